Source: an optimization exercise on an open RTL-to-GDS flow (aim: small area, a short achievable clock period and few clock cycles per item). Production flows keep margins and buffers that such runs may drop. The RTL was checked by simulation tests, not by an equivalence proof against the original design. The runs stand in the order in which they began. Some may have run side by side, so a run need not build on the results above it, and the first need not be the original design. Some runs may be left out. An edit can pass the tests and still lose a function that they never use. No activity file was given, so power comes from the tool's default toggle rates.

$ cat flow/run.sh
#!/bin/bash
# synth_recipe.tcl (not shown) runs the flow's synth.tcl, then flattens the netlist and writes it again
# the make line also repeats each setting of config.mk as NAME=value (left out here)
make -C /OpenROAD-flow-scripts/flow DESIGN_CONFIG=/design/flow/config.mk WORK_HOME=/design/flow/orfs CLKGATE_MAP_FILE= SYNTH_SCRIPT=/design/flow/synth_recipe.tcl finish
$ cat flow/config.mk
export PLATFORM = sky130hd
export DESIGN_NAME = modsynth
export DESIGN_NICKNAME = modsynth
export VERILOG_FILES = /design/flow/design.v
export SDC_FILE = /design/flow/constraint.sdc
export NUM_CORES = 4
export LEC_CHECK = 0
export CAP_MARGIN = 20
export CORE_MARGIN = 2
export CORE_UTILIZATION = 30
export SLEW_MARGIN = 20
export SYNTH_MEMORY_MAX_BITS = 65536
$ cat flow/constraint.sdc
create_clock -name core_clock -period 14.0 [get_ports {clk}]
set_input_delay 2.8000 -clock core_clock [delete_from_list [all_inputs] [get_ports {clk}]]
set_output_delay 2.8000 -clock core_clock [all_outputs]
set_load 0.01 [all_outputs]
$ cat flow/design.v
module modsynth (
    input  wire        clk,
    input  wire        rst,
    input  wire        cmd_valid,
    output wire        cmd_ready,
    input  wire [2:0]  cmd_data,
    output wire        smp_valid,
    input  wire        smp_ready,
    output wire [15:0] smp_data
);
    localparam integer W = 40;
    localparam [9:0] K_LAST = 10'd999;
    localparam signed [41:0] C5  = 42'sd2197935997070;
    localparam signed [41:0] C2  = 42'sd2198849282152;
    localparam signed [41:0] S15 = 42'sd34571054518;
    localparam signed [41:0] S12 = 42'sd13830336575;
    reg       busy;    
    reg       f2;      
    reg       half;    
    reg       inv;     
    reg [9:0] k;       
    reg signed [41:0] s_cur;    
    reg signed [41:0] s_prev;   
    assign cmd_ready = ~busy & ~rst;
    assign smp_valid =  busy & ~rst;
    wire accept = cmd_valid & cmd_ready & (cmd_data[2:1] != 2'b11);
    wire emit   = smp_valid & smp_ready;
    wire signed [41:0] c      = f2 ? C2 : C5;
    wire signed [83:0] prod   = s_cur * c;
    wire signed [83:0] scaled = prod >>> W;
    wire signed [41:0] s_next = scaled[41:0] - s_prev;
    always @(posedge clk) begin
        if (rst) begin
            busy <= 1'b0;
            k    <= 10'd0;
        end else if (accept) begin
            busy <= 1'b1;
            k    <= 10'd0;
        end else if (emit) begin
            if (k == K_LAST) begin
                busy <= 1'b0;
                k    <= 10'd0;
            end else begin
                k    <= k + 10'd1;
            end
        end
    end
    always @(posedge clk) begin
        if (accept) begin
            f2     <= (cmd_data == 3'b010);
            half   <= (cmd_data == 3'b000);
            inv    <= (cmd_data == 3'b100);
            s_cur  <= 42'sd0;
            s_prev <= (cmd_data == 3'b010) ? -S12 : -S15;
        end else if (emit) begin
            s_prev <= s_cur;
            s_cur  <= s_next;
        end
    end
    wire signed [41:0] r_full = s_cur + (42'sd1 <<< (W - 15));
    wire signed [41:0] r_half = s_cur + (42'sd1 <<< (W - 14));
    wire signed [41:0] q_full = r_full >>> (W - 14);
    wire signed [41:0] q_half = r_half >>> (W - 13);
    assign smp_data = half ? q_half[15:0] :
                      inv  ? 16'd0 - q_full[15:0] :
                             q_full[15:0];
endmodule
==> reports/metrics.sh, run 1 <==
FINAL_NET_COUNT=6777
SLEW_VIOLATIONS=0
FMAX_GHz=0.0779
SYNTH-SEQ-CELLS=98
MAPPEDNETLISTAREA_UM2=48100
ANTENNA_CELLS=0
CRITICAL_PATH.N_BUFFERS_INVERTERS=7
TRACK_USAGE_PCT=20.6
ROUTED_WL_MM=163
HOLD_SLACK_PS=493
DOMINANT_CELL_TYPE_BY_AREA_AFTER_SYNTHESIS='sky130_fd_sc_hd__fa_1'
FIRST_ITER_VIOLATIONS=2568
CAP_VIOL_MAX_COUNT=0
CRITICAL_PATH.MAX_STAGE_DELAY_PS=870
PERIOD_NEEDED_PS=12840
CLOCK_PATH_BUFFERS=2
MULTI_INPUT_AREA_UM2=39400
CLOCK-SINKS=98
CORE_AREA_UM2=159000
WORST_PATH_DOMINANT_CELL_FAMILY='adder cells'
YS_ASYNC_SR_FRACTION_PCT=0
FINAL_CELLS=7142
TOTAL_HALF_PERIMETER_WIRELENGTH_AFTER_LEGALIZATION_AND_DETAILED_PLACEMENT_MM=146
CTSRESIZECOUNT=0
FINAL_ANTENNA_NET_COUNT=0
GRT_OVERFLOW=0
NUMBER_OF_BUFFERS_INSERTED_FOR_HOLD_REPAIR_AFTER_CLOCK_TREE_SYNTHESIS=0
TIMING.MAX_SLEW.REL_SLACK_PCT=32.2
WORSTSETUPPATHTYPE='register to register'
SYN_AVG_CELL_AREA_UM2=9.59
CLOCK_SKEW_PS=21.4
CLK_LATENCY_PS=410
MAXIMUM_NUMBER_OF_PINS_ON_ONE_NET_BEFORE_GLOBAL_ROUTE_REPAIR=87
GRT_PASS1_WL_MM=245
POST_ROUTE_CELLS_DRIVE_ABOVE_1_SHARE_PCT=2.54
WL_PER_CELL_UM=22.8
CLOCK_TREE_FROM_TRITONCTS='done'
PLACEMENTROWS=146
PLACE_INST=7126
DIE_HEIGHT_UM=404
REGAREA_UM2=2410
TOP_LEVEL_PORTS=25
UNREPAIRED_SETUP_ENDPOINTS_AFTER_GLOBAL_ROUTING='no'
PORT_BUFFERS=24
CRIT_SLOWEST_CELL='sky130_fd_sc_hd__dfxtp_1'
DIE_W_UM=404
OUTCOME='finished clean'
YOSYS.AREA.TOP_TYPE_SHARE_PCT=47.3
FILLERS=16500
POST-ROUTE-PERIOD-UTIL_PCT=91.7
TOP_FANOUT_VALUE_ON_THE_CRITICAL_PATH=13
INITIAL_UTILIZATION_PCT=30.3
ROUTE.DETAILED.VIAS_PER_INST=4.77
FIRST_GLOBAL_VIAS=37500
REMAINING_DRC_ERRORS=0
SYNTH_MOST_COMMON_CELL='sky130_fd_sc_hd__inv_1'
POST_SYNTH_INST_COUNT=5020
POSTLAYOUTCOREUTIL_PCT=32.5
CTS_MADE_BUFFERS=9
CLKSLEWWORSTSETUPHOLDPATHS_PS=90
CRIT_TOP_CELL='sky130_fd_sc_hd__fa_1'
H-TREE-DEPTH=3
HP-CLASS='register to register'
TIMING.CRITICAL_PATH.FROM_TYPE='register'
DRT_PASS1_ITERATIONS=8
SETUP.WORST_PATH.END_CLASS='register'
HOLD_VIOL_FINAL=0
SYNTH.YOSYS.SEQ_AREA_SHARE_PCT=5.01
DR_TOTAL_VIAS=34100
WORSTMARGINPINSLEW_PS=1010
CLOCK_TREE_ROOT_BUFFER_CELL='sky130_fd_sc_hd__clkbuf_16'
SETUP_VIOL=0
DIE_OUTLINE_AREA_UM2=164000
YS_DOMINANT_REG_CELL='sky130_fd_sc_hd__dfxtp_1'
WORST-ENDPOINT-REQUIRED_PS=14270
SETUP_FIX_BUFFERS_ADDED_AFTER_CLOCK_TREE_SYNTHESIS=0
YOSYSUNIQUECELLTYPES=83
WORST_EP_ARRIVAL_TIME_PS=13110
SYN2LAYOUT_AREA_GROWTH_PCT=7.07
ROUTABILITYCONGESTION=1.01
SYNTH-EDFF-COUNT=45
GRT_ANTENNA_BEFORE_REPAIR=2
SYNTHTOPCELLSBYAREA='sky130_fd_sc_hd__fa_1, sky130_fd_sc_hd__ha_1, sky130_fd_sc_hd__inv_1'
SYNTH.TOP_CELLS.BY_COUNT='sky130_fd_sc_hd__inv_1, sky130_fd_sc_hd__fa_1, sky130_fd_sc_hd__ha_1, sky130_fd_sc_hd__nand2_1, sky130_fd_sc_hd__xnor2_1'
YOSYS_WARNINGS=1
FIN_SETUP_TNS_PS=0
cell usage in the layout, fill, tap and decap left out, drive strengths merged, types with 7 or more instances in the layout:
cell	instances
a211o	9
a211oi	12
a21boi	12
a21o	123
a21oi	130
a31oi	23
and2	17
and3	11
buf	55
clkbuf	9
clkdlybuf4s50	24
clkinv	18
conb	54
dfxtp	53
edfxtp	45
fa	1137
ha	568
inv	1619
nand2	215
nand2b	45
nand3	58
nand4	36
nor2	148
nor2b	17
nor3	30
nor4	7
o211ai	10
o21a	17
o21ai	111
o21bai	29
o22ai	18
o31ai	10
or2	32
or3	7
xnor2	195
xor2	102
sequential cells by signal, indices dropped and copies added, names as in the netlist:
name	count
busy	1
half	1
s_cur	42
s_prev	42
inv	1
f2	1
k	10
per-stage QoR:
step	cell area [um2]	worst slack [ps]
final	51500	1160
after global routing	51500	723
after CTS	51500	1320
after detailed placement	51200	1360
after global placement	51200	1410
after floorplan	48300	3850
cell families (layout without fill, tap and decap cells):
logic type	Yosys count	count (layout)	synth area share, %
flops	98	98	5.01
xor+xnor	298	298	5.45
other cells	2	54	0.0156
simple gates	639	639	6.30
buf+inv	1727	1725	13.5
fa+ha+maj	1710	1710	62.2
compound gates	542	542	7.44
mux	4	4	0.0858
worst register-to-register path: cells and delay by family (launching register included):
kind / cells / cell delay, ps
simple gates: 4 / 1430
compound gates: 16 / 4160
flops: 1 / 870
buf+inv: 7 / 1290
fa+ha+maj: 10 / 4310
xor+xnor: 3 / 660
cell type report:
type                    instances  area share (%)
clock inverters                 7           0.158
clock buffers                   9           0.437
multi-input cells            3247            76.5
flip-flops and latches         98            4.68
inverters                    1630            11.9
well taps                    2072            5.03
repair buffers                 79            1.32
worst paths after layout:
path | from | to | slack, ps | cells past startpoint
setup reg to reg | s_cur[10] | s_cur[40] | 1160 | 40
hold / removal | k[9] | k[9] | 490 | 2
setup / recovery | s_cur[10] | s_cur[40] | 1160 | 40
hold reg to reg | k[9] | k[9] | 490 | 2
routing by layer:
metal	GRT usage, %	vias to the layer above	wire [um]	part of all wire [%]
met2	34.5	1099	78100	48
met1	27.2	17800	68500	42
met3	3.07	217	9660	5.9
li1	-	15000	-	-
met4	6.66	0	6320	3.9
met5	0	-	0	0
Testbench counts, summed over its fixed seeds: cycles 128,128, items 128,000.
Power of run 1 is not shown: default switching activity piles up to over one toggle a cycle in this logic, so the estimate is an artifact.
==> run 2, diff against run 1 <==
==> flow/design.v (replaced) <==
module modsynth (
    input  wire        clk,
    input  wire        rst,
    input  wire        cmd_valid,
    output wire        cmd_ready,
    input  wire [2:0]  cmd_data,
    output wire        smp_valid,
    input  wire        smp_ready,
    output wire [15:0] smp_data
);
    reg       busy;    
    reg       past0;   
    reg       f2;      
    reg       half;    
    reg       neg;     
    reg       dir;     
    reg [8:0] m;       
    assign cmd_ready = ~busy & ~rst;
    assign smp_valid =  busy & ~rst;
    wire accept = cmd_valid & cmd_ready & (cmd_data[2:1] != 2'b11);
    wire emit   = smp_valid & smp_ready;
    wire last   = past0 & (m == 9'd0);
    wire [3:0]  d    = f2 ? 4'd4 : 4'd10;
    wire [9:0]  up   = {1'b0, m} + {6'd0, d};         
    wire [9:0]  dn   = {1'b0, m} - {6'd0, d};         
    wire        up_o = (up > 10'd499);
    wire        dn_o = dn[9];
    wire [9:0]  up_r = 10'd999 - up;
    wire [9:0]  dn_r = {6'd0, d} - {1'b0, m};
    reg  [8:0] m_n;
    reg        dir_n, neg_n;
    always @* begin
        m_n = m; dir_n = dir; neg_n = neg;
        if (!dir) begin
            if (up_o) begin m_n = up_r[8:0]; dir_n = 1'b1; end
            else            m_n = up[8:0];
        end else begin
            if (dn_o) begin m_n = dn_r[8:0]; dir_n = 1'b0; neg_n = ~neg; end
            else            m_n = dn[8:0];
        end
    end
    always @(posedge clk) begin
        if (rst)
            busy <= 1'b0;
        else if (accept)
            busy <= 1'b1;
        else if (emit && last)
            busy <= 1'b0;
    end
    always @(posedge clk) begin
        if (accept) begin
            f2    <= (cmd_data == 3'b010);
            half  <= (cmd_data == 3'b000);
            neg   <= (cmd_data == 3'b100);
            dir   <= 1'b0;
            m     <= 9'd0;
            past0 <= 1'b0;
        end else if (emit) begin
            m     <= m_n;
            dir   <= dir_n;
            neg   <= neg_n;
            past0 <= 1'b1;
        end
    end
    reg [14:0] f;
    always @* begin
        case (m)
            9'd0: f = 15'd0;
            9'd1: f = 15'd103;
            9'd2: f = 15'd206;
            9'd3: f = 15'd309;
            9'd4: f = 15'd412;
            9'd5: f = 15'd515;
            9'd6: f = 15'd618;
            9'd7: f = 15'd721;
            9'd8: f = 15'd824;
            9'd9: f = 15'd927;
            9'd10: f = 15'd1030;
            9'd11: f = 15'd1133;
            9'd12: f = 15'd1236;
            9'd13: f = 15'd1339;
            9'd14: f = 15'd1442;
            9'd15: f = 15'd1545;
            9'd16: f = 15'd1648;
            9'd17: f = 15'd1750;
            9'd18: f = 15'd1853;
            9'd19: f = 15'd1956;
            9'd20: f = 15'd2059;
            9'd21: f = 15'd2162;
            9'd22: f = 15'd2265;
            9'd23: f = 15'd2368;
            9'd24: f = 15'd2470;
            9'd25: f = 15'd2573;
            9'd26: f = 15'd2676;
            9'd27: f = 15'd2778;
            9'd28: f = 15'd2881;
            9'd29: f = 15'd2984;
            9'd30: f = 15'd3086;
            9'd31: f = 15'd3189;
            9'd32: f = 15'd3291;
            9'd33: f = 15'd3394;
            9'd34: f = 15'd3496;
            9'd35: f = 15'd3599;
            9'd36: f = 15'd3701;
            9'd37: f = 15'd3804;
            9'd38: f = 15'd3906;
            9'd39: f = 15'd4008;
            9'd40: f = 15'd4111;
            9'd41: f = 15'd4213;
            9'd42: f = 15'd4315;
            9'd43: f = 15'd4417;
            9'd44: f = 15'd4519;
            9'd45: f = 15'd4621;
            9'd46: f = 15'd4723;
            9'd47: f = 15'd4825;
            9'd48: f = 15'd4927;
            9'd49: f = 15'd5029;
            9'd50: f = 15'd5131;
            9'd51: f = 15'd5232;
            9'd52: f = 15'd5334;
            9'd53: f = 15'd5436;
            9'd54: f = 15'd5537;
            9'd55: f = 15'd5639;
            9'd56: f = 15'd5740;
            9'd57: f = 15'd5842;
            9'd58: f = 15'd5943;
            9'd59: f = 15'd6044;
            9'd60: f = 15'd6146;
            9'd61: f = 15'd6247;
            9'd62: f = 15'd6348;
            9'd63: f = 15'd6449;
            9'd64: f = 15'd6550;
            9'd65: f = 15'd6651;
            9'd66: f = 15'd6752;
            9'd67: f = 15'd6853;
            9'd68: f = 15'd6953;
            9'd69: f = 15'd7054;
            9'd70: f = 15'd7155;
            9'd71: f = 15'd7255;
            9'd72: f = 15'd7356;
            9'd73: f = 15'd7456;
            9'd74: f = 15'd7556;
            9'd75: f = 15'd7657;
            9'd76: f = 15'd7757;
            9'd77: f = 15'd7857;
            9'd78: f = 15'd7957;
            9'd79: f = 15'd8057;
            9'd80: f = 15'd8157;
            9'd81: f = 15'd8256;
            9'd82: f = 15'd8356;
            9'd83: f = 15'd8456;
            9'd84: f = 15'd8555;
            9'd85: f = 15'd8655;
            9'd86: f = 15'd8754;
            9'd87: f = 15'd8853;
            9'd88: f = 15'd8952;
            9'd89: f = 15'd9051;
            9'd90: f = 15'd9150;
            9'd91: f = 15'd9249;
            9'd92: f = 15'd9348;
            9'd93: f = 15'd9447;
            9'd94: f = 15'd9545;
            9'd95: f = 15'd9644;
            9'd96: f = 15'd9742;
            9'd97: f = 15'd9841;
            9'd98: f = 15'd9939;
            9'd99: f = 15'd10037;
            9'd100: f = 15'd10135;
            9'd101: f = 15'd10233;
            9'd102: f = 15'd10331;
            9'd103: f = 15'd10429;
            9'd104: f = 15'd10526;
            9'd105: f = 15'd10624;
            9'd106: f = 15'd10721;
            9'd107: f = 15'd10819;
            9'd108: f = 15'd10916;
            9'd109: f = 15'd11013;
            9'd110: f = 15'd11110;
            9'd111: f = 15'd11207;
            9'd112: f = 15'd11304;
            9'd113: f = 15'd11400;
            9'd114: f = 15'd11497;
            9'd115: f = 15'd11593;
            9'd116: f = 15'd11690;
            9'd117: f = 15'd11786;
            9'd118: f = 15'd11882;
            9'd119: f = 15'd11978;
            9'd120: f = 15'd12074;
            9'd121: f = 15'd12169;
            9'd122: f = 15'd12265;
            9'd123: f = 15'd12361;
            9'd124: f = 15'd12456;
            9'd125: f = 15'd12551;
            9'd126: f = 15'd12646;
            9'd127: f = 15'd12741;
            9'd128: f = 15'd12836;
            9'd129: f = 15'd12931;
            9'd130: f = 15'd13026;
            9'd131: f = 15'd13120;
            9'd132: f = 15'd13214;
            9'd133: f = 15'd13309;
            9'd134: f = 15'd13403;
            9'd135: f = 15'd13497;
            9'd136: f = 15'd13591;
            9'd137: f = 15'd13684;
            9'd138: f = 15'd13778;
            9'd139: f = 15'd13871;
            9'd140: f = 15'd13964;
            9'd141: f = 15'd14058;
            9'd142: f = 15'd14151;
            9'd143: f = 15'd14244;
            9'd144: f = 15'd14336;
            9'd145: f = 15'd14429;
            9'd146: f = 15'd14521;
            9'd147: f = 15'd14614;
            9'd148: f = 15'd14706;
            9'd149: f = 15'd14798;
            9'd150: f = 15'd14890;
            9'd151: f = 15'd14981;
            9'd152: f = 15'd15073;
            9'd153: f = 15'd15164;
            9'd154: f = 15'd15256;
            9'd155: f = 15'd15347;
            9'd156: f = 15'd15438;
            9'd157: f = 15'd15529;
            9'd158: f = 15'd15619;
            9'd159: f = 15'd15710;
            9'd160: f = 15'd15800;
            9'd161: f = 15'd15890;
            9'd162: f = 15'd15980;
            9'd163: f = 15'd16070;
            9'd164: f = 15'd16160;
            9'd165: f = 15'd16249;
            9'd166: f = 15'd16339;
            9'd167: f = 15'd16428;
            9'd168: f = 15'd16517;
            9'd169: f = 15'd16606;
            9'd170: f = 15'd16695;
            9'd171: f = 15'd16783;
            9'd172: f = 15'd16872;
            9'd173: f = 15'd16960;
            9'd174: f = 15'd17048;
            9'd175: f = 15'd17136;
            9'd176: f = 15'd17224;
            9'd177: f = 15'd17311;
            9'd178: f = 15'd17399;
            9'd179: f = 15'd17486;
            9'd180: f = 15'd17573;
            9'd181: f = 15'd17660;
            9'd182: f = 15'd17747;
            9'd183: f = 15'd17833;
            9'd184: f = 15'd17920;
            9'd185: f = 15'd18006;
            9'd186: f = 15'd18092;
            9'd187: f = 15'd18178;
            9'd188: f = 15'd18263;
            9'd189: f = 15'd18349;
            9'd190: f = 15'd18434;
            9'd191: f = 15'd18519;
            9'd192: f = 15'd18604;
            9'd193: f = 15'd18689;
            9'd194: f = 15'd18773;
            9'd195: f = 15'd18858;
            9'd196: f = 15'd18942;
            9'd197: f = 15'd19026;
            9'd198: f = 15'd19110;
            9'd199: f = 15'd19193;
            9'd200: f = 15'd19277;
            9'd201: f = 15'd19360;
            9'd202: f = 15'd19443;
            9'd203: f = 15'd19526;
            9'd204: f = 15'd19608;
            9'd205: f = 15'd19691;
            9'd206: f = 15'd19773;
            9'd207: f = 15'd19855;
            9'd208: f = 15'd19937;
            9'd209: f = 15'd20019;
            9'd210: f = 15'd20100;
            9'd211: f = 15'd20182;
            9'd212: f = 15'd20263;
            9'd213: f = 15'd20344;
            9'd214: f = 15'd20424;
            9'd215: f = 15'd20505;
            9'd216: f = 15'd20585;
            9'd217: f = 15'd20665;
            9'd218: f = 15'd20745;
            9'd219: f = 15'd20825;
            9'd220: f = 15'd20904;
            9'd221: f = 15'd20983;
            9'd222: f = 15'd21062;
            9'd223: f = 15'd21141;
            9'd224: f = 15'd21220;
            9'd225: f = 15'd21298;
            9'd226: f = 15'd21376;
            9'd227: f = 15'd21454;
            9'd228: f = 15'd21532;
            9'd229: f = 15'd21610;
            9'd230: f = 15'd21687;
            9'd231: f = 15'd21764;
            9'd232: f = 15'd21841;
            9'd233: f = 15'd21918;
            9'd234: f = 15'd21994;
            9'd235: f = 15'd22071;
            9'd236: f = 15'd22147;
            9'd237: f = 15'd22223;
            9'd238: f = 15'd22298;
            9'd239: f = 15'd22374;
            9'd240: f = 15'd22449;
            9'd241: f = 15'd22524;
            9'd242: f = 15'd22598;
            9'd243: f = 15'd22673;
            9'd244: f = 15'd22747;
            9'd245: f = 15'd22821;
            9'd246: f = 15'd22895;
            9'd247: f = 15'd22969;
            9'd248: f = 15'd23042;
            9'd249: f = 15'd23115;
            9'd250: f = 15'd23188;
            9'd251: f = 15'd23261;
            9'd252: f = 15'd23333;
            9'd253: f = 15'd23406;
            9'd254: f = 15'd23478;
            9'd255: f = 15'd23549;
            9'd256: f = 15'd23621;
            9'd257: f = 15'd23692;
            9'd258: f = 15'd23763;
            9'd259: f = 15'd23834;
            9'd260: f = 15'd23905;
            9'd261: f = 15'd23975;
            9'd262: f = 15'd24045;
            9'd263: f = 15'd24115;
            9'd264: f = 15'd24185;
            9'd265: f = 15'd24254;
            9'd266: f = 15'd24323;
            9'd267: f = 15'd24392;
            9'd268: f = 15'd24461;
            9'd269: f = 15'd24529;
            9'd270: f = 15'd24598;
            9'd271: f = 15'd24665;
            9'd272: f = 15'd24733;
            9'd273: f = 15'd24801;
            9'd274: f = 15'd24868;
            9'd275: f = 15'd24935;
            9'd276: f = 15'd25002;
            9'd277: f = 15'd25068;
            9'd278: f = 15'd25134;
            9'd279: f = 15'd25200;
            9'd280: f = 15'd25266;
            9'd281: f = 15'd25332;
            9'd282: f = 15'd25397;
            9'd283: f = 15'd25462;
            9'd284: f = 15'd25527;
            9'd285: f = 15'd25591;
            9'd286: f = 15'd25655;
            9'd287: f = 15'd25719;
            9'd288: f = 15'd25783;
            9'd289: f = 15'd25846;
            9'd290: f = 15'd25910;
            9'd291: f = 15'd25973;
            9'd292: f = 15'd26035;
            9'd293: f = 15'd26098;
            9'd294: f = 15'd26160;
            9'd295: f = 15'd26222;
            9'd296: f = 15'd26283;
            9'd297: f = 15'd26345;
            9'd298: f = 15'd26406;
            9'd299: f = 15'd26467;
            9'd300: f = 15'd26528;
            9'd301: f = 15'd26588;
            9'd302: f = 15'd26648;
            9'd303: f = 15'd26708;
            9'd304: f = 15'd26767;
            9'd305: f = 15'd26827;
            9'd306: f = 15'd26886;
            9'd307: f = 15'd26945;
            9'd308: f = 15'd27003;
            9'd309: f = 15'd27061;
            9'd310: f = 15'd27119;
            9'd311: f = 15'd27177;
            9'd312: f = 15'd27234;
            9'd313: f = 15'd27292;
            9'd314: f = 15'd27348;
            9'd315: f = 15'd27405;
            9'd316: f = 15'd27461;
            9'd317: f = 15'd27517;
            9'd318: f = 15'd27573;
            9'd319: f = 15'd27629;
            9'd320: f = 15'd27684;
            9'd321: f = 15'd27739;
            9'd322: f = 15'd27794;
            9'd323: f = 15'd27848;
            9'd324: f = 15'd27902;
            9'd325: f = 15'd27956;
            9'd326: f = 15'd28010;
            9'd327: f = 15'd28063;
            9'd328: f = 15'd28116;
            9'd329: f = 15'd28169;
            9'd330: f = 15'd28222;
            9'd331: f = 15'd28274;
            9'd332: f = 15'd28326;
            9'd333: f = 15'd28377;
            9'd334: f = 15'd28429;
            9'd335: f = 15'd28480;
            9'd336: f = 15'd28531;
            9'd337: f = 15'd28581;
            9'd338: f = 15'd28632;
            9'd339: f = 15'd28681;
            9'd340: f = 15'd28731;
            9'd341: f = 15'd28781;
            9'd342: f = 15'd28830;
            9'd343: f = 15'd28879;
            9'd344: f = 15'd28927;
            9'd345: f = 15'd28975;
            9'd346: f = 15'd29023;
            9'd347: f = 15'd29071;
            9'd348: f = 15'd29118;
            9'd349: f = 15'd29166;
            9'd350: f = 15'd29212;
            9'd351: f = 15'd29259;
            9'd352: f = 15'd29305;
            9'd353: f = 15'd29351;
            9'd354: f = 15'd29397;
            9'd355: f = 15'd29442;
            9'd356: f = 15'd29487;
            9'd357: f = 15'd29532;
            9'd358: f = 15'd29577;
            9'd359: f = 15'd29621;
            9'd360: f = 15'd29665;
            9'd361: f = 15'd29708;
            9'd362: f = 15'd29752;
            9'd363: f = 15'd29795;
            9'd364: f = 15'd29837;
            9'd365: f = 15'd29880;
            9'd366: f = 15'd29922;
            9'd367: f = 15'd29964;
            9'd368: f = 15'd30005;
            9'd369: f = 15'd30047;
            9'd370: f = 15'd30088;
            9'd371: f = 15'd30128;
            9'd372: f = 15'd30169;
            9'd373: f = 15'd30209;
            9'd374: f = 15'd30248;
            9'd375: f = 15'd30288;
            9'd376: f = 15'd30327;
            9'd377: f = 15'd30366;
            9'd378: f = 15'd30405;
            9'd379: f = 15'd30443;
            9'd380: f = 15'd30481;
            9'd381: f = 15'd30518;
            9'd382: f = 15'd30556;
            9'd383: f = 15'd30593;
            9'd384: f = 15'd30630;
            9'd385: f = 15'd30666;
            9'd386: f = 15'd30702;
            9'd387: f = 15'd30738;
            9'd388: f = 15'd30774;
            9'd389: f = 15'd30809;
            9'd390: f = 15'd30844;
            9'd391: f = 15'd30879;
            9'd392: f = 15'd30913;
            9'd393: f = 15'd30947;
            9'd394: f = 15'd30981;
            9'd395: f = 15'd31014;
            9'd396: f = 15'd31047;
            9'd397: f = 15'd31080;
            9'd398: f = 15'd31112;
            9'd399: f = 15'd31145;
            9'd400: f = 15'd31176;
            9'd401: f = 15'd31208;
            9'd402: f = 15'd31239;
            9'd403: f = 15'd31270;
            9'd404: f = 15'd31301;
            9'd405: f = 15'd31331;
            9'd406: f = 15'd31361;
            9'd407: f = 15'd31391;
            9'd408: f = 15'd31420;
            9'd409: f = 15'd31449;
            9'd410: f = 15'd31478;
            9'd411: f = 15'd31507;
            9'd412: f = 15'd31535;
            9'd413: f = 15'd31563;
            9'd414: f = 15'd31590;
            9'd415: f = 15'd31617;
            9'd416: f = 15'd31644;
            9'd417: f = 15'd31671;
            9'd418: f = 15'd31697;
            9'd419: f = 15'd31723;
            9'd420: f = 15'd31749;
            9'd421: f = 15'd31774;
            9'd422: f = 15'd31799;
            9'd423: f = 15'd31824;
            9'd424: f = 15'd31848;
            9'd425: f = 15'd31872;
            9'd426: f = 15'd31896;
            9'd427: f = 15'd31920;
            9'd428: f = 15'd31943;
            9'd429: f = 15'd31965;
            9'd430: f = 15'd31988;
            9'd431: f = 15'd32010;
            9'd432: f = 15'd32032;
            9'd433: f = 15'd32054;
            9'd434: f = 15'd32075;
            9'd435: f = 15'd32096;
            9'd436: f = 15'd32116;
            9'd437: f = 15'd32137;
            9'd438: f = 15'd32157;
            9'd439: f = 15'd32176;
            9'd440: f = 15'd32196;
            9'd441: f = 15'd32215;
            9'd442: f = 15'd32233;
            9'd443: f = 15'd32252;
            9'd444: f = 15'd32270;
            9'd445: f = 15'd32287;
            9'd446: f = 15'd32305;
            9'd447: f = 15'd32322;
            9'd448: f = 15'd32339;
            9'd449: f = 15'd32355;
            9'd450: f = 15'd32371;
            9'd451: f = 15'd32387;
            9'd452: f = 15'd32403;
            9'd453: f = 15'd32418;
            9'd454: f = 15'd32433;
            9'd455: f = 15'd32447;
            9'd456: f = 15'd32461;
            9'd457: f = 15'd32475;
            9'd458: f = 15'd32489;
            9'd459: f = 15'd32502;
            9'd460: f = 15'd32515;
            9'd461: f = 15'd32528;
            9'd462: f = 15'd32540;
            9'd463: f = 15'd32552;
            9'd464: f = 15'd32564;
            9'd465: f = 15'd32575;
            9'd466: f = 15'd32586;
            9'd467: f = 15'd32597;
            9'd468: f = 15'd32607;
            9'd469: f = 15'd32617;
            9'd470: f = 15'd32627;
            9'd471: f = 15'd32636;
            9'd472: f = 15'd32645;
            9'd473: f = 15'd32654;
            9'd474: f = 15'd32662;
            9'd475: f = 15'd32670;
            9'd476: f = 15'd32678;
            9'd477: f = 15'd32686;
            9'd478: f = 15'd32693;
            9'd479: f = 15'd32699;
            9'd480: f = 15'd32706;
            9'd481: f = 15'd32712;
            9'd482: f = 15'd32718;
            9'd483: f = 15'd32723;
            9'd484: f = 15'd32729;
            9'd485: f = 15'd32733;
            9'd486: f = 15'd32738;
            9'd487: f = 15'd32742;
            9'd488: f = 15'd32746;
            9'd489: f = 15'd32750;
            9'd490: f = 15'd32753;
            9'd491: f = 15'd32756;
            9'd492: f = 15'd32758;
            9'd493: f = 15'd32761;
            9'd494: f = 15'd32763;
            9'd495: f = 15'd32764;
            9'd496: f = 15'd32766;
            9'd497: f = 15'd32766;
            9'd498: f = 15'd32767;
            9'd499: f = 15'd32767;
            default: f = 15'd0;
        endcase
    end
    wire [15:0] g  = neg ? ~{1'b0, f} : {1'b0, f};
    wire [15:0] gs = half ? {g[15], g[15:1]} : g;
    wire [16:0] r  = {gs[15], gs} + 17'd1;
    assign smp_data = r[16:1];
endmodule
==> run 2 against run 1 <==
Cell count down 74%. Final area down 80%. Count of clock-buffer cells in the layout down 4. Clock skew down 2.9 ps. Via count down 58%. Critical path type is now primary input to register. Highest routed layer is now met5.
==> reports/metrics.sh, run 2 <==
OUTCOME='finished clean'
STDCELL_AREA_UM2=10400
INITIAL_UTILIZATION_PCT=30.4
P_PER_AREA_nW_PER_UM2=108
REG2REG_FROM='f2'
CAP_VIOL_MAX_COUNT=0
ROUTABILITYCONGESTION=1.09
YOSYS_WARNINGS=1
SWITCHING_POWER_mW=0.667
GRT_PASS1_WL_MM=103
ROUTE.MET3.WL_MM=10.6
SYNTH.TOP_CELLS.BY_COUNT='sky130_fd_sc_hd__nand2_1, sky130_fd_sc_hd__o21ai_0, sky130_fd_sc_hd__nor2_1, sky130_fd_sc_hd__a21oi_1, sky130_fd_sc_hd__clkbuf_1'
SETUP.WORST_PATH.END_CLASS='register'
DIE_HEIGHT_UM=183
SYN2LAYOUT_AREA_GROWTH_PCT=8.62
CORE_AREA_UM2=31500
TOP_LEVEL_PORTS=25
PORT_BUFFERS=24
P_SEQ_SHARE_PCT=12.1
TIMING.CRITICAL_PATH.FROM='rst'
FINAL_ANTENNA_NET_COUNT=0
DOMINANT_CELL_TYPE_BY_AREA_AFTER_SYNTHESIS='sky130_fd_sc_hd__o21ai_0'
DIE_OUTLINE_AREA_UM2=33400
WORST_IR_DROP_VDD_V=0.0000568
TOP_FANOUT_VALUE_ON_THE_CRITICAL_PATH=30
P_CLK_SHARE_PCT=13.9
YS_DOMINANT_REG_CELL='sky130_fd_sc_hd__dfxtp_1'
DRT_PASS1_ITERATIONS=8
CLOCK_TREE_ROOT_BUFFER_CELL='sky130_fd_sc_hd__clkbuf_16'
YS_ASYNC_SR_FRACTION_PCT=0
CLOCK_PATH_BUFFERS=2
TIMING.CRITICAL_PATH.FROM_TYPE='primary input'
CLK_LATENCY_PS=310
WL_PER_CELL_UM=39.4
POST_SYNTH_INST_COUNT=1521
SYNTH-EDFF-COUNT=3
CLOCK_SKEW_PS=18.5
SYNTHTOPCELLSBYAREA='sky130_fd_sc_hd__o21ai_0, sky130_fd_sc_hd__a21oi_1, sky130_fd_sc_hd__nand2_1'
WORSTMARGINPINSLEW_PS=1310
FILLERS=3517
SYNTH_MOST_COMMON_CELL='sky130_fd_sc_hd__nand2_1'
POST-ROUTE-PERIOD-UTIL_PCT=64.8
SW_FRAC_OF_TOTAL_PCT=59.3
FIN_SETUP_TNS_PS=0
FINAL_NET_COUNT=1504
H-TREE-DEPTH=2
MOST-COMMON-LAYOUT-CELLS='sky130_fd_sc_hd__nand2_1, sky130_fd_sc_hd__o21ai_0, sky130_fd_sc_hd__nor2_1'
PLACEMENTROWS=65
POST_ROUTE_CELLS_DRIVE_ABOVE_1_SHARE_PCT=9.73
FMAX_GHz=0.110
SYNTH-SEQ-CELLS=30
YOSYS.AREA.TOP_TYPE_SHARE_PCT=8.04
WORST_EP_ARRIVAL_TIME_PS=9300
SETUP_FIX_BUFFERS_ADDED_AFTER_CLOCK_TREE_SYNTHESIS=0
SETUP_VIOL=0
ROUTE.DETAILED.VIAS_PER_INST=7.70
MAXIMUM_NUMBER_OF_PINS_ON_ONE_NET_BEFORE_GLOBAL_ROUTE_REPAIR=62
GRT_OVERFLOW=0
YOSYSUNIQUECELLTYPES=104
HP-CLASS='register to register'
WORST-ENDPOINT-REQUIRED_PS=14230
MOSTFREQUENTLAYOUTCELL='sky130_fd_sc_hd__nand2_1'
CLOCK_TREE_FROM_TRITONCTS='done'
UNREPAIRED_SETUP_ENDPOINTS_AFTER_GLOBAL_ROUTING='no'
MAPPEDNETLISTAREA_UM2=9580
MIN-DELAY-START='past0'
REMAINING_DRC_ERRORS=0
CLKSLEWWORSTSETUPHOLDPATHS_PS=80
WL_MET2_MM=29.6
CTS_MADE_BUFFERS=5
WORSTSETUPPATHTYPE='primary input to register'
FIRST_GLOBAL_VIAS=13300
ROUTED_WL_MM=73.9
DR_TOTAL_VIAS=14400
PERIOD_NEEDED_PS=9070
SYNTH.YOSYS.SEQ_AREA_SHARE_PCT=6.58
NUMBER_OF_BUFFERS_INSERTED_FOR_HOLD_REPAIR_AFTER_CLOCK_TREE_SYNTHESIS=0
HOLD_VIOL_FINAL=0
TRACK_USAGE_PCT=43.3
GRT_ANTENNA_BEFORE_REPAIR=7
DIE_W_UM=183
DPL_CELL_AREA_UM2=10200
POWER.SHARE.COMBINATIONAL_PCT=74.0
FIRST_ITER_VIOLATIONS=2851
SYN_AVG_CELL_AREA_UM2=6.30
P_LEAK_nW=3.55
ROUTEDLENGTHMET1_MM=26.8
TOTAL_HALF_PERIMETER_WIRELENGTH_AFTER_LEGALIZATION_AND_DETAILED_PLACEMENT_MM=50.3
CLOCK-SINKS=30
TIMING.MAX_SLEW.REL_SLACK_PCT=12.2
LARGEST_REG_FLOPS=15
CTSRESIZECOUNT=0
CELL_INTERNAL_PWR_mW=0.458
SLEW_VIOLATIONS=0
ROUTE.TOP_LAYER_USED='met5'
==> run 2: changes by cell type in the layout (fill, tap and decap cells not counted), sizes merged, moves of 30 or more <==
cell,before,now
a21o,123,7
conb,54,0
edfxtp,45,3
fa,1137,3
ha,568,26
inv,1619,25
nand2,215,162
nand2b,45,15
nor3,30,63
o21ai,111,165
or2,32,2
xnor2,195,29
xor2,102,5
==> run 2: worst paths after layout <==
| path | end | slack (ps) | cells past startpoint |
|---|---|---|---|
| max | f[6] | 4930 | 15 |
| min | past0 | 470 | 2 |
| max reg2reg | f[6] | 6100 | 19 |
| min reg2reg | past0 | 470 | 2 |
==> run 2: final cells by class <==
cell class	count	area (um2)	share of cell area [%]
Clock inverter	3	63.8	0.613
Timing Repair Buffer	94	766	7.36
Tap cell	402	503	4.83
Antenna cell	2	5.00	0.0481
Multi-Input combinational cell	1308	8210	78.8
Sequential cell	30	631	6.06
Clock buffer	5	125	1.20
Inverter	29	109	1.05
==> run 2: power groups by stage <==
| stage | Clock [mW] | Sequential [mW] | Combinational (mW) |
|---|---|---|---|
| final | 0.157 | 0.136 | 0.832 |
| after global routing | 0.159 | 0.137 | 0.848 |
| after CTS | 0.156 | 0.134 | 0.779 |
| after detailed placement | 0 | 0.136 | 0.776 |
| after floorplan | 0 | 0.117 | 0.474 |
| after global placement | 0 | 0.136 | 0.792 |
==> run 2: stage by stage <==
step           util, %  hold WS (ps)  setup WS [ps]  instances  total power, mW
2_1_floorplan        -           441           7730       1521            0.591
3_3_place_gp      32.4           471           5210       1863            0.928
3_5_place_dp      32.5           463           5180       1863            0.912
4_1_cts           33.1           477           5470       1871             1.07
5_1_grt           33.1           530           5020       1872             1.14
6_report          33.1           469           4930       1873             1.13
==> run 2: logic make-up (layout without fill, tap and decap cells) <==
group                    after synthesis  in the layout  synth area share, %
AO/OA/AOI/OAI                        678            678                 47.5
other                                  0              2                    0
flip-flops                            30             30                 6.58
adder cells (fa/ha/maj)               29             29                 4.02
XOR/XNOR                              34             34                 3.11
AND/OR/NAND/NOR                      538            538                 27.1
buffers and inverters                183            131                 8.51
multiplexers                          29             29                 3.17
==> run 2: per-layer routing <==
metal	track usage (%)	up-vias
met5	0	-
met4	29.9	2
met3	14.2	437
met2	62.9	1430
met1	53.8	6816
li1	-	5739
==> run 2: worst max-delay path: stages <==
cell	delay [ps]
sky130_fd_sc_hd__clkdlybuf4s50_1	450
sky130_fd_sc_hd__nand3b_1	610
sky130_fd_sc_hd__or4_4	750
sky130_fd_sc_hd__nand3_2	650
sky130_fd_sc_hd__nand2_1	510
sky130_fd_sc_hd__ha_1	450
sky130_fd_sc_hd__buf_4	430
sky130_fd_sc_hd__inv_1	410
sky130_fd_sc_hd__nor3_1	930
sky130_fd_sc_hd__o21ai_0	160
sky130_fd_sc_hd__buf_4	220
sky130_fd_sc_hd__o211a_1	190
sky130_fd_sc_hd__nor2_1	320
sky130_fd_sc_hd__o21ai_0	170
sky130_fd_sc_hd__a41oi_1	220
Testbench counts for the RTL of run 2, summed over its fixed seeds: cycles 128,128, items 128,000.
==> run 3, diff against run 2 <==
==> flow/design.v (replaced) <==
module modsynth (
    input  wire        clk,
    input  wire        rst,
    input  wire        cmd_valid,
    output wire        cmd_ready,
    input  wire [2:0]  cmd_data,
    output wire        smp_valid,
    input  wire        smp_ready,
    output wire [15:0] smp_data
);
    reg        busy;    
    reg        past0;   
    reg        f2;      
    reg        half;    
    reg        neg;     
    reg        dir;     
    reg  [8:0] a;       
    reg [15:0] smp_q;   
    assign cmd_ready = ~busy & ~rst;
    assign smp_valid =  busy & ~rst;
    assign smp_data  = smp_q;
    wire accept = cmd_valid & cmd_ready & (cmd_data[2:1] != 2'b11);
    wire emit   = smp_valid & smp_ready;
    wire last   = past0 & ~dir & (a == (f2 ? 9'd4 : 9'd10));
    wire [3:0]  d    = f2 ? 4'd4 : 4'd10;
    wire [9:0]  up   = {1'b0, a} + {6'd0, d};         
    wire [9:0]  dn   = {1'b0, a} - {6'd0, d};         
    wire        up_o = (up > 10'd499);
    wire        dn_o = dn[9];
    wire [9:0]  up_r = 10'd999 - up;
    wire [9:0]  dn_r = {6'd0, d} - {1'b0, a};
    reg  [8:0] a_n;
    reg        dir_n, neg_n;
    always @* begin
        a_n = a; dir_n = dir; neg_n = neg;
        if (!dir) begin
            if (up_o) begin a_n = up_r[8:0]; dir_n = 1'b1; end
            else            a_n = up[8:0];
        end else begin
            if (dn_o) begin a_n = dn_r[8:0]; dir_n = 1'b0; neg_n = ~neg; end
            else            a_n = dn[8:0];
        end
    end
    wire [14:0] f;
    wire [5:0] ah = a[8:3];
    wire [2:0] al = a[2:0];
    wire [14:0] tb = (ah[5] ? (ah[4] ? (ah[3] ? (ah[2] ? (ah[1] ? 15'd32766 : (ah[0] ? 15'd32743 : 15'd32706)) : (ah[1] ? (ah[0] ? 15'd32643 : 15'd32564) : (ah[0] ? 15'd32461 : 15'd32339))) : (ah[2] ? (ah[1] ? (ah[0] ? 15'd32196 : 15'd32029) : (ah[0] ? 15'd31848 : 15'd31642)) : (ah[1] ? (ah[0] ? 15'd31420 : 15'd31174) : (ah[0] ? 15'd30913 : 15'd30627)))) : (ah[3] ? (ah[2] ? (ah[1] ? (ah[0] ? 15'd30327 : 15'd30005) : (ah[0] ? 15'd29663 : 15'd29305)) : (ah[1] ? (ah[0] ? 15'd28927 : 15'd28529) : (ah[0] ? 15'd28116 : 15'd27684))) : (ah[2] ? (ah[1] ? (ah[0] ? 15'd27234 : 15'd26767) : (ah[0] ? 15'd26281 : 15'd25781)) : (ah[1] ? (ah[0] ? 15'd25264 : 15'd24731) : (ah[0] ? 15'd24182 : 15'd23618))))) : (ah[4] ? (ah[3] ? (ah[2] ? (ah[1] ? (ah[0] ? 15'd23042 : 15'd22449) : (ah[0] ? 15'd21841 : 15'd21218)) : (ah[1] ? (ah[0] ? 15'd20585 : 15'd19937) : (ah[0] ? 15'd19274 : 15'd18604))) : (ah[2] ? (ah[1] ? (ah[0] ? 15'd17917 : 15'd17224) : (ah[0] ? 15'd16517 : 15'd15798)) : (ah[1] ? (ah[0] ? 15'd15073 : 15'd14336) : (ah[0] ? 15'd13591 : 15'd12836)))) : (ah[3] ? (ah[2] ? (ah[1] ? (ah[0] ? 15'd12074 : 15'd11304) : (ah[0] ? 15'd10526 : 15'd9742)) : (ah[1] ? (ah[0] ? 15'd8951 : 15'd8157) : (ah[0] ? 15'd7356 : 15'd6548))) : (ah[2] ? (ah[1] ? (ah[0] ? 15'd5740 : 15'd4925) : (ah[0] ? 15'd4111 : 15'd3291)) : (ah[1] ? (ah[0] ? 15'd2468 : 15'd1647) : (ah[0] ? 15'd824 : 15'd0))))));
    wire [6:0] ts = (ah[5] ? (ah[4] ? (ah[3] ? (ah[2] ? (ah[1] ? 7'd0 : (ah[0] ? 7'd3 : 7'd5)) : (ah[1] ? (ah[0] ? 7'd8 : 7'd10) : (ah[0] ? 7'd13 : 7'd15))) : (ah[2] ? (ah[1] ? (ah[0] ? 7'd18 : 7'd21) : (ah[0] ? 7'd23 : 7'd26)) : (ah[1] ? (ah[0] ? 7'd28 : 7'd31) : (ah[0] ? 7'd33 : 7'd36)))) : (ah[3] ? (ah[2] ? (ah[1] ? (ah[0] ? 7'd38 : 7'd40) : (ah[0] ? 7'd43 : 7'd45)) : (ah[1] ? (ah[0] ? 7'd47 : 7'd50) : (ah[0] ? 7'd52 : 7'd54))) : (ah[2] ? (ah[1] ? (ah[0] ? 7'd56 : 7'd58) : (ah[0] ? 7'd61 : 7'd63)) : (ah[1] ? (ah[0] ? 7'd65 : 7'd67) : (ah[0] ? 7'd69 : 7'd71))))) : (ah[4] ? (ah[3] ? (ah[2] ? (ah[1] ? (ah[0] ? 7'd72 : 7'd74) : (ah[0] ? 7'd76 : 7'd78)) : (ah[1] ? (ah[0] ? 7'd79 : 7'd81) : (ah[0] ? 7'd83 : 7'd84))) : (ah[2] ? (ah[1] ? (ah[0] ? 7'd86 : 7'd87) : (ah[0] ? 7'd88 : 7'd90)) : (ah[1] ? (ah[0] ? 7'd91 : 7'd92) : (ah[0] ? 7'd93 : 7'd94)))) : (ah[3] ? (ah[2] ? (ah[1] ? (ah[0] ? 7'd95 : 7'd96) : (ah[0] ? 7'd97 : 7'd98)) : (ah[1] ? (ah[0] ? 7'd99 : 7'd99) : (ah[0] ? 7'd100 : 7'd101))) : (ah[2] ? (ah[1] ? (ah[0] ? 7'd101 : 7'd102) : (ah[0] ? 7'd102 : 7'd102)) : (ah[1] ? (ah[0] ? 7'd103 : 7'd103) : (ah[0] ? 7'd103 : 7'd103))))));
    wire [2:0] tr = (a[8] ? (a[7] ? (a[6] ? (a[5] ? (a[4] ? (a[1] ? (a[0] ? 3'd1 : 3'd1) : (a[0] ? 3'd0 : 3'd0)) : (a[3] ? (a[2] ? (a[1] ? (a[0] ? 3'd0 : 3'd2) : (a[0] ? 3'd3 : 3'd3)) : (a[1] ? (a[0] ? 3'd4 : 3'd4) : (a[0] ? 3'd4 : 3'd3))) : (a[2] ? (a[1] ? (a[0] ? 3'd1 : 3'd2) : (a[0] ? 3'd2 : 3'd3)) : (a[1] ? (a[0] ? 3'd2 : 3'd2) : (a[0] ? 3'd1 : 3'd0))))) : (a[4] ? (a[3] ? (a[2] ? (a[1] ? (a[0] ? 3'd0 : 3'd2) : (a[0] ? 3'd3 : 3'd3)) : (a[1] ? (a[0] ? 3'd3 : 3'd3) : (a[0] ? 3'd3 : 3'd2))) : (a[2] ? (a[1] ? (a[0] ? 3'd2 : 3'd3) : (a[0] ? 3'd3 : 3'd3)) : (a[1] ? (a[0] ? 3'd3 : 3'd2) : (a[0] ? 3'd1 : 3'd0)))) : (a[3] ? (a[2] ? (a[1] ? (a[0] ? 3'd0 : 3'd1) : (a[0] ? 3'd2 : 3'd2)) : (a[1] ? (a[0] ? 3'd2 : 3'd2) : (a[0] ? 3'd1 : 3'd0))) : (a[2] ? (a[1] ? (a[0] ? 3'd3 : 3'd4) : (a[0] ? 3'd4 : 3'd4)) : (a[1] ? (a[0] ? 3'd3 : 3'd2) : (a[0] ? 3'd1 : 3'd0)))))) : (a[5] ? (a[4] ? (a[3] ? (a[2] ? (a[1] ? (a[0] ? 3'd0 : 3'd1) : (a[0] ? 3'd1 : 3'd2)) : (a[1] ? (a[0] ? 3'd2 : 3'd1) : (a[0] ? 3'd1 : 3'd0))) : (a[2] ? (a[1] ? (a[0] ? 3'd0 : 3'd2) : (a[0] ? 3'd3 : 3'd3)) : (a[1] ? (a[0] ? 3'd4 : 3'd4) : (a[0] ? 3'd4 : 3'd3)))) : (a[3] ? (a[2] ? (a[1] ? (a[0] ? 3'd1 : 3'd2) : (a[0] ? 3'd2 : 3'd3)) : (a[1] ? (a[0] ? 3'd3 : 3'd2) : (a[0] ? 3'd1 : 3'd0))) : (a[2] ? (a[1] ? (a[0] ? 3'd0 : 3'd1) : (a[0] ? 3'd2 : 3'd3)) : (a[1] ? (a[0] ? 3'd3 : 3'd3) : (a[0] ? 3'd3 : 3'd2))))) : (a[4] ? (a[3] ? (a[2] ? (a[1] ? (a[0] ? 3'd1 : 3'd2) : (a[0] ? 3'd3 : 3'd3)) : (a[1] ? (a[0] ? 3'd3 : 3'd2) : (a[0] ? 3'd1 : 3'd0))) : (a[2] ? (a[1] ? (a[0] ? 3'd0 : 3'd1) : (a[0] ? 3'd2 : 3'd3)) : (a[1] ? (a[0] ? 3'd3 : 3'd3) : (a[0] ? 3'd3 : 3'd2)))) : (a[3] ? (a[2] ? (a[1] ? (a[0] ? 3'd1 : 3'd1) : (a[0] ? 3'd2 : 3'd2)) : (a[1] ? (a[0] ? 3'd2 : 3'd2) : (a[0] ? 3'd1 : 3'd0))) : (a[2] ? (a[1] ? (a[0] ? 3'd0 : 3'd1) : (a[0] ? 3'd2 : 3'd3)) : (a[1] ? (a[0] ? 3'd3 : 3'd3) : (a[0] ? 3'd3 : 3'd3))))))) : (a[6] ? (a[5] ? (a[4] ? (a[3] ? (a[2] ? (a[1] ? (a[0] ? 3'd0 : 3'd1) : (a[0] ? 3'd1 : 3'd2)) : (a[1] ? (a[0] ? 3'd2 : 3'd2) : (a[0] ? 3'd1 : 3'd0))) : (a[2] ? (a[1] ? (a[0] ? 3'd3 : 3'd3) : (a[0] ? 3'd4 : 3'd4)) : (a[1] ? (a[0] ? 3'd3 : 3'd3) : (a[0] ? 3'd2 : 3'd0)))) : (a[3] ? (a[2] ? (a[1] ? (a[0] ? 3'd0 : 3'd1) : (a[0] ? 3'd2 : 3'd2)) : (a[1] ? (a[0] ? 3'd3 : 3'd3) : (a[0] ? 3'd2 : 3'd2))) : (a[2] ? (a[1] ? (a[0] ? 3'd1 : 3'd2) : (a[0] ? 3'd2 : 3'd2)) : (a[1] ? (a[0] ? 3'd2 : 3'd2) : (a[0] ? 3'd1 : 3'd0))))) : (a[4] ? (a[3] ? (a[2] ? (a[1] ? (a[0] ? 3'd3 : 3'd3) : (a[0] ? 3'd4 : 3'd3)) : (a[1] ? (a[0] ? 3'd3 : 3'd2) : (a[0] ? 3'd1 : 3'd0))) : (a[2] ? (a[1] ? (a[0] ? 3'd0 : 3'd1) : (a[0] ? 3'd2 : 3'd2)) : (a[1] ? (a[0] ? 3'd2 : 3'd3) : (a[0] ? 3'd2 : 3'd2)))) : (a[3] ? (a[2] ? (a[1] ? (a[0] ? 3'd0 : 3'd1) : (a[0] ? 3'd1 : 3'd2)) : (a[1] ? (a[0] ? 3'd2 : 3'd2) : (a[0] ? 3'd1 : 3'd0))) : (a[2] ? (a[1] ? (a[0] ? 3'd1 : 3'd2) : (a[0] ? 3'd2 : 3'd2)) : (a[1] ? (a[0] ? 3'd2 : 3'd2) : (a[0] ? 3'd1 : 3'd0)))))) : (a[5] ? (a[4] ? (a[3] ? (a[2] ? (a[1] ? (a[0] ? 3'd3 : 3'd3) : (a[0] ? 3'd3 : 3'd3)) : (a[1] ? (a[0] ? 3'd3 : 3'd2) : (a[0] ? 3'd2 : 3'd0))) : (a[2] ? (a[1] ? (a[0] ? 3'd4 : 3'd4) : (a[0] ? 3'd4 : 3'd4)) : (a[1] ? (a[0] ? 3'd4 : 3'd3) : (a[0] ? 3'd2 : 3'd0)))) : (a[3] ? (a[2] ? (a[1] ? (a[0] ? 3'd0 : 3'd1) : (a[0] ? 3'd2 : 3'd3)) : (a[1] ? (a[0] ? 3'd3 : 3'd3) : (a[0] ? 3'd3 : 3'd2))) : (a[2] ? (a[1] ? (a[0] ? 3'd0 : 3'd1) : (a[0] ? 3'd2 : 3'd2)) : (a[1] ? (a[0] ? 3'd3 : 3'd3) : (a[0] ? 3'd2 : 3'd2))))) : (a[4] ? (a[3] ? (a[2] ? (a[1] ? (a[0] ? 3'd0 : 3'd1) : (a[0] ? 3'd2 : 3'd3)) : (a[1] ? (a[0] ? 3'd3 : 3'd3) : (a[0] ? 3'd3 : 3'd2))) : (a[2] ? (a[1] ? (a[0] ? 3'd0 : 3'd1) : (a[0] ? 3'd2 : 3'd3)) : (a[1] ? (a[0] ? 3'd3 : 3'd3) : (a[0] ? 3'd3 : 3'd2)))) : (a[3] ? (a[2] ? (a[1] ? (a[0] ? 3'd0 : 3'd2) : (a[0] ? 3'd2 : 3'd3)) : (a[1] ? (a[0] ? 3'd3 : 3'd3) : (a[0] ? 3'd3 : 3'd3))) : (a[2] ? (a[1] ? (a[0] ? 3'd0 : 3'd1) : (a[0] ? 3'd2 : 3'd3)) : (a[1] ? (a[0] ? 3'd3 : 3'd3) : (a[0] ? 3'd3 : 3'd3)))))))) : (a[7] ? (a[6] ? (a[5] ? (a[4] ? (a[3] ? (a[2] ? (a[1] ? (a[0] ? 3'd3 : 3'd4) : (a[0] ? 3'd4 : 3'd3)) : (a[1] ? (a[0] ? 3'd3 : 3'd2) : (a[0] ? 3'd1 : 3'd0))) : (a[2] ? (a[1] ? (a[0] ? 3'd2 : 3'd2) : (a[0] ? 3'd2 : 3'd2)) : (a[1] ? (a[0] ? 3'd2 : 3'd1) : (a[0] ? 3'd1 : 3'd0)))) : (a[3] ? (a[2] ? (a[1] ? (a[0] ? 3'd1 : 3'd1) : (a[0] ? 3'd2 : 3'd2)) : (a[1] ? (a[0] ? 3'd2 : 3'd1) : (a[0] ? 3'd1 : 3'd0))) : (a[2] ? (a[1] ? (a[0] ? 3'd0 : 3'd1) : (a[0] ? 3'd2 : 3'd2)) : (a[1] ? (a[0] ? 3'd2 : 3'd2) : (a[0] ? 3'd2 : 3'd2))))) : (a[4] ? (a[3] ? (a[2] ? (a[1] ? (a[0] ? 3'd3 : 3'd3) : (a[0] ? 3'd3 : 3'd3)) : (a[1] ? (a[0] ? 3'd3 : 3'd2) : (a[0] ? 3'd1 : 3'd0))) : (a[2] ? (a[1] ? (a[0] ? 3'd1 : 3'd1) : (a[0] ? 3'd2 : 3'd2)) : (a[1] ? (a[0] ? 3'd2 : 3'd1) : (a[0] ? 3'd1 : 3'd0)))) : (a[3] ? (a[2] ? (a[1] ? (a[0] ? 3'd0 : 3'd1) : (a[0] ? 3'd2 : 3'd2)) : (a[1] ? (a[0] ? 3'd3 : 3'd3) : (a[0] ? 3'd3 : 3'd3))) : (a[2] ? (a[1] ? (a[0] ? 3'd1 : 3'd2) : (a[0] ? 3'd2 : 3'd2)) : (a[1] ? (a[0] ? 3'd2 : 3'd1) : (a[0] ? 3'd1 : 3'd0)))))) : (a[5] ? (a[4] ? (a[3] ? (a[2] ? (a[1] ? (a[0] ? 3'd0 : 3'd1) : (a[0] ? 3'd2 : 3'd2)) : (a[1] ? (a[0] ? 3'd3 : 3'd3) : (a[0] ? 3'd3 : 3'd3))) : (a[2] ? (a[1] ? (a[0] ? 3'd0 : 3'd1) : (a[0] ? 3'd1 : 3'd1)) : (a[1] ? (a[0] ? 3'd1 : 3'd1) : (a[0] ? 3'd0 : 3'd0)))) : (a[3] ? (a[2] ? (a[1] ? (a[0] ? 3'd3 : 3'd3) : (a[0] ? 3'd3 : 3'd3)) : (a[1] ? (a[0] ? 3'd2 : 3'd2) : (a[0] ? 3'd1 : 3'd0))) : (a[2] ? (a[1] ? (a[0] ? 3'd0 : 3'd1) : (a[0] ? 3'd1 : 3'd2)) : (a[1] ? (a[0] ? 3'd2 : 3'd2) : (a[0] ? 3'd2 : 3'd2))))) : (a[4] ? (a[3] ? (a[2] ? (a[1] ? (a[0] ? 3'd0 : 3'd0) : (a[0] ? 3'd1 : 3'd1)) : (a[1] ? (a[0] ? 3'd1 : 3'd1) : (a[0] ? 3'd0 : 3'd0))) : (a[2] ? (a[1] ? (a[0] ? 3'd1 : 3'd2) : (a[0] ? 3'd2 : 3'd2)) : (a[1] ? (a[0] ? 3'd2 : 3'd1) : (a[0] ? 3'd1 : 3'd0)))) : (a[3] ? (a[2] ? (a[1] ? (a[0] ? 3'd2 : 3'd2) : (a[0] ? 3'd2 : 3'd1)) : (a[1] ? (a[0] ? 3'd1 : 3'd1) : (a[0] ? 3'd0 : 3'd0))) : (a[2] ? (a[1] ? (a[0] ? 3'd3 : 3'd3) : (a[0] ? 3'd3 : 3'd2)) : (a[1] ? (a[0] ? 3'd2 : 3'd2) : (a[0] ? 3'd1 : 3'd0))))))) : (a[6] ? (a[5] ? (a[4] ? (a[3] ? (a[2] ? (a[1] ? (a[0] ? 3'd2 : 3'd2) : (a[0] ? 3'd2 : 3'd2)) : (a[1] ? (a[0] ? 3'd2 : 3'd1) : (a[0] ? 3'd0 : 3'd0))) : (a[2] ? (a[1] ? (a[0] ? 3'd2 : 3'd2) : (a[0] ? 3'd2 : 3'd2)) : (a[1] ? (a[0] ? 3'd1 : 3'd1) : (a[0] ? 3'd0 : 3'd0)))) : (a[3] ? (a[2] ? (a[1] ? (a[0] ? 3'd2 : 3'd2) : (a[0] ? 3'd2 : 3'd2)) : (a[1] ? (a[0] ? 3'd2 : 3'd1) : (a[0] ? 3'd1 : 3'd0))) : (a[2] ? (a[1] ? (a[0] ? 3'd1 : 3'd1) : (a[0] ? 3'd1 : 3'd1)) : (a[1] ? (a[0] ? 3'd1 : 3'd1) : (a[0] ? 3'd1 : 3'd0))))) : (a[4] ? (a[3] ? (a[2] ? (a[1] ? (a[0] ? 3'd0 : 3'd0) : (a[0] ? 3'd1 : 3'd1)) : (a[1] ? (a[0] ? 3'd1 : 3'd1) : (a[0] ? 3'd1 : 3'd1))) : (a[2] ? (a[1] ? (a[0] ? 3'd3 : 3'd3) : (a[0] ? 3'd3 : 3'd2)) : (a[1] ? (a[0] ? 3'd2 : 3'd1) : (a[0] ? 3'd0 : 3'd0)))) : (a[3] ? (a[2] ? (a[1] ? (a[0] ? 3'd1 : 3'd1) : (a[0] ? 3'd1 : 3'd1)) : (a[1] ? (a[0] ? 3'd1 : 3'd0) : (a[0] ? 3'd0 : 3'd0))) : (a[2] ? (a[1] ? (a[0] ? 3'd0 : 3'd1) : (a[0] ? 3'd1 : 3'd1)) : (a[1] ? (a[0] ? 3'd2 : 3'd2) : (a[0] ? 3'd2 : 3'd2)))))) : (a[5] ? (a[4] ? (a[3] ? (a[2] ? (a[1] ? (a[0] ? 3'd2 : 3'd2) : (a[0] ? 3'd2 : 3'd2)) : (a[1] ? (a[0] ? 3'd1 : 3'd1) : (a[0] ? 3'd1 : 3'd0))) : (a[2] ? (a[1] ? (a[0] ? 3'd0 : 3'd0) : (a[0] ? 3'd1 : 3'd1)) : (a[1] ? (a[0] ? 3'd1 : 3'd2) : (a[0] ? 3'd2 : 3'd2)))) : (a[3] ? (a[2] ? (a[1] ? (a[0] ? 3'd0 : 3'd0) : (a[0] ? 3'd0 : 3'd0)) : (a[1] ? (a[0] ? 3'd0 : 3'd0) : (a[0] ? 3'd0 : 3'd0))) : (a[2] ? (a[1] ? (a[0] ? 3'd3 : 3'd3) : (a[0] ? 3'd3 : 3'd2)) : (a[1] ? (a[0] ? 3'd2 : 3'd1) : (a[0] ? 3'd1 : 3'd0))))) : (a[4] ? (a[3] ? (a[2] ? (a[1] ? (a[0] ? 3'd0 : 3'd0) : (a[0] ? 3'd1 : 3'd1)) : (a[1] ? (a[0] ? 3'd1 : 3'd2) : (a[0] ? 3'd2 : 3'd2))) : (a[2] ? (a[1] ? (a[0] ? 3'd0 : 3'd0) : (a[0] ? 3'd0 : 3'd0)) : (a[1] ? (a[0] ? 3'd0 : 3'd0) : (a[0] ? 3'd0 : 3'd1)))) : (a[3] ? (a[2] ? (a[1] ? (a[0] ? 3'd0 : 3'd0) : (a[0] ? 3'd0 : 3'd0)) : (a[1] ? (a[0] ? 3'd0 : 3'd0) : (a[0] ? 3'd0 : 3'd0))) : (a[2] ? (a[1] ? (a[0] ? 3'd0 : 3'd0) : (a[0] ? 3'd0 : 3'd0)) : (a[1] ? (a[0] ? 3'd0 : 3'd0) : (a[0] ? 3'd0 : 3'd0)))))))));
    assign f = tb + ts * al + tr;
    wire [15:0] g  = neg ? ~{1'b0, f} : {1'b0, f};
    wire [15:0] gs = half ? {g[15], g[15:1]} : g;
    wire [16:0] r  = {gs[15], gs} + 17'd1;
    wire [15:0] word = r[16:1];
    always @(posedge clk) begin
        if (rst)
            busy <= 1'b0;
        else if (accept)
            busy <= 1'b1;
        else if (emit && last)
            busy <= 1'b0;
    end
    always @(posedge clk) begin
        if (accept) begin
            f2    <= (cmd_data == 3'b010);
            half  <= (cmd_data == 3'b000);
            neg   <= (cmd_data == 3'b100);
            dir   <= 1'b0;
            a     <= (cmd_data == 3'b010) ? 9'd4 : 9'd10;
            past0 <= 1'b0;
            smp_q <= 16'd0;
        end else if (emit) begin
            a     <= a_n;
            dir   <= dir_n;
            neg   <= neg_n;
            past0 <= 1'b1;
            smp_q <= word;
        end
    end
endmodule
==> run 3 against run 2 <==
Sequential cell count is 1 higher. Routed wire length is 68% lower. Non-clock buffer count is 55 lower. Cell count is 34% lower.
==> reports/metrics.sh, run 3 <==
HOLD_VIOL_FINAL=0
ROUTE.DETAILED.VIAS_PER_INST=6.03
MAXIMUM_NUMBER_OF_PINS_ON_ONE_NET_BEFORE_GLOBAL_ROUTE_REPAIR=86
MIN_TO='past0'
SYNTH.YOSYS.SEQ_AREA_SHARE_PCT=10.8
SYNTH.TOP_CELLS.BY_COUNT='sky130_fd_sc_hd__nor2_1, sky130_fd_sc_hd__nand2_1, sky130_fd_sc_hd__a21oi_1, sky130_fd_sc_hd__o21ai_0, sky130_fd_sc_hd__ha_1'
TOP_LEVEL_PORTS=25
YS_DOMINANT_REG_CELL='sky130_fd_sc_hd__dfxtp_1'
DOMINANT_CELL_TYPE_BY_AREA_AFTER_SYNTHESIS='sky130_fd_sc_hd__ha_1'
POST_ROUTE_CELLS_DRIVE_ABOVE_1_SHARE_PCT=5.43
NUMBER_OF_BUFFERS_INSERTED_FOR_HOLD_REPAIR_AFTER_CLOCK_TREE_SYNTHESIS=0
FIRST_GLOBAL_VIAS=6784
CLKSLEWWORSTSETUPHOLDPATHS_PS=50
DEPTH_OF_THE_WORST_HOLD_TIMING_PATH=2
SYN_AVG_CELL_AREA_UM2=6.99
TIMING.MAX_SLEW.REL_SLACK_PCT=30.9
P_LEAK_nW=2.81
PORT_BUFFERS=24
CORE_AREA_UM2=22600
CLOCK_TREE_ROOT_BUFFER_CELL='sky130_fd_sc_hd__clkbuf_16'
REG2REG_SLACK_PS=5320
FINAL_NET_COUNT=1040
SETUP_SLACK_PS=5320
CRIT_SLOWEST_CELL='sky130_fd_sc_hd__clkinv_1'
H-TREE-DEPTH=2
REGAREA_UM2=741
FF2FF_PATH_DEPTH=25
SYNTH_MOST_COMMON_CELL='sky130_fd_sc_hd__nor2_1'
CRITICAL_PATH.N_BUFFERS_INVERTERS=4
YOSYSUNIQUECELLTYPES=86
YS_ASYNC_SR_FRACTION_PCT=0
ANTENNA_CELLS=0
LARGEST_REG_FLOPS=16
WORST_IR_DROP_VDD_V=0.0000873
FIRST_ITER_VIOLATIONS=1030
SLEW_VIOLATIONS=0
MULTI_INPUT_AREA_UM2=5680
DIE_HEIGHT_UM=156
SYN2LAYOUT_AREA_GROWTH_PCT=8.23
FIN_SETUP_TNS_PS=0
SYNTH-SEQ-CELLS=31
WORST_EP_ARRIVAL_TIME_PS=8870
POWER.TOTAL_mW=1.09
MOSTFREQUENTLAYOUTCELL='sky130_fd_sc_hd__nor2_1'
REMAINING_DRC_ERRORS=0
GRT_PASS1_WL_MM=37.2
CLOCK_PATH_BUFFERS=2
DR_TOTAL_VIAS=7497
UNREPAIRED_SETUP_ENDPOINTS_AFTER_GLOBAL_ROUTING='no'
MIN-DELAY-START='past0'
TIMING.CRITICAL_PATH.FROM_TYPE='register'
SETUP.WORST_PATH.END_CLASS='register'
CAP_VIOL_MAX_COUNT=0
CLOCK_SKEW_PS=7.15
PERIOD_NEEDED_PS=8680
CRITICAL_PATH.MAX_STAGE_DELAY_PS=740
DRT_PASS1_ITERATIONS=5
CLOCK_TREE_FROM_TRITONCTS='done'
CTSRESIZECOUNT=0
ROUTED_WL_MM=23.4
FILLERS=2486
PRE_CTS_WS_PS=5530
SYNTHTOPCELLSBYAREA='sky130_fd_sc_hd__ha_1, sky130_fd_sc_hd__a21oi_1, sky130_fd_sc_hd__nor2_1'
TRACK_USAGE_PCT=18.9
POSTLAYOUTCOREUTIL_PCT=33.0
GRT_ANTENNA_BEFORE_REPAIR=0
ROUTABILITYCONGESTION=0.941
CRIT_TOP_CELL='sky130_fd_sc_hd__fa_1'
INITIAL_UTILIZATION_PCT=30.5
TOTAL_HALF_PERIMETER_WIRELENGTH_AFTER_LEGALIZATION_AND_DETAILED_PLACEMENT_MM=16.2
FINAL_ANTENNA_NET_COUNT=0
FMAX_GHz=0.115
CTS_MADE_BUFFERS=5
CRITICAL_PATH.REG2REG.ENDPOINT='smp_q[13]'
CLOCK-SINKS=31
HP-CLASS='register to register'
YOSYS_WARNINGS=1
POST_SYNTH_INST_COUNT=986
CLK_LATENCY_PS=280
DIE_OUTLINE_AREA_UM2=24200
WORSTSETUPPATHTYPE='register to register'
OUTCOME='finished clean'
GRT_OVERFLOW=0
PLACEMENTROWS=55
WORST-ENDPOINT-REQUIRED_PS=14190
MOST-COMMON-LAYOUT-CELLS='sky130_fd_sc_hd__nor2_1, sky130_fd_sc_hd__nand2_1, sky130_fd_sc_hd__a21oi_1'
SETUP_VIOL=0
POST-ROUTE-PERIOD-UTIL_PCT=62.0
WORSTMARGINPINSLEW_PS=1040
SYNTH-EDFF-COUNT=12
DPL_CELL_AREA_UM2=7300
MAPPEDNETLISTAREA_UM2=6890
SETUP_FIX_BUFFERS_ADDED_AFTER_CLOCK_TREE_SYNTHESIS=0
YOSYS.AREA.TOP_TYPE_SHARE_PCT=10.5
STDCELL_AREA_UM2=7450
WL_PER_CELL_UM=18.8
TOP_FANOUT_VALUE_ON_THE_CRITICAL_PATH=47
WORST_PATH_DOMINANT_CELL_FAMILY='adder cells'
REG2REG_FROM='a[4]'
DIE_W_UM=156
P_PER_AREA_nW_PER_UM2=146
## run 3: final cells by class
class,count,area share (%)
Clock inverter,1,0.0671
Inverter,48,2.42
Multi-Input combinational cell,832,76.1
Sequential cell,31,9.94
Clock buffer,7,1.91
Tap cell,285,4.78
Timing Repair Buffer,39,4.73
## run 3: layer usage
layer	part of all wire [%]	global-route usage [%]	wire [um]
met2	44	29.5	10300
met3	7.2	1.62	1690
met4	3.2	6.82	743
met5	0	0	0
met1	46	27.3	10600
## run 3: cell families (layout without fill, tap and decap cells)
family | Yosys count | count (layout) | share of synthesized area (%)
AOI/OAI and AO/OA | 346 | 346 | 32.9
and+or+nand+nor | 328 | 328 | 21.9
buffers and inverters | 123 | 95 | 6.92
adders and majority gates | 77 | 77 | 15.9
xor gates and xnor gates | 58 | 58 | 7.48
DFF | 31 | 31 | 10.8
muxes | 23 | 23 | 4.07
## run 3: worst max path at each step
stage	endpoint	from	cells after the start
floorplan	smp_q[13]	a[5]	24
global placement	smp_q[13]	a[4]	25
detailed placement	smp_q[13]	a[4]	25
CTS	smp_q[13]	a[4]	25
global route	smp_q[13]	a[4]	25
finish	smp_q[13]	a[4]	25
## run 3: through the flow
stage | cells | hold WS (ps)
3_5_place_dp | 1235 | 446
4_1_cts | 1243 | 460
6_report | 1243 | 453
5_1_grt | 1243 | 491
2_1_floorplan | 986 | 423
3_3_place_gp | 1235 | 441
## run 3: worst reg2reg max path, stage by stage (launching register included)
cell	delay (ps)
sky130_fd_sc_hd__edfxtp_1	310
sky130_fd_sc_hd__buf_4	450
sky130_fd_sc_hd__clkinv_1	760
sky130_fd_sc_hd__ha_1	610
sky130_fd_sc_hd__inv_1	140
sky130_fd_sc_hd__nor2_1	140
sky130_fd_sc_hd__o21ai_0	260
sky130_fd_sc_hd__o21ai_0	120
sky130_fd_sc_hd__a22oi_1	200
sky130_fd_sc_hd__nor2_1	60
sky130_fd_sc_hd__a31oi_1	330
sky130_fd_sc_hd__nand2_1	130
sky130_fd_sc_hd__fa_1	480
sky130_fd_sc_hd__fa_1	530
sky130_fd_sc_hd__fa_1	550
sky130_fd_sc_hd__inv_1	70
sky130_fd_sc_hd__fa_1	480
sky130_fd_sc_hd__a211oi_2	340
sky130_fd_sc_hd__nor2_1	90
sky130_fd_sc_hd__a221oi_1	470
sky130_fd_sc_hd__xor2_1	480
sky130_fd_sc_hd__xor2_1	210
sky130_fd_sc_hd__a2111o_1	460
sky130_fd_sc_hd__or3_4	410
sky130_fd_sc_hd__mux2_4	310
sky130_fd_sc_hd__o31ai_2	210
## run 3: power by group
group	internal, mW	total [mW]	switching, mW
Combinational	0.324	0.852	0.527
Sequential	0.115	0.127	0.0117
Clock	0.0704	0.109	0.0388
Testbench counts for the RTL of run 3, summed over its fixed seeds: cycles 128,128, items 128,000.
==> run 4, diff against run 3 <==
==> flow/design.v (replaced) <==
module modsynth (
    input  wire        clk,
    input  wire        rst,
    input  wire        cmd_valid,
    output wire        cmd_ready,
    input  wire [2:0]  cmd_data,
    output wire        smp_valid,
    input  wire        smp_ready,
    output wire [15:0] smp_data
);
    reg        busy;    
    reg        past0;   
    reg        f2;      
    reg        half;    
    reg        neg;     
    reg        dir;     
    reg  [8:0] a;       
    reg [15:0] smp_q;   
    assign cmd_ready = ~busy & ~rst;
    assign smp_valid =  busy & ~rst;
    assign smp_data  = smp_q;
    wire accept = cmd_valid & cmd_ready & (cmd_data[2:1] != 2'b11);
    wire emit   = smp_valid & smp_ready;
    wire last   = past0 & ~dir & (a == (f2 ? 9'd4 : 9'd10));
    wire [3:0]  d    = f2 ? 4'd4 : 4'd10;
    wire [9:0]  up   = {1'b0, a} + {6'd0, d};         
    wire [9:0]  dn   = {1'b0, a} - {6'd0, d};         
    wire        up_o = (up > 10'd499);
    wire        dn_o = dn[9];
    wire [9:0]  up_r = 10'd999 - up;
    wire [9:0]  dn_r = {6'd0, d} - {1'b0, a};
    reg  [8:0] a_n;
    reg        dir_n, neg_n;
    always @* begin
        a_n = a; dir_n = dir; neg_n = neg;
        if (!dir) begin
            if (up_o) begin a_n = up_r[8:0]; dir_n = 1'b1; end
            else            a_n = up[8:0];
        end else begin
            if (dn_o) begin a_n = dn_r[8:0]; dir_n = 1'b0; neg_n = ~neg; end
            else            a_n = dn[8:0];
        end
    end
    wire [14:0] f;
    wire [5:0] ah = a[8:3];
    wire [2:0] al = a[2:0];
    wire [15:0] tb = (ah[5] ? (ah[4] ? (ah[3] ? (ah[2] ? (ah[1] ? 16'd65532 : (ah[0] ? 16'd65493 : 16'd65408)) : (ah[1] ? (ah[0] ? 16'd65286 : 16'd65125) : (ah[0] ? 16'd64922 : 16'd64678))) : (ah[2] ? (ah[1] ? (ah[0] ? 16'd64392 : 16'd64065) : (ah[0] ? 16'd63696 : 16'd63284)) : (ah[1] ? (ah[0] ? 16'd62840 : 16'd62348) : (ah[0] ? 16'd61826 : 16'd61260)))) : (ah[3] ? (ah[2] ? (ah[1] ? (ah[0] ? 16'd60654 : 16'd60010) : (ah[0] ? 16'd59331 : 16'd58610)) : (ah[1] ? (ah[0] ? 16'd57853 : 16'd57063) : (ah[0] ? 16'd56232 : 16'd55368))) : (ah[2] ? (ah[1] ? (ah[0] ? 16'd54467 : 16'd53535) : (ah[0] ? 16'd52562 : 16'd51567)) : (ah[1] ? (ah[0] ? 16'd50528 : 16'd49462) : (ah[0] ? 16'd48370 : 16'd47242))))) : (ah[4] ? (ah[3] ? (ah[2] ? (ah[1] ? (ah[0] ? 16'd46083 : 16'd44895) : (ah[0] ? 16'd43682 : 16'd42436)) : (ah[1] ? (ah[0] ? 16'd41169 : 16'd39874) : (ah[0] ? 16'd38555 : 16'd37208))) : (ah[2] ? (ah[1] ? (ah[0] ? 16'd35841 : 16'd34448) : (ah[0] ? 16'd33034 : 16'd31596)) : (ah[1] ? (ah[0] ? 16'd30146 : 16'd28672) : (ah[0] ? 16'd27180 : 16'd25672)))) : (ah[3] ? (ah[2] ? (ah[1] ? (ah[0] ? 16'd24145 : 16'd22606) : (ah[0] ? 16'd21049 : 16'd19484)) : (ah[1] ? (ah[0] ? 16'd17902 : 16'd16313) : (ah[0] ? 16'd14712 : 16'd13096))) : (ah[2] ? (ah[1] ? (ah[0] ? 16'd11477 : 16'd9855) : (ah[0] ? 16'd8222 : 16'd6581)) : (ah[1] ? (ah[0] ? 16'd4941 : 16'd3294) : (ah[0] ? 16'd1648 : 16'd0))))));
    wire [7:0] ts = (ah[5] ? (ah[4] ? (ah[3] ? (ah[2] ? (ah[1] ? 8'd1 : (ah[0] ? 8'd5 : 8'd11)) : (ah[1] ? (ah[0] ? 8'd16 : 8'd21) : (ah[0] ? 8'd26 : 8'd31))) : (ah[2] ? (ah[1] ? (ah[0] ? 8'd36 : 8'd41) : (ah[0] ? 8'd46 : 8'd52)) : (ah[1] ? (ah[0] ? 8'd56 : 8'd62) : (ah[0] ? 8'd66 : 8'd71)))) : (ah[3] ? (ah[2] ? (ah[1] ? (ah[0] ? 8'd76 : 8'd81) : (ah[0] ? 8'd85 : 8'd90)) : (ah[1] ? (ah[0] ? 8'd95 : 8'd99) : (ah[0] ? 8'd104 : 8'd108))) : (ah[2] ? (ah[1] ? (ah[0] ? 8'd113 : 8'd117) : (ah[0] ? 8'd122 : 8'd125)) : (ah[1] ? (ah[0] ? 8'd130 : 8'd134) : (ah[0] ? 8'd137 : 8'd141))))) : (ah[4] ? (ah[3] ? (ah[2] ? (ah[1] ? (ah[0] ? 8'd145 : 8'd149) : (ah[0] ? 8'd152 : 8'd156)) : (ah[1] ? (ah[0] ? 8'd159 : 8'd162) : (ah[0] ? 8'd165 : 8'd168))) : (ah[2] ? (ah[1] ? (ah[0] ? 8'd171 : 8'd174) : (ah[0] ? 8'd177 : 8'd180)) : (ah[1] ? (ah[0] ? 8'd182 : 8'd184) : (ah[0] ? 8'd187 : 8'd189)))) : (ah[3] ? (ah[2] ? (ah[1] ? (ah[0] ? 8'd191 : 8'd193) : (ah[0] ? 8'd195 : 8'd196)) : (ah[1] ? (ah[0] ? 8'd198 : 8'd199) : (ah[0] ? 8'd200 : 8'd202))) : (ah[2] ? (ah[1] ? (ah[0] ? 8'd203 : 8'd203) : (ah[0] ? 8'd204 : 8'd205)) : (ah[1] ? (ah[0] ? 8'd205 : 8'd206) : (ah[0] ? 8'd206 : 8'd206))))));
    wire [1:0] tr = (a[8] ? (a[7] ? (a[6] ? (a[5] ? (a[4] ? (a[1] ? (a[0] ? 2'd0 : 2'd0) : (a[0] ? 2'd0 : 2'd0)) : (a[3] ? (a[2] ? (a[1] ? (a[0] ? 2'd0 : 2'd2) : (a[0] ? 2'd2 : 2'd2)) : (a[1] ? (a[0] ? 2'd2 : 2'd2) : (a[0] ? 2'd1 : 2'd0))) : (a[2] ? (a[1] ? (a[0] ? 2'd0 : 2'd1) : (a[0] ? 2'd2 : 2'd3)) : (a[1] ? (a[0] ? 2'd3 : 2'd3) : (a[0] ? 2'd3 : 2'd2))))) : (a[4] ? (a[3] ? (a[2] ? (a[1] ? (a[0] ? 2'd0 : 2'd2) : (a[0] ? 2'd3 : 2'd3)) : (a[1] ? (a[0] ? 2'd3 : 2'd3) : (a[0] ? 2'd3 : 2'd2))) : (a[2] ? (a[1] ? (a[0] ? 2'd0 : 2'd2) : (a[0] ? 2'd2 : 2'd3)) : (a[1] ? (a[0] ? 2'd3 : 2'd3) : (a[0] ? 2'd2 : 2'd2)))) : (a[3] ? (a[2] ? (a[1] ? (a[0] ? 2'd0 : 2'd1) : (a[0] ? 2'd2 : 2'd2)) : (a[1] ? (a[0] ? 2'd2 : 2'd2) : (a[0] ? 2'd1 : 2'd0))) : (a[2] ? (a[1] ? (a[0] ? 2'd0 : 2'd1) : (a[0] ? 2'd2 : 2'd2)) : (a[1] ? (a[0] ? 2'd2 : 2'd1) : (a[0] ? 2'd1 : 2'd0)))))) : (a[5] ? (a[4] ? (a[3] ? (a[2] ? (a[1] ? (a[0] ? 2'd0 : 2'd1) : (a[0] ? 2'd1 : 2'd2)) : (a[1] ? (a[0] ? 2'd2 : 2'd1) : (a[0] ? 2'd1 : 2'd0))) : (a[2] ? (a[1] ? (a[0] ? 2'd0 : 2'd2) : (a[0] ? 2'd2 : 2'd2)) : (a[1] ? (a[0] ? 2'd2 : 2'd2) : (a[0] ? 2'd1 : 2'd0)))) : (a[3] ? (a[2] ? (a[1] ? (a[0] ? 2'd1 : 2'd2) : (a[0] ? 2'd2 : 2'd3)) : (a[1] ? (a[0] ? 2'd3 : 2'd2) : (a[0] ? 2'd1 : 2'd0))) : (a[2] ? (a[1] ? (a[0] ? 2'd0 : 2'd1) : (a[0] ? 2'd2 : 2'd3)) : (a[1] ? (a[0] ? 2'd3 : 2'd3) : (a[0] ? 2'd3 : 2'd2))))) : (a[4] ? (a[3] ? (a[2] ? (a[1] ? (a[0] ? 2'd1 : 2'd2) : (a[0] ? 2'd3 : 2'd3)) : (a[1] ? (a[0] ? 2'd3 : 2'd2) : (a[0] ? 2'd1 : 2'd0))) : (a[2] ? (a[1] ? (a[0] ? 2'd0 : 2'd1) : (a[0] ? 2'd2 : 2'd3)) : (a[1] ? (a[0] ? 2'd3 : 2'd3) : (a[0] ? 2'd3 : 2'd2)))) : (a[3] ? (a[2] ? (a[1] ? (a[0] ? 2'd1 : 2'd1) : (a[0] ? 2'd2 : 2'd2)) : (a[1] ? (a[0] ? 2'd2 : 2'd2) : (a[0] ? 2'd1 : 2'd0))) : (a[2] ? (a[1] ? (a[0] ? 2'd1 : 2'd1) : (a[0] ? 2'd2 : 2'd2)) : (a[1] ? (a[0] ? 2'd2 : 2'd1) : (a[0] ? 2'd1 : 2'd0))))))) : (a[6] ? (a[5] ? (a[4] ? (a[3] ? (a[2] ? (a[1] ? (a[0] ? 2'd0 : 2'd1) : (a[0] ? 2'd1 : 2'd2)) : (a[1] ? (a[0] ? 2'd2 : 2'd2) : (a[0] ? 2'd1 : 2'd0))) : (a[2] ? (a[1] ? (a[0] ? 2'd0 : 2'd0) : (a[0] ? 2'd2 : 2'd2)) : (a[1] ? (a[0] ? 2'd2 : 2'd2) : (a[0] ? 2'd2 : 2'd0)))) : (a[3] ? (a[2] ? (a[1] ? (a[0] ? 2'd1 : 2'd2) : (a[0] ? 2'd2 : 2'd2)) : (a[1] ? (a[0] ? 2'd2 : 2'd2) : (a[0] ? 2'd0 : 2'd0))) : (a[2] ? (a[1] ? (a[0] ? 2'd1 : 2'd2) : (a[0] ? 2'd2 : 2'd2)) : (a[1] ? (a[0] ? 2'd2 : 2'd2) : (a[0] ? 2'd1 : 2'd0))))) : (a[4] ? (a[3] ? (a[2] ? (a[1] ? (a[0] ? 2'd0 : 2'd1) : (a[0] ? 2'd2 : 2'd2)) : (a[1] ? (a[0] ? 2'd2 : 2'd2) : (a[0] ? 2'd1 : 2'd1))) : (a[2] ? (a[1] ? (a[0] ? 2'd1 : 2'd2) : (a[0] ? 2'd2 : 2'd2)) : (a[1] ? (a[0] ? 2'd1 : 2'd2) : (a[0] ? 2'd0 : 2'd0)))) : (a[3] ? (a[2] ? (a[1] ? (a[0] ? 2'd0 : 2'd1) : (a[0] ? 2'd1 : 2'd2)) : (a[1] ? (a[0] ? 2'd2 : 2'd2) : (a[0] ? 2'd1 : 2'd0))) : (a[2] ? (a[1] ? (a[0] ? 2'd1 : 2'd2) : (a[0] ? 2'd2 : 2'd2)) : (a[1] ? (a[0] ? 2'd2 : 2'd2) : (a[0] ? 2'd1 : 2'd0)))))) : (a[5] ? (a[4] ? (a[3] ? (a[2] ? (a[1] ? (a[0] ? 2'd0 : 2'd1) : (a[0] ? 2'd1 : 2'd2)) : (a[1] ? (a[0] ? 2'd2 : 2'd2) : (a[0] ? 2'd2 : 2'd1))) : (a[2] ? (a[1] ? (a[0] ? 2'd0 : 2'd1) : (a[0] ? 2'd1 : 2'd2)) : (a[1] ? (a[0] ? 2'd2 : 2'd2) : (a[0] ? 2'd1 : 2'd0)))) : (a[3] ? (a[2] ? (a[1] ? (a[0] ? 2'd0 : 2'd1) : (a[0] ? 2'd2 : 2'd3)) : (a[1] ? (a[0] ? 2'd3 : 2'd3) : (a[0] ? 2'd3 : 2'd2))) : (a[2] ? (a[1] ? (a[0] ? 2'd1 : 2'd2) : (a[0] ? 2'd2 : 2'd2)) : (a[1] ? (a[0] ? 2'd2 : 2'd2) : (a[0] ? 2'd0 : 2'd0))))) : (a[4] ? (a[3] ? (a[2] ? (a[1] ? (a[0] ? 2'd0 : 2'd1) : (a[0] ? 2'd2 : 2'd3)) : (a[1] ? (a[0] ? 2'd3 : 2'd3) : (a[0] ? 2'd3 : 2'd2))) : (a[2] ? (a[1] ? (a[0] ? 2'd0 : 2'd1) : (a[0] ? 2'd2 : 2'd3)) : (a[1] ? (a[0] ? 2'd3 : 2'd3) : (a[0] ? 2'd3 : 2'd2)))) : (a[3] ? (a[2] ? (a[1] ? (a[0] ? 2'd1 : 2'd2) : (a[0] ? 2'd2 : 2'd2)) : (a[1] ? (a[0] ? 2'd2 : 2'd1) : (a[0] ? 2'd1 : 2'd0))) : (a[2] ? (a[1] ? (a[0] ? 2'd1 : 2'd1) : (a[0] ? 2'd2 : 2'd2)) : (a[1] ? (a[0] ? 2'd2 : 2'd1) : (a[0] ? 2'd1 : 2'd0)))))))) : (a[7] ? (a[6] ? (a[5] ? (a[4] ? (a[3] ? (a[2] ? (a[1] ? (a[0] ? 2'd0 : 2'd2) : (a[0] ? 2'd2 : 2'd2)) : (a[1] ? (a[0] ? 2'd2 : 2'd2) : (a[0] ? 2'd1 : 2'd1))) : (a[2] ? (a[1] ? (a[0] ? 2'd0 : 2'd1) : (a[0] ? 2'd1 : 2'd2)) : (a[1] ? (a[0] ? 2'd2 : 2'd2) : (a[0] ? 2'd2 : 2'd2)))) : (a[3] ? (a[2] ? (a[1] ? (a[0] ? 2'd1 : 2'd1) : (a[0] ? 2'd2 : 2'd2)) : (a[1] ? (a[0] ? 2'd2 : 2'd1) : (a[0] ? 2'd1 : 2'd0))) : (a[2] ? (a[1] ? (a[0] ? 2'd0 : 2'd1) : (a[0] ? 2'd2 : 2'd2)) : (a[1] ? (a[0] ? 2'd2 : 2'd2) : (a[0] ? 2'd2 : 2'd2))))) : (a[4] ? (a[3] ? (a[2] ? (a[1] ? (a[0] ? 2'd0 : 2'd1) : (a[0] ? 2'd1 : 2'd2)) : (a[1] ? (a[0] ? 2'd2 : 2'd2) : (a[0] ? 2'd1 : 2'd1))) : (a[2] ? (a[1] ? (a[0] ? 2'd1 : 2'd1) : (a[0] ? 2'd2 : 2'd2)) : (a[1] ? (a[0] ? 2'd2 : 2'd1) : (a[0] ? 2'd1 : 2'd0)))) : (a[3] ? (a[2] ? (a[1] ? (a[0] ? 2'd0 : 2'd1) : (a[0] ? 2'd1 : 2'd1)) : (a[1] ? (a[0] ? 2'd1 : 2'd1) : (a[0] ? 2'd0 : 2'd0))) : (a[2] ? (a[1] ? (a[0] ? 2'd1 : 2'd2) : (a[0] ? 2'd2 : 2'd2)) : (a[1] ? (a[0] ? 2'd2 : 2'd1) : (a[0] ? 2'd1 : 2'd0)))))) : (a[5] ? (a[4] ? (a[3] ? (a[2] ? (a[1] ? (a[0] ? 2'd0 : 2'd1) : (a[0] ? 2'd1 : 2'd1)) : (a[1] ? (a[0] ? 2'd1 : 2'd1) : (a[0] ? 2'd0 : 2'd0))) : (a[2] ? (a[1] ? (a[0] ? 2'd0 : 2'd1) : (a[0] ? 2'd1 : 2'd1)) : (a[1] ? (a[0] ? 2'd1 : 2'd1) : (a[0] ? 2'd0 : 2'd0)))) : (a[3] ? (a[2] ? (a[1] ? (a[0] ? 2'd0 : 2'd0) : (a[0] ? 2'd1 : 2'd1)) : (a[1] ? (a[0] ? 2'd1 : 2'd1) : (a[0] ? 2'd1 : 2'd0))) : (a[2] ? (a[1] ? (a[0] ? 2'd0 : 2'd1) : (a[0] ? 2'd1 : 2'd2)) : (a[1] ? (a[0] ? 2'd2 : 2'd2) : (a[0] ? 2'd2 : 2'd2))))) : (a[4] ? (a[3] ? (a[2] ? (a[1] ? (a[0] ? 2'd0 : 2'd0) : (a[0] ? 2'd1 : 2'd1)) : (a[1] ? (a[0] ? 2'd1 : 2'd1) : (a[0] ? 2'd0 : 2'd0))) : (a[2] ? (a[1] ? (a[0] ? 2'd1 : 2'd2) : (a[0] ? 2'd2 : 2'd2)) : (a[1] ? (a[0] ? 2'd2 : 2'd1) : (a[0] ? 2'd1 : 2'd0)))) : (a[3] ? (a[2] ? (a[1] ? (a[0] ? 2'd0 : 2'd0) : (a[0] ? 2'd1 : 2'd0)) : (a[1] ? (a[0] ? 2'd1 : 2'd1) : (a[0] ? 2'd1 : 2'd1))) : (a[2] ? (a[1] ? (a[0] ? 2'd0 : 2'd0) : (a[0] ? 2'd1 : 2'd0)) : (a[1] ? (a[0] ? 2'd1 : 2'd1) : (a[0] ? 2'd1 : 2'd0))))))) : (a[6] ? (a[5] ? (a[4] ? (a[3] ? (a[2] ? (a[1] ? (a[0] ? 2'd0 : 2'd1) : (a[0] ? 2'd1 : 2'd2)) : (a[1] ? (a[0] ? 2'd2 : 2'd2) : (a[0] ? 2'd1 : 2'd2))) : (a[2] ? (a[1] ? (a[0] ? 2'd0 : 2'd0) : (a[0] ? 2'd1 : 2'd1)) : (a[1] ? (a[0] ? 2'd1 : 2'd1) : (a[0] ? 2'd1 : 2'd1)))) : (a[3] ? (a[2] ? (a[1] ? (a[0] ? 2'd0 : 2'd1) : (a[0] ? 2'd1 : 2'd2)) : (a[1] ? (a[0] ? 2'd2 : 2'd2) : (a[0] ? 2'd2 : 2'd2))) : (a[2] ? (a[1] ? (a[0] ? 2'd1 : 2'd1) : (a[0] ? 2'd1 : 2'd1)) : (a[1] ? (a[0] ? 2'd1 : 2'd1) : (a[0] ? 2'd1 : 2'd0))))) : (a[4] ? (a[3] ? (a[2] ? (a[1] ? (a[0] ? 2'd0 : 2'd0) : (a[0] ? 2'd1 : 2'd1)) : (a[1] ? (a[0] ? 2'd1 : 2'd1) : (a[0] ? 2'd1 : 2'd1))) : (a[2] ? (a[1] ? (a[0] ? 2'd0 : 2'd1) : (a[0] ? 2'd1 : 2'd1)) : (a[1] ? (a[0] ? 2'd1 : 2'd1) : (a[0] ? 2'd0 : 2'd1)))) : (a[3] ? (a[2] ? (a[1] ? (a[0] ? 2'd1 : 2'd1) : (a[0] ? 2'd1 : 2'd1)) : (a[1] ? (a[0] ? 2'd1 : 2'd0) : (a[0] ? 2'd0 : 2'd0))) : (a[2] ? (a[1] ? (a[0] ? 2'd0 : 2'd1) : (a[0] ? 2'd1 : 2'd1)) : (a[1] ? (a[0] ? 2'd2 : 2'd2) : (a[0] ? 2'd2 : 2'd2)))))) : (a[5] ? (a[4] ? (a[3] ? (a[2] ? (a[1] ? (a[0] ? 2'd0 : 2'd1) : (a[0] ? 2'd1 : 2'd2)) : (a[1] ? (a[0] ? 2'd1 : 2'd2) : (a[0] ? 2'd2 : 2'd2))) : (a[2] ? (a[1] ? (a[0] ? 2'd1 : 2'd1) : (a[0] ? 2'd1 : 2'd1)) : (a[1] ? (a[0] ? 2'd0 : 2'd1) : (a[0] ? 2'd0 : 2'd0)))) : (a[3] ? (a[2] ? (a[1] ? (a[0] ? 2'd0 : 2'd0) : (a[0] ? 2'd0 : 2'd0)) : (a[1] ? (a[0] ? 2'd0 : 2'd0) : (a[0] ? 2'd0 : 2'd0))) : (a[2] ? (a[1] ? (a[0] ? 2'd0 : 2'd1) : (a[0] ? 2'd1 : 2'd1)) : (a[1] ? (a[0] ? 2'd1 : 2'd1) : (a[0] ? 2'd1 : 2'd1))))) : (a[4] ? (a[3] ? (a[2] ? (a[1] ? (a[0] ? 2'd1 : 2'd1) : (a[0] ? 2'd1 : 2'd1)) : (a[1] ? (a[0] ? 2'd0 : 2'd1) : (a[0] ? 2'd0 : 2'd0))) : (a[2] ? (a[1] ? (a[0] ? 2'd0 : 2'd0) : (a[0] ? 2'd0 : 2'd0)) : (a[1] ? (a[0] ? 2'd0 : 2'd0) : (a[0] ? 2'd0 : 2'd1)))) : (a[3] ? (a[2] ? (a[1] ? (a[0] ? 2'd0 : 2'd0) : (a[0] ? 2'd0 : 2'd0)) : (a[1] ? (a[0] ? 2'd0 : 2'd0) : (a[0] ? 2'd0 : 2'd0))) : (a[2] ? (a[1] ? (a[0] ? 2'd0 : 2'd0) : (a[0] ? 2'd0 : 2'd0)) : (a[1] ? (a[0] ? 2'd0 : 2'd0) : (a[0] ? 2'd0 : 2'd0)))))))));
    wire [15:0] lin = tb + ts * al;
    assign f = lin[15:1] + tr;
    wire [15:0] g  = neg ? ~{1'b0, f} : {1'b0, f};
    wire [15:0] gs = half ? {g[15], g[15:1]} : g;
    wire [16:0] r  = {gs[15], gs} + 17'd1;
    wire [15:0] word = r[16:1];
    always @(posedge clk) begin
        if (rst)
            busy <= 1'b0;
        else if (accept)
            busy <= 1'b1;
        else if (emit && last)
            busy <= 1'b0;
    end
    always @(posedge clk) begin
        if (accept) begin
            f2    <= (cmd_data == 3'b010);
            half  <= (cmd_data == 3'b000);
            neg   <= (cmd_data == 3'b100);
            dir   <= 1'b0;
            a     <= (cmd_data == 3'b010) ? 9'd4 : 9'd10;
            past0 <= 1'b0;
            smp_q <= 16'd0;
        end else if (emit) begin
            a     <= a_n;
            dir   <= dir_n;
            neg   <= neg_n;
            past0 <= 1'b1;
            smp_q <= word;
        end
    end
endmodule
--- a/flow/config.mk
+++ b/flow/config.mk
@@ -5,8 +5,9 @@
 export SDC_FILE = /design/flow/constraint.sdc
 export NUM_CORES = 4
 export LEC_CHECK = 0
+export ABC_AREA = 1
 export CAP_MARGIN = 20
 export CORE_MARGIN = 2
-export CORE_UTILIZATION = 30
+export CORE_UTILIZATION = 55
 export SLEW_MARGIN = 20
 export SYNTH_MEMORY_MAX_BITS = 65536
==> run 4 against run 3 <==
Synthesized cell count is 22% higher. Combinational power is 13% higher. Utilization up 27 points. Routed wire length up 1.0%. Via count rose by 9.4%. Cell count grew 9.7%. Die area down 43%. Setup slack better by 1600 ps. Largest cell class unchanged.
==> reports/metrics.sh, run 4 <==
YOSYSUNIQUECELLTYPES=59
ANTENNA_CELLS=0
CLOCK_SKEW_PS=6.23
TOP_LEVEL_PORTS=25
PRE_CTS_WS_PS=7060
GRT_ANTENNA_BEFORE_REPAIR=0
LARGEST_REG_FLOPS=16
DR_TOTAL_VIAS=8199
MIN-DELAY-START='smp_q[12]'
CTSRESIZECOUNT=0
SLEW_VIOLATIONS=0
TIMING.CRITICAL_PATH.FROM_TYPE='register'
MOST-COMMON-LAYOUT-CELLS='sky130_fd_sc_hd__nand2_1, sky130_fd_sc_hd__inv_1, sky130_fd_sc_hd__nor2_1'
CLK_LATENCY_PS=280
YOSYS_WARNINGS=1
WORSTSETUPPATHTYPE='register to register'
SETUP_VIOL=0
PORT_BUFFERS=24
DOMINANT_CELL_TYPE_BY_AREA_AFTER_SYNTHESIS='sky130_fd_sc_hd__nand2_1'
POST_SYNTH_INST_COUNT=1200
P_CLK_SHARE_PCT=9.9
DEPTH_OF_THE_WORST_HOLD_TIMING_PATH=2
POST_ROUTE_CELLS_DRIVE_ABOVE_1_SHARE_PCT=7.38
FIN_SETUP_TNS_PS=0
CLOCK_PATH_BUFFERS=2
DRT_PASS1_ITERATIONS=9
SYNTHTOPCELLSBYAREA='sky130_fd_sc_hd__nand2_1, sky130_fd_sc_hd__ha_1, sky130_fd_sc_hd__inv_1'
PERIOD_NEEDED_PS=7100
SW_FRAC_OF_TOTAL_PCT=57.6
SETUP_SLACK_PS=6900
REG2REG_SLACK_PS=6900
CLOCK-SINKS=31
MET2_USAGE_PCT=51.3
HOLD_SLACK_PS=455
ROUTE.DETAILED.VIAS_PER_INST=6.01
TIMING.MAX_SLEW.REL_SLACK_PCT=31.0
P_LEAK_nW=3.70
SYN_AVG_CELL_AREA_UM2=5.87
PLACEMENTROWS=41
NUMBER_OF_BUFFERS_INSERTED_FOR_HOLD_REPAIR_AFTER_CLOCK_TREE_SYNTHESIS=0
MAXIMUM_NUMBER_OF_PINS_ON_ONE_NET_BEFORE_GLOBAL_ROUTE_REPAIR=37
CLOCK_TREE_FROM_TRITONCTS='done'
GRT.MET3_USAGE_PCT=6.54
SYNTH.YOSYS.SEQ_AREA_SHARE_PCT=10.5
YS_DOMINANT_REG_CELL='sky130_fd_sc_hd__dfxtp_1'
MOSTFREQUENTLAYOUTCELL='sky130_fd_sc_hd__nand2_1'
WORST_IR_DROP_VDD_V=0.000118
SWITCHING_POWER_mW=0.698
TRACK_USAGE_PCT=34.6
FIRST_GLOBAL_VIAS=7393
CRITICAL_PATH.REG2REG.ENDPOINT='smp_q[13]'
CTS_MADE_BUFFERS=5
POWER.SHARE.COMBINATIONAL_PCT=79.4
GRT_OVERFLOW=0
CRITICAL_PATH.MAX_STAGE_DELAY_PS=570
WL_PER_CELL_UM=17.3
GRT_BUSIEST_LAYER='met2'
CORE_AREA_UM2=12600
TOP_FANOUT_VALUE_ON_THE_CRITICAL_PATH=36
WORST_EP_ARRIVAL_TIME_PS=7270
REMAINING_DRC_ERRORS=0
ROUTABILITYCONGESTION=1.12
FINAL_NET_COUNT=1272
WORST-ENDPOINT-REQUIRED_PS=14170
YOSYS.AREA.TOP_TYPE_SHARE_PCT=17.1
CELL_INTERNAL_PWR_mW=0.515
H-TREE-DEPTH=2
P_PER_AREA_nW_PER_UM2=162
FIRST_ITER_VIOLATIONS=1076
FMAX_GHz=0.141
CRIT_SLOWEST_CELL='sky130_fd_sc_hd__ha_1'
ROUTED_WL_MM=23.6
MET1_USAGE_PCT=50.0
TOTAL_HALF_PERIMETER_WIRELENGTH_AFTER_LEGALIZATION_AND_DETAILED_PLACEMENT_MM=17.6
GRT_PASS1_WL_MM=37.5
SETUP.WORST_PATH.END_CLASS='register'
DIE_W_UM=117
SYNTH_MOST_COMMON_CELL='sky130_fd_sc_hd__nand2_1'
REG2REG_FROM='a[3]'
DIE_HEIGHT_UM=117
DIE_OUTLINE_AREA_UM2=13700
CLKSLEWWORSTSETUPHOLDPATHS_PS=50
FF2FF_PATH_DEPTH=28
SYNTH.TOP_CELLS.BY_COUNT='sky130_fd_sc_hd__nand2_1, sky130_fd_sc_hd__inv_1, sky130_fd_sc_hd__nor2_1, sky130_fd_sc_hd__nand3_1, sky130_fd_sc_hd__o21ai_0'
HOLD_VIOL_FINAL=0
UNREPAIRED_SETUP_ENDPOINTS_AFTER_GLOBAL_ROUTING='no'
WORSTMARGINPINSLEW_PS=1030
SYNTH-SEQ-CELLS=31
SETUP_FIX_BUFFERS_ADDED_AFTER_CLOCK_TREE_SYNTHESIS=0
P_SEQ_SHARE_PCT=10.6
SYN2LAYOUT_AREA_GROWTH_PCT=6.44
MAPPEDNETLISTAREA_UM2=7040
CAP_VIOL_MAX_COUNT=0
HP-CLASS='register to register'
MIN_TO='smp_q[12]'
POST-ROUTE-PERIOD-UTIL_PCT=50.7
CLOCK_TREE_ROOT_BUFFER_CELL='sky130_fd_sc_hd__clkbuf_16'
OUTCOME='finished clean'
INITIAL_UTILIZATION_PCT=56.0
YS_ASYNC_SR_FRACTION_PCT=0
FINAL_ANTENNA_NET_COUNT=0
SYNTH-EDFF-COUNT=12
-- run 4: cell types whose count changed after synthesis, sizes merged, moves of 18 or more --
cell / delta
a211oi: -18
a31oi: -22
clkbuf: -22
inv: +120
nand2: +242
nand3: +79
xnor2: -38
-- run 4: cell type report --
cell class / instances / area (um2)
well taps: 172 / 215
inverters: 164 / 621
fillers: 1254 / 5080
clock inverters: 1 / 5.00
flip-flops and latches: 31 / 741
repair buffers: 32 / 300
clock buffers: 7 / 164
multi-input cells: 957 / 5450
-- run 4: power groups by stage --
stage / registers, mW / clock network (mW) / logic, mW
2_1_floorplan: 0.133 / 0 / 0.720
3_3_place_gp: 0.130 / 0 / 0.936
3_5_place_dp: 0.130 / 0 / 0.940
4_1_cts: 0.129 / 0.122 / 0.948
5_1_grt: 0.131 / 0.125 / 1.09
6_report: 0.129 / 0.120 / 0.963
-- run 4: worst max-delay path by stage --
stage                     start        end  slack [ps]  cells after the start
after global placement     a[3]  smp_q[13]        7090                     28
final                      a[3]  smp_q[13]        6900                     28
after global routing       a[3]  smp_q[13]        6470                     27
after detailed placement   a[3]  smp_q[13]        7060                     28
after CTS                  a[3]  smp_q[13]        6980                     28
after floorplan            a[3]  smp_q[13]        7940                     28
-- run 4: worst max-delay path, delay by kind of cell, from the launching register on --
family,cells,cell delay [ps]
buf+inv,5,1040
xor+xnor,1,150
simple gates,14,2130
flops,1,330
compound gates,2,450
fa+ha+maj,6,2870
-- run 4: cells by family after synthesis --
kind of cell,count (synthesis),share of synthesized area [%]
AO/OA/AOI/OAI,240,20.3
adder cells (fa/ha/maj),74,15.2
AND/OR/NAND/NOR,626,39.8
buffers and inverters,212,12.1
flip-flops,31,10.5
XOR/XNOR,17,2.12
-- run 4: routing by layer --
layer | vias to the layer above | routed length [um]
li1 | 3947 | -
met1 | 3667 | 10200
met2 | 506 | 9980
met3 | 79 | 2630
met4 | 0 | 764
met5 | - | 0
-- run 4: stage by stage --
| step | instance area [um2] | util (%) | cells | total power, mW |
|---|---|---|---|---|
| 2_1_floorplan | 7040 | - | 1200 | 0.853 |
| 3_3_place_gp | 7320 | 58.3 | 1356 | 1.07 |
| 3_5_place_dp | 7320 | 58.3 | 1356 | 1.07 |
| 4_1_cts | 7490 | 59.6 | 1364 | 1.20 |
| 5_1_grt | 7490 | 59.6 | 1364 | 1.35 |
| 6_report | 7490 | 59.6 | 1364 | 1.21 |
Testbench counts for the RTL of run 4, summed over its fixed seeds: cycles 128,128, items 128,000.
==> run 5, diff against run 4 <==
--- a/flow/design.v
+++ b/flow/design.v
@@ -15,13 +15,14 @@
     reg        neg;     
     reg        dir;     
     reg  [8:0] a;       
+    reg [15:0] g_q;     
     reg [15:0] smp_q;   
     assign cmd_ready = ~busy & ~rst;
     assign smp_valid =  busy & ~rst;
     assign smp_data  = smp_q;
     wire accept = cmd_valid & cmd_ready & (cmd_data[2:1] != 2'b11);
     wire emit   = smp_valid & smp_ready;
-    wire last   = past0 & ~dir & (a == (f2 ? 9'd4 : 9'd10));
+    wire last   = past0 & ~dir & (a == (f2 ? 9'd8 : 9'd20));
     wire [3:0]  d    = f2 ? 4'd4 : 4'd10;
     wire [9:0]  up   = {1'b0, a} + {6'd0, d};         
     wire [9:0]  dn   = {1'b0, a} - {6'd0, d};         
@@ -50,7 +51,7 @@
     wire [15:0] lin = tb + ts * al;
     assign f = lin[15:1] + tr;
     wire [15:0] g  = neg ? ~{1'b0, f} : {1'b0, f};
-    wire [15:0] gs = half ? {g[15], g[15:1]} : g;
+    wire [15:0] gs = half ? {g_q[15], g_q[15:1]} : g_q;
     wire [16:0] r  = {gs[15], gs} + 17'd1;
     wire [15:0] word = r[16:1];
     always @(posedge clk) begin
@@ -67,14 +68,17 @@
             half  <= (cmd_data == 3'b000);
             neg   <= (cmd_data == 3'b100);
             dir   <= 1'b0;
-            a     <= (cmd_data == 3'b010) ? 9'd4 : 9'd10;
+            a     <= (cmd_data == 3'b010) ? 9'd8 : 9'd20;
             past0 <= 1'b0;
+            g_q   <= (cmd_data == 3'b010) ? 16'd412 :
+                     (cmd_data == 3'b100) ? ~16'd1030 : 16'd1030;
             smp_q <= 16'd0;
         end else if (emit) begin
             a     <= a_n;
             dir   <= dir_n;
             neg   <= neg_n;
             past0 <= 1'b1;
+            g_q   <= g;
             smp_q <= word;
         end
     end
==> run 5 against run 4 <==
Setup slack improved by 360 ps. Still clean on timing, DRC and antenna. Synthesized cell count is 0.17% lower. Cell count unchanged. Sequential power is 58% higher. Via count is 1.3% lower. Final area is 4.5% higher. Sequential cell count rose by 16. Register-to-register slack gained 1000 ps. Clock skew about the same.
==> reports/metrics.sh, run 5 <==
OUTCOME='finished clean'
TOTAL_HALF_PERIMETER_WIRELENGTH_AFTER_LEGALIZATION_AND_DETAILED_PLACEMENT_MM=17.6
GRT_ANTENNA_BEFORE_REPAIR=0
SYNTH_MOST_COMMON_CELL='sky130_fd_sc_hd__nand2_1'
SYNTH.YOSYS.SEQ_AREA_SHARE_PCT=16.5
HOLD_SLACK_PS=474
ROUTE.DETAILED.VIAS_PER_INST=5.93
STDCELL_AREA_UM2=7830
CLOCK-SINKS=47
SYNTH-EDFF-COUNT=28
ANTENNA_CELLS=0
HOLD_VIOL_FINAL=0
DRT_PASS1_ITERATIONS=6
FMAX_GHz=0.148
SLEW_VIOLATIONS=0
WORST-ENDPOINT-REQUIRED_PS=11200
CAP_VIOL_MAX_COUNT=0
SYN2LAYOUT_AREA_GROWTH_PCT=5.62
SETUP_FIX_BUFFERS_ADDED_AFTER_CLOCK_TREE_SYNTHESIS=0
GRT_PASS1_WL_MM=38.4
DR_TOTAL_VIAS=8092
CORE_AREA_UM2=13200
FIRST_ITER_VIOLATIONS=1008
YOSYSUNIQUECELLTYPES=52
MAPPEDNETLISTAREA_UM2=7410
PERIOD_NEEDED_PS=6740
HP-CLASS='register to register'
YS_ASYNC_SR_FRACTION_PCT=0
ROUTABILITYCONGESTION=0.988
TIMING.CRITICAL_PATH.FROM_TYPE='primary input'
FIRST_GLOBAL_VIAS=7416
PRE_CTS_WS_PS=7250
NUMBER_OF_BUFFERS_INSERTED_FOR_HOLD_REPAIR_AFTER_CLOCK_TREE_SYNTHESIS=0
TRACK_USAGE_PCT=33.1
H-TREE-DEPTH=2
DOMINANT_CELL_TYPE_BY_AREA_AFTER_SYNTHESIS='sky130_fd_sc_hd__nand2_1'
SYNTH-SEQ-CELLS=47
WORST_EP_ARRIVAL_TIME_PS=3940
ROUTED_WL_MM=23.6
MAXIMUM_NUMBER_OF_PINS_ON_ONE_NET_BEFORE_GLOBAL_ROUTE_REPAIR=42
POWER.TOTAL_mW=1.10
CLKSLEWWORSTSETUPHOLDPATHS_PS=60
CLOCK_TREE_ROOT_BUFFER_CELL='sky130_fd_sc_hd__clkbuf_16'
P_PER_AREA_nW_PER_UM2=140
YS_DOMINANT_REG_CELL='sky130_fd_sc_hd__edfxtp_1'
POST-ROUTE-PERIOD-UTIL_PCT=48.1
SYNTH.TOP_CELLS.BY_COUNT='sky130_fd_sc_hd__nand2_1, sky130_fd_sc_hd__inv_1, sky130_fd_sc_hd__nor2_1, sky130_fd_sc_hd__o21ai_0, sky130_fd_sc_hd__nand3_1'
WORST_IR_DROP_VDD_V=0.000180
CELLS_TRAVERSED_ALONG_THE_WORST_TIMING_PATH='clkdlybuf4s50_1, inv_1, nand2_1, inv_1, clkdlybuf4s50_1'
DIE_HEIGHT_UM=120
CLOCK_SKEW_PS=6.43
WORSTSETUPPATHTYPE='primary input to primary output'
DIE_W_UM=120
SETUP_VIOL=0
CRITICAL_PATH.MAX_STAGE_DELAY_PS=540
PLACEMENTROWS=42
POST_SYNTH_INST_COUNT=1198
WL_PER_CELL_UM=17.3
CTS_MADE_BUFFERS=5
REMAINING_DRC_ERRORS=0
CLOCK_TREE_FROM_TRITONCTS='done'
TIMING.MAX_SLEW.REL_SLACK_PCT=29.9
DPL_CELL_AREA_UM2=7680
MOST-COMMON-LAYOUT-CELLS='sky130_fd_sc_hd__nand2_1, sky130_fd_sc_hd__inv_1, sky130_fd_sc_hd__nor2_1'
FIN_SETUP_TNS_PS=0
SYN_AVG_CELL_AREA_UM2=6.18
FINAL_NET_COUNT=1268
PORT_BUFFERS=24
GRT_OVERFLOW=0
MOSTFREQUENTLAYOUTCELL='sky130_fd_sc_hd__nand2_1'
DIE_OUTLINE_AREA_UM2=14400
CTSRESIZECOUNT=0
FINAL_ANTENNA_NET_COUNT=0
UNREPAIRED_SETUP_ENDPOINTS_AFTER_GLOBAL_ROUTING='no'
FILLERS=1318
TOP_FANOUT_VALUE_ON_THE_CRITICAL_PATH=2
SETUP_SLACK_PS=7260
INITIAL_UTILIZATION_PCT=56.2
YOSYS_WARNINGS=1
CRIT_SLOWEST_CELL='sky130_fd_sc_hd__clkdlybuf4s50_1'
YOSYS.AREA.TOP_TYPE_SHARE_PCT=15.5
WORSTMARGINPINSLEW_PS=1050
CLOCK_PATH_BUFFERS=2
SYNTHTOPCELLSBYAREA='sky130_fd_sc_hd__nand2_1, sky130_fd_sc_hd__edfxtp_1, sky130_fd_sc_hd__ha_1'
POST_ROUTE_CELLS_DRIVE_ABOVE_1_SHARE_PCT=5.56
TOP_LEVEL_PORTS=25
P_LEAK_nW=3.71
CLK_LATENCY_PS=290
SETUP.WORST_PATH.END_CLASS='primary output'
run 5: cell count changes after synthesis, sizes merged, moves of 8 or more:
cell,before,now
o211ai,7,22
xor2,13,21
nand3,112,94
edfxtp,12,28
nand2,344,327
nor2,123,115
run 5: per-stage QoR:
step                instances  utilization, %
floorplan                1198               -
global placement         1356            58.2
detailed placement       1356            58.2
CTS                      1364            59.3
global route             1364            59.3
finish                   1364            59.3
run 5: critical path: cells and delay by family:
kind          cells  cell delay (ps)
simple gates      1               60
buf+inv           4             1080
run 5: cells by family after synthesis:
| logic type | after synthesis | synth area share (%) |
|---|---|---|
| xor+xnor | 29 | 3.43 |
| flops | 47 | 16.5 |
| simple gates | 578 | 33.8 |
| buf+inv | 215 | 11.8 |
| compound gates | 255 | 20.1 |
| fa+ha+maj | 74 | 14.4 |
run 5: metal layers:
layer	routed length, um	global-route usage [%]	up-vias
li1	-	-	3950
met1	10400	47.1	3614
met3	2450	6.04	69
met5	0	0	-
met4	799	10.6	0
met2	9920	50.6	459
run 5: final timing paths:
check | start | to | slack [ps] | depth (start not counted)
setup / recovery | rst | smp_valid | 7260 | 5
hold / removal | smp_q[7] | smp_q[7] | 470 | 2
setup reg to reg | a[3] | g_q[13] | 7930 | 29
hold reg to reg | smp_q[7] | smp_q[7] | 470 | 2
run 5: final cells by class:
cell class                 instances  area, um2  area share (%)
sequential                        47       1220            15.6
inverter                         166        628            8.03
clock inverter                     3       20.0           0.256
multi-input combinational        936       5320            68.0
timing repair buffer              31        293            3.74
tap                              176        220            2.81
clock buffer                       5        125            1.60
run 5: where the power goes:
part	total [mW]	switching, mW	internal [mW]
clock	0.118	0.0525	0.0659
sequential	0.204	0.0168	0.187
combinational	0.777	0.505	0.271
total	1.10	0.575	0.524
Testbench counts for the RTL of run 5, summed over its fixed seeds: cycles 128,128, items 128,000.
==> run 6, diff against run 5 <==
==> flow/flow/run.sh (new file) <==
#!/bin/bash
set -euo pipefail
bash standard.sh SETUP_SLACK_MARGIN=7.4 finish > standard.log 2>&1
==> flow/standard.sh (new file) <==
#!/bin/bash
# synth_recipe.tcl (not shown) runs the flow's synth.tcl, then flattens the netlist and writes it again
# the make line also repeats each setting of config.mk as NAME=value (left out here)
make -C /OpenROAD-flow-scripts/flow DESIGN_CONFIG=/design/flow/config.mk WORK_HOME=/design/flow/orfs CLKGATE_MAP_FILE= SYNTH_SCRIPT=/design/flow/synth_recipe.tcl "${@:-finish}"
removed: flow/run.sh
==> run 6 against run 5 <==
Highest routed layer unchanged. Critical endpoint unchanged. Cell count unchanged. Critical path depth is the same. Power about the same.
==> reports/metrics.sh, run 6 <==
REG2REG_SLACK_PS=7930
UNREPAIRED_SETUP_ENDPOINTS_AFTER_GLOBAL_ROUTING='no'
SYNTH-EDFF-COUNT=28
DIE_OUTLINE_AREA_UM2=14400
CRITICAL_PATH.N_BUFFERS_INVERTERS=4
FINAL_ANTENNA_NET_COUNT=0
GRT_ANTENNA_BEFORE_REPAIR=0
FMAX_GHz=0.153
ROUTE.DETAILED.VIAS_PER_INST=5.94
OUTCOME='finished clean'
CRITICAL_PATH.REG2REG.ENDPOINT='g_q[13]'
CLOCK_SKEW_PS=6.79
ROUTABILITYCONGESTION=0.988
ANTENNA_CELLS=0
ROUTED_WL_MM=23.6
CLOCK_TREE_FROM_TRITONCTS='done'
DR_TOTAL_VIAS=8104
WL_PER_CELL_UM=17.3
DIE_W_UM=120
PERIOD_NEEDED_PS=6520
CRIT_SLOWEST_CELL='sky130_fd_sc_hd__clkdlybuf4s50_1'
DRT_PASS1_ITERATIONS=6
MAXIMUM_NUMBER_OF_PINS_ON_ONE_NET_BEFORE_GLOBAL_ROUTE_REPAIR=42
MOSTFREQUENTLAYOUTCELL='sky130_fd_sc_hd__nand2_1'
POWER.TOTAL_mW=1.10
CLOCK_TREE_ROOT_BUFFER_CELL='sky130_fd_sc_hd__clkbuf_16'
CTS_MADE_BUFFERS=5
GRT_OVERFLOW=0
MIN_TO='smp_q[7]'
HP-CLASS='register to register'
TRACK_USAGE_PCT=33.1
SYNTH.TOP_CELLS.BY_COUNT='sky130_fd_sc_hd__nand2_1, sky130_fd_sc_hd__inv_1, sky130_fd_sc_hd__nor2_1, sky130_fd_sc_hd__o21ai_0, sky130_fd_sc_hd__nand3_1'
HOLD_VIOL_FINAL=0
SYNTH.YOSYS.SEQ_AREA_SHARE_PCT=16.5
SETUP.WORST_PATH.END_CLASS='primary output'
SYNTHTOPCELLSBYAREA='sky130_fd_sc_hd__nand2_1, sky130_fd_sc_hd__edfxtp_1, sky130_fd_sc_hd__ha_1'
CELLS_TRAVERSED_ALONG_THE_WORST_TIMING_PATH='clkdlybuf4s50_1, inv_1, nand2_1, inv_1, dlygate4sd2_1'
YOSYS_WARNINGS=1
CLKSLEWWORSTSETUPHOLDPATHS_PS=60
CTSRESIZECOUNT=2
SETUP_VIOL=0
YS_ASYNC_SR_FRACTION_PCT=0
YOSYSUNIQUECELLTYPES=52
FIN_SETUP_TNS_PS=0
NUMBER_OF_BUFFERS_INSERTED_FOR_HOLD_REPAIR_AFTER_CLOCK_TREE_SYNTHESIS=0
CLOCK_PATH_BUFFERS=2
WORST_EP_ARRIVAL_TIME_PS=3720
TOP_FANOUT_VALUE_ON_THE_CRITICAL_PATH=2
SYNTH_MOST_COMMON_CELL='sky130_fd_sc_hd__nand2_1'
GRT_PASS1_WL_MM=38.4
FINAL_NET_COUNT=1268
TOP_LEVEL_PORTS=25
WORSTSETUPPATHTYPE='primary input to primary output'
P_LEAK_nW=3.71
PLACEMENTROWS=42
YOSYS.AREA.TOP_TYPE_SHARE_PCT=15.5
YS_DOMINANT_REG_CELL='sky130_fd_sc_hd__edfxtp_1'
MOST-COMMON-LAYOUT-CELLS='sky130_fd_sc_hd__nand2_1, sky130_fd_sc_hd__inv_1, sky130_fd_sc_hd__nor2_1'
SYNTH-SEQ-CELLS=47
DIE_HEIGHT_UM=120
SYN_AVG_CELL_AREA_UM2=6.18
SLEW_VIOLATIONS=0
FIRST_ITER_VIOLATIONS=1008
MAPPEDNETLISTAREA_UM2=7410
POST_ROUTE_CELLS_DRIVE_ABOVE_1_SHARE_PCT=5.56
REG2REG_FROM='a[3]'
INITIAL_UTILIZATION_PCT=56.2
STDCELL_AREA_UM2=7820
WORSTMARGINPINSLEW_PS=1040
POST_SYNTH_INST_COUNT=1198
P_PER_AREA_nW_PER_UM2=140
CRIT_TOP_CELL='sky130_fd_sc_hd__inv_1'
SYN2LAYOUT_AREA_GROWTH_PCT=5.59
CLK_LATENCY_PS=290
CRITICAL_PATH.MAX_STAGE_DELAY_PS=470
TOTAL_HALF_PERIMETER_WIRELENGTH_AFTER_LEGALIZATION_AND_DETAILED_PLACEMENT_MM=17.6
TIMING.MAX_SLEW.REL_SLACK_PCT=30.4
TIMING.CRITICAL_PATH.FROM_TYPE='primary input'
CORE_AREA_UM2=13200
WORST_PATH_DOMINANT_CELL_FAMILY='buffers and inverters'
MIN-DELAY-START='smp_q[7]'
FF2FF_PATH_DEPTH=29
POST-ROUTE-PERIOD-UTIL_PCT=46.6
CLOCK-SINKS=47
REMAINING_DRC_ERRORS=0
FIRST_GLOBAL_VIAS=7416
H-TREE-DEPTH=2
DPL_CELL_AREA_UM2=7680
PORT_BUFFERS=24
DEPTH_OF_THE_WORST_HOLD_TIMING_PATH=2
WORST_IR_DROP_VDD_V=0.000180
CAP_VIOL_MAX_COUNT=0
SETUP_FIX_BUFFERS_ADDED_AFTER_CLOCK_TREE_SYNTHESIS=0
WORST-ENDPOINT-REQUIRED_PS=11200
DOMINANT_CELL_TYPE_BY_AREA_AFTER_SYNTHESIS='sky130_fd_sc_hd__nand2_1'
==> run 6: cell counts after synthesis <==
No cell type changed its count.
==> run 6: logic make-up (layout without fill, tap and decap cells) <==
kind of cell / Yosys count / in the layout / synth area share (%)
AOI/OAI and AO/OA: 255 / 255 / 20.1
xor gates and xnor gates: 29 / 29 / 3.43
adders and majority gates: 74 / 74 / 14.4
buffers and inverters: 215 / 205 / 11.8
DFF: 47 / 47 / 16.5
and+or+nand+nor: 578 / 578 / 33.8
==> run 6: per-layer routing <==
metal	share of wire (%)	vias to the layer above	GRT usage, %
met5	0	-	0
met4	3.3	0	10.6
met3	11	62	6.04
met2	42	469	50.6
met1	44	3617	47.1
li1	-	3956	-
==> run 6: layout make-up <==
type | instances | area [um2]
fill | 1320 | 5370
multi-input combinational | 936 | 5320
sequential | 47 | 1220
inverter | 166 | 628
timing repair buffer | 31 | 290
tap | 176 | 220
clock buffer | 5 | 125
clock inverter | 3 | 20.0
==> run 6: through the flow <==
step                      hold slack (ps)  instances  setup slack [ps]  utilization (%)
after floorplan                       428       1198              8210                -
after global placement                439       1356              7280             58.2
after detailed placement              462       1356              7250             58.2
after CTS                             474       1364              7480             59.3
after global routing                  494       1364              7460             59.3
final                                 474       1364              7480             59.3
==> run 6: worst register-to-register path, delay by kind of cell (launching register included) <==
family	cells	cell delay, ps
adder cells (fa/ha/maj)	5	2350
AND/OR/NAND/NOR	16	1940
buffers and inverters	6	1020
flip-flops	1	330
AO/OA/AOI/OAI	2	170
==> run 6: power by group <==
group / internal (mW) / switching (mW)
clock network: 0.0659 / 0.0527
registers: 0.187 / 0.0168
logic: 0.271 / 0.505
total: 0.524 / 0.575
==> run 6: how the worst max path moves through the flow <==
stage	from	slack (ps)	cells after the start	endpoint
floorplan	rst	8210	1	cmd_ready
global placement	rst	7280	5	smp_valid
detailed placement	rst	7250	5	smp_valid
CTS	rst	7480	5	smp_valid
global route	a[5]	7460	27	g_q[13]
finish	rst	7480	5	smp_valid
==> run 7, diff against run 6 <==
==> flow/design.v (replaced) <==
module modsynth (
    input  wire        clk,
    input  wire        rst,
    input  wire        cmd_valid,
    output wire        cmd_ready,
    input  wire [2:0]  cmd_data,
    output wire        smp_valid,
    input  wire        smp_ready,
    output wire [15:0] smp_data
);
    reg        busy;      
    reg        past0;     
    reg        f2;        
    reg        half;      
    reg        neg;       
    reg        dir;       
    reg  [8:0] x;         
    reg [15:0] smp_q;     
    reg        smp_neg;   
    assign cmd_ready = ~busy & ~rst;
    assign smp_valid =  busy & ~rst;
    assign smp_data  = smp_q ^ {16{smp_neg}};
    wire accept = cmd_valid & cmd_ready & (cmd_data[2:1] != 2'b11);
    wire emit   = smp_valid & smp_ready;
    wire last   = past0 & ~dir & (x == (f2 ? 9'd4 : 9'd10));
    wire [3:0]  d    = f2 ? 4'd4 : 4'd10;
    wire [9:0]  t    = {1'b0, x} + {6'd0, d};
    wire        wrap = dir ? t[9] : (t[8:0] > 9'd499);
    wire [8:0]  tw   = t[8:0] + (dir ? 9'd1 : 9'd24);
    wire [8:0]  x_n  = wrap ? tw : t[8:0];
    wire        dir_n = dir ^ wrap;
    wire        neg_n = neg ^ (wrap & dir);
    wire [8:0]  a    = x ^ {9{dir}};
    wire [5:0] ah = a[8:3];
    wire [2:0] al = a[2:0];
    wire [15:0] tb = (ah[5] ? (ah[4] ? (ah[3] ? (ah[2] ? (ah[1] ? 16'd65532 : (ah[0] ? 16'd65493 : 16'd65408)) : (ah[1] ? (ah[0] ? 16'd65286 : 16'd65125) : (ah[0] ? 16'd64922 : 16'd64678))) : (ah[2] ? (ah[1] ? (ah[0] ? 16'd64392 : 16'd64065) : (ah[0] ? 16'd63696 : 16'd63284)) : (ah[1] ? (ah[0] ? 16'd62840 : 16'd62348) : (ah[0] ? 16'd61826 : 16'd61260)))) : (ah[3] ? (ah[2] ? (ah[1] ? (ah[0] ? 16'd60654 : 16'd60010) : (ah[0] ? 16'd59331 : 16'd58610)) : (ah[1] ? (ah[0] ? 16'd57853 : 16'd57063) : (ah[0] ? 16'd56232 : 16'd55368))) : (ah[2] ? (ah[1] ? (ah[0] ? 16'd54467 : 16'd53535) : (ah[0] ? 16'd52562 : 16'd51567)) : (ah[1] ? (ah[0] ? 16'd50528 : 16'd49462) : (ah[0] ? 16'd48370 : 16'd47242))))) : (ah[4] ? (ah[3] ? (ah[2] ? (ah[1] ? (ah[0] ? 16'd46083 : 16'd44895) : (ah[0] ? 16'd43682 : 16'd42436)) : (ah[1] ? (ah[0] ? 16'd41169 : 16'd39874) : (ah[0] ? 16'd38555 : 16'd37208))) : (ah[2] ? (ah[1] ? (ah[0] ? 16'd35841 : 16'd34448) : (ah[0] ? 16'd33034 : 16'd31596)) : (ah[1] ? (ah[0] ? 16'd30146 : 16'd28672) : (ah[0] ? 16'd27180 : 16'd25672)))) : (ah[3] ? (ah[2] ? (ah[1] ? (ah[0] ? 16'd24145 : 16'd22606) : (ah[0] ? 16'd21049 : 16'd19484)) : (ah[1] ? (ah[0] ? 16'd17902 : 16'd16313) : (ah[0] ? 16'd14712 : 16'd13096))) : (ah[2] ? (ah[1] ? (ah[0] ? 16'd11477 : 16'd9855) : (ah[0] ? 16'd8222 : 16'd6581)) : (ah[1] ? (ah[0] ? 16'd4941 : 16'd3294) : (ah[0] ? 16'd1648 : 16'd0))))));
    wire [7:0] ts = (ah[5] ? (ah[4] ? (ah[3] ? (ah[2] ? (ah[1] ? 8'd1 : (ah[0] ? 8'd5 : 8'd11)) : (ah[1] ? (ah[0] ? 8'd16 : 8'd21) : (ah[0] ? 8'd26 : 8'd31))) : (ah[2] ? (ah[1] ? (ah[0] ? 8'd36 : 8'd41) : (ah[0] ? 8'd46 : 8'd52)) : (ah[1] ? (ah[0] ? 8'd56 : 8'd62) : (ah[0] ? 8'd66 : 8'd71)))) : (ah[3] ? (ah[2] ? (ah[1] ? (ah[0] ? 8'd76 : 8'd81) : (ah[0] ? 8'd85 : 8'd90)) : (ah[1] ? (ah[0] ? 8'd95 : 8'd99) : (ah[0] ? 8'd104 : 8'd108))) : (ah[2] ? (ah[1] ? (ah[0] ? 8'd113 : 8'd117) : (ah[0] ? 8'd122 : 8'd125)) : (ah[1] ? (ah[0] ? 8'd130 : 8'd134) : (ah[0] ? 8'd137 : 8'd141))))) : (ah[4] ? (ah[3] ? (ah[2] ? (ah[1] ? (ah[0] ? 8'd145 : 8'd149) : (ah[0] ? 8'd152 : 8'd156)) : (ah[1] ? (ah[0] ? 8'd159 : 8'd162) : (ah[0] ? 8'd165 : 8'd168))) : (ah[2] ? (ah[1] ? (ah[0] ? 8'd171 : 8'd174) : (ah[0] ? 8'd177 : 8'd180)) : (ah[1] ? (ah[0] ? 8'd182 : 8'd184) : (ah[0] ? 8'd187 : 8'd189)))) : (ah[3] ? (ah[2] ? (ah[1] ? (ah[0] ? 8'd191 : 8'd193) : (ah[0] ? 8'd195 : 8'd196)) : (ah[1] ? (ah[0] ? 8'd198 : 8'd199) : (ah[0] ? 8'd200 : 8'd202))) : (ah[2] ? (ah[1] ? (ah[0] ? 8'd203 : 8'd203) : (ah[0] ? 8'd204 : 8'd205)) : (ah[1] ? (ah[0] ? 8'd205 : 8'd206) : (ah[0] ? 8'd206 : 8'd206))))));
    wire [1:0] tr = (a[8] ? (a[7] ? (a[6] ? (a[5] ? (a[4] ? (a[1] ? (a[0] ? 2'd0 : 2'd0) : (a[0] ? 2'd0 : 2'd0)) : (a[3] ? (a[2] ? (a[1] ? (a[0] ? 2'd0 : 2'd2) : (a[0] ? 2'd2 : 2'd2)) : (a[1] ? (a[0] ? 2'd2 : 2'd2) : (a[0] ? 2'd1 : 2'd0))) : (a[2] ? (a[1] ? (a[0] ? 2'd0 : 2'd1) : (a[0] ? 2'd2 : 2'd3)) : (a[1] ? (a[0] ? 2'd3 : 2'd3) : (a[0] ? 2'd3 : 2'd2))))) : (a[4] ? (a[3] ? (a[2] ? (a[1] ? (a[0] ? 2'd0 : 2'd2) : (a[0] ? 2'd3 : 2'd3)) : (a[1] ? (a[0] ? 2'd3 : 2'd3) : (a[0] ? 2'd3 : 2'd2))) : (a[2] ? (a[1] ? (a[0] ? 2'd0 : 2'd2) : (a[0] ? 2'd2 : 2'd3)) : (a[1] ? (a[0] ? 2'd3 : 2'd3) : (a[0] ? 2'd2 : 2'd2)))) : (a[3] ? (a[2] ? (a[1] ? (a[0] ? 2'd0 : 2'd1) : (a[0] ? 2'd2 : 2'd2)) : (a[1] ? (a[0] ? 2'd2 : 2'd2) : (a[0] ? 2'd1 : 2'd0))) : (a[2] ? (a[1] ? (a[0] ? 2'd0 : 2'd1) : (a[0] ? 2'd2 : 2'd2)) : (a[1] ? (a[0] ? 2'd2 : 2'd1) : (a[0] ? 2'd1 : 2'd0)))))) : (a[5] ? (a[4] ? (a[3] ? (a[2] ? (a[1] ? (a[0] ? 2'd0 : 2'd1) : (a[0] ? 2'd1 : 2'd2)) : (a[1] ? (a[0] ? 2'd2 : 2'd1) : (a[0] ? 2'd1 : 2'd0))) : (a[2] ? (a[1] ? (a[0] ? 2'd0 : 2'd2) : (a[0] ? 2'd2 : 2'd2)) : (a[1] ? (a[0] ? 2'd2 : 2'd2) : (a[0] ? 2'd1 : 2'd0)))) : (a[3] ? (a[2] ? (a[1] ? (a[0] ? 2'd1 : 2'd2) : (a[0] ? 2'd2 : 2'd3)) : (a[1] ? (a[0] ? 2'd3 : 2'd2) : (a[0] ? 2'd1 : 2'd0))) : (a[2] ? (a[1] ? (a[0] ? 2'd0 : 2'd1) : (a[0] ? 2'd2 : 2'd3)) : (a[1] ? (a[0] ? 2'd3 : 2'd3) : (a[0] ? 2'd3 : 2'd2))))) : (a[4] ? (a[3] ? (a[2] ? (a[1] ? (a[0] ? 2'd1 : 2'd2) : (a[0] ? 2'd3 : 2'd3)) : (a[1] ? (a[0] ? 2'd3 : 2'd2) : (a[0] ? 2'd1 : 2'd0))) : (a[2] ? (a[1] ? (a[0] ? 2'd0 : 2'd1) : (a[0] ? 2'd2 : 2'd3)) : (a[1] ? (a[0] ? 2'd3 : 2'd3) : (a[0] ? 2'd3 : 2'd2)))) : (a[3] ? (a[2] ? (a[1] ? (a[0] ? 2'd1 : 2'd1) : (a[0] ? 2'd2 : 2'd2)) : (a[1] ? (a[0] ? 2'd2 : 2'd2) : (a[0] ? 2'd1 : 2'd0))) : (a[2] ? (a[1] ? (a[0] ? 2'd1 : 2'd1) : (a[0] ? 2'd2 : 2'd2)) : (a[1] ? (a[0] ? 2'd2 : 2'd1) : (a[0] ? 2'd1 : 2'd0))))))) : (a[6] ? (a[5] ? (a[4] ? (a[3] ? (a[2] ? (a[1] ? (a[0] ? 2'd0 : 2'd1) : (a[0] ? 2'd1 : 2'd2)) : (a[1] ? (a[0] ? 2'd2 : 2'd2) : (a[0] ? 2'd1 : 2'd0))) : (a[2] ? (a[1] ? (a[0] ? 2'd0 : 2'd0) : (a[0] ? 2'd2 : 2'd2)) : (a[1] ? (a[0] ? 2'd2 : 2'd2) : (a[0] ? 2'd2 : 2'd0)))) : (a[3] ? (a[2] ? (a[1] ? (a[0] ? 2'd1 : 2'd2) : (a[0] ? 2'd2 : 2'd2)) : (a[1] ? (a[0] ? 2'd2 : 2'd2) : (a[0] ? 2'd0 : 2'd0))) : (a[2] ? (a[1] ? (a[0] ? 2'd1 : 2'd2) : (a[0] ? 2'd2 : 2'd2)) : (a[1] ? (a[0] ? 2'd2 : 2'd2) : (a[0] ? 2'd1 : 2'd0))))) : (a[4] ? (a[3] ? (a[2] ? (a[1] ? (a[0] ? 2'd0 : 2'd1) : (a[0] ? 2'd2 : 2'd2)) : (a[1] ? (a[0] ? 2'd2 : 2'd2) : (a[0] ? 2'd1 : 2'd1))) : (a[2] ? (a[1] ? (a[0] ? 2'd1 : 2'd2) : (a[0] ? 2'd2 : 2'd2)) : (a[1] ? (a[0] ? 2'd1 : 2'd2) : (a[0] ? 2'd0 : 2'd0)))) : (a[3] ? (a[2] ? (a[1] ? (a[0] ? 2'd0 : 2'd1) : (a[0] ? 2'd1 : 2'd2)) : (a[1] ? (a[0] ? 2'd2 : 2'd2) : (a[0] ? 2'd1 : 2'd0))) : (a[2] ? (a[1] ? (a[0] ? 2'd1 : 2'd2) : (a[0] ? 2'd2 : 2'd2)) : (a[1] ? (a[0] ? 2'd2 : 2'd2) : (a[0] ? 2'd1 : 2'd0)))))) : (a[5] ? (a[4] ? (a[3] ? (a[2] ? (a[1] ? (a[0] ? 2'd0 : 2'd1) : (a[0] ? 2'd1 : 2'd2)) : (a[1] ? (a[0] ? 2'd2 : 2'd2) : (a[0] ? 2'd2 : 2'd1))) : (a[2] ? (a[1] ? (a[0] ? 2'd0 : 2'd1) : (a[0] ? 2'd1 : 2'd2)) : (a[1] ? (a[0] ? 2'd2 : 2'd2) : (a[0] ? 2'd1 : 2'd0)))) : (a[3] ? (a[2] ? (a[1] ? (a[0] ? 2'd0 : 2'd1) : (a[0] ? 2'd2 : 2'd3)) : (a[1] ? (a[0] ? 2'd3 : 2'd3) : (a[0] ? 2'd3 : 2'd2))) : (a[2] ? (a[1] ? (a[0] ? 2'd1 : 2'd2) : (a[0] ? 2'd2 : 2'd2)) : (a[1] ? (a[0] ? 2'd2 : 2'd2) : (a[0] ? 2'd0 : 2'd0))))) : (a[4] ? (a[3] ? (a[2] ? (a[1] ? (a[0] ? 2'd0 : 2'd1) : (a[0] ? 2'd2 : 2'd3)) : (a[1] ? (a[0] ? 2'd3 : 2'd3) : (a[0] ? 2'd3 : 2'd2))) : (a[2] ? (a[1] ? (a[0] ? 2'd0 : 2'd1) : (a[0] ? 2'd2 : 2'd3)) : (a[1] ? (a[0] ? 2'd3 : 2'd3) : (a[0] ? 2'd3 : 2'd2)))) : (a[3] ? (a[2] ? (a[1] ? (a[0] ? 2'd1 : 2'd2) : (a[0] ? 2'd2 : 2'd2)) : (a[1] ? (a[0] ? 2'd2 : 2'd1) : (a[0] ? 2'd1 : 2'd0))) : (a[2] ? (a[1] ? (a[0] ? 2'd1 : 2'd1) : (a[0] ? 2'd2 : 2'd2)) : (a[1] ? (a[0] ? 2'd2 : 2'd1) : (a[0] ? 2'd1 : 2'd0)))))))) : (a[7] ? (a[6] ? (a[5] ? (a[4] ? (a[3] ? (a[2] ? (a[1] ? (a[0] ? 2'd0 : 2'd2) : (a[0] ? 2'd2 : 2'd2)) : (a[1] ? (a[0] ? 2'd2 : 2'd2) : (a[0] ? 2'd1 : 2'd1))) : (a[2] ? (a[1] ? (a[0] ? 2'd0 : 2'd1) : (a[0] ? 2'd1 : 2'd2)) : (a[1] ? (a[0] ? 2'd2 : 2'd2) : (a[0] ? 2'd2 : 2'd2)))) : (a[3] ? (a[2] ? (a[1] ? (a[0] ? 2'd1 : 2'd1) : (a[0] ? 2'd2 : 2'd2)) : (a[1] ? (a[0] ? 2'd2 : 2'd1) : (a[0] ? 2'd1 : 2'd0))) : (a[2] ? (a[1] ? (a[0] ? 2'd0 : 2'd1) : (a[0] ? 2'd2 : 2'd2)) : (a[1] ? (a[0] ? 2'd2 : 2'd2) : (a[0] ? 2'd2 : 2'd2))))) : (a[4] ? (a[3] ? (a[2] ? (a[1] ? (a[0] ? 2'd0 : 2'd1) : (a[0] ? 2'd1 : 2'd2)) : (a[1] ? (a[0] ? 2'd2 : 2'd2) : (a[0] ? 2'd1 : 2'd1))) : (a[2] ? (a[1] ? (a[0] ? 2'd1 : 2'd1) : (a[0] ? 2'd2 : 2'd2)) : (a[1] ? (a[0] ? 2'd2 : 2'd1) : (a[0] ? 2'd1 : 2'd0)))) : (a[3] ? (a[2] ? (a[1] ? (a[0] ? 2'd0 : 2'd1) : (a[0] ? 2'd1 : 2'd1)) : (a[1] ? (a[0] ? 2'd1 : 2'd1) : (a[0] ? 2'd0 : 2'd0))) : (a[2] ? (a[1] ? (a[0] ? 2'd1 : 2'd2) : (a[0] ? 2'd2 : 2'd2)) : (a[1] ? (a[0] ? 2'd2 : 2'd1) : (a[0] ? 2'd1 : 2'd0)))))) : (a[5] ? (a[4] ? (a[3] ? (a[2] ? (a[1] ? (a[0] ? 2'd0 : 2'd1) : (a[0] ? 2'd1 : 2'd1)) : (a[1] ? (a[0] ? 2'd1 : 2'd1) : (a[0] ? 2'd0 : 2'd0))) : (a[2] ? (a[1] ? (a[0] ? 2'd0 : 2'd1) : (a[0] ? 2'd1 : 2'd1)) : (a[1] ? (a[0] ? 2'd1 : 2'd1) : (a[0] ? 2'd0 : 2'd0)))) : (a[3] ? (a[2] ? (a[1] ? (a[0] ? 2'd0 : 2'd0) : (a[0] ? 2'd1 : 2'd1)) : (a[1] ? (a[0] ? 2'd1 : 2'd1) : (a[0] ? 2'd1 : 2'd0))) : (a[2] ? (a[1] ? (a[0] ? 2'd0 : 2'd1) : (a[0] ? 2'd1 : 2'd2)) : (a[1] ? (a[0] ? 2'd2 : 2'd2) : (a[0] ? 2'd2 : 2'd2))))) : (a[4] ? (a[3] ? (a[2] ? (a[1] ? (a[0] ? 2'd0 : 2'd0) : (a[0] ? 2'd1 : 2'd1)) : (a[1] ? (a[0] ? 2'd1 : 2'd1) : (a[0] ? 2'd0 : 2'd0))) : (a[2] ? (a[1] ? (a[0] ? 2'd1 : 2'd2) : (a[0] ? 2'd2 : 2'd2)) : (a[1] ? (a[0] ? 2'd2 : 2'd1) : (a[0] ? 2'd1 : 2'd0)))) : (a[3] ? (a[2] ? (a[1] ? (a[0] ? 2'd0 : 2'd0) : (a[0] ? 2'd1 : 2'd0)) : (a[1] ? (a[0] ? 2'd1 : 2'd1) : (a[0] ? 2'd1 : 2'd1))) : (a[2] ? (a[1] ? (a[0] ? 2'd0 : 2'd0) : (a[0] ? 2'd1 : 2'd0)) : (a[1] ? (a[0] ? 2'd1 : 2'd1) : (a[0] ? 2'd1 : 2'd0))))))) : (a[6] ? (a[5] ? (a[4] ? (a[3] ? (a[2] ? (a[1] ? (a[0] ? 2'd0 : 2'd1) : (a[0] ? 2'd1 : 2'd2)) : (a[1] ? (a[0] ? 2'd2 : 2'd2) : (a[0] ? 2'd1 : 2'd2))) : (a[2] ? (a[1] ? (a[0] ? 2'd0 : 2'd0) : (a[0] ? 2'd1 : 2'd1)) : (a[1] ? (a[0] ? 2'd1 : 2'd1) : (a[0] ? 2'd1 : 2'd1)))) : (a[3] ? (a[2] ? (a[1] ? (a[0] ? 2'd0 : 2'd1) : (a[0] ? 2'd1 : 2'd2)) : (a[1] ? (a[0] ? 2'd2 : 2'd2) : (a[0] ? 2'd2 : 2'd2))) : (a[2] ? (a[1] ? (a[0] ? 2'd1 : 2'd1) : (a[0] ? 2'd1 : 2'd1)) : (a[1] ? (a[0] ? 2'd1 : 2'd1) : (a[0] ? 2'd1 : 2'd0))))) : (a[4] ? (a[3] ? (a[2] ? (a[1] ? (a[0] ? 2'd0 : 2'd0) : (a[0] ? 2'd1 : 2'd1)) : (a[1] ? (a[0] ? 2'd1 : 2'd1) : (a[0] ? 2'd1 : 2'd1))) : (a[2] ? (a[1] ? (a[0] ? 2'd0 : 2'd1) : (a[0] ? 2'd1 : 2'd1)) : (a[1] ? (a[0] ? 2'd1 : 2'd1) : (a[0] ? 2'd0 : 2'd1)))) : (a[3] ? (a[2] ? (a[1] ? (a[0] ? 2'd1 : 2'd1) : (a[0] ? 2'd1 : 2'd1)) : (a[1] ? (a[0] ? 2'd1 : 2'd0) : (a[0] ? 2'd0 : 2'd0))) : (a[2] ? (a[1] ? (a[0] ? 2'd0 : 2'd1) : (a[0] ? 2'd1 : 2'd1)) : (a[1] ? (a[0] ? 2'd2 : 2'd2) : (a[0] ? 2'd2 : 2'd2)))))) : (a[5] ? (a[4] ? (a[3] ? (a[2] ? (a[1] ? (a[0] ? 2'd0 : 2'd1) : (a[0] ? 2'd1 : 2'd2)) : (a[1] ? (a[0] ? 2'd1 : 2'd2) : (a[0] ? 2'd2 : 2'd2))) : (a[2] ? (a[1] ? (a[0] ? 2'd1 : 2'd1) : (a[0] ? 2'd1 : 2'd1)) : (a[1] ? (a[0] ? 2'd0 : 2'd1) : (a[0] ? 2'd0 : 2'd0)))) : (a[3] ? (a[2] ? (a[1] ? (a[0] ? 2'd0 : 2'd0) : (a[0] ? 2'd0 : 2'd0)) : (a[1] ? (a[0] ? 2'd0 : 2'd0) : (a[0] ? 2'd0 : 2'd0))) : (a[2] ? (a[1] ? (a[0] ? 2'd0 : 2'd1) : (a[0] ? 2'd1 : 2'd1)) : (a[1] ? (a[0] ? 2'd1 : 2'd1) : (a[0] ? 2'd1 : 2'd1))))) : (a[4] ? (a[3] ? (a[2] ? (a[1] ? (a[0] ? 2'd1 : 2'd1) : (a[0] ? 2'd1 : 2'd1)) : (a[1] ? (a[0] ? 2'd0 : 2'd1) : (a[0] ? 2'd0 : 2'd0))) : (a[2] ? (a[1] ? (a[0] ? 2'd0 : 2'd0) : (a[0] ? 2'd0 : 2'd0)) : (a[1] ? (a[0] ? 2'd0 : 2'd0) : (a[0] ? 2'd0 : 2'd1)))) : (a[3] ? (a[2] ? (a[1] ? (a[0] ? 2'd0 : 2'd0) : (a[0] ? 2'd0 : 2'd0)) : (a[1] ? (a[0] ? 2'd0 : 2'd0) : (a[0] ? 2'd0 : 2'd0))) : (a[2] ? (a[1] ? (a[0] ? 2'd0 : 2'd0) : (a[0] ? 2'd0 : 2'd0)) : (a[1] ? (a[0] ? 2'd0 : 2'd0) : (a[0] ? 2'd0 : 2'd0)))))))));
    wire [4:0] c   = half ? (neg ? 5'h1e : 5'h02) : (neg ? 5'h1f : 5'h01);
    wire [4:0] e   = {3'd0, tr} + c;
    wire [18:0] ext = {{14{e[4]}}, e} << 1;
    wire [10:0] sl  = ts * al;
    wire [18:0] sum = {3'd0, tb} + {8'd0, sl} + ext;
    wire [15:0] val = half ? sum[18:3] : sum[17:2];
    always @(posedge clk) begin
        if (rst)
            busy <= 1'b0;
        else if (accept)
            busy <= 1'b1;
        else if (emit && last)
            busy <= 1'b0;
    end
    always @(posedge clk) begin
        if (accept) begin
            f2      <= (cmd_data == 3'b010);
            half    <= (cmd_data == 3'b000);
            neg     <= (cmd_data == 3'b100);
            dir     <= 1'b0;
            x       <= (cmd_data == 3'b010) ? 9'd4 : 9'd10;
            past0   <= 1'b0;
            smp_q   <= 16'd0;
            smp_neg <= 1'b0;
        end else if (emit) begin
            x       <= x_n;
            dir     <= dir_n;
            neg     <= neg_n;
            past0   <= 1'b1;
            smp_q   <= val;
            smp_neg <= neg;
        end
    end
endmodule
==> flow/run.sh (new file) <==
#!/bin/bash
# synth_recipe.tcl (not shown) runs the flow's synth.tcl, then flattens the netlist and writes it again
# the make line also repeats each setting of config.mk as NAME=value (left out here)
make -C /OpenROAD-flow-scripts/flow DESIGN_CONFIG=/design/flow/config.mk WORK_HOME=/design/flow/orfs CLKGATE_MAP_FILE= SYNTH_SCRIPT=/design/flow/synth_recipe.tcl finish
removed: flow/flow/run.sh
removed: flow/standard.sh
==> run 7 against run 6 <==
Worst hold slack got worse by 14 ps. Cell count about the same. Largest power group unchanged. Critical path type is now register to register. Via count fell by 2.4%. Setup slack worse by 460 ps. Non-clock buffer count is 3 lower. Sequential power shrank 29%. Register-to-register slack worse by 900 ps. Routed wire length decreased by 7.5%. Clock power down 8%. Fmax shrank 6.5%.
==> reports/metrics.sh, run 7 <==
OUTCOME='finished clean'
FIRST_GLOBAL_VIAS=7242
PORT_BUFFERS=24
YOSYS.AREA.TOP_TYPE_SHARE_PCT=20.3
CRITICAL_PATH.MAX_STAGE_DELAY_PS=780
YOSYS_WARNINGS=1
PLACE_INST=1355
P_PER_AREA_nW_PER_UM2=215
CELL_INTERNAL_PWR_mW=0.695
GRT_OVERFLOW=0
PERIOD_NEEDED_PS=6970
SYNTHTOPCELLSBYAREA='sky130_fd_sc_hd__nand2_1, sky130_fd_sc_hd__ha_1, sky130_fd_sc_hd__nand3_1'
POWER.SHARE.COMBINATIONAL_PCT=84.1
SYNTH-EDFF-COUNT=12
FINAL_ANTENNA_NET_COUNT=0
POST-ROUTE-PERIOD-UTIL_PCT=49.8
SLEW_VIOLATIONS=0
ROUTE.DETAILED.VIAS_PER_INST=5.80
CLOCK-SINKS=32
SYNTH-SEQ-CELLS=32
SYNTH-SIMPLE-AREA-SHARE_PCT=41.9
CRIT_TOP_CELL='sky130_fd_sc_hd__inv_1'
WORSTMARGINPINSLEW_PS=896
HOLD_VIOL_FINAL=0
CLOCK_SKEW_PS=9.07
SYN_AVG_CELL_AREA_UM2=5.87
SYNTHMUXAREASHARE_PCT=0
TOP_LEVEL_PORTS=25
HP-CLASS='register to register'
SETUP_FIX_BUFFERS_ADDED_AFTER_CLOCK_TREE_SYNTHESIS=0
MAPPEDNETLISTAREA_UM2=7010
SYN2LAYOUT_AREA_GROWTH_PCT=5.75
DIE_OUTLINE_AREA_UM2=13700
ROUTABILITYCONGESTION=1.04
SYNTH_MOST_COMMON_CELL='sky130_fd_sc_hd__nand2_1'
FILLERS=1292
TOP_FANOUT_VALUE_ON_THE_CRITICAL_PATH=28
P_CLK_SHARE_PCT=6.8
UNREPAIRED_SETUP_ENDPOINTS_AFTER_GLOBAL_ROUTING='no'
SWITCHING_POWER_mW=0.900
POST_ROUTE_CELLS_DRIVE_ABOVE_1_SHARE_PCT=5.63
SYNTH-ADDER-AREA-SHARE_PCT=15.9
DIE_W_UM=117
DRT_PASS1_ITERATIONS=6
YOSYSUNIQUECELLTYPES=48
DOMINANT_CELL_TYPE_BY_AREA_AFTER_SYNTHESIS='sky130_fd_sc_hd__nand2_1'
MAXIMUM_NUMBER_OF_PINS_ON_ONE_NET_BEFORE_GLOBAL_ROUTE_REPAIR=53
CTSRESIZECOUNT=0
WL_PER_CELL_UM=16.0
DIE_HEIGHT_UM=117
YS_ASYNC_SR_FRACTION_PCT=0
DR_TOTAL_VIAS=7906
WORSTSETUPPATHTYPE='register to register'
WORST_EP_ARRIVAL_TIME_PS=7140
POWER.TOTAL_mW=1.59
H-TREE-DEPTH=2
MOSTFREQUENTLAYOUTCELL='sky130_fd_sc_hd__nand2_1'
PLACEMENTROWS=41
P_LEAK_nW=3.93
CLOCK_TREE_FROM_TRITONCTS='done'
FINAL_CELLS=1363
REG2REG_SLACK_PS=7030
GRT_ANTENNA_BEFORE_REPAIR=0
SETUP_VIOL=0
CLK_LATENCY_PS=290
TRACK_USAGE_PCT=32.7
LARGEST_REG_FLOPS=16
COMBINATIONAL_FAMILY_WITH_THE_MOST_AREA_AFTER_SYNTHESIS='simple AND/OR/NAND/NOR gates'
YS_DOMINANT_REG_CELL='sky130_fd_sc_hd__dfxtp_1'
CLKSLEWWORSTSETUPHOLDPATHS_PS=50
POST_SYNTH_INST_COUNT=1194
SYNTH.TOP_CELLS.BY_COUNT='sky130_fd_sc_hd__nand2_1, sky130_fd_sc_hd__inv_1, sky130_fd_sc_hd__nand3_1, sky130_fd_sc_hd__nor2_1, sky130_fd_sc_hd__o21ai_0'
NUMBER_OF_BUFFERS_INSERTED_FOR_HOLD_REPAIR_AFTER_CLOCK_TREE_SYNTHESIS=0
WORST-ENDPOINT-REQUIRED_PS=14160
ANTENNA_CELLS=0
MOST-COMMON-LAYOUT-CELLS='sky130_fd_sc_hd__nand2_1, sky130_fd_sc_hd__inv_1, sky130_fd_sc_hd__nand3_1'
FINAL_NET_COUNT=1275
INITIAL_UTILIZATION_PCT=56.0
TIMING.CRITICAL_PATH.FROM_TYPE='register'
TOTAL_HALF_PERIMETER_WIRELENGTH_AFTER_LEGALIZATION_AND_DETAILED_PLACEMENT_MM=16.7
GRT_PASS1_WL_MM=35.5
PRE_CTS_WS_PS=7170
SETUP_SLACK_PS=7030
CAP_VIOL_MAX_COUNT=0
TIMING.MAX_SLEW.REL_SLACK_PCT=40.1
SYNTH-XOR-AREA-SHARE_PCT=5.50
CTS_MADE_BUFFERS=5
SYNTH.YOSYS.SEQ_AREA_SHARE_PCT=10.9
CLOCK_PATH_BUFFERS=2
CLOCK_TREE_ROOT_BUFFER_CELL='sky130_fd_sc_hd__clkbuf_16'
P_SEQ_SHARE_PCT=9.1
CORE_AREA_UM2=12500
SETUP.WORST_PATH.END_CLASS='register'
REMAINING_DRC_ERRORS=0
ROUTED_WL_MM=21.9
SW_FRAC_OF_TOTAL_PCT=56.4
FIN_SETUP_TNS_PS=0
FMAX_GHz=0.143
CRIT_SLOWEST_CELL='sky130_fd_sc_hd__nor2_1'
FIRST_ITER_VIOLATIONS=806
SYNTH-COMPOUND-AREA-SHARE_PCT=14.8
WORST_IR_DROP_VDD_V=0.000130
==> run 7: kinds of logic (layout without fill, tap and decap cells) <==
family | after synthesis | in the layout
AO/OA/AOI/OAI | 179 | 179
XOR/XNOR | 44 | 44
AND/OR/NAND/NOR | 678 | 678
adder cells (fa/ha/maj) | 78 | 78
buffers and inverters | 183 | 180
flip-flops | 32 | 32
==> run 7: layout make-up <==
cell class	instances	area (um2)	area share, %
clock inverter	2	10.0	0.135
tap	172	215	2.90
timing repair buffer	28	270	3.65
clock buffer	6	139	1.87
sequential	32	761	10.3
inverter	144	541	7.30
multi-input combinational	979	5470	73.9
==> run 7: final timing paths <==
path	cells past startpoint	startpoint	end
min reg2reg	2	smp_q[13]	smp_q[13]
max	31	dir	smp_q[5]
max reg2reg	31	dir	smp_q[5]
min	2	smp_q[13]	smp_q[13]
==> run 7: layer usage <==
metal	global-route usage [%]	wire length, um	vias up
met5	0	0	-
met4	16.5	901	0
met3	3.66	1940	74
met2	53.9	9930	429
met1	42.5	9090	3500
li1	-	-	3903
==> run 7: critical path: cells and delay by family (launching register included) <==
| family | cells | cell delay [ps] |
|---|---|---|
| AOI/OAI and AO/OA | 7 | 920 |
| and+or+nand+nor | 12 | 2210 |
| adders and majority gates | 4 | 1820 |
| buffers and inverters | 6 | 880 |
| xor gates and xnor gates | 2 | 370 |
| DFF | 1 | 630 |
==> run 7: power by group through the flow <==
stage                     registers (mW)  logic, mW  clock network (mW)
final                              0.144       1.34               0.109
after global routing               0.148       1.55               0.113
after CTS                          0.145       1.33               0.109
after detailed placement           0.146       1.32                   0
after global placement             0.145       1.32                   0
after floorplan                    0.139       1.04                   0
==> run 7: metrics by stage <==
stage / area (um2) / utilization [%] / hold slack (ps)
2_1_floorplan: 7010 / - / 443
3_3_place_gp: 7260 / 58.0 / 453
3_5_place_dp: 7260 / 58.0 / 454
4_1_cts: 7410 / 59.2 / 463
5_1_grt: 7410 / 59.2 / 470
6_report: 7410 / 59.2 / 460
Testbench counts for the RTL of run 7, summed over its fixed seeds: cycles 128,128, items 128,000.
==> run 8, diff against run 7 <==
==> flow/design.v: back to that of run 5 <==
==> flow/flow/run.sh (new file) <==
#!/bin/bash
# The standard layout (standard.sh: ORFS synthesis to finish, unchanged
# scripts and constraints) with three knobs changed for a shorter achieved
# period: the ports get buf_2 buffers (not delay buffers), sizing may swap
# cells of different footprints, and the timing repair aims at a setup slack
# of 7.8 ns.
set -euo pipefail
bash standard.sh SETUP_SLACK_MARGIN=7.8 MATCH_CELL_FOOTPRINT=0 \
    "BUFFER_PORTS_ARGS=-buffer_cell sky130_fd_sc_hd__buf_2" finish > standard.log 2>&1
==> flow/standard.sh (new file) <==
#!/bin/bash
# synth_recipe.tcl (not shown) runs the flow's synth.tcl, then flattens the netlist and writes it again
# the make line also repeats each setting of config.mk as NAME=value (left out here)
make -C /OpenROAD-flow-scripts/flow DESIGN_CONFIG=/design/flow/config.mk WORK_HOME=/design/flow/orfs CLKGATE_MAP_FILE= SYNTH_SCRIPT=/design/flow/synth_recipe.tcl "${@:-finish}"
removed: flow/run.sh
==> run 8 against run 7 <==
Largest power group unchanged. Clock skew is 2.9 ps lower. Fmax is 17% higher. Critical path depth is 26 lower. Routed wire length is 9.5% higher. First-iteration DRC count is 46% higher. Non-clock buffer count is 6 higher. Sequential share of layout area is 5.4 points higher.
==> reports/metrics.sh, run 8 <==
OUTCOME='finished clean'
TIMING.MAX_SLEW.REL_SLACK_PCT=43.9
WORSTMARGINPINSLEW_PS=841
DR_TOTAL_VIAS=8215
SYNTH.YOSYS.SEQ_AREA_SHARE_PCT=16.5
CLOCK_SKEW_PS=6.12
FINAL_ANTENNA_NET_COUNT=0
FIRST_ITER_VIOLATIONS=1176
ROUTABILITYCONGESTION=1.11
WORST-ENDPOINT-REQUIRED_PS=11200
PLACE_INST=1357
REMAINING_DRC_ERRORS=0
PERIOD_NEEDED_PS=5980
FIRST_GLOBAL_VIAS=7477
MET1_USAGE_PCT=47.3
INITIAL_UTILIZATION_PCT=56.2
SYN2LAYOUT_AREA_GROWTH_PCT=5.15
CAP_VIOL_MAX_COUNT=0
CRIT_SLOWEST_CELL='sky130_fd_sc_hd__buf_2'
DEPTH_OF_THE_WORST_HOLD_TIMING_PATH=2
YOSYS_WARNINGS=1
SWITCHING_POWER_mW=0.577
SYNTHTOPCELLSBYAREA='sky130_fd_sc_hd__nand2_1, sky130_fd_sc_hd__edfxtp_1, sky130_fd_sc_hd__ha_1'
ROUTED_WL_MM=23.9
TIMING.CRITICAL_PATH.FROM_TYPE='primary input'
FINAL_NET_COUNT=1271
SYNTH-EDFF-COUNT=28
SETUP.WORST_PATH.END_CLASS='primary output'
HOLD_VIOL_FINAL=0
POWER.SHARE.COMBINATIONAL_PCT=69.3
SYN_AVG_CELL_AREA_UM2=6.18
ROUTE.DETAILED.VIAS_PER_INST=6.01
TRACK_USAGE_PCT=33.5
MAPPEDNETLISTAREA_UM2=7410
CELLS_TRAVERSED_ALONG_THE_WORST_TIMING_PATH='buf_2, inv_1, nand2_1, inv_1, buf_2'
GRT_PASS1_WL_MM=39.1
TOP_LEVEL_PORTS=25
MOSTFREQUENTLAYOUTCELL='sky130_fd_sc_hd__nand2_1'
YS_ASYNC_SR_FRACTION_PCT=0
P_CLK_SHARE_PCT=12.4
CORE_AREA_UM2=13200
FIN_SETUP_TNS_PS=0
WORST_IR_DROP_VDD_V=0.000155
YOSYSUNIQUECELLTYPES=52
POST-ROUTE-PERIOD-UTIL_PCT=42.7
DIE_HEIGHT_UM=120
CLKSLEWWORSTSETUPHOLDPATHS_PS=60
CLOCK_TREE_ROOT_BUFFER_CELL='sky130_fd_sc_hd__clkbuf_16'
SYNTH.TOP_CELLS.BY_COUNT='sky130_fd_sc_hd__nand2_1, sky130_fd_sc_hd__inv_1, sky130_fd_sc_hd__nor2_1, sky130_fd_sc_hd__o21ai_0, sky130_fd_sc_hd__nand3_1'
FINAL_CELLS=1367
DRT_PASS1_ITERATIONS=5
GRT_ANTENNA_BEFORE_REPAIR=0
SYNTH-SEQ-CELLS=47
YS_DOMINANT_REG_CELL='sky130_fd_sc_hd__edfxtp_1'
CRITICAL_PATH.MAX_STAGE_DELAY_PS=120
POST_ROUTE_CELLS_DRIVE_ABOVE_1_SHARE_PCT=8.14
CELL_INTERNAL_PWR_mW=0.536
P_SEQ_SHARE_PCT=18.3
CLOCK_TREE_FROM_TRITONCTS='done'
TOTAL_HALF_PERIMETER_WIRELENGTH_AFTER_LEGALIZATION_AND_DETAILED_PLACEMENT_MM=17.8
GRT_BUSIEST_LAYER='met2'
SYNTH_MOST_COMMON_CELL='sky130_fd_sc_hd__nand2_1'
PORT_BUFFERS=24
CLK_LATENCY_PS=290
H-TREE-DEPTH=2
CLOCK_PATH_BUFFERS=2
FMAX_GHz=0.167
YOSYS.AREA.TOP_TYPE_SHARE_PCT=15.5
SETUP_VIOL=0
CTS_MADE_BUFFERS=5
CLOCK-SINKS=47
MET2_USAGE_PCT=50.9
PLACEMENTROWS=42
WORST_EP_ARRIVAL_TIME_PS=3180
STDCELL_AREA_UM2=7790
SW_FRAC_OF_TOTAL_PCT=51.9
POWER.TOTAL_mW=1.11
REGAREA_UM2=1220
TOP_FANOUT_VALUE_ON_THE_CRITICAL_PATH=2
DIE_W_UM=120
DPL_CELL_AREA_UM2=7560
ANTENNA_CELLS=0
WORSTSETUPPATHTYPE='primary input to primary output'
NUMBER_OF_BUFFERS_INSERTED_FOR_HOLD_REPAIR_AFTER_CLOCK_TREE_SYNTHESIS=0
HP-CLASS='register to register'
UNREPAIRED_SETUP_ENDPOINTS_AFTER_GLOBAL_ROUTING='no'
POST_SYNTH_INST_COUNT=1198
DOMINANT_CELL_TYPE_BY_AREA_AFTER_SYNTHESIS='sky130_fd_sc_hd__nand2_1'
DIE_OUTLINE_AREA_UM2=14400
MULTI_INPUT_AREA_UM2=5320
MOST-COMMON-LAYOUT-CELLS='sky130_fd_sc_hd__nand2_1, sky130_fd_sc_hd__inv_1, sky130_fd_sc_hd__nor2_1'
P_PER_AREA_nW_PER_UM2=143
FF2FF_PATH_DEPTH=26
MAXIMUM_NUMBER_OF_PINS_ON_ONE_NET_BEFORE_GLOBAL_ROUTE_REPAIR=42
SLEW_VIOLATIONS=0
FILLERS=1339
GRT.MET3_USAGE_PCT=5.70
GRT_OVERFLOW=0
P_LEAK_nW=3.76
WL_PER_CELL_UM=17.5
[run 8: changes by cell type after synthesis, sizes merged, moves of 7 or more]
cell	delta
a211oi	-7
a21oi	+24
clkbuf	+13
edfxtp	+16
inv	+22
nand2	-76
nand3	-37
nor2	+8
o211ai	+11
o21ai	+28
xor2	-15
[run 8: cell type report]
class,count,area share (%)
sequential,47,15.7
multi-input combinational,936,68.3
clock buffer,5,1.61
tap,176,2.83
inverter,166,8.16
timing repair buffer,34,2.79
clock inverter,3,0.594
[run 8: path summary, 6_finish.rpt]
| kind | slack (ps) | endpoint | from |
|---|---|---|---|
| max reg2reg | 8240 | g_q[13] | a[6] |
| min | 470 | smp_q[10] | smp_q[10] |
| min reg2reg | 470 | smp_q[10] | smp_q[10] |
| max | 8020 | smp_valid | rst |
[run 8: metal layers]
metal / share of wire (%) / vias up
li1: - / 3955
met2: 43 / 472
met5: 0 / -
met1: 43 / 3713
met4: 3.5 / 0
met3: 11 / 75
[run 8: critical path: cells and delay by family]
kind,cells,cell delay [ps]
buffers and inverters,4,330
AND/OR/NAND/NOR,1,50
[run 8: per-stage QoR]
stage	hold WS (ps)	utilization, %	worst slack [ps]
2_1_floorplan	428	-	8210
3_3_place_gp	448	57.4	7860
3_5_place_dp	451	57.4	7680
4_1_cts	469	58.7	7900
5_1_grt	485	59.1	7760
6_report	467	59.1	8020
[run 8: kinds of logic (layout without fill, tap and decap cells)]
| family | Yosys count | in the layout | synth area share [%] |
|---|---|---|---|
| AOI/OAI and AO/OA | 255 | 255 | 20.1 |
| buffers and inverters | 215 | 208 | 11.8 |
| and+or+nand+nor | 578 | 578 | 33.8 |
| xor gates and xnor gates | 29 | 29 | 3.43 |
| adders and majority gates | 74 | 74 | 14.4 |
| DFF | 47 | 47 | 16.5 |
[run 8: timing repair]
action	4_1_cts	5_1_grt
setup buffers	0	1
endpoints found under the setup margin	4	8
gates resized for setup	1	8
endpoints found under the hold margin	0	0
pin swaps	0	1
[run 8: power by group through the flow]
stage | Clock [mW] | Sequential (mW) | Combinational (mW)
global route | 0.146 | 0.206 | 0.878
finish | 0.138 | 0.204 | 0.772
global placement | 0 | 0.207 | 0.754
detailed placement | 0 | 0.208 | 0.754
CTS | 0.139 | 0.205 | 0.758
floorplan | 0 | 0.205 | 0.588
Testbench counts for the RTL of run 8, summed over its fixed seeds: cycles 128,128, items 128,000.
==> run 9, diff against run 8 <==
==> flow/design.v: back to that of run 7 <==
==> run 9 against run 8 <==
Via count is 1.1% higher. Routed wire length hardly changed. Count of clock-buffer cells in the layout is 1 higher. Synthesized area is 5.4% lower. Fmax hardly changed. Critical path type unchanged.
==> reports/metrics.sh, run 9 <==
TIMING.CRITICAL_PATH.FROM='rst'
P_SEQ_SHARE_PCT=8.3
CTS_MADE_BUFFERS=5
WORST_IR_DROP_VDD_V=0.000119
CRIT_SLOWEST_CELL='sky130_fd_sc_hd__buf_2'
WL_MET2_MM=10.5
FINAL_ANTENNA_NET_COUNT=0
YOSYSUNIQUECELLTYPES=48
DEPTH_OF_THE_WORST_HOLD_TIMING_PATH=2
OUTCOME='finished clean'
TRACK_USAGE_PCT=33.8
TOP_FANOUT_VALUE_ON_THE_CRITICAL_PATH=2
SLEW_VIOLATIONS=0
REG2REG_SLACK_PS=8020
YOSYS.AREA.TOP_TYPE_SHARE_PCT=20.3
ROUTE.TOP_LAYER_USED='met4'
YS_ASYNC_SR_FRACTION_PCT=0
SETUP.WORST_PATH.END_CLASS='primary output'
PORT_BUFFERS=24
ROUTE.DETAILED.VIAS_PER_INST=5.92
SW_FRAC_OF_TOTAL_PCT=56.9
CLOCK_PATH_BUFFERS=2
SYNTH.TOP_CELLS.BY_COUNT='sky130_fd_sc_hd__nand2_1, sky130_fd_sc_hd__inv_1, sky130_fd_sc_hd__nand3_1, sky130_fd_sc_hd__nor2_1, sky130_fd_sc_hd__o21ai_0'
POST_ROUTE_CELLS_DRIVE_ABOVE_1_SHARE_PCT=14.6
CLOCK_TREE_ROOT_BUFFER_CELL='sky130_fd_sc_hd__clkbuf_16'
SYNTH.YOSYS.SEQ_AREA_SHARE_PCT=10.9
UNREPAIRED_SETUP_ENDPOINTS_AFTER_GLOBAL_ROUTING='yes'
HOLD_VIOL_FINAL=0
CAP_VIOL_MAX_COUNT=0
TOP_LEVEL_PORTS=25
GRT_PASS1_WL_MM=36.9
POST_SYNTH_INST_COUNT=1194
REG2REG_FROM='x[3]'
MAPPEDNETLISTAREA_UM2=7010
CLOCK_TREE_FROM_TRITONCTS='done'
P_PER_AREA_nW_PER_UM2=217
CRITICAL_PATH.MAX_STAGE_DELAY_PS=120
INITIAL_UTILIZATION_PCT=56.0
SYN2LAYOUT_AREA_GROWTH_PCT=13.6
PLACEMENTROWS=41
SYNTHTOPCELLSBYAREA='sky130_fd_sc_hd__nand2_1, sky130_fd_sc_hd__ha_1, sky130_fd_sc_hd__nand3_1'
PERIOD_NEEDED_PS=5980
CLKSLEWWORSTSETUPHOLDPATHS_PS=50
TIMING.MAX_SLEW.REL_SLACK_PCT=33.1
FIRST_GLOBAL_VIAS=7444
YS_DOMINANT_REG_CELL='sky130_fd_sc_hd__dfxtp_1'
ANTENNA_CELLS=0
DRT_PASS1_ITERATIONS=7
GRT_ANTENNA_BEFORE_REPAIR=0
CLOCK-SINKS=32
FINAL_NET_COUNT=1315
FF2FF_PATH_DEPTH=31
PLACE_INST=1355
WORSTSETUPPATHTYPE='primary input to primary output'
SETUP_SLACK_PS=8020
FINAL_CELLS=1403
PRE_CTS_WS_PS=7330
DOMINANT_CELL_TYPE_BY_AREA_AFTER_SYNTHESIS='sky130_fd_sc_hd__nand2_1'
MOST-COMMON-LAYOUT-CELLS='sky130_fd_sc_hd__nand2_1, sky130_fd_sc_hd__nand3_1, sky130_fd_sc_hd__inv_1'
WORSTMARGINPINSLEW_PS=1000
P_CLK_SHARE_PCT=6.3
TIMING.CRITICAL_PATH.FROM_TYPE='primary input'
HOLD_SLACK_PS=461
DIE_OUTLINE_AREA_UM2=13700
ROUTE.MET3.WL_MM=2.48
SYNTH-SEQ-CELLS=32
YOSYS_WARNINGS=1
ROUTED_WL_MM=23.9
FIRST_ITER_VIOLATIONS=887
POWER.TOTAL_mW=1.73
CRITICAL_PATH.REG2REG.ENDPOINT='smp_q[13]'
CORE_AREA_UM2=12500
SYNTH-EDFF-COUNT=12
MAXIMUM_NUMBER_OF_PINS_ON_ONE_NET_BEFORE_GLOBAL_ROUTE_REPAIR=52
SYN_AVG_CELL_AREA_UM2=5.87
POWER.SHARE.COMBINATIONAL_PCT=85.4
CELLS_TRAVERSED_ALONG_THE_WORST_TIMING_PATH='buf_2, inv_1, nand2_1, inv_1, buf_2'
WORST_EP_ARRIVAL_TIME_PS=3180
H-TREE-DEPTH=2
CLK_LATENCY_PS=290
P_LEAK_nW=4.20
WORST-ENDPOINT-REQUIRED_PS=11200
MIN-DELAY-START='smp_q[2]'
DPL_CELL_AREA_UM2=7140
SETUP_VIOL=0
CLOCK_SKEW_PS=11.3
REMAINING_DRC_ERRORS=0
NUMBER_OF_BUFFERS_INSERTED_FOR_HOLD_REPAIR_AFTER_CLOCK_TREE_SYNTHESIS=0
CELL_INTERNAL_PWR_mW=0.744
FIN_SETUP_TNS_PS=0
WL_PER_CELL_UM=17.0
LARGEST_REG_FLOPS=16
FMAX_GHz=0.167
GRT_OVERFLOW=0
HP-CLASS='register to register'
ROUTEDLENGTHMET1_MM=9.60
ROUTABILITYCONGESTION=1.13
SYNTH_MOST_COMMON_CELL='sky130_fd_sc_hd__nand2_1'
POST-ROUTE-PERIOD-UTIL_PCT=42.7
POSTLAYOUTCOREUTIL_PCT=63.6
SWITCHING_POWER_mW=0.981
DIE_W_UM=117
STDCELL_AREA_UM2=7960
TOTAL_HALF_PERIMETER_WIRELENGTH_AFTER_LEGALIZATION_AND_DETAILED_PLACEMENT_MM=17.0
DR_TOTAL_VIAS=8302
MOSTFREQUENTLAYOUTCELL='sky130_fd_sc_hd__nand2_1'
DIE_HEIGHT_UM=117
MIN_TO='smp_q[2]'
FILLERS=1252
==> run 9: changes by cell type after synthesis, moves of 16 or more <==
| cell | delta |
|---|---|
| sky130_fd_sc_hd__inv_1 | -23 |
| sky130_fd_sc_hd__edfxtp_1 | -16 |
| sky130_fd_sc_hd__nand2_1 | +73 |
| sky130_fd_sc_hd__nand3_1 | +39 |
| sky130_fd_sc_hd__a21oi_1 | -24 |
| sky130_fd_sc_hd__o21ai_0 | -32 |
==> run 9: how the worst max path moves through the flow <==
stage / endpoint / depth (start not counted)
after floorplan: cmd_ready / 1
after global placement: smp_q[13] / 35
after detailed placement: smp_q[13] / 32
after CTS: smp_q[13] / 34
after global routing: smp_q[13] / 32
final: smp_valid / 5
==> run 9: power by group through the flow <==
| stage | clock network [mW] | registers (mW) | logic (mW) |
|---|---|---|---|
| CTS | 0.110 | 0.144 | 1.32 |
| global route | 0.113 | 0.146 | 1.67 |
| global placement | 0 | 0.145 | 1.30 |
| finish | 0.109 | 0.143 | 1.47 |
| floorplan | 0 | 0.139 | 1.04 |
| detailed placement | 0 | 0.146 | 1.30 |
==> run 9: cell families after synthesis <==
kind of cell / Yosys count / share of synthesized area (%)
simple gates: 678 / 41.9
buf+inv: 183 / 11.1
compound gates: 179 / 14.8
fa+ha+maj: 78 / 15.9
xor+xnor: 44 / 5.50
flops: 32 / 10.9
==> run 9: cell type report <==
type                       count  area [um2]  area share, %
tap                          172         215           2.70
inverter                     144         554           6.96
clock buffer                   6         139           1.74
clock inverter                 2        10.0          0.126
sequential                    32         764           9.60
multi-input combinational    983        5800           72.9
timing repair buffer          64         475           5.97
==> run 9: layer usage <==
layer / up-vias / track usage [%]
met5: - / 0
met4: 0 / 19.1
met3: 144 / 5.20
met2: 552 / 54.3
met1: 3626 / 43.4
li1: 3980 / -
==> run 9: critical path, delay by kind of cell <==
kind / cells / cell delay (ps)
and+or+nand+nor: 1 / 50
buffers and inverters: 4 / 320
==> run 9: timing repair <==
item | CTS | global route
gates cloned | 1 | 4
endpoints found under the setup margin | 12 | 12
setup buffers | 2 | 33
pin swaps | 2 | 18
gates resized for setup | 15 | 75
Testbench counts for the RTL of run 9, summed over its fixed seeds: cycles 128,128, items 128,000.
==> run 10, diff against run 9 <==
==> flow/design.v (replaced) <==
module modsynth_csa #(parameter W = 8) (
    input  wire [W-1:0] a,
    input  wire [W-1:0] b,
    input  wire [W-1:0] c,
    output wire [W-1:0] s,
    output wire [W-1:0] k
);
    assign s = a ^ b ^ c;
    assign k = {(a[W-2:0] & b[W-2:0]) | (c[W-2:0] & (a[W-2:0] ^ b[W-2:0])), 1'b0};
endmodule
module modsynth_inc #(parameter W = 8) (
    input  wire [W-1:0] a,
    output wire [W-1:0] s
);
    wire [W:0] c;
    assign c[0] = 1'b1;
    genvar i;
    generate
        for (i = 0; i < W; i = i + 1) begin : bit_
            assign s[i]   = a[i] ^ c[i];
            assign c[i+1] = a[i] & c[i];
        end
    endgenerate
endmodule
module modsynth (
    input  wire        clk,
    input  wire        rst,
    input  wire        cmd_valid,
    output wire        cmd_ready,
    input  wire [2:0]  cmd_data,
    output wire        smp_valid,
    input  wire        smp_ready,
    output wire [15:0] smp_data
);
    reg        busy;    
    reg        past0;   
    reg        f2;      
    reg        half;    
    reg        neg;     
    reg        dir;     
    reg  [8:0] x;       
    reg [15:0] g_q;     
    reg [15:0] smp_q;   
    assign cmd_ready = ~busy & ~rst;
    assign smp_valid =  busy & ~rst;
    assign smp_data  = smp_q;
    wire accept = cmd_valid & cmd_ready & (cmd_data[2:1] != 2'b11);
    wire emit   = smp_valid & smp_ready;
    wire last   = past0 & ~dir & (x == (f2 ? 9'd8 : 9'd20));
    wire [3:0]  d     = f2 ? 4'd4 : 4'd10;
    wire [9:0]  t     = {1'b0, x} + {6'd0, d};
    wire        wrap  = dir ? t[9] : (t[8:0] > 9'd499);
    wire [8:0]  tw    = t[8:0] + (dir ? 9'd1 : 9'd24);
    wire [8:0]  x_n   = wrap ? tw : t[8:0];
    wire        dir_n = dir ^ wrap;
    wire        neg_n = neg ^ (wrap & dir);
    wire [8:0]  a     = x ^ {9{dir}};
    wire [5:0] ah = a[8:3];
    wire [2:0] al = a[2:0];
    wire [15:0] tb = (ah[5] ? (ah[4] ? (ah[3] ? (ah[2] ? (ah[1] ? 16'd65532 : (ah[0] ? 16'd65493 : 16'd65408)) : (ah[1] ? (ah[0] ? 16'd65286 : 16'd65125) : (ah[0] ? 16'd64922 : 16'd64678))) : (ah[2] ? (ah[1] ? (ah[0] ? 16'd64392 : 16'd64065) : (ah[0] ? 16'd63696 : 16'd63284)) : (ah[1] ? (ah[0] ? 16'd62840 : 16'd62348) : (ah[0] ? 16'd61826 : 16'd61260)))) : (ah[3] ? (ah[2] ? (ah[1] ? (ah[0] ? 16'd60654 : 16'd60010) : (ah[0] ? 16'd59331 : 16'd58610)) : (ah[1] ? (ah[0] ? 16'd57853 : 16'd57063) : (ah[0] ? 16'd56232 : 16'd55368))) : (ah[2] ? (ah[1] ? (ah[0] ? 16'd54467 : 16'd53535) : (ah[0] ? 16'd52562 : 16'd51567)) : (ah[1] ? (ah[0] ? 16'd50528 : 16'd49462) : (ah[0] ? 16'd48370 : 16'd47242))))) : (ah[4] ? (ah[3] ? (ah[2] ? (ah[1] ? (ah[0] ? 16'd46083 : 16'd44895) : (ah[0] ? 16'd43682 : 16'd42436)) : (ah[1] ? (ah[0] ? 16'd41169 : 16'd39874) : (ah[0] ? 16'd38555 : 16'd37208))) : (ah[2] ? (ah[1] ? (ah[0] ? 16'd35841 : 16'd34448) : (ah[0] ? 16'd33034 : 16'd31596)) : (ah[1] ? (ah[0] ? 16'd30146 : 16'd28672) : (ah[0] ? 16'd27180 : 16'd25672)))) : (ah[3] ? (ah[2] ? (ah[1] ? (ah[0] ? 16'd24145 : 16'd22606) : (ah[0] ? 16'd21049 : 16'd19484)) : (ah[1] ? (ah[0] ? 16'd17902 : 16'd16313) : (ah[0] ? 16'd14712 : 16'd13096))) : (ah[2] ? (ah[1] ? (ah[0] ? 16'd11477 : 16'd9855) : (ah[0] ? 16'd8222 : 16'd6581)) : (ah[1] ? (ah[0] ? 16'd4941 : 16'd3294) : (ah[0] ? 16'd1648 : 16'd0))))));
    wire [7:0] ts = (ah[5] ? (ah[4] ? (ah[3] ? (ah[2] ? (ah[1] ? 8'd1 : (ah[0] ? 8'd5 : 8'd11)) : (ah[1] ? (ah[0] ? 8'd16 : 8'd21) : (ah[0] ? 8'd26 : 8'd31))) : (ah[2] ? (ah[1] ? (ah[0] ? 8'd36 : 8'd41) : (ah[0] ? 8'd46 : 8'd52)) : (ah[1] ? (ah[0] ? 8'd56 : 8'd62) : (ah[0] ? 8'd66 : 8'd71)))) : (ah[3] ? (ah[2] ? (ah[1] ? (ah[0] ? 8'd76 : 8'd81) : (ah[0] ? 8'd85 : 8'd90)) : (ah[1] ? (ah[0] ? 8'd95 : 8'd99) : (ah[0] ? 8'd104 : 8'd108))) : (ah[2] ? (ah[1] ? (ah[0] ? 8'd113 : 8'd117) : (ah[0] ? 8'd122 : 8'd125)) : (ah[1] ? (ah[0] ? 8'd130 : 8'd134) : (ah[0] ? 8'd137 : 8'd141))))) : (ah[4] ? (ah[3] ? (ah[2] ? (ah[1] ? (ah[0] ? 8'd145 : 8'd149) : (ah[0] ? 8'd152 : 8'd156)) : (ah[1] ? (ah[0] ? 8'd159 : 8'd162) : (ah[0] ? 8'd165 : 8'd168))) : (ah[2] ? (ah[1] ? (ah[0] ? 8'd171 : 8'd174) : (ah[0] ? 8'd177 : 8'd180)) : (ah[1] ? (ah[0] ? 8'd182 : 8'd184) : (ah[0] ? 8'd187 : 8'd189)))) : (ah[3] ? (ah[2] ? (ah[1] ? (ah[0] ? 8'd191 : 8'd193) : (ah[0] ? 8'd195 : 8'd196)) : (ah[1] ? (ah[0] ? 8'd198 : 8'd199) : (ah[0] ? 8'd200 : 8'd202))) : (ah[2] ? (ah[1] ? (ah[0] ? 8'd203 : 8'd203) : (ah[0] ? 8'd204 : 8'd205)) : (ah[1] ? (ah[0] ? 8'd205 : 8'd206) : (ah[0] ? 8'd206 : 8'd206))))));
    wire [1:0] tr = (a[8] ? (a[7] ? (a[6] ? (a[5] ? (a[4] ? (a[1] ? (a[0] ? 2'd0 : 2'd0) : (a[0] ? 2'd0 : 2'd0)) : (a[3] ? (a[2] ? (a[1] ? (a[0] ? 2'd0 : 2'd2) : (a[0] ? 2'd2 : 2'd2)) : (a[1] ? (a[0] ? 2'd2 : 2'd2) : (a[0] ? 2'd1 : 2'd0))) : (a[2] ? (a[1] ? (a[0] ? 2'd0 : 2'd1) : (a[0] ? 2'd2 : 2'd3)) : (a[1] ? (a[0] ? 2'd3 : 2'd3) : (a[0] ? 2'd3 : 2'd2))))) : (a[4] ? (a[3] ? (a[2] ? (a[1] ? (a[0] ? 2'd0 : 2'd2) : (a[0] ? 2'd3 : 2'd3)) : (a[1] ? (a[0] ? 2'd3 : 2'd3) : (a[0] ? 2'd3 : 2'd2))) : (a[2] ? (a[1] ? (a[0] ? 2'd0 : 2'd2) : (a[0] ? 2'd2 : 2'd3)) : (a[1] ? (a[0] ? 2'd3 : 2'd3) : (a[0] ? 2'd2 : 2'd2)))) : (a[3] ? (a[2] ? (a[1] ? (a[0] ? 2'd0 : 2'd1) : (a[0] ? 2'd2 : 2'd2)) : (a[1] ? (a[0] ? 2'd2 : 2'd2) : (a[0] ? 2'd1 : 2'd0))) : (a[2] ? (a[1] ? (a[0] ? 2'd0 : 2'd1) : (a[0] ? 2'd2 : 2'd2)) : (a[1] ? (a[0] ? 2'd2 : 2'd1) : (a[0] ? 2'd1 : 2'd0)))))) : (a[5] ? (a[4] ? (a[3] ? (a[2] ? (a[1] ? (a[0] ? 2'd0 : 2'd1) : (a[0] ? 2'd1 : 2'd2)) : (a[1] ? (a[0] ? 2'd2 : 2'd1) : (a[0] ? 2'd1 : 2'd0))) : (a[2] ? (a[1] ? (a[0] ? 2'd0 : 2'd2) : (a[0] ? 2'd2 : 2'd2)) : (a[1] ? (a[0] ? 2'd2 : 2'd2) : (a[0] ? 2'd1 : 2'd0)))) : (a[3] ? (a[2] ? (a[1] ? (a[0] ? 2'd1 : 2'd2) : (a[0] ? 2'd2 : 2'd3)) : (a[1] ? (a[0] ? 2'd3 : 2'd2) : (a[0] ? 2'd1 : 2'd0))) : (a[2] ? (a[1] ? (a[0] ? 2'd0 : 2'd1) : (a[0] ? 2'd2 : 2'd3)) : (a[1] ? (a[0] ? 2'd3 : 2'd3) : (a[0] ? 2'd3 : 2'd2))))) : (a[4] ? (a[3] ? (a[2] ? (a[1] ? (a[0] ? 2'd1 : 2'd2) : (a[0] ? 2'd3 : 2'd3)) : (a[1] ? (a[0] ? 2'd3 : 2'd2) : (a[0] ? 2'd1 : 2'd0))) : (a[2] ? (a[1] ? (a[0] ? 2'd0 : 2'd1) : (a[0] ? 2'd2 : 2'd3)) : (a[1] ? (a[0] ? 2'd3 : 2'd3) : (a[0] ? 2'd3 : 2'd2)))) : (a[3] ? (a[2] ? (a[1] ? (a[0] ? 2'd1 : 2'd1) : (a[0] ? 2'd2 : 2'd2)) : (a[1] ? (a[0] ? 2'd2 : 2'd2) : (a[0] ? 2'd1 : 2'd0))) : (a[2] ? (a[1] ? (a[0] ? 2'd1 : 2'd1) : (a[0] ? 2'd2 : 2'd2)) : (a[1] ? (a[0] ? 2'd2 : 2'd1) : (a[0] ? 2'd1 : 2'd0))))))) : (a[6] ? (a[5] ? (a[4] ? (a[3] ? (a[2] ? (a[1] ? (a[0] ? 2'd0 : 2'd1) : (a[0] ? 2'd1 : 2'd2)) : (a[1] ? (a[0] ? 2'd2 : 2'd2) : (a[0] ? 2'd1 : 2'd0))) : (a[2] ? (a[1] ? (a[0] ? 2'd0 : 2'd0) : (a[0] ? 2'd2 : 2'd2)) : (a[1] ? (a[0] ? 2'd2 : 2'd2) : (a[0] ? 2'd2 : 2'd0)))) : (a[3] ? (a[2] ? (a[1] ? (a[0] ? 2'd1 : 2'd2) : (a[0] ? 2'd2 : 2'd2)) : (a[1] ? (a[0] ? 2'd2 : 2'd2) : (a[0] ? 2'd0 : 2'd0))) : (a[2] ? (a[1] ? (a[0] ? 2'd1 : 2'd2) : (a[0] ? 2'd2 : 2'd2)) : (a[1] ? (a[0] ? 2'd2 : 2'd2) : (a[0] ? 2'd1 : 2'd0))))) : (a[4] ? (a[3] ? (a[2] ? (a[1] ? (a[0] ? 2'd0 : 2'd1) : (a[0] ? 2'd2 : 2'd2)) : (a[1] ? (a[0] ? 2'd2 : 2'd2) : (a[0] ? 2'd1 : 2'd1))) : (a[2] ? (a[1] ? (a[0] ? 2'd1 : 2'd2) : (a[0] ? 2'd2 : 2'd2)) : (a[1] ? (a[0] ? 2'd1 : 2'd2) : (a[0] ? 2'd0 : 2'd0)))) : (a[3] ? (a[2] ? (a[1] ? (a[0] ? 2'd0 : 2'd1) : (a[0] ? 2'd1 : 2'd2)) : (a[1] ? (a[0] ? 2'd2 : 2'd2) : (a[0] ? 2'd1 : 2'd0))) : (a[2] ? (a[1] ? (a[0] ? 2'd1 : 2'd2) : (a[0] ? 2'd2 : 2'd2)) : (a[1] ? (a[0] ? 2'd2 : 2'd2) : (a[0] ? 2'd1 : 2'd0)))))) : (a[5] ? (a[4] ? (a[3] ? (a[2] ? (a[1] ? (a[0] ? 2'd0 : 2'd1) : (a[0] ? 2'd1 : 2'd2)) : (a[1] ? (a[0] ? 2'd2 : 2'd2) : (a[0] ? 2'd2 : 2'd1))) : (a[2] ? (a[1] ? (a[0] ? 2'd0 : 2'd1) : (a[0] ? 2'd1 : 2'd2)) : (a[1] ? (a[0] ? 2'd2 : 2'd2) : (a[0] ? 2'd1 : 2'd0)))) : (a[3] ? (a[2] ? (a[1] ? (a[0] ? 2'd0 : 2'd1) : (a[0] ? 2'd2 : 2'd3)) : (a[1] ? (a[0] ? 2'd3 : 2'd3) : (a[0] ? 2'd3 : 2'd2))) : (a[2] ? (a[1] ? (a[0] ? 2'd1 : 2'd2) : (a[0] ? 2'd2 : 2'd2)) : (a[1] ? (a[0] ? 2'd2 : 2'd2) : (a[0] ? 2'd0 : 2'd0))))) : (a[4] ? (a[3] ? (a[2] ? (a[1] ? (a[0] ? 2'd0 : 2'd1) : (a[0] ? 2'd2 : 2'd3)) : (a[1] ? (a[0] ? 2'd3 : 2'd3) : (a[0] ? 2'd3 : 2'd2))) : (a[2] ? (a[1] ? (a[0] ? 2'd0 : 2'd1) : (a[0] ? 2'd2 : 2'd3)) : (a[1] ? (a[0] ? 2'd3 : 2'd3) : (a[0] ? 2'd3 : 2'd2)))) : (a[3] ? (a[2] ? (a[1] ? (a[0] ? 2'd1 : 2'd2) : (a[0] ? 2'd2 : 2'd2)) : (a[1] ? (a[0] ? 2'd2 : 2'd1) : (a[0] ? 2'd1 : 2'd0))) : (a[2] ? (a[1] ? (a[0] ? 2'd1 : 2'd1) : (a[0] ? 2'd2 : 2'd2)) : (a[1] ? (a[0] ? 2'd2 : 2'd1) : (a[0] ? 2'd1 : 2'd0)))))))) : (a[7] ? (a[6] ? (a[5] ? (a[4] ? (a[3] ? (a[2] ? (a[1] ? (a[0] ? 2'd0 : 2'd2) : (a[0] ? 2'd2 : 2'd2)) : (a[1] ? (a[0] ? 2'd2 : 2'd2) : (a[0] ? 2'd1 : 2'd1))) : (a[2] ? (a[1] ? (a[0] ? 2'd0 : 2'd1) : (a[0] ? 2'd1 : 2'd2)) : (a[1] ? (a[0] ? 2'd2 : 2'd2) : (a[0] ? 2'd2 : 2'd2)))) : (a[3] ? (a[2] ? (a[1] ? (a[0] ? 2'd1 : 2'd1) : (a[0] ? 2'd2 : 2'd2)) : (a[1] ? (a[0] ? 2'd2 : 2'd1) : (a[0] ? 2'd1 : 2'd0))) : (a[2] ? (a[1] ? (a[0] ? 2'd0 : 2'd1) : (a[0] ? 2'd2 : 2'd2)) : (a[1] ? (a[0] ? 2'd2 : 2'd2) : (a[0] ? 2'd2 : 2'd2))))) : (a[4] ? (a[3] ? (a[2] ? (a[1] ? (a[0] ? 2'd0 : 2'd1) : (a[0] ? 2'd1 : 2'd2)) : (a[1] ? (a[0] ? 2'd2 : 2'd2) : (a[0] ? 2'd1 : 2'd1))) : (a[2] ? (a[1] ? (a[0] ? 2'd1 : 2'd1) : (a[0] ? 2'd2 : 2'd2)) : (a[1] ? (a[0] ? 2'd2 : 2'd1) : (a[0] ? 2'd1 : 2'd0)))) : (a[3] ? (a[2] ? (a[1] ? (a[0] ? 2'd0 : 2'd1) : (a[0] ? 2'd1 : 2'd1)) : (a[1] ? (a[0] ? 2'd1 : 2'd1) : (a[0] ? 2'd0 : 2'd0))) : (a[2] ? (a[1] ? (a[0] ? 2'd1 : 2'd2) : (a[0] ? 2'd2 : 2'd2)) : (a[1] ? (a[0] ? 2'd2 : 2'd1) : (a[0] ? 2'd1 : 2'd0)))))) : (a[5] ? (a[4] ? (a[3] ? (a[2] ? (a[1] ? (a[0] ? 2'd0 : 2'd1) : (a[0] ? 2'd1 : 2'd1)) : (a[1] ? (a[0] ? 2'd1 : 2'd1) : (a[0] ? 2'd0 : 2'd0))) : (a[2] ? (a[1] ? (a[0] ? 2'd0 : 2'd1) : (a[0] ? 2'd1 : 2'd1)) : (a[1] ? (a[0] ? 2'd1 : 2'd1) : (a[0] ? 2'd0 : 2'd0)))) : (a[3] ? (a[2] ? (a[1] ? (a[0] ? 2'd0 : 2'd0) : (a[0] ? 2'd1 : 2'd1)) : (a[1] ? (a[0] ? 2'd1 : 2'd1) : (a[0] ? 2'd1 : 2'd0))) : (a[2] ? (a[1] ? (a[0] ? 2'd0 : 2'd1) : (a[0] ? 2'd1 : 2'd2)) : (a[1] ? (a[0] ? 2'd2 : 2'd2) : (a[0] ? 2'd2 : 2'd2))))) : (a[4] ? (a[3] ? (a[2] ? (a[1] ? (a[0] ? 2'd0 : 2'd0) : (a[0] ? 2'd1 : 2'd1)) : (a[1] ? (a[0] ? 2'd1 : 2'd1) : (a[0] ? 2'd0 : 2'd0))) : (a[2] ? (a[1] ? (a[0] ? 2'd1 : 2'd2) : (a[0] ? 2'd2 : 2'd2)) : (a[1] ? (a[0] ? 2'd2 : 2'd1) : (a[0] ? 2'd1 : 2'd0)))) : (a[3] ? (a[2] ? (a[1] ? (a[0] ? 2'd0 : 2'd0) : (a[0] ? 2'd1 : 2'd0)) : (a[1] ? (a[0] ? 2'd1 : 2'd1) : (a[0] ? 2'd1 : 2'd1))) : (a[2] ? (a[1] ? (a[0] ? 2'd0 : 2'd0) : (a[0] ? 2'd1 : 2'd0)) : (a[1] ? (a[0] ? 2'd1 : 2'd1) : (a[0] ? 2'd1 : 2'd0))))))) : (a[6] ? (a[5] ? (a[4] ? (a[3] ? (a[2] ? (a[1] ? (a[0] ? 2'd0 : 2'd1) : (a[0] ? 2'd1 : 2'd2)) : (a[1] ? (a[0] ? 2'd2 : 2'd2) : (a[0] ? 2'd1 : 2'd2))) : (a[2] ? (a[1] ? (a[0] ? 2'd0 : 2'd0) : (a[0] ? 2'd1 : 2'd1)) : (a[1] ? (a[0] ? 2'd1 : 2'd1) : (a[0] ? 2'd1 : 2'd1)))) : (a[3] ? (a[2] ? (a[1] ? (a[0] ? 2'd0 : 2'd1) : (a[0] ? 2'd1 : 2'd2)) : (a[1] ? (a[0] ? 2'd2 : 2'd2) : (a[0] ? 2'd2 : 2'd2))) : (a[2] ? (a[1] ? (a[0] ? 2'd1 : 2'd1) : (a[0] ? 2'd1 : 2'd1)) : (a[1] ? (a[0] ? 2'd1 : 2'd1) : (a[0] ? 2'd1 : 2'd0))))) : (a[4] ? (a[3] ? (a[2] ? (a[1] ? (a[0] ? 2'd0 : 2'd0) : (a[0] ? 2'd1 : 2'd1)) : (a[1] ? (a[0] ? 2'd1 : 2'd1) : (a[0] ? 2'd1 : 2'd1))) : (a[2] ? (a[1] ? (a[0] ? 2'd0 : 2'd1) : (a[0] ? 2'd1 : 2'd1)) : (a[1] ? (a[0] ? 2'd1 : 2'd1) : (a[0] ? 2'd0 : 2'd1)))) : (a[3] ? (a[2] ? (a[1] ? (a[0] ? 2'd1 : 2'd1) : (a[0] ? 2'd1 : 2'd1)) : (a[1] ? (a[0] ? 2'd1 : 2'd0) : (a[0] ? 2'd0 : 2'd0))) : (a[2] ? (a[1] ? (a[0] ? 2'd0 : 2'd1) : (a[0] ? 2'd1 : 2'd1)) : (a[1] ? (a[0] ? 2'd2 : 2'd2) : (a[0] ? 2'd2 : 2'd2)))))) : (a[5] ? (a[4] ? (a[3] ? (a[2] ? (a[1] ? (a[0] ? 2'd0 : 2'd1) : (a[0] ? 2'd1 : 2'd2)) : (a[1] ? (a[0] ? 2'd1 : 2'd2) : (a[0] ? 2'd2 : 2'd2))) : (a[2] ? (a[1] ? (a[0] ? 2'd1 : 2'd1) : (a[0] ? 2'd1 : 2'd1)) : (a[1] ? (a[0] ? 2'd0 : 2'd1) : (a[0] ? 2'd0 : 2'd0)))) : (a[3] ? (a[2] ? (a[1] ? (a[0] ? 2'd0 : 2'd0) : (a[0] ? 2'd0 : 2'd0)) : (a[1] ? (a[0] ? 2'd0 : 2'd0) : (a[0] ? 2'd0 : 2'd0))) : (a[2] ? (a[1] ? (a[0] ? 2'd0 : 2'd1) : (a[0] ? 2'd1 : 2'd1)) : (a[1] ? (a[0] ? 2'd1 : 2'd1) : (a[0] ? 2'd1 : 2'd1))))) : (a[4] ? (a[3] ? (a[2] ? (a[1] ? (a[0] ? 2'd1 : 2'd1) : (a[0] ? 2'd1 : 2'd1)) : (a[1] ? (a[0] ? 2'd0 : 2'd1) : (a[0] ? 2'd0 : 2'd0))) : (a[2] ? (a[1] ? (a[0] ? 2'd0 : 2'd0) : (a[0] ? 2'd0 : 2'd0)) : (a[1] ? (a[0] ? 2'd0 : 2'd0) : (a[0] ? 2'd0 : 2'd1)))) : (a[3] ? (a[2] ? (a[1] ? (a[0] ? 2'd0 : 2'd0) : (a[0] ? 2'd0 : 2'd0)) : (a[1] ? (a[0] ? 2'd0 : 2'd0) : (a[0] ? 2'd0 : 2'd0))) : (a[2] ? (a[1] ? (a[0] ? 2'd0 : 2'd0) : (a[0] ? 2'd0 : 2'd0)) : (a[1] ? (a[0] ? 2'd0 : 2'd0) : (a[0] ? 2'd0 : 2'd0)))))))));
    wire [16:0] p0 = {9'd0, ts & {8{al[0]}}};
    wire [16:0] p1 = {8'd0, ts & {8{al[1]}}, 1'b0};
    wire [16:0] p2 = {7'd0, ts & {8{al[2]}}, 2'b0};
    wire [16:0] p3 = {14'd0, tr, 1'b0};
    wire [16:0] s1, k1, s2, k2, s3, k3;
    modsynth_csa #(17) u_c1 ({1'b0, tb}, p0, p1, s1, k1);
    modsynth_csa #(17) u_c2 (s1, k1, p2, s2, k2);
    modsynth_csa #(17) u_c3 (s2, k2, p3, s3, k3);
    wire [16:0] f2x = s3 + k3;
    wire [14:0] f   = f2x[15:1];
    wire [15:0] g  = neg ? ~{1'b0, f} : {1'b0, f};
    wire [15:0] gs = half ? {g_q[15], g_q[15:1]} : g_q;
    wire [16:0] r;
    modsynth_inc #(17) u_inc ({gs[15], gs}, r);
    wire [15:0] word = r[16:1];
    always @(posedge clk) begin
        if (rst)
            busy <= 1'b0;
        else if (accept)
            busy <= 1'b1;
        else if (emit && last)
            busy <= 1'b0;
    end
    always @(posedge clk) begin
        if (accept) begin
            f2    <= (cmd_data == 3'b010);
            half  <= (cmd_data == 3'b000);
            neg   <= (cmd_data == 3'b100);
            dir   <= 1'b0;
            x     <= (cmd_data == 3'b010) ? 9'd8 : 9'd20;
            past0 <= 1'b0;
            g_q   <= (cmd_data == 3'b010) ? 16'd412 :
                     (cmd_data == 3'b100) ? ~16'd1030 : 16'd1030;
            smp_q <= 16'd0;
        end else if (emit) begin
            x     <= x_n;
            dir   <= dir_n;
            neg   <= neg_n;
            past0 <= 1'b1;
            g_q   <= g;
            smp_q <= word;
        end
    end
endmodule
==> run 10 against run 9 <==
Sequential share of layout area rose by 7.1 points. Non-clock buffer count is 22 lower. Final area fell by 7.6%. Via count decreased by 10%. Highest routed layer unchanged.
==> reports/metrics.sh, run 10 <==
INITIAL_UTILIZATION_PCT=56.6
OUTCOME='finished clean'
POST_ROUTE_CELLS_DRIVE_ABOVE_1_SHARE_PCT=8.29
FMAX_GHz=0.167
REG2REG_SLACK_PS=8170
DOMINANT_CELL_TYPE_BY_AREA_AFTER_SYNTHESIS='sky130_fd_sc_hd__nand2_1'
SETUP_VIOL=0
DIE_HEIGHT_UM=115
SYNTH-ADDER-AREA-SHARE_PCT=17.4
FIN_SETUP_TNS_PS=0
CLOCK_SKEW_PS=5.61
WORSTMARGINPINSLEW_PS=940
REMAINING_DRC_ERRORS=0
HOLD_VIOL_FINAL=0
MAPPEDNETLISTAREA_UM2=6830
PRE_CTS_WS_PS=7430
CORE_AREA_UM2=12100
CRITICAL_PATH.N_BUFFERS_INVERTERS=4
ROUTABILITYCONGESTION=1.04
CTS_MADE_BUFFERS=5
FIRST_GLOBAL_VIAS=6686
CLOCK-SINKS=47
SYNTH-XOR-AREA-SHARE_PCT=3.43
FINAL_ANTENNA_NET_COUNT=0
MAXIMUM_NUMBER_OF_PINS_ON_ONE_NET_BEFORE_GLOBAL_ROUTE_REPAIR=51
YOSYSUNIQUECELLTYPES=54
SYNTH_MOST_COMMON_CELL='sky130_fd_sc_hd__nand2_1'
MOST-COMMON-LAYOUT-CELLS='sky130_fd_sc_hd__nand2_1, sky130_fd_sc_hd__inv_1, sky130_fd_sc_hd__nor2_1'
SYNTH.YOSYS.SEQ_AREA_SHARE_PCT=17.9
ANTENNA_CELLS=0
TOTAL_HALF_PERIMETER_WIRELENGTH_AFTER_LEGALIZATION_AND_DETAILED_PLACEMENT_MM=16.6
GRT_OVERFLOW=0
CRITICAL_PATH.REG2REG.ENDPOINT='g_q[13]'
SYNTHTOPCELLSBYAREA='sky130_fd_sc_hd__nand2_1, sky130_fd_sc_hd__edfxtp_1, sky130_fd_sc_hd__ha_1'
FF2FF_PATH_DEPTH=29
CLKSLEWWORSTSETUPHOLDPATHS_PS=70
CLK_LATENCY_PS=290
SYN2LAYOUT_AREA_GROWTH_PCT=7.75
DIE_W_UM=115
SETUP.WORST_PATH.END_CLASS='primary output'
GRT_PASS1_WL_MM=35.4
TRACK_USAGE_PCT=33.8
SETUP_SLACK_PS=8010
POST_SYNTH_INST_COUNT=1078
CAP_VIOL_MAX_COUNT=0
WORSTSETUPPATHTYPE='primary input to primary output'
PERIOD_NEEDED_PS=5990
TIMING.MAX_SLEW.REL_SLACK_PCT=36.9
DRT_PASS1_ITERATIONS=6
SYNTH-SEQ-CELLS=47
UNREPAIRED_SETUP_ENDPOINTS_AFTER_GLOBAL_ROUTING='no'
WL_PER_CELL_UM=18.1
YOSYS_WARNINGS=1
FINAL_NET_COUNT=1175
POST-ROUTE-PERIOD-UTIL_PCT=42.8
HP-CLASS='register to register'
ROUTED_WL_MM=22.7
MIN-DELAY-START='smp_q[12]'
DIE_OUTLINE_AREA_UM2=13300
GRT_ANTENNA_BEFORE_REPAIR=0
CLOCK_TREE_FROM_TRITONCTS='done'
YOSYS.AREA.TOP_TYPE_SHARE_PCT=17.5
DEPTH_OF_THE_WORST_HOLD_TIMING_PATH=2
TOP_FANOUT_VALUE_ON_THE_CRITICAL_PATH=2
REG2REG_FROM='x[5]'
ROUTE.DETAILED.VIAS_PER_INST=5.96
YS_DOMINANT_REG_CELL='sky130_fd_sc_hd__edfxtp_1'
SYNTH-SIMPLE-AREA-SHARE_PCT=34.2
CLOCK_TREE_ROOT_BUFFER_CELL='sky130_fd_sc_hd__clkbuf_16'
SLEW_VIOLATIONS=0
PORT_BUFFERS=24
H-TREE-DEPTH=2
CRITICAL_PATH.MAX_STAGE_DELAY_PS=120
YS_ASYNC_SR_FRACTION_PCT=0
SYN_AVG_CELL_AREA_UM2=6.33
MIN_TO='smp_q[12]'
DR_TOTAL_VIAS=7463
SYNTHMUXAREASHARE_PCT=0.165
FIRST_ITER_VIOLATIONS=994
SYNTH.TOP_CELLS.BY_COUNT='sky130_fd_sc_hd__nand2_1, sky130_fd_sc_hd__inv_1, sky130_fd_sc_hd__nor2_1, sky130_fd_sc_hd__nand3_1, sky130_fd_sc_hd__o21ai_0'
COMBINATIONAL_FAMILY_WITH_THE_MOST_AREA_AFTER_SYNTHESIS='simple AND/OR/NAND/NOR gates'
CELLS_TRAVERSED_ALONG_THE_WORST_TIMING_PATH='buf_2, inv_1, nand2_1, inv_1, buf_2'
WORST-ENDPOINT-REQUIRED_PS=11200
TIMING.CRITICAL_PATH.FROM_TYPE='primary input'
WORST_PATH_DOMINANT_CELL_FAMILY='buffers and inverters'
MOSTFREQUENTLAYOUTCELL='sky130_fd_sc_hd__nand2_1'
WORST_EP_ARRIVAL_TIME_PS=3190
PLACEMENTROWS=40
TOP_LEVEL_PORTS=25
CRIT_SLOWEST_CELL='sky130_fd_sc_hd__buf_2'
SYNTH-COMPOUND-AREA-SHARE_PCT=16.9
SYNTH-EDFF-COUNT=28
CLOCK_PATH_BUFFERS=2
run 10: through the flow:
stage	std cells	hold slack, ps	utilization [%]	cell area [um2]
global placement	1231	451	57.8	6970
floorplan	1078	447	-	6830
finish	1253	461	61.0	7360
CTS	1239	464	59.4	7170
global route	1253	476	61.0	7360
detailed placement	1231	453	57.8	6970
run 10: timing repair:
action	in CTS	in global routing
setup buffers	0	12
gates cloned	0	2
hold buffers	0	0
setup endpoints to repair	5	5
pin swaps	0	2
resized for setup	2	23
hold endpoints to repair	0	0
run 10: metal layers:
layer  track usage (%)  routed length (um)  part of all wire [%]
met5                 0                   0                     0
met4              9.32                 639                   2.8
met3              5.28                2090                   9.2
met2              51.3                9750                    43
met1              49.9               10300                    45
run 10: area by class of cell:
type | instances | area [um2]
Tap cell | 168 | 210
Multi-Input combinational cell | 868 | 5000
Sequential cell | 47 | 1220
Clock buffer | 6 | 129
Fill cell | 1243 | 4710
Inverter | 120 | 469
Clock inverter | 2 | 60.1
Timing Repair Buffer | 42 | 259
run 10: worst min-delay path: stages, from the launching register on:
cell,delay [ps]
sky130_fd_sc_hd__dfxtp_1,310
sky130_fd_sc_hd__nand2_1,60
sky130_fd_sc_hd__a21oi_1,50
run 10: logic make-up (layout without fill, tap and decap cells):
kind of cell	Yosys count	count (layout)
AOI/OAI and AO/OA	200	200
and+or+nand+nor	556	558
buffers and inverters	165	170
xor gates and xnor gates	25	25
adders and majority gates	84	84
muxes	1	1
DFF	47	47
run 10: how the worst max path moves through the flow:
stage | start | endpoint | slack (ps) | depth (start not counted)
2_1_floorplan | rst | cmd_ready | 8210 | 1
3_3_place_gp | dir | g_q[13] | 7600 | 31
3_5_place_dp | dir | g_q[13] | 7430 | 30
4_1_cts | dir | g_q[13] | 7840 | 31
5_1_grt | x[5] | g_q[13] | 7800 | 32
6_report | rst | smp_valid | 8010 | 5
Testbench counts for the RTL of run 10, summed over its fixed seeds: cycles 128,128, items 128,000.
Power of run 10 is not shown: the default activity estimate is doubtful for this run.
==> run 11, diff against run 10 <==
--- a/flow/config.mk
+++ b/flow/config.mk
@@ -8,6 +8,6 @@
 export ABC_AREA = 1
 export CAP_MARGIN = 20
 export CORE_MARGIN = 2
-export CORE_UTILIZATION = 55
+export CORE_UTILIZATION = 70
 export SLEW_MARGIN = 20
 export SYNTH_MEMORY_MAX_BITS = 65536
==> run 11 against run 10 <==
Final area fell by 2.3%. Sequential cell count did not move. Die area fell by 21%. Largest cell class unchanged. Synthesized area did not move.
==> reports/metrics.sh, run 11 <==
DIE_OUTLINE_AREA_UM2=10600
CLKSLEWWORSTSETUPHOLDPATHS_PS=90
FINAL_CELLS=1211
SYNTH-SIMPLE-AREA-SHARE_PCT=34.2
REG2REG_FROM='x[7]'
COMBINATIONAL_FAMILY_WITH_THE_MOST_AREA_AFTER_SYNTHESIS='simple AND/OR/NAND/NOR gates'
CLOCK_PATH_BUFFERS=2
SYNTH-XOR-AREA-SHARE_PCT=3.43
FIRST_GLOBAL_VIAS=7010
GRT_ANTENNA_BEFORE_REPAIR=0
REMAINING_DRC_ERRORS=0
TRACK_USAGE_PCT=42.0
FIN_SETUP_TNS_PS=0
DIE_HEIGHT_UM=103
DRT_PASS1_ITERATIONS=9
TIMING.CRITICAL_PATH.FROM_TYPE='primary input'
ROUTABILITYCONGESTION=1.05
SYN2LAYOUT_AREA_GROWTH_PCT=5.28
FMAX_GHz=0.167
DOMINANT_CELL_TYPE_BY_AREA_AFTER_SYNTHESIS='sky130_fd_sc_hd__nand2_1'
NUMBER_OF_BUFFERS_INSERTED_FOR_HOLD_REPAIR_AFTER_CLOCK_TREE_SYNTHESIS=0
SYNTH.TOP_CELLS.BY_COUNT='sky130_fd_sc_hd__nand2_1, sky130_fd_sc_hd__inv_1, sky130_fd_sc_hd__nor2_1, sky130_fd_sc_hd__nand3_1, sky130_fd_sc_hd__o21ai_0'
TIMING.CRITICAL_PATH.FROM='rst'
FF2FF_PATH_DEPTH=29
SYNTH_MOST_COMMON_CELL='sky130_fd_sc_hd__nand2_1'
SETUP_VIOL=0
PLACE_INST=1196
ANTENNA_CELLS=0
SETUP_SLACK_PS=8020
POST-ROUTE-PERIOD-UTIL_PCT=42.7
HOLD_VIOL_FINAL=0
POST_ROUTE_CELLS_DRIVE_ABOVE_1_SHARE_PCT=8.07
INITIAL_UTILIZATION_PCT=70.8
YS_ASYNC_SR_FRACTION_PCT=0
WORST_EP_ARRIVAL_TIME_PS=3180
TIMING.MAX_SLEW.REL_SLACK_PCT=39.6
REG2REG_SLACK_PS=8170
CLOCK_TREE_ROOT_BUFFER_CELL='sky130_fd_sc_hd__clkbuf_8'
CRITICAL_PATH.REG2REG.ENDPOINT='g_q[13]'
YOSYSUNIQUECELLTYPES=54
GRT_OVERFLOW=0
FINAL_NET_COUNT=1168
DR_TOTAL_VIAS=7862
YOSYS_WARNINGS=1
MOSTFREQUENTLAYOUTCELL='sky130_fd_sc_hd__nand2_1'
WORST_SETUP_PATH_ENDPOINT='smp_valid'
SETUP.WORST_PATH.END_CLASS='primary output'
MAXIMUM_NUMBER_OF_PINS_ON_ONE_NET_BEFORE_GLOBAL_ROUTE_REPAIR=51
OUTCOME='finished clean'
CLOCK-SINKS=47
WL_PER_CELL_UM=18.5
POST_SYNTH_INST_COUNT=1078
SYNTH.YOSYS.SEQ_AREA_SHARE_PCT=17.9
SYNTH-ADDER-AREA-SHARE_PCT=17.4
TOP_LEVEL_PORTS=25
ROUTE.DETAILED.VIAS_PER_INST=6.49
PRE_CTS_WS_PS=7480
WORST-ENDPOINT-REQUIRED_PS=11200
SLEW_VIOLATIONS=0
DIE_W_UM=103
SYN_AVG_CELL_AREA_UM2=6.33
FINAL_ANTENNA_NET_COUNT=0
CORE_AREA_UM2=9640
WORSTSETUPPATHTYPE='primary input to primary output'
WORSTMARGINPINSLEW_PS=904
FIRST_ITER_VIOLATIONS=1055
SYNTH-SEQ-CELLS=47
PLACEMENTROWS=36
UNREPAIRED_SETUP_ENDPOINTS_AFTER_GLOBAL_ROUTING='no'
YOSYS.AREA.TOP_TYPE_SHARE_PCT=17.5
CTS_MADE_BUFFERS=5
HP-CLASS='register to register'
TOP_FANOUT_VALUE_ON_THE_CRITICAL_PATH=2
ROUTED_WL_MM=22.4
GRT_PASS1_WL_MM=34.7
PORT_BUFFERS=24
TOTAL_HALF_PERIMETER_WIRELENGTH_AFTER_LEGALIZATION_AND_DETAILED_PLACEMENT_MM=16.3
CLOCK_TREE_FROM_TRITONCTS='done'
POSTLAYOUTCOREUTIL_PCT=74.6
H-TREE-DEPTH=2
SYNTHMUXAREASHARE_PCT=0.165
CLOCK_SKEW_PS=15.8
CLK_LATENCY_PS=310
CAP_VIOL_MAX_COUNT=0
SYNTH-COMPOUND-AREA-SHARE_PCT=16.9
SYNTHTOPCELLSBYAREA='sky130_fd_sc_hd__nand2_1, sky130_fd_sc_hd__edfxtp_1, sky130_fd_sc_hd__ha_1'
MOST-COMMON-LAYOUT-CELLS='sky130_fd_sc_hd__nand2_1, sky130_fd_sc_hd__inv_1, sky130_fd_sc_hd__nor2_1'
SYNTH-EDFF-COUNT=28
MAPPEDNETLISTAREA_UM2=6830
PERIOD_NEEDED_PS=5980
YS_DOMINANT_REG_CELL='sky130_fd_sc_hd__edfxtp_1'
==> run 11: layout make-up <==
cell class	instances	area, um2
Fill cell	803	2450
Clock buffer	6	93.8
Multi-Input combinational cell	868	5010
Clock inverter	2	13.8
Inverter	120	468
Sequential cell	47	1220
Timing Repair Buffer	35	209
Tap cell	133	166
==> run 11: repair_timing <==
item / CTS / global route
cloned: 0 / 2
setup buffers: 0 / 5
pin swaps: 0 / 3
endpoints found under the hold margin: 0 / 0
endpoints found under the setup margin: 3 / 4
resized for setup: 2 / 27
==> run 11: metal layers <==
layer  global-route usage, %  part of all wire, %  wire, um
met5                       0                    0         0
met4                    16.8                  5.4      1200
met3                    10.6                   14      3130
met2                    64.6                   43      9640
met1                    56.7                   38      8420
==> run 11: worst min path at each step <==
stage,start,end,cells after the start
detailed placement,smp_q[1],smp_q[1],2
global placement,smp_q[13],smp_q[13],2
global route,smp_q[1],smp_q[1],2
floorplan,past0,past0,2
CTS,smp_q[1],smp_q[1],2
finish,smp_q[5],smp_q[5],2
==> run 11: kinds of logic after synthesis <==
group	count (synthesis)
buffers and inverters	165
muxes	1
DFF	47
and+or+nand+nor	556
adders and majority gates	84
xor gates and xnor gates	25
AOI/OAI and AO/OA	200
==> run 11: per-stage QoR <==
| step | hold WS [ps] | area, um2 |
|---|---|---|
| after floorplan | 447 | 6830 |
| after global placement | 449 | 6930 |
| after detailed placement | 453 | 6930 |
| after CTS | 467 | 7040 |
| after global routing | 484 | 7190 |
| final | 465 | 7190 |
==> run 11: critical path: stages <==
cell	delay (ps)
sky130_fd_sc_hd__buf_2	100
sky130_fd_sc_hd__inv_1	40
sky130_fd_sc_hd__nand2_1	50
sky130_fd_sc_hd__inv_1	60
sky130_fd_sc_hd__buf_2	120
Power of run 11 is not shown: the default activity estimate is doubtful for this run.
==> run 12, diff against run 11 <==
==> flow/design.v (replaced) <==
module modsynth_csa #(parameter W = 8) (
    input  wire [W-1:0] a,
    input  wire [W-1:0] b,
    input  wire [W-1:0] c,
    output wire [W-1:0] s,
    output wire [W-1:0] k
);
    assign s = a ^ b ^ c;
    assign k = {(a[W-2:0] & b[W-2:0]) | (c[W-2:0] & (a[W-2:0] ^ b[W-2:0])), 1'b0};
endmodule
module modsynth (
    input  wire        clk,
    input  wire        rst,
    input  wire        cmd_valid,
    output wire        cmd_ready,
    input  wire [2:0]  cmd_data,
    output wire        smp_valid,
    input  wire        smp_ready,
    output wire [15:0] smp_data
);
    reg        busy;    
    reg        past0;   
    reg        f2;      
    reg        half;    
    reg        neg;     
    reg        dir;     
    reg  [8:0] x;       
    reg [15:0] g_q;     
    assign cmd_ready = ~busy & ~rst;
    assign smp_valid =  busy & ~rst;
    wire accept = cmd_valid & cmd_ready & (cmd_data[2:1] != 2'b11);
    wire emit   = smp_valid & smp_ready;
    wire last   = past0 & ~dir & (x == (f2 ? 9'd4 : 9'd10));
    wire        wrap  = f2 ? (dir ? (x >= 9'd508) : (x >= 9'd496))
                           : (dir ? (x >= 9'd502) : (x >= 9'd490));
    wire [5:0]  step  = f2 ? (wrap ? (dir ? 6'd5 : 6'd28) : 6'd4)
                           : (wrap ? (dir ? 6'd11 : 6'd34) : 6'd10);
    wire [8:0]  x_n   = x + {3'd0, step};
    wire        dir_n = dir ^ wrap;
    wire        neg_n = neg ^ (wrap & dir);
    wire [8:0]  a     = x ^ {9{dir}};
    wire [5:0] ah = a[8:3];
    wire [2:0] al = a[2:0];
    wire [17:0] tb = (ah[5] ? (ah[4] ? (ah[3] ? (ah[2] ? (ah[1] ? 18'd262134 : (ah[0] ? 18'd261972 : 18'd261655)) : (ah[1] ? (ah[0] ? 18'd261164 : 18'd260518) : (ah[0] ? 18'd259695 : 18'd258719))) : (ah[2] ? (ah[1] ? (ah[0] ? 18'd257575 : 18'd256260) : (ah[0] ? 18'd254791 : 18'd253156)) : (ah[1] ? (ah[0] ? 18'd251367 : 18'd249412) : (ah[0] ? 18'd247311 : 18'd245044)))) : (ah[3] ? (ah[2] ? (ah[1] ? (ah[0] ? 18'd242623 : 18'd240047) : (ah[0] ? 18'd237324 : 18'd234447)) : (ah[1] ? (ah[0] ? 18'd231423 : 18'd228252) : (ah[0] ? 18'd224935 : 18'd221479))) : (ah[2] ? (ah[1] ? (ah[0] ? 18'd217879 : 18'd214140) : (ah[0] ? 18'd210268 : 18'd206268)) : (ah[1] ? (ah[0] ? 18'd202132 : 18'd197868) : (ah[0] ? 18'd193484 : 18'd188972))))) : (ah[4] ? (ah[3] ? (ah[2] ? (ah[1] ? (ah[0] ? 18'd184343 : 18'd179598) : (ah[0] ? 18'd174735 : 18'd169764)) : (ah[1] ? (ah[0] ? 18'd164687 : 18'd159503) : (ah[0] ? 18'd154220 : 18'd148839))) : (ah[2] ? (ah[1] ? (ah[0] ? 18'd143364 : 18'd137799) : (ah[0] ? 18'd132143 : 18'd126404)) : (ah[1] ? (ah[0] ? 18'd120591 : 18'd114695) : (ah[0] ? 18'd108730 : 18'd102695)))) : (ah[3] ? (ah[2] ? (ah[1] ? (ah[0] ? 18'd96594 : 18'd90434) : (ah[0] ? 18'd84214 : 18'd77943)) : (ah[1] ? (ah[0] ? 18'd71621 : 18'd65256) : (ah[0] ? 18'd58853 : 18'd52404))) : (ah[2] ? (ah[1] ? (ah[0] ? 18'd45926 : 18'd39423) : (ah[0] ? 18'd32895 : 18'd26335)) : (ah[1] ? (ah[0] ? 18'd19767 : 18'd13184) : (ah[0] ? 18'd6599 : 18'd7))))));
    wire [9:0] ts = (ah[5] ? (ah[4] ? (ah[3] ? (ah[2] ? (ah[1] ? 10'd1 : (ah[0] ? 10'd21 : 10'd41)) : (ah[1] ? (ah[0] ? 10'd62 : 10'd82) : (ah[0] ? 10'd103 : 10'd123))) : (ah[2] ? (ah[1] ? (ah[0] ? 10'd143 : 10'd165) : (ah[0] ? 10'd185 : 10'd206)) : (ah[1] ? (ah[0] ? 10'd225 : 10'd246) : (ah[0] ? 10'd265 : 10'd285)))) : (ah[3] ? (ah[2] ? (ah[1] ? (ah[0] ? 10'd303 : 10'd323) : (ah[0] ? 10'd342 : 10'd361)) : (ah[1] ? (ah[0] ? 10'd379 : 10'd398) : (ah[0] ? 10'd415 : 10'd433))) : (ah[2] ? (ah[1] ? (ah[0] ? 10'd451 : 10'd469) : (ah[0] ? 10'd486 : 10'd502)) : (ah[1] ? (ah[0] ? 10'd518 : 10'd534) : (ah[0] ? 10'd549 : 10'd565))))) : (ah[4] ? (ah[3] ? (ah[2] ? (ah[1] ? (ah[0] ? 10'd579 : 10'd594) : (ah[0] ? 10'd609 : 10'd622)) : (ah[1] ? (ah[0] ? 10'd635 : 10'd649) : (ah[0] ? 10'd661 : 10'd673))) : (ah[2] ? (ah[1] ? (ah[0] ? 10'd685 : 10'd695) : (ah[0] ? 10'd707 : 10'd718)) : (ah[1] ? (ah[0] ? 10'd727 : 10'd737) : (ah[0] ? 10'd747 : 10'd755)))) : (ah[3] ? (ah[2] ? (ah[1] ? (ah[0] ? 10'd763 : 10'd771) : (ah[0] ? 10'd778 : 10'd785)) : (ah[1] ? (ah[0] ? 10'd791 : 10'd796) : (ah[0] ? 10'd801 : 10'd806))) : (ah[2] ? (ah[1] ? (ah[0] ? 10'd810 : 10'd813) : (ah[0] ? 10'd815 : 10'd819)) : (ah[1] ? (ah[0] ? 10'd821 : 10'd823) : (ah[0] ? 10'd823 : 10'd823))))));
    wire [1:0] tr = (a[8] ? (a[7] ? (a[6] ? (a[5] ? (a[4] ? (a[1] ? (a[0] ? 2'd0 : 2'd0) : (a[0] ? 2'd0 : 2'd0)) : (a[3] ? (a[2] ? (a[1] ? (a[0] ? 2'd0 : 2'd1) : (a[0] ? 2'd2 : 2'd1)) : (a[1] ? (a[0] ? 2'd2 : 2'd2) : (a[0] ? 2'd1 : 2'd0))) : (a[2] ? (a[1] ? (a[0] ? 2'd0 : 2'd1) : (a[0] ? 2'd1 : 2'd2)) : (a[1] ? (a[0] ? 2'd1 : 2'd1) : (a[0] ? 2'd0 : 2'd0))))) : (a[4] ? (a[3] ? (a[2] ? (a[1] ? (a[0] ? 2'd0 : 2'd1) : (a[0] ? 2'd2 : 2'd2)) : (a[1] ? (a[0] ? 2'd2 : 2'd1) : (a[0] ? 2'd1 : 2'd0))) : (a[2] ? (a[1] ? (a[0] ? 2'd0 : 2'd1) : (a[0] ? 2'd1 : 2'd2)) : (a[1] ? (a[0] ? 2'd2 : 2'd1) : (a[0] ? 2'd0 : 2'd0)))) : (a[3] ? (a[2] ? (a[1] ? (a[0] ? 2'd0 : 2'd1) : (a[0] ? 2'd2 : 2'd2)) : (a[1] ? (a[0] ? 2'd2 : 2'd2) : (a[0] ? 2'd1 : 2'd0))) : (a[2] ? (a[1] ? (a[0] ? 2'd0 : 2'd1) : (a[0] ? 2'd2 : 2'd2)) : (a[1] ? (a[0] ? 2'd1 : 2'd1) : (a[0] ? 2'd0 : 2'd0)))))) : (a[5] ? (a[4] ? (a[3] ? (a[2] ? (a[1] ? (a[0] ? 2'd0 : 2'd1) : (a[0] ? 2'd1 : 2'd2)) : (a[1] ? (a[0] ? 2'd2 : 2'd1) : (a[0] ? 2'd1 : 2'd0))) : (a[2] ? (a[1] ? (a[0] ? 2'd0 : 2'd1) : (a[0] ? 2'd2 : 2'd1)) : (a[1] ? (a[0] ? 2'd2 : 2'd2) : (a[0] ? 2'd1 : 2'd0)))) : (a[3] ? (a[2] ? (a[1] ? (a[0] ? 2'd0 : 2'd1) : (a[0] ? 2'd1 : 2'd2)) : (a[1] ? (a[0] ? 2'd2 : 2'd1) : (a[0] ? 2'd0 : 2'd0))) : (a[2] ? (a[1] ? (a[0] ? 2'd0 : 2'd0) : (a[0] ? 2'd1 : 2'd2)) : (a[1] ? (a[0] ? 2'd2 : 2'd1) : (a[0] ? 2'd1 : 2'd0))))) : (a[4] ? (a[3] ? (a[2] ? (a[1] ? (a[0] ? 2'd0 : 2'd1) : (a[0] ? 2'd2 : 2'd2)) : (a[1] ? (a[0] ? 2'd2 : 2'd1) : (a[0] ? 2'd0 : 2'd0))) : (a[2] ? (a[1] ? (a[0] ? 2'd0 : 2'd0) : (a[0] ? 2'd1 : 2'd2)) : (a[1] ? (a[0] ? 2'd2 : 2'd1) : (a[0] ? 2'd1 : 2'd0)))) : (a[3] ? (a[2] ? (a[1] ? (a[0] ? 2'd0 : 2'd0) : (a[0] ? 2'd1 : 2'd1)) : (a[1] ? (a[0] ? 2'd1 : 2'd1) : (a[0] ? 2'd0 : 2'd0))) : (a[2] ? (a[1] ? (a[0] ? 2'd0 : 2'd0) : (a[0] ? 2'd1 : 2'd1)) : (a[1] ? (a[0] ? 2'd1 : 2'd1) : (a[0] ? 2'd0 : 2'd0))))))) : (a[6] ? (a[5] ? (a[4] ? (a[3] ? (a[2] ? (a[1] ? (a[0] ? 2'd0 : 2'd1) : (a[0] ? 2'd1 : 2'd2)) : (a[1] ? (a[0] ? 2'd2 : 2'd2) : (a[0] ? 2'd1 : 2'd0))) : (a[2] ? (a[1] ? (a[0] ? 2'd0 : 2'd0) : (a[0] ? 2'd2 : 2'd2)) : (a[1] ? (a[0] ? 2'd1 : 2'd2) : (a[0] ? 2'd1 : 2'd0)))) : (a[3] ? (a[2] ? (a[1] ? (a[0] ? 2'd0 : 2'd0) : (a[0] ? 2'd1 : 2'd1)) : (a[1] ? (a[0] ? 2'd2 : 2'd1) : (a[0] ? 2'd0 : 2'd0))) : (a[2] ? (a[1] ? (a[0] ? 2'd0 : 2'd1) : (a[0] ? 2'd1 : 2'd1)) : (a[1] ? (a[0] ? 2'd1 : 2'd1) : (a[0] ? 2'd0 : 2'd0))))) : (a[4] ? (a[3] ? (a[2] ? (a[1] ? (a[0] ? 2'd0 : 2'd0) : (a[0] ? 2'd2 : 2'd1)) : (a[1] ? (a[0] ? 2'd1 : 2'd1) : (a[0] ? 2'd0 : 2'd0))) : (a[2] ? (a[1] ? (a[0] ? 2'd0 : 2'd0) : (a[0] ? 2'd1 : 2'd1)) : (a[1] ? (a[0] ? 2'd1 : 2'd1) : (a[0] ? 2'd0 : 2'd0)))) : (a[3] ? (a[2] ? (a[1] ? (a[0] ? 2'd0 : 2'd1) : (a[0] ? 2'd1 : 2'd2)) : (a[1] ? (a[0] ? 2'd2 : 2'd2) : (a[0] ? 2'd1 : 2'd0))) : (a[2] ? (a[1] ? (a[0] ? 2'd0 : 2'd1) : (a[0] ? 2'd1 : 2'd1)) : (a[1] ? (a[0] ? 2'd1 : 2'd1) : (a[0] ? 2'd0 : 2'd0)))))) : (a[5] ? (a[4] ? (a[3] ? (a[2] ? (a[1] ? (a[0] ? 2'd0 : 2'd0) : (a[0] ? 2'd1 : 2'd1)) : (a[1] ? (a[0] ? 2'd1 : 2'd1) : (a[0] ? 2'd1 : 2'd0))) : (a[2] ? (a[1] ? (a[0] ? 2'd0 : 2'd0) : (a[0] ? 2'd1 : 2'd1)) : (a[1] ? (a[0] ? 2'd2 : 2'd2) : (a[0] ? 2'd1 : 2'd0)))) : (a[3] ? (a[2] ? (a[1] ? (a[0] ? 2'd0 : 2'd0) : (a[0] ? 2'd1 : 2'd2)) : (a[1] ? (a[0] ? 2'd2 : 2'd1) : (a[0] ? 2'd1 : 2'd0))) : (a[2] ? (a[1] ? (a[0] ? 2'd0 : 2'd0) : (a[0] ? 2'd1 : 2'd1)) : (a[1] ? (a[0] ? 2'd2 : 2'd1) : (a[0] ? 2'd0 : 2'd0))))) : (a[4] ? (a[3] ? (a[2] ? (a[1] ? (a[0] ? 2'd0 : 2'd0) : (a[0] ? 2'd1 : 2'd2)) : (a[1] ? (a[0] ? 2'd2 : 2'd1) : (a[0] ? 2'd1 : 2'd0))) : (a[2] ? (a[1] ? (a[0] ? 2'd0 : 2'd0) : (a[0] ? 2'd1 : 2'd2)) : (a[1] ? (a[0] ? 2'd2 : 2'd1) : (a[0] ? 2'd1 : 2'd0)))) : (a[3] ? (a[2] ? (a[1] ? (a[0] ? 2'd0 : 2'd1) : (a[0] ? 2'd1 : 2'd1)) : (a[1] ? (a[0] ? 2'd1 : 2'd1) : (a[0] ? 2'd0 : 2'd0))) : (a[2] ? (a[1] ? (a[0] ? 2'd0 : 2'd0) : (a[0] ? 2'd1 : 2'd1)) : (a[1] ? (a[0] ? 2'd1 : 2'd1) : (a[0] ? 2'd0 : 2'd0)))))))) : (a[7] ? (a[6] ? (a[5] ? (a[4] ? (a[3] ? (a[2] ? (a[1] ? (a[0] ? 2'd0 : 2'd1) : (a[0] ? 2'd2 : 2'd1)) : (a[1] ? (a[0] ? 2'd1 : 2'd1) : (a[0] ? 2'd0 : 2'd0))) : (a[2] ? (a[1] ? (a[0] ? 2'd0 : 2'd0) : (a[0] ? 2'd0 : 2'd1)) : (a[1] ? (a[0] ? 2'd1 : 2'd0) : (a[0] ? 2'd0 : 2'd0)))) : (a[3] ? (a[2] ? (a[1] ? (a[0] ? 2'd0 : 2'd0) : (a[0] ? 2'd1 : 2'd1)) : (a[1] ? (a[0] ? 2'd1 : 2'd0) : (a[0] ? 2'd0 : 2'd0))) : (a[2] ? (a[1] ? (a[0] ? 2'd0 : 2'd0) : (a[0] ? 2'd1 : 2'd1)) : (a[1] ? (a[0] ? 2'd1 : 2'd0) : (a[0] ? 2'd0 : 2'd0))))) : (a[4] ? (a[3] ? (a[2] ? (a[1] ? (a[0] ? 2'd0 : 2'd0) : (a[0] ? 2'd1 : 2'd1)) : (a[1] ? (a[0] ? 2'd1 : 2'd1) : (a[0] ? 2'd0 : 2'd0))) : (a[2] ? (a[1] ? (a[0] ? 2'd0 : 2'd0) : (a[0] ? 2'd1 : 2'd1)) : (a[1] ? (a[0] ? 2'd1 : 2'd0) : (a[0] ? 2'd0 : 2'd0)))) : (a[3] ? (a[2] ? (a[1] ? (a[0] ? 2'd0 : 2'd0) : (a[0] ? 2'd1 : 2'd0)) : (a[1] ? (a[0] ? 2'd1 : 2'd1) : (a[0] ? 2'd0 : 2'd0))) : (a[2] ? (a[1] ? (a[0] ? 2'd0 : 2'd1) : (a[0] ? 2'd1 : 2'd1)) : (a[1] ? (a[0] ? 2'd1 : 2'd0) : (a[0] ? 2'd0 : 2'd0)))))) : (a[5] ? (a[4] ? (a[3] ? (a[2] ? (a[1] ? (a[0] ? 2'd0 : 2'd0) : (a[0] ? 2'd1 : 2'd0)) : (a[1] ? (a[0] ? 2'd1 : 2'd1) : (a[0] ? 2'd0 : 2'd0))) : (a[2] ? (a[1] ? (a[0] ? 2'd0 : 2'd1) : (a[0] ? 2'd1 : 2'd1)) : (a[1] ? (a[0] ? 2'd1 : 2'd1) : (a[0] ? 2'd0 : 2'd0)))) : (a[3] ? (a[2] ? (a[1] ? (a[0] ? 2'd0 : 2'd0) : (a[0] ? 2'd1 : 2'd1)) : (a[1] ? (a[0] ? 2'd0 : 2'd1) : (a[0] ? 2'd0 : 2'd0))) : (a[2] ? (a[1] ? (a[0] ? 2'd0 : 2'd0) : (a[0] ? 2'd0 : 2'd1)) : (a[1] ? (a[0] ? 2'd1 : 2'd0) : (a[0] ? 2'd0 : 2'd0))))) : (a[4] ? (a[3] ? (a[2] ? (a[1] ? (a[0] ? 2'd0 : 2'd0) : (a[0] ? 2'd1 : 2'd1)) : (a[1] ? (a[0] ? 2'd1 : 2'd1) : (a[0] ? 2'd0 : 2'd0))) : (a[2] ? (a[1] ? (a[0] ? 2'd0 : 2'd1) : (a[0] ? 2'd1 : 2'd1)) : (a[1] ? (a[0] ? 2'd1 : 2'd0) : (a[0] ? 2'd0 : 2'd0)))) : (a[3] ? (a[2] ? (a[1] ? (a[0] ? 2'd0 : 2'd0) : (a[0] ? 2'd0 : 2'd0)) : (a[1] ? (a[0] ? 2'd0 : 2'd0) : (a[0] ? 2'd0 : 2'd0))) : (a[2] ? (a[1] ? (a[0] ? 2'd0 : 2'd0) : (a[0] ? 2'd1 : 2'd0)) : (a[1] ? (a[0] ? 2'd0 : 2'd1) : (a[0] ? 2'd0 : 2'd0))))))) : (a[6] ? (a[5] ? (a[4] ? (a[3] ? (a[2] ? (a[1] ? (a[0] ? 2'd0 : 2'd0) : (a[0] ? 2'd0 : 2'd1)) : (a[1] ? (a[0] ? 2'd1 : 2'd0) : (a[0] ? 2'd0 : 2'd0))) : (a[2] ? (a[1] ? (a[0] ? 2'd0 : 2'd0) : (a[0] ? 2'd0 : 2'd1)) : (a[1] ? (a[0] ? 2'd0 : 2'd0) : (a[0] ? 2'd0 : 2'd0)))) : (a[3] ? (a[2] ? (a[1] ? (a[0] ? 2'd0 : 2'd0) : (a[0] ? 2'd0 : 2'd1)) : (a[1] ? (a[0] ? 2'd1 : 2'd0) : (a[0] ? 2'd0 : 2'd0))) : (a[2] ? (a[1] ? (a[0] ? 2'd0 : 2'd0) : (a[0] ? 2'd0 : 2'd0)) : (a[1] ? (a[0] ? 2'd0 : 2'd0) : (a[0] ? 2'd0 : 2'd0))))) : (a[4] ? (a[3] ? (a[2] ? (a[1] ? (a[0] ? 2'd0 : 2'd0) : (a[0] ? 2'd0 : 2'd0)) : (a[1] ? (a[0] ? 2'd0 : 2'd0) : (a[0] ? 2'd0 : 2'd0))) : (a[2] ? (a[1] ? (a[0] ? 2'd0 : 2'd0) : (a[0] ? 2'd1 : 2'd0)) : (a[1] ? (a[0] ? 2'd1 : 2'd0) : (a[0] ? 2'd0 : 2'd0)))) : (a[3] ? (a[2] ? (a[1] ? (a[0] ? 2'd0 : 2'd0) : (a[0] ? 2'd0 : 2'd0)) : (a[1] ? (a[0] ? 2'd0 : 2'd0) : (a[0] ? 2'd0 : 2'd0))) : (a[2] ? (a[1] ? (a[0] ? 2'd0 : 2'd0) : (a[0] ? 2'd0 : 2'd0)) : (a[1] ? (a[0] ? 2'd1 : 2'd0) : (a[0] ? 2'd0 : 2'd0)))))) : (a[5] ? (a[4] ? (a[3] ? (a[2] ? (a[1] ? (a[0] ? 2'd0 : 2'd0) : (a[0] ? 2'd0 : 2'd1)) : (a[1] ? (a[0] ? 2'd0 : 2'd0) : (a[0] ? 2'd0 : 2'd0))) : (a[2] ? (a[1] ? (a[0] ? 2'd0 : 2'd0) : (a[0] ? 2'd0 : 2'd0)) : (a[1] ? (a[0] ? 2'd0 : 2'd0) : (a[0] ? 2'd0 : 2'd0)))) : (a[3] ? (a[2] ? (a[1] ? (a[0] ? 2'd0 : 2'd0) : (a[0] ? 2'd0 : 2'd0)) : (a[1] ? (a[0] ? 2'd0 : 2'd0) : (a[0] ? 2'd0 : 2'd0))) : (a[2] ? (a[1] ? (a[0] ? 2'd0 : 2'd0) : (a[0] ? 2'd1 : 2'd0)) : (a[1] ? (a[0] ? 2'd0 : 2'd0) : (a[0] ? 2'd0 : 2'd0))))) : (a[4] ? (a[3] ? (a[2] ? (a[1] ? (a[0] ? 2'd0 : 2'd0) : (a[0] ? 2'd0 : 2'd0)) : (a[1] ? (a[0] ? 2'd0 : 2'd0) : (a[0] ? 2'd0 : 2'd0))) : (a[2] ? (a[1] ? (a[0] ? 2'd0 : 2'd0) : (a[0] ? 2'd0 : 2'd0)) : (a[1] ? (a[0] ? 2'd0 : 2'd0) : (a[0] ? 2'd0 : 2'd0)))) : (a[3] ? (a[2] ? (a[1] ? (a[0] ? 2'd0 : 2'd0) : (a[0] ? 2'd0 : 2'd0)) : (a[1] ? (a[0] ? 2'd0 : 2'd0) : (a[0] ? 2'd0 : 2'd0))) : (a[2] ? (a[1] ? (a[0] ? 2'd0 : 2'd0) : (a[0] ? 2'd0 : 2'd0)) : (a[1] ? (a[0] ? 2'd0 : 2'd0) : (a[0] ? 2'd0 : 2'd0)))))))));
    wire [18:0] p0 = {9'd0, ts & {10{al[0]}}};
    wire [18:0] p1 = {8'd0, ts & {10{al[1]}}, 1'b0};
    wire [18:0] p2 = {7'd0, ts & {10{al[2]}}, 2'b0};
    wire [18:0] p3 = {14'd0, tr, 3'd0};
    wire [18:0] s1, k1, s2, k2, s3, k3;
    modsynth_csa #(19) u_c1 ({1'b0, tb}, p0, p1, s1, k1);
    modsynth_csa #(19) u_c2 (s1, k1, p2, s2, k2);
    modsynth_csa #(19) u_c3 (s2, k2, p3, s3, k3);
    wire [18:0] fx = s3 + k3;
    wire [14:0] f   = fx[17:3];
    wire [15:0] g  = neg ? ~{1'b0, f} : {1'b0, f};
    wire [15:0] gs = half ? {g_q[15], g_q[15:1]} : g_q;
    wire [16:0] r  = {gs[15], gs} + 17'd1;
    assign smp_data = r[16:1];
    always @(posedge clk) begin
        if (rst)
            busy <= 1'b0;
        else if (accept)
            busy <= 1'b1;
        else if (emit && last)
            busy <= 1'b0;
    end
    always @(posedge clk) begin
        if (accept) begin
            f2    <= (cmd_data == 3'b010);
            half  <= (cmd_data == 3'b000);
            neg   <= (cmd_data == 3'b100);
            dir   <= 1'b0;
            x     <= (cmd_data == 3'b010) ? 9'd4 : 9'd10;
            past0 <= 1'b0;
            g_q   <= 16'd0;    
        end else if (emit) begin
            x     <= x_n;
            dir   <= dir_n;
            neg   <= neg_n;
            past0 <= 1'b1;
            g_q   <= g;
        end
    end
endmodule
--- a/flow/config.mk
+++ b/flow/config.mk
@@ -8,6 +8,6 @@
 export ABC_AREA = 1
 export CAP_MARGIN = 20
 export CORE_MARGIN = 2
-export CORE_UTILIZATION = 70
+export CORE_UTILIZATION = 55
 export SLEW_MARGIN = 20
 export SYNTH_MEMORY_MAX_BITS = 65536
==> run 12 against run 11 <==
Still clean on timing, DRC and antenna. Utilization decreased by 16 points. Synthesized area down 7.2%. Clock skew down 11 ps. Global-route usage down 7.8 points. Count of clock-buffer cells in the layout stayed put. Sequential cell count shrank 16. Synthesized cell count decreased by 5.2%. Register-to-register slack got worse by 60 ps. Via count down 9.2%. Critical path type unchanged.
==> reports/metrics.sh, run 12 <==
POST_ROUTE_CELLS_DRIVE_ABOVE_1_SHARE_PCT=8.45
FIRST_ITER_VIOLATIONS=753
H-TREE-DEPTH=2
REMAINING_DRC_ERRORS=0
TOP_LEVEL_PORTS=25
SYNTH.YOSYS.SEQ_AREA_SHARE_PCT=11.7
PERIOD_NEEDED_PS=5980
HOLD_SLACK_PS=495
CTS_MADE_BUFFERS=5
SETUP.WORST_PATH.END_CLASS='primary output'
MAPPEDNETLISTAREA_UM2=6330
ANTENNA_CELLS=0
CORE_AREA_UM2=11300
SYNTH-EDFF-COUNT=12
OUTCOME='finished clean'
FIN_SETUP_TNS_PS=0
CAP_VIOL_MAX_COUNT=0
GRT_PASS1_WL_MM=34.3
SYNTH.TOP_CELLS.BY_COUNT='sky130_fd_sc_hd__nand2_1, sky130_fd_sc_hd__inv_1, sky130_fd_sc_hd__nor2_1, sky130_fd_sc_hd__nand3_1, sky130_fd_sc_hd__o21ai_0'
SYN_AVG_CELL_AREA_UM2=6.20
UNREPAIRED_SETUP_ENDPOINTS_AFTER_GLOBAL_ROUTING='no'
GRT_ANTENNA_BEFORE_REPAIR=0
CLOCK_PATH_BUFFERS=2
TOP_FANOUT_VALUE_ON_THE_CRITICAL_PATH=2
DIE_W_UM=111
YS_ASYNC_SR_FRACTION_PCT=0
CLK_LATENCY_PS=280
ROUTABILITYCONGESTION=1.04
PLACEMENTROWS=39
MULTI_INPUT_AREA_UM2=4920
CRIT_SLOWEST_CELL='sky130_fd_sc_hd__buf_2'
WORST-ENDPOINT-REQUIRED_PS=11200
SETUP_FIX_BUFFERS_ADDED_AFTER_CLOCK_TREE_SYNTHESIS=0
FMAX_GHz=0.167
CLOCK_SKEW_PS=5.15
CRITICAL_PATH.MAX_STAGE_DELAY_PS=120
TIMING.CRITICAL_PATH.FROM_TYPE='primary input'
CLOCK_TREE_FROM_TRITONCTS='done'
POST_SYNTH_INST_COUNT=1022
CLOCK_TREE_ROOT_BUFFER_CELL='sky130_fd_sc_hd__clkbuf_16'
TIMING.MAX_SLEW.REL_SLACK_PCT=43.5
SYNTH-SEQ-CELLS=31
MOST-COMMON-LAYOUT-CELLS='sky130_fd_sc_hd__nand2_1, sky130_fd_sc_hd__inv_1, sky130_fd_sc_hd__nor2_1'
YOSYS_WARNINGS=1
SETUP_VIOL=0
FIRST_GLOBAL_VIAS=6595
SYN2LAYOUT_AREA_GROWTH_PCT=4.05
ROUTE.DETAILED.VIAS_PER_INST=6.15
DOMINANT_CELL_TYPE_BY_AREA_AFTER_SYNTHESIS='sky130_fd_sc_hd__nand2_1'
HOLD_VIOL_FINAL=0
DR_TOTAL_VIAS=7139
CLOCK-SINKS=31
LARGEST_REG_FLOPS=16
SYNTH_MOST_COMMON_CELL='sky130_fd_sc_hd__nand2_1'
POST-ROUTE-PERIOD-UTIL_PCT=42.7
TOTAL_HALF_PERIMETER_WIRELENGTH_AFTER_LEGALIZATION_AND_DETAILED_PLACEMENT_MM=16.2
CTSRESIZECOUNT=0
DRT_PASS1_ITERATIONS=7
FILLERS=1153
WORSTMARGINPINSLEW_PS=845
DIE_OUTLINE_AREA_UM2=12400
REGAREA_UM2=742
TRACK_USAGE_PCT=34.2
ROUTED_WL_MM=21.4
FINAL_ANTENNA_NET_COUNT=0
MOSTFREQUENTLAYOUTCELL='sky130_fd_sc_hd__nand2_1'
HP-CLASS='register to register'
YOSYSUNIQUECELLTYPES=60
INITIAL_UTILIZATION_PCT=55.9
SLEW_VIOLATIONS=0
CLKSLEWWORSTSETUPHOLDPATHS_PS=50
YS_DOMINANT_REG_CELL='sky130_fd_sc_hd__dfxtp_1'
SYNTHTOPCELLSBYAREA='sky130_fd_sc_hd__nand2_1, sky130_fd_sc_hd__ha_1, sky130_fd_sc_hd__fa_1'
WORST_EP_ARRIVAL_TIME_PS=3180
YOSYS.AREA.TOP_TYPE_SHARE_PCT=15.5
DIE_HEIGHT_UM=111
WORSTSETUPPATHTYPE='primary input to primary output'
MAXIMUM_NUMBER_OF_PINS_ON_ONE_NET_BEFORE_GLOBAL_ROUTE_REPAIR=47
NUMBER_OF_BUFFERS_INSERTED_FOR_HOLD_REPAIR_AFTER_CLOCK_TREE_SYNTHESIS=0
GRT_OVERFLOW=0
FINAL_NET_COUNT=1093
WL_PER_CELL_UM=18.4
CELLS_TRAVERSED_ALONG_THE_WORST_TIMING_PATH='buf_2, inv_1, nand2_1, inv_1, buf_2'
PORT_BUFFERS=24
## run 12: cell types whose count changed in the layout (fill, tap and decap cells not counted), sizes merged, moves of 3 or more
cell / delta
nor3: +4
inv: +3
nand2: -48
nand4: +4
o211ai: -4
nor2: +8
fa: +5
nand3: -11
o221ai: +4
buf: -6
edfxtp: -16
xnor2: +7
a211oi: +4
ha: -20
## run 12: path summary, 6_finish.rpt
check,to,start,cells past startpoint,slack [ps]
setup reg to reg,g_q[12],x[7],21,8110
hold reg to reg,g_q[1],g_q[1],2,490
hold / removal,g_q[1],g_q[1],2,490
setup / recovery,smp_valid,rst,5,8020
## run 12: cells by family after synthesis
family,count (synthesis),synth area share (%)
DFF,31,11.7
buffers and inverters,163,10.8
xor gates and xnor gates,33,4.86
adders and majority gates,69,16.4
and+or+nand+nor,518,36.9
AOI/OAI and AO/OA,208,19.3
## run 12: final cells by class
type / count / share of cell area [%]
well taps: 143 / 2.72
clock inverters: 2 / 0.114
repair buffers: 28 / 2.28
inverters: 123 / 7.05
multi-input cells: 828 / 74.6
clock buffers: 6 / 1.96
flip-flops and latches: 31 / 11.3
## run 12: critical path, delay by kind of cell
| kind | cells | cell delay (ps) |
|---|---|---|
| AND/OR/NAND/NOR | 1 | 50 |
| buffers and inverters | 4 | 320 |
## run 12: metrics by stage
stage	util [%]	instances	instance area (um2)	setup slack, ps
CTS	58.1	1161	6580	7890
detailed placement	56.9	1153	6440	7920
floorplan	-	1022	6330	8210
global route	58.2	1161	6590	7800
global placement	56.9	1153	6440	7940
finish	58.2	1161	6590	8020
## run 12: routing by layer
layer	wire length, um	GRT usage (%)
met5	0	0
met2	9250	54.8
met4	1480	20.2
met3	1830	3.72
met1	8800	44.7
Testbench counts for the RTL of run 12, summed over its fixed seeds: cycles 128,128, items 128,000.
Power of run 12 is not shown: the default activity estimate is doubtful for this run.
==> run 13, diff against run 12 <==
==> flow/design.v (replaced) <==
module modsynth_csa #(parameter W = 8) (
    input  wire [W-1:0] a,
    input  wire [W-1:0] b,
    input  wire [W-1:0] c,
    output wire [W-1:0] s,
    output wire [W-1:0] k
);
    assign s = a ^ b ^ c;
    assign k = {(a[W-2:0] & b[W-2:0]) | (c[W-2:0] & (a[W-2:0] ^ b[W-2:0])), 1'b0};
endmodule
module modsynth (
    input  wire        clk,
    input  wire        rst,
    input  wire        cmd_valid,
    output wire        cmd_ready,
    input  wire [2:0]  cmd_data,
    output wire        smp_valid,
    input  wire        smp_ready,
    output wire [15:0] smp_data
);
    reg        busy;    
    reg        f2;      
    reg        half;    
    reg        neg;     
    reg        dir;     
    reg  [8:0] x;       
    reg [15:0] g_q;     
    assign cmd_ready = ~busy & ~rst;
    assign smp_valid =  busy & ~rst;
    wire accept = cmd_valid & cmd_ready & (cmd_data[2:1] != 2'b11);
    wire emit   = smp_valid & smp_ready;
    wire last   = ~dir & (x == (f2 ? 9'd4 : 9'd10)) & (g_q[15] != neg);
    wire        wrap  = f2 ? (dir ? (x >= 9'd508) : (x >= 9'd496))
                           : (dir ? (x >= 9'd502) : (x >= 9'd490));
    wire [5:0]  step  = f2 ? (wrap ? (dir ? 6'd5 : 6'd28) : 6'd4)
                           : (wrap ? (dir ? 6'd11 : 6'd34) : 6'd10);
    wire [8:0]  x_n   = x + {3'd0, step};
    wire        dir_n = dir ^ wrap;
    wire        neg_n = neg ^ (wrap & dir);
    wire [8:0]  a     = x ^ {9{dir}};
    wire [5:0] ah = a[8:3];
    wire [2:0] al = a[2:0];
    wire [17:0] tb;
    wire [9:0] ts;
    wire [1:0] tr;
    modsynth_tab u_tab (.a(a), .tb(tb), .ts(ts), .tr(tr));
    wire [18:0] p0 = {9'd0, ts & {10{al[0]}}};
    wire [18:0] p1 = {8'd0, ts & {10{al[1]}}, 1'b0};
    wire [18:0] p2 = {7'd0, ts & {10{al[2]}}, 2'b0};
    wire [18:0] p3 = {14'd0, tr, 3'd0};
    wire [18:0] s1, k1, s2, k2, s3, k3;
    modsynth_csa #(19) u_c1 ({1'b0, tb}, p0, p1, s1, k1);
    modsynth_csa #(19) u_c2 (s1, k1, p2, s2, k2);
    modsynth_csa #(19) u_c3 (s2, k2, p3, s3, k3);
    wire [18:0] fx = s3 + k3;
    wire [14:0] f   = fx[17:3];
    wire [15:0] g  = neg ? ~{1'b0, f} : {1'b0, f};
    wire [15:0] gs = half ? {g_q[15], g_q[15:1]} : g_q;
    wire [16:0] r  = {gs[15], gs} + 17'd1;
    assign smp_data = r[16:1];
    always @(posedge clk) begin
        if (rst)
            busy <= 1'b0;
        else if (accept)
            busy <= 1'b1;
        else if (emit && last)
            busy <= 1'b0;
    end
    always @(posedge clk) begin
        if (accept) begin
            f2    <= (cmd_data == 3'b010);
            half  <= (cmd_data == 3'b000);
            neg   <= (cmd_data == 3'b100);
            dir   <= 1'b0;
            x     <= (cmd_data == 3'b010) ? 9'd4 : 9'd10;
            g_q   <= {16{cmd_data == 3'b100}};    
        end else if (emit) begin
            x     <= x_n;
            dir   <= dir_n;
            neg   <= neg_n;
            g_q   <= g;
        end
    end
endmodule
module modsynth_tab (
    input  wire [8:0] a,
    output wire [17:0] tb,
    output wire [9:0] ts,
    output wire [1:0] tr
);
    wire new_n40, new_n41, new_n42, new_n43, new_n44, new_n45, new_n46, new_n47, new_n48, new_n49, new_n50, new_n51, new_n52, new_n53, new_n54, new_n55, new_n56, new_n57, new_n58, new_n59, new_n60, new_n61, new_n62, new_n63, new_n64, new_n65, new_n66, new_n67, new_n68, new_n69, new_n70, new_n71, new_n72, new_n73, new_n74, new_n75, new_n76, new_n77, new_n78, new_n79, new_n80, new_n81, new_n82, new_n83, new_n84, new_n85, new_n86, new_n87, new_n88, new_n89, new_n90, new_n92, new_n93, new_n94, new_n95, new_n96, new_n97, new_n98, new_n99, new_n100, new_n101, new_n102, new_n103, new_n104, new_n105, new_n106, new_n107, new_n108, new_n109, new_n110, new_n111, new_n112, new_n114, new_n115, new_n116, new_n117, new_n118, new_n119, new_n121, new_n122, new_n123, new_n124, new_n125, new_n126, new_n127, new_n128, new_n129, new_n130, new_n131, new_n132, new_n133, new_n134, new_n135, new_n136, new_n138, new_n139, new_n140, new_n141, new_n142, new_n143, new_n144, new_n145, new_n146, new_n147, new_n148, new_n149, new_n150, new_n151, new_n152, new_n153, new_n154, new_n155, new_n156, new_n157, new_n159, new_n160, new_n161, new_n162, new_n163, new_n164, new_n165, new_n166, new_n167, new_n168, new_n169, new_n170, new_n171, new_n172, new_n173, new_n174, new_n175, new_n176, new_n177, new_n178, new_n179, new_n180, new_n181, new_n182, new_n183, new_n184, new_n185, new_n186, new_n188, new_n189, new_n190, new_n191, new_n192, new_n193, new_n194, new_n195, new_n196, new_n197, new_n198, new_n199, new_n200, new_n201, new_n202, new_n203, new_n204, new_n205, new_n206, new_n207, new_n208, new_n209, new_n210, new_n211, new_n213, new_n214, new_n215, new_n216, new_n217, new_n218, new_n219, new_n220, new_n221, new_n222, new_n223, new_n224, new_n225, new_n226, new_n228, new_n229, new_n230, new_n231, new_n232, new_n233, new_n234, new_n235, new_n236, new_n237, new_n238, new_n239, new_n240, new_n241, new_n242, new_n243, new_n244, new_n245, new_n246, new_n247, new_n248, new_n250, new_n251, new_n252, new_n253, new_n254, new_n255, new_n256, new_n257, new_n258, new_n259, new_n260, new_n261, new_n262, new_n263, new_n264, new_n265, new_n267, new_n268, new_n269, new_n270, new_n271, new_n272, new_n273, new_n274, new_n275, new_n276, new_n277, new_n278, new_n279, new_n280, new_n281, new_n282, new_n283, new_n284, new_n285, new_n287, new_n288, new_n289, new_n290, new_n291, new_n292, new_n293, new_n294, new_n295, new_n296, new_n297, new_n298, new_n299, new_n300, new_n302, new_n303, new_n304, new_n305, new_n306, new_n307, new_n308, new_n309, new_n310, new_n311, new_n312, new_n313, new_n314, new_n315, new_n316, new_n317, new_n318, new_n319, new_n320, new_n321, new_n322, new_n323, new_n324, new_n326, new_n327, new_n328, new_n329, new_n330, new_n331, new_n332, new_n333, new_n334, new_n335, new_n336, new_n337, new_n338, new_n339, new_n340, new_n342, new_n343, new_n344, new_n345, new_n346, new_n347, new_n348, new_n349, new_n350, new_n351, new_n353, new_n354, new_n355, new_n356, new_n357, new_n358, new_n359, new_n360, new_n362, new_n363, new_n364, new_n366, new_n368, new_n369, new_n370, new_n371, new_n372, new_n373, new_n375, new_n376, new_n377, new_n378, new_n379, new_n380, new_n381, new_n382, new_n383, new_n384, new_n385, new_n386, new_n387, new_n388, new_n389, new_n391, new_n392, new_n393, new_n394, new_n395, new_n396, new_n397, new_n398, new_n399, new_n400, new_n401, new_n402, new_n403, new_n405, new_n406, new_n407, new_n408, new_n409, new_n410, new_n411, new_n412, new_n413, new_n414, new_n416, new_n417, new_n418, new_n419, new_n420, new_n421, new_n422, new_n423, new_n424, new_n425, new_n426, new_n427, new_n428, new_n429, new_n430, new_n432, new_n433, new_n434, new_n435, new_n436, new_n437, new_n438, new_n439, new_n440, new_n441, new_n442, new_n443, new_n444, new_n446, new_n447, new_n448, new_n449, new_n450, new_n451, new_n452, new_n453, new_n455, new_n456, new_n457, new_n459, new_n460, new_n461, new_n464, new_n465, new_n466, new_n467, new_n468, new_n469, new_n470, new_n471, new_n472, new_n473, new_n474, new_n475, new_n476, new_n477, new_n478, new_n479, new_n480, new_n481, new_n482, new_n483, new_n484, new_n485, new_n486, new_n487, new_n488, new_n489, new_n490, new_n491, new_n492, new_n493, new_n494, new_n495, new_n496, new_n497, new_n498, new_n499, new_n500, new_n501, new_n502, new_n503, new_n504, new_n505, new_n506, new_n507, new_n508, new_n509, new_n510, new_n511, new_n512, new_n513, new_n514, new_n515, new_n516, new_n517, new_n518, new_n519, new_n520, new_n521, new_n522, new_n523, new_n524, new_n525, new_n526, new_n527, new_n528, new_n529, new_n530, new_n531, new_n532, new_n533, new_n534, new_n535, new_n536, new_n537, new_n538, new_n539, new_n540, new_n541, new_n542, new_n543, new_n544, new_n545, new_n546, new_n547, new_n548, new_n549, new_n550, new_n551, new_n552, new_n553, new_n554, new_n555, new_n556, new_n557, new_n558, new_n560, new_n561, new_n562, new_n563;
    assign new_n40 = a[5] & a[7];
    assign new_n41 = ~a[5] & ~a[7];
    assign new_n42 = ~new_n40 & ~new_n41;
    assign new_n43 = ~a[3] & a[6];
    assign new_n44 = ~a[8] & new_n43;
    assign new_n45 = ~new_n42 & new_n44;
    assign new_n46 = a[5] & ~a[6];
    assign new_n47 = ~a[8] & new_n46;
    assign new_n48 = a[3] & a[4];
    assign new_n49 = new_n47 & new_n48;
    assign new_n50 = ~a[6] & a[8];
    assign new_n51 = new_n41 & new_n50;
    assign new_n52 = a[4] & a[6];
    assign new_n53 = a[7] & a[8];
    assign new_n54 = new_n52 & new_n53;
    assign new_n55 = ~new_n51 & ~new_n54;
    assign new_n56 = ~new_n49 & new_n55;
    assign new_n57 = ~new_n45 & new_n56;
    assign new_n58 = ~a[3] & ~a[4];
    assign new_n59 = a[5] & ~a[7];
    assign new_n60 = ~a[8] & new_n59;
    assign new_n61 = a[6] & new_n60;
    assign new_n62 = ~new_n58 & new_n61;
    assign new_n63 = ~a[5] & a[6];
    assign new_n64 = ~a[4] & ~new_n63;
    assign new_n65 = a[6] & a[8];
    assign new_n66 = a[3] & new_n65;
    assign new_n67 = ~a[7] & a[8];
    assign new_n68 = a[3] & ~a[6];
    assign new_n69 = new_n67 & new_n68;
    assign new_n70 = ~new_n66 & ~new_n69;
    assign new_n71 = new_n64 & ~new_n70;
    assign new_n72 = ~new_n62 & ~new_n71;
    assign new_n73 = new_n57 & new_n72;
    assign new_n74 = ~a[3] & ~new_n65;
    assign new_n75 = new_n40 & new_n58;
    assign new_n76 = ~a[8] & ~new_n75;
    assign new_n77 = new_n74 & ~new_n76;
    assign new_n78 = ~a[3] & a[4];
    assign new_n79 = new_n41 & new_n78;
    assign new_n80 = ~new_n77 & ~new_n79;
    assign new_n81 = a[3] & ~a[4];
    assign new_n82 = a[7] & ~a[8];
    assign new_n83 = ~a[3] & a[5];
    assign new_n84 = a[3] & ~a[5];
    assign new_n85 = ~new_n83 & ~new_n84;
    assign new_n86 = new_n82 & ~new_n85;
    assign new_n87 = a[8] & new_n59;
    assign new_n88 = ~new_n86 & ~new_n87;
    assign new_n89 = new_n81 & ~new_n88;
    assign new_n90 = new_n80 & ~new_n89;
    assign tb[0] = new_n73 & new_n90;
    assign new_n92 = a[5] & new_n52;
    assign new_n93 = ~a[4] & ~a[6];
    assign new_n94 = a[8] & new_n93;
    assign new_n95 = ~new_n92 & ~new_n94;
    assign new_n96 = ~new_n55 & new_n95;
    assign new_n97 = new_n59 & new_n94;
    assign new_n98 = ~new_n96 & ~new_n97;
    assign new_n99 = a[4] & ~new_n85;
    assign new_n100 = ~a[6] & a[7];
    assign new_n101 = a[8] & ~new_n58;
    assign new_n102 = new_n100 & ~new_n101;
    assign new_n103 = ~new_n99 & new_n102;
    assign new_n104 = new_n98 & ~new_n103;
    assign new_n105 = new_n48 & ~new_n104;
    assign new_n106 = ~a[6] & ~a[8];
    assign new_n107 = ~a[7] & ~new_n106;
    assign new_n108 = ~new_n81 & ~new_n107;
    assign new_n109 = ~a[8] & new_n63;
    assign new_n110 = ~new_n108 & new_n109;
    assign new_n111 = ~new_n71 & ~new_n110;
    assign new_n112 = new_n80 & new_n111;
    assign tb[1] = ~new_n105 & new_n112;
    assign new_n114 = new_n46 & ~new_n58;
    assign new_n115 = new_n100 & ~new_n114;
    assign new_n116 = new_n81 & new_n115;
    assign new_n117 = ~new_n79 & ~new_n116;
    assign new_n118 = ~a[8] & ~new_n117;
    assign new_n119 = new_n52 & new_n60;
    assign tb[2] = ~new_n118 & ~new_n119;
    assign new_n121 = ~a[5] & a[7];
    assign new_n122 = a[3] & ~new_n121;
    assign new_n123 = ~new_n53 & ~new_n122;
    assign new_n124 = a[4] & ~new_n66;
    assign new_n125 = ~new_n123 & new_n124;
    assign new_n126 = ~a[7] & ~a[8];
    assign new_n127 = ~new_n46 & ~new_n63;
    assign new_n128 = new_n126 & new_n127;
    assign new_n129 = a[7] & ~new_n52;
    assign new_n130 = new_n74 & new_n129;
    assign new_n131 = a[5] & new_n53;
    assign new_n132 = ~a[4] & a[6];
    assign new_n133 = new_n41 & new_n132;
    assign new_n134 = ~new_n131 & ~new_n133;
    assign new_n135 = ~new_n130 & new_n134;
    assign new_n136 = ~new_n128 & new_n135;
    assign tb[3] = ~new_n125 & new_n136;
    assign new_n138 = new_n82 & ~new_n116;
    assign new_n139 = new_n101 & new_n121;
    assign new_n140 = a[7] & ~new_n46;
    assign new_n141 = ~new_n139 & new_n140;
    assign new_n142 = ~new_n138 & new_n141;
    assign new_n143 = new_n122 & new_n127;
    assign new_n144 = new_n63 & new_n67;
    assign new_n145 = ~new_n143 & ~new_n144;
    assign new_n146 = a[4] & ~new_n145;
    assign new_n147 = ~a[6] & ~a[7];
    assign new_n148 = a[3] & ~a[8];
    assign new_n149 = a[5] & ~new_n148;
    assign new_n150 = new_n147 & new_n149;
    assign new_n151 = ~a[3] & new_n132;
    assign new_n152 = new_n126 & new_n151;
    assign new_n153 = ~a[4] & ~a[8];
    assign new_n154 = new_n59 & new_n153;
    assign new_n155 = ~new_n152 & ~new_n154;
    assign new_n156 = ~new_n150 & new_n155;
    assign new_n157 = ~new_n146 & new_n156;
    assign tb[4] = new_n142 | ~new_n157;
    assign new_n159 = ~a[4] & a[5];
    assign new_n160 = new_n53 & ~new_n81;
    assign new_n161 = ~new_n159 & ~new_n160;
    assign new_n162 = a[4] & a[8];
    assign new_n163 = ~new_n153 & ~new_n162;
    assign new_n164 = ~new_n161 & new_n163;
    assign new_n165 = a[3] & new_n40;
    assign new_n166 = ~a[8] & new_n165;
    assign new_n167 = ~new_n164 & ~new_n166;
    assign new_n168 = a[6] & ~new_n167;
    assign new_n169 = ~new_n48 & ~new_n159;
    assign new_n170 = new_n127 & new_n169;
    assign new_n171 = new_n46 & new_n58;
    assign new_n172 = ~new_n170 & ~new_n171;
    assign new_n173 = new_n126 & ~new_n172;
    assign new_n174 = a[3] & new_n52;
    assign new_n175 = ~new_n82 & ~new_n174;
    assign new_n176 = new_n163 & ~new_n175;
    assign new_n177 = ~new_n100 & ~new_n144;
    assign new_n178 = new_n83 & new_n106;
    assign new_n179 = ~new_n78 & ~new_n178;
    assign new_n180 = ~new_n177 & ~new_n179;
    assign new_n181 = a[8] & new_n81;
    assign new_n182 = ~a[6] & new_n181;
    assign new_n183 = ~new_n69 & ~new_n182;
    assign new_n184 = ~new_n180 & new_n183;
    assign new_n185 = ~new_n176 & new_n184;
    assign new_n186 = ~new_n173 & new_n185;
    assign tb[5] = ~new_n168 & new_n186;
    assign new_n188 = a[4] & ~new_n127;
    assign new_n189 = ~a[5] & new_n93;
    assign new_n190 = ~new_n151 & ~new_n189;
    assign new_n191 = ~new_n188 & new_n190;
    assign new_n192 = ~new_n53 & new_n191;
    assign new_n193 = ~new_n53 & new_n174;
    assign new_n194 = ~new_n191 & ~new_n193;
    assign new_n195 = ~new_n192 & ~new_n194;
    assign new_n196 = ~a[3] & ~a[5];
    assign new_n197 = a[4] & new_n196;
    assign new_n198 = ~new_n171 & ~new_n197;
    assign new_n199 = new_n109 & ~new_n152;
    assign new_n200 = new_n198 & new_n199;
    assign new_n201 = ~a[8] & new_n52;
    assign new_n202 = new_n50 & new_n78;
    assign new_n203 = ~new_n201 & ~new_n202;
    assign new_n204 = ~a[7] & ~new_n203;
    assign new_n205 = new_n59 & new_n151;
    assign new_n206 = new_n81 & new_n147;
    assign new_n207 = ~new_n60 & ~new_n178;
    assign new_n208 = ~new_n206 & new_n207;
    assign new_n209 = ~new_n205 & new_n208;
    assign new_n210 = ~new_n204 & new_n209;
    assign new_n211 = ~new_n200 & new_n210;
    assign tb[6] = new_n195 | ~new_n211;
    assign new_n213 = new_n42 & new_n65;
    assign new_n214 = new_n40 & new_n52;
    assign new_n215 = ~new_n213 & ~new_n214;
    assign new_n216 = ~a[3] & ~new_n215;
    assign new_n217 = a[3] & new_n127;
    assign new_n218 = ~new_n163 & new_n217;
    assign new_n219 = ~a[3] & ~a[6];
    assign new_n220 = a[4] & new_n219;
    assign new_n221 = ~new_n63 & ~new_n220;
    assign new_n222 = new_n126 & ~new_n221;
    assign new_n223 = new_n41 & new_n101;
    assign new_n224 = ~new_n171 & ~new_n223;
    assign new_n225 = ~new_n222 & new_n224;
    assign new_n226 = ~new_n218 & new_n225;
    assign tb[7] = new_n216 | ~new_n226;
    assign new_n228 = a[6] & new_n126;
    assign new_n229 = ~new_n50 & ~new_n228;
    assign new_n230 = new_n41 & ~new_n229;
    assign new_n231 = ~a[3] & ~new_n230;
    assign new_n232 = ~new_n126 & ~new_n131;
    assign new_n233 = ~a[4] & ~new_n232;
    assign new_n234 = a[4] & ~a[6];
    assign new_n235 = new_n232 & new_n234;
    assign new_n236 = ~new_n233 & ~new_n235;
    assign new_n237 = new_n231 & new_n236;
    assign new_n238 = ~a[4] & ~a[5];
    assign new_n239 = ~a[7] & ~new_n65;
    assign new_n240 = new_n238 & ~new_n239;
    assign new_n241 = new_n40 & new_n234;
    assign new_n242 = a[3] & ~new_n241;
    assign new_n243 = ~new_n240 & new_n242;
    assign new_n244 = ~new_n237 & ~new_n243;
    assign new_n245 = new_n53 & new_n63;
    assign new_n246 = new_n198 & new_n245;
    assign new_n247 = ~new_n154 & ~new_n166;
    assign new_n248 = ~new_n246 & new_n247;
    assign tb[8] = ~new_n244 & new_n248;
    assign new_n250 = a[5] & new_n78;
    assign new_n251 = ~new_n52 & new_n148;
    assign new_n252 = ~new_n49 & new_n251;
    assign new_n253 = ~new_n250 & ~new_n252;
    assign new_n254 = ~a[7] & ~new_n253;
    assign new_n255 = new_n48 & new_n139;
    assign new_n256 = ~new_n61 & ~new_n255;
    assign new_n257 = a[8] & new_n46;
    assign new_n258 = ~new_n133 & ~new_n257;
    assign new_n259 = ~a[3] & ~new_n258;
    assign new_n260 = ~a[5] & new_n58;
    assign new_n261 = ~new_n92 & ~new_n260;
    assign new_n262 = ~a[8] & ~new_n261;
    assign new_n263 = ~new_n259 & ~new_n262;
    assign new_n264 = new_n256 & new_n263;
    assign new_n265 = new_n104 & new_n264;
    assign tb[9] = ~new_n254 & new_n265;
    assign new_n267 = ~a[8] & new_n41;
    assign new_n268 = ~a[3] & ~new_n40;
    assign new_n269 = ~new_n82 & new_n268;
    assign new_n270 = ~new_n148 & ~new_n269;
    assign new_n271 = ~new_n267 & ~new_n270;
    assign new_n272 = a[6] & new_n271;
    assign new_n273 = a[3] & new_n59;
    assign new_n274 = ~new_n126 & ~new_n162;
    assign new_n275 = new_n273 & ~new_n274;
    assign new_n276 = ~a[6] & new_n41;
    assign new_n277 = ~a[4] & new_n276;
    assign new_n278 = ~new_n275 & ~new_n277;
    assign new_n279 = ~new_n272 & new_n278;
    assign new_n280 = new_n191 & ~new_n196;
    assign new_n281 = new_n106 & ~new_n280;
    assign new_n282 = a[7] & ~new_n48;
    assign new_n283 = new_n114 & new_n282;
    assign new_n284 = ~new_n271 & new_n283;
    assign new_n285 = ~new_n281 & ~new_n284;
    assign tb[10] = new_n279 & new_n285;
    assign new_n287 = ~new_n67 & ~new_n82;
    assign new_n288 = ~a[8] & new_n219;
    assign new_n289 = ~new_n287 & ~new_n288;
    assign new_n290 = ~a[4] & ~new_n289;
    assign new_n291 = tb[3] & new_n290;
    assign new_n292 = ~new_n85 & new_n229;
    assign new_n293 = ~a[6] & ~new_n160;
    assign new_n294 = ~new_n84 & ~new_n293;
    assign new_n295 = ~new_n292 & ~new_n294;
    assign new_n296 = ~a[3] & new_n61;
    assign new_n297 = ~new_n48 & ~new_n58;
    assign new_n298 = new_n289 & ~new_n297;
    assign new_n299 = ~new_n296 & ~new_n298;
    assign new_n300 = ~new_n295 & new_n299;
    assign tb[11] = ~new_n291 & new_n300;
    assign new_n302 = ~new_n41 & ~new_n109;
    assign new_n303 = new_n108 & ~new_n302;
    assign new_n304 = ~new_n281 & new_n303;
    assign new_n305 = ~new_n48 & new_n63;
    assign new_n306 = ~new_n131 & ~new_n305;
    assign new_n307 = ~new_n68 & ~new_n201;
    assign new_n308 = ~new_n306 & ~new_n307;
    assign new_n309 = a[8] & ~new_n214;
    assign new_n310 = new_n174 & new_n309;
    assign new_n311 = ~new_n308 & ~new_n310;
    assign new_n312 = ~new_n177 & ~new_n311;
    assign new_n313 = new_n92 & new_n268;
    assign new_n314 = new_n148 & new_n159;
    assign new_n315 = ~new_n133 & ~new_n202;
    assign new_n316 = ~new_n314 & new_n315;
    assign new_n317 = ~new_n313 & new_n316;
    assign new_n318 = new_n115 & new_n297;
    assign new_n319 = new_n58 & ~new_n100;
    assign new_n320 = ~new_n47 & ~new_n319;
    assign new_n321 = new_n93 & ~new_n320;
    assign new_n322 = ~new_n318 & ~new_n321;
    assign new_n323 = new_n317 & new_n322;
    assign new_n324 = ~new_n312 & new_n323;
    assign tb[12] = ~new_n304 & new_n324;
    assign new_n326 = new_n84 & new_n132;
    assign new_n327 = new_n95 & ~new_n326;
    assign new_n328 = ~a[7] & ~new_n327;
    assign new_n329 = new_n47 & ~new_n297;
    assign new_n330 = ~a[8] & ~new_n132;
    assign new_n331 = new_n40 & ~new_n58;
    assign new_n332 = ~new_n330 & new_n331;
    assign new_n333 = ~new_n329 & ~new_n332;
    assign new_n334 = ~new_n53 & ~new_n78;
    assign new_n335 = a[6] & ~new_n334;
    assign new_n336 = a[8] & new_n260;
    assign new_n337 = ~new_n335 & ~new_n336;
    assign new_n338 = new_n333 & new_n337;
    assign new_n339 = ~new_n296 & new_n338;
    assign new_n340 = ~new_n328 & new_n339;
    assign tb[13] = new_n118 | ~new_n340;
    assign new_n342 = ~a[8] & ~new_n297;
    assign new_n343 = new_n191 & new_n342;
    assign new_n344 = new_n46 & new_n162;
    assign new_n345 = new_n67 & new_n238;
    assign new_n346 = new_n121 & new_n234;
    assign new_n347 = ~new_n345 & ~new_n346;
    assign new_n348 = ~new_n344 & new_n347;
    assign new_n349 = ~new_n139 & new_n306;
    assign new_n350 = new_n348 & new_n349;
    assign new_n351 = ~new_n62 & new_n350;
    assign tb[14] = new_n343 | ~new_n351;
    assign new_n353 = a[5] & a[6];
    assign new_n354 = ~new_n174 & ~new_n353;
    assign new_n355 = ~new_n287 & new_n354;
    assign new_n356 = ~new_n114 & new_n126;
    assign new_n357 = ~new_n355 & ~new_n356;
    assign new_n358 = ~a[7] & ~new_n354;
    assign new_n359 = a[8] & ~new_n189;
    assign new_n360 = ~new_n115 & ~new_n359;
    assign tb[16] = new_n358 | ~new_n360;
    assign new_n362 = new_n107 & tb[16];
    assign new_n363 = ~new_n107 & ~tb[16];
    assign new_n364 = ~new_n362 & ~new_n363;
    assign tb[15] = new_n357 | new_n364;
    assign new_n366 = new_n106 & ~new_n114;
    assign tb[17] = ~new_n126 & ~new_n366;
    assign new_n368 = a[4] & ~new_n106;
    assign new_n369 = ~new_n93 & new_n273;
    assign new_n370 = ~new_n368 & new_n369;
    assign new_n371 = ~new_n76 & ~new_n198;
    assign new_n372 = ~new_n45 & ~new_n371;
    assign new_n373 = ~new_n370 & new_n372;
    assign ts[0] = new_n98 & new_n373;
    assign new_n375 = ~new_n151 & ~new_n220;
    assign new_n376 = ~new_n93 & new_n375;
    assign new_n377 = new_n67 & new_n376;
    assign new_n378 = new_n48 & new_n257;
    assign new_n379 = ~new_n273 & ~new_n378;
    assign new_n380 = ~new_n171 & ~new_n245;
    assign new_n381 = ~new_n52 & new_n196;
    assign new_n382 = ~new_n274 & new_n381;
    assign new_n383 = new_n380 & ~new_n382;
    assign new_n384 = new_n379 & new_n383;
    assign new_n385 = ~new_n63 & new_n86;
    assign new_n386 = ~new_n234 & ~new_n305;
    assign new_n387 = new_n330 & new_n386;
    assign new_n388 = ~new_n385 & ~new_n387;
    assign new_n389 = new_n384 & new_n388;
    assign ts[1] = new_n377 | ~new_n389;
    assign new_n391 = new_n81 & ~new_n127;
    assign new_n392 = ~new_n234 & ~new_n391;
    assign new_n393 = ~new_n162 & new_n376;
    assign new_n394 = ~new_n392 & new_n393;
    assign new_n395 = a[7] & new_n394;
    assign new_n396 = new_n222 & ~new_n394;
    assign new_n397 = a[4] & ~new_n42;
    assign new_n398 = new_n66 & ~new_n397;
    assign new_n399 = ~new_n206 & ~new_n241;
    assign new_n400 = ~new_n276 & new_n399;
    assign new_n401 = ~new_n398 & new_n400;
    assign new_n402 = new_n80 & new_n401;
    assign new_n403 = ~new_n396 & new_n402;
    assign ts[2] = new_n395 | ~new_n403;
    assign new_n405 = new_n63 & ~new_n282;
    assign new_n406 = ~new_n58 & ~new_n405;
    assign new_n407 = ~new_n239 & ~new_n260;
    assign new_n408 = ~new_n53 & ~new_n407;
    assign new_n409 = ~new_n406 & ~new_n408;
    assign new_n410 = ~new_n43 & ~new_n58;
    assign new_n411 = new_n60 & new_n410;
    assign new_n412 = ~new_n49 & ~new_n411;
    assign new_n413 = ~new_n116 & new_n412;
    assign new_n414 = new_n311 & new_n413;
    assign ts[3] = new_n409 | ~new_n414;
    assign new_n416 = ~new_n78 & new_n229;
    assign new_n417 = ~new_n330 & ~new_n416;
    assign new_n418 = new_n41 & ~new_n417;
    assign new_n419 = ~new_n64 & new_n86;
    assign new_n420 = new_n48 & new_n61;
    assign new_n421 = ~new_n121 & ~new_n239;
    assign new_n422 = new_n181 & new_n421;
    assign new_n423 = ~new_n420 & ~new_n422;
    assign new_n424 = ~new_n419 & new_n423;
    assign new_n425 = a[7] & new_n96;
    assign new_n426 = ~a[8] & ~new_n64;
    assign new_n427 = ~a[3] & ~new_n421;
    assign new_n428 = ~new_n426 & new_n427;
    assign new_n429 = ~new_n425 & ~new_n428;
    assign new_n430 = new_n424 & new_n429;
    assign ts[4] = new_n418 | ~new_n430;
    assign new_n432 = new_n82 & ~new_n353;
    assign new_n433 = new_n280 & new_n432;
    assign new_n434 = ~new_n147 & ~new_n165;
    assign new_n435 = ~new_n267 & new_n434;
    assign new_n436 = ~new_n43 & new_n435;
    assign new_n437 = new_n368 & ~new_n436;
    assign new_n438 = a[4] & ~a[7];
    assign new_n439 = new_n65 & ~new_n438;
    assign new_n440 = new_n122 & new_n439;
    assign new_n441 = ~a[4] & ~new_n229;
    assign new_n442 = new_n435 & new_n441;
    assign new_n443 = ~new_n440 & ~new_n442;
    assign new_n444 = ~new_n437 & new_n443;
    assign ts[5] = ~new_n433 & new_n444;
    assign new_n446 = new_n82 & new_n386;
    assign new_n447 = new_n282 & ~new_n380;
    assign new_n448 = ~new_n87 & ~new_n346;
    assign new_n449 = ~new_n447 & new_n448;
    assign new_n450 = ~new_n446 & new_n449;
    assign new_n451 = ~new_n174 & ~new_n450;
    assign new_n452 = new_n193 & ~new_n267;
    assign new_n453 = ~new_n213 & new_n452;
    assign ts[6] = new_n451 | new_n453;
    assign new_n455 = ~new_n234 & ~new_n355;
    assign new_n456 = ~new_n147 & ~new_n455;
    assign new_n457 = ~new_n257 & ~new_n420;
    assign ts[7] = new_n456 | ~new_n457;
    assign new_n459 = a[7] & ~new_n94;
    assign new_n460 = ~new_n40 & ~new_n51;
    assign new_n461 = ~new_n459 & new_n460;
    assign ts[8] = ~new_n420 & new_n461;
    assign ts[9] = ~a[8] | new_n276;
    assign new_n464 = ~a[1] & ~a[2];
    assign new_n465 = a[3] & new_n464;
    assign new_n466 = ~new_n83 & ~new_n465;
    assign new_n467 = a[0] & ~new_n466;
    assign new_n468 = ~a[0] & a[1];
    assign new_n469 = a[2] & new_n468;
    assign new_n470 = ~new_n467 & ~new_n469;
    assign new_n471 = new_n191 & new_n470;
    assign new_n472 = ~a[1] & ~new_n250;
    assign new_n473 = a[5] & new_n81;
    assign new_n474 = ~a[0] & ~a[4];
    assign new_n475 = a[2] & ~new_n474;
    assign new_n476 = ~new_n473 & ~new_n475;
    assign new_n477 = ~new_n472 & new_n476;
    assign new_n478 = ~new_n471 & new_n477;
    assign new_n479 = ~new_n219 & new_n478;
    assign new_n480 = a[0] & ~a[1];
    assign new_n481 = ~new_n392 & new_n480;
    assign new_n482 = ~a[0] & ~new_n127;
    assign new_n483 = a[4] & ~new_n482;
    assign new_n484 = ~a[1] & a[2];
    assign new_n485 = ~new_n391 & new_n484;
    assign new_n486 = ~new_n483 & new_n485;
    assign new_n487 = ~new_n481 & ~new_n486;
    assign new_n488 = ~new_n479 & new_n487;
    assign new_n489 = a[2] & new_n250;
    assign new_n490 = ~a[5] & new_n48;
    assign new_n491 = ~a[2] & ~a[4];
    assign new_n492 = ~new_n83 & new_n491;
    assign new_n493 = new_n480 & ~new_n492;
    assign new_n494 = ~new_n490 & new_n493;
    assign new_n495 = ~new_n489 & new_n494;
    assign new_n496 = a[1] & ~new_n169;
    assign new_n497 = ~new_n489 & ~new_n496;
    assign new_n498 = ~a[0] & ~new_n497;
    assign new_n499 = a[1] & ~a[2];
    assign new_n500 = ~a[0] & new_n499;
    assign new_n501 = a[4] & ~new_n500;
    assign new_n502 = ~new_n484 & ~new_n499;
    assign new_n503 = ~a[5] & ~new_n502;
    assign new_n504 = ~new_n501 & new_n503;
    assign new_n505 = ~new_n498 & ~new_n504;
    assign new_n506 = ~new_n495 & new_n505;
    assign new_n507 = new_n174 & new_n499;
    assign new_n508 = ~new_n174 & ~new_n499;
    assign new_n509 = ~new_n63 & ~new_n508;
    assign new_n510 = ~new_n507 & new_n509;
    assign new_n511 = ~new_n506 & new_n510;
    assign new_n512 = a[7] & ~new_n151;
    assign new_n513 = ~new_n478 & new_n512;
    assign new_n514 = ~new_n511 & ~new_n513;
    assign new_n515 = new_n488 & new_n514;
    assign new_n516 = new_n100 & new_n506;
    assign new_n517 = ~a[5] & ~new_n468;
    assign new_n518 = new_n162 & ~new_n517;
    assign new_n519 = a[1] & new_n58;
    assign new_n520 = a[6] & a[7];
    assign new_n521 = ~new_n519 & new_n520;
    assign new_n522 = ~new_n518 & new_n521;
    assign new_n523 = new_n470 & new_n522;
    assign new_n524 = ~new_n516 & ~new_n523;
    assign new_n525 = ~new_n515 & new_n524;
    assign new_n526 = new_n309 & new_n525;
    assign new_n527 = ~a[0] & a[5];
    assign new_n528 = new_n393 & new_n527;
    assign new_n529 = a[0] & ~new_n234;
    assign new_n530 = ~new_n198 & new_n529;
    assign new_n531 = ~new_n528 & ~new_n530;
    assign new_n532 = new_n484 & new_n531;
    assign new_n533 = ~new_n92 & ~new_n474;
    assign new_n534 = ~new_n527 & ~new_n533;
    assign new_n535 = new_n532 & ~new_n534;
    assign new_n536 = a[2] & ~new_n375;
    assign new_n537 = ~a[3] & ~new_n189;
    assign new_n538 = new_n499 & ~new_n537;
    assign new_n539 = ~new_n536 & ~new_n538;
    assign new_n540 = ~a[0] & ~new_n353;
    assign new_n541 = ~new_n539 & new_n540;
    assign new_n542 = ~new_n92 & ~new_n250;
    assign new_n543 = ~new_n43 & new_n468;
    assign new_n544 = ~new_n542 & new_n543;
    assign new_n545 = ~new_n541 & ~new_n544;
    assign new_n546 = ~new_n535 & new_n545;
    assign new_n547 = new_n138 & ~new_n546;
    assign new_n548 = ~new_n100 & new_n484;
    assign new_n549 = ~new_n531 & new_n548;
    assign new_n550 = ~new_n83 & new_n93;
    assign new_n551 = a[7] & ~new_n550;
    assign new_n552 = a[6] & new_n85;
    assign new_n553 = ~new_n551 & ~new_n552;
    assign new_n554 = a[0] & ~a[8];
    assign new_n555 = new_n499 & new_n554;
    assign new_n556 = ~new_n553 & new_n555;
    assign new_n557 = ~new_n549 & ~new_n556;
    assign new_n558 = ~new_n547 & new_n557;
    assign tr[0] = new_n526 | ~new_n558;
    assign new_n560 = ~a[8] & ~new_n510;
    assign new_n561 = new_n532 & ~new_n560;
    assign new_n562 = a[8] & new_n499;
    assign new_n563 = ~new_n561 & ~new_n562;
    assign tr[1] = ~new_n525 & ~new_n563;
endmodule
--- a/flow/config.mk
+++ b/flow/config.mk
@@ -8,6 +8,6 @@
 export ABC_AREA = 1
 export CAP_MARGIN = 20
 export CORE_MARGIN = 2
-export CORE_UTILIZATION = 55
+export CORE_UTILIZATION = 60
 export SLEW_MARGIN = 20
 export SYNTH_MEMORY_MAX_BITS = 65536
==> run 13 against run 12 <==
Still clean. Final area fell by 6.8%. Global-route usage rose by 7.9 points. Register-to-register slack got worse by 50 ps. Synthesized cell count fell by 12%. Die area fell by 15%. Non-clock buffer count rose by 2. Sequential cell count fell by 1. Synthesized area fell by 7.6%. Utilization rose by 5.5 points. Critical path depth fell by 2. First-iteration DRC count rose by 29%. Fmax fell by 0.86%.
==> reports/metrics.sh, run 13 <==
OUTCOME='finished clean'
GRT_PASS1_WL_MM=33.5
POST_SYNTH_INST_COUNT=900
DOMINANT_CELL_TYPE_BY_AREA_AFTER_SYNTHESIS='sky130_fd_sc_hd__edfxtp_1'
GRT_ANTENNA_BEFORE_REPAIR=0
WORST-ENDPOINT-REQUIRED_PS=11200
REG2REG_FROM='x[3]'
CLKSLEWWORSTSETUPHOLDPATHS_PS=70
CORE_AREA_UM2=9640
YOSYS.AREA.TOP_TYPE_SHARE_PCT=14.4
POST-ROUTE-PERIOD-UTIL_PCT=43.1
CLOCK_PATH_BUFFERS=2
MAPPEDNETLISTAREA_UM2=5850
CLOCK_TREE_FROM_TRITONCTS='done'
TOP_FANOUT_VALUE_ON_THE_CRITICAL_PATH=3
TOTAL_HALF_PERIMETER_WIRELENGTH_AFTER_LEGALIZATION_AND_DETAILED_PLACEMENT_MM=16.7
YS_DOMINANT_REG_CELL='sky130_fd_sc_hd__edfxtp_1'
CLOCK_SKEW_PS=6.77
WORSTMARGINPINSLEW_PS=1040
CTS_MADE_BUFFERS=5
SYNTH-EDFF-COUNT=28
PLACEMENTROWS=36
WORSTSETUPPATHTYPE='primary input to primary output'
MIN-DELAY-START='busy'
SYNTH.TOP_CELLS.BY_COUNT='sky130_fd_sc_hd__nand2_1, sky130_fd_sc_hd__inv_1, sky130_fd_sc_hd__nor2_1, sky130_fd_sc_hd__o21ai_0, sky130_fd_sc_hd__nand3_1'
TIMING.CRITICAL_PATH.FROM_TYPE='primary input'
FIN_SETUP_TNS_PS=0
REG2REG_SLACK_PS=8060
MIN_TO='busy'
INITIAL_UTILIZATION_PCT=60.7
FINAL_ANTENNA_NET_COUNT=0
GRT_OVERFLOW=0
YOSYSUNIQUECELLTYPES=51
YOSYS_WARNINGS=1
DIE_HEIGHT_UM=103
HP-CLASS='register to register'
TRACK_USAGE_PCT=42.1
LARGEST_REG_FLOPS=16
SYNTHTOPCELLSBYAREA='sky130_fd_sc_hd__edfxtp_1, sky130_fd_sc_hd__nand2_1, sky130_fd_sc_hd__fa_1'
DIE_OUTLINE_AREA_UM2=10600
FF2FF_PATH_DEPTH=31
FIRST_GLOBAL_VIAS=6446
MAXIMUM_NUMBER_OF_PINS_ON_ONE_NET_BEFORE_GLOBAL_ROUTE_REPAIR=28
DEPTH_OF_THE_WORST_HOLD_TIMING_PATH=4
MOST-COMMON-LAYOUT-CELLS='sky130_fd_sc_hd__nand2_1, sky130_fd_sc_hd__inv_1, sky130_fd_sc_hd__nor2_1'
CLOCK_TREE_ROOT_BUFFER_CELL='sky130_fd_sc_hd__clkbuf_8'
CRITICAL_PATH.REG2REG.ENDPOINT='g_q[14]'
SYN2LAYOUT_AREA_GROWTH_PCT=4.90
CRITICAL_PATH.MAX_STAGE_DELAY_PS=160
CLK_LATENCY_PS=290
CELLS_TRAVERSED_ALONG_THE_WORST_TIMING_PATH='buf_2, nor2_1, buf_2'
DRT_PASS1_ITERATIONS=10
CLOCK-SINKS=30
CRIT_TOP_CELL='sky130_fd_sc_hd__buf_2'
ROUTABILITYCONGESTION=1.23
FIRST_ITER_VIOLATIONS=969
TIMING.MAX_SLEW.REL_SLACK_PCT=30.2
PERIOD_NEEDED_PS=6030
ROUTE.DETAILED.VIAS_PER_INST=6.65
DR_TOTAL_VIAS=6940
PORT_BUFFERS=24
MOSTFREQUENTLAYOUTCELL='sky130_fd_sc_hd__nand2_1'
SETUP_VIOL=0
DIE_W_UM=103
ROUTED_WL_MM=22.0
ANTENNA_CELLS=0
SYN_AVG_CELL_AREA_UM2=6.50
HOLD_VIOL_FINAL=0
SYNTH.YOSYS.SEQ_AREA_SHARE_PCT=15.1
SYNTH-SEQ-CELLS=30
YS_ASYNC_SR_FRACTION_PCT=0
SYNTH_MOST_COMMON_CELL='sky130_fd_sc_hd__nand2_1'
UNREPAIRED_SETUP_ENDPOINTS_AFTER_GLOBAL_ROUTING='no'
REMAINING_DRC_ERRORS=0
FINAL_NET_COUNT=975
TOP_LEVEL_PORTS=25
CAP_VIOL_MAX_COUNT=0
SETUP.WORST_PATH.END_CLASS='primary output'
POST_ROUTE_CELLS_DRIVE_ABOVE_1_SHARE_PCT=13.5
CRIT_SLOWEST_CELL='sky130_fd_sc_hd__nor2_1'
SLEW_VIOLATIONS=0
FMAX_GHz=0.166
WL_PER_CELL_UM=21.1
H-TREE-DEPTH=2
WORST_EP_ARRIVAL_TIME_PS=3230
==> run 13: cell types whose count changed in the layout (fill, tap and decap cells not counted), moves of 7 or more <==
cell and delta:
sky130_fd_sc_hd__a21oi_1 -11, sky130_fd_sc_hd__dfxtp_1 -17, sky130_fd_sc_hd__edfxtp_1 +16, sky130_fd_sc_hd__ha_1 -11
sky130_fd_sc_hd__inv_1 -7, sky130_fd_sc_hd__nand2_1 -61, sky130_fd_sc_hd__nand2_2 +14, sky130_fd_sc_hd__nand3_1 -24
sky130_fd_sc_hd__nor2_2 +7, sky130_fd_sc_hd__o211ai_1 -8, sky130_fd_sc_hd__o21ai_0 -18
==> run 13: through the flow <==
step	util, %	instance area (um2)	setup WS [ps]	hold WS [ps]	cells
floorplan	-	5850	8170	553	900
global placement	61.9	5970	7720	525	1032
detailed placement	61.9	5970	7590	536	1032
CTS	63.1	6080	7860	554	1040
global route	63.7	6140	7800	622	1044
finish	63.7	6140	7970	552	1044
==> run 13: kinds of logic after synthesis <==
family                     count (synthesis)  synth area share (%)
xor gates and xnor gates                  36                  5.39
and+or+nand+nor                          464                  36.8
AOI/OAI and AO/OA                        162                  16.0
DFF                                       30                  15.1
adders and majority gates                 58                  15.4
buffers and inverters                    148                  11.1
muxes                                      2                 0.342
==> run 13: repair_timing <==
action	in CTS	in global routing
setup endpoints to repair	6	12
resized for setup	1	6
gates cloned	0	1
pin swaps	0	2
hold buffers	0	0
setup buffers	0	3
hold endpoints to repair	0	0
==> run 13: critical path: cells and delay by family <==
family	cells	cell delay [ps]
AND/OR/NAND/NOR	1	160
buffers and inverters	2	260
==> run 13: layout make-up <==
class | count | area [um2]
flip-flops and latches | 30 | 885
inverters | 120 | 453
multi-input cells | 723 | 4360
fillers | 868 | 3500
repair buffers | 30 | 165
clock inverters | 3 | 45.0
clock buffers | 5 | 68.8
well taps | 133 | 166
==> run 13: worst max-delay path by stage <==
stage | start | to | slack [ps] | depth (start not counted)
2_1_floorplan | rst | smp_valid | 8170 | 1
3_3_place_gp | dir | g_q[14] | 7720 | 29
3_5_place_dp | dir | g_q[14] | 7590 | 30
4_1_cts | dir | g_q[14] | 7860 | 30
5_1_grt | x[7] | g_q[14] | 7800 | 31
6_report | rst | smp_valid | 7970 | 3
==> run 13: routing by layer <==
metal	track usage, %	wire length (um)	up-vias
li1	-	-	3012
met1	48.6	7480	3096
met2	69.6	9660	648
met3	10.1	2760	184
met4	27.7	2080	0
met5	0	0	-
Testbench counts for the RTL of run 13, summed over its fixed seeds: cycles 128,128, items 128,000.
Power of run 13 is not shown: the default activity estimate is doubtful for this run.
==> run 14, diff against run 13 <==
==> flow/design.v (replaced) <==
module modsynth_csa #(parameter W = 8) (
    input  wire [W-1:0] a,
    input  wire [W-1:0] b,
    input  wire [W-1:0] c,
    output wire [W-1:0] s,
    output wire [W-1:0] k
);
    assign s = a ^ b ^ c;
    assign k = {(a[W-2:0] & b[W-2:0]) | (c[W-2:0] & (a[W-2:0] ^ b[W-2:0])), 1'b0};
endmodule
module modsynth (
    input  wire        clk,
    input  wire        rst,
    input  wire        cmd_valid,
    output wire        cmd_ready,
    input  wire [2:0]  cmd_data,
    output wire        smp_valid,
    input  wire        smp_ready,
    output wire [15:0] smp_data
);
    reg        busy;    
    reg        f2;      
    reg        half;    
    reg        neg;     
    reg        dir;     
    reg  [8:0] x;       
    reg [15:0] g_q;       
    reg        smp_neg;   
    assign cmd_ready = ~busy & ~rst;
    assign smp_valid =  busy & ~rst;
    wire accept = cmd_valid & cmd_ready & (cmd_data[2:1] != 2'b11);
    wire emit   = smp_valid & smp_ready;
    wire last   = ~dir & (x == (f2 ? 9'd4 : 9'd10)) & (smp_neg != neg);
    wire        wrap  = f2 ? (dir ? (x >= 9'd508) : (x >= 9'd496))
                           : (dir ? (x >= 9'd502) : (x >= 9'd490));
    wire [5:0]  step  = f2 ? (wrap ? (dir ? 6'd5 : 6'd28) : 6'd4)
                           : (wrap ? (dir ? 6'd11 : 6'd34) : 6'd10);
    wire [8:0]  x_n   = x + {3'd0, step};
    wire        dir_n = dir ^ wrap;
    wire        neg_n = neg ^ (wrap & dir);
    wire [8:0]  a     = x ^ {9{dir}};
    wire [5:0] ah = a[8:3];
    wire [2:0] al = a[2:0];
    wire [19:0] tb;
    wire [9:0] ts;
    wire [1:0] tr;
    modsynth_tab u_tab (.a(a), .tb(tb), .ts(ts), .tr(tr));
    wire [19:0] p0 = {10'd0, ts & {10{al[0]}}};
    wire [19:0] p1 = {9'd0, ts & {10{al[1]}}, 1'b0};
    wire [19:0] p2 = {8'd0, ts & {10{al[2]}}, 2'b0};
    wire [2:0] c2 = half ? (neg ? 3'd0 : 3'd4) : (neg ? 3'd1 : 3'd3);    
    wire [2:0] e  = {1'b0, tr} + c2;
    wire [19:0] p3 = {14'd0, e, 3'd0};
    wire [19:0] s1, k1, s2, k2, s3, k3;
    modsynth_csa #(20) u_c1 (tb, p0, p1, s1, k1);
    modsynth_csa #(20) u_c2 (s1, k1, p2, s2, k2);
    modsynth_csa #(20) u_c3 (s2, k2, p3, s3, k3);
    wire [19:0] fx = s3 + k3;
    wire [15:0] y   = fx[19:4];
    wire [15:0] ys  = half ? {g_q[15], g_q[15:1]} : g_q;
    assign smp_data = ys ^ {16{smp_neg}};
    always @(posedge clk) begin
        if (rst)
            busy <= 1'b0;
        else if (accept)
            busy <= 1'b1;
        else if (emit && last)
            busy <= 1'b0;
    end
    always @(posedge clk) begin
        if (accept) begin
            f2    <= (cmd_data == 3'b010);
            half  <= (cmd_data == 3'b000);
            neg   <= (cmd_data == 3'b100);
            dir   <= 1'b0;
            x     <= (cmd_data == 3'b010) ? 9'd4 : 9'd10;
            g_q     <= {16{cmd_data == 3'b100}};
            smp_neg <= (cmd_data == 3'b100);
        end else if (emit) begin
            x     <= x_n;
            dir   <= dir_n;
            neg   <= neg_n;
            g_q     <= y;
            smp_neg <= neg;
        end
    end
endmodule
module modsynth_tab (
    input  wire [8:0] a,
    output wire [19:0] tb,
    output wire [9:0] ts,
    output wire [1:0] tr
);
    wire new_n42, new_n43, new_n44, new_n45, new_n46, new_n47, new_n48, new_n49, new_n50, new_n51, new_n52, new_n53, new_n54, new_n55, new_n56, new_n57, new_n58, new_n59, new_n60, new_n61, new_n62, new_n63, new_n64, new_n65, new_n66, new_n67, new_n68, new_n69, new_n70, new_n71, new_n72, new_n73, new_n75, new_n76, new_n77, new_n78, new_n79, new_n80, new_n81, new_n82, new_n83, new_n84, new_n85, new_n86, new_n87, new_n89, new_n90, new_n91, new_n92, new_n93, new_n94, new_n95, new_n96, new_n97, new_n98, new_n99, new_n100, new_n101, new_n102, new_n103, new_n104, new_n105, new_n106, new_n107, new_n108, new_n109, new_n110, new_n111, new_n112, new_n114, new_n115, new_n116, new_n117, new_n118, new_n119, new_n120, new_n121, new_n122, new_n123, new_n124, new_n125, new_n126, new_n127, new_n128, new_n129, new_n130, new_n131, new_n133, new_n134, new_n135, new_n136, new_n137, new_n138, new_n139, new_n140, new_n141, new_n142, new_n143, new_n144, new_n145, new_n146, new_n147, new_n148, new_n149, new_n151, new_n152, new_n153, new_n154, new_n155, new_n156, new_n157, new_n158, new_n159, new_n160, new_n161, new_n162, new_n163, new_n164, new_n165, new_n166, new_n167, new_n168, new_n169, new_n170, new_n171, new_n172, new_n173, new_n174, new_n175, new_n176, new_n177, new_n178, new_n180, new_n181, new_n182, new_n183, new_n184, new_n185, new_n186, new_n187, new_n188, new_n189, new_n190, new_n191, new_n192, new_n193, new_n194, new_n195, new_n196, new_n197, new_n198, new_n200, new_n201, new_n202, new_n203, new_n204, new_n205, new_n206, new_n207, new_n208, new_n209, new_n210, new_n211, new_n212, new_n213, new_n214, new_n215, new_n216, new_n217, new_n218, new_n219, new_n220, new_n221, new_n222, new_n223, new_n224, new_n225, new_n226, new_n228, new_n229, new_n230, new_n231, new_n232, new_n233, new_n234, new_n235, new_n236, new_n237, new_n238, new_n239, new_n240, new_n241, new_n242, new_n243, new_n245, new_n246, new_n247, new_n248, new_n249, new_n250, new_n251, new_n253, new_n254, new_n255, new_n256, new_n257, new_n258, new_n259, new_n260, new_n261, new_n262, new_n263, new_n264, new_n265, new_n266, new_n268, new_n269, new_n270, new_n271, new_n272, new_n273, new_n274, new_n275, new_n276, new_n277, new_n278, new_n279, new_n280, new_n281, new_n282, new_n283, new_n284, new_n285, new_n286, new_n287, new_n289, new_n290, new_n291, new_n292, new_n293, new_n294, new_n295, new_n296, new_n297, new_n298, new_n299, new_n300, new_n301, new_n302, new_n304, new_n305, new_n306, new_n307, new_n308, new_n309, new_n310, new_n311, new_n312, new_n313, new_n314, new_n315, new_n317, new_n318, new_n319, new_n320, new_n321, new_n322, new_n323, new_n324, new_n325, new_n326, new_n327, new_n328, new_n329, new_n330, new_n331, new_n333, new_n334, new_n335, new_n336, new_n337, new_n338, new_n339, new_n340, new_n341, new_n342, new_n343, new_n344, new_n345, new_n346, new_n347, new_n349, new_n350, new_n351, new_n352, new_n353, new_n354, new_n355, new_n356, new_n357, new_n358, new_n359, new_n361, new_n362, new_n363, new_n364, new_n365, new_n366, new_n367, new_n368, new_n369, new_n371, new_n372, new_n373, new_n374, new_n375, new_n377, new_n379, new_n380, new_n381, new_n382, new_n383, new_n384, new_n385, new_n386, new_n387, new_n388, new_n389, new_n390, new_n391, new_n392, new_n394, new_n395, new_n396, new_n397, new_n398, new_n399, new_n400, new_n401, new_n403, new_n404, new_n405, new_n406, new_n407, new_n408, new_n409, new_n410, new_n411, new_n412, new_n413, new_n415, new_n416, new_n417, new_n418, new_n419, new_n420, new_n421, new_n422, new_n423, new_n424, new_n425, new_n426, new_n427, new_n428, new_n429, new_n431, new_n432, new_n433, new_n434, new_n435, new_n436, new_n437, new_n438, new_n439, new_n440, new_n441, new_n442, new_n444, new_n445, new_n446, new_n447, new_n448, new_n449, new_n450, new_n451, new_n452, new_n453, new_n455, new_n456, new_n458, new_n459, new_n460, new_n461, new_n464, new_n465, new_n466, new_n467, new_n468, new_n469, new_n470, new_n471, new_n472, new_n473, new_n474, new_n475, new_n476, new_n477, new_n478, new_n479, new_n480, new_n481, new_n482, new_n483, new_n484, new_n485, new_n486, new_n487, new_n488, new_n489, new_n490, new_n491, new_n492, new_n493, new_n494, new_n495, new_n496, new_n497, new_n498, new_n499, new_n500, new_n501, new_n502, new_n503, new_n504, new_n505, new_n506, new_n507, new_n508, new_n509, new_n510, new_n511, new_n512, new_n513, new_n514, new_n515, new_n516, new_n517, new_n518, new_n519, new_n520, new_n521, new_n522, new_n523, new_n524, new_n525, new_n526, new_n527, new_n528, new_n529, new_n530, new_n531, new_n532, new_n533, new_n534, new_n535, new_n536, new_n537, new_n538, new_n539, new_n540, new_n541, new_n542, new_n543, new_n544, new_n545, new_n546, new_n547, new_n548, new_n549, new_n550, new_n551, new_n552, new_n553, new_n554, new_n555, new_n556, new_n557, new_n558, new_n559, new_n560, new_n561, new_n562, new_n563, new_n564, new_n565, new_n567, new_n568, new_n569, new_n570, new_n571;
    assign new_n42 = a[4] & ~a[5];
    assign new_n43 = a[5] & ~a[6];
    assign new_n44 = ~a[4] & new_n43;
    assign new_n45 = ~new_n42 & ~new_n44;
    assign new_n46 = a[6] & a[7];
    assign new_n47 = ~a[6] & ~a[7];
    assign new_n48 = ~new_n46 & ~new_n47;
    assign new_n49 = ~new_n45 & ~new_n48;
    assign new_n50 = a[8] & new_n49;
    assign new_n51 = a[7] & ~a[8];
    assign new_n52 = ~a[3] & ~a[4];
    assign new_n53 = new_n51 & new_n52;
    assign new_n54 = a[5] & new_n53;
    assign new_n55 = ~a[3] & a[8];
    assign new_n56 = ~new_n45 & new_n55;
    assign new_n57 = ~new_n54 & ~new_n56;
    assign new_n58 = ~new_n50 & new_n57;
    assign new_n59 = ~a[6] & ~a[8];
    assign new_n60 = a[4] & ~new_n59;
    assign new_n61 = a[3] & a[5];
    assign new_n62 = ~a[7] & new_n61;
    assign new_n63 = ~a[4] & ~a[6];
    assign new_n64 = ~a[8] & new_n63;
    assign new_n65 = new_n62 & ~new_n64;
    assign new_n66 = ~new_n60 & new_n65;
    assign new_n67 = a[6] & ~a[8];
    assign new_n68 = a[5] & a[7];
    assign new_n69 = ~a[5] & ~a[7];
    assign new_n70 = ~new_n68 & ~new_n69;
    assign new_n71 = ~a[3] & ~new_n70;
    assign new_n72 = new_n67 & new_n71;
    assign new_n73 = ~new_n66 & ~new_n72;
    assign ts[0] = new_n58 & new_n73;
    assign new_n75 = ~a[3] & a[4];
    assign new_n76 = ~a[5] & ~a[8];
    assign new_n77 = new_n75 & new_n76;
    assign new_n78 = ~a[5] & ~a[6];
    assign new_n79 = a[3] & ~a[4];
    assign new_n80 = new_n51 & new_n79;
    assign new_n81 = new_n78 & new_n80;
    assign new_n82 = ~new_n77 & ~new_n81;
    assign new_n83 = a[4] & a[5];
    assign new_n84 = a[6] & new_n83;
    assign new_n85 = ~a[8] & new_n84;
    assign new_n86 = new_n82 & ~new_n85;
    assign new_n87 = a[7] & ~new_n81;
    assign tb[2] = new_n86 | new_n87;
    assign new_n89 = ~a[7] & ~a[8];
    assign new_n90 = ~a[3] & a[6];
    assign new_n91 = new_n89 & new_n90;
    assign new_n92 = ~new_n80 & ~new_n91;
    assign new_n93 = ~a[5] & ~new_n92;
    assign new_n94 = a[6] & a[8];
    assign new_n95 = a[7] & new_n94;
    assign new_n96 = a[4] & new_n95;
    assign new_n97 = ~new_n93 & ~new_n96;
    assign new_n98 = new_n68 & new_n94;
    assign new_n99 = a[5] & ~a[8];
    assign new_n100 = ~a[6] & new_n99;
    assign new_n101 = a[4] & new_n100;
    assign new_n102 = ~new_n98 & ~new_n101;
    assign new_n103 = a[3] & ~new_n102;
    assign new_n104 = ~a[6] & new_n55;
    assign new_n105 = ~a[6] & a[8];
    assign new_n106 = ~new_n75 & ~new_n105;
    assign new_n107 = new_n69 & ~new_n106;
    assign new_n108 = ~new_n104 & ~new_n107;
    assign new_n109 = ~new_n54 & new_n108;
    assign new_n110 = ~new_n103 & new_n109;
    assign new_n111 = new_n97 & new_n110;
    assign new_n112 = tb[2] & new_n111;
    assign tb[0] = ts[0] & new_n112;
    assign new_n114 = a[6] & ~new_n76;
    assign new_n115 = a[6] & ~a[7];
    assign new_n116 = ~a[4] & new_n105;
    assign new_n117 = ~new_n84 & ~new_n116;
    assign new_n118 = ~a[7] & ~new_n117;
    assign new_n119 = ~new_n115 & ~new_n118;
    assign new_n120 = ~new_n114 & ~new_n119;
    assign new_n121 = a[3] & a[4];
    assign new_n122 = ~new_n68 & new_n94;
    assign new_n123 = ~new_n100 & ~new_n122;
    assign new_n124 = new_n121 & ~new_n123;
    assign new_n125 = a[7] & new_n124;
    assign new_n126 = a[5] & a[8];
    assign new_n127 = ~new_n76 & ~new_n126;
    assign new_n128 = a[6] & new_n79;
    assign new_n129 = ~new_n127 & new_n128;
    assign new_n130 = new_n109 & ~new_n129;
    assign new_n131 = ~new_n125 & new_n130;
    assign tb[1] = ~new_n120 & new_n131;
    assign new_n133 = ~new_n96 & ~new_n121;
    assign new_n134 = a[3] & ~new_n99;
    assign new_n135 = ~new_n105 & new_n134;
    assign new_n136 = ~new_n133 & ~new_n135;
    assign new_n137 = ~a[3] & ~a[6];
    assign new_n138 = ~new_n126 & ~new_n137;
    assign new_n139 = a[7] & ~new_n138;
    assign new_n140 = ~new_n53 & ~new_n139;
    assign new_n141 = ~a[5] & a[6];
    assign new_n142 = ~new_n43 & ~new_n141;
    assign new_n143 = new_n89 & new_n142;
    assign new_n144 = ~a[4] & ~a[5];
    assign new_n145 = a[3] & ~a[8];
    assign new_n146 = ~new_n144 & ~new_n145;
    assign new_n147 = new_n115 & ~new_n146;
    assign new_n148 = ~new_n143 & ~new_n147;
    assign new_n149 = new_n140 & new_n148;
    assign tb[3] = ~new_n136 & new_n149;
    assign new_n151 = a[7] & a[8];
    assign new_n152 = ~new_n89 & ~new_n151;
    assign new_n153 = new_n141 & new_n152;
    assign new_n154 = ~a[7] & new_n100;
    assign new_n155 = ~new_n153 & ~new_n154;
    assign new_n156 = a[4] & ~new_n155;
    assign new_n157 = a[8] & new_n156;
    assign new_n158 = ~a[6] & a[7];
    assign new_n159 = a[3] & ~a[5];
    assign new_n160 = new_n158 & new_n159;
    assign new_n161 = ~new_n91 & ~new_n160;
    assign new_n162 = new_n76 & ~new_n161;
    assign new_n163 = ~a[5] & a[7];
    assign new_n164 = new_n55 & new_n163;
    assign new_n165 = ~new_n162 & ~new_n164;
    assign new_n166 = ~a[4] & ~new_n165;
    assign new_n167 = ~new_n99 & ~new_n144;
    assign new_n168 = new_n47 & new_n167;
    assign new_n169 = ~new_n84 & ~new_n168;
    assign new_n170 = a[3] & ~new_n169;
    assign new_n171 = a[5] & ~a[7];
    assign new_n172 = ~a[8] & new_n171;
    assign new_n173 = ~a[4] & new_n172;
    assign new_n174 = new_n137 & new_n171;
    assign new_n175 = ~new_n98 & ~new_n174;
    assign new_n176 = ~new_n173 & new_n175;
    assign new_n177 = ~new_n170 & new_n176;
    assign new_n178 = ~new_n166 & new_n177;
    assign tb[4] = ~new_n157 & new_n178;
    assign new_n180 = ~a[7] & a[8];
    assign new_n181 = a[5] & a[6];
    assign new_n182 = ~new_n49 & ~new_n181;
    assign new_n183 = new_n180 & ~new_n182;
    assign new_n184 = ~a[6] & new_n52;
    assign new_n185 = a[6] & ~new_n52;
    assign new_n186 = new_n99 & ~new_n185;
    assign new_n187 = ~a[8] & ~new_n115;
    assign new_n188 = ~new_n121 & ~new_n141;
    assign new_n189 = new_n187 & new_n188;
    assign new_n190 = ~new_n186 & ~new_n189;
    assign new_n191 = ~new_n184 & ~new_n190;
    assign new_n192 = ~a[3] & a[7];
    assign new_n193 = ~a[6] & new_n144;
    assign new_n194 = new_n192 & new_n193;
    assign new_n195 = new_n121 & new_n141;
    assign new_n196 = ~new_n151 & new_n195;
    assign new_n197 = ~new_n194 & ~new_n196;
    assign new_n198 = ~new_n191 & new_n197;
    assign tb[14] = ~new_n183 & new_n198;
    assign new_n200 = ~a[3] & ~tb[14];
    assign new_n201 = ~new_n75 & ~new_n79;
    assign new_n202 = ~new_n105 & ~new_n172;
    assign new_n203 = new_n201 & ~new_n202;
    assign new_n204 = new_n84 & new_n145;
    assign new_n205 = ~new_n203 & ~new_n204;
    assign new_n206 = ~new_n200 & ~new_n205;
    assign new_n207 = a[6] & new_n75;
    assign new_n208 = ~new_n94 & ~new_n137;
    assign new_n209 = a[5] & ~new_n145;
    assign new_n210 = new_n208 & new_n209;
    assign new_n211 = ~new_n207 & ~new_n210;
    assign new_n212 = ~a[7] & ~new_n99;
    assign new_n213 = ~new_n211 & new_n212;
    assign new_n214 = ~a[5] & new_n79;
    assign new_n215 = ~new_n95 & ~new_n214;
    assign new_n216 = ~new_n63 & ~new_n84;
    assign new_n217 = ~new_n215 & new_n216;
    assign new_n218 = ~a[5] & new_n53;
    assign new_n219 = new_n80 & ~new_n142;
    assign new_n220 = new_n46 & new_n52;
    assign new_n221 = new_n55 & new_n69;
    assign new_n222 = ~new_n220 & ~new_n221;
    assign new_n223 = ~new_n219 & new_n222;
    assign new_n224 = ~new_n218 & new_n223;
    assign new_n225 = ~new_n217 & new_n224;
    assign new_n226 = ~new_n213 & new_n225;
    assign tb[5] = ~new_n206 & new_n226;
    assign new_n228 = new_n48 & ~new_n76;
    assign new_n229 = ~new_n94 & ~new_n228;
    assign new_n230 = new_n75 & ~new_n229;
    assign new_n231 = ~new_n75 & ~new_n172;
    assign new_n232 = ~new_n157 & new_n231;
    assign new_n233 = ~new_n230 & ~new_n232;
    assign new_n234 = ~new_n79 & ~new_n218;
    assign new_n235 = ~new_n70 & new_n228;
    assign new_n236 = ~new_n78 & ~new_n235;
    assign new_n237 = ~new_n234 & new_n236;
    assign new_n238 = ~new_n62 & ~new_n164;
    assign new_n239 = ~a[6] & ~new_n238;
    assign new_n240 = ~new_n210 & ~new_n239;
    assign new_n241 = ~a[6] & new_n151;
    assign new_n242 = new_n240 & new_n241;
    assign new_n243 = new_n69 & new_n184;
    assign tb[18] = ~a[8] & new_n243;
    assign new_n245 = ~a[8] & new_n121;
    assign new_n246 = new_n158 & new_n245;
    assign new_n247 = new_n83 & new_n95;
    assign new_n248 = ~new_n246 & ~new_n247;
    assign new_n249 = ~tb[18] & new_n248;
    assign new_n250 = ~new_n242 & new_n249;
    assign new_n251 = ~new_n237 & new_n250;
    assign tb[6] = new_n233 | ~new_n251;
    assign new_n253 = new_n168 & ~new_n183;
    assign new_n254 = new_n52 & ~new_n171;
    assign new_n255 = ~new_n180 & new_n254;
    assign new_n256 = new_n71 & ~new_n167;
    assign new_n257 = ~new_n255 & new_n256;
    assign new_n258 = ~new_n85 & ~new_n218;
    assign new_n259 = ~new_n52 & new_n68;
    assign new_n260 = ~new_n46 & ~new_n259;
    assign new_n261 = ~a[3] & new_n141;
    assign new_n262 = ~new_n83 & ~new_n261;
    assign new_n263 = ~new_n260 & new_n262;
    assign new_n264 = new_n258 & ~new_n263;
    assign new_n265 = new_n240 & new_n264;
    assign new_n266 = ~new_n257 & new_n265;
    assign tb[7] = ~new_n253 & new_n266;
    assign new_n268 = a[3] & new_n63;
    assign new_n269 = new_n68 & ~new_n268;
    assign new_n270 = new_n105 & new_n269;
    assign new_n271 = new_n46 & new_n145;
    assign new_n272 = ~new_n221 & ~new_n271;
    assign new_n273 = ~new_n141 & ~new_n272;
    assign new_n274 = ~new_n162 & ~new_n273;
    assign new_n275 = ~new_n270 & new_n274;
    assign new_n276 = new_n83 & new_n158;
    assign new_n277 = new_n60 & ~new_n114;
    assign new_n278 = ~new_n276 & ~new_n277;
    assign new_n279 = ~a[3] & ~new_n278;
    assign new_n280 = ~new_n80 & ~new_n173;
    assign new_n281 = new_n79 & new_n94;
    assign new_n282 = ~a[7] & new_n281;
    assign new_n283 = ~new_n61 & ~new_n75;
    assign new_n284 = new_n95 & new_n283;
    assign new_n285 = ~new_n282 & ~new_n284;
    assign new_n286 = new_n280 & new_n285;
    assign new_n287 = ~new_n279 & new_n286;
    assign tb[8] = new_n275 & new_n287;
    assign new_n289 = ~new_n83 & ~new_n145;
    assign new_n290 = ~a[7] & ~new_n121;
    assign new_n291 = ~new_n289 & new_n290;
    assign new_n292 = new_n258 & ~new_n291;
    assign new_n293 = ~new_n75 & ~new_n126;
    assign new_n294 = new_n158 & new_n293;
    assign new_n295 = ~new_n245 & new_n294;
    assign new_n296 = ~new_n137 & new_n143;
    assign new_n297 = ~new_n295 & ~new_n296;
    assign new_n298 = new_n292 & new_n297;
    assign new_n299 = a[5] & new_n105;
    assign new_n300 = ~new_n147 & ~new_n299;
    assign new_n301 = ~a[3] & ~new_n300;
    assign new_n302 = ~new_n50 & ~new_n301;
    assign tb[9] = new_n298 & new_n302;
    assign new_n304 = new_n144 & new_n152;
    assign new_n305 = new_n61 & ~new_n152;
    assign new_n306 = ~new_n89 & ~new_n305;
    assign new_n307 = ~new_n201 & ~new_n306;
    assign new_n308 = ~new_n304 & ~new_n307;
    assign new_n309 = ~a[6] & ~new_n308;
    assign new_n310 = ~new_n122 & ~new_n276;
    assign new_n311 = ~a[3] & ~new_n310;
    assign new_n312 = ~new_n67 & ~new_n121;
    assign new_n313 = new_n171 & ~new_n312;
    assign new_n314 = ~new_n271 & ~new_n313;
    assign new_n315 = ~new_n311 & new_n314;
    assign tb[10] = ~new_n309 & new_n315;
    assign new_n317 = new_n59 & new_n69;
    assign new_n318 = ~new_n282 & ~new_n317;
    assign new_n319 = ~new_n75 & new_n318;
    assign new_n320 = ~a[7] & ~new_n94;
    assign new_n321 = new_n75 & ~new_n100;
    assign new_n322 = new_n320 & new_n321;
    assign new_n323 = ~new_n319 & ~new_n322;
    assign new_n324 = new_n55 & new_n139;
    assign new_n325 = ~new_n79 & ~new_n137;
    assign new_n326 = ~new_n48 & new_n325;
    assign new_n327 = new_n269 & ~new_n326;
    assign new_n328 = new_n62 & new_n67;
    assign new_n329 = ~new_n327 & ~new_n328;
    assign new_n330 = ~new_n324 & new_n329;
    assign new_n331 = new_n97 & new_n330;
    assign tb[11] = new_n323 | ~new_n331;
    assign new_n333 = ~a[4] & new_n99;
    assign new_n334 = new_n55 & ~new_n255;
    assign new_n335 = ~new_n333 & ~new_n334;
    assign new_n336 = ~a[6] & ~new_n335;
    assign new_n337 = a[3] & new_n235;
    assign new_n338 = new_n76 & new_n326;
    assign new_n339 = ~a[4] & a[5];
    assign new_n340 = ~new_n42 & ~new_n339;
    assign new_n341 = new_n115 & ~new_n121;
    assign new_n342 = new_n340 & new_n341;
    assign new_n343 = ~new_n99 & ~new_n158;
    assign new_n344 = new_n79 & ~new_n343;
    assign new_n345 = ~new_n342 & ~new_n344;
    assign new_n346 = ~new_n338 & new_n345;
    assign new_n347 = ~new_n337 & new_n346;
    assign tb[12] = ~new_n336 & new_n347;
    assign new_n349 = new_n55 & new_n144;
    assign new_n350 = new_n100 & new_n201;
    assign new_n351 = ~new_n349 & ~new_n350;
    assign new_n352 = new_n82 & new_n351;
    assign new_n353 = a[8] & ~new_n260;
    assign new_n354 = ~new_n118 & ~new_n353;
    assign new_n355 = ~a[3] & new_n143;
    assign new_n356 = a[6] & ~new_n70;
    assign new_n357 = ~new_n201 & new_n356;
    assign new_n358 = ~new_n355 & ~new_n357;
    assign new_n359 = new_n354 & new_n358;
    assign tb[13] = ~new_n352 | ~new_n359;
    assign new_n361 = new_n59 & new_n259;
    assign new_n362 = ~new_n168 & ~new_n361;
    assign new_n363 = ~new_n296 & new_n362;
    assign new_n364 = a[5] & new_n52;
    assign new_n365 = a[6] & new_n121;
    assign new_n366 = ~new_n364 & ~new_n365;
    assign new_n367 = new_n89 & ~new_n366;
    assign new_n368 = ~new_n121 & new_n153;
    assign new_n369 = ~new_n367 & ~new_n368;
    assign tb[15] = new_n363 & new_n369;
    assign new_n371 = ~new_n163 & ~new_n255;
    assign new_n372 = ~a[6] & ~new_n371;
    assign new_n373 = ~new_n77 & ~new_n144;
    assign new_n374 = ~new_n187 & new_n373;
    assign new_n375 = ~new_n94 & ~new_n374;
    assign tb[16] = new_n372 | ~new_n375;
    assign new_n377 = ~a[8] & ~new_n243;
    assign tb[17] = ~new_n260 | ~new_n377;
    assign new_n379 = new_n71 & ~new_n141;
    assign new_n380 = ~new_n63 & ~new_n365;
    assign new_n381 = ~new_n84 & ~new_n160;
    assign new_n382 = new_n380 & new_n381;
    assign new_n383 = ~new_n379 & new_n382;
    assign new_n384 = ~a[8] & ~new_n383;
    assign new_n385 = a[7] & ~new_n122;
    assign new_n386 = ~new_n371 & ~new_n385;
    assign new_n387 = new_n180 & new_n185;
    assign new_n388 = new_n121 & new_n299;
    assign new_n389 = ~new_n62 & ~new_n388;
    assign new_n390 = ~new_n387 & new_n389;
    assign new_n391 = ~new_n386 & new_n390;
    assign new_n392 = new_n58 & new_n391;
    assign ts[1] = new_n384 | ~new_n392;
    assign new_n394 = ~tb[1] & ~new_n291;
    assign new_n395 = new_n47 & ~new_n203;
    assign new_n396 = new_n62 & new_n94;
    assign new_n397 = ~new_n276 & ~new_n281;
    assign new_n398 = ~new_n246 & new_n397;
    assign new_n399 = ~new_n396 & new_n398;
    assign new_n400 = new_n109 & new_n399;
    assign new_n401 = ~new_n395 & new_n400;
    assign ts[2] = new_n394 | ~new_n401;
    assign new_n403 = new_n52 & ~new_n320;
    assign new_n404 = ~new_n304 & new_n403;
    assign new_n405 = ~new_n124 & ~new_n404;
    assign new_n406 = ~new_n156 & new_n405;
    assign new_n407 = ~new_n77 & ~new_n305;
    assign new_n408 = new_n208 & ~new_n407;
    assign new_n409 = ~new_n75 & new_n141;
    assign new_n410 = new_n180 & new_n409;
    assign new_n411 = ~new_n158 & ~new_n410;
    assign new_n412 = new_n214 & ~new_n411;
    assign new_n413 = ~new_n408 & ~new_n412;
    assign ts[3] = ~new_n406 | ~new_n413;
    assign new_n415 = a[7] & new_n307;
    assign new_n416 = ~a[4] & ~new_n46;
    assign new_n417 = ~new_n192 & ~new_n416;
    assign new_n418 = ~new_n184 & ~new_n417;
    assign new_n419 = new_n76 & ~new_n418;
    assign new_n420 = new_n55 & ~new_n68;
    assign new_n421 = ~new_n115 & new_n420;
    assign new_n422 = ~new_n410 & ~new_n421;
    assign new_n423 = new_n318 & new_n422;
    assign new_n424 = a[4] & ~new_n61;
    assign new_n425 = new_n127 & new_n424;
    assign new_n426 = ~new_n260 & new_n425;
    assign new_n427 = ~new_n367 & ~new_n426;
    assign new_n428 = new_n423 & new_n427;
    assign new_n429 = ~new_n419 & new_n428;
    assign ts[4] = new_n415 | ~new_n429;
    assign new_n431 = a[7] & ~new_n84;
    assign new_n432 = ~new_n129 & new_n431;
    assign new_n433 = ~new_n67 & new_n121;
    assign new_n434 = ~new_n127 & new_n433;
    assign new_n435 = ~new_n61 & new_n116;
    assign new_n436 = ~new_n434 & ~new_n435;
    assign new_n437 = new_n432 & new_n436;
    assign new_n438 = ~a[7] & ~new_n281;
    assign new_n439 = ~new_n277 & new_n438;
    assign new_n440 = ~new_n437 & ~new_n439;
    assign new_n441 = new_n48 & new_n333;
    assign new_n442 = ~new_n207 & ~new_n441;
    assign ts[5] = ~new_n440 & new_n442;
    assign new_n444 = new_n172 & new_n365;
    assign new_n445 = ~new_n299 & ~new_n444;
    assign new_n446 = ~new_n259 & ~new_n445;
    assign new_n447 = new_n94 & ~new_n121;
    assign new_n448 = new_n70 & new_n447;
    assign new_n449 = ~new_n446 & ~new_n448;
    assign new_n450 = new_n42 & ~new_n411;
    assign new_n451 = ~new_n181 & new_n380;
    assign new_n452 = new_n51 & ~new_n451;
    assign new_n453 = ~new_n450 & ~new_n452;
    assign ts[6] = ~new_n449 | ~new_n453;
    assign new_n455 = ~new_n116 & new_n158;
    assign new_n456 = ~new_n368 & ~new_n455;
    assign ts[7] = ~new_n445 | ~new_n456;
    assign new_n458 = a[7] & ~new_n116;
    assign new_n459 = new_n69 & new_n105;
    assign new_n460 = ~new_n68 & ~new_n459;
    assign new_n461 = ~new_n204 & new_n460;
    assign ts[8] = ~new_n458 & new_n461;
    assign ts[9] = ~a[8] | new_n459;
    assign new_n464 = a[0] & ~a[1];
    assign new_n465 = ~a[2] & a[3];
    assign new_n466 = ~a[2] & ~new_n83;
    assign new_n467 = ~a[3] & ~new_n466;
    assign new_n468 = ~new_n340 & new_n467;
    assign new_n469 = ~new_n465 & ~new_n468;
    assign new_n470 = new_n464 & ~new_n469;
    assign new_n471 = ~new_n52 & ~new_n340;
    assign new_n472 = ~a[1] & a[2];
    assign new_n473 = a[1] & ~a[2];
    assign new_n474 = ~new_n472 & ~new_n473;
    assign new_n475 = ~a[2] & a[5];
    assign new_n476 = ~new_n465 & new_n475;
    assign new_n477 = ~new_n474 & ~new_n476;
    assign new_n478 = ~new_n471 & new_n477;
    assign new_n479 = a[2] & ~a[4];
    assign new_n480 = ~a[0] & new_n479;
    assign new_n481 = ~new_n478 & new_n480;
    assign new_n482 = ~a[0] & a[1];
    assign new_n483 = new_n42 & new_n482;
    assign new_n484 = new_n52 & new_n473;
    assign new_n485 = new_n94 & ~new_n484;
    assign new_n486 = ~new_n483 & new_n485;
    assign new_n487 = ~new_n481 & new_n486;
    assign new_n488 = ~new_n470 & new_n487;
    assign new_n489 = a[2] & new_n83;
    assign new_n490 = ~a[1] & ~new_n489;
    assign new_n491 = new_n467 & ~new_n490;
    assign new_n492 = ~a[1] & a[3];
    assign new_n493 = ~new_n83 & new_n492;
    assign new_n494 = ~new_n479 & new_n493;
    assign new_n495 = new_n144 & new_n474;
    assign new_n496 = ~new_n144 & ~new_n464;
    assign new_n497 = ~new_n482 & new_n496;
    assign new_n498 = ~new_n495 & ~new_n497;
    assign new_n499 = ~new_n494 & new_n498;
    assign new_n500 = ~new_n491 & new_n499;
    assign new_n501 = ~a[0] & a[5];
    assign new_n502 = a[2] & new_n75;
    assign new_n503 = new_n501 & new_n502;
    assign new_n504 = new_n105 & ~new_n503;
    assign new_n505 = ~new_n500 & new_n504;
    assign new_n506 = new_n84 & new_n464;
    assign new_n507 = new_n87 & ~new_n506;
    assign new_n508 = ~new_n505 & new_n507;
    assign new_n509 = ~new_n488 & new_n508;
    assign new_n510 = ~new_n90 & new_n340;
    assign new_n511 = a[3] & ~new_n181;
    assign new_n512 = ~a[0] & ~new_n193;
    assign new_n513 = ~new_n511 & new_n512;
    assign new_n514 = ~new_n510 & new_n513;
    assign new_n515 = ~a[1] & new_n340;
    assign new_n516 = ~new_n474 & ~new_n515;
    assign new_n517 = ~new_n514 & new_n516;
    assign new_n518 = a[0] & new_n63;
    assign new_n519 = ~new_n476 & new_n518;
    assign new_n520 = new_n517 & ~new_n519;
    assign new_n521 = a[2] & ~new_n339;
    assign new_n522 = ~new_n207 & new_n521;
    assign new_n523 = ~new_n472 & ~new_n522;
    assign new_n524 = ~new_n364 & new_n464;
    assign new_n525 = ~new_n513 & ~new_n524;
    assign new_n526 = ~new_n523 & ~new_n525;
    assign new_n527 = ~a[8] & ~new_n526;
    assign new_n528 = ~new_n520 & new_n527;
    assign new_n529 = new_n509 & ~new_n528;
    assign new_n530 = ~a[6] & ~new_n478;
    assign new_n531 = ~new_n214 & ~new_n466;
    assign new_n532 = new_n482 & ~new_n531;
    assign new_n533 = ~new_n144 & new_n524;
    assign new_n534 = ~new_n532 & ~new_n533;
    assign new_n535 = new_n530 & new_n534;
    assign new_n536 = ~a[7] & ~new_n535;
    assign new_n537 = new_n159 & ~new_n497;
    assign new_n538 = ~new_n83 & new_n472;
    assign new_n539 = ~new_n537 & new_n538;
    assign new_n540 = ~new_n424 & new_n521;
    assign new_n541 = a[3] & ~new_n475;
    assign new_n542 = ~a[4] & ~new_n541;
    assign new_n543 = ~new_n540 & ~new_n542;
    assign new_n544 = new_n482 & ~new_n543;
    assign new_n545 = ~a[3] & ~new_n475;
    assign new_n546 = a[0] & ~new_n545;
    assign new_n547 = new_n515 & new_n546;
    assign new_n548 = new_n473 & ~new_n501;
    assign new_n549 = new_n424 & new_n548;
    assign new_n550 = new_n485 & ~new_n549;
    assign new_n551 = ~new_n547 & new_n550;
    assign new_n552 = ~new_n544 & new_n551;
    assign new_n553 = ~new_n539 & new_n552;
    assign new_n554 = new_n536 & ~new_n553;
    assign new_n555 = ~new_n43 & ~new_n465;
    assign new_n556 = a[0] & ~new_n511;
    assign new_n557 = ~new_n555 & new_n556;
    assign new_n558 = ~new_n261 & ~new_n557;
    assign new_n559 = new_n517 & ~new_n558;
    assign new_n560 = ~new_n52 & ~new_n137;
    assign new_n561 = new_n472 & new_n501;
    assign new_n562 = new_n560 & new_n561;
    assign new_n563 = ~a[8] & ~new_n562;
    assign new_n564 = ~new_n559 & new_n563;
    assign new_n565 = new_n554 & ~new_n564;
    assign tr[0] = new_n529 | new_n565;
    assign new_n567 = ~new_n59 & ~new_n84;
    assign new_n568 = ~new_n204 & ~new_n567;
    assign new_n569 = ~new_n536 & new_n568;
    assign new_n570 = ~new_n474 & ~new_n554;
    assign new_n571 = ~new_n569 & new_n570;
    assign tr[1] = ~new_n509 & new_n571;
    assign tb[19] = tb[18];
endmodule
==> run 14 against run 13 <==
Die area is 2.1% lower. Synthesized area is 2.2% lower. First-iteration DRC count is 56% higher. Worst hold slack better by 43 ps. Cell count is 1.1% lower. Critical path type is now register to register. Critical endpoint is now g_q[13]. Largest cell class unchanged. Highest routed layer unchanged.
==> reports/metrics.sh, run 14 <==
FINAL_ANTENNA_NET_COUNT=0
DIE_W_UM=102
ROUTABILITYCONGESTION=1.25
UNREPAIRED_SETUP_ENDPOINTS_AFTER_GLOBAL_ROUTING='no'
REG2REG_SLACK_PS=7700
TRACK_USAGE_PCT=40.7
HP-CLASS='register to register'
LARGEST_REG_FLOPS=16
CRITICAL_PATH.REG2REG.ENDPOINT='g_q[13]'
TIMING.MAX_SLEW.REL_SLACK_PCT=37.0
FIRST_GLOBAL_VIAS=6206
YOSYS_WARNINGS=1
CLOCK_TREE_FROM_TRITONCTS='done'
GRT_OVERFLOW=0
YS_DOMINANT_REG_CELL='sky130_fd_sc_hd__edfxtp_1'
DIE_OUTLINE_AREA_UM2=10300
GRT_PASS1_WL_MM=32.4
SYNTH-EDFF-COUNT=29
ROUTE.DETAILED.VIAS_PER_INST=6.80
MIN-DELAY-START='busy'
SYNTH-SEQ-CELLS=31
CLKSLEWWORSTSETUPHOLDPATHS_PS=70
CLOCK_TREE_ROOT_BUFFER_CELL='sky130_fd_sc_hd__clkbuf_8'
PLACEMENTROWS=35
YOSYS.AREA.TOP_TYPE_SHARE_PCT=15.2
ROUTED_WL_MM=22.4
FF2FF_PATH_DEPTH=27
TIMING.CRITICAL_PATH.FROM_TYPE='register'
POST-ROUTE-PERIOD-UTIL_PCT=45.0
FIN_SETUP_TNS_PS=0
CLOCK-SINKS=31
DIE_HEIGHT_UM=102
OUTCOME='finished clean'
SYNTH_MOST_COMMON_CELL='sky130_fd_sc_hd__nand2_1'
YOSYSUNIQUECELLTYPES=61
HOLD_VIOL_FINAL=0
DR_TOTAL_VIAS=7021
MOSTFREQUENTLAYOUTCELL='sky130_fd_sc_hd__nand2_1'
MIN_TO='busy'
WORST-ENDPOINT-REQUIRED_PS=14030
DRT_PASS1_ITERATIONS=23
CLK_LATENCY_PS=290
REMAINING_DRC_ERRORS=0
WORSTMARGINPINSLEW_PS=936
WORSTSETUPPATHTYPE='register to register'
WORST_EP_ARRIVAL_TIME_PS=6330
CTS_MADE_BUFFERS=5
SETUP_SLACK_PS=7700
WL_PER_CELL_UM=21.7
ANTENNA_CELLS=0
SYN_AVG_CELL_AREA_UM2=6.63
POST_ROUTE_CELLS_DRIVE_ABOVE_1_SHARE_PCT=17.9
H-TREE-DEPTH=2
MAPPEDNETLISTAREA_UM2=5720
INITIAL_UTILIZATION_PCT=61.9
SETUP.WORST_PATH.END_CLASS='register'
TOTAL_HALF_PERIMETER_WIRELENGTH_AFTER_LEGALIZATION_AND_DETAILED_PLACEMENT_MM=15.8
CAP_VIOL_MAX_COUNT=0
DEPTH_OF_THE_WORST_HOLD_TIMING_PATH=4
SETUP_VIOL=0
SLEW_VIOLATIONS=0
MOST-COMMON-LAYOUT-CELLS='sky130_fd_sc_hd__nand2_1, sky130_fd_sc_hd__nor2_1, sky130_fd_sc_hd__inv_1'
REG2REG_FROM='x[7]'
CORE_AREA_UM2=9240
SYNTHTOPCELLSBYAREA='sky130_fd_sc_hd__edfxtp_1, sky130_fd_sc_hd__nand2_1, sky130_fd_sc_hd__fa_1'
TOP_LEVEL_PORTS=25
TOP_FANOUT_VALUE_ON_THE_CRITICAL_PATH=18
SYNTH.TOP_CELLS.BY_COUNT='sky130_fd_sc_hd__nand2_1, sky130_fd_sc_hd__nor2_1, sky130_fd_sc_hd__inv_1, sky130_fd_sc_hd__o21ai_0, sky130_fd_sc_hd__a21oi_1'
FINAL_NET_COUNT=964
PORT_BUFFERS=24
DOMINANT_CELL_TYPE_BY_AREA_AFTER_SYNTHESIS='sky130_fd_sc_hd__edfxtp_1'
GRT_ANTENNA_BEFORE_REPAIR=0
SYN2LAYOUT_AREA_GROWTH_PCT=12.2
CLOCK_SKEW_PS=3.85
FIRST_ITER_VIOLATIONS=1511
YS_ASYNC_SR_FRACTION_PCT=0
SYNTH.YOSYS.SEQ_AREA_SHARE_PCT=15.9
PERIOD_NEEDED_PS=6300
POST_SYNTH_INST_COUNT=864
PRE_CTS_WS_PS=6990
MAXIMUM_NUMBER_OF_PINS_ON_ONE_NET_BEFORE_GLOBAL_ROUTE_REPAIR=28
FMAX_GHz=0.159
CLOCK_PATH_BUFFERS=2
## run 14: changes by cell type in the layout (fill, tap and decap cells not counted), moves of 5 or more
cell                      previous run  this run
sky130_fd_sc_hd__nor2_1            102       112
sky130_fd_sc_hd__or2_2               9         2
sky130_fd_sc_hd__nand4_1            16         9
sky130_fd_sc_hd__nand2_8             0         6
sky130_fd_sc_hd__nand2_4             9        16
sky130_fd_sc_hd__nand3_1            56        38
sky130_fd_sc_hd__nor3_1             13        23
sky130_fd_sc_hd__ha_1               35        30
sky130_fd_sc_hd__xnor2_1            14         3
sky130_fd_sc_hd__buf_4               6        30
sky130_fd_sc_hd__nand2_1           201       186
sky130_fd_sc_hd__xor2_1             22        17
sky130_fd_sc_hd__nand2_2            24        19
sky130_fd_sc_hd__inv_1             106       101
## run 14: metal layers
layer  up-vias  global-route usage [%]  wire (um)  share of wire, %
li1       2944                       -          -                 -
met1      3122                    49.3       7610                34
met2       704                    62.9       9440                42
met3       251                    16.8       3510                16
met4         0                    19.6       1850               8.2
met5         -                       0          0                 0
## run 14: final cells by class
type / count / area [um2]
inverter: 117 / 469
timing repair buffer: 57 / 405
multi-input combinational: 690 / 4370
tap: 129 / 161
fill: 741 / 2820
clock inverter: 3 / 38.8
clock buffer: 5 / 68.8
sequential: 31 / 915
## run 14: per-stage QoR
step	instances	utilization, %	area, um2	hold slack (ps)
2_1_floorplan	864	-	5720	553
3_3_place_gp	990	62.8	5800	553
3_5_place_dp	990	62.8	5800	576
4_1_cts	999	64.3	5940	586
5_1_grt	1032	69.5	6420	652
6_report	1032	69.5	6420	595
## run 14: worst max path at each step
stage | startpoint | endpoint | slack, ps
finish | x[7] | g_q[13] | 7700
global placement | dir | g_q[13] | 7190
global route | dir | g_q[13] | 7730
CTS | dir | g_q[13] | 7810
floorplan | rst | smp_valid | 8170
detailed placement | dir | g_q[13] | 6990
## run 14: what timing repair did
action                                 4_1_cts  5_1_grt
setup buffers                                1       31
gates cloned                                 0        2
pin swaps                                    1       10
hold buffers                                 0        0
setup endpoints to repair                   15        9
gates resized for setup                      9       44
endpoints found under the hold margin        0        0
## run 14: worst max-delay path: stages, from the launching register on
cell and delay [ps]:
sky130_fd_sc_hd__edfxtp_1 440, sky130_fd_sc_hd__inv_1 130, sky130_fd_sc_hd__nand2_1 150, sky130_fd_sc_hd__nand2_8 240, sky130_fd_sc_hd__nand2_2 190, sky130_fd_sc_hd__nor2_1 550, sky130_fd_sc_hd__inv_1 100, sky130_fd_sc_hd__a21oi_1 160
sky130_fd_sc_hd__nor2_1 110, sky130_fd_sc_hd__nand3_1 140, sky130_fd_sc_hd__nand4_1 150, sky130_fd_sc_hd__nor2_1 340, sky130_fd_sc_hd__fa_1 490, sky130_fd_sc_hd__fa_1 540, sky130_fd_sc_hd__inv_1 40, sky130_fd_sc_hd__ha_1 320
sky130_fd_sc_hd__ha_1 360, sky130_fd_sc_hd__a21oi_1 250, sky130_fd_sc_hd__o21ai_0 170, sky130_fd_sc_hd__nand2_1 100, sky130_fd_sc_hd__o2111ai_1 140, sky130_fd_sc_hd__nand2_1 100, sky130_fd_sc_hd__inv_1 60, sky130_fd_sc_hd__or2_2 310
sky130_fd_sc_hd__nand2_1 140, sky130_fd_sc_hd__a21oi_1 110, sky130_fd_sc_hd__o21ai_1 120, sky130_fd_sc_hd__nand2_1 60
## run 14: cell families after synthesis
logic type	after synthesis	synth area share, %
AND/OR/NAND/NOR	449	36.4
AO/OA/AOI/OAI	161	16.6
buffers and inverters	145	11.5
adder cells (fa/ha/maj)	55	15.3
flip-flops	31	15.9
XOR/XNOR	23	4.31
Testbench counts for the RTL of run 14, summed over its fixed seeds: cycles 128,128, items 128,000.
Power of run 14 is not shown: the default activity estimate is doubtful for this run.
==> run 15, diff against run 14 <==
==> flow/flow/run.sh (replaced) <==
#!/bin/bash
# The standard layout (standard.sh: ORFS synthesis to finish, unchanged
# scripts and constraints) with three knobs changed for a shorter achieved
# period: the ports get buf_2 buffers (not delay buffers), sizing may swap
# cells of different footprints, and the timing repair aims at a setup slack
# of 8.0 ns.
set -euo pipefail
bash standard.sh SETUP_SLACK_MARGIN=8.0 MATCH_CELL_FOOTPRINT=0 \
    "BUFFER_PORTS_ARGS=-buffer_cell sky130_fd_sc_hd__buf_2" finish > standard.log 2>&1
--- a/flow/config.mk
+++ b/flow/config.mk
@@ -7,7 +7,8 @@
 export LEC_CHECK = 0
 export ABC_AREA = 1
 export CAP_MARGIN = 20
+export CELL_PAD_IN_SITES_DETAIL_PLACEMENT = 1
 export CORE_MARGIN = 2
-export CORE_UTILIZATION = 60
+export CORE_UTILIZATION = 52
 export SLEW_MARGIN = 20
 export SYNTH_MEMORY_MAX_BITS = 65536
==> run 15 against run 14 <==
The flow now stops in 5_1_grt. Synthesized cell count stayed put. Synthesized area stayed put.
==> reports/metrics.sh, run 15 <==
FIRST_GLOBAL_VIAS=9522
NUMBER_OF_BUFFERS_INSERTED_FOR_HOLD_REPAIR_AFTER_CLOCK_TREE_SYNTHESIS=0
H-TREE-DEPTH=2
SYNTH_MOST_COMMON_CELL='sky130_fd_sc_hd__nand2_1'
GRT_PASS1_WL_MM=63.1
SYNTH.YOSYS.SEQ_AREA_SHARE_PCT=15.9
DIE_W_UM=109
DIE_HEIGHT_UM=109
SYN_AVG_CELL_AREA_UM2=6.63
INITIAL_UTILIZATION_PCT=53.0
GRT_OVERFLOW=100
PLACEMENTROWS=38
LASTSTAGE='5_1_grt'
DOMINANT_CELL_TYPE_BY_AREA_AFTER_SYNTHESIS='sky130_fd_sc_hd__edfxtp_1'
SYNTHTOPCELLSBYAREA='sky130_fd_sc_hd__edfxtp_1, sky130_fd_sc_hd__nand2_1, sky130_fd_sc_hd__fa_1'
SYNTH-EDFF-COUNT=29
FIRST-ERROR='[ERROR GRT-0116] Global routing finished with congestion. Check the congestion regions in the DRC Viewer.'
OUTCOME='stopped before the end'
TRACK_USAGE_PCT=74.2
CLOCK_PATH_BUFFERS=2
ROUTABILITYCONGESTION=1.12
CLOCK_TREE_ROOT_BUFFER_CELL='sky130_fd_sc_hd__clkbuf_8'
YOSYSUNIQUECELLTYPES=61
TOP_LEVEL_PORTS=25
MAXIMUM_NUMBER_OF_PINS_ON_ONE_NET_BEFORE_GLOBAL_ROUTE_REPAIR=28
PORT_BUFFERS=24
YS_DOMINANT_REG_CELL='sky130_fd_sc_hd__edfxtp_1'
TOTAL_HALF_PERIMETER_WIRELENGTH_AFTER_LEGALIZATION_AND_DETAILED_PLACEMENT_MM=24.3
SYNTH-SEQ-CELLS=31
MAPPEDNETLISTAREA_UM2=5720
YS_ASYNC_SR_FRACTION_PCT=0
CTS_MADE_BUFFERS=5
YOSYS.AREA.TOP_TYPE_SHARE_PCT=15.2
CLOCK-SINKS=31
POST_SYNTH_INST_COUNT=864
YOSYS_WARNINGS=1
SYNTH.TOP_CELLS.BY_COUNT='sky130_fd_sc_hd__nand2_1, sky130_fd_sc_hd__nor2_1, sky130_fd_sc_hd__inv_1, sky130_fd_sc_hd__o21ai_0, sky130_fd_sc_hd__a21oi_1'
[run 15: cell counts after synthesis]
Identical to the previous run, type by type.
[run 15: how the worst max path moves through the flow]
stage,start,to,depth (start not counted)
detailed placement,dir,g_q[13],30
global placement,dir,g_q[13],29
floorplan,rst,smp_valid,1
CTS,x[3],g_q[13],31
[run 15: layer usage]
metal,global-route usage [%],GRT overflow
met1,72.2,1
met5,31.3,0
met3,56.9,3
met2,91.6,48
met4,78.6,48
[run 15: timing repair]
action | 4_1_cts
gates resized for setup | 84
gates cloned | 2
setup endpoints to repair | 18
setup buffers | 57
pin swaps | 26
[run 15: kinds of logic after synthesis]
group | synth area share, %
AOI/OAI and AO/OA | 16.6
xor gates and xnor gates | 4.31
adders and majority gates | 15.3
buffers and inverters | 11.5
DFF | 15.9
and+or+nand+nor | 36.4
[run 15: stage by stage]
stage	hold slack (ps)	area, um2	util, %	instances	worst slack [ps]
after floorplan	553	5720	-	864	8170
after global placement	556	5810	53.8	1000	7080
after detailed placement	556	5810	53.8	1000	6340
after CTS	643	6690	62.0	1067	7980
==> run 16, diff against run 15 <==
--- a/flow/config.mk
+++ b/flow/config.mk
@@ -7,8 +7,7 @@
 export LEC_CHECK = 0
 export ABC_AREA = 1
 export CAP_MARGIN = 20
-export CELL_PAD_IN_SITES_DETAIL_PLACEMENT = 1
 export CORE_MARGIN = 2
-export CORE_UTILIZATION = 52
+export CORE_UTILIZATION = 55
 export SLEW_MARGIN = 20
 export SYNTH_MEMORY_MAX_BITS = 65536
==> run 16 against run 15 <==
Now clean on timing, DRC and antenna. Synthesized cell count did not move. Synthesized area did not move.
==> reports/metrics.sh, run 16 <==
OUTCOME='finished clean'
DIE_OUTLINE_AREA_UM2=11200
HP-CLASS='register to register'
SYNTH.TOP_CELLS.BY_COUNT='sky130_fd_sc_hd__nand2_1, sky130_fd_sc_hd__nor2_1, sky130_fd_sc_hd__inv_1, sky130_fd_sc_hd__o21ai_0, sky130_fd_sc_hd__a21oi_1'
FMAX_GHz=0.167
CLKSLEWWORSTSETUPHOLDPATHS_PS=70
CORE_AREA_UM2=10200
CTS_MADE_BUFFERS=5
SYNTHTOPCELLSBYAREA='sky130_fd_sc_hd__edfxtp_1, sky130_fd_sc_hd__nand2_1, sky130_fd_sc_hd__fa_1'
DOMINANT_CELL_TYPE_BY_AREA_AFTER_SYNTHESIS='sky130_fd_sc_hd__edfxtp_1'
CLOCK-SINKS=31
FINAL_NET_COUNT=984
REGAREA_UM2=915
TIMING.CRITICAL_PATH.FROM_TYPE='primary input'
GRT_ANTENNA_BEFORE_REPAIR=0
DPL_CELL_AREA_UM2=5800
STDCELL_AREA_UM2=6660
SYNTH-EDFF-COUNT=29
SYNTH.YOSYS.SEQ_AREA_SHARE_PCT=15.9
CLK_LATENCY_PS=290
WORSTSETUPPATHTYPE='primary input to primary output'
TOTAL_HALF_PERIMETER_WIRELENGTH_AFTER_LEGALIZATION_AND_DETAILED_PLACEMENT_MM=16.2
PORT_BUFFERS=24
CRIT_SLOWEST_CELL='sky130_fd_sc_hd__buf_2'
MOSTFREQUENTLAYOUTCELL='sky130_fd_sc_hd__nand2_1'
PLACE_INST=996
DRT_PASS1_ITERATIONS=28
TIMING.MAX_SLEW.REL_SLACK_PCT=18.6
CRITICAL_PATH.N_BUFFERS_INVERTERS=2
SLEW_VIOLATIONS=0
FINAL_ANTENNA_NET_COUNT=0
ROUTABILITYCONGESTION=1.24
ANTENNA_CELLS=0
SETUP_VIOL=0
MAXIMUM_NUMBER_OF_PINS_ON_ONE_NET_BEFORE_GLOBAL_ROUTE_REPAIR=28
ROUTED_WL_MM=23.3
TOP_FANOUT_VALUE_ON_THE_CRITICAL_PATH=3
LARGEST_REG_FLOPS=16
GRT_PASS1_WL_MM=32.2
INITIAL_UTILIZATION_PCT=55.9
YOSYS.AREA.TOP_TYPE_SHARE_PCT=15.2
YOSYSUNIQUECELLTYPES=61
PLACEMENTROWS=37
YOSYS_WARNINGS=1
CAP_VIOL_MAX_COUNT=0
CLOCK_TREE_ROOT_BUFFER_CELL='sky130_fd_sc_hd__clkbuf_8'
DIE_W_UM=106
CLOCK_TREE_FROM_TRITONCTS='done'
PERIOD_NEEDED_PS=5980
REG2REG_FROM='x[8]'
PRE_CTS_WS_PS=7140
SETUP_SLACK_PS=8020
SYNTH-SEQ-CELLS=31
SYN2LAYOUT_AREA_GROWTH_PCT=16.3
POST-ROUTE-PERIOD-UTIL_PCT=42.7
TRACK_USAGE_PCT=36.6
FINAL_CELLS=1059
TOP_LEVEL_PORTS=25
DR_TOTAL_VIAS=7077
CRIT_TOP_CELL='sky130_fd_sc_hd__buf_2'
CLOCK_PATH_BUFFERS=2
REMAINING_DRC_ERRORS=0
POST_SYNTH_INST_COUNT=864
FIN_SETUP_TNS_PS=0
SYN_AVG_CELL_AREA_UM2=6.63
CELLS_TRAVERSED_ALONG_THE_WORST_TIMING_PATH='buf_2, nor2_4, buf_2'
FIRST_GLOBAL_VIAS=6143
SETUP.WORST_PATH.END_CLASS='primary output'
FIRST_ITER_VIOLATIONS=1840
MIN-DELAY-START='busy'
REG2REG_SLACK_PS=8110
WORST_EP_ARRIVAL_TIME_PS=3180
GRT_OVERFLOW=0
CLOCK_SKEW_PS=5.67
WORSTMARGINPINSLEW_PS=1190
TIMING.CRITICAL_PATH.FROM='rst'
POST_ROUTE_CELLS_DRIVE_ABOVE_1_SHARE_PCT=22.2
MULTI_INPUT_AREA_UM2=4460
ROUTE.TOP_LAYER_USED='met5'
ROUTEDLENGTHMET1_MM=8.17
ROUTE.MET3.WL_MM=3.57
H-TREE-DEPTH=2
HOLD_VIOL_FINAL=0
YS_ASYNC_SR_FRACTION_PCT=0
DIE_HEIGHT_UM=106
MOST-COMMON-LAYOUT-CELLS='sky130_fd_sc_hd__nand2_1, sky130_fd_sc_hd__nor2_1, sky130_fd_sc_hd__inv_1'
SYNTH_MOST_COMMON_CELL='sky130_fd_sc_hd__nand2_1'
FILLERS=867
WORST_PATH_DOMINANT_CELL_FAMILY='buffers and inverters'
WL_PER_CELL_UM=22.0
CRITICAL_PATH.MAX_STAGE_DELAY_PS=140
WL_MET2_MM=9.78
MAPPEDNETLISTAREA_UM2=5720
WORST-ENDPOINT-REQUIRED_PS=11200
YS_DOMINANT_REG_CELL='sky130_fd_sc_hd__edfxtp_1'
ROUTE.DETAILED.VIAS_PER_INST=6.68
UNREPAIRED_SETUP_ENDPOINTS_AFTER_GLOBAL_ROUTING='yes'
run 16: cells by family after synthesis:
kind of cell	count (synthesis)	synth area share [%]
DFF	31	15.9
and+or+nand+nor	449	36.4
adders and majority gates	55	15.3
buffers and inverters	145	11.5
AOI/OAI and AO/OA	161	16.6
xor gates and xnor gates	23	4.31
run 16: what timing repair did:
| item | CTS | global route |
|---|---|---|
| setup endpoints to repair | 17 | 11 |
| hold buffers | 0 | 0 |
| gates cloned | 0 | 5 |
| resized for setup | 12 | 68 |
| pin swaps | 2 | 18 |
| setup buffers | 12 | 38 |
run 16: through the flow:
stage,hold WS (ps),utilization (%)
global placement,555,56.7
detailed placement,544,56.7
CTS,579,59.2
finish,588,65.1
global route,651,65.1
floorplan,553,-
run 16: path summary, 6_finish.rpt:
kind	to	cells past startpoint
worst max-delay path	smp_valid	3
worst min-delay path	busy	4
worst max register to register	g_q[13]	28
worst min register to register	busy	4
run 16: layer usage:
metal,up-vias,track usage [%]
met5,-,0
met4,2,12.7
met3,215,12.7
met2,705,58.2
met1,3168,46.3
li1,2987,-
run 16: cell type report:
type	instances	share of cell area [%]
Sequential cell	31	13.7
Tap cell	136	2.56
Multi-Input combinational cell	693	67.0
Clock buffer	5	1.03
Inverter	117	7.16
Clock inverter	3	0.225
Timing Repair Buffer	74	8.25
run 16: worst reg2reg max path: cells and delay by family (launching register included):
| kind | cells | cell delay (ps) |
|---|---|---|
| flops | 1 | 470 |
| simple gates | 12 | 1770 |
| fa+ha+maj | 4 | 1700 |
| buf+inv | 6 | 620 |
| compound gates | 6 | 1060 |
Power of run 16 is not shown: the default activity estimate is doubtful for this run.
==> run 17, diff against run 16 <==
==> flow/design.v: back to that of run 13 <==
--- a/flow/config.mk
+++ b/flow/config.mk
@@ -8,6 +8,6 @@
 export ABC_AREA = 1
 export CAP_MARGIN = 20
 export CORE_MARGIN = 2
-export CORE_UTILIZATION = 55
+export CORE_UTILIZATION = 60
 export SLEW_MARGIN = 20
 export SYNTH_MEMORY_MAX_BITS = 65536
==> run 17 against run 16 <==
Still clean on timing, DRC and antenna. Sequential cell count fell by 1. Via count shrank 2.3%. Non-clock buffer count down 41. Critical path depth unchanged. Final area decreased by 6.6%. Synthesized cell count grew 4.2%. Fmax about the same. Cell count fell by 1.1%. Setup slack got worse by 1.7 ps. Sequential share of layout area rose by 0.48 points. Critical path type unchanged. Critical endpoint unchanged.
==> reports/metrics.sh, run 17 <==
OUTCOME='finished clean'
YOSYSUNIQUECELLTYPES=51
WORSTSETUPPATHTYPE='primary input to primary output'
FIN_SETUP_TNS_PS=0
CLOCK-SINKS=30
MIN-DELAY-START='busy'
WORST_EP_ARRIVAL_TIME_PS=3180
TOP_FANOUT_VALUE_ON_THE_CRITICAL_PATH=3
WL_PER_CELL_UM=21.5
POST_ROUTE_CELLS_DRIVE_ABOVE_1_SHARE_PCT=14.1
GRT_OVERFLOW=0
LARGEST_REG_FLOPS=16
DPL_CELL_AREA_UM2=5970
CORE_AREA_UM2=9640
FF2FF_PATH_DEPTH=21
SETUP_VIOL=0
WORST_PATH_DOMINANT_CELL_FAMILY='buffers and inverters'
CLKSLEWWORSTSETUPHOLDPATHS_PS=70
CRITICAL_PATH.MAX_STAGE_DELAY_PS=140
DIE_W_UM=103
PLACEMENTROWS=36
UNREPAIRED_SETUP_ENDPOINTS_AFTER_GLOBAL_ROUTING='yes'
MOSTFREQUENTLAYOUTCELL='sky130_fd_sc_hd__nand2_1'
SLEW_VIOLATIONS=0
H-TREE-DEPTH=2
YS_DOMINANT_REG_CELL='sky130_fd_sc_hd__edfxtp_1'
CLK_LATENCY_PS=280
CRITICAL_PATH.N_BUFFERS_INVERTERS=2
TIMING.CRITICAL_PATH.FROM='rst'
ROUTABILITYCONGESTION=1.23
SYN2LAYOUT_AREA_GROWTH_PCT=6.33
YOSYS.AREA.TOP_TYPE_SHARE_PCT=14.4
CLOCK_TREE_FROM_TRITONCTS='done'
DIE_OUTLINE_AREA_UM2=10600
CRIT_SLOWEST_CELL='sky130_fd_sc_hd__nor2_4'
CAP_VIOL_MAX_COUNT=0
ROUTE.DETAILED.VIAS_PER_INST=6.60
WORSTMARGINPINSLEW_PS=1050
ANTENNA_CELLS=0
MOST-COMMON-LAYOUT-CELLS='sky130_fd_sc_hd__nand2_1, sky130_fd_sc_hd__inv_1, sky130_fd_sc_hd__nor2_1'
GRT_PASS1_WL_MM=33.5
ROUTED_WL_MM=22.6
CTS_MADE_BUFFERS=5
POST-ROUTE-PERIOD-UTIL_PCT=42.7
PERIOD_NEEDED_PS=5980
CLOCK_PATH_BUFFERS=2
FINAL_CELLS=1047
TOTAL_HALF_PERIMETER_WIRELENGTH_AFTER_LEGALIZATION_AND_DETAILED_PLACEMENT_MM=16.7
GRT_ANTENNA_BEFORE_REPAIR=0
MAXIMUM_NUMBER_OF_PINS_ON_ONE_NET_BEFORE_GLOBAL_ROUTE_REPAIR=28
CRITICAL_PATH.REG2REG.ENDPOINT='g_q[9]'
PORT_BUFFERS=24
REG2REG_FROM='x[8]'
STDCELL_AREA_UM2=6220
YOSYS_WARNINGS=1
CLOCK_SKEW_PS=7.10
TRACK_USAGE_PCT=42.1
INITIAL_UTILIZATION_PCT=60.7
TIMING.CRITICAL_PATH.FROM_TYPE='primary input'
MIN_TO='busy'
TOP_LEVEL_PORTS=25
CELLS_TRAVERSED_ALONG_THE_WORST_TIMING_PATH='buf_2, nor2_4, buf_6'
FIRST_ITER_VIOLATIONS=854
FILLERS=845
SYNTH-EDFF-COUNT=28
DIE_HEIGHT_UM=103
HP-CLASS='register to register'
HOLD_VIOL_FINAL=0
CLOCK_TREE_ROOT_BUFFER_CELL='sky130_fd_sc_hd__clkbuf_8'
DOMINANT_CELL_TYPE_BY_AREA_AFTER_SYNTHESIS='sky130_fd_sc_hd__edfxtp_1'
FINAL_NET_COUNT=978
FMAX_GHz=0.167
FIRST_GLOBAL_VIAS=6425
SYNTH.YOSYS.SEQ_AREA_SHARE_PCT=15.1
PLACE_INST=1032
DRT_PASS1_ITERATIONS=10
WORST-ENDPOINT-REQUIRED_PS=11200
SYNTH-SEQ-CELLS=30
FINAL_ANTENNA_NET_COUNT=0
REG2REG_SLACK_PS=8140
TIMING.MAX_SLEW.REL_SLACK_PCT=30.1
SYNTHTOPCELLSBYAREA='sky130_fd_sc_hd__edfxtp_1, sky130_fd_sc_hd__nand2_1, sky130_fd_sc_hd__fa_1'
REMAINING_DRC_ERRORS=0
YS_ASYNC_SR_FRACTION_PCT=0
SYNTH.TOP_CELLS.BY_COUNT='sky130_fd_sc_hd__nand2_1, sky130_fd_sc_hd__inv_1, sky130_fd_sc_hd__nor2_1, sky130_fd_sc_hd__o21ai_0, sky130_fd_sc_hd__nand3_1'
NUMBER_OF_BUFFERS_INSERTED_FOR_HOLD_REPAIR_AFTER_CLOCK_TREE_SYNTHESIS=0
POST_SYNTH_INST_COUNT=900
SYNTH_MOST_COMMON_CELL='sky130_fd_sc_hd__nand2_1'
DR_TOTAL_VIAS=6913
SYN_AVG_CELL_AREA_UM2=6.50
MAPPEDNETLISTAREA_UM2=5850
SETUP.WORST_PATH.END_CLASS='primary output'
DEPTH_OF_THE_WORST_HOLD_TIMING_PATH=4
-- run 17: cell types whose count changed after synthesis, moves of 7 or more --
cell	change
sky130_fd_sc_hd__nand3_1	+17
sky130_fd_sc_hd__nor2_1	-16
sky130_fd_sc_hd__nand4_1	+7
sky130_fd_sc_hd__xnor2_1	+11
sky130_fd_sc_hd__nand2_1	+8
sky130_fd_sc_hd__or2_2	+7
sky130_fd_sc_hd__nor3_1	-13
-- run 17: layout make-up --
cell class / instances / area [um2] / share of cell area (%)
clock inverter: 3 / 45.0 / 0.724
clock buffer: 5 / 68.8 / 1.11
timing repair buffer: 33 / 194 / 3.12
inverter: 120 / 453 / 7.28
tap: 133 / 166 / 2.67
multi-input combinational: 723 / 4410 / 70.9
sequential: 30 / 885 / 14.2
-- run 17: through the flow --
| step | worst slack [ps] | hold WS, ps | utilization (%) |
|---|---|---|---|
| 2_1_floorplan | 8170 | 553 | - |
| 3_5_place_dp | 7590 | 536 | 61.9 |
| 3_3_place_gp | 7720 | 525 | 61.9 |
| 5_1_grt | 7990 | 672 | 64.6 |
| 4_1_cts | 8000 | 552 | 63.1 |
| 6_report | 8020 | 613 | 64.6 |
-- run 17: logic make-up after synthesis --
family / share of synthesized area [%]
fa+ha+maj: 15.4
buf+inv: 11.1
mux: 0.342
compound gates: 16.0
simple gates: 36.8
flops: 15.1
xor+xnor: 5.39
-- run 17: worst reg2reg max path, stage by stage (launching register included) --
cell and delay, ps:
sky130_fd_sc_hd__edfxtp_1 470, sky130_fd_sc_hd__nand2_2 150, sky130_fd_sc_hd__inv_2 80, sky130_fd_sc_hd__nor2_4 410, sky130_fd_sc_hd__nand2_1 390, sky130_fd_sc_hd__nor2_2 230, sky130_fd_sc_hd__a21oi_1 80, sky130_fd_sc_hd__o221ai_1 270
sky130_fd_sc_hd__a21oi_1 250, sky130_fd_sc_hd__or2_1 280, sky130_fd_sc_hd__fa_1 480, sky130_fd_sc_hd__fa_1 550, sky130_fd_sc_hd__inv_1 40, sky130_fd_sc_hd__ha_1 320, sky130_fd_sc_hd__ha_1 360, sky130_fd_sc_hd__a21oi_1 250
sky130_fd_sc_hd__o21ai_0 160, sky130_fd_sc_hd__a21oi_1 240, sky130_fd_sc_hd__o21ai_0 140, sky130_fd_sc_hd__or2_2 290, sky130_fd_sc_hd__nand3_1 70, sky130_fd_sc_hd__nand2_1 80
-- run 17: what timing repair did --
item / in CTS / in global routing
setup buffers: 0 / 6
pin swaps: 0 / 3
endpoints found under the setup margin: 11 / 12
gates resized for setup: 3 / 17
cloned: 0 / 1
-- run 17: worst max-delay path by stage --
stage               cells after the start  slack, ps   endpoint
CTS                                    30       8000    g_q[14]
finish                                  3       8020  smp_valid
global placement                       29       7720    g_q[14]
floorplan                               1       8170  smp_valid
global route                           31       7990    g_q[14]
detailed placement                     30       7590    g_q[14]
-- run 17: metal layers --
| metal | wire length (um) | up-vias | track usage [%] | share of wire [%] |
|---|---|---|---|---|
| met5 | 0 | - | 0 | 0 |
| met4 | 1990 | 0 | 28.4 | 8.8 |
| met3 | 2750 | 171 | 10.8 | 12 |
| met2 | 9990 | 612 | 68.9 | 44 |
| met1 | 7820 | 3119 | 48.3 | 35 |
| li1 | - | 3011 | - | - |
Testbench counts for the RTL of run 17, summed over its fixed seeds: cycles 128,128, items 128,000.
Power of run 17 is not shown: the default activity estimate is doubtful for this run.

[separate check: timing with driven ports]
Ports are ideal in the flow. The routed layouts listed here were re-timed in OpenROAD.
Step 1 sets driving cells, clkbuf_16 on the clock port and buf_2 on the other inputs (assumed; they add their load-dependent delay and slew).
Step 2 times the ports against the registers' clock, not the clock port: input delays grow and output delays shrink by t, the midpoint of the rising clock arrivals with the driver on.
Slacks: no drivers / after step 1 / after step 2; pairs: no drivers / after step 1.
| run | t, ns | setup slack, ns | worst setup path at the end | pins driven straight from the clock port |
|---|---|---|---|---|
| run 1 | 0.449 | 1.157 / 1.157 / 1.157 | register to register | 1 |
| run 2 | 0.352 | 4.928 / 4.953 / 4.602 | input to register | 1 |
| run 3 | 0.310 | 5.324 / 5.324 / 5.324 | register to register | 1 |
| run 4 | 0.309 | 6.899 / 6.899 / 6.899 | register to register | 1 |
| run 5 | 0.320 | 7.262 / 7.239 / 7.239 | input to output | 1 |
| run 6 | 0.319 | 7.483 / 7.458 / 7.458 | input to output | 1 |
| run 7 | 0.321 | 7.026 / 7.026 / 7.026 | register to register | 1 |
| run 8 | 0.324 | 8.017 / 7.998 / 7.998 | input to output | 1 |
| run 9 | 0.316 | 8.019 / 8.000 / 8.000 | input to output | 1 |
| run 10 | 0.321 | 8.014 / 7.994 / 7.994 | input to output | 1 |
| run 11 | 0.330 | 8.016 / 7.993 / 7.993 | input to output | 1 |
| run 12 | 0.307 | 8.024 / 8.006 / 8.006 | input to output | 1 |
| run 13 | 0.309 | 7.972 / 7.951 / 7.951 | input to output | 1 |
| run 14 | 0.318 | 7.703 / 7.703 / 7.703 | register to register | 1 |
| run 16 | 0.310 | 8.021 / 8.000 / 8.000 | input to output | 1 |
| run 17 | 0.308 | 8.019 / 7.987 / 7.987 | input to output | 1 |
After both steps setup and hold are still met in every run listed. The setup slack of run 2, which loses most, moves by +0.025 ns with the drivers and by -0.326 ns with both steps.
